Context: an optimization exercise on an open-source flow, tuned for small area, a short achievable clock period and few clock cycles per item. The choices shown serve that exercise and are no tape-out recipe. RTL that was checked went through simulation tests only; none was proved equivalent to the original. The runs stand in the order in which they began. Some may have run side by side, so a run need not build on the results above it, and the first need not be the original design. Not every run is shown, and edits may drop behaviour that the tests do not exercise. The RTL of run 1 was laid out without a check of its function. No activity file was given, so power comes from the tool's default toggle rates.

### flow/design.v
module sine_lut (
    input  wire [7:0]  idx,
    output reg  [10:0] val
);
    always @(*) begin
        case (idx)
            8'd0: val = 11'd0;
            8'd1: val = 11'd13;
            8'd2: val = 11'd26;
            8'd3: val = 11'd39;
            8'd4: val = 11'd51;
            8'd5: val = 11'd64;
            8'd6: val = 11'd77;
            8'd7: val = 11'd90;
            8'd8: val = 11'd103;
            8'd9: val = 11'd116;
            8'd10: val = 11'd129;
            8'd11: val = 11'd141;
            8'd12: val = 11'd154;
            8'd13: val = 11'd167;
            8'd14: val = 11'd180;
            8'd15: val = 11'd193;
            8'd16: val = 11'd205;
            8'd17: val = 11'd218;
            8'd18: val = 11'd231;
            8'd19: val = 11'd244;
            8'd20: val = 11'd257;
            8'd21: val = 11'd269;
            8'd22: val = 11'd282;
            8'd23: val = 11'd295;
            8'd24: val = 11'd308;
            8'd25: val = 11'd320;
            8'd26: val = 11'd333;
            8'd27: val = 11'd346;
            8'd28: val = 11'd358;
            8'd29: val = 11'd371;
            8'd30: val = 11'd384;
            8'd31: val = 11'd396;
            8'd32: val = 11'd409;
            8'd33: val = 11'd421;
            8'd34: val = 11'd434;
            8'd35: val = 11'd447;
            8'd36: val = 11'd459;
            8'd37: val = 11'd472;
            8'd38: val = 11'd484;
            8'd39: val = 11'd497;
            8'd40: val = 11'd509;
            8'd41: val = 11'd522;
            8'd42: val = 11'd534;
            8'd43: val = 11'd546;
            8'd44: val = 11'd559;
            8'd45: val = 11'd571;
            8'd46: val = 11'd583;
            8'd47: val = 11'd596;
            8'd48: val = 11'd608;
            8'd49: val = 11'd620;
            8'd50: val = 11'd633;
            8'd51: val = 11'd645;
            8'd52: val = 11'd657;
            8'd53: val = 11'd669;
            8'd54: val = 11'd681;
            8'd55: val = 11'd693;
            8'd56: val = 11'd705;
            8'd57: val = 11'd718;
            8'd58: val = 11'd730;
            8'd59: val = 11'd742;
            8'd60: val = 11'd754;
            8'd61: val = 11'd765;
            8'd62: val = 11'd777;
            8'd63: val = 11'd789;
            8'd64: val = 11'd801;
            8'd65: val = 11'd813;
            8'd66: val = 11'd825;
            8'd67: val = 11'd837;
            8'd68: val = 11'd848;
            8'd69: val = 11'd860;
            8'd70: val = 11'd872;
            8'd71: val = 11'd883;
            8'd72: val = 11'd895;
            8'd73: val = 11'd906;
            8'd74: val = 11'd918;
            8'd75: val = 11'd929;
            8'd76: val = 11'd941;
            8'd77: val = 11'd952;
            8'd78: val = 11'd964;
            8'd79: val = 11'd975;
            8'd80: val = 11'd986;
            8'd81: val = 11'd997;
            8'd82: val = 11'd1009;
            8'd83: val = 11'd1020;
            8'd84: val = 11'd1031;
            8'd85: val = 11'd1042;
            8'd86: val = 11'd1053;
            8'd87: val = 11'd1064;
            8'd88: val = 11'd1075;
            8'd89: val = 11'd1086;
            8'd90: val = 11'd1097;
            8'd91: val = 11'd1108;
            8'd92: val = 11'd1118;
            8'd93: val = 11'd1129;
            8'd94: val = 11'd1140;
            8'd95: val = 11'd1151;
            8'd96: val = 11'd1161;
            8'd97: val = 11'd1172;
            8'd98: val = 11'd1182;
            8'd99: val = 11'd1193;
            8'd100: val = 11'd1203;
            8'd101: val = 11'd1214;
            8'd102: val = 11'd1224;
            8'd103: val = 11'd1234;
            8'd104: val = 11'd1244;
            8'd105: val = 11'd1255;
            8'd106: val = 11'd1265;
            8'd107: val = 11'd1275;
            8'd108: val = 11'd1285;
            8'd109: val = 11'd1295;
            8'd110: val = 11'd1305;
            8'd111: val = 11'd1315;
            8'd112: val = 11'd1325;
            8'd113: val = 11'd1334;
            8'd114: val = 11'd1344;
            8'd115: val = 11'd1354;
            8'd116: val = 11'd1363;
            8'd117: val = 11'd1373;
            8'd118: val = 11'd1382;
            8'd119: val = 11'd1392;
            8'd120: val = 11'd1401;
            8'd121: val = 11'd1411;
            8'd122: val = 11'd1420;
            8'd123: val = 11'd1429;
            8'd124: val = 11'd1438;
            8'd125: val = 11'd1447;
            8'd126: val = 11'd1457;
            8'd127: val = 11'd1466;
            8'd128: val = 11'd1474;
            8'd129: val = 11'd1483;
            8'd130: val = 11'd1492;
            8'd131: val = 11'd1501;
            8'd132: val = 11'd1510;
            8'd133: val = 11'd1518;
            8'd134: val = 11'd1527;
            8'd135: val = 11'd1535;
            8'd136: val = 11'd1544;
            8'd137: val = 11'd1552;
            8'd138: val = 11'd1561;
            8'd139: val = 11'd1569;
            8'd140: val = 11'd1577;
            8'd141: val = 11'd1585;
            8'd142: val = 11'd1594;
            8'd143: val = 11'd1602;
            8'd144: val = 11'd1610;
            8'd145: val = 11'd1617;
            8'd146: val = 11'd1625;
            8'd147: val = 11'd1633;
            8'd148: val = 11'd1641;
            8'd149: val = 11'd1648;
            8'd150: val = 11'd1656;
            8'd151: val = 11'd1664;
            8'd152: val = 11'd1671;
            8'd153: val = 11'd1678;
            8'd154: val = 11'd1686;
            8'd155: val = 11'd1693;
            8'd156: val = 11'd1700;
            8'd157: val = 11'd1707;
            8'd158: val = 11'd1714;
            8'd159: val = 11'd1721;
            8'd160: val = 11'd1728;
            8'd161: val = 11'd1735;
            8'd162: val = 11'd1742;
            8'd163: val = 11'd1749;
            8'd164: val = 11'd1755;
            8'd165: val = 11'd1762;
            8'd166: val = 11'd1768;
            8'd167: val = 11'd1775;
            8'd168: val = 11'd1781;
            8'd169: val = 11'd1788;
            8'd170: val = 11'd1794;
            8'd171: val = 11'd1800;
            8'd172: val = 11'd1806;
            8'd173: val = 11'd1812;
            8'd174: val = 11'd1818;
            8'd175: val = 11'd1824;
            8'd176: val = 11'd1830;
            8'd177: val = 11'd1835;
            8'd178: val = 11'd1841;
            8'd179: val = 11'd1847;
            8'd180: val = 11'd1852;
            8'd181: val = 11'd1858;
            8'd182: val = 11'd1863;
            8'd183: val = 11'd1868;
            8'd184: val = 11'd1873;
            8'd185: val = 11'd1879;
            8'd186: val = 11'd1884;
            8'd187: val = 11'd1889;
            8'd188: val = 11'd1894;
            8'd189: val = 11'd1898;
            8'd190: val = 11'd1903;
            8'd191: val = 11'd1908;
            8'd192: val = 11'd1913;
            8'd193: val = 11'd1917;
            8'd194: val = 11'd1922;
            8'd195: val = 11'd1926;
            8'd196: val = 11'd1930;
            8'd197: val = 11'd1935;
            8'd198: val = 11'd1939;
            8'd199: val = 11'd1943;
            8'd200: val = 11'd1947;
            8'd201: val = 11'd1951;
            8'd202: val = 11'd1955;
            8'd203: val = 11'd1958;
            8'd204: val = 11'd1962;
            8'd205: val = 11'd1966;
            8'd206: val = 11'd1969;
            8'd207: val = 11'd1973;
            8'd208: val = 11'd1976;
            8'd209: val = 11'd1979;
            8'd210: val = 11'd1983;
            8'd211: val = 11'd1986;
            8'd212: val = 11'd1989;
            8'd213: val = 11'd1992;
            8'd214: val = 11'd1995;
            8'd215: val = 11'd1998;
            8'd216: val = 11'd2000;
            8'd217: val = 11'd2003;
            8'd218: val = 11'd2006;
            8'd219: val = 11'd2008;
            8'd220: val = 11'd2011;
            8'd221: val = 11'd2013;
            8'd222: val = 11'd2015;
            8'd223: val = 11'd2018;
            8'd224: val = 11'd2020;
            8'd225: val = 11'd2022;
            8'd226: val = 11'd2024;
            8'd227: val = 11'd2026;
            8'd228: val = 11'd2027;
            8'd229: val = 11'd2029;
            8'd230: val = 11'd2031;
            8'd231: val = 11'd2032;
            8'd232: val = 11'd2034;
            8'd233: val = 11'd2035;
            8'd234: val = 11'd2037;
            8'd235: val = 11'd2038;
            8'd236: val = 11'd2039;
            8'd237: val = 11'd2040;
            8'd238: val = 11'd2041;
            8'd239: val = 11'd2042;
            8'd240: val = 11'd2043;
            8'd241: val = 11'd2044;
            8'd242: val = 11'd2044;
            8'd243: val = 11'd2045;
            8'd244: val = 11'd2046;
            8'd245: val = 11'd2046;
            8'd246: val = 11'd2046;
            8'd247: val = 11'd2047;
            8'd248: val = 11'd2047;
            8'd249: val = 11'd2047;
            8'd250: val = 11'd2047;
            default: val = 11'd0;
        endcase
    end
endmodule
module tone_core (
    input  wire        clk,
    input  wire        rst,
    input  wire        in_valid,
    output wire        in_ready,
    input  wire [1:0]  op,           
    input  wire [15:0] sample,
    input  wire [31:0] now,
    output reg         out_valid,
    output reg         emit_valid,
    output wire [11:0] emit12,
    output wire [7:0]  emitq,
    output reg         cand_valid,
    output reg  [10:0] cand,
    output reg         retuned,
    output wire [10:0] freq_o,
    output wire [11:0] wave12_o
);
    reg        rdy;           
    reg        v0;
    reg [1:0]  op0;
    reg [15:0] s0;
    reg [31:0] n0;
    assign in_ready = rdy;
    always @(posedge clk) begin
        if (rst) v0 <= 1'b0;
        else if (rdy) v0 <= in_valid;
        if (rdy) begin
            op0 <= op;
            s0  <= sample;
            n0  <= now;
        end
    end
    reg [31:0] last_ts;
    reg [10:0] freq;
    reg [31:0] upd_ts;
    wire go = v0 & rdy;       
    wire [11:0] s12 = s0[11:0] | {12{|s0[15:12]}};
    wire t225_t1, t225_t2;
    ha_x u_t225_t1 (.a(~s12[0]), .b(s12[5]), .s(t225_t1), .co(t225_t2));
    wire t225_t3, t225_t4;
    ha_x u_t225_t3 (.a(~s12[1]), .b(s12[6]), .s(t225_t3), .co(t225_t4));
    wire t225_t5, t225_t6;
    ha_x u_t225_t5 (.a(~s12[2]), .b(s12[7]), .s(t225_t5), .co(t225_t6));
    wire t225_t7, t225_t8;
    fa_x u_t225_t7 (.a(s12[0]), .b(~s12[3]), .c(s12[8]), .s(t225_t7), .co(t225_t8));
    wire t225_t9, t225_t10;
    fa_x u_t225_t9 (.a(s12[1]), .b(~s12[4]), .c(s12[9]), .s(t225_t9), .co(t225_t10));
    wire t225_t11, t225_t12;
    fa_x u_t225_t11 (.a(s12[2]), .b(~s12[5]), .c(s12[10]), .s(t225_t11), .co(t225_t12));
    wire t225_t13, t225_t14;
    fa_x u_t225_t13 (.a(s12[3]), .b(~s12[6]), .c(s12[11]), .s(t225_t13), .co(t225_t14));
    wire t225_t15, t225_t16;
    ha_x u_t225_t15 (.a(s12[4]), .b(~s12[7]), .s(t225_t15), .co(t225_t16));
    wire t225_t17, t225_t18;
    ha_x u_t225_t17 (.a(s12[5]), .b(~s12[8]), .s(t225_t17), .co(t225_t18));
    wire t225_t19, t225_t20;
    ha_x u_t225_t19 (.a(s12[6]), .b(~s12[9]), .s(t225_t19), .co(t225_t20));
    wire t225_t21, t225_t22;
    ha_x u_t225_t21 (.a(s12[7]), .b(~s12[10]), .s(t225_t21), .co(t225_t22));
    wire t225_t23, t225_t24;
    ha_x u_t225_t23 (.a(s12[8]), .b(~s12[11]), .s(t225_t23), .co(t225_t24));
    wire t225_t25, t225_t26;
    assign t225_t25 = s12[9] ^ 1'b1;
    assign t225_t26 = s12[9] & 1'b1;
    wire t225_t27, t225_t28;
    assign t225_t27 = s12[10] ^ 1'b1;
    assign t225_t28 = s12[10] & 1'b1;
    wire t225_t29, t225_t30;
    assign t225_t29 = s12[11] ^ 1'b1;
    assign t225_t30 = s12[11] & 1'b1;
    wire [19:0] t225_r0 = {t225_t28, t225_t26, t225_t24, t225_t22, t225_t20, t225_t18, t225_t16, t225_t14, t225_t12, t225_t10, t225_t8, t225_t6, t225_t4, t225_t2, 1'b1, s12[4], s12[3], s12[2], s12[1], s12[0]};
    wire [19:0] t225_r1 = {t225_t29, t225_t27, t225_t25, t225_t23, t225_t21, t225_t19, t225_t17, t225_t15, t225_t13, t225_t11, t225_t9, t225_t7, t225_t5, t225_t3, t225_t1, 1'b0, 1'b0, 1'b0, 1'b0, 1'b0};
    wire [19:0] t225 = t225_r0 + t225_r1;
    wire [22:0] xm_r0 = {t225[19], t225[18], t225[17], t225[16], t225[15], t225[14], t225[13], t225[12], t225[11], t225[10], t225[9], t225[8], t225[7], t225[6], t225[5], t225[4], t225[3], t225[2], t225[1], t225[0], t225[11], t225[10], t225[9]};
    wire [22:0] xm_r1 = {1'b0, 1'b0, 1'b0, 1'b1, 1'b1, 1'b0, 1'b0, 1'b1, 1'b0, 1'b0, 1'b0, 1'b0, t225[19], t225[18], t225[17], t225[16], t225[15], t225[14], t225[13], t225[12], 1'b0, 1'b0, 1'b1};
    wire [22:0] xm = xm_r0 + xm_r1;
    wire [10:0] map_cand = xm[22:12];
    wire d5_t1, d5_t2;
    ha_x u_d5_t1 (.a(map_cand[1]), .b(~freq[1]), .s(d5_t1), .co(d5_t2));
    wire d5_t3, d5_t4;
    assign d5_t3 = map_cand[2] ^ ~freq[2] ^ 1'b1;
    assign d5_t4 = (map_cand[2] & ~freq[2]) | (map_cand[2] & 1'b1) | (~freq[2] & 1'b1);
    wire d5_t5, d5_t6;
    ha_x u_d5_t5 (.a(map_cand[3]), .b(~freq[3]), .s(d5_t5), .co(d5_t6));
    wire d5_t7, d5_t8;
    ha_x u_d5_t7 (.a(map_cand[4]), .b(~freq[4]), .s(d5_t7), .co(d5_t8));
    wire d5_t9, d5_t10;
    ha_x u_d5_t9 (.a(map_cand[5]), .b(~freq[5]), .s(d5_t9), .co(d5_t10));
    wire d5_t11, d5_t12;
    ha_x u_d5_t11 (.a(map_cand[6]), .b(~freq[6]), .s(d5_t11), .co(d5_t12));
    wire d5_t13, d5_t14;
    ha_x u_d5_t13 (.a(map_cand[7]), .b(~freq[7]), .s(d5_t13), .co(d5_t14));
    wire d5_t15, d5_t16;
    ha_x u_d5_t15 (.a(map_cand[8]), .b(~freq[8]), .s(d5_t15), .co(d5_t16));
    wire d5_t17, d5_t18;
    ha_x u_d5_t17 (.a(map_cand[9]), .b(~freq[9]), .s(d5_t17), .co(d5_t18));
    wire d5_t19, d5_t20;
    ha_x u_d5_t19 (.a(map_cand[10]), .b(~freq[10]), .s(d5_t19), .co(d5_t20));
    wire [11:0] d5_r0 = {1'b1, d5_t18, d5_t16, d5_t14, d5_t12, d5_t10, d5_t8, d5_t6, d5_t4, d5_t2, 1'b1, map_cand[0]};
    wire [11:0] d5_r1 = {d5_t20, d5_t19, d5_t17, d5_t15, d5_t13, d5_t11, d5_t9, d5_t7, d5_t5, d5_t3, d5_t1, ~freq[0]};
    wire [11:0] d5 = d5_r0 + d5_r1;
    wire        big       = d5 > 12'd10;
    wire du_t1, du_t2;
    ha_x u_du_t1 (.a(n0[0]), .b(~upd_ts[0]), .s(du_t1), .co(du_t2));
    wire du_t3, du_t4;
    ha_x u_du_t3 (.a(n0[1]), .b(~upd_ts[1]), .s(du_t3), .co(du_t4));
    wire du_t5, du_t6;
    ha_x u_du_t5 (.a(n0[2]), .b(~upd_ts[2]), .s(du_t5), .co(du_t6));
    wire du_t7, du_t8;
    ha_x u_du_t7 (.a(n0[3]), .b(~upd_ts[3]), .s(du_t7), .co(du_t8));
    wire du_t9, du_t10;
    ha_x u_du_t9 (.a(n0[4]), .b(~upd_ts[4]), .s(du_t9), .co(du_t10));
    wire du_t11, du_t12;
    ha_x u_du_t11 (.a(n0[5]), .b(~upd_ts[5]), .s(du_t11), .co(du_t12));
    wire du_t13, du_t14;
    ha_x u_du_t13 (.a(n0[6]), .b(~upd_ts[6]), .s(du_t13), .co(du_t14));
    wire du_t15, du_t16;
    ha_x u_du_t15 (.a(n0[7]), .b(~upd_ts[7]), .s(du_t15), .co(du_t16));
    wire du_t17, du_t18;
    ha_x u_du_t17 (.a(n0[8]), .b(~upd_ts[8]), .s(du_t17), .co(du_t18));
    wire du_t19, du_t20;
    ha_x u_du_t19 (.a(n0[9]), .b(~upd_ts[9]), .s(du_t19), .co(du_t20));
    wire du_t21, du_t22;
    ha_x u_du_t21 (.a(n0[10]), .b(~upd_ts[10]), .s(du_t21), .co(du_t22));
    wire du_t23, du_t24;
    ha_x u_du_t23 (.a(n0[11]), .b(~upd_ts[11]), .s(du_t23), .co(du_t24));
    wire du_t25, du_t26;
    ha_x u_du_t25 (.a(n0[12]), .b(~upd_ts[12]), .s(du_t25), .co(du_t26));
    wire du_t27, du_t28;
    ha_x u_du_t27 (.a(n0[13]), .b(~upd_ts[13]), .s(du_t27), .co(du_t28));
    wire du_t29, du_t30;
    ha_x u_du_t29 (.a(n0[14]), .b(~upd_ts[14]), .s(du_t29), .co(du_t30));
    wire du_t31, du_t32;
    ha_x u_du_t31 (.a(n0[15]), .b(~upd_ts[15]), .s(du_t31), .co(du_t32));
    wire du_t33, du_t34;
    ha_x u_du_t33 (.a(n0[16]), .b(~upd_ts[16]), .s(du_t33), .co(du_t34));
    wire du_t35, du_t36;
    ha_x u_du_t35 (.a(n0[17]), .b(~upd_ts[17]), .s(du_t35), .co(du_t36));
    wire du_t37, du_t38;
    ha_x u_du_t37 (.a(n0[18]), .b(~upd_ts[18]), .s(du_t37), .co(du_t38));
    wire du_t39, du_t40;
    ha_x u_du_t39 (.a(n0[19]), .b(~upd_ts[19]), .s(du_t39), .co(du_t40));
    wire du_t41, du_t42;
    ha_x u_du_t41 (.a(n0[20]), .b(~upd_ts[20]), .s(du_t41), .co(du_t42));
    wire du_t43, du_t44;
    ha_x u_du_t43 (.a(n0[21]), .b(~upd_ts[21]), .s(du_t43), .co(du_t44));
    wire du_t45, du_t46;
    ha_x u_du_t45 (.a(n0[22]), .b(~upd_ts[22]), .s(du_t45), .co(du_t46));
    wire du_t47, du_t48;
    ha_x u_du_t47 (.a(n0[23]), .b(~upd_ts[23]), .s(du_t47), .co(du_t48));
    wire du_t49, du_t50;
    ha_x u_du_t49 (.a(n0[24]), .b(~upd_ts[24]), .s(du_t49), .co(du_t50));
    wire du_t51, du_t52;
    ha_x u_du_t51 (.a(n0[25]), .b(~upd_ts[25]), .s(du_t51), .co(du_t52));
    wire du_t53, du_t54;
    ha_x u_du_t53 (.a(n0[26]), .b(~upd_ts[26]), .s(du_t53), .co(du_t54));
    wire du_t55, du_t56;
    ha_x u_du_t55 (.a(n0[27]), .b(~upd_ts[27]), .s(du_t55), .co(du_t56));
    wire du_t57, du_t58;
    ha_x u_du_t57 (.a(n0[28]), .b(~upd_ts[28]), .s(du_t57), .co(du_t58));
    wire du_t59, du_t60;
    ha_x u_du_t59 (.a(n0[29]), .b(~upd_ts[29]), .s(du_t59), .co(du_t60));
    wire du_t61, du_t62;
    ha_x u_du_t61 (.a(n0[30]), .b(~upd_ts[30]), .s(du_t61), .co(du_t62));
    wire du_t63, du_t64;
    ha_x u_du_t63 (.a(n0[31]), .b(~upd_ts[31]), .s(du_t63), .co(du_t64));
    wire [31:0] du_r0 = {du_t62, du_t60, du_t58, du_t56, du_t54, du_t52, du_t50, du_t48, du_t46, du_t44, du_t42, du_t40, du_t38, du_t36, du_t34, du_t32, du_t30, du_t28, du_t26, du_t24, du_t22, du_t20, du_t18, du_t16, du_t14, du_t12, du_t10, du_t8, du_t6, du_t4, du_t2, 1'b1};
    wire [31:0] du_r1 = {du_t63, du_t61, du_t59, du_t57, du_t55, du_t53, du_t51, du_t49, du_t47, du_t45, du_t43, du_t41, du_t39, du_t37, du_t35, du_t33, du_t31, du_t29, du_t27, du_t25, du_t23, du_t21, du_t19, du_t17, du_t15, du_t13, du_t11, du_t9, du_t7, du_t5, du_t3, du_t1};
    wire [31:0] du = du_r0 + du_r1;
    wire        timed_out = ~du[31] & (du[30:0] >= 31'd100000);
    wire        ret       = go & op0[0] & (big | timed_out);
    wire dt_t1, dt_t2;
    ha_x u_dt_t1 (.a(n0[0]), .b(~last_ts[0]), .s(dt_t1), .co(dt_t2));
    wire dt_t3, dt_t4;
    ha_x u_dt_t3 (.a(n0[1]), .b(~last_ts[1]), .s(dt_t3), .co(dt_t4));
    wire dt_t5, dt_t6;
    ha_x u_dt_t5 (.a(n0[2]), .b(~last_ts[2]), .s(dt_t5), .co(dt_t6));
    wire dt_t7, dt_t8;
    ha_x u_dt_t7 (.a(n0[3]), .b(~last_ts[3]), .s(dt_t7), .co(dt_t8));
    wire dt_t9, dt_t10;
    ha_x u_dt_t9 (.a(n0[4]), .b(~last_ts[4]), .s(dt_t9), .co(dt_t10));
    wire dt_t11, dt_t12;
    ha_x u_dt_t11 (.a(n0[5]), .b(~last_ts[5]), .s(dt_t11), .co(dt_t12));
    wire dt_t13, dt_t14;
    ha_x u_dt_t13 (.a(n0[6]), .b(~last_ts[6]), .s(dt_t13), .co(dt_t14));
    wire dt_t15, dt_t16;
    ha_x u_dt_t15 (.a(n0[7]), .b(~last_ts[7]), .s(dt_t15), .co(dt_t16));
    wire dt_t17, dt_t18;
    ha_x u_dt_t17 (.a(n0[8]), .b(~last_ts[8]), .s(dt_t17), .co(dt_t18));
    wire dt_t19, dt_t20;
    ha_x u_dt_t19 (.a(n0[9]), .b(~last_ts[9]), .s(dt_t19), .co(dt_t20));
    wire dt_t21, dt_t22;
    ha_x u_dt_t21 (.a(n0[10]), .b(~last_ts[10]), .s(dt_t21), .co(dt_t22));
    wire dt_t23, dt_t24;
    ha_x u_dt_t23 (.a(n0[11]), .b(~last_ts[11]), .s(dt_t23), .co(dt_t24));
    wire dt_t25, dt_t26;
    ha_x u_dt_t25 (.a(n0[12]), .b(~last_ts[12]), .s(dt_t25), .co(dt_t26));
    wire dt_t27, dt_t28;
    ha_x u_dt_t27 (.a(n0[13]), .b(~last_ts[13]), .s(dt_t27), .co(dt_t28));
    wire dt_t29, dt_t30;
    ha_x u_dt_t29 (.a(n0[14]), .b(~last_ts[14]), .s(dt_t29), .co(dt_t30));
    wire dt_t31, dt_t32;
    ha_x u_dt_t31 (.a(n0[15]), .b(~last_ts[15]), .s(dt_t31), .co(dt_t32));
    wire dt_t33, dt_t34;
    ha_x u_dt_t33 (.a(n0[16]), .b(~last_ts[16]), .s(dt_t33), .co(dt_t34));
    wire dt_t35, dt_t36;
    ha_x u_dt_t35 (.a(n0[17]), .b(~last_ts[17]), .s(dt_t35), .co(dt_t36));
    wire dt_t37, dt_t38;
    ha_x u_dt_t37 (.a(n0[18]), .b(~last_ts[18]), .s(dt_t37), .co(dt_t38));
    wire dt_t39, dt_t40;
    ha_x u_dt_t39 (.a(n0[19]), .b(~last_ts[19]), .s(dt_t39), .co(dt_t40));
    wire dt_t41, dt_t42;
    ha_x u_dt_t41 (.a(n0[20]), .b(~last_ts[20]), .s(dt_t41), .co(dt_t42));
    wire dt_t43, dt_t44;
    ha_x u_dt_t43 (.a(n0[21]), .b(~last_ts[21]), .s(dt_t43), .co(dt_t44));
    wire dt_t45, dt_t46;
    ha_x u_dt_t45 (.a(n0[22]), .b(~last_ts[22]), .s(dt_t45), .co(dt_t46));
    wire dt_t47, dt_t48;
    ha_x u_dt_t47 (.a(n0[23]), .b(~last_ts[23]), .s(dt_t47), .co(dt_t48));
    wire dt_t49, dt_t50;
    ha_x u_dt_t49 (.a(n0[24]), .b(~last_ts[24]), .s(dt_t49), .co(dt_t50));
    wire dt_t51, dt_t52;
    ha_x u_dt_t51 (.a(n0[25]), .b(~last_ts[25]), .s(dt_t51), .co(dt_t52));
    wire dt_t53, dt_t54;
    ha_x u_dt_t53 (.a(n0[26]), .b(~last_ts[26]), .s(dt_t53), .co(dt_t54));
    wire dt_t55, dt_t56;
    ha_x u_dt_t55 (.a(n0[27]), .b(~last_ts[27]), .s(dt_t55), .co(dt_t56));
    wire dt_t57, dt_t58;
    ha_x u_dt_t57 (.a(n0[28]), .b(~last_ts[28]), .s(dt_t57), .co(dt_t58));
    wire dt_t59, dt_t60;
    ha_x u_dt_t59 (.a(n0[29]), .b(~last_ts[29]), .s(dt_t59), .co(dt_t60));
    wire dt_t61, dt_t62;
    ha_x u_dt_t61 (.a(n0[30]), .b(~last_ts[30]), .s(dt_t61), .co(dt_t62));
    wire dt_t63, dt_t64;
    ha_x u_dt_t63 (.a(n0[31]), .b(~last_ts[31]), .s(dt_t63), .co(dt_t64));
    wire [31:0] dt_r0 = {dt_t62, dt_t60, dt_t58, dt_t56, dt_t54, dt_t52, dt_t50, dt_t48, dt_t46, dt_t44, dt_t42, dt_t40, dt_t38, dt_t36, dt_t34, dt_t32, dt_t30, dt_t28, dt_t26, dt_t24, dt_t22, dt_t20, dt_t18, dt_t16, dt_t14, dt_t12, dt_t10, dt_t8, dt_t6, dt_t4, dt_t2, 1'b1};
    wire [31:0] dt_r1 = {dt_t63, dt_t61, dt_t59, dt_t57, dt_t55, dt_t53, dt_t51, dt_t49, dt_t47, dt_t45, dt_t43, dt_t41, dt_t39, dt_t37, dt_t35, dt_t33, dt_t31, dt_t29, dt_t27, dt_t25, dt_t23, dt_t21, dt_t19, dt_t17, dt_t15, dt_t13, dt_t11, dt_t9, dt_t7, dt_t5, dt_t3, dt_t1};
    wire [31:0] dt = dt_r0 + dt_r1;
    wire        adv = go & op0[1] & ~dt[31] & (|dt[30:0]);
    wire        top = |dt[30:20];
    wire        mid = |dt[19:10];
    reg  [1:0]  nxt;
    reg  [19:0] dt1;
    reg  [10:0] fb1;
    reg  [10:0] fbm;
    reg  [10:0] chm;
    reg         sh, first, last;
    reg  [1:0]  nxt_n;
    always @(*) begin
        if (!rdy) begin
            fbm   = fb1;
            first = 1'b0;
            if (nxt[1]) begin
                chm = {1'b0, dt1[19:10]}; sh = 1'b1; last = 1'b0; nxt_n = 2'd1;
            end else begin
                chm = {1'b0, dt1[9:0]};   sh = 1'b0; last = 1'b1; nxt_n = 2'd0;
            end
        end else begin
            fbm   = freq;
            first = 1'b1;
            if (adv & top) begin
                chm = dt[30:20];          sh = 1'b1; last = 1'b0; nxt_n = 2'd2;
            end else if (adv & mid) begin
                chm = {1'b0, dt[19:10]};  sh = 1'b1; last = 1'b0; nxt_n = 2'd1;
            end else begin
                chm = {1'b0, dt[9:0]};    sh = 1'b0; last = 1'b1; nxt_n = 2'd0;
            end
        end
    end
    wire pm_t1, pm_t2;
    ha_x u_pm_t1 (.a((fbm[0] & chm[9])), .b((fbm[1] & chm[8])), .s(pm_t1), .co(pm_t2));
    wire pm_t3, pm_t4;
    fa_x u_pm_t3 (.a((fbm[0] & chm[10])), .b((fbm[1] & chm[9])), .c((fbm[2] & chm[8])), .s(pm_t3), .co(pm_t4));
    wire pm_t5, pm_t6;
    ha_x u_pm_t5 (.a((fbm[3] & chm[7])), .b((fbm[4] & chm[6])), .s(pm_t5), .co(pm_t6));
    wire pm_t7, pm_t8;
    fa_x u_pm_t7 (.a((fbm[1] & chm[10])), .b((fbm[2] & chm[9])), .c((fbm[3] & chm[8])), .s(pm_t7), .co(pm_t8));
    wire pm_t9, pm_t10;
    ha_x u_pm_t9 (.a((fbm[4] & chm[7])), .b((fbm[5] & chm[6])), .s(pm_t9), .co(pm_t10));
    wire pm_t11, pm_t12;
    fa_x u_pm_t11 (.a((fbm[2] & chm[10])), .b((fbm[3] & chm[9])), .c((fbm[4] & chm[8])), .s(pm_t11), .co(pm_t12));
    wire pm_t13, pm_t14;
    ha_x u_pm_t13 (.a((fbm[0] & chm[6])), .b((fbm[1] & chm[5])), .s(pm_t13), .co(pm_t14));
    wire pm_t15, pm_t16;
    fa_x u_pm_t15 (.a((fbm[0] & chm[7])), .b((fbm[1] & chm[6])), .c((fbm[2] & chm[5])), .s(pm_t15), .co(pm_t16));
    wire pm_t17, pm_t18;
    ha_x u_pm_t17 (.a((fbm[3] & chm[4])), .b((fbm[4] & chm[3])), .s(pm_t17), .co(pm_t18));
    wire pm_t19, pm_t20;
    fa_x u_pm_t19 (.a((fbm[0] & chm[8])), .b((fbm[1] & chm[7])), .c((fbm[2] & chm[6])), .s(pm_t19), .co(pm_t20));
    wire pm_t21, pm_t22;
    fa_x u_pm_t21 (.a((fbm[3] & chm[5])), .b((fbm[4] & chm[4])), .c((fbm[5] & chm[3])), .s(pm_t21), .co(pm_t22));
    wire pm_t23, pm_t24;
    ha_x u_pm_t23 (.a((fbm[6] & chm[2])), .b((fbm[7] & chm[1])), .s(pm_t23), .co(pm_t24));
    wire pm_t25, pm_t26;
    fa_x u_pm_t25 (.a((fbm[2] & chm[7])), .b((fbm[3] & chm[6])), .c((fbm[4] & chm[5])), .s(pm_t25), .co(pm_t26));
    wire pm_t27, pm_t28;
    fa_x u_pm_t27 (.a((fbm[5] & chm[4])), .b((fbm[6] & chm[3])), .c((fbm[7] & chm[2])), .s(pm_t27), .co(pm_t28));
    wire pm_t29, pm_t30;
    fa_x u_pm_t29 (.a((fbm[8] & chm[1])), .b((fbm[9] & chm[0])), .c(pm_t1), .s(pm_t29), .co(pm_t30));
    wire pm_t31, pm_t32;
    fa_x u_pm_t31 (.a((fbm[5] & chm[5])), .b((fbm[6] & chm[4])), .c((fbm[7] & chm[3])), .s(pm_t31), .co(pm_t32));
    wire pm_t33, pm_t34;
    fa_x u_pm_t33 (.a((fbm[8] & chm[2])), .b((fbm[9] & chm[1])), .c((fbm[10] & chm[0])), .s(pm_t33), .co(pm_t34));
    wire pm_t35, pm_t36;
    fa_x u_pm_t35 (.a(pm_t2), .b(pm_t3), .c(pm_t5), .s(pm_t35), .co(pm_t36));
    wire pm_t37, pm_t38;
    fa_x u_pm_t37 (.a((fbm[6] & chm[5])), .b((fbm[7] & chm[4])), .c((fbm[8] & chm[3])), .s(pm_t37), .co(pm_t38));
    wire pm_t39, pm_t40;
    fa_x u_pm_t39 (.a((fbm[9] & chm[2])), .b((fbm[10] & chm[1])), .c(pm_t4), .s(pm_t39), .co(pm_t40));
    wire pm_t41, pm_t42;
    fa_x u_pm_t41 (.a(pm_t6), .b(pm_t7), .c(pm_t9), .s(pm_t41), .co(pm_t42));
    wire pm_t43, pm_t44;
    fa_x u_pm_t43 (.a((fbm[5] & chm[7])), .b((fbm[6] & chm[6])), .c((fbm[7] & chm[5])), .s(pm_t43), .co(pm_t44));
    wire pm_t45, pm_t46;
    fa_x u_pm_t45 (.a((fbm[8] & chm[4])), .b((fbm[9] & chm[3])), .c((fbm[10] & chm[2])), .s(pm_t45), .co(pm_t46));
    wire pm_t47, pm_t48;
    fa_x u_pm_t47 (.a(pm_t8), .b(pm_t10), .c(pm_t11), .s(pm_t47), .co(pm_t48));
    wire pm_t49, pm_t50;
    fa_x u_pm_t49 (.a((fbm[3] & chm[10])), .b((fbm[4] & chm[9])), .c((fbm[5] & chm[8])), .s(pm_t49), .co(pm_t50));
    wire pm_t51, pm_t52;
    fa_x u_pm_t51 (.a((fbm[6] & chm[7])), .b((fbm[7] & chm[6])), .c((fbm[8] & chm[5])), .s(pm_t51), .co(pm_t52));
    wire pm_t53, pm_t54;
    fa_x u_pm_t53 (.a((fbm[9] & chm[4])), .b((fbm[10] & chm[3])), .c(pm_t12), .s(pm_t53), .co(pm_t54));
    wire pm_t55, pm_t56;
    fa_x u_pm_t55 (.a((fbm[4] & chm[10])), .b((fbm[5] & chm[9])), .c((fbm[6] & chm[8])), .s(pm_t55), .co(pm_t56));
    wire pm_t57, pm_t58;
    fa_x u_pm_t57 (.a((fbm[7] & chm[7])), .b((fbm[8] & chm[6])), .c((fbm[9] & chm[5])), .s(pm_t57), .co(pm_t58));
    wire pm_t59, pm_t60;
    fa_x u_pm_t59 (.a((fbm[5] & chm[10])), .b((fbm[6] & chm[9])), .c((fbm[7] & chm[8])), .s(pm_t59), .co(pm_t60));
    wire pm_t61, pm_t62;
    ha_x u_pm_t61 (.a((fbm[0] & chm[4])), .b((fbm[1] & chm[3])), .s(pm_t61), .co(pm_t62));
    wire pm_t63, pm_t64;
    fa_x u_pm_t63 (.a((fbm[0] & chm[5])), .b((fbm[1] & chm[4])), .c((fbm[2] & chm[3])), .s(pm_t63), .co(pm_t64));
    wire pm_t65, pm_t66;
    ha_x u_pm_t65 (.a((fbm[3] & chm[2])), .b((fbm[4] & chm[1])), .s(pm_t65), .co(pm_t66));
    wire pm_t67, pm_t68;
    fa_x u_pm_t67 (.a((fbm[2] & chm[4])), .b((fbm[3] & chm[3])), .c((fbm[4] & chm[2])), .s(pm_t67), .co(pm_t68));
    wire pm_t69, pm_t70;
    fa_x u_pm_t69 (.a((fbm[5] & chm[1])), .b((fbm[6] & chm[0])), .c(pm_t13), .s(pm_t69), .co(pm_t70));
    wire pm_t71, pm_t72;
    fa_x u_pm_t71 (.a((fbm[5] & chm[2])), .b((fbm[6] & chm[1])), .c((fbm[7] & chm[0])), .s(pm_t71), .co(pm_t72));
    wire pm_t73, pm_t74;
    fa_x u_pm_t73 (.a(pm_t14), .b(pm_t15), .c(pm_t17), .s(pm_t73), .co(pm_t74));
    wire pm_t75, pm_t76;
    fa_x u_pm_t75 (.a((fbm[8] & chm[0])), .b(pm_t16), .c(pm_t18), .s(pm_t75), .co(pm_t76));
    wire pm_t77, pm_t78;
    fa_x u_pm_t77 (.a(pm_t19), .b(pm_t21), .c(pm_t23), .s(pm_t77), .co(pm_t78));
    wire pm_t79, pm_t80;
    fa_x u_pm_t79 (.a(pm_t20), .b(pm_t22), .c(pm_t24), .s(pm_t79), .co(pm_t80));
    wire pm_t81, pm_t82;
    fa_x u_pm_t81 (.a(pm_t25), .b(pm_t27), .c(pm_t29), .s(pm_t81), .co(pm_t82));
    wire pm_t83, pm_t84;
    fa_x u_pm_t83 (.a(pm_t26), .b(pm_t28), .c(pm_t30), .s(pm_t83), .co(pm_t84));
    wire pm_t85, pm_t86;
    fa_x u_pm_t85 (.a(pm_t31), .b(pm_t33), .c(pm_t35), .s(pm_t85), .co(pm_t86));
    wire pm_t87, pm_t88;
    fa_x u_pm_t87 (.a(pm_t32), .b(pm_t34), .c(pm_t36), .s(pm_t87), .co(pm_t88));
    wire pm_t89, pm_t90;
    fa_x u_pm_t89 (.a(pm_t37), .b(pm_t39), .c(pm_t41), .s(pm_t89), .co(pm_t90));
    wire pm_t91, pm_t92;
    fa_x u_pm_t91 (.a(pm_t38), .b(pm_t40), .c(pm_t42), .s(pm_t91), .co(pm_t92));
    wire pm_t93, pm_t94;
    fa_x u_pm_t93 (.a(pm_t43), .b(pm_t45), .c(pm_t47), .s(pm_t93), .co(pm_t94));
    wire pm_t95, pm_t96;
    fa_x u_pm_t95 (.a(pm_t44), .b(pm_t46), .c(pm_t48), .s(pm_t95), .co(pm_t96));
    wire pm_t97, pm_t98;
    fa_x u_pm_t97 (.a(pm_t49), .b(pm_t51), .c(pm_t53), .s(pm_t97), .co(pm_t98));
    wire pm_t99, pm_t100;
    fa_x u_pm_t99 (.a((fbm[10] & chm[4])), .b(pm_t50), .c(pm_t52), .s(pm_t99), .co(pm_t100));
    wire pm_t101, pm_t102;
    fa_x u_pm_t101 (.a(pm_t54), .b(pm_t55), .c(pm_t57), .s(pm_t101), .co(pm_t102));
    wire pm_t103, pm_t104;
    fa_x u_pm_t103 (.a((fbm[8] & chm[7])), .b((fbm[9] & chm[6])), .c((fbm[10] & chm[5])), .s(pm_t103), .co(pm_t104));
    wire pm_t105, pm_t106;
    fa_x u_pm_t105 (.a(pm_t56), .b(pm_t58), .c(pm_t59), .s(pm_t105), .co(pm_t106));
    wire pm_t107, pm_t108;
    fa_x u_pm_t107 (.a((fbm[6] & chm[10])), .b((fbm[7] & chm[9])), .c((fbm[8] & chm[8])), .s(pm_t107), .co(pm_t108));
    wire pm_t109, pm_t110;
    fa_x u_pm_t109 (.a((fbm[9] & chm[7])), .b((fbm[10] & chm[6])), .c(pm_t60), .s(pm_t109), .co(pm_t110));
    wire pm_t111, pm_t112;
    fa_x u_pm_t111 (.a((fbm[7] & chm[10])), .b((fbm[8] & chm[9])), .c((fbm[9] & chm[8])), .s(pm_t111), .co(pm_t112));
    wire pm_t113, pm_t114;
    ha_x u_pm_t113 (.a((fbm[0] & chm[3])), .b((fbm[1] & chm[2])), .s(pm_t113), .co(pm_t114));
    wire pm_t115, pm_t116;
    fa_x u_pm_t115 (.a((fbm[2] & chm[2])), .b((fbm[3] & chm[1])), .c((fbm[4] & chm[0])), .s(pm_t115), .co(pm_t116));
    wire pm_t117, pm_t118;
    fa_x u_pm_t117 (.a((fbm[5] & chm[0])), .b(pm_t62), .c(pm_t63), .s(pm_t117), .co(pm_t118));
    wire pm_t119, pm_t120;
    fa_x u_pm_t119 (.a(pm_t64), .b(pm_t66), .c(pm_t67), .s(pm_t119), .co(pm_t120));
    wire pm_t121, pm_t122;
    fa_x u_pm_t121 (.a(pm_t68), .b(pm_t70), .c(pm_t71), .s(pm_t121), .co(pm_t122));
    wire pm_t123, pm_t124;
    fa_x u_pm_t123 (.a(pm_t72), .b(pm_t74), .c(pm_t75), .s(pm_t123), .co(pm_t124));
    wire pm_t125, pm_t126;
    fa_x u_pm_t125 (.a(pm_t76), .b(pm_t78), .c(pm_t79), .s(pm_t125), .co(pm_t126));
    wire pm_t127, pm_t128;
    fa_x u_pm_t127 (.a(pm_t80), .b(pm_t82), .c(pm_t83), .s(pm_t127), .co(pm_t128));
    wire pm_t129, pm_t130;
    fa_x u_pm_t129 (.a(pm_t84), .b(pm_t86), .c(pm_t87), .s(pm_t129), .co(pm_t130));
    wire pm_t131, pm_t132;
    fa_x u_pm_t131 (.a(pm_t88), .b(pm_t90), .c(pm_t91), .s(pm_t131), .co(pm_t132));
    wire pm_t133, pm_t134;
    fa_x u_pm_t133 (.a(pm_t92), .b(pm_t94), .c(pm_t95), .s(pm_t133), .co(pm_t134));
    wire pm_t135, pm_t136;
    fa_x u_pm_t135 (.a(pm_t96), .b(pm_t98), .c(pm_t99), .s(pm_t135), .co(pm_t136));
    wire pm_t137, pm_t138;
    fa_x u_pm_t137 (.a(pm_t100), .b(pm_t102), .c(pm_t103), .s(pm_t137), .co(pm_t138));
    wire pm_t139, pm_t140;
    fa_x u_pm_t139 (.a(pm_t104), .b(pm_t106), .c(pm_t107), .s(pm_t139), .co(pm_t140));
    wire pm_t141, pm_t142;
    fa_x u_pm_t141 (.a((fbm[10] & chm[7])), .b(pm_t108), .c(pm_t110), .s(pm_t141), .co(pm_t142));
    wire pm_t143, pm_t144;
    fa_x u_pm_t143 (.a((fbm[8] & chm[10])), .b((fbm[9] & chm[9])), .c((fbm[10] & chm[8])), .s(pm_t143), .co(pm_t144));
    wire pm_t145, pm_t146;
    ha_x u_pm_t145 (.a((fbm[0] & chm[2])), .b((fbm[1] & chm[1])), .s(pm_t145), .co(pm_t146));
    wire pm_t147, pm_t148;
    fa_x u_pm_t147 (.a((fbm[2] & chm[1])), .b((fbm[3] & chm[0])), .c(pm_t113), .s(pm_t147), .co(pm_t148));
    wire pm_t149, pm_t150;
    fa_x u_pm_t149 (.a(pm_t61), .b(pm_t114), .c(pm_t115), .s(pm_t149), .co(pm_t150));
    wire pm_t151, pm_t152;
    fa_x u_pm_t151 (.a(pm_t65), .b(pm_t116), .c(pm_t117), .s(pm_t151), .co(pm_t152));
    wire pm_t153, pm_t154;
    fa_x u_pm_t153 (.a(pm_t69), .b(pm_t118), .c(pm_t119), .s(pm_t153), .co(pm_t154));
    wire pm_t155, pm_t156;
    fa_x u_pm_t155 (.a(pm_t73), .b(pm_t120), .c(pm_t121), .s(pm_t155), .co(pm_t156));
    wire pm_t157, pm_t158;
    fa_x u_pm_t157 (.a(pm_t77), .b(pm_t122), .c(pm_t123), .s(pm_t157), .co(pm_t158));
    wire pm_t159, pm_t160;
    fa_x u_pm_t159 (.a(pm_t81), .b(pm_t124), .c(pm_t125), .s(pm_t159), .co(pm_t160));
    wire pm_t161, pm_t162;
    fa_x u_pm_t161 (.a(pm_t85), .b(pm_t126), .c(pm_t127), .s(pm_t161), .co(pm_t162));
    wire pm_t163, pm_t164;
    fa_x u_pm_t163 (.a(pm_t89), .b(pm_t128), .c(pm_t129), .s(pm_t163), .co(pm_t164));
    wire pm_t165, pm_t166;
    fa_x u_pm_t165 (.a(pm_t93), .b(pm_t130), .c(pm_t131), .s(pm_t165), .co(pm_t166));
    wire pm_t167, pm_t168;
    fa_x u_pm_t167 (.a(pm_t97), .b(pm_t132), .c(pm_t133), .s(pm_t167), .co(pm_t168));
    wire pm_t169, pm_t170;
    fa_x u_pm_t169 (.a(pm_t101), .b(pm_t134), .c(pm_t135), .s(pm_t169), .co(pm_t170));
    wire pm_t171, pm_t172;
    fa_x u_pm_t171 (.a(pm_t105), .b(pm_t136), .c(pm_t137), .s(pm_t171), .co(pm_t172));
    wire pm_t173, pm_t174;
    fa_x u_pm_t173 (.a(pm_t109), .b(pm_t138), .c(pm_t139), .s(pm_t173), .co(pm_t174));
    wire pm_t175, pm_t176;
    fa_x u_pm_t175 (.a(pm_t111), .b(pm_t140), .c(pm_t141), .s(pm_t175), .co(pm_t176));
    wire pm_t177, pm_t178;
    fa_x u_pm_t177 (.a(pm_t112), .b(pm_t142), .c(pm_t143), .s(pm_t177), .co(pm_t178));
    wire pm_t179, pm_t180;
    fa_x u_pm_t179 (.a((fbm[9] & chm[10])), .b((fbm[10] & chm[9])), .c(pm_t144), .s(pm_t179), .co(pm_t180));
    wire [21:0] pm_r0 = {1'b0, (fbm[10] & chm[10]), pm_t178, pm_t176, pm_t174, pm_t172, pm_t170, pm_t168, pm_t166, pm_t164, pm_t162, pm_t160, pm_t158, pm_t156, pm_t154, pm_t152, pm_t150, pm_t148, pm_t146, (fbm[2] & chm[0]), (fbm[0] & chm[1]), (fbm[0] & chm[0])};
    wire [21:0] pm_r1 = {1'b0, pm_t180, pm_t179, pm_t177, pm_t175, pm_t173, pm_t171, pm_t169, pm_t167, pm_t165, pm_t163, pm_t161, pm_t159, pm_t157, pm_t155, pm_t153, pm_t151, pm_t149, pm_t147, pm_t145, (fbm[1] & chm[0]), 1'b0};
    wire [21:0] pm = pm_r0 + pm_r1;
    reg        v1, ev1, cv1, ret1, adv1;
    reg [10:0] cand1;
    reg [21:0] p1;
    reg        sh1, first1, last1;
    always @(posedge clk) begin
        if (rst) begin
            last_ts <= 32'd0;
            freq    <= 11'd0;
            upd_ts  <= 32'd0;
            nxt     <= 2'd0;
            rdy     <= 1'b1;
            v1      <= 1'b0;
        end else begin
            if (adv) last_ts <= n0;
            if (ret) begin
                freq   <= map_cand;
                upd_ts <= n0;
            end
            nxt <= nxt_n;
            rdy <= nxt_n == 2'd0;
            if (rdy) v1 <= v0;
        end
        if (rdy) begin
            ev1   <= op0[1];
            cv1   <= op0[0];
            ret1  <= ret;
            adv1  <= adv;
            cand1 <= map_cand;
            dt1   <= dt[19:0];
            fb1   <= freq;
        end
        p1     <= pm;
        sh1    <= sh;
        first1 <= first;
        last1  <= last;
    end
    reg  [20:0] acc;
    reg  [20:0] phase;
    wire [20:0] acc_in = first1 ? 21'd0 : acc;
    wire [20:0] ph_in  = (last1 & adv1) ? phase : 21'd0;
    wire ssum_t1, ssum_t2;
    ha_x u_ssum_t1 (.a(acc_in[0]), .b(p1[0]), .s(ssum_t1), .co(ssum_t2));
    wire ssum_t3, ssum_t4;
    fa_x u_ssum_t3 (.a(acc_in[1]), .b(p1[1]), .c(ph_in[1]), .s(ssum_t3), .co(ssum_t4));
    wire ssum_t5, ssum_t6;
    fa_x u_ssum_t5 (.a(acc_in[2]), .b(p1[2]), .c(ph_in[2]), .s(ssum_t5), .co(ssum_t6));
    wire ssum_t7, ssum_t8;
    fa_x u_ssum_t7 (.a(acc_in[3]), .b(p1[3]), .c(ph_in[3]), .s(ssum_t7), .co(ssum_t8));
    wire ssum_t9, ssum_t10;
    fa_x u_ssum_t9 (.a(acc_in[4]), .b(p1[4]), .c(ph_in[4]), .s(ssum_t9), .co(ssum_t10));
    wire ssum_t11, ssum_t12;
    fa_x u_ssum_t11 (.a(acc_in[5]), .b(p1[5]), .c(ph_in[5]), .s(ssum_t11), .co(ssum_t12));
    wire ssum_t13, ssum_t14;
    fa_x u_ssum_t13 (.a(acc_in[6]), .b(p1[6]), .c(ph_in[6]), .s(ssum_t13), .co(ssum_t14));
    wire ssum_t15, ssum_t16;
    fa_x u_ssum_t15 (.a(acc_in[7]), .b(p1[7]), .c(ph_in[7]), .s(ssum_t15), .co(ssum_t16));
    wire ssum_t17, ssum_t18;
    fa_x u_ssum_t17 (.a(acc_in[8]), .b(p1[8]), .c(ph_in[8]), .s(ssum_t17), .co(ssum_t18));
    wire ssum_t19, ssum_t20;
    fa_x u_ssum_t19 (.a(acc_in[9]), .b(p1[9]), .c(ph_in[9]), .s(ssum_t19), .co(ssum_t20));
    wire ssum_t21, ssum_t22;
    fa_x u_ssum_t21 (.a(acc_in[10]), .b(p1[10]), .c(ph_in[10]), .s(ssum_t21), .co(ssum_t22));
    wire ssum_t23, ssum_t24;
    fa_x u_ssum_t23 (.a(acc_in[11]), .b(p1[11]), .c(ph_in[11]), .s(ssum_t23), .co(ssum_t24));
    wire ssum_t25, ssum_t26;
    fa_x u_ssum_t25 (.a(acc_in[12]), .b(p1[12]), .c(ph_in[12]), .s(ssum_t25), .co(ssum_t26));
    wire ssum_t27, ssum_t28;
    fa_x u_ssum_t27 (.a(acc_in[13]), .b(p1[13]), .c(ph_in[13]), .s(ssum_t27), .co(ssum_t28));
    wire ssum_t29, ssum_t30;
    fa_x u_ssum_t29 (.a(acc_in[14]), .b(p1[14]), .c(ph_in[14]), .s(ssum_t29), .co(ssum_t30));
    wire ssum_t31, ssum_t32;
    fa_x u_ssum_t31 (.a(acc_in[15]), .b(p1[15]), .c(ph_in[15]), .s(ssum_t31), .co(ssum_t32));
    wire ssum_t33, ssum_t34;
    fa_x u_ssum_t33 (.a(acc_in[16]), .b(p1[16]), .c(ph_in[16]), .s(ssum_t33), .co(ssum_t34));
    wire ssum_t35, ssum_t36;
    fa_x u_ssum_t35 (.a(acc_in[17]), .b(p1[17]), .c(ph_in[17]), .s(ssum_t35), .co(ssum_t36));
    wire ssum_t37, ssum_t38;
    fa_x u_ssum_t37 (.a(acc_in[18]), .b(p1[18]), .c(ph_in[18]), .s(ssum_t37), .co(ssum_t38));
    wire ssum_t39, ssum_t40;
    fa_x u_ssum_t39 (.a(acc_in[19]), .b(p1[19]), .c(ph_in[19]), .s(ssum_t39), .co(ssum_t40));
    wire ssum_t41, ssum_t42;
    fa_x u_ssum_t41 (.a(acc_in[20]), .b(p1[20]), .c(ph_in[20]), .s(ssum_t41), .co(ssum_t42));
    wire [22:0] ssum_r0 = {1'b0, p1[21], ssum_t40, ssum_t38, ssum_t36, ssum_t34, ssum_t32, ssum_t30, ssum_t28, ssum_t26, ssum_t24, ssum_t22, ssum_t20, ssum_t18, ssum_t16, ssum_t14, ssum_t12, ssum_t10, ssum_t8, ssum_t6, ssum_t4, ssum_t2, ph_in[0]};
    wire [22:0] ssum_r1 = {1'b0, ssum_t42, ssum_t41, ssum_t39, ssum_t37, ssum_t35, ssum_t33, ssum_t31, ssum_t29, ssum_t27, ssum_t25, ssum_t23, ssum_t21, ssum_t19, ssum_t17, ssum_t15, ssum_t13, ssum_t11, ssum_t9, ssum_t7, ssum_t5, ssum_t3, ssum_t1};
    wire [22:0] ssum = ssum_r0 + ssum_r1;
    wire [31:0] xr = sh1 ? {ssum[21:0], 10'd0} : {9'd0, ssum};
    wire [25:0] z  = xr[31:6];
    wire fv_t1, fv_t2;
    ha_x u_fv_t1 (.a(z[8]), .b(z[15]), .s(fv_t1), .co(fv_t2));
    wire fv_t3, fv_t4;
    fa_x u_fv_t3 (.a(z[2]), .b(z[14]), .c(z[15]), .s(fv_t3), .co(fv_t4));
    wire fv_t5, fv_t6;
    ha_x u_fv_t5 (.a(z[16]), .b(z[19]), .s(fv_t5), .co(fv_t6));
    wire fv_t7, fv_t8;
    fa_x u_fv_t7 (.a(z[3]), .b(z[15]), .c(z[16]), .s(fv_t7), .co(fv_t8));
    wire fv_t9, fv_t10;
    fa_x u_fv_t9 (.a(z[4]), .b(z[14]), .c(z[16]), .s(fv_t9), .co(fv_t10));
    wire fv_t11, fv_t12;
    fa_x u_fv_t11 (.a(z[5]), .b(z[14]), .c(z[15]), .s(fv_t11), .co(fv_t12));
    wire fv_t13, fv_t14;
    fa_x u_fv_t13 (.a(z[6]), .b(z[14]), .c(z[15]), .s(fv_t13), .co(fv_t14));
    wire fv_t15, fv_t16;
    ha_x u_fv_t15 (.a(z[16]), .b(z[18]), .s(fv_t15), .co(fv_t16));
    wire fv_t17, fv_t18;
    fa_x u_fv_t17 (.a(z[7]), .b(z[14]), .c(z[15]), .s(fv_t17), .co(fv_t18));
    wire fv_t19, fv_t20;
    fa_x u_fv_t19 (.a(z[16]), .b(z[17]), .c(z[19]), .s(fv_t19), .co(fv_t20));
    wire fv_t21, fv_t22;
    ha_x u_fv_t21 (.a(z[20]), .b(z[22]), .s(fv_t21), .co(fv_t22));
    wire fv_t23, fv_t24;
    fa_x u_fv_t23 (.a(z[16]), .b(z[17]), .c(z[18]), .s(fv_t23), .co(fv_t24));
    wire fv_t25, fv_t26;
    fa_x u_fv_t25 (.a(z[19]), .b(z[21]), .c(z[23]), .s(fv_t25), .co(fv_t26));
    wire fv_t27, fv_t28;
    fa_x u_fv_t27 (.a(z[24]), .b(z[25]), .c(fv_t1), .s(fv_t27), .co(fv_t28));
    wire fv_t29, fv_t30;
    fa_x u_fv_t29 (.a(z[9]), .b(z[14]), .c(z[16]), .s(fv_t29), .co(fv_t30));
    wire fv_t31, fv_t32;
    fa_x u_fv_t31 (.a(z[17]), .b(z[18]), .c(z[20]), .s(fv_t31), .co(fv_t32));
    wire fv_t33, fv_t34;
    ha_x u_fv_t33 (.a(z[22]), .b(fv_t2), .s(fv_t33), .co(fv_t34));
    wire fv_t35, fv_t36;
    fa_x u_fv_t35 (.a(z[10]), .b(z[15]), .c(z[17]), .s(fv_t35), .co(fv_t36));
    wire fv_t37, fv_t38;
    fa_x u_fv_t37 (.a(z[18]), .b(z[20]), .c(z[21]), .s(fv_t37), .co(fv_t38));
    wire fv_t39, fv_t40;
    fa_x u_fv_t39 (.a(z[23]), .b(z[24]), .c(z[25]), .s(fv_t39), .co(fv_t40));
    wire fv_t41, fv_t42;
    fa_x u_fv_t41 (.a(z[11]), .b(z[16]), .c(z[18]), .s(fv_t41), .co(fv_t42));
    wire fv_t43, fv_t44;
    fa_x u_fv_t43 (.a(z[21]), .b(z[22]), .c(z[24]), .s(fv_t43), .co(fv_t44));
    wire fv_t45, fv_t46;
    ha_x u_fv_t45 (.a(z[12]), .b(z[17]), .s(fv_t45), .co(fv_t46));
    wire fv_t47, fv_t48;
    fa_x u_fv_t47 (.a(z[0]), .b(z[14]), .c(z[19]), .s(fv_t47), .co(fv_t48));
    wire fv_t49, fv_t50;
    fa_x u_fv_t49 (.a(z[1]), .b(z[14]), .c(z[15]), .s(fv_t49), .co(fv_t50));
    wire fv_t51, fv_t52;
    ha_x u_fv_t51 (.a(z[19]), .b(z[21]), .s(fv_t51), .co(fv_t52));
    wire fv_t53, fv_t54;
    fa_x u_fv_t53 (.a(z[20]), .b(z[22]), .c(z[24]), .s(fv_t53), .co(fv_t54));
    wire fv_t55, fv_t56;
    fa_x u_fv_t55 (.a(z[25]), .b(fv_t3), .c(fv_t5), .s(fv_t55), .co(fv_t56));
    wire fv_t57, fv_t58;
    fa_x u_fv_t57 (.a(z[17]), .b(z[21]), .c(z[23]), .s(fv_t57), .co(fv_t58));
    wire fv_t59, fv_t60;
    fa_x u_fv_t59 (.a(fv_t4), .b(fv_t6), .c(fv_t7), .s(fv_t59), .co(fv_t60));
    wire fv_t61, fv_t62;
    fa_x u_fv_t61 (.a(z[17]), .b(z[18]), .c(z[19]), .s(fv_t61), .co(fv_t62));
    wire fv_t63, fv_t64;
    fa_x u_fv_t63 (.a(z[22]), .b(fv_t8), .c(fv_t9), .s(fv_t63), .co(fv_t64));
    wire fv_t65, fv_t66;
    fa_x u_fv_t65 (.a(z[17]), .b(z[18]), .c(z[20]), .s(fv_t65), .co(fv_t66));
    wire fv_t67, fv_t68;
    fa_x u_fv_t67 (.a(z[23]), .b(fv_t10), .c(fv_t11), .s(fv_t67), .co(fv_t68));
    wire fv_t69, fv_t70;
    fa_x u_fv_t69 (.a(z[19]), .b(z[21]), .c(z[24]), .s(fv_t69), .co(fv_t70));
    wire fv_t71, fv_t72;
    fa_x u_fv_t71 (.a(fv_t12), .b(fv_t13), .c(fv_t15), .s(fv_t71), .co(fv_t72));
    wire fv_t73, fv_t74;
    fa_x u_fv_t73 (.a(z[25]), .b(fv_t14), .c(fv_t16), .s(fv_t73), .co(fv_t74));
    wire fv_t75, fv_t76;
    fa_x u_fv_t75 (.a(fv_t17), .b(fv_t19), .c(fv_t21), .s(fv_t75), .co(fv_t76));
    wire fv_t77, fv_t78;
    fa_x u_fv_t77 (.a(fv_t18), .b(fv_t20), .c(fv_t22), .s(fv_t77), .co(fv_t78));
    wire fv_t79, fv_t80;
    fa_x u_fv_t79 (.a(fv_t23), .b(fv_t25), .c(fv_t27), .s(fv_t79), .co(fv_t80));
    wire fv_t81, fv_t82;
    fa_x u_fv_t81 (.a(fv_t24), .b(fv_t26), .c(fv_t28), .s(fv_t81), .co(fv_t82));
    wire fv_t83, fv_t84;
    fa_x u_fv_t83 (.a(fv_t29), .b(fv_t31), .c(fv_t33), .s(fv_t83), .co(fv_t84));
    wire fv_t85, fv_t86;
    fa_x u_fv_t85 (.a(fv_t30), .b(fv_t32), .c(fv_t34), .s(fv_t85), .co(fv_t86));
    wire fv_t87, fv_t88;
    fa_x u_fv_t87 (.a(fv_t35), .b(fv_t37), .c(fv_t39), .s(fv_t87), .co(fv_t88));
    wire fv_t89, fv_t90;
    fa_x u_fv_t89 (.a(z[25]), .b(fv_t36), .c(fv_t38), .s(fv_t89), .co(fv_t90));
    wire fv_t91, fv_t92;
    fa_x u_fv_t91 (.a(fv_t40), .b(fv_t41), .c(fv_t43), .s(fv_t91), .co(fv_t92));
    wire fv_t93, fv_t94;
    fa_x u_fv_t93 (.a(z[22]), .b(z[23]), .c(z[25]), .s(fv_t93), .co(fv_t94));
    wire fv_t95, fv_t96;
    fa_x u_fv_t95 (.a(fv_t42), .b(fv_t44), .c(fv_t45), .s(fv_t95), .co(fv_t96));
    wire fv_t97, fv_t98;
    fa_x u_fv_t97 (.a(z[13]), .b(z[18]), .c(z[19]), .s(fv_t97), .co(fv_t98));
    wire fv_t99, fv_t100;
    fa_x u_fv_t99 (.a(z[23]), .b(z[24]), .c(fv_t46), .s(fv_t99), .co(fv_t100));
    wire fv_t101, fv_t102;
    ha_x u_fv_t101 (.a(z[20]), .b(z[24]), .s(fv_t101), .co(fv_t102));
    wire fv_t103, fv_t104;
    fa_x u_fv_t103 (.a(z[24]), .b(fv_t48), .c(fv_t49), .s(fv_t103), .co(fv_t104));
    wire fv_t105, fv_t106;
    fa_x u_fv_t105 (.a(fv_t50), .b(fv_t52), .c(fv_t53), .s(fv_t105), .co(fv_t106));
    wire fv_t107, fv_t108;
    fa_x u_fv_t107 (.a(fv_t54), .b(fv_t56), .c(fv_t57), .s(fv_t107), .co(fv_t108));
    wire fv_t109, fv_t110;
    fa_x u_fv_t109 (.a(fv_t58), .b(fv_t60), .c(fv_t61), .s(fv_t109), .co(fv_t110));
    wire fv_t111, fv_t112;
    fa_x u_fv_t111 (.a(fv_t62), .b(fv_t64), .c(fv_t65), .s(fv_t111), .co(fv_t112));
    wire fv_t113, fv_t114;
    fa_x u_fv_t113 (.a(fv_t66), .b(fv_t68), .c(fv_t69), .s(fv_t113), .co(fv_t114));
    wire fv_t115, fv_t116;
    fa_x u_fv_t115 (.a(fv_t70), .b(fv_t72), .c(fv_t73), .s(fv_t115), .co(fv_t116));
    wire fv_t117, fv_t118;
    fa_x u_fv_t117 (.a(fv_t74), .b(fv_t76), .c(fv_t77), .s(fv_t117), .co(fv_t118));
    wire fv_t119, fv_t120;
    fa_x u_fv_t119 (.a(fv_t78), .b(fv_t80), .c(fv_t81), .s(fv_t119), .co(fv_t120));
    wire fv_t121, fv_t122;
    fa_x u_fv_t121 (.a(fv_t82), .b(fv_t84), .c(fv_t85), .s(fv_t121), .co(fv_t122));
    wire fv_t123, fv_t124;
    fa_x u_fv_t123 (.a(fv_t86), .b(fv_t88), .c(fv_t89), .s(fv_t123), .co(fv_t124));
    wire fv_t125, fv_t126;
    fa_x u_fv_t125 (.a(fv_t90), .b(fv_t92), .c(fv_t93), .s(fv_t125), .co(fv_t126));
    wire fv_t127, fv_t128;
    fa_x u_fv_t127 (.a(fv_t94), .b(fv_t96), .c(fv_t97), .s(fv_t127), .co(fv_t128));
    wire fv_t129, fv_t130;
    ha_x u_fv_t129 (.a(z[25]), .b(fv_t47), .s(fv_t129), .co(fv_t130));
    wire fv_t131, fv_t132;
    fa_x u_fv_t131 (.a(fv_t51), .b(fv_t102), .c(fv_t103), .s(fv_t131), .co(fv_t132));
    wire fv_t133, fv_t134;
    fa_x u_fv_t133 (.a(fv_t55), .b(fv_t104), .c(fv_t105), .s(fv_t133), .co(fv_t134));
    wire fv_t135, fv_t136;
    fa_x u_fv_t135 (.a(fv_t59), .b(fv_t106), .c(fv_t107), .s(fv_t135), .co(fv_t136));
    wire fv_t137, fv_t138;
    fa_x u_fv_t137 (.a(fv_t63), .b(fv_t108), .c(fv_t109), .s(fv_t137), .co(fv_t138));
    wire fv_t139, fv_t140;
    fa_x u_fv_t139 (.a(fv_t67), .b(fv_t110), .c(fv_t111), .s(fv_t139), .co(fv_t140));
    wire fv_t141, fv_t142;
    fa_x u_fv_t141 (.a(fv_t71), .b(fv_t112), .c(fv_t113), .s(fv_t141), .co(fv_t142));
    wire fv_t143, fv_t144;
    fa_x u_fv_t143 (.a(fv_t75), .b(fv_t114), .c(fv_t115), .s(fv_t143), .co(fv_t144));
    wire fv_t145, fv_t146;
    fa_x u_fv_t145 (.a(fv_t79), .b(fv_t116), .c(fv_t117), .s(fv_t145), .co(fv_t146));
    wire fv_t147, fv_t148;
    fa_x u_fv_t147 (.a(fv_t83), .b(fv_t118), .c(fv_t119), .s(fv_t147), .co(fv_t148));
    wire fv_t149, fv_t150;
    fa_x u_fv_t149 (.a(fv_t87), .b(fv_t120), .c(fv_t121), .s(fv_t149), .co(fv_t150));
    wire fv_t151, fv_t152;
    fa_x u_fv_t151 (.a(fv_t91), .b(fv_t122), .c(fv_t123), .s(fv_t151), .co(fv_t152));
    wire fv_t153, fv_t154;
    fa_x u_fv_t153 (.a(fv_t95), .b(fv_t124), .c(fv_t125), .s(fv_t153), .co(fv_t154));
    wire fv_t155, fv_t156;
    fa_x u_fv_t155 (.a(fv_t99), .b(fv_t126), .c(fv_t127), .s(fv_t155), .co(fv_t156));
    wire fv_t157, fv_t158;
    fa_x u_fv_t157 (.a(fv_t98), .b(fv_t100), .c(fv_t128), .s(fv_t157), .co(fv_t158));
    wire [16:0] fv_r0 = {1'b0, fv_t158, fv_t156, fv_t154, fv_t152, fv_t150, fv_t148, fv_t146, fv_t144, fv_t142, fv_t140, fv_t138, fv_t136, fv_t134, fv_t132, fv_t130, fv_t101};
    wire [16:0] fv_r1 = {1'b0, 1'b0, fv_t157, fv_t155, fv_t153, fv_t151, fv_t149, fv_t147, fv_t145, fv_t143, fv_t141, fv_t139, fv_t137, fv_t135, fv_t133, fv_t131, fv_t129};
    wire [16:0] fv = fv_r0 + fv_r1;
    wire fw_t1, fw_t2;
    ha_x u_fw_t1 (.a(fv[2]), .b(fv[14]), .s(fw_t1), .co(fw_t2));
    wire fw_t3, fw_t4;
    ha_x u_fw_t3 (.a(fv[3]), .b(fv[15]), .s(fw_t3), .co(fw_t4));
    wire fw_t5, fw_t6;
    ha_x u_fw_t5 (.a(fv[4]), .b(fv[14]), .s(fw_t5), .co(fw_t6));
    wire fw_t7, fw_t8;
    ha_x u_fw_t7 (.a(fv[5]), .b(fv[14]), .s(fw_t7), .co(fw_t8));
    wire fw_t9, fw_t10;
    fa_x u_fw_t9 (.a(fv[6]), .b(fv[14]), .c(fv[15]), .s(fw_t9), .co(fw_t10));
    wire fw_t11, fw_t12;
    fa_x u_fw_t11 (.a(fv[7]), .b(fv[14]), .c(fv[15]), .s(fw_t11), .co(fw_t12));
    wire fw_t13, fw_t14;
    ha_x u_fw_t13 (.a(fv[8]), .b(fv[15]), .s(fw_t13), .co(fw_t14));
    wire fw_t15, fw_t16;
    ha_x u_fw_t15 (.a(fv[9]), .b(fv[14]), .s(fw_t15), .co(fw_t16));
    wire fw_t17, fw_t18;
    ha_x u_fw_t17 (.a(fv[1]), .b(fv[14]), .s(fw_t17), .co(fw_t18));
    wire fw_t19, fw_t20;
    fa_x u_fw_t19 (.a(fv[15]), .b(fv[16]), .c(fw_t1), .s(fw_t19), .co(fw_t20));
    wire fw_t21, fw_t22;
    fa_x u_fw_t21 (.a(fv[16]), .b(fw_t2), .c(fw_t3), .s(fw_t21), .co(fw_t22));
    wire fw_t23, fw_t24;
    fa_x u_fw_t23 (.a(fv[16]), .b(fw_t4), .c(fw_t5), .s(fw_t23), .co(fw_t24));
    wire fw_t25, fw_t26;
    fa_x u_fw_t25 (.a(fv[15]), .b(fw_t6), .c(fw_t7), .s(fw_t25), .co(fw_t26));
    wire fw_t27, fw_t28;
    fa_x u_fw_t27 (.a(fv[16]), .b(fw_t8), .c(fw_t9), .s(fw_t27), .co(fw_t28));
    wire fw_t29, fw_t30;
    fa_x u_fw_t29 (.a(fv[16]), .b(fw_t10), .c(fw_t11), .s(fw_t29), .co(fw_t30));
    wire fw_t31, fw_t32;
    fa_x u_fw_t31 (.a(fv[16]), .b(fw_t12), .c(fw_t13), .s(fw_t31), .co(fw_t32));
    wire fw_t33, fw_t34;
    fa_x u_fw_t33 (.a(fv[16]), .b(fw_t14), .c(fw_t15), .s(fw_t33), .co(fw_t34));
    wire fw_t35, fw_t36;
    fa_x u_fw_t35 (.a(fv[10]), .b(fv[15]), .c(fw_t16), .s(fw_t35), .co(fw_t36));
    wire fw_t37, fw_t38;
    ha_x u_fw_t37 (.a(fv[11]), .b(fv[16]), .s(fw_t37), .co(fw_t38));
    wire [14:0] fw_r0 = {1'b0, fv[13], fv[12], fw_t36, fw_t34, fw_t32, fw_t30, fw_t28, fw_t26, fw_t24, fw_t22, fw_t20, fw_t18, fv[15], fv[0]};
    wire [14:0] fw_r1 = {1'b0, 1'b0, fw_t38, fw_t37, fw_t35, fw_t33, fw_t31, fw_t29, fw_t27, fw_t25, fw_t23, fw_t21, fw_t19, fw_t17, fv[14]};
    wire [14:0] fw = fw_r0 + fw_r1;
    wire [20:0] red = {fw, xr[5:0]};
    reg        v2, ev2, cv2, ret2;
    reg [10:0] cand2;
    always @(posedge clk) begin
        if (rst) begin
            phase <= 21'd0;
            v2    <= 1'b0;
        end else begin
            if (last1 & v1 & adv1) phase <= red;
            v2 <= last1 & v1;
        end
        if (!last1) acc <= red;
        ev2   <= ev1;
        cv2   <= cv1;
        ret2  <= ret1;
        cand2 <= cand1;
    end
    wire [10:0] pa = phase[20:10];
    wire dtt_t1, dtt_t2;
    ha_x u_dtt_t1 (.a(pa[0]), .b(pa[1]), .s(dtt_t1), .co(dtt_t2));
    wire dtt_t3, dtt_t4;
    fa_x u_dtt_t3 (.a(pa[1]), .b(pa[2]), .c(phase[5]), .s(dtt_t3), .co(dtt_t4));
    wire dtt_t5, dtt_t6;
    fa_x u_dtt_t5 (.a(pa[2]), .b(pa[3]), .c(phase[6]), .s(dtt_t5), .co(dtt_t6));
    wire dtt_t7, dtt_t8;
    fa_x u_dtt_t7 (.a(pa[3]), .b(pa[4]), .c(phase[7]), .s(dtt_t7), .co(dtt_t8));
    wire dtt_t9, dtt_t10;
    fa_x u_dtt_t9 (.a(pa[4]), .b(pa[5]), .c(phase[8]), .s(dtt_t9), .co(dtt_t10));
    wire dtt_t11, dtt_t12;
    fa_x u_dtt_t11 (.a(pa[5]), .b(pa[6]), .c(phase[9]), .s(dtt_t11), .co(dtt_t12));
    wire dtt_t13, dtt_t14;
    ha_x u_dtt_t13 (.a(pa[6]), .b(pa[7]), .s(dtt_t13), .co(dtt_t14));
    wire dtt_t15, dtt_t16;
    ha_x u_dtt_t15 (.a(pa[7]), .b(pa[8]), .s(dtt_t15), .co(dtt_t16));
    wire dtt_t17, dtt_t18;
    ha_x u_dtt_t17 (.a(pa[8]), .b(pa[9]), .s(dtt_t17), .co(dtt_t18));
    wire dtt_t19, dtt_t20;
    ha_x u_dtt_t19 (.a(pa[9]), .b(pa[10]), .s(dtt_t19), .co(dtt_t20));
    wire [15:0] dtt_r0 = {1'b0, pa[10], dtt_t18, dtt_t16, dtt_t14, dtt_t12, dtt_t10, dtt_t8, dtt_t6, dtt_t4, dtt_t2, phase[4], pa[0], phase[2], phase[1], phase[0]};
    wire [15:0] dtt_r1 = {1'b0, dtt_t20, dtt_t19, dtt_t17, dtt_t15, dtt_t13, dtt_t11, dtt_t9, dtt_t7, dtt_t5, dtt_t3, dtt_t1, phase[3], 1'b0, 1'b0, 1'b0};
    wire [15:0] dtt = dtt_r0 + dtt_r1;
    wire duu_t1, duu_t2;
    ha_x u_duu_t1 (.a(dtt[10]), .b(dtt[11]), .s(duu_t1), .co(duu_t2));
    wire duu_t3, duu_t4;
    fa_x u_duu_t3 (.a(dtt[11]), .b(dtt[12]), .c(dtt[5]), .s(duu_t3), .co(duu_t4));
    wire duu_t5, duu_t6;
    fa_x u_duu_t5 (.a(dtt[12]), .b(dtt[13]), .c(dtt[6]), .s(duu_t5), .co(duu_t6));
    wire duu_t7, duu_t8;
    fa_x u_duu_t7 (.a(dtt[13]), .b(dtt[14]), .c(dtt[7]), .s(duu_t7), .co(duu_t8));
    wire duu_t9, duu_t10;
    fa_x u_duu_t9 (.a(dtt[14]), .b(dtt[15]), .c(dtt[8]), .s(duu_t9), .co(duu_t10));
    wire duu_t11, duu_t12;
    ha_x u_duu_t11 (.a(dtt[15]), .b(dtt[9]), .s(duu_t11), .co(duu_t12));
    wire [10:0] duu_r0 = {duu_t12, duu_t10, duu_t8, duu_t6, duu_t4, duu_t2, dtt[4], dtt[10], dtt[2], dtt[1], dtt[0]};
    wire [10:0] duu_r1 = {1'b0, duu_t11, duu_t9, duu_t7, duu_t5, duu_t3, duu_t1, dtt[3], 1'b0, 1'b0, 1'b0};
    wire [10:0] duu = duu_r0 + duu_r1;
    wire        dc = duu >= 11'd1000;
    wire [10:0] q  = pa + {5'd0, dtt[15:10]} + {10'd0, dc};
    wire        k1 = q >= 11'd500;
    wire        k2 = q >= 11'd1000;
    wire [8:0]  h  = k2 ? q - 11'd1000 : k1 ? q - 11'd500 : q[8:0];
    reg        v3, ev3, cv3, ret3, neg3;
    reg [10:0] cand3;
    reg [8:0]  h3;
    always @(posedge clk) begin
        if (rst) v3 <= 1'b0;
        else     v3 <= v2;
        ev3   <= ev2;
        cv3   <= cv2;
        ret3  <= ret2;
        cand3 <= cand2;
        h3    <= h;
        neg3  <= k1 & ~k2;
    end
    wire [7:0]  li = (h3 > 9'd250) ? 9'd500 - h3 : h3[7:0];
    wire [10:0] tv;
    sine_lut u_lut (.idx(li), .val(tv));
    wire [10:0] tn = neg3 ? (~tv + 11'd1) : tv;
    wire [11:0] w  = {~neg3 | (tv == 11'd0), tn};
    reg [10:0] freq_r;
    reg [11:0] wave_r;
    always @(posedge clk) begin
        if (rst) begin
            out_valid <= 1'b0;
            freq_r    <= 11'd0;
        end else begin
            out_valid <= v3;
            if (v3 & ret3) freq_r <= cand3;
        end
        emit_valid <= ev3;
        cand_valid <= cv3;
        retuned    <= ret3;
        cand       <= cand3;
        wave_r     <= w;
    end
    assign emit12   = wave_r;
    assign emitq    = wave_r[11:4];
    assign wave12_o = wave_r;
    assign freq_o   = freq_r;
endmodule
module fa_x (
    input  wire a,
    input  wire b,
    input  wire c,
    output wire s,
    output wire co
);
    assign s  = a ^ b ^ c;
    assign co = (a & b) | (a & c) | (b & c);
endmodule
module ha_x (
    input  wire a,
    input  wire b,
    output wire s,
    output wire co
);
    assign s  = a ^ b;
    assign co = a & b;
endmodule
### flow/config.mk
export PLATFORM = sky130hd
export DESIGN_NAME = tone_core
export DESIGN_NICKNAME = tone_core
export VERILOG_FILES = /design/flow/design.v
export SDC_FILE = /design/flow/constraint.sdc
export NUM_CORES = 4
export LEC_CHECK = 0
export CAP_MARGIN = 20
export CORE_MARGIN = 2
export CORE_UTILIZATION = 40
export SLEW_MARGIN = 20
export SYNTH_HIERARCHICAL = 1
export SYNTH_MEMORY_MAX_BITS = 16384
### flow/run.sh
#!/bin/bash
# synth_recipe.tcl (not shown) runs the flow's synth.tcl, then flattens the netlist and writes it again
# the make line also repeats each setting of config.mk as NAME=value (left out here)
make -C /OpenROAD-flow-scripts/flow DESIGN_CONFIG=/design/flow/config.mk WORK_HOME=/design/flow/orfs CLKGATE_MAP_FILE= SYNTH_SCRIPT=/design/flow/synth_recipe.tcl finish
### flow/constraint.sdc
create_clock -name core_clock -period 45.0 [get_ports {clk}]
set_input_delay 9.0000 -clock core_clock [delete_from_list [all_inputs] [get_ports {clk}]]
set_output_delay 9.0000 -clock core_clock [all_outputs]
set_load 0.01 [all_outputs]
==> impl_results.md, run 1 <==
- Endpoints failing hold: 0
- Antenna-violating nets left: 0
- Antenna diodes: 0
- Xor/xnor share of the synthesized area: 0.0465
- Root Buffer: clkbuf_16
- Fin Setup TNS: 0 ps
- Post-synthesis cell type count: 93
- Post-route setup slack: 32650 ps
- Final clock period utilization by the worst path: 0.274
- DRC: 0
- Worst path bufs/invs: 1
- WS Path Type: register to register
- GRT Util Overall: 0.198
- Core Area: 74100 um2
- Reg2Reg Launch Point: first1
- Pre-Repair DR Iteration Count: 5
- Max rail drop VDD: 34.3 uV
- CTS Hold Bufs: 0
- Clk Latency, worst-skew pair: 580 ps
- Die Y: 277 um
- Status: timing/DRC/antenna clean
- Fin crit period: 12350 ps
- Initial antenna violation count: 0
- Grt ovf: 0
- I/O pin total: 112
- RSZ-0062 raised after global routing: no
- Detailed-route via count: 24200
- Die Area: 76700 um2
- TritonCTS clock tree: done
- Die X: 277 um
- Final setup fails: 0
- Synth Register Bits: 320
- Worst Hold End: cv3
- Routing usage on met1: 0.268
- CP endpoint kind: register
- Post-cts gate resize count: 0
- Vias/cell: 5.65
- Combinational family with the most area after synthesis: adder cells
- DP HPWL: 57700 um
- Mux cell area share after synthesis: 0.0154
- Std cell rows: 100
- Max clock buf depth: 3
- GPL Wtd Cong: 0.934
- WL/cell: 17.9 um
- Post-synthesis compound-gate area fraction: 0.202
- EDFF count, synth: 106
- Clock sink count: 320
- FFs w/ async S/R, synth: 0
- Post-CTS Setup Inserts: 0
- Layer with the highest usage: met2
- IO buf count: 111
- Synthesized area per cell: 9.10 um2
- Startpoint Class: register
- Max-slew violations: 0
- Pwr Density: 59.9 nW/um2
- Post-synthesis adder-cell area fraction: 0.274
- Slew @ Worst Pin: 1110 ps
- Fin nets: 3857
- LEAKAGE: 14.4 nW
- Slowest-stage cell, CP: dfxtp_1
- Routed WL: 76400 um
- Levels on crit path: 42
- Pre-CTS WS: 32730 ps
- Fin Clk Skew: 22.9 ps
- Largest net degree at the start of global routing: 105
- Worst-path clk slew: 60 ps
- Top_reg_cell synth: dfxtp_1
- CTS H-tree depth: 2
- Max Fclk: 81.0 MHz
- Slowest stage delay, CP: 820 ps
- Share of cells above drive strength 1: 0.0699
- Most frequent cells in the layout: ha_1, nand2_1, a21oi_1
- Cts bufs inserted: 40
- Mapped Area: 29800 um2
- Crit path arrival time: 12770 ps
- Largest fanout on the critical path: 21
- Slew headroom: 0.242
- R2R depth: 42
- 1st-iter DRT viols: 1700
- R2R setup slack: 32650 ps
- Post-Syn Instances: 3273
- Crit-path leading delay family: compound AO/OA/AOI/OAI gates
- Hold Path Cell Cnt: 0
- Hold crit path type: register to register
- Worst hold start: cv2
- Routing usage on met3: 0.0256
- GRT met2 Usage: 0.334
- Seq/Total Area, Yosys: 0.251
- Area added between synthesis and finish: 11.0%
- Fillers: 7259
- First-pass GRT wire length: 126000 um
- Worst EP required: 45420 ps
- Initial Util: 0.402
- Vias in the first global route: 23700
- Most common cell after layout, fill and taps aside: ha_1
- Reg-to-reg endpoint: phase[18]
- Post-synthesis simple-gate area fraction: 0.152
- Synth Warn #: 8
- Max-cap violations: 0
cell type report:
| cell class | count | area, um2 | area share |
|---|---|---|---|
| Multi-Input combinational cell | 2539 | 20700 | 0.626 |
| Inverter | 218 | 820 | 0.0248 |
| Clock inverter | 19 | 243 | 0.00734 |
| Timing Repair Buffer | 156 | 1460 | 0.0443 |
| Tap cell | 969 | 1210 | 0.0367 |
| Clock buffer | 55 | 1170 | 0.0354 |
| Sequential cell | 320 | 7470 | 0.226 |
per-module statistics from Yosys (local to each module, per instance):
module / area [um2] / flops+latches / cells
fa_x: 20.0 / 0 / 1
ha_x: 12.5 / 0 / 1
sine_lut: 2850 / 0 / 463
tone_core: 21600 / 320 / 2500
worst register-to-register path: cells and delay by family (launching register included):
family | cells | cell delay [ps]
multiplexers | 1 | 390
buffers and inverters | 1 | 60
AND/OR/NAND/NOR | 5 | 720
adder cells (fa/ha/maj) | 10 | 4370
flip-flops | 1 | 820
XOR/XNOR | 1 | 130
AO/OA/AOI/OAI | 24 | 5720
power breakdown:
part / switching (W) / total [W] / internal (W)
Clock: 0.000135 / 0.000342 / 0.000207
Combinational: 0.000723 / 0.00121 / 0.000490
Sequential: 0.0000355 / 0.000425 / 0.000390
Total: 0.000893 / 0.00198 / 0.00109
registers in the layout, summed over array words and instances (netlist names), 16 cells and up:
register and count:
phase 21, upd_ts 32, acc 21, n0 32, last_ts 32, p1 22
dt1 20, s0 16
worst max-delay path by stage:
stage           endpoint    from  slack (ps)
2_1_floorplan    acc[20]    adv1       32800
3_3_place_gp   phase[18]  first1       32920
3_5_place_dp   phase[18]  first1       32730
4_1_cts        phase[18]  first1       32670
5_1_grt        phase[18]  first1       31530
6_report       phase[18]  first1       32650
routing by layer:
metal  share of wire  routed length, um
met1            0.46              35100
met5               0                  0
met3           0.048               3650
met2            0.47              36000
met4           0.021               1570
stage by stage:
step	hold slack [ps]	total power (W)	std cells	cell area [um2]	util
after detailed placement	312	0.00163	4201	31600	0.427
after CTS	319	0.00199	4275	33000	0.446
after global placement	311	0.00162	4200	31600	0.427
after global routing	326	0.00215	4276	33100	0.446
final	320	0.00198	4276	33100	0.446
after floorplan	310	0.00131	3273	29800	-
cells by family after synthesis:
family | Yosys count
buffers and inverters | 414
adders and majority gates | 529
muxes | 40
DFF | 320
xor gates and xnor gates | 158
and+or+nand+nor | 925
AOI/OAI and AO/OA | 887
synth_stat cells, types with 12 or more instances:
cell type | number | share of area
o22ai_1 | 12 | 0.0025
inv_1 | 212 | 0.027
nor4_1 | 52 | 0.011
clkbuf_1 | 108 | 0.014
nand2b_1 | 41 | 0.0086
and3_1 | 41 | 0.0086
and2_1 | 26 | 0.0055
nor2_1 | 176 | 0.022
buf_4 | 30 | 0.0076
a31o_2 | 57 | 0.017
a21oi_1 | 240 | 0.040
o21ai_0 | 142 | 0.024
a21o_1 | 61 | 0.015
buf_2 | 46 | 0.0077
a211oi_1 | 43 | 0.011
o31ai_1 | 34 | 0.0086
xnor2_1 | 121 | 0.036
dfxtp_1 | 214 | 0.14
nand4_1 | 19 | 0.0040
o311ai_0 | 17 | 0.0050
ha_1 | 325 | 0.14
fa_1 | 204 | 0.14
a311oi_1 | 12 | 0.0035
nand2_1 | 266 | 0.034
a21boi_0 | 12 | 0.0030
xor2_1 | 37 | 0.011
o211ai_1 | 25 | 0.0063
o21a_1 | 31 | 0.0078
or3_1 | 22 | 0.0046
o21bai_1 | 32 | 0.0081
nor2b_1 | 58 | 0.012
nand3_1 | 44 | 0.0074
mux2i_1 | 29 | 0.0097
edfxtp_1 | 106 | 0.11
a31oi_1 | 26 | 0.0055
nor3_1 | 127 | 0.021
## Run 2: large edit since run 1, in outline
flow/design.v: 1122 -> 2605 lines; modules unchanged: 3
  tone_core: edited, 842 -> 2325 lines, shown in part
==> module tone_core as of run 2, first 54 of 2325 lines <==
module tone_core (
    input  wire        clk,
    input  wire        rst,
    input  wire        in_valid,
    output wire        in_ready,
    input  wire [1:0]  op,           
    input  wire [15:0] sample,
    input  wire [31:0] now,
    output reg         out_valid,
    output reg         emit_valid,
    output wire [11:0] emit12,
    output wire [7:0]  emitq,
    output reg         cand_valid,
    output reg  [10:0] cand,
    output reg         retuned,
    output wire [10:0] freq_o,
    output wire [11:0] wave12_o
);
    reg        rdy;           
    reg        rdy_o;         
    reg        v0;
    reg [1:0]  op0;
    reg [15:0] s0;
    reg [31:0] n0;
    assign in_ready = rdy_o;
    always @(posedge clk) begin
        if (rst) v0 <= 1'b0;
        else if (rdy) v0 <= in_valid;
        if (rdy) begin
            op0 <= op;
            s0  <= sample;
            n0  <= now;
        end
    end
    reg [31:0] last_ts;
    reg [10:0] freq;
    reg [31:0] upd_ts;
    wire go = v0 & rdy;       
    wire [11:0] s12 = s0[11:0] | {12{|s0[15:12]}};
    wire mc_t1, mc_t2;
    ha_x u_mc_t1 (.a(~s12[7]), .b(s12[4]), .s(mc_t1), .co(mc_t2));
    wire mc_t3, mc_t4;
    ha_x u_mc_t3 (.a(~s12[8]), .b(s12[5]), .s(mc_t3), .co(mc_t4));
    wire mc_t5, mc_t6;
    ha_x u_mc_t5 (.a(~s12[9]), .b(s12[6]), .s(mc_t5), .co(mc_t6));
    wire mc_t7, mc_t8;
    ha_x u_mc_t7 (.a(~s12[10]), .b(s12[7]), .s(mc_t7), .co(mc_t8));
    wire mc_t9, mc_t10;
    ha_x u_mc_t9 (.a(~s12[11]), .b(s12[8]), .s(mc_t9), .co(mc_t10));
    wire mc_t11, mc_t12;
    ha_x u_mc_t11 (.a(s12[9]), .b(s12[5]), .s(mc_t11), .co(mc_t12));
    wire mc_t13, mc_t14;
    ha_x u_mc_t13 (.a(s12[10]), .b(s12[6]), .s(mc_t13), .co(mc_t14));
    wire mc_t15, mc_t16;
==> run 2 against run 1 <==
- still clean on timing, DRC and antenna
- worst hold slack better by 4.9 ps
- setup slack better by 1900 ps
- cell count is 8.0% lower
- first-iteration DRC count is 29% lower
- flip-flop and latch count is 12 higher
- die area is 5.0% lower
- cell area is 4.3% lower
- critical path depth is 41 lower
- fmax is 18% higher
- non-clock buffer count is 10 lower
- global-route usage is 0.73 points lower
- clock skew is 24 ps higher
- critical endpoint is now freq_o[5]
- largest cell class unchanged
==> impl_results.md, run 2 <==
- Fillers: 6609 (-9.0%)
- Die Y: 270 um (-2.5%)
- Area added between synthesis and finish: 12.0%
- Most common cell after layout, fill and taps aside: ha_1
- Std cell rows: 97 (-3.0%)
- Post-Syn Instances: 2920 (-11%)
- Hold crit path type: register to register
- Synth Register Bits: 332 (+3.8%)
- Synthesized area per cell: 9.68 um2 (+6.4%)
- Detailed-route via count: 21200 (-12%)
- Max Fclk: 95.4 MHz (+18%)
- Slew @ Worst Pin: 1100 ps (-5.73 ps)
- Final clock period utilization by the worst path: 0.233 (-0.0416)
- I/O pin total: 112 (unchanged)
- Max-slew violations: 0 (unchanged)
- Cells along the critical path: clkdlybuf4s50_1
- Startpoint Class: register
- WS Path Type: register to output port
- WHS: 325 ps (+4.94 ps)
- Top_reg_cell synth: dfxtp_1
- Synth cell count leaders: ha_1, nor2_1, dfxtp_1
- Die X: 270 um (-2.5%)
- Status: timing/DRC/antenna clean
- Pre-CTS WS: 34380 ps (+1660 ps)
- DP Cell Count: 3854 (-8.3%)
- Endpoints failing hold: 0 (unchanged)
- Pre-Repair DR Iteration Count: 6 (+1)
- Share of cells above drive strength 1: 0.0548 (-0.0150)
- Mapped Area: 28300 um2 (-5.1%)
- R2R depth: 39 (-7.1%)
- Antenna-violating nets left: 0 (unchanged)
- Worst EP required: 36000 ps (-9420 ps)
- RSZ-0062 raised after global routing: no
- Slowest stage delay, CP: 560 ps (-260 ps)
- Root Buffer: clkbuf_16
- Synth area leaders: ha_1, dfxtp_1, fa_1
- Post-synthesis cell type count: 95 (+2.2%)
- Clk Latency, worst-skew pair: 580 ps (about the same)
- Vias/cell: 5.40 (-4.5%)
- FF+latch area: 7740 um2 (+3.6%)
- Post-CTS Setup Inserts: 0 (unchanged)
- TritonCTS clock tree: done
- Multi-input logic area: 19100 um2 (-7.7%)
- Post-cts gate resize count: 0 (unchanged)
- Crit-path leading delay family: buffers and inverters
- Seq/Total Area, Yosys: 0.274 (+0.0231)
- Cts bufs inserted: 42 (+5.0%)
- Layout Cells excl Fill: 3932 (-8.0%)
- Clock sink count: 332 (+3.8%)
- GPL Wtd Cong: 0.889 (-4.8%)
- Fin Setup TNS: 0 ps (unchanged)
- DP HPWL: 53000 um (-8.1%)
- Most frequent cells in the layout: ha_1, nor2_1, dfxtp_1
- Worst path bufs/invs: 1 (unchanged)
- Post-route setup slack: 34520 ps (+1870 ps)
- Fin crit period: 10480 ps (-1870 ps)
- Slew headroom: 0.267 (+0.0249)
- WL/cell: 17.6 um (-1.7%)
- Worst-path clk slew: 60 ps (about the same)
- Fin nets: 3663 (-5.0%)
- Levels on crit path: 1 (-98%)
- Hold Path Cell Cnt: 0 (unchanged)
- GRT Util Overall: 0.191 (-0.00727)
- Initial antenna violation count: 1 (+1)
- FFs w/ async S/R, synth: 0 (unchanged)
- Die Area: 72800 um2 (-5.0%)
- First-pass GRT wire length: 115000 um (-9.1%)
- 1st-iter DRT viols: 1207 (-29%)
- Grt ovf: 0 (unchanged)
- IO buf count: 111 (unchanged)
- CTS Hold Bufs: 0 (unchanged)
- Synth Warn #: 8 (unchanged)
- Vias in the first global route: 22000 (-7.2%)
- Share of the synthesized area in the top cell type: 0.214 (+0.0700)
- Biggest regs: last_ts x32, n0 x32, upd_ts x32
- Max clock buf depth: 3 (unchanged)
- Largest net degree at the start of global routing: 76 (-28%)
- Slowest-stage cell, CP: clkdlybuf4s50_1
- Initial Util: 0.404 (+0.00149)
- Area leader, netlist: ha_1
- Max-cap violations: 0 (unchanged)
- DRC: 0 (unchanged)
- Crit path arrival time: 1480 ps (-11290 ps)
- Antenna diodes: 0 (unchanged)
- Routed WL: 69100 um (-9.6%)
- CTS H-tree depth: 2 (unchanged)
- Fin Clk Skew: 47.1 ps (+24.3 ps)
- EDFF count, synth: 109 (+2.8%)
- Final setup fails: 0 (unchanged)
- Most numerous cell in the Yosys netlist: ha_1
- CP endpoint kind: output port
- Largest fanout on the critical path: 2 (-90%)
- Core Area: 70000 um2 (-5.5%)
## run 2: cell count changes after synthesis, moves of 35 or more
cell and change:
nor2_1 +242, ha_1 +158, a21oi_1 -74, mux2i_1 +62
a31o_2 -54, nor4_1 -36, clkbuf_1 -35, fa_1 -36
nor3_1 -105, o21ai_0 -66, nand2_1 -141
## run 2: kinds of logic after synthesis
| family | Yosys count | synth area share |
|---|---|---|
| AO/OA/AOI/OAI | 550 | 0.130 |
| XOR/XNOR | 114 | 0.0353 |
| adder cells (fa/ha/maj) | 651 | 0.333 |
| buffers and inverters | 357 | 0.0553 |
| flip-flops | 332 | 0.274 |
| multiplexers | 110 | 0.0422 |
| AND/OR/NAND/NOR | 806 | 0.131 |
## run 2: per-module statistics from Yosys, one instance, submodules excluded
| module | area, um2 | cells | times used | flops+latches |
|---|---|---|---|---|
| sine_lut | 2990 | 490 | 1 | 0 |
| ha_x | 12.5 | 1 | 348 | 0 |
| fa_x | 20.0 | 1 | 168 | 0 |
| tone_core | 17600 | 1914 | 1 | 332 |
## run 2: area by class of cell
type / instances / share of cell area
clock buffers: 62 / 0.0404
clock inverters: 15 / 0.00680
inverters: 206 / 0.0244
multi-input cells: 2231 / 0.603
flip-flops and latches: 332 / 0.245
well taps: 940 / 0.0372
repair buffers: 146 / 0.0433
## run 2: worst paths after layout
| check | startpoint | endpoint | slack [ps] |
|---|---|---|---|
| max | freq_r[5] | freq_o[5] | 34520 |
| min | cand2[2] | cand3[2] | 330 |
| min reg2reg | cand2[2] | cand3[2] | 330 |
| max reg2reg | phase[21] | q3[9] | 36000 |
## run 2: layer usage
layer / vias to the layer above / GRT usage / share of wire
met3: 142 / 0.0232 / 0.040
met1: 10300 / 0.233 / 0.42
li1: 10300 / - / -
met4: 0 / 0.0713 / 0.036
met5: - / 0 / 0
met2: 504 / 0.343 / 0.50
## run 2: through the flow
stage / utilization / cell area (um2)
2_1_floorplan: - / 28300
3_3_place_gp: 0.430 / 30100
3_5_place_dp: 0.430 / 30100
4_1_cts: 0.452 / 31600
5_1_grt: 0.452 / 31600
6_report: 0.452 / 31600
Testbench counts for the RTL of run 2, summed over its fixed seeds: cycles 24,336, items 24,000.
Power of run 2 is not shown: default switching activity piles up to over one toggle a cycle in this logic, so the estimate is an artifact.
==> inputs of run 3 (changes only) <==
--- a/flow/design.v
+++ b/flow/design.v
@@ -1877,203 +1877,161 @@
     wire [33:0] xs = {xs_s33, xs_s32, xs_s31, xs_s30, xs_s29, xs_s28, xs_s27, xs_s26, xs_s25, xs_s24, xs_s23, xs_s22, xs_s21, xs_s20, xs_s19, xs_s18, xs_s17, xs_s16, xs_s15, xs_s14, xs_s13, xs_s12, xs_s11, xs_s10, xs_s9, xs_s8, xs_s7, xs_s6, xs_s5, xs_s4, xs_s3, xs_s2, xs_s1, xs_p0};
     wire [27:0] z  = xs[33:6];
     wire fv_t1, fv_t2;
-    ha_x u_fv_t1 (.a(z[0]), .b(~z[14]), .s(fv_t1), .co(fv_t2));
+    fa_x u_fv_t1 (.a(z[0]), .b(~z[14]), .c(~z[19]), .s(fv_t1), .co(fv_t2));
     wire fv_t3, fv_t4;
-    fa_x u_fv_t3 (.a(z[3]), .b(~z[14]), .c(~z[17]), .s(fv_t3), .co(fv_t4));
+    fa_x u_fv_t3 (.a(z[20]), .b(z[21]), .c(~z[23]), .s(fv_t3), .co(fv_t4));
     wire fv_t5, fv_t6;
-    ha_x u_fv_t5 (.a(~z[19]), .b(z[21]), .s(fv_t5), .co(fv_t6));
+    fa_x u_fv_t5 (.a(z[1]), .b(~z[15]), .c(~z[24]), .s(fv_t5), .co(fv_t6));
     wire fv_t7, fv_t8;
-    fa_x u_fv_t7 (.a(z[4]), .b(~z[15]), .c(~z[18]), .s(fv_t7), .co(fv_t8));
+    assign fv_t7 = z[27] ^ 1'b1;
+    assign fv_t8 = z[27] & 1'b1;
     wire fv_t9, fv_t10;
-    ha_x u_fv_t9 (.a(z[5]), .b(~z[16]), .s(fv_t9), .co(fv_t10));
+    fa_x u_fv_t9 (.a(z[2]), .b(~z[16]), .c(z[20]), .s(fv_t9), .co(fv_t10));
     wire fv_t11, fv_t12;
-    ha_x u_fv_t11 (.a(z[8]), .b(~z[14]), .s(fv_t11), .co(fv_t12));
+    ha_x u_fv_t11 (.a(z[22]), .b(~z[25]), .s(fv_t11), .co(fv_t12));
     wire fv_t13, fv_t14;
-    fa_x u_fv_t13 (.a(z[9]), .b(~z[15]), .c(z[19]), .s(fv_t13), .co(fv_t14));
+    fa_x u_fv_t13 (.a(z[3]), .b(~z[14]), .c(~z[17]), .s(fv_t13), .co(fv_t14));
     wire fv_t15, fv_t16;
-    fa_x u_fv_t15 (.a(z[10]), .b(z[14]), .c(~z[16]), .s(fv_t15), .co(fv_t16));
+    assign fv_t15 = ~z[19] ^ 1'b1;
+    assign fv_t16 = ~z[19] & 1'b1;
     wire fv_t17, fv_t18;
-    ha_x u_fv_t17 (.a(~z[21]), .b(z[23]), .s(fv_t17), .co(fv_t18));
+    fa_x u_fv_t17 (.a(z[4]), .b(~z[15]), .c(~z[18]), .s(fv_t17), .co(fv_t18));
     wire fv_t19, fv_t20;
-    fa_x u_fv_t19 (.a(z[11]), .b(z[15]), .c(~z[17]), .s(fv_t19), .co(fv_t20));
+    fa_x u_fv_t19 (.a(z[5]), .b(~z[16]), .c(~z[19]), .s(fv_t19), .co(fv_t20));
     wire fv_t21, fv_t22;
-    ha_x u_fv_t21 (.a(z[20]), .b(~z[22]), .s(fv_t21), .co(fv_t22));
+    fa_x u_fv_t21 (.a(z[6]), .b(~z[17]), .c(z[21]), .s(fv_t21), .co(fv_t22));
     wire fv_t23, fv_t24;
-    fa_x u_fv_t23 (.a(z[12]), .b(z[16]), .c(~z[18]), .s(fv_t23), .co(fv_t24));
+    fa_x u_fv_t23 (.a(z[7]), .b(~z[18]), .c(z[20]), .s(fv_t23), .co(fv_t24));
     wire fv_t25, fv_t26;
-    ha_x u_fv_t25 (.a(z[21]), .b(~z[23]), .s(fv_t25), .co(fv_t26));
+    ha_x u_fv_t25 (.a(z[22]), .b(z[25]), .s(fv_t25), .co(fv_t26));
     wire fv_t27, fv_t28;
-    ha_x u_fv_t27 (.a(z[13]), .b(z[17]), .s(fv_t27), .co(fv_t28));
+    ha_x u_fv_t27 (.a(z[8]), .b(~z[14]), .s(fv_t27), .co(fv_t28));
     wire fv_t29, fv_t30;
-    fa_x u_fv_t29 (.a(~z[19]), .b(z[20]), .c(~z[24]), .s(fv_t29), .co(fv_t30));
+    fa_x u_fv_t29 (.a(z[9]), .b(~z[15]), .c(z[19]), .s(fv_t29), .co(fv_t30));
     wire fv_t31, fv_t32;
-    fa_x u_fv_t31 (.a(z[1]), .b(~z[15]), .c(z[21]), .s(fv_t31), .co(fv_t32));
+    ha_x u_fv_t31 (.a(~z[20]), .b(z[22]), .s(fv_t31), .co(fv_t32));
     wire fv_t33, fv_t34;
-    assign fv_t33 = z[26] ^ 1'b1;
-    assign fv_t34 = z[26] & 1'b1;
+    fa_x u_fv_t33 (.a(z[10]), .b(z[14]), .c(~z[16]), .s(fv_t33), .co(fv_t34));
     wire fv_t35, fv_t36;
-    fa_x u_fv_t35 (.a(z[2]), .b(~z[16]), .c(z[20]), .s(fv_t35), .co(fv_t36));
+    fa_x u_fv_t35 (.a(z[11]), .b(z[15]), .c(~z[17]), .s(fv_t35), .co(fv_t36));
     wire fv_t37, fv_t38;
-    fa_x u_fv_t37 (.a(z[22]), .b(z[25]), .c(~z[27]), .s(fv_t37), .co(fv_t38));
+    ha_x u_fv_t37 (.a(z[20]), .b(~z[22]), .s(fv_t37), .co(fv_t38));
     wire fv_t39, fv_t40;
-    fa_x u_fv_t39 (.a(z[23]), .b(z[24]), .c(z[26]), .s(fv_t39), .co(fv_t40));
+    fa_x u_fv_t39 (.a(z[12]), .b(z[16]), .c(~z[18]), .s(fv_t39), .co(fv_t40));
     wire fv_t41, fv_t42;
-    assign fv_t41 = 1'b1 ^ fv_t3 ^ fv_t5;
-    assign fv_t42 = (1'b1 & fv_t3) | (1'b1 & fv_t5) | (fv_t3 & fv_t5);
+    assign fv_t41 = z[21] ^ ~z[24] ^ 1'b1;
+    assign fv_t42 = (z[21] & ~z[24]) | (z[21] & 1'b1) | (~z[24] & 1'b1);
     wire fv_t43, fv_t44;
-    assign fv_t43 = z[22] ^ z[27] ^ 1'b1;
-    assign fv_t44 = (z[22] & z[27]) | (z[22] & 1'b1) | (z[27] & 1'b1);
+    fa_x u_fv_t43 (.a(z[13]), .b(z[17]), .c(z[19]), .s(fv_t43), .co(fv_t44));
     wire fv_t45, fv_t46;
-    fa_x u_fv_t45 (.a(fv_t4), .b(fv_t6), .c(fv_t7), .s(fv_t45), .co(fv_t46));
+    ha_x u_fv_t45 (.a(z[22]), .b(~z[25]), .s(fv_t45), .co(fv_t46));
     wire fv_t47, fv_t48;
-    fa_x u_fv_t47 (.a(~z[19]), .b(z[20]), .c(z[23]), .s(fv_t47), .co(fv_t48));
+    ha_x u_fv_t47 (.a(z[18]), .b(~z[21]), .s(fv_t47), .co(fv_t48));
     wire fv_t49, fv_t50;
-    assign fv_t49 = 1'b1 ^ fv_t8 ^ fv_t9;
-    assign fv_t50 = (1'b1 & fv_t8) | (1'b1 & fv_t9) | (fv_t8 & fv_t9);
+    assign fv_t49 = z[26] ^ 1'b1;
+    assign fv_t50 = z[26] & 1'b1;
     wire fv_t51, fv_t52;
-    fa_x u_fv_t51 (.a(z[6]), .b(~z[17]), .c(z[21]), .s(fv_t51), .co(fv_t52));
+    fa_x u_fv_t51 (.a(fv_t2), .b(fv_t4), .c(fv_t5), .s(fv_t51), .co(fv_t52));
     wire fv_t53, fv_t54;
-    ha_x u_fv_t53 (.a(z[24]), .b(fv_t10), .s(fv_t53), .co(fv_t54));
+    fa_x u_fv_t53 (.a(fv_t6), .b(fv_t8), .c(fv_t9), .s(fv_t53), .co(fv_t54));
     wire fv_t55, fv_t56;
-    fa_x u_fv_t55 (.a(z[7]), .b(~z[18]), .c(z[20]), .s(fv_t55), .co(fv_t56));
+    fa_x u_fv_t55 (.a(fv_t10), .b(fv_t12), .c(fv_t13), .s(fv_t55), .co(fv_t56));
     wire fv_t57, fv_t58;
-    ha_x u_fv_t57 (.a(z[22]), .b(~z[25]), .s(fv_t57), .co(fv_t58));
+    fa_x u_fv_t57 (.a(z[22]), .b(fv_t14), .c(fv_t16), .s(fv_t57), .co(fv_t58));
     wire fv_t59, fv_t60;
-    fa_x u_fv_t59 (.a(z[21]), .b(z[23]), .c(z[24]), .s(fv_t59), .co(fv_t60));
+    fa_x u_fv_t59 (.a(z[20]), .b(z[23]), .c(fv_t18), .s(fv_t59), .co(fv_t60));
     wire fv_t61, fv_t62;
-    fa_x u_fv_t61 (.a(~z[26]), .b(z[27]), .c(fv_t11), .s(fv_t61), .co(fv_t62));
+    assign fv_t61 = z[24] ^ 1'b1 ^ fv_t20;
+    assign fv_t62 = (z[24] & 1'b1) | (z[24] & fv_t20) | (1'b1 & fv_t20);
     wire fv_t63, fv_t64;
-    fa_x u_fv_t63 (.a(~z[20]), .b(z[22]), .c(~z[25]), .s(fv_t63), .co(fv_t64));
+    assign fv_t63 = 1'b1 ^ fv_t22 ^ fv_t23;
+    assign fv_t64 = (1'b1 & fv_t22) | (1'b1 & fv_t23) | (fv_t22 & fv_t23);
     wire fv_t65, fv_t66;
-    assign fv_t65 = 1'b1 ^ fv_t12 ^ fv_t13;
-    assign fv_t66 = (1'b1 & fv_t12) | (1'b1 & fv_t13) | (fv_t12 & fv_t13);
+    assign fv_t65 = 1'b1 ^ fv_t24 ^ fv_t26;
+    assign fv_t66 = (1'b1 & fv_t24) | (1'b1 & fv_t26) | (fv_t24 & fv_t26);
     wire fv_t67, fv_t68;
-    assign fv_t67 = ~z[24] ^ ~z[26] ^ 1'b1;
-    assign fv_t68 = (~z[24] & ~z[26]) | (~z[24] & 1'b1) | (~z[26] & 1'b1);
+    fa_x u_fv_t67 (.a(~z[26]), .b(fv_t28), .c(fv_t29), .s(fv_t67), .co(fv_t68));
     wire fv_t69, fv_t70;
-    fa_x u_fv_t69 (.a(fv_t14), .b(fv_t15), .c(fv_t17), .s(fv_t69), .co(fv_t70));
+    fa_x u_fv_t69 (.a(~z[27]), .b(fv_t30), .c(fv_t32), .s(fv_t69), .co(fv_t70));
     wire fv_t71, fv_t72;
-    assign fv_t71 = ~z[27] ^ 1'b1 ^ fv_t16;
-    assign fv_t72 = (~z[27] & 1'b1) | (~z[27] & fv_t16) | (1'b1 & fv_t16);
+    fa_x u_fv_t71 (.a(~z[23]), .b(fv_t34), .c(fv_t35), .s(fv_t71), .co(fv_t72));
     wire fv_t73, fv_t74;
-    fa_x u_fv_t73 (.a(fv_t18), .b(fv_t19), .c(fv_t21), .s(fv_t73), .co(fv_t74));
+    fa_x u_fv_t73 (.a(fv_t36), .b(fv_t38), .c(fv_t39), .s(fv_t73), .co(fv_t74));
     wire fv_t75, fv_t76;
-    assign fv_t75 = ~z[24] ^ 1'b1 ^ fv_t20;
-    assign fv_t76 = (~z[24] & 1'b1) | (~z[24] & fv_t20) | (1'b1 & fv_t20);
+    fa_x u_fv_t75 (.a(fv_t40), .b(fv_t42), .c(fv_t43), .s(fv_t75), .co(fv_t76));
     wire fv_t77, fv_t78;
-    fa_x u_fv_t77 (.a(fv_t22), .b(fv_t23), .c(fv_t25), .s(fv_t77), .co(fv_t78));
+    assign fv_t77 = 1'b1 ^ fv_t44 ^ fv_t46;
+    assign fv_t78 = (1'b1 & fv_t44) | (1'b1 & fv_t46) | (fv_t44 & fv_t46);
     wire fv_t79, fv_t80;
-    fa_x u_fv_t79 (.a(z[19]), .b(z[22]), .c(z[25]), .s(fv_t79), .co(fv_t80));
+    ha_x u_fv_t79 (.a(fv_t1), .b(fv_t3), .s(fv_t79), .co(fv_t80));
     wire fv_t81, fv_t82;
-    fa_x u_fv_t81 (.a(fv_t24), .b(fv_t26), .c(fv_t27), .s(fv_t81), .co(fv_t82));
+    fa_x u_fv_t81 (.a(fv_t7), .b(fv_t50), .c(fv_t51), .s(fv_t81), .co(fv_t82));
     wire fv_t83, fv_t84;
-    fa_x u_fv_t83 (.a(z[18]), .b(z[23]), .c(z[24]), .s(fv_t83), .co(fv_t84));
+    fa_x u_fv_t83 (.a(fv_t11), .b(fv_t52), .c(fv_t53), .s(fv_t83), .co(fv_t84));
     wire fv_t85, fv_t86;
-    fa_x u_fv_t85 (.a(z[26]), .b(z[27]), .c(fv_t28), .s(fv_t85), .co(fv_t86));
+    fa_x u_fv_t85 (.a(fv_t15), .b(fv_t54), .c(fv_t55), .s(fv_t85), .co(fv_t86));
     wire fv_t87, fv_t88;
-    ha_x u_fv_t87 (.a(z[25]), .b(~z[27]), .s(fv_t87), .co(fv_t88));
+    fa_x u_fv_t87 (.a(fv_t17), .b(fv_t56), .c(fv_t57), .s(fv_t87), .co(fv_t88));
     wire fv_t89, fv_t90;
-    fa_x u_fv_t89 (.a(fv_t2), .b(fv_t30), .c(fv_t31), .s(fv_t89), .co(fv_t90));
+    fa_x u_fv_t89 (.a(fv_t19), .b(fv_t58), .c(fv_t59), .s(fv_t89), .co(fv_t90));
     wire fv_t91, fv_t92;
-    fa_x u_fv_t91 (.a(fv_t32), .b(fv_t34), .c(fv_t35), .s(fv_t91), .co(fv_t92));
+    fa_x u_fv_t91 (.a(fv_t21), .b(fv_t60), .c(fv_t61), .s(fv_t91), .co(fv_t92));
     wire fv_t93, fv_t94;
-    fa_x u_fv_t93 (.a(fv_t36), .b(fv_t38), .c(fv_t39), .s(fv_t93), .co(fv_t94));
+    fa_x u_fv_t93 (.a(fv_t25), .b(fv_t62), .c(fv_t63), .s(fv_t93), .co(fv_t94));
     wire fv_t95, fv_t96;
-    fa_x u_fv_t95 (.a(fv_t40), .b(fv_t42), .c(fv_t43), .s(fv_t95), .co(fv_t96));
+    fa_x u_fv_t95 (.a(fv_t27), .b(fv_t64), .c(fv_t65), .s(fv_t95), .co(fv_t96));
     wire fv_t97, fv_t98;
-    fa_x u_fv_t97 (.a(fv_t44), .b(fv_t46), .c(fv_t47), .s(fv_t97), .co(fv_t98));
+    fa_x u_fv_t97 (.a(fv_t31), .b(fv_t66), .c(fv_t67), .s(fv_t97), .co(fv_t98));
     wire fv_t99, fv_t100;
-    fa_x u_fv_t99 (.a(fv_t48), .b(fv_t50), .c(fv_t51), .s(fv_t99), .co(fv_t100));
+    fa_x u_fv_t99 (.a(fv_t33), .b(fv_t68), .c(fv_t69), .s(fv_t99), .co(fv_t100));
     wire fv_t101, fv_t102;
-    fa_x u_fv_t101 (.a(fv_t52), .b(fv_t54), .c(fv_t55), .s(fv_t101), .co(fv_t102));
+    fa_x u_fv_t101 (.a(fv_t37), .b(fv_t70), .c(fv_t71), .s(fv_t101), .co(fv_t102));
     wire fv_t103, fv_t104;
-    fa_x u_fv_t103 (.a(fv_t56), .b(fv_t58), .c(fv_t59), .s(fv_t103), .co(fv_t104));
+    fa_x u_fv_t103 (.a(fv_t41), .b(fv_t72), .c(fv_t73), .s(fv_t103), .co(fv_t104));
     wire fv_t105, fv_t106;
-    fa_x u_fv_t105 (.a(fv_t60), .b(fv_t62), .c(fv_t63), .s(fv_t105), .co(fv_t106));
+    fa_x u_fv_t105 (.a(fv_t45), .b(fv_t74), .c(fv_t75), .s(fv_t105), .co(fv_t106));
     wire fv_t107, fv_t108;
-    fa_x u_fv_t107 (.a(fv_t64), .b(fv_t66), .c(fv_t67), .s(fv_t107), .co(fv_t108));
+    fa_x u_fv_t107 (.a(fv_t47), .b(fv_t76), .c(fv_t77), .s(fv_t107), .co(fv_t108));
     wire fv_t109, fv_t110;
-    fa_x u_fv_t109 (.a(fv_t68), .b(fv_t70), .c(fv_t71), .s(fv_t109), .co(fv_t110));
-    wire fv_t111, fv_t112;
-    fa_x u_fv_t111 (.a(fv_t72), .b(fv_t74), .c(fv_t75), .s(fv_t111), .co(fv_t112));
-    wire fv_t113, fv_t114;
-    fa_x u_fv_t113 (.a(fv_t76), .b(fv_t78), .c(fv_t79), .s(fv_t113), .co(fv_t114));
-    wire fv_t115, fv_t116;
-    fa_x u_fv_t115 (.a(fv_t80), .b(fv_t82), .c(fv_t83), .s(fv_t115), .co(fv_t116));
-    wire fv_t117, fv_t118;
-    assign fv_t117 = 1'b1 ^ fv_t84;
-    assign fv_t118 = 1'b1 & fv_t84;
-    wire fv_t119, fv_t120;
-    ha_x u_fv_t119 (.a(fv_t1), .b(fv_t29), .s(fv_t119), .co(fv_t120));
-    wire fv_t121, fv_t122;
-    fa_x u_fv_t121 (.a(fv_t33), .b(fv_t88), .c(fv_t89), .s(fv_t121), .co(fv_t122));
-    wire fv_t123, fv_t124;
-    fa_x u_fv_t123 (.a(fv_t37), .b(fv_t90), .c(fv_t91), .s(fv_t123), .co(fv_t124));
-    wire fv_t125, fv_t126;
-    fa_x u_fv_t125 (.a(fv_t41), .b(fv_t92), .c(fv_t93), .s(fv_t125), .co(fv_t126));
-    wire fv_t127, fv_t128;
-    fa_x u_fv_t127 (.a(fv_t45), .b(fv_t94), .c(fv_t95), .s(fv_t127), .co(fv_t128));
-    wire fv_t129, fv_t130;
-    fa_x u_fv_t129 (.a(fv_t49), .b(fv_t96), .c(fv_t97), .s(fv_t129), .co(fv_t130));
-    wire fv_t131, fv_t132;
-    fa_x u_fv_t131 (.a(fv_t53), .b(fv_t98), .c(fv_t99), .s(fv_t131), .co(fv_t132));
-    wire fv_t133, fv_t134;
-    fa_x u_fv_t133 (.a(fv_t57), .b(fv_t100), .c(fv_t101), .s(fv_t133), .co(fv_t134));
-    wire fv_t135, fv_t136;
-    fa_x u_fv_t135 (.a(fv_t61), .b(fv_t102), .c(fv_t103), .s(fv_t135), .co(fv_t136));
-    wire fv_t137, fv_t138;
-    fa_x u_fv_t137 (.a(fv_t65), .b(fv_t104), .c(fv_t105), .s(fv_t137), .co(fv_t138));
-    wire fv_t139, fv_t140;
-    fa_x u_fv_t139 (.a(fv_t69), .b(fv_t106), .c(fv_t107), .s(fv_t139), .co(fv_t140));
-    wire fv_t141, fv_t142;
-    fa_x u_fv_t141 (.a(fv_t73), .b(fv_t108), .c(fv_t109), .s(fv_t141), .co(fv_t142));
-    wire fv_t143, fv_t144;
-    fa_x u_fv_t143 (.a(fv_t77), .b(fv_t110), .c(fv_t111), .s(fv_t143), .co(fv_t144));
-    wire fv_t145, fv_t146;
-    fa_x u_fv_t145 (.a(fv_t81), .b(fv_t112), .c(fv_t113), .s(fv_t145), .co(fv_t146));
-    wire fv_t147, fv_t148;
-    fa_x u_fv_t147 (.a(fv_t85), .b(fv_t114), .c(fv_t115), .s(fv_t147), .co(fv_t148));
-    wire fv_t149, fv_t150;
-    fa_x u_fv_t149 (.a(fv_t86), .b(fv_t116), .c(fv_t117), .s(fv_t149), .co(fv_t150));
-    wire fv_t151, fv_t152;
-    assign fv_t151 = 1'b1 ^ fv_t118;
-    assign fv_t152 = 1'b1 & fv_t118;
-    wire [16:0] fv_r0 = {fv_t150, fv_t148, fv_t146, fv_t144, fv_t142, fv_t140, fv_t138, fv_t136, fv_t134, fv_t132, fv_t130, fv_t128, fv_t126, fv_t124, fv_t122, fv_t120, fv_t87};
-    wire [16:0] fv_r1 = {fv_t151, fv_t149, fv_t147, fv_t145, fv_t143, fv_t141, fv_t139, fv_t137, fv_t135, fv_t133, fv_t131, fv_t129, fv_t127, fv_t125, fv_t123, fv_t121, fv_t119};
+    assign fv_t109 = 1'b1 ^ fv_t48 ^ fv_t78;
+    assign fv_t110 = (1'b1 & fv_t48) | (1'b1 & fv_t78) | (fv_t48 & fv_t78);
+    wire [16:0] fv_r0 = {1'b1, fv_t108, fv_t106, fv_t104, fv_t102, fv_t100, fv_t98, fv_t96, fv_t94, fv_t92, fv_t90, fv_t88, fv_t86, fv_t84, fv_t82, fv_t80, fv_t49};
+    wire [16:0] fv_r1 = {fv_t110, fv_t109, fv_t107, fv_t105, fv_t103, fv_t101, fv_t99, fv_t97, fv_t95, fv_t93, fv_t91, fv_t89, fv_t87, fv_t85, fv_t83, fv_t81, fv_t79};
     wire fv_p0, fv_g0;
-    ha_x u_fv_p0 (.a(fv_t87), .b(fv_t119), .s(fv_p0), .co(fv_g0));
+    ha_x u_fv_p0 (.a(fv_t49), .b(fv_t79), .s(fv_p0), .co(fv_g0));
     wire fv_p1, fv_g1;
-    ha_x u_fv_p1 (.a(fv_t120), .b(fv_t121), .s(fv_p1), .co(fv_g1));
+    ha_x u_fv_p1 (.a(fv_t80), .b(fv_t81), .s(fv_p1), .co(fv_g1));
     wire fv_p2, fv_g2;
-    ha_x u_fv_p2 (.a(fv_t122), .b(fv_t123), .s(fv_p2), .co(fv_g2));
+    ha_x u_fv_p2 (.a(fv_t82), .b(fv_t83), .s(fv_p2), .co(fv_g2));
     wire fv_p3, fv_g3;
-    ha_x u_fv_p3 (.a(fv_t124), .b(fv_t125), .s(fv_p3), .co(fv_g3));
+    ha_x u_fv_p3 (.a(fv_t84), .b(fv_t85), .s(fv_p3), .co(fv_g3));
     wire fv_p4, fv_g4;
-    ha_x u_fv_p4 (.a(fv_t126), .b(fv_t127), .s(fv_p4), .co(fv_g4));
+    ha_x u_fv_p4 (.a(fv_t86), .b(fv_t87), .s(fv_p4), .co(fv_g4));
     wire fv_p5, fv_g5;
-    ha_x u_fv_p5 (.a(fv_t128), .b(fv_t129), .s(fv_p5), .co(fv_g5));
+    ha_x u_fv_p5 (.a(fv_t88), .b(fv_t89), .s(fv_p5), .co(fv_g5));
     wire fv_p6, fv_g6;
-    ha_x u_fv_p6 (.a(fv_t130), .b(fv_t131), .s(fv_p6), .co(fv_g6));
+    ha_x u_fv_p6 (.a(fv_t90), .b(fv_t91), .s(fv_p6), .co(fv_g6));
     wire fv_p7, fv_g7;
-    ha_x u_fv_p7 (.a(fv_t132), .b(fv_t133), .s(fv_p7), .co(fv_g7));
+    ha_x u_fv_p7 (.a(fv_t92), .b(fv_t93), .s(fv_p7), .co(fv_g7));
     wire fv_p8, fv_g8;
-    ha_x u_fv_p8 (.a(fv_t134), .b(fv_t135), .s(fv_p8), .co(fv_g8));
+    ha_x u_fv_p8 (.a(fv_t94), .b(fv_t95), .s(fv_p8), .co(fv_g8));
     wire fv_p9, fv_g9;
-    ha_x u_fv_p9 (.a(fv_t136), .b(fv_t137), .s(fv_p9), .co(fv_g9));
+    ha_x u_fv_p9 (.a(fv_t96), .b(fv_t97), .s(fv_p9), .co(fv_g9));
     wire fv_p10, fv_g10;
-    ha_x u_fv_p10 (.a(fv_t138), .b(fv_t139), .s(fv_p10), .co(fv_g10));
+    ha_x u_fv_p10 (.a(fv_t98), .b(fv_t99), .s(fv_p10), .co(fv_g10));
     wire fv_p11, fv_g11;
-    ha_x u_fv_p11 (.a(fv_t140), .b(fv_t141), .s(fv_p11), .co(fv_g11));
+    ha_x u_fv_p11 (.a(fv_t100), .b(fv_t101), .s(fv_p11), .co(fv_g11));
     wire fv_p12, fv_g12;
-    ha_x u_fv_p12 (.a(fv_t142), .b(fv_t143), .s(fv_p12), .co(fv_g12));
+    ha_x u_fv_p12 (.a(fv_t102), .b(fv_t103), .s(fv_p12), .co(fv_g12));
     wire fv_p13, fv_g13;
-    ha_x u_fv_p13 (.a(fv_t144), .b(fv_t145), .s(fv_p13), .co(fv_g13));
+    ha_x u_fv_p13 (.a(fv_t104), .b(fv_t105), .s(fv_p13), .co(fv_g13));
     wire fv_p14, fv_g14;
-    ha_x u_fv_p14 (.a(fv_t146), .b(fv_t147), .s(fv_p14), .co(fv_g14));
+    ha_x u_fv_p14 (.a(fv_t106), .b(fv_t107), .s(fv_p14), .co(fv_g14));
     wire fv_p15, fv_g15;
-    ha_x u_fv_p15 (.a(fv_t148), .b(fv_t149), .s(fv_p15), .co(fv_g15));
+    ha_x u_fv_p15 (.a(fv_t108), .b(fv_t109), .s(fv_p15), .co(fv_g15));
     wire fv_p16, fv_g16;
-    ha_x u_fv_p16 (.a(fv_t150), .b(fv_t151), .s(fv_p16), .co(fv_g16));
+    assign fv_p16 = 1'b1 ^ fv_t110;
+    assign fv_g16 = 1'b1 & fv_t110;
     wire fv_G1 = fv_g1 | (fv_p1 & fv_g0);
     wire fv_P1 = fv_p1 & fv_p0;
     wire fv_G2 = fv_g3 | (fv_p3 & fv_g2);
@@ -2557,8 +2515,61 @@
     wire        k1   = q3 >= 11'd500;
     wire        k2   = q3 >= 11'd1000;
     wire        neg3 = k1 & ~k2;
-    wire [8:0]  h3   = k2 ? q3 - 11'd1000 : k1 ? q3 - 11'd500 : q3[8:0];
-    wire [7:0]  li   = (h3 > 9'd250) ? 9'd500 - h3 : h3[7:0];
+    wire [8:0]  hc   = k2 ? 9'd24 : k1 ? 9'd12 : 9'd0;
+    wire [8:0] h3_r0 = {q3[8], q3[7], q3[6], q3[5], q3[4], q3[3], q3[2], q3[1], q3[0]};
+    wire [8:0] h3_r1 = {hc[8], hc[7], hc[6], hc[5], hc[4], hc[3], hc[2], hc[1], hc[0]};
+    wire h3_s0, h3_c0;
+    ha_x u_h3_s0 (.a(q3[0]), .b(hc[0]), .s(h3_s0), .co(h3_c0));
+    wire h3_s1, h3_c1;
+    fa_x u_h3_s1 (.a(q3[1]), .b(hc[1]), .c(h3_c0), .s(h3_s1), .co(h3_c1));
+    wire h3_s2, h3_c2;
+    fa_x u_h3_s2 (.a(q3[2]), .b(hc[2]), .c(h3_c1), .s(h3_s2), .co(h3_c2));
+    wire h3_s3, h3_c3;
+    fa_x u_h3_s3 (.a(q3[3]), .b(hc[3]), .c(h3_c2), .s(h3_s3), .co(h3_c3));
+    wire h3_s4, h3_c4;
+    fa_x u_h3_s4 (.a(q3[4]), .b(hc[4]), .c(h3_c3), .s(h3_s4), .co(h3_c4));
+    wire h3_s5, h3_c5;
+    fa_x u_h3_s5 (.a(q3[5]), .b(hc[5]), .c(h3_c4), .s(h3_s5), .co(h3_c5));
+    wire h3_s6, h3_c6;
+    fa_x u_h3_s6 (.a(q3[6]), .b(hc[6]), .c(h3_c5), .s(h3_s6), .co(h3_c6));
+    wire h3_s7, h3_c7;
+    fa_x u_h3_s7 (.a(q3[7]), .b(hc[7]), .c(h3_c6), .s(h3_s7), .co(h3_c7));
+    wire h3_s8, h3_c8;
+    fa_x u_h3_s8 (.a(q3[8]), .b(hc[8]), .c(h3_c7), .s(h3_s8), .co(h3_c8));
+    wire [8:0] h3 = {h3_s8, h3_s7, h3_s6, h3_s5, h3_s4, h3_s3, h3_s2, h3_s1, h3_s0};
+    wire        gg   = h3 > 9'd250;
+    wire [8:0]  hx   = h3 ^ {9{gg}};
+    wire li_t1, li_t2;
+    ha_x u_li_t1 (.a(hx[4]), .b(~gg), .s(li_t1), .co(li_t2));
+    wire li_t3, li_t4;
+    assign li_t3 = hx[5] ^ 1'b1;
+    assign li_t4 = hx[5] & 1'b1;
+    wire li_t5, li_t6;
+    assign li_t5 = hx[6] ^ 1'b1;
+    assign li_t6 = hx[6] & 1'b1;
+    wire li_t7, li_t8;
+    assign li_t7 = hx[7] ^ 1'b1;
+    assign li_t8 = hx[7] & 1'b1;
+    wire [7:0] li_r0 = {li_t6, li_t4, li_t2, 1'b1, hx[3], hx[2], hx[1], hx[0]};
+    wire [7:0] li_r1 = {li_t7, li_t5, li_t3, li_t1, 1'b0, gg, 1'b0, gg};
+    wire li_s0, li_c0;
+    ha_x u_li_s0 (.a(hx[0]), .b(gg), .s(li_s0), .co(li_c0));
+    wire li_s1, li_c1;
+    ha_x u_li_s1 (.a(hx[1]), .b(li_c0), .s(li_s1), .co(li_c1));
+    wire li_s2, li_c2;
+    fa_x u_li_s2 (.a(hx[2]), .b(gg), .c(li_c1), .s(li_s2), .co(li_c2));
+    wire li_s3, li_c3;
+    ha_x u_li_s3 (.a(hx[3]), .b(li_c2), .s(li_s3), .co(li_c3));
+    wire li_s4, li_c4;
+    assign li_s4 = 1'b1 ^ li_t1 ^ li_c3;
+    assign li_c4 = (1'b1 & li_t1) | (1'b1 & li_c3) | (li_t1 & li_c3);
+    wire li_s5, li_c5;
+    fa_x u_li_s5 (.a(li_t2), .b(li_t3), .c(li_c4), .s(li_s5), .co(li_c5));
+    wire li_s6, li_c6;
+    fa_x u_li_s6 (.a(li_t4), .b(li_t5), .c(li_c5), .s(li_s6), .co(li_c6));
+    wire li_s7, li_c7;
+    fa_x u_li_s7 (.a(li_t6), .b(li_t7), .c(li_c6), .s(li_s7), .co(li_c7));
+    wire [7:0] li = {li_s7, li_s6, li_s5, li_s4, li_s3, li_s2, li_s1, li_s0};
     wire [10:0] tv;
     sine_lut u_lut (.idx(li), .val(tv));
     wire [10:0] tn = neg3 ? (~tv + 11'd1) : tv;
==> run 3 against run 2 <==
- global-route usage down 0.17 points
- fmax down 0.22%
- still clean on timing, DRC and antenna
- cell count down 0.79%
- die area down 1.2%
==> impl_results.md, run 3 <==
- Status: timing/DRC/antenna clean
- Hold Path Cell Cnt: 0 (unchanged)
- Grt ovf: 0 (unchanged)
- Share of cells above drive strength 1: 0.0566 (+0.00175)
- Post-synthesis compound-gate area fraction: 0.126 (-0.00400)
- Startpoint Class: register
- Mux cell area share after synthesis: 0.0392 (-0.00296)
- Most frequent cells in the layout: ha_1, nor2_1, dfxtp_1
- Vias/cell: 5.34 (-1.1%)
- Largest fanout on the critical path: 1 (-1)
- Area added between synthesis and finish: 11.3%
- CP endpoint kind: output port
- Cts bufs inserted: 40 (-4.8%)
- Pre-Repair DR Iteration Count: 6 (unchanged)
- WL/cell: 17.2 um (-2.1%)
- Post-synthesis simple-gate area fraction: 0.135 (+0.00363)
- Top_reg_cell synth: dfxtp_1
- Worst path bufs/invs: 1 (unchanged)
- Area leader, netlist: ha_1
- Clock sink count: 332 (unchanged)
- RSZ-0062 raised after global routing: no
- Std cell rows: 96 (-1.0%)
- Share of the synthesized area in the top cell type: 0.213 (-0.000874)
- GPL Wtd Cong: 0.890 (+0.14%)
- Initial antenna violation count: 0 (-1)
- I/O pin total: 112 (unchanged)
- Slowest-stage cell, CP: clkdlybuf4s50_1
- Worst EP required: 36000 ps (about the same)
- FFs w/ async S/R, synth: 0 (unchanged)
- TritonCTS clock tree: done
- Core Area: 68800 um2 (-1.7%)
- Cells along the critical path: clkdlybuf4s50_1
- Max-slew violations: 0 (unchanged)
- Synth Warn #: 8 (unchanged)
- EDFF count, synth: 109 (unchanged)
- Mapped Area: 27900 um2 (-1.3%)
- Post-synthesis adder-cell area fraction: 0.331 (-0.00223)
- Synth Register Bits: 332 (unchanged)
- Crit path arrival time: 1500 ps (+20 ps)
- Clk Latency, worst-skew pair: 580 ps (about the same)
- First-pass GRT wire length: 110000 um (-4.0%)
- Antenna-violating nets left: 0 (unchanged)
- Fin crit period: 10500 ps (+23.0 ps)
- Seq/Total Area, Yosys: 0.277 (+0.00347)
- DRC: 0 (unchanged)
- Slew @ Worst Pin: 1020 ps (-82.5 ps)
- Antenna diodes: 0 (unchanged)
- Crit-path leading delay family: buffers and inverters
- Initial Util: 0.405 (+0.00191)
- DP HPWL: 51200 um (-3.4%)
- Synthesized area per cell: 9.63 um2 (-0.47%)
- CTS H-tree depth: 2 (unchanged)
- R2R depth: 32 (-18%)
- Final clock period utilization by the worst path: 0.233 (+0.000511)
- Levels on crit path: 1 (unchanged)
- Slowest stage delay, CP: 560 ps (about the same)
- Slew headroom: 0.322 (+0.0550)
- Post-cts gate resize count: 0 (unchanged)
- Fin Setup TNS: 0 ps (unchanged)
- Most numerous cell in the Yosys netlist: ha_1
- Max clock buf depth: 3 (unchanged)
- Die Y: 268 um (-0.62%)
- Post-synthesis cell type count: 88 (-7.4%)
- Worst-path clk slew: 60 ps (about the same)
- FF+latch area: 7740 um2 (unchanged)
- Fillers: 6474 (-2.0%)
- Die X: 268 um (-0.62%)
- Max-cap violations: 0 (unchanged)
- Post-Syn Instances: 2897 (-0.79%)
- Multi-input logic area: 18700 um2 (-2.3%)
- Xor/xnor share of the synthesized area: 0.0363 (+0.000986)
- Detailed-route via count: 20800 (-1.9%)
- CTS Hold Bufs: 0 (unchanged)
- Most common cell after layout, fill and taps aside: ha_1
- Synth area leaders: ha_1, dfxtp_1, fa_1
- Fin Clk Skew: 21.3 ps (-25.8 ps)
- Final setup fails: 0 (unchanged)
- Hold crit path type: register to register
- IO buf count: 111 (unchanged)
- GRT Util Overall: 0.189 (-0.00172)
- Vias in the first global route: 21500 (-2.3%)
- Post-CTS Setup Inserts: 0 (unchanged)
- Die Area: 71900 um2 (-1.2%)
- Synth cell count leaders: ha_1, nor2_1, dfxtp_1
- WS Path Type: register to output port
- Routed WL: 67100 um (-2.9%)
- 1st-iter DRT viols: 1399 (+16%)
- Fin nets: 3631 (-0.87%)
- Biggest regs: last_ts x32, n0 x32, upd_ts x32
- Root Buffer: clkbuf_16
- Largest net degree at the start of global routing: 97 (+28%)
- Max Fclk: 95.2 MHz (-0.22%)
- Endpoints failing hold: 0 (unchanged)
- Combinational family with the most area after synthesis: adder cells
==> run 3: cell types whose count changed after synthesis, moves of 8 or more <==
cell	previous run	this run
o21ai_1	14	2
nand2b_1	42	53
nand3_1	27	38
o21ai_0	76	86
xor2_1	19	9
a21o_1	83	74
a31oi_1	21	12
or2_1	11	2
a211oi_1	16	24
clkbuf_1	73	81
ha_1	483	475
nand2_1	125	117
xnor2_1	95	103
==> run 3: final timing paths <==
path             from          to  slack, ps
min reg2reg  cand2[3]    cand3[3]        330
max reg2reg     q3[6]  wave_r[10]      35080
max             rdy_o    in_ready      34500
min          cand2[3]    cand3[3]        330
==> run 3: metrics by stage <==
| stage | hold WS, ps | setup slack [ps] | cell area [um2] | std cells | util |
|---|---|---|---|---|---|
| 2_1_floorplan | 310 | 35280 | 27900 | 2902 | - |
| 3_3_place_gp | 311 | 34210 | 29700 | 3828 | 0.431 |
| 3_5_place_dp | 312 | 34230 | 29700 | 3828 | 0.432 |
| 4_1_cts | 327 | 34460 | 31100 | 3901 | 0.451 |
| 5_1_grt | 330 | 34420 | 31100 | 3901 | 0.451 |
| 6_report | 326 | 34500 | 31100 | 3901 | 0.451 |
==> run 3: routing by layer <==
metal	track usage	part of all wire	up-vias
li1	-	-	10200
met1	0.230	0.42	9957
met2	0.331	0.49	555
met3	0.0320	0.052	143
met4	0.0761	0.036	0
met5	0	0	-
==> run 3: layout make-up <==
type / count / area share
multi-input cells: 2213 / 0.600
flip-flops and latches: 332 / 0.249
repair buffers: 147 / 0.0444
well taps: 931 / 0.0375
clock buffers: 51 / 0.0372
inverters: 205 / 0.0248
clock inverters: 22 / 0.00656
==> run 3: logic make-up (layout without fill, tap and decap cells) <==
family / after synthesis / after routing
AOI/OAI and AO/OA: 536 / 536
xor gates and xnor gates: 114 / 114
adders and majority gates: 639 / 639
buffers and inverters: 357 / 425
DFF: 332 / 332
muxes: 104 / 104
other: 1 / 6
and+or+nand+nor: 814 / 814
==> run 3: modules after synthesis (local to each module, per instance) <==
module,area [um2],flip-flops and latches,copies in the design,cells
fa_x,20.0,0,164,1
ha_x,12.5,0,348,1
sine_lut,3000,0,1,493
tone_core,17300,332,1,1892
Testbench counts for the RTL of run 3, summed over its fixed seeds: cycles 24,336, items 24,000.
Power of run 3 is left out for the same reason.
==> inputs of run 4 (changes only) <==
==> flow/flow/run.sh (new file) <==
#!/bin/bash
# The standard layout, with plain buf_1 cells as the port buffers that the
# standard flow inserts at every input and output.
set -euo pipefail
bash standard.sh finish "BUFFER_PORTS_ARGS=-buffer_cell sky130_fd_sc_hd__buf_1" > orfs_make.log 2>&1
==> flow/standard.sh (new file) <==
#!/bin/bash
# synth_recipe.tcl (not shown) runs the flow's synth.tcl, then flattens the netlist and writes it again
# the make line also repeats each setting of config.mk as NAME=value (left out here)
make -C /OpenROAD-flow-scripts/flow DESIGN_CONFIG=/design/flow/config.mk WORK_HOME=/design/flow/orfs CLKGATE_MAP_FILE= SYNTH_SCRIPT=/design/flow/synth_recipe.tcl "${@:-finish}"
removed: flow/run.sh
==> run 4 against run 3 <==
- utilization down 0.99 points
- count of clock-buffer cells in the layout up 5
- register-to-register slack worse by 460 ps
- clock skew up 25 ps
- non-clock buffer count unchanged
- area after synthesis unchanged
- setup slack better by 130 ps
- via count up 0.64%
- routed wire length up 1.6%
- cell area down 2.2%
- sequential share of layout area up 0.56 points
- largest cell class unchanged
==> impl_results.md, run 4 <==
- Crit path arrival time: 10850 ps (+9350 ps)
- Initial antenna violation count: 0 (unchanged)
- Seq/Total Area, Yosys: 0.277 (unchanged)
- Slowest-stage cell, CP: a21oi_1
- Pre-Repair DR Iteration Count: 5 (-1)
- Fin nets: 3631 (unchanged)
- First-pass GRT wire length: 111000 um (+0.58%)
- Largest fanout on the critical path: 56 (+55)
- Startpoint Class: register
- CP endpoint kind: register
- IO buf count: 111 (unchanged)
- Grt ovf: 0 (unchanged)
- Clk Latency, worst-skew pair: 590 ps (about the same)
- Fin crit period: 10380 ps (-125 ps)
- Top_reg_cell synth: dfxtp_1
- Routed WL: 68200 um (+1.6%)
- TritonCTS clock tree: done
- Mapped Area: 27900 um2 (unchanged)
- Status: timing/DRC/antenna clean
- Post-cts gate resize count: 0 (unchanged)
- Vias/cell: 5.37 (+0.64%)
- Slew headroom: 0.277 (-0.0447)
- Largest net degree at the start of global routing: 91 (-6.2%)
- Worst EP required: 45470 ps (+9470 ps)
- WS Path Type: register to register
- Post-synthesis cell type count: 88 (unchanged)
- Worst hold start: cv3
- Root Buffer: clkbuf_16
- Endpoints failing hold: 0 (unchanged)
- Final clock period utilization by the worst path: 0.231 (-0.00278)
- Fin Setup TNS: 0 ps (unchanged)
- GRT Util Overall: 0.191 (+0.00156)
- Max-cap violations: 0 (unchanged)
- Max Fclk: 96.4 MHz (+1.2%)
- Met3 WL: 3280 um (-6.7%)
- Synth cell count leaders: ha_1, nor2_1, dfxtp_1
- I/O pin total: 112 (unchanged)
- Fillers: 6580 (+1.6%)
- Area leader, netlist: ha_1
- Worst path bufs/invs: 6 (+5)
- Biggest regs: last_ts x32, n0 x32, upd_ts x32
- 1st-iter DRT viols: 1421 (+1.6%)
- Worst-path clk slew: 60 ps (about the same)
- Vias in the first global route: 21300 (-0.71%)
- Reg2Reg Launch Point: q3[7]
- Post-Syn Instances: 2897 (unchanged)
- Max-slew violations: 0 (unchanged)
- Post-CTS Setup Inserts: 0 (unchanged)
- Max clock buf depth: 3 (unchanged)
- Cts bufs inserted: 40 (unchanged)
- Synth area leaders: ha_1, dfxtp_1, fa_1
- RSZ-0062 raised after global routing: no
- DRC: 0 (unchanged)
- Crit-path leading delay family: adder cells
- Core Area: 68800 um2 (unchanged)
- Metal-1 WL: 29300 um (+3.2%)
- Antenna-violating nets left: 0 (unchanged)
- Most numerous cell in the Yosys netlist: ha_1
- WL met2: 33200 um (+1.3%)
- Top sig layer: met4
- FFs w/ async S/R, synth: 0 (unchanged)
- Most frequent cells in the layout: ha_1, nor2_1, dfxtp_1
- Area added between synthesis and finish: 8.87%
- CTS H-tree depth: 2 (unchanged)
- Detailed-route via count: 21000 (+0.64%)
- Slew @ Worst Pin: 1080 ps (+65.6 ps)
- GPL Wtd Cong: 0.880 (-1.1%)
- DP HPWL: 51800 um (+1.1%)
- Std cell rows: 96 (unchanged)
- Die X: 268 um (unchanged)
- Final setup fails: 0 (unchanged)
- Share of the synthesized area in the top cell type: 0.213 (unchanged)
- Clock sink count: 332 (unchanged)
- Hold crit path type: register to register
- Share of cells above drive strength 1: 0.0546 (-0.00200)
- WL/cell: 17.5 um (+1.6%)
- Synthesized area per cell: 9.63 um2 (unchanged)
- Synth Warn #: 8 (unchanged)
- Crit. Startpoint: q3[7]
- EDFF count, synth: 109 (unchanged)
- CTS Hold Bufs: 0 (unchanged)
- Fin Clk Skew: 45.8 ps (+24.5 ps)
- Initial Util: 0.405 (unchanged)
- Die Y: 268 um (unchanged)
- Most common cell after layout, fill and taps aside: ha_1
- CP most frequent cell: fa_1
- Slowest stage delay, CP: 790 ps (+230 ps)
- Synth Register Bits: 332 (unchanged)
- Die Area: 71900 um2 (unchanged)
[run 4: cell counts after synthesis]
Identical to the previous run, type by type.
[run 4: metal layers]
metal | up-vias | track usage
met2 | 537 | 0.331
met3 | 140 | 0.0268
met1 | 10100 | 0.239
li1 | 10200 | -
met4 | 0 | 0.0732
met5 | - | 0
[run 4: cells by family (layout without fill, tap and decap cells)]
| group | count (synthesis) | count (layout) | synth area share |
|---|---|---|---|
| flops | 332 | 332 | 0.277 |
| other cells | 1 | 7 | 0.000134 |
| buf+inv | 357 | 424 | 0.0562 |
| mux | 104 | 104 | 0.0392 |
| xor+xnor | 114 | 114 | 0.0363 |
| simple gates | 814 | 814 | 0.135 |
| compound gates | 536 | 536 | 0.126 |
| fa+ha+maj | 639 | 639 | 0.331 |
[run 4: final timing paths]
kind | to | slack (ps) | depth (start not counted)
setup / recovery | wave_r[10] | 34620 | 32
hold / removal | cand_valid | 320 | 0
setup reg to reg | wave_r[10] | 34620 | 32
hold reg to reg | cand_valid | 320 | 0
[run 4: cell type report]
type	count	area, um2	area share
sequential	332	7740	0.255
tap	931	1160	0.0383
clock buffer	56	1170	0.0386
timing repair buffer	147	691	0.0227
clock inverter	16	189	0.00622
antenna	1	2.50	0.0000824
inverter	205	771	0.0254
multi-input combinational	2213	18700	0.614
[run 4: per-module statistics from Yosys (local to each module, per instance)]
module / flops+latches / copies in the design / cells / cell area, um2
ha_x: 0 / 348 / 1 / 12.5
fa_x: 0 / 164 / 1 / 20.0
tone_core: 332 / 1 / 1892 / 17300
sine_lut: 0 / 1 / 493 / 3000
[run 4: metrics by stage]
stage,setup slack [ps],area (um2),instances,util,hold WS [ps]
floorplan,35280,27900,2902,-,310
global placement,34110,29000,3828,0.421,310
detailed placement,34110,29000,3828,0.421,312
CTS,34730,30400,3900,0.441,325
global route,33980,30400,3900,0.441,328
finish,34620,30400,3901,0.441,324
[run 4: worst register-to-register path, delay by kind of cell (launching register included)]
kind            cells  cell delay, ps
buf+inv             6            1730
flops               1             370
compound gates      8            2800
simple gates        3             620
xor+xnor            1             150
fa+ha+maj          14            4600
Power of run 4 is left out for the same reason.
==> inputs of run 5 (changes only) <==
--- a/flow/design.v
+++ b/flow/design.v
@@ -281,7 +281,7 @@
     reg        rdy_o;         
     reg        v0;
     reg [1:0]  op0;
-    reg [15:0] s0;
+    reg [11:0] s0;            
     reg [31:0] n0;
     assign in_ready = rdy_o;
     always @(posedge clk) begin
@@ -289,7 +289,7 @@
         else if (rdy) v0 <= in_valid;
         if (rdy) begin
             op0 <= op;
-            s0  <= sample;
+            s0  <= sample[11:0] | {12{|sample[15:12]}};
             n0  <= now;
         end
     end
@@ -297,7 +297,7 @@
     reg [10:0] freq;
     reg [31:0] upd_ts;
     wire go = v0 & rdy;       
-    wire [11:0] s12 = s0[11:0] | {12{|s0[15:12]}};
+    wire [11:0] s12 = s0;
     wire mc_t1, mc_t2;
     ha_x u_mc_t1 (.a(~s12[7]), .b(s12[4]), .s(mc_t1), .co(mc_t2));
     wire mc_t3, mc_t4;
@@ -1427,140 +1427,119 @@
     fa_x u_pm_t179 (.a((fbm[9] & chm[10])), .b((fbm[10] & chm[9])), .c(pm_t144), .s(pm_t179), .co(pm_t180));
     wire [21:0] pm_r0 = {1'b0, (fbm[10] & chm[10]), pm_t178, pm_t176, pm_t174, pm_t172, pm_t170, pm_t168, pm_t166, pm_t164, pm_t162, pm_t160, pm_t158, pm_t156, pm_t154, pm_t152, pm_t150, pm_t148, pm_t146, (fbm[2] & chm[0]), (fbm[0] & chm[1]), (fbm[0] & chm[0])};
     wire [21:0] pm_r1 = {1'b0, pm_t180, pm_t179, pm_t177, pm_t175, pm_t173, pm_t171, pm_t169, pm_t167, pm_t165, pm_t163, pm_t161, pm_t159, pm_t157, pm_t155, pm_t153, pm_t151, pm_t149, pm_t147, pm_t145, (fbm[1] & chm[0]), 1'b0};
-    wire pm_p1, pm_g1;
-    ha_x u_pm_p1 (.a((fbm[0] & chm[1])), .b((fbm[1] & chm[0])), .s(pm_p1), .co(pm_g1));
-    wire pm_p2, pm_g2;
-    ha_x u_pm_p2 (.a((fbm[2] & chm[0])), .b(pm_t145), .s(pm_p2), .co(pm_g2));
-    wire pm_p3, pm_g3;
-    ha_x u_pm_p3 (.a(pm_t146), .b(pm_t147), .s(pm_p3), .co(pm_g3));
-    wire pm_p4, pm_g4;
-    ha_x u_pm_p4 (.a(pm_t148), .b(pm_t149), .s(pm_p4), .co(pm_g4));
-    wire pm_p5, pm_g5;
-    ha_x u_pm_p5 (.a(pm_t150), .b(pm_t151), .s(pm_p5), .co(pm_g5));
-    wire pm_p6, pm_g6;
-    ha_x u_pm_p6 (.a(pm_t152), .b(pm_t153), .s(pm_p6), .co(pm_g6));
-    wire pm_p7, pm_g7;
-    ha_x u_pm_p7 (.a(pm_t154), .b(pm_t155), .s(pm_p7), .co(pm_g7));
-    wire pm_p8, pm_g8;
-    ha_x u_pm_p8 (.a(pm_t156), .b(pm_t157), .s(pm_p8), .co(pm_g8));
-    wire pm_p9, pm_g9;
-    ha_x u_pm_p9 (.a(pm_t158), .b(pm_t159), .s(pm_p9), .co(pm_g9));
-    wire pm_p10, pm_g10;
-    ha_x u_pm_p10 (.a(pm_t160), .b(pm_t161), .s(pm_p10), .co(pm_g10));
-    wire pm_p11, pm_g11;
-    ha_x u_pm_p11 (.a(pm_t162), .b(pm_t163), .s(pm_p11), .co(pm_g11));
-    wire pm_p12, pm_g12;
-    ha_x u_pm_p12 (.a(pm_t164), .b(pm_t165), .s(pm_p12), .co(pm_g12));
-    wire pm_p13, pm_g13;
-    ha_x u_pm_p13 (.a(pm_t166), .b(pm_t167), .s(pm_p13), .co(pm_g13));
-    wire pm_p14, pm_g14;
-    ha_x u_pm_p14 (.a(pm_t168), .b(pm_t169), .s(pm_p14), .co(pm_g14));
-    wire pm_p15, pm_g15;
-    ha_x u_pm_p15 (.a(pm_t170), .b(pm_t171), .s(pm_p15), .co(pm_g15));
-    wire pm_p16, pm_g16;
-    ha_x u_pm_p16 (.a(pm_t172), .b(pm_t173), .s(pm_p16), .co(pm_g16));
-    wire pm_p17, pm_g17;
-    ha_x u_pm_p17 (.a(pm_t174), .b(pm_t175), .s(pm_p17), .co(pm_g17));
-    wire pm_p18, pm_g18;
-    ha_x u_pm_p18 (.a(pm_t176), .b(pm_t177), .s(pm_p18), .co(pm_g18));
-    wire pm_p19, pm_g19;
-    ha_x u_pm_p19 (.a(pm_t178), .b(pm_t179), .s(pm_p19), .co(pm_g19));
-    wire pm_p20, pm_g20;
-    ha_x u_pm_p20 (.a((fbm[10] & chm[10])), .b(pm_t180), .s(pm_p20), .co(pm_g20));
-    wire pm_G1 = pm_g1 | (pm_p1 & 1'b0);
-    wire pm_P1 = pm_p1 & (fbm[0] & chm[0]);
-    wire pm_G2 = pm_g3 | (pm_p3 & pm_g2);
-    wire pm_P2 = pm_p3 & pm_p2;
-    wire pm_G3 = pm_g5 | (pm_p5 & pm_g4);
-    wire pm_P3 = pm_p5 & pm_p4;
-    wire pm_G4 = pm_g7 | (pm_p7 & pm_g6);
-    wire pm_P4 = pm_p7 & pm_p6;
-    wire pm_G5 = pm_g9 | (pm_p9 & pm_g8);
-    wire pm_P5 = pm_p9 & pm_p8;
-    wire pm_G6 = pm_g11 | (pm_p11 & pm_g10);
-    wire pm_P6 = pm_p11 & pm_p10;
-    wire pm_G7 = pm_g13 | (pm_p13 & pm_g12);
-    wire pm_P7 = pm_p13 & pm_p12;
-    wire pm_G8 = pm_g15 | (pm_p15 & pm_g14);
-    wire pm_P8 = pm_p15 & pm_p14;
-    wire pm_G9 = pm_g17 | (pm_p17 & pm_g16);
-    wire pm_P9 = pm_p17 & pm_p16;
-    wire pm_G10 = pm_g19 | (pm_p19 & pm_g18);
-    wire pm_P10 = pm_p19 & pm_p18;
-    wire pm_G11 = 1'b0 | (1'b0 & pm_g20);
-    wire pm_P11 = 1'b0 & pm_p20;
-    wire pm_G12 = pm_G2 | (pm_P2 & pm_G1);
-    wire pm_P12 = pm_P2 & pm_P1;
-    wire pm_G13 = pm_G4 | (pm_P4 & pm_G3);
-    wire pm_P13 = pm_P4 & pm_P3;
-    wire pm_G14 = pm_G6 | (pm_P6 & pm_G5);
-    wire pm_P14 = pm_P6 & pm_P5;
-    wire pm_G15 = pm_G8 | (pm_P8 & pm_G7);
-    wire pm_P15 = pm_P8 & pm_P7;
-    wire pm_G16 = pm_G10 | (pm_P10 & pm_G9);
-    wire pm_P16 = pm_P10 & pm_P9;
-    wire pm_G17 = pm_G13 | (pm_P13 & pm_G12);
-    wire pm_P17 = pm_P13 & pm_P12;
-    wire pm_G18 = pm_G15 | (pm_P15 & pm_G14);
-    wire pm_P18 = pm_P15 & pm_P14;
-    wire pm_G19 = pm_G18 | (pm_P18 & pm_G17);
-    wire pm_P19 = pm_P18 & pm_P17;
-    wire pm_G20 = pm_G14 | (pm_P14 & pm_G17);
-    wire pm_P20 = pm_P14 & pm_P17;
-    wire pm_G21 = pm_G16 | (pm_P16 & pm_G19);
-    wire pm_P21 = pm_P16 & pm_P19;
-    wire pm_G22 = pm_G3 | (pm_P3 & pm_G12);
-    wire pm_P22 = pm_P3 & pm_P12;
-    wire pm_G23 = pm_G5 | (pm_P5 & pm_G17);
-    wire pm_P23 = pm_P5 & pm_P17;
-    wire pm_G24 = pm_G7 | (pm_P7 & pm_G20);
-    wire pm_P24 = pm_P7 & pm_P20;
-    wire pm_G25 = pm_G9 | (pm_P9 & pm_G19);
-    wire pm_P25 = pm_P9 & pm_P19;
-    wire pm_G26 = pm_G11 | (pm_P11 & pm_G21);
-    wire pm_P26 = pm_P11 & pm_P21;
-    wire pm_G27 = pm_g2 | (pm_p2 & pm_G1);
-    wire pm_P27 = pm_p2 & pm_P1;
-    wire pm_G28 = pm_g4 | (pm_p4 & pm_G12);
-    wire pm_P28 = pm_p4 & pm_P12;
-    wire pm_G29 = pm_g6 | (pm_p6 & pm_G22);
-    wire pm_P29 = pm_p6 & pm_P22;
-    wire pm_G30 = pm_g8 | (pm_p8 & pm_G17);
-    wire pm_P30 = pm_p8 & pm_P17;
-    wire pm_G31 = pm_g10 | (pm_p10 & pm_G23);
-    wire pm_P31 = pm_p10 & pm_P23;
-    wire pm_G32 = pm_g12 | (pm_p12 & pm_G20);
-    wire pm_P32 = pm_p12 & pm_P20;
-    wire pm_G33 = pm_g14 | (pm_p14 & pm_G24);
-    wire pm_P33 = pm_p14 & pm_P24;
-    wire pm_G34 = pm_g16 | (pm_p16 & pm_G19);
-    wire pm_P34 = pm_p16 & pm_P19;
-    wire pm_G35 = pm_g18 | (pm_p18 & pm_G25);
-    wire pm_P35 = pm_p18 & pm_P25;
-    wire pm_G36 = pm_g20 | (pm_p20 & pm_G21);
-    wire pm_P36 = pm_p20 & pm_P21;
-    wire pm_s1 = pm_p1 ^ 1'b0;
-    wire pm_s2 = pm_p2 ^ pm_G1;
-    wire pm_s3 = pm_p3 ^ pm_G27;
-    wire pm_s4 = pm_p4 ^ pm_G12;
-    wire pm_s5 = pm_p5 ^ pm_G28;
-    wire pm_s6 = pm_p6 ^ pm_G22;
-    wire pm_s7 = pm_p7 ^ pm_G29;
-    wire pm_s8 = pm_p8 ^ pm_G17;
-    wire pm_s9 = pm_p9 ^ pm_G30;
-    wire pm_s10 = pm_p10 ^ pm_G23;
-    wire pm_s11 = pm_p11 ^ pm_G31;
-    wire pm_s12 = pm_p12 ^ pm_G20;
-    wire pm_s13 = pm_p13 ^ pm_G32;
-    wire pm_s14 = pm_p14 ^ pm_G24;
-    wire pm_s15 = pm_p15 ^ pm_G33;
-    wire pm_s16 = pm_p16 ^ pm_G19;
-    wire pm_s17 = pm_p17 ^ pm_G34;
-    wire pm_s18 = pm_p18 ^ pm_G25;
-    wire pm_s19 = pm_p19 ^ pm_G35;
-    wire pm_s20 = pm_p20 ^ pm_G21;
-    wire pm_s21 = 1'b0 ^ pm_G36;
-    wire [21:0] pm = {pm_s21, pm_s20, pm_s19, pm_s18, pm_s17, pm_s16, pm_s15, pm_s14, pm_s13, pm_s12, pm_s11, pm_s10, pm_s9, pm_s8, pm_s7, pm_s6, pm_s5, pm_s4, pm_s3, pm_s2, pm_s1, (fbm[0] & chm[0])};
+    wire pm_lo_s1, pm_lo_c1;
+    ha_x u_pm_lo_s1 (.a((fbm[0] & chm[1])), .b((fbm[1] & chm[0])), .s(pm_lo_s1), .co(pm_lo_c1));
+    wire pm_lo_s2, pm_lo_c2;
+    fa_x u_pm_lo_s2 (.a((fbm[2] & chm[0])), .b(pm_t145), .c(pm_lo_c1), .s(pm_lo_s2), .co(pm_lo_c2));
+    wire pm_lo_s3, pm_lo_c3;
+    fa_x u_pm_lo_s3 (.a(pm_t146), .b(pm_t147), .c(pm_lo_c2), .s(pm_lo_s3), .co(pm_lo_c3));
+    wire pm_lo_s4, pm_lo_c4;
+    fa_x u_pm_lo_s4 (.a(pm_t148), .b(pm_t149), .c(pm_lo_c3), .s(pm_lo_s4), .co(pm_lo_c4));
+    wire pm_lo_s5, pm_lo_c5;
+    fa_x u_pm_lo_s5 (.a(pm_t150), .b(pm_t151), .c(pm_lo_c4), .s(pm_lo_s5), .co(pm_lo_c5));
+    wire [6:0] pm_lo = {pm_lo_c5, pm_lo_s5, pm_lo_s4, pm_lo_s3, pm_lo_s2, pm_lo_s1, (fbm[0] & chm[0])};
+    wire pm_hi_p1, pm_hi_g1;
+    ha_x u_pm_hi_p1 (.a(pm_t152), .b(pm_t153), .s(pm_hi_p1), .co(pm_hi_g1));
+    wire pm_hi_p2, pm_hi_g2;
+    ha_x u_pm_hi_p2 (.a(pm_t154), .b(pm_t155), .s(pm_hi_p2), .co(pm_hi_g2));
+    wire pm_hi_p3, pm_hi_g3;
+    ha_x u_pm_hi_p3 (.a(pm_t156), .b(pm_t157), .s(pm_hi_p3), .co(pm_hi_g3));
+    wire pm_hi_p4, pm_hi_g4;
+    ha_x u_pm_hi_p4 (.a(pm_t158), .b(pm_t159), .s(pm_hi_p4), .co(pm_hi_g4));
+    wire pm_hi_p5, pm_hi_g5;
+    ha_x u_pm_hi_p5 (.a(pm_t160), .b(pm_t161), .s(pm_hi_p5), .co(pm_hi_g5));
+    wire pm_hi_p6, pm_hi_g6;
+    ha_x u_pm_hi_p6 (.a(pm_t162), .b(pm_t163), .s(pm_hi_p6), .co(pm_hi_g6));
+    wire pm_hi_p7, pm_hi_g7;
+    ha_x u_pm_hi_p7 (.a(pm_t164), .b(pm_t165), .s(pm_hi_p7), .co(pm_hi_g7));
+    wire pm_hi_p8, pm_hi_g8;
+    ha_x u_pm_hi_p8 (.a(pm_t166), .b(pm_t167), .s(pm_hi_p8), .co(pm_hi_g8));
+    wire pm_hi_p9, pm_hi_g9;
+    ha_x u_pm_hi_p9 (.a(pm_t168), .b(pm_t169), .s(pm_hi_p9), .co(pm_hi_g9));
+    wire pm_hi_p10, pm_hi_g10;
+    ha_x u_pm_hi_p10 (.a(pm_t170), .b(pm_t171), .s(pm_hi_p10), .co(pm_hi_g10));
+    wire pm_hi_p11, pm_hi_g11;
+    ha_x u_pm_hi_p11 (.a(pm_t172), .b(pm_t173), .s(pm_hi_p11), .co(pm_hi_g11));
+    wire pm_hi_p12, pm_hi_g12;
+    ha_x u_pm_hi_p12 (.a(pm_t174), .b(pm_t175), .s(pm_hi_p12), .co(pm_hi_g12));
+    wire pm_hi_p13, pm_hi_g13;
+    ha_x u_pm_hi_p13 (.a(pm_t176), .b(pm_t177), .s(pm_hi_p13), .co(pm_hi_g13));
+    wire pm_hi_p14, pm_hi_g14;
+    ha_x u_pm_hi_p14 (.a(pm_t178), .b(pm_t179), .s(pm_hi_p14), .co(pm_hi_g14));
+    wire pm_hi_p15, pm_hi_g15;
+    ha_x u_pm_hi_p15 (.a((fbm[10] & chm[10])), .b(pm_t180), .s(pm_hi_p15), .co(pm_hi_g15));
+    wire pm_hi_G1 = pm_hi_g1 | (pm_hi_p1 & pm_lo[6]);
+    wire pm_hi_P1 = pm_hi_p1 & 1'b0;
+    wire pm_hi_G2 = pm_hi_g3 | (pm_hi_p3 & pm_hi_g2);
+    wire pm_hi_P2 = pm_hi_p3 & pm_hi_p2;
+    wire pm_hi_G3 = pm_hi_g5 | (pm_hi_p5 & pm_hi_g4);
+    wire pm_hi_P3 = pm_hi_p5 & pm_hi_p4;
+    wire pm_hi_G4 = pm_hi_g7 | (pm_hi_p7 & pm_hi_g6);
+    wire pm_hi_P4 = pm_hi_p7 & pm_hi_p6;
+    wire pm_hi_G5 = pm_hi_g9 | (pm_hi_p9 & pm_hi_g8);
+    wire pm_hi_P5 = pm_hi_p9 & pm_hi_p8;
+    wire pm_hi_G6 = pm_hi_g11 | (pm_hi_p11 & pm_hi_g10);
+    wire pm_hi_P6 = pm_hi_p11 & pm_hi_p10;
+    wire pm_hi_G7 = pm_hi_g13 | (pm_hi_p13 & pm_hi_g12);
+    wire pm_hi_P7 = pm_hi_p13 & pm_hi_p12;
+    wire pm_hi_G8 = pm_hi_g15 | (pm_hi_p15 & pm_hi_g14);
+    wire pm_hi_P8 = pm_hi_p15 & pm_hi_p14;
+    wire pm_hi_G9 = pm_hi_G2 | (pm_hi_P2 & pm_hi_G1);
+    wire pm_hi_P9 = pm_hi_P2 & pm_hi_P1;
+    wire pm_hi_G10 = pm_hi_G4 | (pm_hi_P4 & pm_hi_G3);
+    wire pm_hi_P10 = pm_hi_P4 & pm_hi_P3;
+    wire pm_hi_G11 = pm_hi_G6 | (pm_hi_P6 & pm_hi_G5);
+    wire pm_hi_P11 = pm_hi_P6 & pm_hi_P5;
+    wire pm_hi_G12 = pm_hi_G8 | (pm_hi_P8 & pm_hi_G7);
+    wire pm_hi_P12 = pm_hi_P8 & pm_hi_P7;
+    wire pm_hi_G13 = pm_hi_G10 | (pm_hi_P10 & pm_hi_G9);
+    wire pm_hi_P13 = pm_hi_P10 & pm_hi_P9;
+    wire pm_hi_G14 = pm_hi_G12 | (pm_hi_P12 & pm_hi_G11);
+    wire pm_hi_P14 = pm_hi_P12 & pm_hi_P11;
+    wire pm_hi_G15 = pm_hi_G14 | (pm_hi_P14 & pm_hi_G13);
+    wire pm_hi_P15 = pm_hi_P14 & pm_hi_P13;
+    wire pm_hi_G16 = pm_hi_G11 | (pm_hi_P11 & pm_hi_G13);
+    wire pm_hi_P16 = pm_hi_P11 & pm_hi_P13;
+    wire pm_hi_G17 = pm_hi_G3 | (pm_hi_P3 & pm_hi_G9);
+    wire pm_hi_P17 = pm_hi_P3 & pm_hi_P9;
+    wire pm_hi_G18 = pm_hi_G5 | (pm_hi_P5 & pm_hi_G13);
+    wire pm_hi_P18 = pm_hi_P5 & pm_hi_P13;
+    wire pm_hi_G19 = pm_hi_G7 | (pm_hi_P7 & pm_hi_G16);
+    wire pm_hi_P19 = pm_hi_P7 & pm_hi_P16;
+    wire pm_hi_G20 = pm_hi_g2 | (pm_hi_p2 & pm_hi_G1);
+    wire pm_hi_P20 = pm_hi_p2 & pm_hi_P1;
+    wire pm_hi_G21 = pm_hi_g4 | (pm_hi_p4 & pm_hi_G9);
+    wire pm_hi_P21 = pm_hi_p4 & pm_hi_P9;
+    wire pm_hi_G22 = pm_hi_g6 | (pm_hi_p6 & pm_hi_G17);
+    wire pm_hi_P22 = pm_hi_p6 & pm_hi_P17;
+    wire pm_hi_G23 = pm_hi_g8 | (pm_hi_p8 & pm_hi_G13);
+    wire pm_hi_P23 = pm_hi_p8 & pm_hi_P13;
+    wire pm_hi_G24 = pm_hi_g10 | (pm_hi_p10 & pm_hi_G18);
+    wire pm_hi_P24 = pm_hi_p10 & pm_hi_P18;
+    wire pm_hi_G25 = pm_hi_g12 | (pm_hi_p12 & pm_hi_G16);
+    wire pm_hi_P25 = pm_hi_p12 & pm_hi_P16;
+    wire pm_hi_G26 = pm_hi_g14 | (pm_hi_p14 & pm_hi_G19);
+    wire pm_hi_P26 = pm_hi_p14 & pm_hi_P19;
+    wire pm_hi_G27 = 1'b0 | (1'b0 & pm_hi_G15);
+    wire pm_hi_P27 = 1'b0 & pm_hi_P15;
+    wire pm_hi_s1 = pm_hi_p1 ^ pm_lo[6];
+    wire pm_hi_s2 = pm_hi_p2 ^ pm_hi_G1;
+    wire pm_hi_s3 = pm_hi_p3 ^ pm_hi_G20;
+    wire pm_hi_s4 = pm_hi_p4 ^ pm_hi_G9;
+    wire pm_hi_s5 = pm_hi_p5 ^ pm_hi_G21;
+    wire pm_hi_s6 = pm_hi_p6 ^ pm_hi_G17;
+    wire pm_hi_s7 = pm_hi_p7 ^ pm_hi_G22;
+    wire pm_hi_s8 = pm_hi_p8 ^ pm_hi_G13;
+    wire pm_hi_s9 = pm_hi_p9 ^ pm_hi_G23;
+    wire pm_hi_s10 = pm_hi_p10 ^ pm_hi_G18;
+    wire pm_hi_s11 = pm_hi_p11 ^ pm_hi_G24;
+    wire pm_hi_s12 = pm_hi_p12 ^ pm_hi_G16;
+    wire pm_hi_s13 = pm_hi_p13 ^ pm_hi_G25;
+    wire pm_hi_s14 = pm_hi_p14 ^ pm_hi_G19;
+    wire pm_hi_s15 = pm_hi_p15 ^ pm_hi_G26;
+    wire pm_hi_s16 = 1'b0 ^ pm_hi_G15;
+    wire [16:0] pm_hi = {pm_hi_s16, pm_hi_s15, pm_hi_s14, pm_hi_s13, pm_hi_s12, pm_hi_s11, pm_hi_s10, pm_hi_s9, pm_hi_s8, pm_hi_s7, pm_hi_s6, pm_hi_s5, pm_hi_s4, pm_hi_s3, pm_hi_s2, pm_hi_s1, 1'b0};
+    wire [21:0] pm = {pm_hi[16], pm_hi[15], pm_hi[14], pm_hi[13], pm_hi[12], pm_hi[11], pm_hi[10], pm_hi[9], pm_hi[8], pm_hi[7], pm_hi[6], pm_hi[5], pm_hi[4], pm_hi[3], pm_hi[2], pm_hi[1], pm_lo[5], pm_lo[4], pm_lo[3], pm_lo[2], pm_lo[1], pm_lo[0]};
     reg        v1, ev1, cv1, ret1;
     reg [10:0] cand1;
     reg [21:0] p1;
==> flow/flow/run.sh (replaced) <==
#!/bin/bash
# The standard layout with two changes: plain buf_1 cells as the port buffers
# that the standard flow inserts at every input and output, and clock tree
# synthesis without dummy loads.
set -euo pipefail
bash standard.sh finish \
  "BUFFER_PORTS_ARGS=-buffer_cell sky130_fd_sc_hd__buf_1" \
  "CTS_ARGS=-sink_clustering_enable -repair_clock_nets -dont_use_dummy_load" \
  > orfs_make.log 2>&1
--- a/flow/config.mk
+++ b/flow/config.mk
@@ -7,7 +7,7 @@
 export LEC_CHECK = 0
 export CAP_MARGIN = 20
 export CORE_MARGIN = 2
-export CORE_UTILIZATION = 40
+export CORE_UTILIZATION = 55
 export SLEW_MARGIN = 20
 export SYNTH_HIERARCHICAL = 1
 export SYNTH_MEMORY_MAX_BITS = 16384
==> run 5 against run 4 <==
- still clean
- count of clock-buffer cells in the layout is 18 lower
- flip-flop and latch count fell by 4
- setup slack better by 120 ps
- cell count decreased by 9.0%
- utilization increased by 15 points
- critical path depth fell by 28
- area after synthesis down 1.2%
- first-iteration DRC count up 8.0%
- critical path type is now input port to register
- critical endpoint is now freq[10]
==> impl_results.md, run 5 <==
- Post-cts gate resize count: 0 (unchanged)
- WL/cell: 17.6 um (+0.91%)
- Vias in the first global route: 20600 (-3.5%)
- DP HPWL: 47800 um (-7.6%)
- Reg2Reg Launch Point: q3[7]
- Startpoint Class: input port
- Max-slew violations: 0 (unchanged)
- CTS H-tree depth: 2 (unchanged)
- Most common cell after layout, fill and taps aside: ha_1
- Fillers: 4322 (-34%)
- Clk Latency, worst-skew pair: 570 ps (-20 ps)
- Post-Syn Instances: 2838 (-2.0%)
- Endpoints failing hold: 0 (unchanged)
- Status: timing/DRC/antenna clean
- TritonCTS clock tree: done
- CP endpoint kind: register
- Cts bufs inserted: 38 (-5.0%)
- IO buf count: 111 (unchanged)
- Initial antenna violation count: 0 (unchanged)
- Fin Setup TNS: 0 ps (unchanged)
- DRC: 0 (unchanged)
- Mapped Area: 27600 um2 (-1.2%)
- Pre-Repair DR Iteration Count: 5 (unchanged)
- Initial Util: 0.553 (+0.148)
- Area leader, netlist: ha_1
- Worst-path clk slew: 60 ps (about the same)
- Largest fanout on the critical path: 71 (+27%)
- Post-CTS Setup Inserts: 0 (unchanged)
- Biggest regs: last_ts x32, n0 x32, upd_ts x32
- Vias/cell: 5.67 (+5.6%)
- Root Buffer: clkbuf_16
- Std cell rows: 82 (-15%)
- Max-cap violations: 0 (unchanged)
- Die Area: 52000 um2 (-28%)
- GRT Util Overall: 0.246 (+0.0554)
- Most frequent cells in the layout: ha_1, nor2_1, dfxtp_1
- Area added between synthesis and finish: 6.38%
- Final clock period utilization by the worst path: 0.228 (-0.00261)
- Antenna-violating nets left: 0 (unchanged)
- Die Y: 228 um (-15%)
- Worst hold start: cand2[1]
- Die X: 228 um (-15%)
- Grt ovf: 0 (unchanged)
- Routed WL: 62600 um (-8.2%)
- Fin nets: 3569 (-1.7%)
- FF+latch area: 7620 um2 (-1.6%)
- Post-synthesis cell type count: 92 (+4.5%)
- Seq/Total Area, Yosys: 0.276 (-0.00111)
- Share of the synthesized area in the top cell type: 0.213 (-0.000229)
- WS Path Type: input port to register
- Share of cells above drive strength 1: 0.0469 (-0.00764)
- RSZ-0062 raised after global routing: no
- Synth Warn #: 8 (unchanged)
- Clock sink count: 328 (-1.2%)
- Slew @ Worst Pin: 1060 ps (-19.3 ps)
- Most numerous cell in the Yosys netlist: ha_1
- Synthesized area per cell: 9.72 um2 (+0.90%)
- First-pass GRT wire length: 105000 um (-5.1%)
- Fin crit period: 10260 ps (-117 ps)
- Max Fclk: 97.5 MHz (+1.1%)
- Hold crit path type: register to register
- 1st-iter DRT viols: 1534 (+8.0%)
- Synth cell count leaders: ha_1, nor2_1, dfxtp_1
- Core Util, Final: 0.589 (+0.147)
- Detailed-route via count: 20100 (-3.9%)
- CTS Hold Bufs: 0 (unchanged)
- GPL Wtd Cong: 0.927 (+5.3%)
- Crit path arrival time: 10680 ps (-170 ps)
- Slew headroom: 0.291 (+0.0138)
- I/O pin total: 112 (unchanged)
- Antenna diodes: 0 (-1)
- Fin Clk Skew: 59.6 ps (+13.8 ps)
- Core Area: 49900 um2 (-28%)
- Synth area leaders: ha_1, dfxtp_1, fa_1
- Top_reg_cell synth: dfxtp_1
- Multi-input logic area: 18500 um2 (-0.78%)
- Crit. Startpoint: rst
- FFs w/ async S/R, synth: 0 (unchanged)
- Worst EP required: 45420 ps (-50 ps)
- Largest net degree at the start of global routing: 76 (-16%)
- EDFF count, synth: 105 (-3.7%)
- Final setup fails: 0 (unchanged)
- Max clock buf depth: 3 (unchanged)
- Synth Register Bits: 328 (-1.2%)
## run 5: cell types whose count changed after synthesis, sizes merged, moves of 6 or more
cell / delta
a21o: +15
a21oi: -15
inv: -11
nand2: -10
xnor2: -9
o21ai: -8
xor2: +7
ha: -6
## run 5: stage by stage
stage / worst slack [ps] / hold WS [ps] / std cells / area [um2]
finish: 34740 / 321 / 3549 / 29300
global route: 34170 / 322 / 3549 / 29300
CTS: 34760 / 322 / 3549 / 29300
detailed placement: 34140 / 312 / 3511 / 28400
global placement: 34130 / 311 / 3511 / 28400
floorplan: 34980 / 310 / 2843 / 27600
## run 5: critical path: stages
cell and delay [ps]:
clkbuf_4 560, buf_4 730, nand4bb_1 220, o311ai_1 100
## run 5: logic make-up (layout without fill, tap and decap cells)
group	Yosys count	count (layout)	synth area share
simple gates	782	782	0.130
fa+ha+maj	637	637	0.335
compound gates	526	526	0.128
buf+inv	346	380	0.0550
flops	328	328	0.276
xor+xnor	112	112	0.0361
mux	106	106	0.0404
other cells	1	6	0.000136
## run 5: area by class of cell
type                    count  area share
inverters                 194      0.0249
clock buffers              38      0.0324
well taps                 672      0.0287
repair buffers            148      0.0238
multi-input cells        2169       0.631
flip-flops and latches    328       0.260
## run 5: worst paths after layout
kind	to	slack [ps]	depth (start not counted)
max	freq[10]	34740	4
min	cand3[1]	320	0
max reg2reg	wave_r[8]	34830	32
min reg2reg	cand3[1]	320	0
## run 5: per-module statistics from Yosys (local to each module, per instance)
module | cell area (um2) | flops+latches
tone_core | 16900 | 328
sine_lut | 3000 | 0
fa_x | 20.0 | 0
ha_x | 12.5 | 0
## run 5: routing by layer
| metal | global-route usage | vias up | share of wire |
|---|---|---|---|
| li1 | - | 9922 | - |
| met2 | 0.419 | 478 | 0.48 |
| met3 | 0.0313 | 94 | 0.049 |
| met5 | 0 | - | 0 |
| met4 | 0.0717 | 0 | 0.025 |
| met1 | 0.329 | 9638 | 0.45 |
Testbench counts for the RTL of run 5, summed over its fixed seeds: cycles 24,336, items 24,000.
Power of run 5 is left out for the same reason.
==> inputs of run 6 (changes only) <==
--- a/flow/design.v
+++ b/flow/design.v
@@ -281,7 +281,7 @@
     reg        rdy_o;         
     reg        v0;
     reg [1:0]  op0;
-    reg [11:0] s0;            
+    reg [15:0] s0;
     reg [31:0] n0;
     assign in_ready = rdy_o;
     always @(posedge clk) begin
@@ -289,7 +289,7 @@
         else if (rdy) v0 <= in_valid;
         if (rdy) begin
             op0 <= op;
-            s0  <= sample[11:0] | {12{|sample[15:12]}};
+            s0  <= sample;
             n0  <= now;
         end
     end
@@ -297,7 +297,7 @@
     reg [10:0] freq;
     reg [31:0] upd_ts;
     wire go = v0 & rdy;       
-    wire [11:0] s12 = s0;
+    wire [11:0] s12 = s0[11:0] | {12{|s0[15:12]}};
     wire mc_t1, mc_t2;
     ha_x u_mc_t1 (.a(~s12[7]), .b(s12[4]), .s(mc_t1), .co(mc_t2));
     wire mc_t3, mc_t4;
@@ -1540,26 +1540,31 @@
     wire pm_hi_s16 = 1'b0 ^ pm_hi_G15;
     wire [16:0] pm_hi = {pm_hi_s16, pm_hi_s15, pm_hi_s14, pm_hi_s13, pm_hi_s12, pm_hi_s11, pm_hi_s10, pm_hi_s9, pm_hi_s8, pm_hi_s7, pm_hi_s6, pm_hi_s5, pm_hi_s4, pm_hi_s3, pm_hi_s2, pm_hi_s1, 1'b0};
     wire [21:0] pm = {pm_hi[16], pm_hi[15], pm_hi[14], pm_hi[13], pm_hi[12], pm_hi[11], pm_hi[10], pm_hi[9], pm_hi[8], pm_hi[7], pm_hi[6], pm_hi[5], pm_hi[4], pm_hi[3], pm_hi[2], pm_hi[1], pm_lo[5], pm_lo[4], pm_lo[3], pm_lo[2], pm_lo[1], pm_lo[0]};
+    reg        rst_r;
+    always @(posedge clk) rst_r <= rst;
     reg        v1, ev1, cv1, ret1;
     reg [10:0] cand1;
     reg [21:0] p1;
     reg        u_ph1, u_acc1, v_ph1, psh1, wph1, wacc1, last1;
     always @(posedge clk) begin
-        if (rst) begin
+        if (rst_r) begin
             last_ts <= 32'd0;
             freq    <= 11'd0;
             upd_ts  <= 32'd0;
-            nxt     <= 2'd0;
-            rdy     <= 1'b1;
-            rdy_o   <= 1'b1;
-            v1      <= 1'b0;
-            wph1    <= 1'b0;
         end else begin
             if (adv) last_ts <= n0;
             if (ret) begin
                 freq   <= map_cand;
                 upd_ts <= n0;
             end
+        end
+        if (rst) begin
+            nxt     <= 2'd0;
+            rdy     <= 1'b1;
+            rdy_o   <= 1'b1;
+            v1      <= 1'b0;
+            wph1    <= 1'b0;
+        end else begin
             nxt <= nxt_n;
             rdy <= nxt_n == 2'd0;
             rdy_o <= (nxt == 2'd1) | ((nxt == 2'd0) & ~(v0 & op0[1] & ~dt[31] & (top | mid)));
@@ -2086,13 +2091,10 @@
     reg        v2, ev2, cv2, ret2;
     reg [10:0] cand2;
     always @(posedge clk) begin
-        if (rst) begin
-            phase <= 23'd0;
-            v2    <= 1'b0;
-        end else begin
-            if (wph1) phase <= red;
-            v2 <= last1 & v1;
-        end
+        if (rst_r)     phase <= 23'd0;
+        else if (wph1) phase <= red;
+        if (rst) v2 <= 1'b0;
+        else     v2 <= last1 & v1;
         if (wacc1) acc <= red;
         ev2   <= ev1;
         cv2   <= cv1;
@@ -2482,6 +2484,7 @@
     reg        v3, ev3, cv3, ret3;
     reg [10:0] cand3;
     reg [10:0] q3;
+    reg        k1, k2;        
     always @(posedge clk) begin
         if (rst) v3 <= 1'b0;
         else     v3 <= v2;
@@ -2490,32 +2493,64 @@
         ret3  <= ret2;
         cand3 <= cand2;
         q3    <= qq;
+        k1    <= qq >= 11'd500;
+        k2    <= qq >= 11'd1000;
     end
-    wire        k1   = q3 >= 11'd500;
-    wire        k2   = q3 >= 11'd1000;
     wire        neg3 = k1 & ~k2;
     wire [8:0]  hc   = k2 ? 9'd24 : k1 ? 9'd12 : 9'd0;
     wire [8:0] h3_r0 = {q3[8], q3[7], q3[6], q3[5], q3[4], q3[3], q3[2], q3[1], q3[0]};
     wire [8:0] h3_r1 = {hc[8], hc[7], hc[6], hc[5], hc[4], hc[3], hc[2], hc[1], hc[0]};
-    wire h3_s0, h3_c0;
-    ha_x u_h3_s0 (.a(q3[0]), .b(hc[0]), .s(h3_s0), .co(h3_c0));
-    wire h3_s1, h3_c1;
-    fa_x u_h3_s1 (.a(q3[1]), .b(hc[1]), .c(h3_c0), .s(h3_s1), .co(h3_c1));
-    wire h3_s2, h3_c2;
-    fa_x u_h3_s2 (.a(q3[2]), .b(hc[2]), .c(h3_c1), .s(h3_s2), .co(h3_c2));
-    wire h3_s3, h3_c3;
-    fa_x u_h3_s3 (.a(q3[3]), .b(hc[3]), .c(h3_c2), .s(h3_s3), .co(h3_c3));
-    wire h3_s4, h3_c4;
-    fa_x u_h3_s4 (.a(q3[4]), .b(hc[4]), .c(h3_c3), .s(h3_s4), .co(h3_c4));
-    wire h3_s5, h3_c5;
-    fa_x u_h3_s5 (.a(q3[5]), .b(hc[5]), .c(h3_c4), .s(h3_s5), .co(h3_c5));
-    wire h3_s6, h3_c6;
-    fa_x u_h3_s6 (.a(q3[6]), .b(hc[6]), .c(h3_c5), .s(h3_s6), .co(h3_c6));
-    wire h3_s7, h3_c7;
-    fa_x u_h3_s7 (.a(q3[7]), .b(hc[7]), .c(h3_c6), .s(h3_s7), .co(h3_c7));
-    wire h3_s8, h3_c8;
-    fa_x u_h3_s8 (.a(q3[8]), .b(hc[8]), .c(h3_c7), .s(h3_s8), .co(h3_c8));
-    wire [8:0] h3 = {h3_s8, h3_s7, h3_s6, h3_s5, h3_s4, h3_s3, h3_s2, h3_s1, h3_s0};
+    wire h3_p0, h3_g0;
+    ha_x u_h3_p0 (.a(q3[0]), .b(hc[0]), .s(h3_p0), .co(h3_g0));
+    wire h3_p1, h3_g1;
+    ha_x u_h3_p1 (.a(q3[1]), .b(hc[1]), .s(h3_p1), .co(h3_g1));
+    wire h3_p2, h3_g2;
+    ha_x u_h3_p2 (.a(q3[2]), .b(hc[2]), .s(h3_p2), .co(h3_g2));
+    wire h3_p3, h3_g3;
+    ha_x u_h3_p3 (.a(q3[3]), .b(hc[3]), .s(h3_p3), .co(h3_g3));
+    wire h3_p4, h3_g4;
+    ha_x u_h3_p4 (.a(q3[4]), .b(hc[4]), .s(h3_p4), .co(h3_g4));
+    wire h3_p5, h3_g5;
+    ha_x u_h3_p5 (.a(q3[5]), .b(hc[5]), .s(h3_p5), .co(h3_g5));
+    wire h3_p6, h3_g6;
+    ha_x u_h3_p6 (.a(q3[6]), .b(hc[6]), .s(h3_p6), .co(h3_g6));
+    wire h3_p7, h3_g7;
+    ha_x u_h3_p7 (.a(q3[7]), .b(hc[7]), .s(h3_p7), .co(h3_g7));
+    wire h3_p8, h3_g8;
+    ha_x u_h3_p8 (.a(q3[8]), .b(hc[8]), .s(h3_p8), .co(h3_g8));
+    wire h3_G1 = h3_g1 | (h3_p1 & h3_g0);
+    wire h3_P1 = h3_p1 & h3_p0;
+    wire h3_G2 = h3_g3 | (h3_p3 & h3_g2);
+    wire h3_P2 = h3_p3 & h3_p2;
+    wire h3_G3 = h3_g5 | (h3_p5 & h3_g4);
+    wire h3_P3 = h3_p5 & h3_p4;
+    wire h3_G4 = h3_g7 | (h3_p7 & h3_g6);
+    wire h3_P4 = h3_p7 & h3_p6;
+    wire h3_G5 = h3_G2 | (h3_P2 & h3_G1);
+    wire h3_P5 = h3_P2 & h3_P1;
+    wire h3_G6 = h3_G4 | (h3_P4 & h3_G3);
+    wire h3_P6 = h3_P4 & h3_P3;
+    wire h3_G7 = h3_G6 | (h3_P6 & h3_G5);
+    wire h3_P7 = h3_P6 & h3_P5;
+    wire h3_G8 = h3_G3 | (h3_P3 & h3_G5);
+    wire h3_P8 = h3_P3 & h3_P5;
+    wire h3_G9 = h3_g2 | (h3_p2 & h3_G1);
+    wire h3_P9 = h3_p2 & h3_P1;
+    wire h3_G10 = h3_g4 | (h3_p4 & h3_G5);
+    wire h3_P10 = h3_p4 & h3_P5;
+    wire h3_G11 = h3_g6 | (h3_p6 & h3_G8);
+    wire h3_P11 = h3_p6 & h3_P8;
+    wire h3_G12 = h3_g8 | (h3_p8 & h3_G7);
+    wire h3_P12 = h3_p8 & h3_P7;
+    wire h3_s1 = h3_p1 ^ h3_g0;
+    wire h3_s2 = h3_p2 ^ h3_G1;
+    wire h3_s3 = h3_p3 ^ h3_G9;
+    wire h3_s4 = h3_p4 ^ h3_G5;
+    wire h3_s5 = h3_p5 ^ h3_G10;
+    wire h3_s6 = h3_p6 ^ h3_G8;
+    wire h3_s7 = h3_p7 ^ h3_G11;
+    wire h3_s8 = h3_p8 ^ h3_G7;
+    wire [8:0] h3 = {h3_s8, h3_s7, h3_s6, h3_s5, h3_s4, h3_s3, h3_s2, h3_s1, h3_p0};
     wire        gg   = h3 > 9'd250;
     wire [8:0]  hx   = h3 ^ {9{gg}};
     wire li_t1, li_t2;
@@ -2531,24 +2566,49 @@
     assign li_t8 = hx[7] & 1'b1;
     wire [7:0] li_r0 = {li_t6, li_t4, li_t2, 1'b1, hx[3], hx[2], hx[1], hx[0]};
     wire [7:0] li_r1 = {li_t7, li_t5, li_t3, li_t1, 1'b0, gg, 1'b0, gg};
-    wire li_s0, li_c0;
-    ha_x u_li_s0 (.a(hx[0]), .b(gg), .s(li_s0), .co(li_c0));
-    wire li_s1, li_c1;
-    ha_x u_li_s1 (.a(hx[1]), .b(li_c0), .s(li_s1), .co(li_c1));
-    wire li_s2, li_c2;
-    fa_x u_li_s2 (.a(hx[2]), .b(gg), .c(li_c1), .s(li_s2), .co(li_c2));
-    wire li_s3, li_c3;
-    ha_x u_li_s3 (.a(hx[3]), .b(li_c2), .s(li_s3), .co(li_c3));
-    wire li_s4, li_c4;
-    assign li_s4 = 1'b1 ^ li_t1 ^ li_c3;
-    assign li_c4 = (1'b1 & li_t1) | (1'b1 & li_c3) | (li_t1 & li_c3);
-    wire li_s5, li_c5;
-    fa_x u_li_s5 (.a(li_t2), .b(li_t3), .c(li_c4), .s(li_s5), .co(li_c5));
-    wire li_s6, li_c6;
-    fa_x u_li_s6 (.a(li_t4), .b(li_t5), .c(li_c5), .s(li_s6), .co(li_c6));
-    wire li_s7, li_c7;
-    fa_x u_li_s7 (.a(li_t6), .b(li_t7), .c(li_c6), .s(li_s7), .co(li_c7));
-    wire [7:0] li = {li_s7, li_s6, li_s5, li_s4, li_s3, li_s2, li_s1, li_s0};
+    wire li_p0, li_g0;
+    ha_x u_li_p0 (.a(hx[0]), .b(gg), .s(li_p0), .co(li_g0));
+    wire li_p2, li_g2;
+    ha_x u_li_p2 (.a(hx[2]), .b(gg), .s(li_p2), .co(li_g2));
+    wire li_p4, li_g4;
+    assign li_p4 = 1'b1 ^ li_t1;
+    assign li_g4 = 1'b1 & li_t1;
+    wire li_p5, li_g5;
+    ha_x u_li_p5 (.a(li_t2), .b(li_t3), .s(li_p5), .co(li_g5));
+    wire li_p6, li_g6;
+    ha_x u_li_p6 (.a(li_t4), .b(li_t5), .s(li_p6), .co(li_g6));
+    wire li_p7, li_g7;
+    ha_x u_li_p7 (.a(li_t6), .b(li_t7), .s(li_p7), .co(li_g7));
+    wire li_G1 = 1'b0 | (hx[1] & li_g0);
+    wire li_P1 = hx[1] & li_p0;
+    wire li_G2 = 1'b0 | (hx[3] & li_g2);
+    wire li_P2 = hx[3] & li_p2;
+    wire li_G3 = li_g5 | (li_p5 & li_g4);
+    wire li_P3 = li_p5 & li_p4;
+    wire li_G4 = li_g7 | (li_p7 & li_g6);
+    wire li_P4 = li_p7 & li_p6;
+    wire li_G5 = li_G2 | (li_P2 & li_G1);
+    wire li_P5 = li_P2 & li_P1;
+    wire li_G6 = li_G4 | (li_P4 & li_G3);
+    wire li_P6 = li_P4 & li_P3;
+    wire li_G7 = li_G6 | (li_P6 & li_G5);
+    wire li_P7 = li_P6 & li_P5;
+    wire li_G8 = li_G3 | (li_P3 & li_G5);
+    wire li_P8 = li_P3 & li_P5;
+    wire li_G9 = li_g2 | (li_p2 & li_G1);
+    wire li_P9 = li_p2 & li_P1;
+    wire li_G10 = li_g4 | (li_p4 & li_G5);
+    wire li_P10 = li_p4 & li_P5;
+    wire li_G11 = li_g6 | (li_p6 & li_G8);
+    wire li_P11 = li_p6 & li_P8;
+    wire li_s1 = hx[1] ^ li_g0;
+    wire li_s2 = li_p2 ^ li_G1;
+    wire li_s3 = hx[3] ^ li_G9;
+    wire li_s4 = li_p4 ^ li_G5;
+    wire li_s5 = li_p5 ^ li_G10;
+    wire li_s6 = li_p6 ^ li_G8;
+    wire li_s7 = li_p7 ^ li_G11;
+    wire [7:0] li = {li_s7, li_s6, li_s5, li_s4, li_s3, li_s2, li_s1, li_p0};
     wire [10:0] tv;
     sine_lut u_lut (.idx(li), .val(tv));
     wire [10:0] tn = neg3 ? (~tv + 11'd1) : tv;
@@ -2556,13 +2616,10 @@
     reg [10:0] freq_r;
     reg [11:0] wave_r;
     always @(posedge clk) begin
-        if (rst) begin
-            out_valid <= 1'b0;
-            freq_r    <= 11'd0;
-        end else begin
-            out_valid <= v3;
-            if (v3 & ret3) freq_r <= cand3;
-        end
+        if (rst) out_valid <= 1'b0;
+        else     out_valid <= v3;
+        if (rst_r)           freq_r <= 11'd0;
+        else if (v3 & ret3)  freq_r <= cand3;
         emit_valid <= ev3;
         cand_valid <= cv3;
         retuned    <= ret3;
==> run 6 against run 5 <==
- sequential share of layout area up 0.15 points
- count of clock-buffer cells in the layout increased by 1
- critical path depth decreased by 3
- area after synthesis rose by 1.3%
- register-to-register slack better by 1300 ps
- critical path type is now register to output port
- via count increased by 3.0%
- die area up 1.2%
==> impl_results.md, run 6 <==
- Combinational family with the most area after synthesis: adder cells
- CTS Hold Bufs: 0 (unchanged)
- Share of the synthesized area in the top cell type: 0.218 (+0.00497)
- Final clock period utilization by the worst path: 0.224 (-0.00387)
- Pre-CTS WS: 35380 ps (+1240 ps)
- Metal-1 WL: 29500 um (+5.0%)
- Synth Warn #: 8 (unchanged)
- Initial Util: 0.557 (+0.00354)
- Clock sink count: 333 (+1.5%)
- Cts bufs inserted: 39 (+2.6%)
- Most frequent cells in the layout: ha_1, nor2_1, dfxtp_1
- TritonCTS clock tree: done
- Post-cts gate resize count: 0 (unchanged)
- Synthesized area per cell: 9.59 um2 (-1.3%)
- Detailed-route via count: 20700 (+3.0%)
- Status: timing/DRC/antenna clean
- Crit-path leading delay family: flip-flops
- FFs w/ async S/R, synth: 0 (unchanged)
- Die Area: 52600 um2 (+1.2%)
- Fin Setup TNS: 0 ps (unchanged)
- Max Fclk: 99.2 MHz (+1.7%)
- Mapped Area: 27900 um2 (+1.3%)
- Post-synthesis compound-gate area fraction: 0.125 (-0.00266)
- R2R setup slack: 36100 ps (+1270 ps)
- Xor/xnor share of the synthesized area: 0.0358 (-0.000270)
- Met3 WL: 2860 um (-6.8%)
- Top sig layer: met4
- Largest fanout on the critical path: 3 (-96%)
- Initial antenna violation count: 0 (unchanged)
- Slowest stage delay, CP: 360 ps (-370 ps)
- Max clock buf depth: 3 (unchanged)
- Vias/cell: 5.72 (+0.87%)
- Core Area: 50200 um2 (+0.62%)
- Pre-Repair DR Iteration Count: 7 (+2)
- GPL Wtd Cong: 0.916 (-1.2%)
- Cells along the critical path: buf_1
- Routed WL: 64400 um (+2.9%)
- Most numerous cell in the Yosys netlist: ha_1
- Die X: 229 um (+0.62%)
- Area leader, netlist: ha_1
- GRT Util Overall: 0.250 (+0.00434)
- Area added between synthesis and finish: 6.44% (about the same)
- Worst-path clk slew: 60 ps (about the same)
- Post-CTS Setup Inserts: 0 (unchanged)
- Placement Cell Area: 28700 um2 (+1.2%)
- Antenna diodes: 0 (unchanged)
- Slew @ Worst Pin: 1110 ps (+44.9 ps)
- Mux cell area share after synthesis: 0.0404 (-0.0000553)
- Die Y: 229 um (+0.62%)
- Hold crit path type: register to register
- Max-cap violations: 0 (unchanged)
- Endpoints failing hold: 0 (unchanged)
- Post-route setup slack: 34920 ps (+174 ps)
- Fin crit period: 10080 ps (-174 ps)
- Synth cell count leaders: ha_1, nor2_1, dfxtp_1
- DP HPWL: 49600 um (+3.8%)
- Slowest-stage cell, CP: dfxtp_1
- DRC: 0 (unchanged)
- I/O pin total: 112 (unchanged)
- Worst EP required: 36000 ps (-9420 ps)
- RSZ-0062 raised after global routing: no
- EDFF count, synth: 109 (+3.8%)
- Fin Clk Skew: 50.5 ps (-9.14 ps)
- 1st-iter DRT viols: 1330 (-13%)
- Post-synthesis cell type count: 90 (-2.2%)
- Post-synthesis adder-cell area fraction: 0.329 (-0.00515)
- Biggest regs: last_ts x32, n0 x32, upd_ts x32
- WS Path Type: register to output port
- Slew headroom: 0.261 (-0.0300)
- IO buf count: 111 (unchanged)
- Std cell rows: 82 (unchanged)
- Root Buffer: clkbuf_16
- WL/cell: 17.8 um (+0.83%)
- Startpoint Class: register
- WHS: 290 ps (-31.5 ps)
- Share of cells above drive strength 1: 0.0464 (-0.000499)
- Crit path arrival time: 1080 ps (-9600 ps)
- Worst path bufs/invs: 1 (-1)
- First-pass GRT wire length: 107000 um (+2.3%)
- Synth Register Bits: 333 (+1.5%)
- Max-slew violations: 0 (unchanged)
- CP endpoint kind: output port
- Top_reg_cell synth: dfxtp_1
- Post-Syn Instances: 2913 (+2.6%)
- Post-synthesis simple-gate area fraction: 0.135 (+0.00514)
- Synth area leaders: ha_1, dfxtp_1, edfxtp_1
- Final setup fails: 0 (unchanged)
- Clk Latency, worst-skew pair: 560 ps (about the same)
- Vias in the first global route: 20900 (+1.4%)
- Antenna-violating nets left: 0 (unchanged)
- WL met2: 30200 um (+1.2%)
- Finished Cell Area: 29700 um2 (+1.3%)
- Largest net degree at the start of global routing: 71 (-6.6%)
- Most common cell after layout, fill and taps aside: ha_1
- CTS H-tree depth: 2 (unchanged)
- Fin nets: 3648 (+2.2%)
- Seq/Total Area, Yosys: 0.278 (+0.00158)
- Grt ovf: 0 (unchanged)
-- run 6: changes by cell type in the layout (fill, tap and decap cells not counted), sizes merged, moves of 12 or more --
cell	previous run	this run
fa	168	156
a21o	89	67
a21oi	157	180
inv	192	209
nand2	109	133
ha	469	486
-- run 6: modules after synthesis (local to each module, per instance) --
| module | flip-flops and latches | cells |
|---|---|---|
| tone_core | 333 | 1910 |
| sine_lut | 0 | 493 |
| fa_x | 0 | 1 |
| ha_x | 0 | 1 |
-- run 6: cell type report --
cell class | instances | area [um2]
Clock buffer | 39 | 976
Fill cell | 4427 | 20400
Inverter | 211 | 793
Multi-Input combinational cell | 2223 | 18700
Sequential cell | 333 | 7760
Tap cell | 672 | 841
Timing Repair Buffer | 145 | 672
-- run 6: final timing paths --
path | from | end | depth (start not counted)
max reg2reg | phase[21] | k1 | 41
min reg2reg | ev3 | emit_valid | 0
min | ev3 | emit_valid | 0
max | wave_r[7] | emitq[3] | 1
-- run 6: per-layer routing --
metal / vias to the layer above / GRT usage
met5: - / 0
met4: 0 / 0.0816
met3: 103 / 0.0299
met2: 486 / 0.413
met1: 9939 / 0.343
li1: 10200 / -
-- run 6: logic make-up after synthesis --
kind of cell,after synthesis
fa+ha+maj,642
simple gates,824
other cells,1
xor+xnor,111
mux,107
flops,333
buf+inv,362
compound gates,533
-- run 6: through the flow --
stage,std cells,utilization
global route,3623,0.593
finish,3623,0.593
floorplan,2918,-
global placement,3584,0.573
CTS,3623,0.592
detailed placement,3584,0.573
Testbench counts for the RTL of run 6, summed over its fixed seeds: cycles 24,336, items 24,000.
Power of run 6 is left out for the same reason.
==> inputs of run 7 (changes only) <==
==> flow/flow/run.sh (replaced) <==
#!/bin/bash
# The standard layout with two changes: plain buf_1 cells as the port buffers
# that the standard flow inserts at every input and output, and clock tree
# synthesis with clkbuf_8 buffers and without dummy loads.
set -euo pipefail
bash standard.sh finish \
  "BUFFER_PORTS_ARGS=-buffer_cell sky130_fd_sc_hd__buf_1" \
  "CTS_ARGS=-sink_clustering_enable -repair_clock_nets -dont_use_dummy_load -buf_list sky130_fd_sc_hd__clkbuf_8" \
  > orfs_make.log 2>&1
==> run 7 against run 6 <==
- still clean on timing, DRC and antenna
- cell area shrank 0.64%
- first-iteration DRC count shrank 4.4%
- register-to-register slack is essentially flat
- utilization shrank 0.38 points
- critical path type unchanged
- highest routed layer unchanged
==> impl_results.md, run 7 <==
- Crit-path leading delay family: flip-flops
- Post-CTS Setup Inserts: 0 (unchanged)
- Initial antenna violation count: 0 (unchanged)
- Reg-to-reg endpoint: k1
- Std cell rows: 82 (unchanged)
- Finished Cell Area: 29500 um2 (-0.64%)
- CP endpoint kind: output port
- DP HPWL: 49600 um (unchanged)
- Xor/xnor share of the synthesized area: 0.0358 (unchanged)
- Clk Latency, worst-skew pair: 640 ps (+80 ps)
- Share of cells above drive strength 1: 0.0522 (+0.00578)
- RSZ-0062 raised after global routing: no
- Placement Cell Area: 28700 um2 (unchanged)
- Most numerous cell in the Yosys netlist: ha_1
- Max clock buf depth: 3 (unchanged)
- Cts bufs inserted: 57 (+46%)
- Die Area: 52600 um2 (unchanged)
- GRT met2 Usage: 0.413 (+0.000473)
- IO buf count: 111 (unchanged)
- Most common cell after layout, fill and taps aside: ha_1
- Fin Setup TNS: 0 ps (unchanged)
- Post-synthesis adder-cell area fraction: 0.329 (unchanged)
- Max-cap violations: 0 (unchanged)
- Die Y: 229 um (unchanged)
- Fin Clk Skew: 59.6 ps (+9.09 ps)
- Antenna diodes: 0 (unchanged)
- Fin crit period: 10150 ps (+67.8 ps)
- WL/cell: 17.7 um (-0.41%)
- Antenna-violating nets left: 0 (unchanged)
- Post-synthesis cell type count: 90 (unchanged)
- Slew headroom: 0.276 (+0.0147)
- Layer with the highest usage: met2
- Most frequent cells in the layout: ha_1, nor2_1, dfxtp_1
- CTS Hold Bufs: 0 (unchanged)
- Top_reg_cell synth: dfxtp_1
- Setup crit end: emitq[3]
- Largest net degree at the start of global routing: 71 (unchanged)
- Grt ovf: 0 (unchanged)
- Reg2Reg Launch Point: phase[21]
- 1st-iter DRT viols: 1272 (-4.4%)
- Clock sink count: 333 (unchanged)
- Slowest-stage cell, CP: dfxtp_1
- Synthesized area per cell: 9.59 um2 (unchanged)
- Mux cell area share after synthesis: 0.0404 (unchanged)
- WS Path Type: register to output port
- R2R depth: 40 (-2.4%)
- Area leader, netlist: ha_1
- Seq/Total Area, Yosys: 0.278 (unchanged)
- Synth Warn #: 8 (unchanged)
- Root Buffer: clkbuf_8
- Endpoints failing hold: 0 (unchanged)
- Worst-path clk slew: 60 ps (about the same)
- Worst path bufs/invs: 1 (unchanged)
- Initial Util: 0.557 (unchanged)
- Max Fclk: 98.5 MHz (-0.67%)
- Post-synthesis compound-gate area fraction: 0.125 (unchanged)
- Largest fanout on the critical path: 3 (unchanged)
- Pre-Repair DR Iteration Count: 6 (-1)
- Max-slew violations: 0 (unchanged)
- Levels on crit path: 1 (unchanged)
- Crit. Startpoint: wave_r[7]
- Routing usage on met3: 0.0317 (+0.00187)
- Multi-input logic area: 18700 um2 (unchanged)
- Combinational family with the most area after synthesis: adder cells
- Post-Syn Instances: 2913 (unchanged)
- Hold crit path type: register to register
- Cells along the critical path: buf_1
- Post-cts gate resize count: 0 (unchanged)
- Mapped Area: 27900 um2 (unchanged)
- GPL Wtd Cong: 0.916 (unchanged)
- Share of the synthesized area in the top cell type: 0.218 (unchanged)
- Vias/cell: 5.69 (-0.56%)
- Fillers: 4461 (+0.77%)
- CTS H-tree depth: 2 (unchanged)
- Fin nets: 3666 (+0.49%)
- Crit path arrival time: 1150 ps (+70 ps)
- EDFF count, synth: 109 (unchanged)
- R2R setup slack: 36090 ps (about the same)
- Slowest stage delay, CP: 370 ps (about the same)
- Biggest regs: last_ts x32, n0 x32, upd_ts x32
- Final setup fails: 0 (unchanged)
- Worst EP required: 36000 ps (about the same)
- Area added between synthesis and finish: 5.76%
- Routing usage on met1: 0.342 (-0.00112)
- FF+latch area: 7760 um2 (unchanged)
- Final clock period utilization by the worst path: 0.226 (+0.00151)
- Vias in the first global route: 21100 (+1.0%)
- Status: timing/DRC/antenna clean
- Synth area leaders: ha_1, dfxtp_1, edfxtp_1
- Startpoint Class: register
- DRC: 0 (unchanged)
- Core Area: 50200 um2 (unchanged)
- Die X: 229 um (unchanged)
- Detailed-route via count: 20700 (-0.063%)
- Post-synthesis simple-gate area fraction: 0.135 (unchanged)
- TritonCTS clock tree: done
- Slew @ Worst Pin: 1090 ps (-22.0 ps)
- Synth cell count leaders: ha_1, nor2_1, dfxtp_1
- GRT Util Overall: 0.251 (+0.000512)
- Routed WL: 64500 um (about the same)
- I/O pin total: 112 (unchanged)
- First-pass GRT wire length: 108000 um (+0.26%)
- Synth Register Bits: 333 (unchanged)
- FFs w/ async S/R, synth: 0 (unchanged)
## run 7: metal layers
metal | part of all wire | vias up
met5 | 0 | -
met4 | 0.029 | 0
met3 | 0.045 | 98
met2 | 0.47 | 490
met1 | 0.46 | 9896
li1 | - | 10200
## run 7: cells by family (layout without fill, tap and decap cells)
logic type,after synthesis,after routing
and+or+nand+nor,824,824
adders and majority gates,642,642
AOI/OAI and AO/OA,533,533
buffers and inverters,362,413
DFF,333,333
xor gates and xnor gates,111,111
muxes,107,107
other,1,6
## run 7: cell type report
cell class / count / area share
well taps: 672 / 0.0285
repair buffers: 145 / 0.0227
clock buffers: 57 / 0.0266
inverters: 211 / 0.0269
flip-flops and latches: 333 / 0.263
multi-input cells: 2223 / 0.633
## run 7: per-module statistics from Yosys (local to each module, per instance)
module / cell area, um2 / times used / flops+latches
tone_core: 17400 / 1 / 333
sine_lut: 3000 / 1 / 0
ha_x: 12.5 / 354 / 0
fa_x: 20.0 / 156 / 0
## run 7: per-stage QoR
step | instances | hold slack [ps] | setup slack (ps) | util
final | 3641 | 311 | 34850 | 0.589
after global routing | 3641 | 327 | 34780 | 0.589
after CTS | 3641 | 320 | 34800 | 0.589
after detailed placement | 3584 | 312 | 35380 | 0.573
after global placement | 3584 | 310 | 35400 | 0.573
after floorplan | 2918 | 310 | 35490 | -
## run 7: worst min-delay path by stage
stage              start   endpoint  slack [ps]  cells past startpoint
2_1_floorplan   cand2[0]   cand3[0]         310                      0
3_3_place_gp         cv2        cv3         310                      0
3_5_place_dp    cand2[0]   cand3[0]         310                      0
4_1_cts        cand2[10]  cand3[10]         320                      0
5_1_grt         cand1[9]   cand2[9]         330                      0
6_report       cand2[10]  cand3[10]         310                      0
Power of run 7 is left out for the same reason.
==> inputs of run 8 (changes only) <==
--- a/flow/design.v
+++ b/flow/design.v
@@ -1,261 +1,261 @@
 module sine_lut (
     input  wire [7:0]  idx,
-    output reg  [10:0] val
+    output reg  [8:0]  val
 );
     always @(*) begin
         case (idx)
-            8'd0: val = 11'd0;
-            8'd1: val = 11'd13;
-            8'd2: val = 11'd26;
-            8'd3: val = 11'd39;
-            8'd4: val = 11'd51;
-            8'd5: val = 11'd64;
-            8'd6: val = 11'd77;
-            8'd7: val = 11'd90;
-            8'd8: val = 11'd103;
-            8'd9: val = 11'd116;
-            8'd10: val = 11'd129;
-            8'd11: val = 11'd141;
-            8'd12: val = 11'd154;
-            8'd13: val = 11'd167;
-            8'd14: val = 11'd180;
-            8'd15: val = 11'd193;
-            8'd16: val = 11'd205;
-            8'd17: val = 11'd218;
-            8'd18: val = 11'd231;
-            8'd19: val = 11'd244;
-            8'd20: val = 11'd257;
-            8'd21: val = 11'd269;
-            8'd22: val = 11'd282;
-            8'd23: val = 11'd295;
-            8'd24: val = 11'd308;
-            8'd25: val = 11'd320;
-            8'd26: val = 11'd333;
-            8'd27: val = 11'd346;
-            8'd28: val = 11'd358;
-            8'd29: val = 11'd371;
-            8'd30: val = 11'd384;
-            8'd31: val = 11'd396;
-            8'd32: val = 11'd409;
-            8'd33: val = 11'd421;
-            8'd34: val = 11'd434;
-            8'd35: val = 11'd447;
-            8'd36: val = 11'd459;
-            8'd37: val = 11'd472;
-            8'd38: val = 11'd484;
-            8'd39: val = 11'd497;
-            8'd40: val = 11'd509;
-            8'd41: val = 11'd522;
-            8'd42: val = 11'd534;
-            8'd43: val = 11'd546;
-            8'd44: val = 11'd559;
-            8'd45: val = 11'd571;
-            8'd46: val = 11'd583;
-            8'd47: val = 11'd596;
-            8'd48: val = 11'd608;
-            8'd49: val = 11'd620;
-            8'd50: val = 11'd633;
-            8'd51: val = 11'd645;
-            8'd52: val = 11'd657;
-            8'd53: val = 11'd669;
-            8'd54: val = 11'd681;
-            8'd55: val = 11'd693;
-            8'd56: val = 11'd705;
-            8'd57: val = 11'd718;
-            8'd58: val = 11'd730;
-            8'd59: val = 11'd742;
-            8'd60: val = 11'd754;
-            8'd61: val = 11'd765;
-            8'd62: val = 11'd777;
-            8'd63: val = 11'd789;
-            8'd64: val = 11'd801;
-            8'd65: val = 11'd813;
-            8'd66: val = 11'd825;
-            8'd67: val = 11'd837;
-            8'd68: val = 11'd848;
-            8'd69: val = 11'd860;
-            8'd70: val = 11'd872;
-            8'd71: val = 11'd883;
-            8'd72: val = 11'd895;
-            8'd73: val = 11'd906;
-            8'd74: val = 11'd918;
-            8'd75: val = 11'd929;
-            8'd76: val = 11'd941;
-            8'd77: val = 11'd952;
-            8'd78: val = 11'd964;
-            8'd79: val = 11'd975;
-            8'd80: val = 11'd986;
-            8'd81: val = 11'd997;
-            8'd82: val = 11'd1009;
-            8'd83: val = 11'd1020;
-            8'd84: val = 11'd1031;
-            8'd85: val = 11'd1042;
-            8'd86: val = 11'd1053;
-            8'd87: val = 11'd1064;
-            8'd88: val = 11'd1075;
-            8'd89: val = 11'd1086;
-            8'd90: val = 11'd1097;
-            8'd91: val = 11'd1108;
-            8'd92: val = 11'd1118;
-            8'd93: val = 11'd1129;
-            8'd94: val = 11'd1140;
-            8'd95: val = 11'd1151;
-            8'd96: val = 11'd1161;
-            8'd97: val = 11'd1172;
-            8'd98: val = 11'd1182;
-            8'd99: val = 11'd1193;
-            8'd100: val = 11'd1203;
-            8'd101: val = 11'd1214;
-            8'd102: val = 11'd1224;
-            8'd103: val = 11'd1234;
-            8'd104: val = 11'd1244;
-            8'd105: val = 11'd1255;
-            8'd106: val = 11'd1265;
-            8'd107: val = 11'd1275;
-            8'd108: val = 11'd1285;
-            8'd109: val = 11'd1295;
-            8'd110: val = 11'd1305;
-            8'd111: val = 11'd1315;
-            8'd112: val = 11'd1325;
-            8'd113: val = 11'd1334;
-            8'd114: val = 11'd1344;
-            8'd115: val = 11'd1354;
-            8'd116: val = 11'd1363;
-            8'd117: val = 11'd1373;
-            8'd118: val = 11'd1382;
-            8'd119: val = 11'd1392;
-            8'd120: val = 11'd1401;
-            8'd121: val = 11'd1411;
-            8'd122: val = 11'd1420;
-            8'd123: val = 11'd1429;
-            8'd124: val = 11'd1438;
-            8'd125: val = 11'd1447;
-            8'd126: val = 11'd1457;
-            8'd127: val = 11'd1466;
-            8'd128: val = 11'd1474;
-            8'd129: val = 11'd1483;
-            8'd130: val = 11'd1492;
-            8'd131: val = 11'd1501;
-            8'd132: val = 11'd1510;
-            8'd133: val = 11'd1518;
-            8'd134: val = 11'd1527;
-            8'd135: val = 11'd1535;
-            8'd136: val = 11'd1544;
-            8'd137: val = 11'd1552;
-            8'd138: val = 11'd1561;
-            8'd139: val = 11'd1569;
-            8'd140: val = 11'd1577;
-            8'd141: val = 11'd1585;
-            8'd142: val = 11'd1594;
-            8'd143: val = 11'd1602;
-            8'd144: val = 11'd1610;
-            8'd145: val = 11'd1617;
-            8'd146: val = 11'd1625;
-            8'd147: val = 11'd1633;
-            8'd148: val = 11'd1641;
-            8'd149: val = 11'd1648;
-            8'd150: val = 11'd1656;
-            8'd151: val = 11'd1664;
-            8'd152: val = 11'd1671;
-            8'd153: val = 11'd1678;
-            8'd154: val = 11'd1686;
-            8'd155: val = 11'd1693;
-            8'd156: val = 11'd1700;
-            8'd157: val = 11'd1707;
-            8'd158: val = 11'd1714;
-            8'd159: val = 11'd1721;
-            8'd160: val = 11'd1728;
-            8'd161: val = 11'd1735;
-            8'd162: val = 11'd1742;
-            8'd163: val = 11'd1749;
-            8'd164: val = 11'd1755;
-            8'd165: val = 11'd1762;
-            8'd166: val = 11'd1768;
-            8'd167: val = 11'd1775;
-            8'd168: val = 11'd1781;
-            8'd169: val = 11'd1788;
-            8'd170: val = 11'd1794;
-            8'd171: val = 11'd1800;
-            8'd172: val = 11'd1806;
-            8'd173: val = 11'd1812;
-            8'd174: val = 11'd1818;
-            8'd175: val = 11'd1824;
-            8'd176: val = 11'd1830;
-            8'd177: val = 11'd1835;
-            8'd178: val = 11'd1841;
-            8'd179: val = 11'd1847;
-            8'd180: val = 11'd1852;
-            8'd181: val = 11'd1858;
-            8'd182: val = 11'd1863;
-            8'd183: val = 11'd1868;
-            8'd184: val = 11'd1873;
-            8'd185: val = 11'd1879;
-            8'd186: val = 11'd1884;
-            8'd187: val = 11'd1889;
-            8'd188: val = 11'd1894;
-            8'd189: val = 11'd1898;
-            8'd190: val = 11'd1903;
-            8'd191: val = 11'd1908;
-            8'd192: val = 11'd1913;
-            8'd193: val = 11'd1917;
-            8'd194: val = 11'd1922;
-            8'd195: val = 11'd1926;
-            8'd196: val = 11'd1930;
-            8'd197: val = 11'd1935;
-            8'd198: val = 11'd1939;
-            8'd199: val = 11'd1943;
-            8'd200: val = 11'd1947;
-            8'd201: val = 11'd1951;
-            8'd202: val = 11'd1955;
-            8'd203: val = 11'd1958;
-            8'd204: val = 11'd1962;
-            8'd205: val = 11'd1966;
-            8'd206: val = 11'd1969;
-            8'd207: val = 11'd1973;
-            8'd208: val = 11'd1976;
-            8'd209: val = 11'd1979;
-            8'd210: val = 11'd1983;
-            8'd211: val = 11'd1986;
-            8'd212: val = 11'd1989;
-            8'd213: val = 11'd1992;
-            8'd214: val = 11'd1995;
-            8'd215: val = 11'd1998;
-            8'd216: val = 11'd2000;
-            8'd217: val = 11'd2003;
-            8'd218: val = 11'd2006;
-            8'd219: val = 11'd2008;
-            8'd220: val = 11'd2011;
-            8'd221: val = 11'd2013;
-            8'd222: val = 11'd2015;
-            8'd223: val = 11'd2018;
-            8'd224: val = 11'd2020;
-            8'd225: val = 11'd2022;
-            8'd226: val = 11'd2024;
-            8'd227: val = 11'd2026;
-            8'd228: val = 11'd2027;
-            8'd229: val = 11'd2029;
-            8'd230: val = 11'd2031;
-            8'd231: val = 11'd2032;
-            8'd232: val = 11'd2034;
-            8'd233: val = 11'd2035;
-            8'd234: val = 11'd2037;
-            8'd235: val = 11'd2038;
-            8'd236: val = 11'd2039;
-            8'd237: val = 11'd2040;
-            8'd238: val = 11'd2041;
-            8'd239: val = 11'd2042;
-            8'd240: val = 11'd2043;
-            8'd241: val = 11'd2044;
-            8'd242: val = 11'd2044;
-            8'd243: val = 11'd2045;
-            8'd244: val = 11'd2046;
-            8'd245: val = 11'd2046;
-            8'd246: val = 11'd2046;
-            8'd247: val = 11'd2047;
-            8'd248: val = 11'd2047;
-            8'd249: val = 11'd2047;
-            8'd250: val = 11'd2047;
-            default: val = 11'd0;
+            8'd0: val = 9'd0;
+            8'd1: val = 9'd5;
+            8'd2: val = 9'd10;
+            8'd3: val = 9'd15;
+            8'd4: val = 9'd19;
+            8'd5: val = 9'd24;
+            8'd6: val = 9'd29;
+            8'd7: val = 9'd34;
+            8'd8: val = 9'd39;
+            8'd9: val = 9'd44;
+            8'd10: val = 9'd49;
+            8'd11: val = 9'd53;
+            8'd12: val = 9'd58;
+            8'd13: val = 9'd63;
+            8'd14: val = 9'd68;
+            8'd15: val = 9'd73;
+            8'd16: val = 9'd77;
+            8'd17: val = 9'd82;
+            8'd18: val = 9'd87;
+            8'd19: val = 9'd92;
+            8'd20: val = 9'd97;
+            8'd21: val = 9'd101;
+            8'd22: val = 9'd106;
+            8'd23: val = 9'd111;
+            8'd24: val = 9'd116;
+            8'd25: val = 9'd120;
+            8'd26: val = 9'd125;
+            8'd27: val = 9'd130;
+            8'd28: val = 9'd134;
+            8'd29: val = 9'd139;
+            8'd30: val = 9'd144;
+            8'd31: val = 9'd148;
+            8'd32: val = 9'd153;
+            8'd33: val = 9'd157;
+            8'd34: val = 9'd162;
+            8'd35: val = 9'd167;
+            8'd36: val = 9'd171;
+            8'd37: val = 9'd176;
+            8'd38: val = 9'd180;
+            8'd39: val = 9'd185;
+            8'd40: val = 9'd189;
+            8'd41: val = 9'd194;
+            8'd42: val = 9'd198;
+            8'd43: val = 9'd202;
+            8'd44: val = 9'd207;
+            8'd45: val = 9'd211;
+            8'd46: val = 9'd215;
+            8'd47: val = 9'd220;
+            8'd48: val = 9'd224;
+            8'd49: val = 9'd228;
+            8'd50: val = 9'd233;
+            8'd51: val = 9'd237;
+            8'd52: val = 9'd241;
+            8'd53: val = 9'd245;
+            8'd54: val = 9'd249;
+            8'd55: val = 9'd253;
+            8'd56: val = 9'd257;
+            8'd57: val = 9'd262;
+            8'd58: val = 9'd266;
+            8'd59: val = 9'd270;
+            8'd60: val = 9'd274;
+            8'd61: val = 9'd277;
+            8'd62: val = 9'd281;
+            8'd63: val = 9'd285;
+            8'd64: val = 9'd289;
+            8'd65: val = 9'd293;
+            8'd66: val = 9'd297;
+            8'd67: val = 9'd301;
+            8'd68: val = 9'd304;
+            8'd69: val = 9'd308;
+            8'd70: val = 9'd312;
+            8'd71: val = 9'd315;
+            8'd72: val = 9'd319;
+            8'd73: val = 9'd322;
+            8'd74: val = 9'd326;
+            8'd75: val = 9'd329;
+            8'd76: val = 9'd333;
+            8'd77: val = 9'd336;
+            8'd78: val = 9'd340;
+            8'd79: val = 9'd343;
+            8'd80: val = 9'd346;
+            8'd81: val = 9'd349;
+            8'd82: val = 9'd353;
+            8'd83: val = 9'd356;
+            8'd84: val = 9'd359;
+            8'd85: val = 9'd362;
+            8'd86: val = 9'd365;
+            8'd87: val = 9'd368;
+            8'd88: val = 9'd371;
+            8'd89: val = 9'd374;
+            8'd90: val = 9'd377;
+            8'd91: val = 9'd380;
+            8'd92: val = 9'd382;
+            8'd93: val = 9'd385;
+            8'd94: val = 9'd388;
+            8'd95: val = 9'd391;
+            8'd96: val = 9'd393;
+            8'd97: val = 9'd396;
+            8'd98: val = 9'd398;
+            8'd99: val = 9'd401;
+            8'd100: val = 9'd403;
+            8'd101: val = 9'd406;
+            8'd102: val = 9'd408;
+            8'd103: val = 9'd410;
+            8'd104: val = 9'd412;
+            8'd105: val = 9'd415;
+            8'd106: val = 9'd417;
+            8'd107: val = 9'd419;
+            8'd108: val = 9'd421;
+            8'd109: val = 9'd423;
+            8'd110: val = 9'd425;
+            8'd111: val = 9'd427;
+            8'd112: val = 9'd429;
+            8'd113: val = 9'd430;
+            8'd114: val = 9'd432;
+            8'd115: val = 9'd434;
+            8'd116: val = 9'd435;
+            8'd117: val = 9'd437;
+            8'd118: val = 9'd438;
+            8'd119: val = 9'd440;
+            8'd120: val = 9'd441;
+            8'd121: val = 9'd443;
+            8'd122: val = 9'd444;
+            8'd123: val = 9'd445;
+            8'd124: val = 9'd446;
+            8'd125: val = 9'd447;
+            8'd126: val = 9'd449;
+            8'd127: val = 9'd450;
+            8'd128: val = 9'd450;
+            8'd129: val = 9'd451;
+            8'd130: val = 9'd452;
+            8'd131: val = 9'd453;
+            8'd132: val = 9'd454;
+            8'd133: val = 9'd454;
+            8'd134: val = 9'd455;
+            8'd135: val = 9'd455;
+            8'd136: val = 9'd456;
+            8'd137: val = 9'd456;
+            8'd138: val = 9'd457;
+            8'd139: val = 9'd457;
+            8'd140: val = 9'd457;
+            8'd141: val = 9'd457;
+            8'd142: val = 9'd458;
+            8'd143: val = 9'd458;
+            8'd144: val = 9'd458;
+            8'd145: val = 9'd457;
+            8'd146: val = 9'd457;
+            8'd147: val = 9'd457;
+            8'd148: val = 9'd457;
+            8'd149: val = 9'd456;
+            8'd150: val = 9'd456;
+            8'd151: val = 9'd456;
+            8'd152: val = 9'd455;
+            8'd153: val = 9'd454;
+            8'd154: val = 9'd454;
+            8'd155: val = 9'd453;
+            8'd156: val = 9'd452;
+            8'd157: val = 9'd451;
+            8'd158: val = 9'd450;
+            8'd159: val = 9'd449;
+            8'd160: val = 9'd448;
+            8'd161: val = 9'd447;
+            8'd162: val = 9'd446;
+            8'd163: val = 9'd445;
+            8'd164: val = 9'd443;
+            8'd165: val = 9'd442;
+            8'd166: val = 9'd440;
+            8'd167: val = 9'd439;
+            8'd168: val = 9'd437;
+            8'd169: val = 9'd436;
+            8'd170: val = 9'd434;
+            8'd171: val = 9'd432;
+            8'd172: val = 9'd430;
+            8'd173: val = 9'd428;
+            8'd174: val = 9'd426;
+            8'd175: val = 9'd424;
+            8'd176: val = 9'd422;
+            8'd177: val = 9'd419;
+            8'd178: val = 9'd417;
+            8'd179: val = 9'd415;
+            8'd180: val = 9'd412;
+            8'd181: val = 9'd410;
+            8'd182: val = 9'd407;
+            8'd183: val = 9'd404;
+            8'd184: val = 9'd401;
+            8'd185: val = 9'd399;
+            8'd186: val = 9'd396;
+            8'd187: val = 9'd393;
+            8'd188: val = 9'd390;
+            8'd189: val = 9'd386;
+            8'd190: val = 9'd383;
+            8'd191: val = 9'd380;
+            8'd192: val = 9'd377;
+            8'd193: val = 9'd373;
+            8'd194: val = 9'd370;
+            8'd195: val = 9'd366;
+            8'd196: val = 9'd362;
+            8'd197: val = 9'd359;
+            8'd198: val = 9'd355;
+            8'd199: val = 9'd351;
+            8'd200: val = 9'd347;
+            8'd201: val = 9'd343;
+            8'd202: val = 9'd339;
+            8'd203: val = 9'd334;
+            8'd204: val = 9'd330;
+            8'd205: val = 9'd326;
+            8'd206: val = 9'd321;
+            8'd207: val = 9'd317;
+            8'd208: val = 9'd312;
+            8'd209: val = 9'd307;
+            8'd210: val = 9'd303;
+            8'd211: val = 9'd298;
+            8'd212: val = 9'd293;
+            8'd213: val = 9'd288;
+            8'd214: val = 9'd283;
+            8'd215: val = 9'd278;
+            8'd216: val = 9'd272;
+            8'd217: val = 9'd267;
+            8'd218: val = 9'd262;
+            8'd219: val = 9'd256;
+            8'd220: val = 9'd251;
+            8'd221: val = 9'd245;
+            8'd222: val = 9'd239;
+            8'd223: val = 9'd234;
+            8'd224: val = 9'd228;
+            8'd225: val = 9'd222;
+            8'd226: val = 9'd216;
+            8'd227: val = 9'd210;
+            8'd228: val = 9'd203;
+            8'd229: val = 9'd197;
+            8'd230: val = 9'd191;
+            8'd231: val = 9'd184;
+            8'd232: val = 9'd178;
+            8'd233: val = 9'd171;
+            8'd234: val = 9'd165;
+            8'd235: val = 9'd158;
+            8'd236: val = 9'd151;
+            8'd237: val = 9'd144;
+            8'd238: val = 9'd137;
+            8'd239: val = 9'd130;
+            8'd240: val = 9'd123;
+            8'd241: val = 9'd116;
+            8'd242: val = 9'd108;
+            8'd243: val = 9'd101;
+            8'd244: val = 9'd94;
+            8'd245: val = 9'd86;
+            8'd246: val = 9'd78;
+            8'd247: val = 9'd71;
+            8'd248: val = 9'd63;
+            8'd249: val = 9'd55;
+            8'd250: val = 9'd47;
+            default: val = 9'd0;
         endcase
     end
 endmodule
@@ -281,7 +281,7 @@
     reg        rdy_o;         
     reg        v0;
     reg [1:0]  op0;
-    reg [15:0] s0;
+    reg [11:0] s0;            
     reg [31:0] n0;
     assign in_ready = rdy_o;
     always @(posedge clk) begin
@@ -289,7 +289,7 @@
         else if (rdy) v0 <= in_valid;
         if (rdy) begin
             op0 <= op;
-            s0  <= sample;
+            s0  <= sample[11:0] | {12{|sample[15:12]}};
             n0  <= now;
         end
     end
@@ -297,7 +297,7 @@
     reg [10:0] freq;
     reg [31:0] upd_ts;
     wire go = v0 & rdy;       
-    wire [11:0] s12 = s0[11:0] | {12{|s0[15:12]}};
+    wire [11:0] s12 = s0;
     wire mc_t1, mc_t2;
     ha_x u_mc_t1 (.a(~s12[7]), .b(s12[4]), .s(mc_t1), .co(mc_t2));
     wire mc_t3, mc_t4;
@@ -2609,8 +2609,27 @@
     wire li_s6 = li_p6 ^ li_G8;
     wire li_s7 = li_p7 ^ li_G11;
     wire [7:0] li = {li_s7, li_s6, li_s5, li_s4, li_s3, li_s2, li_s1, li_p0};
-    wire [10:0] tv;
-    sine_lut u_lut (.idx(li), .val(tv));
+    wire [8:0]  tf;
+    sine_lut u_lut (.idx(li), .val(tf));
+    wire [10:0] tv_r0 = {li[7], li[6], tf[8], tf[7], tf[6], tf[5], tf[4], tf[3], tf[2], tf[1], tf[0]};
+    wire [10:0] tv_r1 = {1'b0, 1'b0, li[5], li[4], li[3], li[2], li[1], li[0], 1'b0, 1'b0, 1'b0};
+    wire tv_s3, tv_c3;
+    ha_x u_tv_s3 (.a(tf[3]), .b(li[0]), .s(tv_s3), .co(tv_c3));
+    wire tv_s4, tv_c4;
+    fa_x u_tv_s4 (.a(tf[4]), .b(li[1]), .c(tv_c3), .s(tv_s4), .co(tv_c4));
+    wire tv_s5, tv_c5;
+    fa_x u_tv_s5 (.a(tf[5]), .b(li[2]), .c(tv_c4), .s(tv_s5), .co(tv_c5));
+    wire tv_s6, tv_c6;
+    fa_x u_tv_s6 (.a(tf[6]), .b(li[3]), .c(tv_c5), .s(tv_s6), .co(tv_c6));
+    wire tv_s7, tv_c7;
+    fa_x u_tv_s7 (.a(tf[7]), .b(li[4]), .c(tv_c6), .s(tv_s7), .co(tv_c7));
+    wire tv_s8, tv_c8;
+    fa_x u_tv_s8 (.a(tf[8]), .b(li[5]), .c(tv_c7), .s(tv_s8), .co(tv_c8));
+    wire tv_s9, tv_c9;
+    ha_x u_tv_s9 (.a(li[6]), .b(tv_c8), .s(tv_s9), .co(tv_c9));
+    wire tv_s10, tv_c10;
+    ha_x u_tv_s10 (.a(li[7]), .b(tv_c9), .s(tv_s10), .co(tv_c10));
+    wire [10:0] tv = {tv_s10, tv_s9, tv_s8, tv_s7, tv_s6, tv_s5, tv_s4, tv_s3, tf[2], tf[1], tf[0]};
     wire [10:0] tn = neg3 ? (~tv + 11'd1) : tv;
     wire [11:0] w  = {~neg3 | (tv == 11'd0), tn};
     reg [10:0] freq_r;
==> flow/flow/run.sh (replaced) <==
#!/bin/bash
# The standard layout with two changes: plain buf_1 cells as the port buffers
# that the standard flow inserts at every input and output, and clock tree
# synthesis with larger sink clusters and without dummy loads.
set -euo pipefail
bash standard.sh finish \
  "BUFFER_PORTS_ARGS=-buffer_cell sky130_fd_sc_hd__buf_1" \
  "CTS_ARGS=-sink_clustering_enable -sink_clustering_size 30 -sink_clustering_max_diameter 100 -repair_clock_nets -dont_use_dummy_load" \
  > orfs_make.log 2>&1
==> run 8 against run 7 <==
- still clean
- worst hold slack got worse by 15 ps
- cell count down 3.8%
- area after synthesis shrank 1.4%
- cell area down 2.7%
- non-clock buffer count decreased by 5
- sequential share of layout area up 0.30 points
- synthesized cell count decreased by 3.7%
- first-iteration DRC count decreased by 4.0%
- global-route usage fell by 0.80 points
- critical path depth unchanged
- routed wire length down 2.5%
- fmax rose by 0.54%
- critical path type unchanged
- critical endpoint is now out_valid
==> impl_results.md, run 8 <==
- EDFF count, synth: 105 (-3.7%)
- Post-Syn Instances: 2806 (-3.7%)
- GRT Util Overall: 0.243 (-0.00803)
- Max clock buf depth: 3 (unchanged)
- Largest fanout on the critical path: 1 (-2)
- Worst EP required: 36000 ps (about the same)
- Endpoints failing hold: 0 (unchanged)
- Routed WL: 62900 um (-2.5%)
- Routing usage on met3: 0.0241 (-0.00762)
- Most frequent cells in the layout: ha_1, nor2_1, dfxtp_1
- Cells along the critical path: buf_1
- RSZ-0062 raised after global routing: no
- Synth Warn #: 8 (unchanged)
- Crit path arrival time: 1100 ps (-50 ps)
- First-pass GRT wire length: 104000 um (-3.7%)
- Final setup fails: 0 (unchanged)
- 1st-iter DRT viols: 1221 (-4.0%)
- Startpoint Class: register
- IO buf count: 111 (unchanged)
- Pre-Repair DR Iteration Count: 5 (-1)
- TritonCTS clock tree: done
- WS Path Type: register to output port
- Final clock period utilization by the worst path: 0.224 (-0.00121)
- WL/cell: 17.9 um (+1.4%)
- Area added between synthesis and finish: 4.41%
- Post-synthesis cell type count: 85 (-5.6%)
- Status: timing/DRC/antenna clean
- Top_reg_cell synth: dfxtp_1
- Initial antenna violation count: 0 (unchanged)
- Vias in the first global route: 20300 (-3.9%)
- Max-cap violations: 0 (unchanged)
- FFs w/ async S/R, synth: 0 (unchanged)
- Synth Register Bits: 329 (-1.2%)
- Slew headroom: 0.253 (-0.0234)
- Crit-path leading delay family: flip-flops
- Die X: 228 um (-0.69%)
- GRT met2 Usage: 0.428 (+0.0147)
- Largest net degree at the start of global routing: 95 (+34%)
- Detailed-route via count: 20000 (-3.6%)
- Root Buffer: clkbuf_16
- Most common cell after layout, fill and taps aside: ha_1
- Hold crit path type: register to register
- Fin crit period: 10100 ps (-54.6 ps)
- Layer with the highest usage: met2
- Worst path bufs/invs: 1 (unchanged)
- Post-cts gate resize count: 0 (unchanged)
- DRC: 0 (unchanged)
- Post-CTS Setup Inserts: 0 (unchanged)
- Biggest regs: last_ts x32, n0 x32, upd_ts x32
- CTS Hold Bufs: 0 (unchanged)
- Fin Setup TNS: 0 ps (unchanged)
- Most numerous cell in the Yosys netlist: ha_1
- Slowest-stage cell, CP: dfxtp_1
- Antenna-violating nets left: 0 (unchanged)
- DP HPWL: 48400 um (-2.4%)
- Fin Clk Skew: 106 ps (+46.3 ps)
- Share of the synthesized area in the top cell type: 0.223 (+0.00535)
- Die Area: 51900 um2 (-1.4%)
- Slowest stage delay, CP: 320 ps (-50 ps)
- Clk Latency, worst-skew pair: 570 ps (-70 ps)
- Grt ovf: 0 (unchanged)
- Max Fclk: 99.0 MHz (+0.54%)
- Synth cell count leaders: ha_1, nor2_1, dfxtp_1
- Die Y: 228 um (-0.69%)
- Clock sink count: 329 (-1.2%)
- Mapped Area: 27500 um2 (-1.4%)
- Area leader, netlist: ha_1
- Slew @ Worst Pin: 1090 ps (+6.77 ps)
- Cts bufs inserted: 18 (-68%)
- Fin nets: 3537 (-3.5%)
- Core Area: 49800 um2 (-0.82%)
- Vias/cell: 5.70 (+0.25%)
- Synthesized area per cell: 9.82 um2 (+2.4%)
- Antenna diodes: 0 (unchanged)
- Share of cells above drive strength 1: 0.0396 (-0.0126)
- Max-slew violations: 0 (unchanged)
- CTS H-tree depth: 1 (-1)
- Seq/Total Area, Yosys: 0.277 (-0.000437)
- Initial Util: 0.554 (-0.00323)
- CP endpoint kind: output port
- Std cell rows: 82 (unchanged)
- Routing usage on met1: 0.323 (-0.0183)
- Synth area leaders: ha_1, dfxtp_1, fa_1
- I/O pin total: 112 (unchanged)
- GPL Wtd Cong: 0.889 (-2.9%)
- Worst-path clk slew: 100 ps (+40 ps)
run 8: changes by cell type after synthesis, moves of 10 or more:
| cell | delta |
|---|---|
| nor2b_1 | +12 |
| a21o_1 | +10 |
| nand3_1 | -16 |
| inv_1 | -14 |
| nand2_1 | -41 |
| a21oi_1 | -45 |
run 8: metal layers:
metal | wire, um | up-vias | part of all wire
li1 | - | 9799 | -
met1 | 28500 | 9685 | 0.45
met2 | 30700 | 419 | 0.49
met3 | 2470 | 72 | 0.039
met4 | 1200 | 0 | 0.019
met5 | 0 | - | 0
run 8: through the flow:
step / utilization / std cells / setup WS (ps) / instance area [um2] / hold slack [ps]
2_1_floorplan: - / 2811 / 34980 / 27600 / 310
3_3_place_gp: 0.568 / 3484 / 34690 / 28300 / 312
3_5_place_dp: 0.569 / 3484 / 34600 / 28300 / 314
4_1_cts: 0.578 / 3502 / 34860 / 28800 / 299
5_1_grt: 0.578 / 3502 / 34370 / 28800 / 314
6_report: 0.578 / 3502 / 34900 / 28800 / 297
run 8: kinds of logic after synthesis:
family                     share of synthesized area
xor gates and xnor gates                      0.0353
muxes                                         0.0388
other                                       0.000136
DFF                                            0.277
and+or+nand+nor                                0.127
buffers and inverters                         0.0566
AOI/OAI and AO/OA                              0.125
adders and majority gates                      0.340
run 8: worst paths after layout:
kind                                 from          to  slack [ps]  cells after the start
worst max-delay path            out_valid   out_valid       34900                      1
worst min-delay path             cand2[7]    cand3[7]         300                      0
worst max register to register         k2  wave_r[10]       35100                     33
worst min register to register   cand2[7]    cand3[7]         300                      0
run 8: layout make-up:
type / instances / area, um2
timing repair buffer: 140 / 634
inverter: 199 / 754
fill: 4520 / 21000
tap: 672 / 841
multi-input combinational: 2144 / 18400
clock buffer: 18 / 450
sequential: 329 / 7640
run 8: per-module statistics from Yosys (local to each module, per instance):
module,times used,flops+latches,cells inside
fa_x,161,0,1
tone_core,1,329,1893
ha_x,357,0,1
sine_lut,1,0,395
Testbench counts for the RTL of run 8, summed over its fixed seeds: cycles 24,336, items 24,000.
Power of run 8 is left out for the same reason.
==> inputs of run 9 (changes only) <==
==> flow/flow/run.sh (replaced) <==
#!/bin/bash
# The standard layout with two changes: plain buf_1 cells as the port buffers
# that the standard flow inserts at every input and output, and clock tree
# synthesis without dummy loads.
set -euo pipefail
bash standard.sh finish \
  "BUFFER_PORTS_ARGS=-buffer_cell sky130_fd_sc_hd__buf_1" \
  "CTS_ARGS=-sink_clustering_enable -repair_clock_nets -dont_use_dummy_load" \
  > orfs_make.log 2>&1
==> run 9 against run 8 <==
- still clean
- flip-flop and latch count stayed put
- global-route usage grew 0.35 points
- routed wire length increased by 0.81%
- area after synthesis is the same
- register-to-register slack got worse by 60 ps
- utilization grew 1.1 points
- fmax fell by 0.21%
- cell count grew 0.60%
- sequential share of layout area shrank 0.48 points
- clock skew down 37 ps
- non-clock buffer count is the same
- critical path type unchanged
==> impl_results.md, run 9 <==
- Area leader, netlist: ha_1
- Post-CTS Setup Inserts: 0 (unchanged)
- Fin Setup TNS: 0 ps (unchanged)
- Initial antenna violation count: 0 (unchanged)
- I/O pin total: 112 (unchanged)
- IO buf count: 111 (unchanged)
- Seq/Total Area, Yosys: 0.277 (unchanged)
- DP HPWL: 48400 um (unchanged)
- Max-slew violations: 0 (unchanged)
- Most common cell after layout, fill and taps aside: ha_1
- Die Y: 228 um (unchanged)
- Crit-path leading delay family: flip-flops
- Hold crit path type: register to register
- Synth Register Bits: 329 (unchanged)
- Detailed-route via count: 20100 (+0.44%)
- Fin nets: 3558 (+0.59%)
- Die X: 228 um (unchanged)
- Largest fanout on the critical path: 1 (unchanged)
- Endpoints failing hold: 0 (unchanged)
- Die Area: 51900 um2 (unchanged)
- EDFF count, synth: 105 (unchanged)
- Reg2Reg Launch Point: k2
- Synth area leaders: ha_1, dfxtp_1, fa_1
- WS Path Type: register to output port
- Layout Cells excl Fill: 3523 (+0.60%)
- Core Area: 49800 um2 (unchanged)
- FFs w/ async S/R, synth: 0 (unchanged)
- Vias/cell: 5.69 (-0.16%)
- Final setup fails: 0 (unchanged)
- FF+latch area: 7640 um2 (unchanged)
- Crit path arrival time: 1120 ps (+20 ps)
- Share of the synthesized area in the top cell type: 0.223 (unchanged)
- Final clock period utilization by the worst path: 0.225 (+0.000471)
- Clk Latency, worst-skew pair: 570 ps (about the same)
- Cells along the critical path: buf_1
- GPL Wtd Cong: 0.889 (unchanged)
- Post-Syn Instances: 2806 (unchanged)
- Synthesized area per cell: 9.82 um2 (unchanged)
- Slew @ Worst Pin: 1100 ps (+10.3 ps)
- Routed WL: 63400 um (+0.81%)
- CTS Hold Bufs: 0 (unchanged)
- Cts bufs inserted: 39 (+21)
- CP endpoint kind: output port
- Root Buffer: clkbuf_16
- Pre-Repair DR Iteration Count: 5 (unchanged)
- Most numerous cell in the Yosys netlist: ha_1
- Synth Warn #: 8 (unchanged)
- RSZ-0062 raised after global routing: no
- Worst EP required: 36000 ps (about the same)
- Post-synthesis cell type count: 85 (unchanged)
- Multi-input logic area: 18400 um2 (unchanged)
- Post-cts gate resize count: 0 (unchanged)
- Worst path bufs/invs: 1 (unchanged)
- Std cell rows: 82 (unchanged)
- Synth cell count leaders: ha_1, nor2_1, dfxtp_1
- 1st-iter DRT viols: 1156 (-5.3%)
- Antenna-violating nets left: 0 (unchanged)
- DRC: 0 (unchanged)
- Initial Util: 0.554 (unchanged)
- WL/cell: 18.0 um (+0.20%)
- Crit. Startpoint: out_valid
- Fin Clk Skew: 69.0 ps (-36.9 ps)
- Fillers: 4477 (-0.95%)
- Top_reg_cell synth: dfxtp_1
- Antenna diodes: 0 (unchanged)
- Worst hold start: cand2[7]
- Status: timing/DRC/antenna clean
- GRT Util Overall: 0.246 (+0.00355)
- Slowest stage delay, CP: 310 ps (about the same)
- Share of cells above drive strength 1: 0.0467 (+0.00707)
- Biggest regs: last_ts x32, n0 x32, upd_ts x32
- Slew headroom: 0.246 (-0.00702)
- Clock sink count: 329 (unchanged)
- Slowest-stage cell, CP: dfxtp_1
- Max-cap violations: 0 (unchanged)
- First-pass GRT wire length: 105000 um (+0.92%)
- Fin crit period: 10120 ps (+21.2 ps)
- CTS H-tree depth: 2 (+1)
- Max clock buf depth: 3 (unchanged)
- Most frequent cells in the layout: ha_1, nor2_1, dfxtp_1
- Startpoint Class: register
- Area added between synthesis and finish: 6.31%
- WHS: 315 ps (+18.0 ps)
- Worst-path clk slew: 50 ps (-50 ps)
- Max Fclk: 98.8 MHz (-0.21%)
- Largest net degree at the start of global routing: 95 (unchanged)
- Grt ovf: 0 (unchanged)
- TritonCTS clock tree: done
- Mapped Area: 27500 um2 (unchanged)
- Vias in the first global route: 20400 (+0.56%)
- DP Cell Count: 3484 (unchanged)
[run 9: logic make-up after synthesis]
group	Yosys count	synth area share
DFF	329	0.277
buffers and inverters	338	0.0566
and+or+nand+nor	763	0.127
adders and majority gates	652	0.340
other	1	0.000136
muxes	105	0.0388
AOI/OAI and AO/OA	507	0.125
xor gates and xnor gates	111	0.0353
[run 9: area by class of cell]
| class | count | area share |
|---|---|---|
| Clock buffer | 39 | 0.0333 |
| Sequential cell | 329 | 0.261 |
| Tap cell | 672 | 0.0287 |
| Inverter | 199 | 0.0258 |
| Timing Repair Buffer | 140 | 0.0217 |
| Multi-Input combinational cell | 2144 | 0.629 |
[run 9: worst paths after layout]
kind           endpoint  cells past startpoint  slack (ps)
max           out_valid                      1       34880
min            cand3[7]                      0         310
max reg2reg  wave_r[10]                     33       35040
min reg2reg    cand3[7]                      0         310
[run 9: metrics by stage]
stage                      util  setup slack (ps)  cell area [um2]
after floorplan               -             34980            27600
after global placement    0.568             34690            28300
after detailed placement  0.569             34600            28300
after CTS                 0.588             34830            29300
after global routing      0.588             34340            29300
final                     0.588             34880            29300
[run 9: metal layers]
| layer | part of all wire | track usage | up-vias |
|---|---|---|---|
| met5 | 0 | 0 | - |
| met4 | 0.022 | 0.0637 | 0 |
| met3 | 0.046 | 0.0314 | 97 |
| met2 | 0.48 | 0.427 | 457 |
| met1 | 0.45 | 0.325 | 9674 |
| li1 | - | - | 9835 |
[run 9: per-module statistics from Yosys, one instance, submodules excluded]
module     copies in the design  cells inside  cell area, um2
fa_x                        161             1            20.0
ha_x                        357             1            12.5
sine_lut                      1           395            2470
tone_core                     1          1893           17400
Power of run 9 is left out for the same reason.
==> inputs of run 10 (changes only) <==
--- a/flow/design.v
+++ b/flow/design.v
@@ -1221,28 +1221,27 @@
     reg  [10:0] fb1;          
     reg  [10:0] fbm;
     reg  [10:0] chm;
-    reg         u_ph, u_acc, v_ph, psh, wph, wacc, last;
+    reg         u_ph, v_acc, psh, wph, wacc, last;
     reg  [1:0]  nxt_n;
     always @(*) begin
-        u_ph = 1'b0; u_acc = 1'b0; v_ph = 1'b0; psh = 1'b0;
+        u_ph = 1'b0; v_acc = 1'b0; psh = 1'b0;
         wph = 1'b0; wacc = 1'b0; last = 1'b1; nxt_n = 2'd0;
         if (rdy) begin
             fbm = freq;
             chm = {1'b0, dt[9:0]};
             u_ph = adv;
+            wph = adv;
             if (adv & (top | mid)) begin
-                wacc = 1'b1; last = 1'b0; nxt_n = top ? 2'd2 : 2'd1;
-            end else begin
-                wph = adv;
+                last = 1'b0; nxt_n = top ? 2'd2 : 2'd1;
             end
         end else if (nxt[1]) begin
             fbm = fb1;
             chm = dt1[20:10];
-            psh = 1'b1; wph = 1'b1; last = 1'b0; nxt_n = 2'd1;
+            psh = 1'b1; wacc = 1'b1; last = 1'b0; nxt_n = 2'd1;
         end else begin
             fbm = fb1;
             chm = {1'b0, dt1[9:0]};
-            u_acc = 1'b1; v_ph = top1; psh = 1'b1; wph = 1'b1;
+            u_ph = 1'b1; v_acc = top1; psh = 1'b1; wph = 1'b1;
         end
     end
     wire pm_t1, pm_t2;
@@ -1545,7 +1544,7 @@
     reg        v1, ev1, cv1, ret1;
     reg [10:0] cand1;
     reg [21:0] p1;
-    reg        u_ph1, u_acc1, v_ph1, psh1, wph1, wacc1, last1;
+    reg        u_ph1, v_acc1, psh1, wph1, wacc1, last1;
     always @(posedge clk) begin
         if (rst_r) begin
             last_ts <= 32'd0;
@@ -1582,16 +1581,15 @@
         end
         p1     <= pm;
         u_ph1  <= u_ph;
-        u_acc1 <= u_acc;
-        v_ph1  <= v_ph;
+        v_acc1 <= v_acc;
         psh1   <= psh;
         wacc1  <= wacc;
         last1  <= last;
     end
     reg  [22:0] acc;
     reg  [22:0] phase;
-    wire [22:0] uu  = (u_ph1 ? phase : 23'd0) | (u_acc1 ? acc : 23'd0);
-    wire [22:0] vv  = v_ph1 ? phase : 23'd0;
+    wire [22:0] uu  = u_ph1 ? phase : 23'd0;
+    wire [22:0] vv  = v_acc1 ? acc : 23'd0;
     wire [31:0] pmx = psh1 ? {p1, 10'd0} : {10'd0, p1};
     wire xs_t1, xs_t2;
     ha_x u_xs_t1 (.a(uu[10]), .b(vv[0]), .s(xs_t1), .co(xs_t2));
@@ -2613,23 +2611,59 @@
     sine_lut u_lut (.idx(li), .val(tf));
     wire [10:0] tv_r0 = {li[7], li[6], tf[8], tf[7], tf[6], tf[5], tf[4], tf[3], tf[2], tf[1], tf[0]};
     wire [10:0] tv_r1 = {1'b0, 1'b0, li[5], li[4], li[3], li[2], li[1], li[0], 1'b0, 1'b0, 1'b0};
-    wire tv_s3, tv_c3;
-    ha_x u_tv_s3 (.a(tf[3]), .b(li[0]), .s(tv_s3), .co(tv_c3));
-    wire tv_s4, tv_c4;
-    fa_x u_tv_s4 (.a(tf[4]), .b(li[1]), .c(tv_c3), .s(tv_s4), .co(tv_c4));
-    wire tv_s5, tv_c5;
-    fa_x u_tv_s5 (.a(tf[5]), .b(li[2]), .c(tv_c4), .s(tv_s5), .co(tv_c5));
-    wire tv_s6, tv_c6;
-    fa_x u_tv_s6 (.a(tf[6]), .b(li[3]), .c(tv_c5), .s(tv_s6), .co(tv_c6));
-    wire tv_s7, tv_c7;
-    fa_x u_tv_s7 (.a(tf[7]), .b(li[4]), .c(tv_c6), .s(tv_s7), .co(tv_c7));
-    wire tv_s8, tv_c8;
-    fa_x u_tv_s8 (.a(tf[8]), .b(li[5]), .c(tv_c7), .s(tv_s8), .co(tv_c8));
-    wire tv_s9, tv_c9;
-    ha_x u_tv_s9 (.a(li[6]), .b(tv_c8), .s(tv_s9), .co(tv_c9));
-    wire tv_s10, tv_c10;
-    ha_x u_tv_s10 (.a(li[7]), .b(tv_c9), .s(tv_s10), .co(tv_c10));
-    wire [10:0] tv = {tv_s10, tv_s9, tv_s8, tv_s7, tv_s6, tv_s5, tv_s4, tv_s3, tf[2], tf[1], tf[0]};
+    wire tv_p3, tv_g3;
+    ha_x u_tv_p3 (.a(tf[3]), .b(li[0]), .s(tv_p3), .co(tv_g3));
+    wire tv_p4, tv_g4;
+    ha_x u_tv_p4 (.a(tf[4]), .b(li[1]), .s(tv_p4), .co(tv_g4));
+    wire tv_p5, tv_g5;
+    ha_x u_tv_p5 (.a(tf[5]), .b(li[2]), .s(tv_p5), .co(tv_g5));
+    wire tv_p6, tv_g6;
+    ha_x u_tv_p6 (.a(tf[6]), .b(li[3]), .s(tv_p6), .co(tv_g6));
+    wire tv_p7, tv_g7;
+    ha_x u_tv_p7 (.a(tf[7]), .b(li[4]), .s(tv_p7), .co(tv_g7));
+    wire tv_p8, tv_g8;
+    ha_x u_tv_p8 (.a(tf[8]), .b(li[5]), .s(tv_p8), .co(tv_g8));
+    wire tv_G1 = 1'b0 | (tf[1] & 1'b0);
+    wire tv_P1 = tf[1] & tf[0];
+    wire tv_G2 = tv_g3 | (tv_p3 & 1'b0);
+    wire tv_P2 = tv_p3 & tf[2];
+    wire tv_G3 = tv_g5 | (tv_p5 & tv_g4);
+    wire tv_P3 = tv_p5 & tv_p4;
+    wire tv_G4 = tv_g7 | (tv_p7 & tv_g6);
+    wire tv_P4 = tv_p7 & tv_p6;
+    wire tv_G5 = 1'b0 | (li[6] & tv_g8);
+    wire tv_P5 = li[6] & tv_p8;
+    wire tv_G6 = tv_G2 | (tv_P2 & tv_G1);
+    wire tv_P6 = tv_P2 & tv_P1;
+    wire tv_G7 = tv_G4 | (tv_P4 & tv_G3);
+    wire tv_P7 = tv_P4 & tv_P3;
+    wire tv_G8 = tv_G7 | (tv_P7 & tv_G6);
+    wire tv_P8 = tv_P7 & tv_P6;
+    wire tv_G9 = tv_G3 | (tv_P3 & tv_G6);
+    wire tv_P9 = tv_P3 & tv_P6;
+    wire tv_G10 = tv_G5 | (tv_P5 & tv_G8);
+    wire tv_P10 = tv_P5 & tv_P8;
+    wire tv_G11 = 1'b0 | (tf[2] & tv_G1);
+    wire tv_P11 = tf[2] & tv_P1;
+    wire tv_G12 = tv_g4 | (tv_p4 & tv_G6);
+    wire tv_P12 = tv_p4 & tv_P6;
+    wire tv_G13 = tv_g6 | (tv_p6 & tv_G9);
+    wire tv_P13 = tv_p6 & tv_P9;
+    wire tv_G14 = tv_g8 | (tv_p8 & tv_G8);
+    wire tv_P14 = tv_p8 & tv_P8;
+    wire tv_G15 = 1'b0 | (li[7] & tv_G10);
+    wire tv_P15 = li[7] & tv_P10;
+    wire tv_s1 = tf[1] ^ 1'b0;
+    wire tv_s2 = tf[2] ^ tv_G1;
+    wire tv_s3 = tv_p3 ^ tv_G11;
+    wire tv_s4 = tv_p4 ^ tv_G6;
+    wire tv_s5 = tv_p5 ^ tv_G12;
+    wire tv_s6 = tv_p6 ^ tv_G9;
+    wire tv_s7 = tv_p7 ^ tv_G13;
+    wire tv_s8 = tv_p8 ^ tv_G8;
+    wire tv_s9 = li[6] ^ tv_G14;
+    wire tv_s10 = li[7] ^ tv_G10;
+    wire [10:0] tv = {tv_s10, tv_s9, tv_s8, tv_s7, tv_s6, tv_s5, tv_s4, tv_s3, tv_s2, tv_s1, tf[0]};
     wire [10:0] tn = neg3 ? (~tv + 11'd1) : tv;
     wire [11:0] w  = {~neg3 | (tv == 11'd0), tn};
     reg [10:0] freq_r;
==> flow/flow/run.sh (replaced) <==
#!/bin/bash
# The standard layout with two changes: plain buf_1 cells as the port buffers
# that the standard flow inserts at every input and output, and clock tree
# synthesis with larger sink clusters and without dummy loads.
set -euo pipefail
bash standard.sh finish \
  "BUFFER_PORTS_ARGS=-buffer_cell sky130_fd_sc_hd__buf_1" \
  "CTS_ARGS=-sink_clustering_enable -sink_clustering_size 25 -sink_clustering_max_diameter 100 -repair_clock_nets -dont_use_dummy_load" \
  > orfs_make.log 2>&1
==> run 10 against run 9 <==
- still clean
- clock skew fell by 18 ps
- die area down 0.29%
- register-to-register slack better by 1100 ps
- synthesized cell count rose by 0.25%
- first-iteration DRC count up 1.0%
- area after synthesis down 0.29%
- largest cell class unchanged
==> impl_results.md, run 10 <==
- Status: timing/DRC/antenna clean
- Endpoints failing hold: 0 (unchanged)
- Area leader, netlist: ha_1
- I/O pin total: 112 (unchanged)
- Detailed-route via count: 19900 (-0.85%)
- Post-Syn Instances: 2813 (+0.25%)
- Initial Util: 0.559 (+0.00520)
- Area added between synthesis and finish: 5.12%
- Synth area leaders: ha_1, dfxtp_1, edfxtp_1
- Synthesized area per cell: 9.76 um2 (-0.54%)
- Clock sink count: 328 (-0.30%)
- Seq/Total Area, Yosys: 0.277 (about the same)
- Fin Setup TNS: 0 ps (unchanged)
- Worst EP required: 36000 ps (about the same)
- Max clock buf depth: 3 (unchanged)
- Startpoint Class: register
- Grt ovf: 0 (unchanged)
- First-pass GRT wire length: 102000 um (-2.8%)
- Worst-path clk slew: 90 ps (+40 ps)
- Core Area: 49200 um2 (-1.2%)
- Biggest regs: last_ts x32, n0 x32, upd_ts x32
- Share of cells above drive strength 1: 0.0439 (-0.00279)
- RSZ-0062 raised after global routing: no
- Post-CTS Setup Inserts: 0 (unchanged)
- Most common cell after layout, fill and taps aside: ha_1
- Die Area: 51700 um2 (-0.29%)
- Synth cell count leaders: ha_1, nor2_1, dfxtp_1
- Pre-Repair DR Iteration Count: 5 (unchanged)
- CP endpoint kind: output port
- Clk Latency, worst-skew pair: 570 ps (about the same)
- Slew headroom: 0.206 (-0.0396)
- Largest net degree at the start of global routing: 75 (-21%)
- Max Fclk: 99.2 MHz (+0.40%)
- Die X: 227 um (-0.14%)
- 1st-iter DRT viols: 1168 (+1.0%)
- TritonCTS clock tree: done
- Mapped Area: 27500 um2 (-0.29%)
- Slowest stage delay, CP: 370 ps (+60 ps)
- Slew @ Worst Pin: 1190 ps (+87.9 ps)
- Largest fanout on the critical path: 3 (+2)
- Initial antenna violation count: 0 (unchanged)
- Final clock period utilization by the worst path: 0.224 (-0.000889)
- CTS H-tree depth: 1 (-1)
- Fin Clk Skew: 50.7 ps (-18.2 ps)
- Worst path bufs/invs: 1 (unchanged)
- Vias in the first global route: 19800 (-3.0%)
- Synth Register Bits: 328 (-0.30%)
- CTS Hold Bufs: 0 (unchanged)
- WS Path Type: register to output port
- Cts bufs inserted: 21 (-46%)
- Vias/cell: 5.66 (-0.59%)
- Crit path arrival time: 1080 ps (-40 ps)
- Post-synthesis cell type count: 81 (-4.7%)
- DRC: 0 (unchanged)
- Root Buffer: clkbuf_16
- Routed WL: 62400 um (-1.5%)
- Post-cts gate resize count: 0 (unchanged)
- GRT Util Overall: 0.245 (-0.000931)
- FFs w/ async S/R, synth: 0 (unchanged)
- Slowest-stage cell, CP: dfxtp_1
- Fin crit period: 10080 ps (-40.0 ps)
- R2R setup slack: 36100 ps (+1060 ps)
- IO buf count: 111 (unchanged)
- WL/cell: 17.8 um (-1.2%)
- Antenna-violating nets left: 0 (unchanged)
- Most numerous cell in the Yosys netlist: ha_1
- Die Y: 227 um (-0.14%)
- Share of the synthesized area in the top cell type: 0.226 (+0.00293)
- Antenna diodes: 0 (unchanged)
- Hold crit path type: register to register
- Top_reg_cell synth: dfxtp_1
- Std cell rows: 81 (-1.2%)
- Cells along the critical path: buf_1
- EDFF count, synth: 105 (unchanged)
- Final setup fails: 0 (unchanged)
- Most frequent cells in the layout: ha_1, nor2_1, dfxtp_1
- Max-cap violations: 0 (unchanged)
- Synth Warn #: 8 (unchanged)
- Max-slew violations: 0 (unchanged)
- Fin nets: 3557 (-0.028%)
- GPL Wtd Cong: 0.938 (+5.4%)
- Crit-path leading delay family: flip-flops
- DP HPWL: 48300 um (-0.32%)
==> run 10: cell count changes after synthesis, sizes merged, moves of 6 or more <==
cell,previous run,this run
a211oi,32,12
nor2b,37,31
a22o,24,0
a21o,77,92
inv,197,190
clkbuf,70,62
o21ai,82,68
o21a,17,25
nand2,90,106
and2,41,69
a31oi,8,17
==> run 10: logic make-up after synthesis <==
group / share of synthesized area
flip-flops: 0.277
multiplexers: 0.0451
AND/OR/NAND/NOR: 0.136
adder cells (fa/ha/maj): 0.340
AO/OA/AOI/OAI: 0.116
other: 0.000137
XOR/XNOR: 0.0354
buffers and inverters: 0.0505
==> run 10: Yosys stat by module (local to each module, per instance) <==
module / cells / flip-flops and latches
fa_x: 1 / 0
ha_x: 1 / 0
sine_lut: 377 / 0
tone_core: 1920 / 328
==> run 10: final cells by class <==
| type | instances | area, um2 |
|---|---|---|
| Fill cell | 4351 | 20300 |
| Multi-Input combinational cell | 2169 | 18500 |
| Sequential cell | 328 | 7630 |
| Tap cell | 664 | 831 |
| Inverter | 191 | 717 |
| Timing Repair Buffer | 141 | 642 |
| Clock buffer | 21 | 526 |
==> run 10: per-layer routing <==
metal | global-route usage | up-vias | share of wire
met2 | 0.432 | 412 | 0.48
met3 | 0.0259 | 78 | 0.042
met5 | 0 | - | 0
met1 | 0.326 | 9576 | 0.45
met4 | 0.0538 | 0 | 0.021
li1 | - | 9827 | -
==> run 10: path summary, 6_finish.rpt <==
| check | startpoint | end | depth (start not counted) |
|---|---|---|---|
| hold reg to reg | cv3 | cand_valid | 0 |
| setup reg to reg | phase[21] | k2 | 42 |
| hold / removal | cv3 | cand_valid | 0 |
| setup / recovery | wave_r[8] | wave12_o[8] | 1 |
==> run 10: per-stage QoR <==
step	cell area, um2	instances	utilization	setup slack, ps	hold WS, ps
after floorplan	27500	2818	-	34980	310
after global placement	28300	3492	0.576	35070	310
after detailed placement	28300	3493	0.576	35060	312
after CTS	28900	3514	0.587	34890	325
after global routing	28900	3514	0.587	34870	329
final	28900	3514	0.587	34920	322
Testbench counts for the RTL of run 10, summed over its fixed seeds: cycles 24,336, items 24,000.
Power of run 10 is left out for the same reason.
==> inputs of run 11 (changes only) <==
--- a/flow/flow/run.sh
+++ b/flow/flow/run.sh
@@ -5,5 +5,5 @@
 set -euo pipefail
 bash standard.sh finish \
   "BUFFER_PORTS_ARGS=-buffer_cell sky130_fd_sc_hd__buf_1" \
-  "CTS_ARGS=-sink_clustering_enable -sink_clustering_size 25 -sink_clustering_max_diameter 100 -repair_clock_nets -dont_use_dummy_load" \
+  "CTS_ARGS=-sink_clustering_enable -sink_clustering_size 30 -sink_clustering_max_diameter 100 -repair_clock_nets -dont_use_dummy_load" \
   > orfs_make.log 2>&1
==> run 11 against run 10 <==
- setup slack better by 12 ps
- still clean on timing, DRC and antenna
- largest cell class unchanged
- flip-flop and latch count stayed put
- critical path type unchanged
- clock skew is 7.5 ps higher
- critical endpoint unchanged
- non-clock buffer count unchanged
- area after synthesis did not move
- via count fell by 0.14%
- highest routed layer unchanged
==> impl_results.md, run 11 <==
- Most frequent cells in the layout: ha_1, nor2_1, dfxtp_1
- Die X: 227 um (unchanged)
- Startpoint Class: register
- Top_reg_cell synth: dfxtp_1
- Synth Register Bits: 328 (unchanged)
- Crit-path leading delay family: flip-flops
- Routed WL: 62000 um (-0.66%)
- Initial antenna violation count: 0 (unchanged)
- Die Y: 227 um (unchanged)
- Worst hold start: cand2[8]
- Worst path bufs/invs: 1 (unchanged)
- Cts bufs inserted: 19 (-9.5%)
- Area added between synthesis and finish: 4.94%
- Detailed-route via count: 19900 (-0.14%)
- Most common cell after layout, fill and taps aside: ha_1
- Std cell rows: 81 (unchanged)
- Reg2Reg Launch Point: phase[21]
- DRC: 0 (unchanged)
- WHS: 305 ps (-17.0 ps)
- Worst Hold End: cand3[8]
- I/O pin total: 112 (unchanged)
- Die Area: 51700 um2 (unchanged)
- Slew @ Worst Pin: 1130 ps (-60.1 ps)
- Root Buffer: clkbuf_16
- WL/cell: 17.7 um (-0.60%)
- Slew headroom: 0.246 (+0.0401)
- Fin Setup TNS: 0 ps (unchanged)
- CTS H-tree depth: 1 (unchanged)
- First-pass GRT wire length: 101000 um (-0.48%)
- 1st-iter DRT viols: 1218 (+4.3%)
- Fin nets: 3555 (-0.056%)
- Synthesized area per cell: 9.76 um2 (unchanged)
- Hold Path Cell Cnt: 0 (unchanged)
- Fin crit period: 10070 ps (-12.3 ps)
- Antenna-violating nets left: 0 (unchanged)
- Worst EP required: 36000 ps (about the same)
- EDFF count, synth: 105 (unchanged)
- Slowest stage delay, CP: 370 ps (about the same)
- DP HPWL: 48300 um (unchanged)
- Cells along the critical path: buf_1
- Worst-path clk slew: 110 ps (+20 ps)
- Endpoints failing hold: 0 (unchanged)
- TritonCTS clock tree: done
- Vias in the first global route: 19700 (-0.47%)
- Biggest regs: last_ts x32, n0 x32, upd_ts x32
- Synth area leaders: ha_1, dfxtp_1, edfxtp_1
- Initial Util: 0.559 (unchanged)
- Mapped Area: 27500 um2 (unchanged)
- CP endpoint kind: output port
- Synth cell count leaders: ha_1, nor2_1, dfxtp_1
- Clk Latency, worst-skew pair: 570 ps (about the same)
- FFs w/ async S/R, synth: 0 (unchanged)
- Area leader, netlist: ha_1
- Post-cts gate resize count: 0 (unchanged)
- GPL Wtd Cong: 0.938 (unchanged)
- Most numerous cell in the Yosys netlist: ha_1
- Reg-to-reg endpoint: k2
- Fillers: 4361 (+0.23%)
- Vias/cell: 5.66 (about the same)
- R2R depth: 42 (unchanged)
- FF+latch area: 7630 um2 (unchanged)
- Max clock buf depth: 3 (unchanged)
- GRT Util Overall: 0.244 (-0.00120)
- R2R setup slack: 36090 ps (about the same)
- Share of cells above drive strength 1: 0.0432 (-0.000671)
- Pre-Repair DR Iteration Count: 5 (unchanged)
- Antenna diodes: 0 (unchanged)
- Slowest-stage cell, CP: dfxtp_1
- Multi-input logic area: 18500 um2 (unchanged)
- Crit. Startpoint: wave_r[8]
- Core Area: 49200 um2 (unchanged)
- WS Path Type: register to output port
- Largest net degree at the start of global routing: 75 (unchanged)
- IO buf count: 111 (unchanged)
- Post-Syn Instances: 2813 (unchanged)
- RSZ-0062 raised after global routing: no
- Clock sink count: 328 (unchanged)
- Share of the synthesized area in the top cell type: 0.226 (unchanged)
- Synth Warn #: 8 (unchanged)
- Max-slew violations: 0 (unchanged)
- Max-cap violations: 0 (unchanged)
- Fin Clk Skew: 58.2 ps (+7.48 ps)
- CTS Hold Bufs: 0 (unchanged)
- Post-synthesis cell type count: 81 (unchanged)
- Final setup fails: 0 (unchanged)
- Levels on crit path: 1 (unchanged)
- Post-CTS Setup Inserts: 0 (unchanged)
- Final clock period utilization by the worst path: 0.224 (-0.000273)
- Crit path arrival time: 1070 ps (about the same)
- Seq/Total Area, Yosys: 0.277 (unchanged)
- Hold crit path type: register to register
- Largest fanout on the critical path: 3 (unchanged)
- Max Fclk: 99.3 MHz (+0.12%)
- Grt ovf: 0 (unchanged)
- Status: timing/DRC/antenna clean
[run 11: cell families (layout without fill, tap and decap cells)]
| group | count (synthesis) | in the layout | synth area share |
|---|---|---|---|
| AND/OR/NAND/NOR | 808 | 808 | 0.136 |
| adder cells (fa/ha/maj) | 652 | 652 | 0.340 |
| AO/OA/AOI/OAI | 476 | 476 | 0.116 |
| flip-flops | 328 | 328 | 0.277 |
| buffers and inverters | 321 | 351 | 0.0505 |
| multiplexers | 116 | 116 | 0.0451 |
| XOR/XNOR | 111 | 111 | 0.0354 |
| other | 1 | 6 | 0.000137 |
[run 11: per-layer routing]
metal / global-route usage / routed length [um]
met1: 0.326 / 28000
met2: 0.424 / 29900
met3: 0.0252 / 2660
met4: 0.0609 / 1450
met5: 0 / 0
[run 11: worst max path at each step]
stage	to	slack [ps]
final	wave12_o[8]	34930
after global routing	in_ready	34880
after CTS	emit12[10]	34900
after detailed placement	rdy	35060
after global placement	rdy	35070
after floorplan	s0[10]	34980
[run 11: through the flow]
step           cell area, um2   util  setup slack [ps]  std cells
6_report                28800  0.586             34930       3512
5_1_grt                 28800  0.586             34880       3512
4_1_cts                 28800  0.586             34900       3512
3_5_place_dp            28300  0.576             35060       3493
3_3_place_gp            28300  0.576             35070       3492
2_1_floorplan           27500      -             34980       2818
[run 11: layout make-up]
| class | count | area share |
|---|---|---|
| repair buffers | 141 | 0.0223 |
| multi-input cells | 2169 | 0.643 |
| flip-flops and latches | 328 | 0.265 |
| well taps | 664 | 0.0288 |
| clock buffers | 19 | 0.0165 |
| inverters | 191 | 0.0249 |
[run 11: modules after synthesis (local to each module, per instance)]
module     area, um2  times used  cells  flip-flops and latches
tone_core      17500           1   1920                     328
ha_x            12.5         360      1                       0
sine_lut        2380           1    377                       0
fa_x            20.0         156      1                       0
Power of run 11 is left out for the same reason.
==> inputs of run 12 (changes only) <==
--- a/flow/design.v
+++ b/flow/design.v
@@ -1221,27 +1221,24 @@
     reg  [10:0] fb1;          
     reg  [10:0] fbm;
     reg  [10:0] chm;
-    reg         u_ph, v_acc, psh, wph, wacc, last;
+    reg         v_acc, psh, wph, wacc;
     reg  [1:0]  nxt_n;
     always @(*) begin
-        u_ph = 1'b0; v_acc = 1'b0; psh = 1'b0;
-        wph = 1'b0; wacc = 1'b0; last = 1'b1; nxt_n = 2'd0;
+        v_acc = 1'b0; psh = 1'b0;
+        wph = 1'b0; wacc = 1'b0; nxt_n = 2'd0;
         if (rdy) begin
             fbm = freq;
             chm = {1'b0, dt[9:0]};
-            u_ph = adv;
             wph = adv;
-            if (adv & (top | mid)) begin
-                last = 1'b0; nxt_n = top ? 2'd2 : 2'd1;
-            end
+            if (adv & (top | mid)) nxt_n = top ? 2'd2 : 2'd1;
         end else if (nxt[1]) begin
             fbm = fb1;
             chm = dt1[20:10];
-            psh = 1'b1; wacc = 1'b1; last = 1'b0; nxt_n = 2'd1;
+            psh = 1'b1; wacc = 1'b1; nxt_n = 2'd1;
         end else begin
             fbm = fb1;
             chm = {1'b0, dt1[9:0]};
-            u_ph = 1'b1; v_acc = top1; psh = 1'b1; wph = 1'b1;
+            v_acc = top1; psh = 1'b1; wph = 1'b1;
         end
     end
     wire pm_t1, pm_t2;
@@ -1544,7 +1541,7 @@
     reg        v1, ev1, cv1, ret1;
     reg [10:0] cand1;
     reg [21:0] p1;
-    reg        u_ph1, v_acc1, psh1, wph1, wacc1, last1;
+    reg        v_acc1, psh1, wph1, wacc1;
     always @(posedge clk) begin
         if (rst_r) begin
             last_ts <= 32'd0;
@@ -1580,15 +1577,14 @@
             fb1   <= freq;
         end
         p1     <= pm;
-        u_ph1  <= u_ph;
         v_acc1 <= v_acc;
         psh1   <= psh;
         wacc1  <= wacc;
-        last1  <= last;
     end
     reg  [22:0] acc;
     reg  [22:0] phase;
-    wire [22:0] uu  = u_ph1 ? phase : 23'd0;
+    wire        last1 = rdy;
+    wire [22:0] uu  = wph1 ? phase : 23'd0;
     wire [22:0] vv  = v_acc1 ? acc : 23'd0;
     wire [31:0] pmx = psh1 ? {p1, 10'd0} : {10'd0, p1};
     wire xs_t1, xs_t2;
--- a/flow/flow/run.sh
+++ b/flow/flow/run.sh
@@ -5,5 +5,5 @@
 set -euo pipefail
 bash standard.sh finish \
   "BUFFER_PORTS_ARGS=-buffer_cell sky130_fd_sc_hd__buf_1" \
-  "CTS_ARGS=-sink_clustering_enable -sink_clustering_size 30 -sink_clustering_max_diameter 100 -repair_clock_nets -dont_use_dummy_load" \
+  "CTS_ARGS=-sink_clustering_enable -sink_clustering_size 25 -sink_clustering_max_diameter 100 -repair_clock_nets -dont_use_dummy_load" \
   > orfs_make.log 2>&1
==> run 12 against run 11 <==
- worst hold slack better by 14 ps
- register-to-register slack lost 200 ps
- non-clock buffer count rose by 2
- setup slack improved by 2.0 ps
- synthesized cell count is 0.14% higher
==> impl_results.md, run 12 <==
- Status: timing/DRC/antenna clean
- Initial Util: 0.558 (-0.000631)
- Startpoint Class: register
- Post-CTS Setup Inserts: 0 (unchanged)
- Biggest regs: last_ts x32, n0 x32, upd_ts x32
- Largest fanout on the critical path: 2 (-1)
- Most common cell after layout, fill and taps aside: ha_1
- Mapped Area: 27400 um2 (-0.32%)
- Synth Warn #: 8 (unchanged)
- Area leader, netlist: ha_1
- Routed WL: 60900 um (-1.7%)
- Core Area: 49100 um2 (-0.21%)
- DP Cell Count: 3490 (-0.086%)
- Vias/cell: 5.59 (-1.2%)
- Die Area: 51600 um2 (-0.31%)
- Top_reg_cell synth: dfxtp_1
- Die Y: 227 um (-0.16%)
- Endpoints failing hold: 0 (unchanged)
- Antenna-violating nets left: 0 (unchanged)
- Crit path arrival time: 1060 ps (about the same)
- Detailed-route via count: 19600 (-1.3%)
- Share of cells above drive strength 1: 0.0345 (-0.00873)
- Antenna diodes: 0 (unchanged)
- Slowest stage delay, CP: 350 ps (-20 ps)
- Slowest-stage cell, CP: dfxtp_1
- Fin Setup TNS: 0 ps (unchanged)
- Final clock period utilization by the worst path: 0.224 (about the same)
- CTS Hold Bufs: 0 (unchanged)
- FFs w/ async S/R, synth: 0 (unchanged)
- Final setup fails: 0 (unchanged)
- 1st-iter DRT viols: 1143 (-6.2%)
- Hold crit path type: register to register
- Cells along the critical path: buf_1
- Finished Cell Area: 28700 um2 (-0.41%)
- WS Path Type: register to output port
- Post-Syn Instances: 2817 (+0.14%)
- Cts bufs inserted: 18 (-1)
- Max-cap violations: 0 (unchanged)
- DRC: 0 (unchanged)
- GRT Util Overall: 0.241 (-0.00318)
- TritonCTS clock tree: done
- Worst EP required: 36000 ps (about the same)
- Grt ovf: 0 (unchanged)
- IO buf count: 111 (unchanged)
- Max-slew violations: 0 (unchanged)
- Vias in the first global route: 19900 (+1.3%)
- Seq/Total Area, Yosys: 0.277 (-0.000575)
- Max Fclk: 99.4 MHz (about the same)
- Placement Cell Area: 28200 um2 (-0.37%)
- Synth cell count leaders: ha_1, nor2_1, dfxtp_1
- First-pass GRT wire length: 100000 um (-1.0%)
- Slew headroom: 0.252 (+0.00608)
- GPL Wtd Cong: 0.923 (-1.6%)
- EDFF count, synth: 105 (unchanged)
- CTS H-tree depth: 1 (unchanged)
- DP HPWL: 47100 um (-2.5%)
- Synth Register Bits: 326 (-0.61%)
- Layout Cells excl Fill: 3508 (-0.11%)
- Most frequent cells in the layout: ha_1, nor2_1, dfxtp_1
- Synthesized area per cell: 9.72 um2 (-0.46%)
- Pre-Repair DR Iteration Count: 8 (+3)
- Share of the synthesized area in the top cell type: 0.227 (+0.000723)
- Die X: 227 um (-0.16%)
- Most numerous cell in the Yosys netlist: ha_1
- Clock sink count: 326 (-0.61%)
- Max clock buf depth: 3 (unchanged)
- CP endpoint kind: output port
- Largest net degree at the start of global routing: 82 (+9.3%)
- Crit-path leading delay family: flip-flops
- I/O pin total: 112 (unchanged)
- Synth area leaders: ha_1, dfxtp_1, edfxtp_1
- Worst-path clk slew: 100 ps (about the same)
- Worst path bufs/invs: 1 (unchanged)
- Post-synthesis cell type count: 84 (+3.7%)
- RSZ-0062 raised after global routing: no
- Clk Latency, worst-skew pair: 550 ps (-20 ps)
- Std cell rows: 81 (unchanged)
- Fin nets: 3551 (-0.11%)
- WL/cell: 17.4 um (-1.6%)
- Initial antenna violation count: 1 (+1)
- Slew @ Worst Pin: 1120 ps (-9.12 ps)
- Fin Clk Skew: 76.0 ps (+17.8 ps)
- Fin crit period: 10060 ps (-2.00 ps)
- Root Buffer: clkbuf_16
- Area added between synthesis and finish: 4.84% (about the same)
- Post-cts gate resize count: 0 (unchanged)
## run 12: metal layers
| layer | track usage | vias to the layer above | wire (um) |
|---|---|---|---|
| li1 | - | 9754 | - |
| met1 | 0.317 | 9399 | 27700 |
| met5 | 0 | - | 0 |
| met4 | 0.0582 | 0 | 1360 |
| met2 | 0.427 | 368 | 29700 |
| met3 | 0.0240 | 87 | 2220 |
## run 12: final cells by class
cell class,count,area (um2)
fillers,4480,20400
multi-input cells,2160,18400
flip-flops and latches,326,7590
well taps,664,831
inverters,197,739
repair buffers,143,657
clock buffers,18,450
## run 12: worst paths after layout
path,to,cells past startpoint,from,slack (ps)
worst min-delay path,cand3[1],0,cand2[1],320
worst max-delay path,freq_o[0],1,freq_r[0],34940
worst min register to register,cand3[1],0,cand2[1],320
worst max register to register,k1,41,phase[20],35890
## run 12: cell families (layout without fill, tap and decap cells)
family / count (synthesis) / in the layout / share of synthesized area
fa+ha+maj: 652 / 652 / 0.341
xor+xnor: 118 / 118 / 0.0378
simple gates: 785 / 785 / 0.130
buf+inv: 336 / 358 / 0.0535
mux: 115 / 115 / 0.0432
flops: 326 / 326 / 0.277
other cells: 1 / 6 / 0.000137
compound gates: 484 / 484 / 0.117
## run 12: modules after synthesis (local to each module, per instance)
module     copies in the design  area [um2]  cells
fa_x                        156        20.0      1
ha_x                        360        12.5      1
sine_lut                      1        2490    400
tone_core                     1       17300   1901
## run 12: metrics by stage
step	hold WS, ps	worst slack (ps)	util
detailed placement	312	34580	0.575
global route	337	34860	0.585
floorplan	310	34980	-
CTS	321	34900	0.585
finish	319	34940	0.585
global placement	312	34660	0.575
Testbench counts for the RTL of run 12, summed over its fixed seeds: cycles 24,336, items 24,000.
Power of run 12 is left out for the same reason.
==> inputs of run 13 (changes only) <==
--- a/flow/config.mk
+++ b/flow/config.mk
@@ -7,7 +7,8 @@
 export LEC_CHECK = 0
 export CAP_MARGIN = 20
 export CORE_MARGIN = 2
-export CORE_UTILIZATION = 55
+export CORE_UTILIZATION = 65
+export PLACE_DENSITY = 0.72
 export SLEW_MARGIN = 20
 export SYNTH_HIERARCHICAL = 1
 export SYNTH_MEMORY_MAX_BITS = 16384
==> run 13 against run 12 <==
- die area down 15%
- cell count is 3.7% lower
- critical path depth unchanged
- count of clock-buffer cells in the layout is 1 lower
- via count up 1.6%
- register-to-register slack got worse by 60 ps
- global-route usage increased by 3.4 points
- still clean on timing, DRC and antenna
- first-iteration DRC count decreased by 2.3%
- flip-flop and latch count did not move
- worst hold slack got worse by 4.7 ps
- area after synthesis stayed put
- cell area down 0.79%
==> impl_results.md, run 13 <==
- Fin nets: 3546 (-0.14%)
- I/O pin total: 112 (unchanged)
- Most common cell after layout, fill and taps aside: ha_1
- IO buf count: 111 (unchanged)
- Std cell rows: 75 (-7.4%)
- Fin Clk Skew: 41.2 ps (-34.9 ps)
- Clk Latency, worst-skew pair: 540 ps (about the same)
- Vias/cell: 5.90 (+5.5%)
- Post-Syn Instances: 2817 (unchanged)
- Worst-path clk slew: 90 ps (about the same)
- Crit-path leading delay family: flip-flops
- Share of the synthesized area in the top cell type: 0.227 (unchanged)
- CTS H-tree depth: 1 (unchanged)
- Post-CTS Setup Inserts: 0 (unchanged)
- Area added between synthesis and finish: 4.01%
- Endpoints failing hold: 0 (unchanged)
- Slew headroom: 0.236 (-0.0159)
- Die Y: 209 um (-7.9%)
- Antenna-violating nets left: 0 (unchanged)
- Synth Register Bits: 326 (unchanged)
- Most frequent cells in the layout: ha_1, nor2_1, dfxtp_1
- Crit path arrival time: 1060 ps (about the same)
- Largest fanout on the critical path: 3 (+1)
- WL/cell: 17.5 um (+0.73%)
- Status: timing/DRC/antenna clean
- Worst EP required: 36000 ps (about the same)
- DP HPWL: 45900 um (-2.4%)
- Vias in the first global route: 20500 (+3.0%)
- Clock sink count: 326 (unchanged)
- Die X: 209 um (-7.9%)
- Die Area: 43800 um2 (-15%)
- Worst path bufs/invs: 1 (unchanged)
- Hold crit path type: register to register
- Slowest-stage cell, CP: dfxtp_1
- Mapped Area: 27400 um2 (unchanged)
- Slowest stage delay, CP: 370 ps (+20 ps)
- WHS: 314 ps (-4.70 ps)
- Final clock period utilization by the worst path: 0.224 (about the same)
- Max clock buf depth: 3 (unchanged)
- RSZ-0062 raised after global routing: no
- CTS Hold Bufs: 0 (unchanged)
- Fin Setup TNS: 0 ps (unchanged)
- Synth Warn #: 8 (unchanged)
- CP endpoint kind: output port
- Biggest regs: last_ts x32, n0 x32, upd_ts x32
- Most numerous cell in the Yosys netlist: ha_1
- Slew @ Worst Pin: 1150 ps (+23.8 ps)
- Max-slew violations: 0 (unchanged)
- 1st-iter DRT viols: 1117 (-2.3%)
- DRC: 0 (unchanged)
- Detailed-route via count: 19900 (+1.6%)
- WS Path Type: register to output port
- Final setup fails: 0 (unchanged)
- Initial Util: 0.656 (+0.0975)
- Share of cells above drive strength 1: 0.0328 (-0.00170)
- Max-cap violations: 0 (unchanged)
- Startpoint Class: register
- Post-cts gate resize count: 0 (unchanged)
- GPL Wtd Cong: 0.897 (-2.8%)
- Synth area leaders: ha_1, dfxtp_1, edfxtp_1
- Grt ovf: 0 (unchanged)
- Root Buffer: clkbuf_16
- Area leader, netlist: ha_1
- R2R depth: 41 (unchanged)
- GRT Util Overall: 0.275 (+0.0341)
- EDFF count, synth: 105 (unchanged)
- Largest net degree at the start of global routing: 91 (+11%)
- Initial antenna violation count: 1 (unchanged)
- Core Area: 41800 um2 (-15%)
- Pre-Repair DR Iteration Count: 5 (-3)
- First-pass GRT wire length: 99100 um (-1.1%)
- Top_reg_cell synth: dfxtp_1
- Seq/Total Area, Yosys: 0.277 (unchanged)
- Cts bufs inserted: 17 (-1)
- TritonCTS clock tree: done
- Max Fclk: 99.4 MHz (about the same)
- Levels on crit path: 1 (unchanged)
- FFs w/ async S/R, synth: 0 (unchanged)
- Hold Path Cell Cnt: 0 (unchanged)
- Synth cell count leaders: ha_1, nor2_1, dfxtp_1
- Antenna diodes: 0 (unchanged)
- Fin crit period: 10060 ps (-3.90 ps)
- Routed WL: 59100 um (-3.0%)
- Synthesized area per cell: 9.72 um2 (unchanged)
- Post-synthesis cell type count: 84 (unchanged)
- Cells along the critical path: buf_1
## run 13: cell counts after synthesis
Identical to the previous run, type by type.
## run 13: per-layer routing
metal / up-vias / share of wire / track usage
met5: - / 0 / 0
met4: 0 / 0.031 / 0.0921
met3: 124 / 0.039 / 0.0319
met2: 438 / 0.49 / 0.484
met1: 9596 / 0.44 / 0.352
li1: 9765 / - / -
## run 13: stage by stage
stage / utilization / instance area [um2] / cells / setup WS (ps)
floorplan: - / 27400 / 2822 / 34980
global placement: 0.671 / 28000 / 3360 / 34680
detailed placement: 0.671 / 28000 / 3361 / 34540
CTS: 0.682 / 28500 / 3378 / 34910
global route: 0.682 / 28500 / 3378 / 34900
finish: 0.682 / 28500 / 3378 / 34940
## run 13: layout make-up
cell class	count	area [um2]
flip-flops and latches	326	7590
fillers	3280	13300
well taps	539	674
inverters	197	739
clock buffers	17	425
multi-input cells	2160	18400
repair buffers	139	624
## run 13: cell families after synthesis
logic type      after synthesis  synth area share
compound gates              484             0.117
mux                         115            0.0432
buf+inv                     336            0.0535
fa+ha+maj                   652             0.341
xor+xnor                    118            0.0378
simple gates                785             0.130
flops                       326             0.277
other cells                   1          0.000137
## run 13: path summary, 6_finish.rpt
check | start | end | slack, ps
max reg2reg | phase[20] | k1 | 35830
min | cand2[5] | cand3[5] | 310
min reg2reg | cand2[5] | cand3[5] | 310
max | wave_r[10] | wave12_o[10] | 34940
## run 13: per-module statistics from Yosys, one instance, submodules excluded
module / cell area [um2] / cells inside / copies in the design
tone_core: 17300 / 1901 / 1
ha_x: 12.5 / 1 / 360
fa_x: 20.0 / 1 / 156
sine_lut: 2490 / 400 / 1
Power of run 13 is left out for the same reason.
==> inputs of run 14 (changes only) <==
--- a/flow/design.v
+++ b/flow/design.v
@@ -1217,28 +1217,25 @@
     wire        mid = |dt[19:10];
     reg  [1:0]  nxt;
     reg  [20:0] dt1;          
-    reg         top1;         
     reg  [10:0] fb1;          
     reg  [10:0] fbm;
     reg  [10:0] chm;
-    reg         v_acc, psh, wph, wacc;
+    reg         psh, wph, ldp;
     reg  [1:0]  nxt_n;
     always @(*) begin
-        v_acc = 1'b0; psh = 1'b0;
-        wph = 1'b0; wacc = 1'b0; nxt_n = 2'd0;
+        psh = 1'b1; wph = 1'b1; ldp = 1'b0;
+        fbm = fb1;
+        chm = {1'b0, dt1[9:0]};
+        nxt_n = nxt - 2'd1;
         if (rdy) begin
             fbm = freq;
             chm = {1'b0, dt[9:0]};
+            psh = 1'b0;
             wph = adv;
-            if (adv & (top | mid)) nxt_n = top ? 2'd2 : 2'd1;
-        end else if (nxt[1]) begin
-            fbm = fb1;
+            nxt_n = (adv & top) ? 2'd3 : (adv & mid) ? 2'd1 : 2'd0;
+        end else if (nxt == 2'd3) begin
             chm = dt1[20:10];
-            psh = 1'b1; wacc = 1'b1; nxt_n = 2'd1;
-        end else begin
-            fbm = fb1;
-            chm = {1'b0, dt1[9:0]};
-            v_acc = top1; psh = 1'b1; wph = 1'b1;
+            wph = 1'b0; ldp = 1'b1;
         end
     end
     wire pm_t1, pm_t2;
@@ -1540,8 +1537,8 @@
     always @(posedge clk) rst_r <= rst;
     reg        v1, ev1, cv1, ret1;
     reg [10:0] cand1;
-    reg [21:0] p1;
-    reg        v_acc1, psh1, wph1, wacc1;
+    reg [22:0] p1;
+    reg        psh1, wph1, ldp1;
     always @(posedge clk) begin
         if (rst_r) begin
             last_ts <= 32'd0;
@@ -1573,66 +1570,18 @@
             ret1  <= ret;
             cand1 <= map_cand;
             dt1   <= dt[30:10];
-            top1  <= top;
             fb1   <= freq;
         end
-        p1     <= pm;
-        v_acc1 <= v_acc;
-        psh1   <= psh;
-        wacc1  <= wacc;
+        p1    <= ldp1 ? red : {1'b0, pm};
+        psh1  <= psh;
+        ldp1  <= ldp;
     end
-    reg  [22:0] acc;
     reg  [22:0] phase;
     wire        last1 = rdy;
     wire [22:0] uu  = wph1 ? phase : 23'd0;
-    wire [22:0] vv  = v_acc1 ? acc : 23'd0;
-    wire [31:0] pmx = psh1 ? {p1, 10'd0} : {10'd0, p1};
-    wire xs_t1, xs_t2;
-    ha_x u_xs_t1 (.a(uu[10]), .b(vv[0]), .s(xs_t1), .co(xs_t2));
-    wire xs_t3, xs_t4;
-    fa_x u_xs_t3 (.a(uu[11]), .b(vv[1]), .c(pmx[11]), .s(xs_t3), .co(xs_t4));
-    wire xs_t5, xs_t6;
-    fa_x u_xs_t5 (.a(uu[12]), .b(vv[2]), .c(pmx[12]), .s(xs_t5), .co(xs_t6));
-    wire xs_t7, xs_t8;
-    fa_x u_xs_t7 (.a(uu[13]), .b(vv[3]), .c(pmx[13]), .s(xs_t7), .co(xs_t8));
-    wire xs_t9, xs_t10;
-    fa_x u_xs_t9 (.a(uu[14]), .b(vv[4]), .c(pmx[14]), .s(xs_t9), .co(xs_t10));
-    wire xs_t11, xs_t12;
-    fa_x u_xs_t11 (.a(uu[15]), .b(vv[5]), .c(pmx[15]), .s(xs_t11), .co(xs_t12));
-    wire xs_t13, xs_t14;
-    fa_x u_xs_t13 (.a(uu[16]), .b(vv[6]), .c(pmx[16]), .s(xs_t13), .co(xs_t14));
-    wire xs_t15, xs_t16;
-    fa_x u_xs_t15 (.a(uu[17]), .b(vv[7]), .c(pmx[17]), .s(xs_t15), .co(xs_t16));
-    wire xs_t17, xs_t18;
-    fa_x u_xs_t17 (.a(uu[18]), .b(vv[8]), .c(pmx[18]), .s(xs_t17), .co(xs_t18));
-    wire xs_t19, xs_t20;
-    fa_x u_xs_t19 (.a(uu[19]), .b(vv[9]), .c(pmx[19]), .s(xs_t19), .co(xs_t20));
-    wire xs_t21, xs_t22;
-    fa_x u_xs_t21 (.a(uu[20]), .b(vv[10]), .c(pmx[20]), .s(xs_t21), .co(xs_t22));
-    wire xs_t23, xs_t24;
-    fa_x u_xs_t23 (.a(uu[21]), .b(vv[11]), .c(pmx[21]), .s(xs_t23), .co(xs_t24));
-    wire xs_t25, xs_t26;
-    fa_x u_xs_t25 (.a(uu[22]), .b(vv[12]), .c(pmx[22]), .s(xs_t25), .co(xs_t26));
-    wire xs_t27, xs_t28;
-    ha_x u_xs_t27 (.a(vv[13]), .b(pmx[23]), .s(xs_t27), .co(xs_t28));
-    wire xs_t29, xs_t30;
-    ha_x u_xs_t29 (.a(vv[14]), .b(pmx[24]), .s(xs_t29), .co(xs_t30));
-    wire xs_t31, xs_t32;
-    ha_x u_xs_t31 (.a(vv[15]), .b(pmx[25]), .s(xs_t31), .co(xs_t32));
-    wire xs_t33, xs_t34;
-    ha_x u_xs_t33 (.a(vv[16]), .b(pmx[26]), .s(xs_t33), .co(xs_t34));
-    wire xs_t35, xs_t36;
-    ha_x u_xs_t35 (.a(vv[17]), .b(pmx[27]), .s(xs_t35), .co(xs_t36));
-    wire xs_t37, xs_t38;
-    ha_x u_xs_t37 (.a(vv[18]), .b(pmx[28]), .s(xs_t37), .co(xs_t38));
-    wire xs_t39, xs_t40;
-    ha_x u_xs_t39 (.a(vv[19]), .b(pmx[29]), .s(xs_t39), .co(xs_t40));
-    wire xs_t41, xs_t42;
-    ha_x u_xs_t41 (.a(vv[20]), .b(pmx[30]), .s(xs_t41), .co(xs_t42));
-    wire xs_t43, xs_t44;
-    ha_x u_xs_t43 (.a(vv[21]), .b(pmx[31]), .s(xs_t43), .co(xs_t44));
-    wire [33:0] xs_r0 = {1'b0, vv[22], xs_t42, xs_t40, xs_t38, xs_t36, xs_t34, xs_t32, xs_t30, xs_t28, xs_t26, xs_t24, xs_t22, xs_t20, xs_t18, xs_t16, xs_t14, xs_t12, xs_t10, xs_t8, xs_t6, xs_t4, xs_t2, pmx[10], uu[9], uu[8], uu[7], uu[6], uu[5], uu[4], uu[3], uu[2], uu[1], uu[0]};
-    wire [33:0] xs_r1 = {1'b0, xs_t44, xs_t43, xs_t41, xs_t39, xs_t37, xs_t35, xs_t33, xs_t31, xs_t29, xs_t27, xs_t25, xs_t23, xs_t21, xs_t19, xs_t17, xs_t15, xs_t13, xs_t11, xs_t9, xs_t7, xs_t5, xs_t3, xs_t1, pmx[9], pmx[8], pmx[7], pmx[6], pmx[5], pmx[4], pmx[3], pmx[2], pmx[1], pmx[0]};
+    wire [32:0] pmx = psh1 ? {p1, 10'd0} : {10'd0, p1};
+    wire [32:0] xs_r0 = {pmx[32], pmx[31], pmx[30], pmx[29], pmx[28], pmx[27], pmx[26], pmx[25], pmx[24], pmx[23], uu[22], uu[21], uu[20], uu[19], uu[18], uu[17], uu[16], uu[15], uu[14], uu[13], uu[12], uu[11], uu[10], uu[9], uu[8], uu[7], uu[6], uu[5], uu[4], uu[3], uu[2], uu[1], uu[0]};
+    wire [32:0] xs_r1 = {1'b0, 1'b0, 1'b0, 1'b0, 1'b0, 1'b0, 1'b0, 1'b0, 1'b0, 1'b0, pmx[22], pmx[21], pmx[20], pmx[19], pmx[18], pmx[17], pmx[16], pmx[15], pmx[14], pmx[13], pmx[12], pmx[11], pmx[10], pmx[9], pmx[8], pmx[7], pmx[6], pmx[5], pmx[4], pmx[3], pmx[2], pmx[1], pmx[0]};
     wire xs_p0, xs_g0;
     ha_x u_xs_p0 (.a(uu[0]), .b(pmx[0]), .s(xs_p0), .co(xs_g0));
     wire xs_p1, xs_g1;
@@ -1654,51 +1603,31 @@
     wire xs_p9, xs_g9;
     ha_x u_xs_p9 (.a(uu[9]), .b(pmx[9]), .s(xs_p9), .co(xs_g9));
     wire xs_p10, xs_g10;
-    ha_x u_xs_p10 (.a(pmx[10]), .b(xs_t1), .s(xs_p10), .co(xs_g10));
+    ha_x u_xs_p10 (.a(uu[10]), .b(pmx[10]), .s(xs_p10), .co(xs_g10));
     wire xs_p11, xs_g11;
-    ha_x u_xs_p11 (.a(xs_t2), .b(xs_t3), .s(xs_p11), .co(xs_g11));
+    ha_x u_xs_p11 (.a(uu[11]), .b(pmx[11]), .s(xs_p11), .co(xs_g11));
     wire xs_p12, xs_g12;
-    ha_x u_xs_p12 (.a(xs_t4), .b(xs_t5), .s(xs_p12), .co(xs_g12));
+    ha_x u_xs_p12 (.a(uu[12]), .b(pmx[12]), .s(xs_p12), .co(xs_g12));
     wire xs_p13, xs_g13;
-    ha_x u_xs_p13 (.a(xs_t6), .b(xs_t7), .s(xs_p13), .co(xs_g13));
+    ha_x u_xs_p13 (.a(uu[13]), .b(pmx[13]), .s(xs_p13), .co(xs_g13));
     wire xs_p14, xs_g14;
-    ha_x u_xs_p14 (.a(xs_t8), .b(xs_t9), .s(xs_p14), .co(xs_g14));
+    ha_x u_xs_p14 (.a(uu[14]), .b(pmx[14]), .s(xs_p14), .co(xs_g14));
     wire xs_p15, xs_g15;
-    ha_x u_xs_p15 (.a(xs_t10), .b(xs_t11), .s(xs_p15), .co(xs_g15));
+    ha_x u_xs_p15 (.a(uu[15]), .b(pmx[15]), .s(xs_p15), .co(xs_g15));
     wire xs_p16, xs_g16;
-    ha_x u_xs_p16 (.a(xs_t12), .b(xs_t13), .s(xs_p16), .co(xs_g16));
+    ha_x u_xs_p16 (.a(uu[16]), .b(pmx[16]), .s(xs_p16), .co(xs_g16));
     wire xs_p17, xs_g17;
-    ha_x u_xs_p17 (.a(xs_t14), .b(xs_t15), .s(xs_p17), .co(xs_g17));
+    ha_x u_xs_p17 (.a(uu[17]), .b(pmx[17]), .s(xs_p17), .co(xs_g17));
     wire xs_p18, xs_g18;
-    ha_x u_xs_p18 (.a(xs_t16), .b(xs_t17), .s(xs_p18), .co(xs_g18));
+    ha_x u_xs_p18 (.a(uu[18]), .b(pmx[18]), .s(xs_p18), .co(xs_g18));
     wire xs_p19, xs_g19;
-    ha_x u_xs_p19 (.a(xs_t18), .b(xs_t19), .s(xs_p19), .co(xs_g19));
+    ha_x u_xs_p19 (.a(uu[19]), .b(pmx[19]), .s(xs_p19), .co(xs_g19));
     wire xs_p20, xs_g20;
-    ha_x u_xs_p20 (.a(xs_t20), .b(xs_t21), .s(xs_p20), .co(xs_g20));
+    ha_x u_xs_p20 (.a(uu[20]), .b(pmx[20]), .s(xs_p20), .co(xs_g20));
     wire xs_p21, xs_g21;
-    ha_x u_xs_p21 (.a(xs_t22), .b(xs_t23), .s(xs_p21), .co(xs_g21));
+    ha_x u_xs_p21 (.a(uu[21]), .b(pmx[21]), .s(xs_p21), .co(xs_g21));
     wire xs_p22, xs_g22;
-    ha_x u_xs_p22 (.a(xs_t24), .b(xs_t25), .s(xs_p22), .co(xs_g22));
-    wire xs_p23, xs_g23;
-    ha_x u_xs_p23 (.a(xs_t26), .b(xs_t27), .s(xs_p23), .co(xs_g23));
-    wire xs_p24, xs_g24;
-    ha_x u_xs_p24 (.a(xs_t28), .b(xs_t29), .s(xs_p24), .co(xs_g24));
-    wire xs_p25, xs_g25;
-    ha_x u_xs_p25 (.a(xs_t30), .b(xs_t31), .s(xs_p25), .co(xs_g25));
-    wire xs_p26, xs_g26;
-    ha_x u_xs_p26 (.a(xs_t32), .b(xs_t33), .s(xs_p26), .co(xs_g26));
-    wire xs_p27, xs_g27;
-    ha_x u_xs_p27 (.a(xs_t34), .b(xs_t35), .s(xs_p27), .co(xs_g27));
-    wire xs_p28, xs_g28;
-    ha_x u_xs_p28 (.a(xs_t36), .b(xs_t37), .s(xs_p28), .co(xs_g28));
-    wire xs_p29, xs_g29;
-    ha_x u_xs_p29 (.a(xs_t38), .b(xs_t39), .s(xs_p29), .co(xs_g29));
-    wire xs_p30, xs_g30;
-    ha_x u_xs_p30 (.a(xs_t40), .b(xs_t41), .s(xs_p30), .co(xs_g30));
-    wire xs_p31, xs_g31;
-    ha_x u_xs_p31 (.a(xs_t42), .b(xs_t43), .s(xs_p31), .co(xs_g31));
-    wire xs_p32, xs_g32;
-    ha_x u_xs_p32 (.a(vv[22]), .b(xs_t44), .s(xs_p32), .co(xs_g32));
+    ha_x u_xs_p22 (.a(uu[22]), .b(pmx[22]), .s(xs_p22), .co(xs_g22));
     wire xs_G1 = xs_g1 | (xs_p1 & xs_g0);
     wire xs_P1 = xs_p1 & xs_p0;
     wire xs_G2 = xs_g3 | (xs_p3 & xs_g2);
@@ -1721,139 +1650,134 @@
     wire xs_P10 = xs_p19 & xs_p18;
     wire xs_G11 = xs_g21 | (xs_p21 & xs_g20);
     wire xs_P11 = xs_p21 & xs_p20;
-    wire xs_G12 = xs_g23 | (xs_p23 & xs_g22);
-    wire xs_P12 = xs_p23 & xs_p22;
-    wire xs_G13 = xs_g25 | (xs_p25 & xs_g24);
-    wire xs_P13 = xs_p25 & xs_p24;
-    wire xs_G14 = xs_g27 | (xs_p27 & xs_g26);
-    wire xs_P14 = xs_p27 & xs_p26;
-    wire xs_G15 = xs_g29 | (xs_p29 & xs_g28);
-    wire xs_P15 = xs_p29 & xs_p28;
-    wire xs_G16 = xs_g31 | (xs_p31 & xs_g30);
-    wire xs_P16 = xs_p31 & xs_p30;
-    wire xs_G17 = 1'b0 | (1'b0 & xs_g32);
-    wire xs_P17 = 1'b0 & xs_p32;
-    wire xs_G18 = xs_G2 | (xs_P2 & xs_G1);
-    wire xs_P18 = xs_P2 & xs_P1;
-    wire xs_G19 = xs_G4 | (xs_P4 & xs_G3);
-    wire xs_P19 = xs_P4 & xs_P3;
-    wire xs_G20 = xs_G6 | (xs_P6 & xs_G5);
-    wire xs_P20 = xs_P6 & xs_P5;
-    wire xs_G21 = xs_G8 | (xs_P8 & xs_G7);
-    wire xs_P21 = xs_P8 & xs_P7;
-    wire xs_G22 = xs_G10 | (xs_P10 & xs_G9);
-    wire xs_P22 = xs_P10 & xs_P9;
-    wire xs_G23 = xs_G12 | (xs_P12 & xs_G11);
-    wire xs_P23 = xs_P12 & xs_P11;
-    wire xs_G24 = xs_G14 | (xs_P14 & xs_G13);
-    wire xs_P24 = xs_P14 & xs_P13;
-    wire xs_G25 = xs_G16 | (xs_P16 & xs_G15);
-    wire xs_P25 = xs_P16 & xs_P15;
-    wire xs_G26 = xs_G19 | (xs_P19 & xs_G18);
-    wire xs_P26 = xs_P19 & xs_P18;
-    wire xs_G27 = xs_G21 | (xs_P21 & xs_G20);
-    wire xs_P27 = xs_P21 & xs_P20;
-    wire xs_G28 = xs_G23 | (xs_P23 & xs_G22);
-    wire xs_P28 = xs_P23 & xs_P22;
-    wire xs_G29 = xs_G25 | (xs_P25 & xs_G24);
-    wire xs_P29 = xs_P25 & xs_P24;
-    wire xs_G30 = xs_G27 | (xs_P27 & xs_G26);
-    wire xs_P30 = xs_P27 & xs_P26;
-    wire xs_G31 = xs_G29 | (xs_P29 & xs_G28);
-    wire xs_P31 = xs_P29 & xs_P28;
-    wire xs_G32 = xs_G31 | (xs_P31 & xs_G30);
-    wire xs_P32 = xs_P31 & xs_P30;
-    wire xs_G33 = xs_G28 | (xs_P28 & xs_G30);
-    wire xs_P33 = xs_P28 & xs_P30;
-    wire xs_G34 = xs_G20 | (xs_P20 & xs_G26);
-    wire xs_P34 = xs_P20 & xs_P26;
-    wire xs_G35 = xs_G22 | (xs_P22 & xs_G30);
-    wire xs_P35 = xs_P22 & xs_P30;
-    wire xs_G36 = xs_G24 | (xs_P24 & xs_G33);
-    wire xs_P36 = xs_P24 & xs_P33;
-    wire xs_G37 = xs_G3 | (xs_P3 & xs_G18);
-    wire xs_P37 = xs_P3 & xs_P18;
-    wire xs_G38 = xs_G5 | (xs_P5 & xs_G26);
-    wire xs_P38 = xs_P5 & xs_P26;
-    wire xs_G39 = xs_G7 | (xs_P7 & xs_G34);
-    wire xs_P39 = xs_P7 & xs_P34;
-    wire xs_G40 = xs_G9 | (xs_P9 & xs_G30);
-    wire xs_P40 = xs_P9 & xs_P30;
-    wire xs_G41 = xs_G11 | (xs_P11 & xs_G35);
-    wire xs_P41 = xs_P11 & xs_P35;
-    wire xs_G42 = xs_G13 | (xs_P13 & xs_G33);
-    wire xs_P42 = xs_P13 & xs_P33;
-    wire xs_G43 = xs_G15 | (xs_P15 & xs_G36);
-    wire xs_P43 = xs_P15 & xs_P36;
-    wire xs_G44 = xs_G17 | (xs_P17 & xs_G32);
-    wire xs_P44 = xs_P17 & xs_P32;
-    wire xs_G45 = xs_g2 | (xs_p2 & xs_G1);
-    wire xs_P45 = xs_p2 & xs_P1;
-    wire xs_G46 = xs_g4 | (xs_p4 & xs_G18);
-    wire xs_P46 = xs_p4 & xs_P18;
-    wire xs_G47 = xs_g6 | (xs_p6 & xs_G37);
-    wire xs_P47 = xs_p6 & xs_P37;
-    wire xs_G48 = xs_g8 | (xs_p8 & xs_G26);
-    wire xs_P48 = xs_p8 & xs_P26;
-    wire xs_G49 = xs_g10 | (xs_p10 & xs_G38);
-    wire xs_P49 = xs_p10 & xs_P38;
-    wire xs_G50 = xs_g12 | (xs_p12 & xs_G34);
-    wire xs_P50 = xs_p12 & xs_P34;
-    wire xs_G51 = xs_g14 | (xs_p14 & xs_G39);
-    wire xs_P51 = xs_p14 & xs_P39;
-    wire xs_G52 = xs_g16 | (xs_p16 & xs_G30);
-    wire xs_P52 = xs_p16 & xs_P30;
-    wire xs_G53 = xs_g18 | (xs_p18 & xs_G40);
-    wire xs_P53 = xs_p18 & xs_P40;
-    wire xs_G54 = xs_g20 | (xs_p20 & xs_G35);
-    wire xs_P54 = xs_p20 & xs_P35;
-    wire xs_G55 = xs_g22 | (xs_p22 & xs_G41);
-    wire xs_P55 = xs_p22 & xs_P41;
-    wire xs_G56 = xs_g24 | (xs_p24 & xs_G33);
-    wire xs_P56 = xs_p24 & xs_P33;
-    wire xs_G57 = xs_g26 | (xs_p26 & xs_G42);
-    wire xs_P57 = xs_p26 & xs_P42;
-    wire xs_G58 = xs_g28 | (xs_p28 & xs_G36);
-    wire xs_P58 = xs_p28 & xs_P36;
-    wire xs_G59 = xs_g30 | (xs_p30 & xs_G43);
-    wire xs_P59 = xs_p30 & xs_P43;
-    wire xs_G60 = xs_g32 | (xs_p32 & xs_G32);
-    wire xs_P60 = xs_p32 & xs_P32;
+    wire xs_G12 = 1'b0 | (pmx[23] & xs_g22);
+    wire xs_P12 = pmx[23] & xs_p22;
+    wire xs_G13 = 1'b0 | (pmx[25] & 1'b0);
+    wire xs_P13 = pmx[25] & pmx[24];
+    wire xs_G14 = 1'b0 | (pmx[27] & 1'b0);
+    wire xs_P14 = pmx[27] & pmx[26];
+    wire xs_G15 = 1'b0 | (pmx[29] & 1'b0);
+    wire xs_P15 = pmx[29] & pmx[28];
+    wire xs_G16 = 1'b0 | (pmx[31] & 1'b0);
+    wire xs_P16 = pmx[31] & pmx[30];
+    wire xs_G17 = xs_G2 | (xs_P2 & xs_G1);
+    wire xs_P17 = xs_P2 & xs_P1;
+    wire xs_G18 = xs_G4 | (xs_P4 & xs_G3);
+    wire xs_P18 = xs_P4 & xs_P3;
+    wire xs_G19 = xs_G6 | (xs_P6 & xs_G5);
+    wire xs_P19 = xs_P6 & xs_P5;
+    wire xs_G20 = xs_G8 | (xs_P8 & xs_G7);
+    wire xs_P20 = xs_P8 & xs_P7;
+    wire xs_G21 = xs_G10 | (xs_P10 & xs_G9);
+    wire xs_P21 = xs_P10 & xs_P9;
+    wire xs_G22 = xs_G12 | (xs_P12 & xs_G11);
+    wire xs_P22 = xs_P12 & xs_P11;
+    wire xs_G23 = xs_G14 | (xs_P14 & xs_G13);
+    wire xs_P23 = xs_P14 & xs_P13;
+    wire xs_G24 = xs_G16 | (xs_P16 & xs_G15);
+    wire xs_P24 = xs_P16 & xs_P15;
+    wire xs_G25 = xs_G18 | (xs_P18 & xs_G17);
+    wire xs_P25 = xs_P18 & xs_P17;
+    wire xs_G26 = xs_G20 | (xs_P20 & xs_G19);
+    wire xs_P26 = xs_P20 & xs_P19;
+    wire xs_G27 = xs_G22 | (xs_P22 & xs_G21);
+    wire xs_P27 = xs_P22 & xs_P21;
+    wire xs_G28 = xs_G24 | (xs_P24 & xs_G23);
+    wire xs_P28 = xs_P24 & xs_P23;
+    wire xs_G29 = xs_G26 | (xs_P26 & xs_G25);
+    wire xs_P29 = xs_P26 & xs_P25;
+    wire xs_G30 = xs_G28 | (xs_P28 & xs_G27);
+    wire xs_P30 = xs_P28 & xs_P27;
+    wire xs_G31 = xs_G30 | (xs_P30 & xs_G29);
+    wire xs_P31 = xs_P30 & xs_P29;
+    wire xs_G32 = xs_G27 | (xs_P27 & xs_G29);
+    wire xs_P32 = xs_P27 & xs_P29;
+    wire xs_G33 = xs_G19 | (xs_P19 & xs_G25);
+    wire xs_P33 = xs_P19 & xs_P25;
+    wire xs_G34 = xs_G21 | (xs_P21 & xs_G29);
+    wire xs_P34 = xs_P21 & xs_P29;
+    wire xs_G35 = xs_G23 | (xs_P23 & xs_G32);
+    wire xs_P35 = xs_P23 & xs_P32;
+    wire xs_G36 = xs_G3 | (xs_P3 & xs_G17);
+    wire xs_P36 = xs_P3 & xs_P17;
+    wire xs_G37 = xs_G5 | (xs_P5 & xs_G25);
+    wire xs_P37 = xs_P5 & xs_P25;
+    wire xs_G38 = xs_G7 | (xs_P7 & xs_G33);
+    wire xs_P38 = xs_P7 & xs_P33;
+    wire xs_G39 = xs_G9 | (xs_P9 & xs_G29);
+    wire xs_P39 = xs_P9 & xs_P29;
+    wire xs_G40 = xs_G11 | (xs_P11 & xs_G34);
+    wire xs_P40 = xs_P11 & xs_P34;
+    wire xs_G41 = xs_G13 | (xs_P13 & xs_G32);
+    wire xs_P41 = xs_P13 & xs_P32;
+    wire xs_G42 = xs_G15 | (xs_P15 & xs_G35);
+    wire xs_P42 = xs_P15 & xs_P35;
+    wire xs_G43 = xs_g2 | (xs_p2 & xs_G1);
+    wire xs_P43 = xs_p2 & xs_P1;
+    wire xs_G44 = xs_g4 | (xs_p4 & xs_G17);
+    wire xs_P44 = xs_p4 & xs_P17;
+    wire xs_G45 = xs_g6 | (xs_p6 & xs_G36);
+    wire xs_P45 = xs_p6 & xs_P36;
+    wire xs_G46 = xs_g8 | (xs_p8 & xs_G25);
+    wire xs_P46 = xs_p8 & xs_P25;
+    wire xs_G47 = xs_g10 | (xs_p10 & xs_G37);
+    wire xs_P47 = xs_p10 & xs_P37;
+    wire xs_G48 = xs_g12 | (xs_p12 & xs_G33);
+    wire xs_P48 = xs_p12 & xs_P33;
+    wire xs_G49 = xs_g14 | (xs_p14 & xs_G38);
+    wire xs_P49 = xs_p14 & xs_P38;
+    wire xs_G50 = xs_g16 | (xs_p16 & xs_G29);
+    wire xs_P50 = xs_p16 & xs_P29;
+    wire xs_G51 = xs_g18 | (xs_p18 & xs_G39);
+    wire xs_P51 = xs_p18 & xs_P39;
+    wire xs_G52 = xs_g20 | (xs_p20 & xs_G34);
+    wire xs_P52 = xs_p20 & xs_P34;
+    wire xs_G53 = xs_g22 | (xs_p22 & xs_G40);
+    wire xs_P53 = xs_p22 & xs_P40;
+    wire xs_G54 = 1'b0 | (pmx[24] & xs_G32);
+    wire xs_P54 = pmx[24] & xs_P32;
+    wire xs_G55 = 1'b0 | (pmx[26] & xs_G41);
+    wire xs_P55 = pmx[26] & xs_P41;
+    wire xs_G56 = 1'b0 | (pmx[28] & xs_G35);
+    wire xs_P56 = pmx[28] & xs_P35;
+    wire xs_G57 = 1'b0 | (pmx[30] & xs_G42);
+    wire xs_P57 = pmx[30] & xs_P42;
+    wire xs_G58 = 1'b0 | (pmx[32] & xs_G31);
+    wire xs_P58 = pmx[32] & xs_P31;
     wire xs_s1 = xs_p1 ^ xs_g0;
     wire xs_s2 = xs_p2 ^ xs_G1;
-    wire xs_s3 = xs_p3 ^ xs_G45;
-    wire xs_s4 = xs_p4 ^ xs_G18;
-    wire xs_s5 = xs_p5 ^ xs_G46;
-    wire xs_s6 = xs_p6 ^ xs_G37;
-    wire xs_s7 = xs_p7 ^ xs_G47;
-    wire xs_s8 = xs_p8 ^ xs_G26;
-    wire xs_s9 = xs_p9 ^ xs_G48;
-    wire xs_s10 = xs_p10 ^ xs_G38;
-    wire xs_s11 = xs_p11 ^ xs_G49;
-    wire xs_s12 = xs_p12 ^ xs_G34;
-    wire xs_s13 = xs_p13 ^ xs_G50;
-    wire xs_s14 = xs_p14 ^ xs_G39;
-    wire xs_s15 = xs_p15 ^ xs_G51;
-    wire xs_s16 = xs_p16 ^ xs_G30;
-    wire xs_s17 = xs_p17 ^ xs_G52;
-    wire xs_s18 = xs_p18 ^ xs_G40;
-    wire xs_s19 = xs_p19 ^ xs_G53;
-    wire xs_s20 = xs_p20 ^ xs_G35;
-    wire xs_s21 = xs_p21 ^ xs_G54;
-    wire xs_s22 = xs_p22 ^ xs_G41;
-    wire xs_s23 = xs_p23 ^ xs_G55;
-    wire xs_s24 = xs_p24 ^ xs_G33;
-    wire xs_s25 = xs_p25 ^ xs_G56;
-    wire xs_s26 = xs_p26 ^ xs_G42;
-    wire xs_s27 = xs_p27 ^ xs_G57;
-    wire xs_s28 = xs_p28 ^ xs_G36;
-    wire xs_s29 = xs_p29 ^ xs_G58;
-    wire xs_s30 = xs_p30 ^ xs_G43;
-    wire xs_s31 = xs_p31 ^ xs_G59;
-    wire xs_s32 = xs_p32 ^ xs_G32;
-    wire xs_s33 = 1'b0 ^ xs_G60;
-    wire [33:0] xs = {xs_s33, xs_s32, xs_s31, xs_s30, xs_s29, xs_s28, xs_s27, xs_s26, xs_s25, xs_s24, xs_s23, xs_s22, xs_s21, xs_s20, xs_s19, xs_s18, xs_s17, xs_s16, xs_s15, xs_s14, xs_s13, xs_s12, xs_s11, xs_s10, xs_s9, xs_s8, xs_s7, xs_s6, xs_s5, xs_s4, xs_s3, xs_s2, xs_s1, xs_p0};
-    wire [27:0] z  = xs[33:6];
+    wire xs_s3 = xs_p3 ^ xs_G43;
+    wire xs_s4 = xs_p4 ^ xs_G17;
+    wire xs_s5 = xs_p5 ^ xs_G44;
+    wire xs_s6 = xs_p6 ^ xs_G36;
+    wire xs_s7 = xs_p7 ^ xs_G45;
+    wire xs_s8 = xs_p8 ^ xs_G25;
+    wire xs_s9 = xs_p9 ^ xs_G46;
+    wire xs_s10 = xs_p10 ^ xs_G37;
+    wire xs_s11 = xs_p11 ^ xs_G47;
+    wire xs_s12 = xs_p12 ^ xs_G33;
+    wire xs_s13 = xs_p13 ^ xs_G48;
+    wire xs_s14 = xs_p14 ^ xs_G38;
+    wire xs_s15 = xs_p15 ^ xs_G49;
+    wire xs_s16 = xs_p16 ^ xs_G29;
+    wire xs_s17 = xs_p17 ^ xs_G50;
+    wire xs_s18 = xs_p18 ^ xs_G39;
+    wire xs_s19 = xs_p19 ^ xs_G51;
+    wire xs_s20 = xs_p20 ^ xs_G34;
+    wire xs_s21 = xs_p21 ^ xs_G52;
+    wire xs_s22 = xs_p22 ^ xs_G40;
+    wire xs_s23 = pmx[23] ^ xs_G53;
+    wire xs_s24 = pmx[24] ^ xs_G32;
+    wire xs_s25 = pmx[25] ^ xs_G54;
+    wire xs_s26 = pmx[26] ^ xs_G41;
+    wire xs_s27 = pmx[27] ^ xs_G55;
+    wire xs_s28 = pmx[28] ^ xs_G35;
+    wire xs_s29 = pmx[29] ^ xs_G56;
+    wire xs_s30 = pmx[30] ^ xs_G42;
+    wire xs_s31 = pmx[31] ^ xs_G57;
+    wire xs_s32 = pmx[32] ^ xs_G31;
+    wire [32:0] xs = {xs_s32, xs_s31, xs_s30, xs_s29, xs_s28, xs_s27, xs_s26, xs_s25, xs_s24, xs_s23, xs_s22, xs_s21, xs_s20, xs_s19, xs_s18, xs_s17, xs_s16, xs_s15, xs_s14, xs_s13, xs_s12, xs_s11, xs_s10, xs_s9, xs_s8, xs_s7, xs_s6, xs_s5, xs_s4, xs_s3, xs_s2, xs_s1, xs_p0};
+    wire [26:0] z  = xs[32:6];
     wire fv_t1, fv_t2;
     fa_x u_fv_t1 (.a(z[0]), .b(~z[14]), .c(~z[19]), .s(fv_t1), .co(fv_t2));
     wire fv_t3, fv_t4;
@@ -1861,155 +1785,150 @@
     wire fv_t5, fv_t6;
     fa_x u_fv_t5 (.a(z[1]), .b(~z[15]), .c(~z[24]), .s(fv_t5), .co(fv_t6));
     wire fv_t7, fv_t8;
-    assign fv_t7 = z[27] ^ 1'b1;
-    assign fv_t8 = z[27] & 1'b1;
+    fa_x u_fv_t7 (.a(z[2]), .b(~z[16]), .c(z[20]), .s(fv_t7), .co(fv_t8));
     wire fv_t9, fv_t10;
-    fa_x u_fv_t9 (.a(z[2]), .b(~z[16]), .c(z[20]), .s(fv_t9), .co(fv_t10));
+    fa_x u_fv_t9 (.a(z[3]), .b(~z[14]), .c(~z[17]), .s(fv_t9), .co(fv_t10));
     wire fv_t11, fv_t12;
-    ha_x u_fv_t11 (.a(z[22]), .b(~z[25]), .s(fv_t11), .co(fv_t12));
+    ha_x u_fv_t11 (.a(z[4]), .b(~z[15]), .s(fv_t11), .co(fv_t12));
     wire fv_t13, fv_t14;
-    fa_x u_fv_t13 (.a(z[3]), .b(~z[14]), .c(~z[17]), .s(fv_t13), .co(fv_t14));
+    fa_x u_fv_t13 (.a(z[5]), .b(~z[16]), .c(~z[19]), .s(fv_t13), .co(fv_t14));
     wire fv_t15, fv_t16;
-    assign fv_t15 = ~z[19] ^ 1'b1;
-    assign fv_t16 = ~z[19] & 1'b1;
+    fa_x u_fv_t15 (.a(z[6]), .b(~z[17]), .c(z[21]), .s(fv_t15), .co(fv_t16));
     wire fv_t17, fv_t18;
-    fa_x u_fv_t17 (.a(z[4]), .b(~z[15]), .c(~z[18]), .s(fv_t17), .co(fv_t18));
+    fa_x u_fv_t17 (.a(z[7]), .b(~z[18]), .c(z[20]), .s(fv_t17), .co(fv_t18));
     wire fv_t19, fv_t20;
-    fa_x u_fv_t19 (.a(z[5]), .b(~z[16]), .c(~z[19]), .s(fv_t19), .co(fv_t20));
+    ha_x u_fv_t19 (.a(z[22]), .b(z[25]), .s(fv_t19), .co(fv_t20));
     wire fv_t21, fv_t22;
-    fa_x u_fv_t21 (.a(z[6]), .b(~z[17]), .c(z[21]), .s(fv_t21), .co(fv_t22));
+    ha_x u_fv_t21 (.a(z[8]), .b(~z[14]), .s(fv_t21), .co(fv_t22));
     wire fv_t23, fv_t24;
-    fa_x u_fv_t23 (.a(z[7]), .b(~z[18]), .c(z[20]), .s(fv_t23), .co(fv_t24));
+    fa_x u_fv_t23 (.a(z[9]), .b(~z[15]), .c(z[19]), .s(fv_t23), .co(fv_t24));
     wire fv_t25, fv_t26;
-    ha_x u_fv_t25 (.a(z[22]), .b(z[25]), .s(fv_t25), .co(fv_t26));
+    ha_x u_fv_t25 (.a(~z[20]), .b(z[22]), .s(fv_t25), .co(fv_t26));
     wire fv_t27, fv_t28;
-    ha_x u_fv_t27 (.a(z[8]), .b(~z[14]), .s(fv_t27), .co(fv_t28));
+    fa_x u_fv_t27 (.a(z[10]), .b(z[14]), .c(~z[16]), .s(fv_t27), .co(fv_t28));
     wire fv_t29, fv_t30;
-    fa_x u_fv_t29 (.a(z[9]), .b(~z[15]), .c(z[19]), .s(fv_t29), .co(fv_t30));
+    fa_x u_fv_t29 (.a(z[11]), .b(z[15]), .c(~z[17]), .s(fv_t29), .co(fv_t30));
     wire fv_t31, fv_t32;
-    ha_x u_fv_t31 (.a(~z[20]), .b(z[22]), .s(fv_t31), .co(fv_t32));
+    ha_x u_fv_t31 (.a(z[20]), .b(~z[22]), .s(fv_t31), .co(fv_t32));
     wire fv_t33, fv_t34;
-    fa_x u_fv_t33 (.a(z[10]), .b(z[14]), .c(~z[16]), .s(fv_t33), .co(fv_t34));
+    fa_x u_fv_t33 (.a(z[12]), .b(z[16]), .c(~z[18]), .s(fv_t33), .co(fv_t34));
     wire fv_t35, fv_t36;
-    fa_x u_fv_t35 (.a(z[11]), .b(z[15]), .c(~z[17]), .s(fv_t35), .co(fv_t36));
+    assign fv_t35 = z[21] ^ ~z[24] ^ 1'b1;
+    assign fv_t36 = (z[21] & ~z[24]) | (z[21] & 1'b1) | (~z[24] & 1'b1);
     wire fv_t37, fv_t38;
-    ha_x u_fv_t37 (.a(z[20]), .b(~z[22]), .s(fv_t37), .co(fv_t38));
+    fa_x u_fv_t37 (.a(z[13]), .b(z[17]), .c(z[19]), .s(fv_t37), .co(fv_t38));
     wire fv_t39, fv_t40;
-    fa_x u_fv_t39 (.a(z[12]), .b(z[16]), .c(~z[18]), .s(fv_t39), .co(fv_t40));
+    ha_x u_fv_t39 (.a(z[22]), .b(~z[25]), .s(fv_t39), .co(fv_t40));
     wire fv_t41, fv_t42;
-    assign fv_t41 = z[21] ^ ~z[24] ^ 1'b1;
-    assign fv_t42 = (z[21] & ~z[24]) | (z[21] & 1'b1) | (~z[24] & 1'b1);
+    ha_x u_fv_t41 (.a(z[18]), .b(~z[21]), .s(fv_t41), .co(fv_t42));
     wire fv_t43, fv_t44;
-    fa_x u_fv_t43 (.a(z[13]), .b(z[17]), .c(z[19]), .s(fv_t43), .co(fv_t44));
+    assign fv_t43 = z[26] ^ 1'b1;
+    assign fv_t44 = z[26] & 1'b1;
     wire fv_t45, fv_t46;
-    ha_x u_fv_t45 (.a(z[22]), .b(~z[25]), .s(fv_t45), .co(fv_t46));
+    assign fv_t45 = 1'b1 ^ fv_t2 ^ fv_t4;
+    assign fv_t46 = (1'b1 & fv_t2) | (1'b1 & fv_t4) | (fv_t2 & fv_t4);
     wire fv_t47, fv_t48;
-    ha_x u_fv_t47 (.a(z[18]), .b(~z[21]), .s(fv_t47), .co(fv_t48));
+    fa_x u_fv_t47 (.a(z[22]), .b(~z[25]), .c(fv_t6), .s(fv_t47), .co(fv_t48));
     wire fv_t49, fv_t50;
-    assign fv_t49 = z[26] ^ 1'b1;
-    assign fv_t50 = z[26] & 1'b1;
+    assign fv_t49 = ~z[19] ^ 1'b1 ^ fv_t8;
+    assign fv_t50 = (~z[19] & 1'b1) | (~z[19] & fv_t8) | (1'b1 & fv_t8);
     wire fv_t51, fv_t52;
-    fa_x u_fv_t51 (.a(fv_t2), .b(fv_t4), .c(fv_t5), .s(fv_t51), .co(fv_t52));
+    fa_x u_fv_t51 (.a(~z[18]), .b(z[22]), .c(fv_t10), .s(fv_t51), .co(fv_t52));
     wire fv_t53, fv_t54;
-    fa_x u_fv_t53 (.a(fv_t6), .b(fv_t8), .c(fv_t9), .s(fv_t53), .co(fv_t54));
+    fa_x u_fv_t53 (.a(z[20]), .b(z[23]), .c(fv_t12), .s(fv_t53), .co(fv_t54));
     wire fv_t55, fv_t56;
-    fa_x u_fv_t55 (.a(fv_t10), .b(fv_t12), .c(fv_t13), .s(fv_t55), .co(fv_t56));
+    assign fv_t55 = z[24] ^ 1'b1 ^ fv_t14;
+    assign fv_t56 = (z[24] & 1'b1) | (z[24] & fv_t14) | (1'b1 & fv_t14);
     wire fv_t57, fv_t58;
-    fa_x u_fv_t57 (.a(z[22]), .b(fv_t14), .c(fv_t16), .s(fv_t57), .co(fv_t58));
+    assign fv_t57 = 1'b1 ^ fv_t16 ^ fv_t17;
+    assign fv_t58 = (1'b1 & fv_t16) | (1'b1 & fv_t17) | (fv_t16 & fv_t17);
     wire fv_t59, fv_t60;
-    fa_x u_fv_t59 (.a(z[20]), .b(z[23]), .c(fv_t18), .s(fv_t59), .co(fv_t60));
+    assign fv_t59 = 1'b1 ^ fv_t18 ^ fv_t20;
+    assign fv_t60 = (1'b1 & fv_t18) | (1'b1 & fv_t20) | (fv_t18 & fv_t20);
     wire fv_t61, fv_t62;
-    assign fv_t61 = z[24] ^ 1'b1 ^ fv_t20;
-    assign fv_t62 = (z[24] & 1'b1) | (z[24] & fv_t20) | (1'b1 & fv_t20);
+    fa_x u_fv_t61 (.a(~z[26]), .b(fv_t22), .c(fv_t23), .s(fv_t61), .co(fv_t62));
     wire fv_t63, fv_t64;
-    assign fv_t63 = 1'b1 ^ fv_t22 ^ fv_t23;
-    assign fv_t64 = (1'b1 & fv_t22) | (1'b1 & fv_t23) | (fv_t22 & fv_t23);
+    assign fv_t63 = 1'b1 ^ fv_t24 ^ fv_t26;
+    assign fv_t64 = (1'b1 & fv_t24) | (1'b1 & fv_t26) | (fv_t24 & fv_t26);
     wire fv_t65, fv_t66;
-    assign fv_t65 = 1'b1 ^ fv_t24 ^ fv_t26;
-    assign fv_t66 = (1'b1 & fv_t24) | (1'b1 & fv_t26) | (fv_t24 & fv_t26);
+    fa_x u_fv_t65 (.a(~z[23]), .b(fv_t28), .c(fv_t29), .s(fv_t65), .co(fv_t66));
     wire fv_t67, fv_t68;
-    fa_x u_fv_t67 (.a(~z[26]), .b(fv_t28), .c(fv_t29), .s(fv_t67), .co(fv_t68));
+    fa_x u_fv_t67 (.a(fv_t30), .b(fv_t32), .c(fv_t33), .s(fv_t67), .co(fv_t68));
     wire fv_t69, fv_t70;
-    fa_x u_fv_t69 (.a(~z[27]), .b(fv_t30), .c(fv_t32), .s(fv_t69), .co(fv_t70));
+    fa_x u_fv_t69 (.a(fv_t34), .b(fv_t36), .c(fv_t37), .s(fv_t69), .co(fv_t70));
     wire fv_t71, fv_t72;
-    fa_x u_fv_t71 (.a(~z[23]), .b(fv_t34), .c(fv_t35), .s(fv_t71), .co(fv_t72));
+    assign fv_t71 = 1'b1 ^ fv_t38 ^ fv_t40;
+    assign fv_t72 = (1'b1 & fv_t38) | (1'b1 & fv_t40) | (fv_t38 & fv_t40);
     wire fv_t73, fv_t74;
-    fa_x u_fv_t73 (.a(fv_t36), .b(fv_t38), .c(fv_t39), .s(fv_t73), .co(fv_t74));
+    ha_x u_fv_t73 (.a(fv_t1), .b(fv_t3), .s(fv_t73), .co(fv_t74));
     wire fv_t75, fv_t76;
-    fa_x u_fv_t75 (.a(fv_t40), .b(fv_t42), .c(fv_t43), .s(fv_t75), .co(fv_t76));
+    fa_x u_fv_t75 (.a(fv_t5), .b(fv_t44), .c(fv_t45), .s(fv_t75), .co(fv_t76));
     wire fv_t77, fv_t78;
-    assign fv_t77 = 1'b1 ^ fv_t44 ^ fv_t46;
-    assign fv_t78 = (1'b1 & fv_t44) | (1'b1 & fv_t46) | (fv_t44 & fv_t46);
+    fa_x u_fv_t77 (.a(fv_t7), .b(fv_t46), .c(fv_t47), .s(fv_t77), .co(fv_t78));
     wire fv_t79, fv_t80;
-    ha_x u_fv_t79 (.a(fv_t1), .b(fv_t3), .s(fv_t79), .co(fv_t80));
+    fa_x u_fv_t79 (.a(fv_t9), .b(fv_t48), .c(fv_t49), .s(fv_t79), .co(fv_t80));
     wire fv_t81, fv_t82;
-    fa_x u_fv_t81 (.a(fv_t7), .b(fv_t50), .c(fv_t51), .s(fv_t81), .co(fv_t82));
+    fa_x u_fv_t81 (.a(fv_t11), .b(fv_t50), .c(fv_t51), .s(fv_t81), .co(fv_t82));
     wire fv_t83, fv_t84;
-    fa_x u_fv_t83 (.a(fv_t11), .b(fv_t52), .c(fv_t53), .s(fv_t83), .co(fv_t84));
+    fa_x u_fv_t83 (.a(fv_t13), .b(fv_t52), .c(fv_t53), .s(fv_t83), .co(fv_t84));
     wire fv_t85, fv_t86;
     fa_x u_fv_t85 (.a(fv_t15), .b(fv_t54), .c(fv_t55), .s(fv_t85), .co(fv_t86));
     wire fv_t87, fv_t88;
-    fa_x u_fv_t87 (.a(fv_t17), .b(fv_t56), .c(fv_t57), .s(fv_t87), .co(fv_t88));
+    fa_x u_fv_t87 (.a(fv_t19), .b(fv_t56), .c(fv_t57), .s(fv_t87), .co(fv_t88));
     wire fv_t89, fv_t90;
-    fa_x u_fv_t89 (.a(fv_t19), .b(fv_t58), .c(fv_t59), .s(fv_t89), .co(fv_t90));
+    fa_x u_fv_t89 (.a(fv_t21), .b(fv_t58), .c(fv_t59), .s(fv_t89), .co(fv_t90));
     wire fv_t91, fv_t92;
-    fa_x u_fv_t91 (.a(fv_t21), .b(fv_t60), .c(fv_t61), .s(fv_t91), .co(fv_t92));
+    fa_x u_fv_t91 (.a(fv_t25), .b(fv_t60), .c(fv_t61), .s(fv_t91), .co(fv_t92));
     wire fv_t93, fv_t94;
-    fa_x u_fv_t93 (.a(fv_t25), .b(fv_t62), .c(fv_t63), .s(fv_t93), .co(fv_t94));
+    fa_x u_fv_t93 (.a(fv_t27), .b(fv_t62), .c(fv_t63), .s(fv_t93), .co(fv_t94));
     wire fv_t95, fv_t96;
-    fa_x u_fv_t95 (.a(fv_t27), .b(fv_t64), .c(fv_t65), .s(fv_t95), .co(fv_t96));
+    fa_x u_fv_t95 (.a(fv_t31), .b(fv_t64), .c(fv_t65), .s(fv_t95), .co(fv_t96));
     wire fv_t97, fv_t98;
-    fa_x u_fv_t97 (.a(fv_t31), .b(fv_t66), .c(fv_t67), .s(fv_t97), .co(fv_t98));
+    fa_x u_fv_t97 (.a(fv_t35), .b(fv_t66), .c(fv_t67), .s(fv_t97), .co(fv_t98));
     wire fv_t99, fv_t100;
-    fa_x u_fv_t99 (.a(fv_t33), .b(fv_t68), .c(fv_t69), .s(fv_t99), .co(fv_t100));
+    fa_x u_fv_t99 (.a(fv_t39), .b(fv_t68), .c(fv_t69), .s(fv_t99), .co(fv_t100));
     wire fv_t101, fv_t102;
-    fa_x u_fv_t101 (.a(fv_t37), .b(fv_t70), .c(fv_t71), .s(fv_t101), .co(fv_t102));
+    fa_x u_fv_t101 (.a(fv_t41), .b(fv_t70), .c(fv_t71), .s(fv_t101), .co(fv_t102));
     wire fv_t103, fv_t104;
-    fa_x u_fv_t103 (.a(fv_t41), .b(fv_t72), .c(fv_t73), .s(fv_t103), .co(fv_t104));
-    wire fv_t105, fv_t106;
-    fa_x u_fv_t105 (.a(fv_t45), .b(fv_t74), .c(fv_t75), .s(fv_t105), .co(fv_t106));
-    wire fv_t107, fv_t108;
-    fa_x u_fv_t107 (.a(fv_t47), .b(fv_t76), .c(fv_t77), .s(fv_t107), .co(fv_t108));
-    wire fv_t109, fv_t110;
-    assign fv_t109 = 1'b1 ^ fv_t48 ^ fv_t78;
-    assign fv_t110 = (1'b1 & fv_t48) | (1'b1 & fv_t78) | (fv_t48 & fv_t78);
-    wire [16:0] fv_r0 = {1'b1, fv_t108, fv_t106, fv_t104, fv_t102, fv_t100, fv_t98, fv_t96, fv_t94, fv_t92, fv_t90, fv_t88, fv_t86, fv_t84, fv_t82, fv_t80, fv_t49};
-    wire [16:0] fv_r1 = {fv_t110, fv_t109, fv_t107, fv_t105, fv_t103, fv_t101, fv_t99, fv_t97, fv_t95, fv_t93, fv_t91, fv_t89, fv_t87, fv_t85, fv_t83, fv_t81, fv_t79};
+    assign fv_t103 = 1'b1 ^ fv_t42 ^ fv_t72;
+    assign fv_t104 = (1'b1 & fv_t42) | (1'b1 & fv_t72) | (fv_t42 & fv_t72);
+    wire [16:0] fv_r0 = {1'b1, fv_t102, fv_t100, fv_t98, fv_t96, fv_t94, fv_t92, fv_t90, fv_t88, fv_t86, fv_t84, fv_t82, fv_t80, fv_t78, fv_t76, fv_t74, fv_t43};
+    wire [16:0] fv_r1 = {fv_t104, fv_t103, fv_t101, fv_t99, fv_t97, fv_t95, fv_t93, fv_t91, fv_t89, fv_t87, fv_t85, fv_t83, fv_t81, fv_t79, fv_t77, fv_t75, fv_t73};
     wire fv_p0, fv_g0;
-    ha_x u_fv_p0 (.a(fv_t49), .b(fv_t79), .s(fv_p0), .co(fv_g0));
+    ha_x u_fv_p0 (.a(fv_t43), .b(fv_t73), .s(fv_p0), .co(fv_g0));
     wire fv_p1, fv_g1;
-    ha_x u_fv_p1 (.a(fv_t80), .b(fv_t81), .s(fv_p1), .co(fv_g1));
+    ha_x u_fv_p1 (.a(fv_t74), .b(fv_t75), .s(fv_p1), .co(fv_g1));
     wire fv_p2, fv_g2;
-    ha_x u_fv_p2 (.a(fv_t82), .b(fv_t83), .s(fv_p2), .co(fv_g2));
+    ha_x u_fv_p2 (.a(fv_t76), .b(fv_t77), .s(fv_p2), .co(fv_g2));
     wire fv_p3, fv_g3;
-    ha_x u_fv_p3 (.a(fv_t84), .b(fv_t85), .s(fv_p3), .co(fv_g3));
+    ha_x u_fv_p3 (.a(fv_t78), .b(fv_t79), .s(fv_p3), .co(fv_g3));
     wire fv_p4, fv_g4;
-    ha_x u_fv_p4 (.a(fv_t86), .b(fv_t87), .s(fv_p4), .co(fv_g4));
+    ha_x u_fv_p4 (.a(fv_t80), .b(fv_t81), .s(fv_p4), .co(fv_g4));
     wire fv_p5, fv_g5;
-    ha_x u_fv_p5 (.a(fv_t88), .b(fv_t89), .s(fv_p5), .co(fv_g5));
+    ha_x u_fv_p5 (.a(fv_t82), .b(fv_t83), .s(fv_p5), .co(fv_g5));
     wire fv_p6, fv_g6;
-    ha_x u_fv_p6 (.a(fv_t90), .b(fv_t91), .s(fv_p6), .co(fv_g6));
+    ha_x u_fv_p6 (.a(fv_t84), .b(fv_t85), .s(fv_p6), .co(fv_g6));
     wire fv_p7, fv_g7;
-    ha_x u_fv_p7 (.a(fv_t92), .b(fv_t93), .s(fv_p7), .co(fv_g7));
+    ha_x u_fv_p7 (.a(fv_t86), .b(fv_t87), .s(fv_p7), .co(fv_g7));
     wire fv_p8, fv_g8;
-    ha_x u_fv_p8 (.a(fv_t94), .b(fv_t95), .s(fv_p8), .co(fv_g8));
+    ha_x u_fv_p8 (.a(fv_t88), .b(fv_t89), .s(fv_p8), .co(fv_g8));
     wire fv_p9, fv_g9;
-    ha_x u_fv_p9 (.a(fv_t96), .b(fv_t97), .s(fv_p9), .co(fv_g9));
+    ha_x u_fv_p9 (.a(fv_t90), .b(fv_t91), .s(fv_p9), .co(fv_g9));
     wire fv_p10, fv_g10;
-    ha_x u_fv_p10 (.a(fv_t98), .b(fv_t99), .s(fv_p10), .co(fv_g10));
+    ha_x u_fv_p10 (.a(fv_t92), .b(fv_t93), .s(fv_p10), .co(fv_g10));
     wire fv_p11, fv_g11;
-    ha_x u_fv_p11 (.a(fv_t100), .b(fv_t101), .s(fv_p11), .co(fv_g11));
+    ha_x u_fv_p11 (.a(fv_t94), .b(fv_t95), .s(fv_p11), .co(fv_g11));
     wire fv_p12, fv_g12;
-    ha_x u_fv_p12 (.a(fv_t102), .b(fv_t103), .s(fv_p12), .co(fv_g12));
+    ha_x u_fv_p12 (.a(fv_t96), .b(fv_t97), .s(fv_p12), .co(fv_g12));
     wire fv_p13, fv_g13;
-    ha_x u_fv_p13 (.a(fv_t104), .b(fv_t105), .s(fv_p13), .co(fv_g13));
+    ha_x u_fv_p13 (.a(fv_t98), .b(fv_t99), .s(fv_p13), .co(fv_g13));
     wire fv_p14, fv_g14;
-    ha_x u_fv_p14 (.a(fv_t106), .b(fv_t107), .s(fv_p14), .co(fv_g14));
+    ha_x u_fv_p14 (.a(fv_t100), .b(fv_t101), .s(fv_p14), .co(fv_g14));
     wire fv_p15, fv_g15;
-    ha_x u_fv_p15 (.a(fv_t108), .b(fv_t109), .s(fv_p15), .co(fv_g15));
+    ha_x u_fv_p15 (.a(fv_t102), .b(fv_t103), .s(fv_p15), .co(fv_g15));
     wire fv_p16, fv_g16;
-    assign fv_p16 = 1'b1 ^ fv_t110;
-    assign fv_g16 = 1'b1 & fv_t110;
+    assign fv_p16 = 1'b1 ^ fv_t104;
+    assign fv_g16 = 1'b1 & fv_t104;
     wire fv_G1 = fv_g1 | (fv_p1 & fv_g0);
     wire fv_P1 = fv_p1 & fv_p0;
     wire fv_G2 = fv_g3 | (fv_p3 & fv_g2);
@@ -2089,7 +2008,6 @@
         else if (wph1) phase <= red;
         if (rst) v2 <= 1'b0;
         else     v2 <= last1 & v1;
-        if (wacc1) acc <= red;
         ev2   <= ev1;
         cv2   <= cv1;
         ret2  <= ret1;
==> run 14 against run 13 <==
- still clean on timing, DRC and antenna
- cell area fell by 3.9%
- critical path depth did not move
- area after synthesis fell by 4.2%
- die area fell by 4.1%
- first-iteration DRC count fell by 9.1%
- flip-flop and latch count fell by 24
- cell count fell by 3.6%
- fmax fell by 0.13%
- count of clock-buffer cells in the layout did not move
- register-to-register slack improved by 140 ps
- clock skew rose by 21 ps
- critical endpoint is now in_ready
- largest cell class unchanged
==> impl_results.md, run 14 <==
- WS Path Type: register to output port
- Worst hold start: cand2[2]
- Crit-path leading delay family: flip-flops
- Post-synthesis compound-gate area fraction: 0.112 (-0.00516)
- Startpoint Class: register
- DP Cell Count: 3240 (-3.6%)
- Slowest stage delay, CP: 380 ps (about the same)
- Status: timing/DRC/antenna clean
- R2R depth: 42 (+2.4%)
- Largest fanout on the critical path: 1 (-2)
- Post-synthesis adder-cell area fraction: 0.337 (-0.00408)
- Combinational family with the most area after synthesis: adder cells
- Hold Path Cell Cnt: 0 (unchanged)
- Synthesized area per cell: 9.70 um2 (-0.16%)
- Worst EP required: 36000 ps (about the same)
- Worst Hold End: cand3[2]
- Grt ovf: 0 (unchanged)
- GRT Util Overall: 0.283 (+0.00827)
- Die Area: 42000 um2 (-4.1%)
- Seq/Total Area, Yosys: 0.261 (-0.0154)
- Most frequent cells in the layout: ha_1, nor2_1, dfxtp_1
- Clk Latency, worst-skew pair: 540 ps (about the same)
- TritonCTS clock tree: done
- Share of cells above drive strength 1: 0.0501 (+0.0174)
- Share of the synthesized area in the top cell type: 0.230 (+0.00317)
- CTS H-tree depth: 1 (unchanged)
- EDFF count, synth: 81 (-23%)
- Initial Util: 0.659 (+0.00324)
- Synth cell count leaders: ha_1, nor2_1, dfxtp_1
- Pre-Repair DR Iteration Count: 5 (unchanged)
- Final clock period utilization by the worst path: 0.224 (+0.000282)
- Fin Setup TNS: 0 ps (unchanged)
- Most numerous cell in the Yosys netlist: ha_1
- Std cell rows: 73 (-2.7%)
- Die X: 205 um (-2.1%)
- Post-Syn Instances: 2704 (-4.0%)
- GPL Wtd Cong: 0.907 (+1.1%)
- RSZ-0062 raised after global routing: no
- I/O pin total: 112 (unchanged)
- Final setup fails: 0 (unchanged)
- Xor/xnor share of the synthesized area: 0.0396 (+0.00183)
- Cells along the critical path: buf_1
- Vias/cell: 5.90 (about the same)
- 1st-iter DRT viols: 1015 (-9.1%)
- CP endpoint kind: output port
- Reg-to-reg endpoint: k1
- FFs w/ async S/R, synth: 0 (unchanged)
- Slowest-stage cell, CP: dfxtp_1
- Post-cts gate resize count: 0 (unchanged)
- DP HPWL: 45700 um (-0.51%)
- Layout Cells excl Fill: 3257 (-3.6%)
- Clock sink count: 302 (-7.4%)
- Fin Clk Skew: 62.6 ps (+21.4 ps)
- Fin nets: 3409 (-3.9%)
- Synth Warn #: 8 (unchanged)
- Slew headroom: 0.262 (+0.0255)
- WL/cell: 17.9 um (+2.4%)
- Crit path arrival time: 1070 ps (about the same)
- Cts bufs inserted: 17 (unchanged)
- Synth Register Bits: 302 (-7.4%)
- Core Area: 39800 um2 (-4.6%)
- Max-cap violations: 0 (unchanged)
- Endpoints failing hold: 0 (unchanged)
- Worst-path clk slew: 90 ps (about the same)
- Antenna diodes: 0 (unchanged)
- Worst path bufs/invs: 1 (unchanged)
- Biggest regs: last_ts x32, n0 x32, upd_ts x32
- Initial antenna violation count: 0 (-1)
- Mapped Area: 26200 um2 (-4.2%)
- Largest net degree at the start of global routing: 83 (-8.8%)
- CTS Hold Bufs: 0 (unchanged)
- Max-slew violations: 0 (unchanged)
- Root Buffer: clkbuf_16
- Slew @ Worst Pin: 1110 ps (-38.2 ps)
- Die Y: 205 um (-2.1%)
- Post-synthesis simple-gate area fraction: 0.129 (-0.00158)
- Mux cell area share after synthesis: 0.0666 (+0.0234)
- Reg2Reg Launch Point: phase[20]
- Top_reg_cell synth: dfxtp_1
- Area added between synthesis and finish: 4.29%
- Detailed-route via count: 19200 (-3.6%)
- Most common cell after layout, fill and taps aside: ha_1
- Area leader, netlist: ha_1
- Post-synthesis cell type count: 94 (+12%)
- Synth area leaders: ha_1, dfxtp_1, fa_1
- IO buf count: 111 (unchanged)
- First-pass GRT wire length: 96500 um (-2.6%)
- R2R setup slack: 35970 ps (+140 ps)
- DRC: 0 (unchanged)
- Vias in the first global route: 19600 (-4.4%)
- Max clock buf depth: 3 (unchanged)
- Routed WL: 58400 um (-1.2%)
- Fin crit period: 10070 ps (+12.7 ps)
- Post-CTS Setup Inserts: 0 (unchanged)
- Hold crit path type: register to register
- Max Fclk: 99.3 MHz (-0.13%)
- Antenna-violating nets left: 0 (unchanged)
## run 14: worst max path at each step
stage / startpoint / cells after the start / endpoint
final: rdy_o / 1 / in_ready
after global routing: wave_r[10] / 1 / wave12_o[10]
after CTS: rdy_o / 1 / in_ready
after detailed placement: sample[13] / 4 / s0[0]
after global placement: sample[13] / 4 / s0[9]
after floorplan: sample[13] / 3 / s0[10]
## run 14: final cells by class
| type | instances | area (um2) |
|---|---|---|
| Multi-Input combinational cell | 2070 | 18000 |
| Tap cell | 525 | 657 |
| Inverter | 205 | 769 |
| Timing Repair Buffer | 138 | 619 |
| Clock buffer | 17 | 425 |
| Sequential cell | 302 | 6870 |
| Fill cell | 3183 | 12500 |
## run 14: per-layer routing
metal  GRT usage  vias up  share of wire
met2       0.509      451           0.50
li1            -     9409              -
met3      0.0283      101          0.041
met4      0.0889        0          0.030
met5           0        -              0
met1       0.358     9242           0.43
## run 14: per-stage QoR
stage	worst slack, ps	util	hold slack (ps)	area (um2)
after floorplan	34980	-	310	26300
after global placement	35120	0.676	311	26900
after detailed placement	35110	0.676	312	26900
after CTS	34890	0.687	335	27300
after global routing	34890	0.687	339	27400
final	34930	0.687	333	27400
## run 14: worst reg2reg max path: cells and delay by family (launching register included)
family / cells / cell delay (ps)
xor+xnor: 1 / 170
flops: 1 / 490
compound gates: 23 / 3870
buf+inv: 1 / 140
simple gates: 5 / 480
fa+ha+maj: 12 / 3730
## run 14: per-module statistics from Yosys, one instance, submodules excluded
module / times used / flops+latches / area [um2] / cells
fa_x: 140 / 0 / 20.0 / 1
tone_core: 1 / 302 / 16700 / 1854
ha_x: 340 / 0 / 12.5 / 1
sine_lut: 1 / 0 / 2500 / 370
## run 14: logic make-up (layout without fill, tap and decap cells)
family	count (synthesis)	in the layout
AOI/OAI and AO/OA	427	427
DFF	302	302
muxes	162	162
other	1	6
xor gates and xnor gates	117	117
buffers and inverters	337	360
adders and majority gates	622	622
and+or+nand+nor	736	736
Testbench counts for the RTL of run 14, summed over its fixed seeds: cycles 24,336, items 24,000.
Power of run 14 is left out for the same reason.

==> static timing again, ports no longer ideal <==
No port has a modelled driver above. Below, the same layouts with a new extraction and two added sets of constraints.
Step 1 (the two cells are an assumption about what drives the block):
set clk [get_ports {clk}]
set_driving_cell -lib_cell sky130_fd_sc_hd__clkbuf_16 $clk
set_driving_cell -lib_cell sky130_fd_sc_hd__buf_2 [delete_from_list [all_inputs] $clk]
Step 2 times the ports against the registers' clock, not the clock port: input delays grow and output delays shrink by t, the midpoint of the rising clock arrivals with the driver on.
Slacks: ideal ports / drivers / drivers and shift; pairs: ideal ports / drivers.
run	shift t [ns]	slack for setup (ns)	worst register clock-pin slew, ns
run 1	0.631	32.652 / 32.652 / 32.652	0.07 / 0.07
run 2	0.626	34.522 / 34.460 / 34.405	0.08 / 0.08
run 3	0.633	34.499 / 34.438 / 34.198	0.07 / 0.07
run 4	0.628	34.624 / 34.624 / 34.106	0.07 / 0.07
run 5	0.597	34.741 / 34.776 / 34.179	0.06 / 0.06
run 6	0.598	34.916 / 34.854 / 35.367	0.06 / 0.06
run 7	0.668	34.848 / 34.792 / 35.374	0.06 / 0.06
run 8	0.575	34.902 / 34.842 / 34.668	0.11 / 0.11
run 9	0.593	34.881 / 34.822 / 34.629	0.06 / 0.06
run 10	0.589	34.921 / 34.862 / 35.049	0.10 / 0.10
run 11	0.586	34.933 / 34.874 / 35.067	0.11 / 0.11
run 12	0.574	34.935 / 34.876 / 34.949	0.10 / 0.10
run 13	0.576	34.939 / 34.883 / 34.622	0.10 / 0.10
run 14	0.566	34.927 / 34.867 / 35.105	0.10 / 0.10
After both steps setup and hold are still met in every run listed. For run 5, which loses most, drivers alone change the setup slack by +0.035 ns; drivers and shift together by -0.562 ns.
